Background: an optimization exercise with open tools, aiming at small area, a short achievable clock period and few clock cycles. Do not read the settings as production practice. At most, simulation tests tie the RTL to the original design; equivalence was not proved. Runs are listed by start time; runs that overlapped did not see each other's results, and the first one shown may already differ from the original design. The series may have gaps, and a smaller design here may also do less where the tests do not look. Function not checked in runs 2 to 7, 15 to 19, 22, 23, 25 to 28, 33 and 34: the RTL went through the layout flow alone. Power and IR drop assume default switching activity.

--- flow/run.sh ---
#!/bin/bash
# synth_recipe.tcl (not shown) runs the flow's synth.tcl, then flattens the netlist and writes it again
# the make line also repeats each setting of config.mk as NAME=value (left out here)
make -C /OpenROAD-flow-scripts/flow DESIGN_CONFIG=/design/flow/config.mk WORK_HOME=/design/flow/orfs CLKGATE_MAP_FILE= SYNTH_SCRIPT=/design/flow/synth_recipe.tcl finish
--- flow/config.mk ---
export PLATFORM = sky130hd
export DESIGN_NAME = css_disckey
export DESIGN_NICKNAME = css_disckey
export VERILOG_FILES = /design/flow/design.v
export SDC_FILE = /design/flow/constraint.sdc
export NUM_CORES = 4
export LEC_CHECK = 0
export CAP_MARGIN = 20
export CORE_MARGIN = 2
export CORE_UTILIZATION = 40
export PLACE_DENSITY = 0.6
export SLEW_MARGIN = 20
--- flow/constraint.sdc ---
create_clock -name core_clock -period 6.0 [get_ports {clk}]
set_input_delay 1.2000 -clock core_clock [delete_from_list [all_inputs] [get_ports {clk}]]
set_output_delay 1.2000 -clock core_clock [all_outputs]
set_load 0.01 [all_outputs]
--- flow/design.v ---
module css_t1 (
    input  wire [7:0] a,
    output reg  [7:0] t1
);
    always @(*) begin
        case (a)
            8'h00: t1 = 8'h33;
            8'h01: t1 = 8'h73;
            8'h02: t1 = 8'h3B;
            8'h03: t1 = 8'h26;
            8'h04: t1 = 8'h63;
            8'h05: t1 = 8'h23;
            8'h06: t1 = 8'h6B;
            8'h07: t1 = 8'h76;
            8'h08: t1 = 8'h3E;
            8'h09: t1 = 8'h7E;
            8'h0A: t1 = 8'h36;
            8'h0B: t1 = 8'h2B;
            8'h0C: t1 = 8'h6E;
            8'h0D: t1 = 8'h2E;
            8'h0E: t1 = 8'h66;
            8'h0F: t1 = 8'h7B;
            8'h10: t1 = 8'hD3;
            8'h11: t1 = 8'h93;
            8'h12: t1 = 8'hDB;
            8'h13: t1 = 8'h06;
            8'h14: t1 = 8'h43;
            8'h15: t1 = 8'h03;
            8'h16: t1 = 8'h4B;
            8'h17: t1 = 8'h96;
            8'h18: t1 = 8'hDE;
            8'h19: t1 = 8'h9E;
            8'h1A: t1 = 8'hD6;
            8'h1B: t1 = 8'h0B;
            8'h1C: t1 = 8'h4E;
            8'h1D: t1 = 8'h0E;
            8'h1E: t1 = 8'h46;
            8'h1F: t1 = 8'h9B;
            8'h20: t1 = 8'h57;
            8'h21: t1 = 8'h17;
            8'h22: t1 = 8'h5F;
            8'h23: t1 = 8'h82;
            8'h24: t1 = 8'hC7;
            8'h25: t1 = 8'h87;
            8'h26: t1 = 8'hCF;
            8'h27: t1 = 8'h12;
            8'h28: t1 = 8'h5A;
            8'h29: t1 = 8'h1A;
            8'h2A: t1 = 8'h52;
            8'h2B: t1 = 8'h8F;
            8'h2C: t1 = 8'hCA;
            8'h2D: t1 = 8'h8A;
            8'h2E: t1 = 8'hC2;
            8'h2F: t1 = 8'h1F;
            8'h30: t1 = 8'hD9;
            8'h31: t1 = 8'h99;
            8'h32: t1 = 8'hD1;
            8'h33: t1 = 8'h00;
            8'h34: t1 = 8'h49;
            8'h35: t1 = 8'h09;
            8'h36: t1 = 8'h41;
            8'h37: t1 = 8'h90;
            8'h38: t1 = 8'hD8;
            8'h39: t1 = 8'h98;
            8'h3A: t1 = 8'hD0;
            8'h3B: t1 = 8'h01;
            8'h3C: t1 = 8'h48;
            8'h3D: t1 = 8'h08;
            8'h3E: t1 = 8'h40;
            8'h3F: t1 = 8'h91;
            8'h40: t1 = 8'h3D;
            8'h41: t1 = 8'h7D;
            8'h42: t1 = 8'h35;
            8'h43: t1 = 8'h24;
            8'h44: t1 = 8'h6D;
            8'h45: t1 = 8'h2D;
            8'h46: t1 = 8'h65;
            8'h47: t1 = 8'h74;
            8'h48: t1 = 8'h3C;
            8'h49: t1 = 8'h7C;
            8'h4A: t1 = 8'h34;
            8'h4B: t1 = 8'h25;
            8'h4C: t1 = 8'h6C;
            8'h4D: t1 = 8'h2C;
            8'h4E: t1 = 8'h64;
            8'h4F: t1 = 8'h75;
            8'h50: t1 = 8'hDD;
            8'h51: t1 = 8'h9D;
            8'h52: t1 = 8'hD5;
            8'h53: t1 = 8'h04;
            8'h54: t1 = 8'h4D;
            8'h55: t1 = 8'h0D;
            8'h56: t1 = 8'h45;
            8'h57: t1 = 8'h94;
            8'h58: t1 = 8'hDC;
            8'h59: t1 = 8'h9C;
            8'h5A: t1 = 8'hD4;
            8'h5B: t1 = 8'h05;
            8'h5C: t1 = 8'h4C;
            8'h5D: t1 = 8'h0C;
            8'h5E: t1 = 8'h44;
            8'h5F: t1 = 8'h95;
            8'h60: t1 = 8'h59;
            8'h61: t1 = 8'h19;
            8'h62: t1 = 8'h51;
            8'h63: t1 = 8'h80;
            8'h64: t1 = 8'hC9;
            8'h65: t1 = 8'h89;
            8'h66: t1 = 8'hC1;
            8'h67: t1 = 8'h10;
            8'h68: t1 = 8'h58;
            8'h69: t1 = 8'h18;
            8'h6A: t1 = 8'h50;
            8'h6B: t1 = 8'h81;
            8'h6C: t1 = 8'hC8;
            8'h6D: t1 = 8'h88;
            8'h6E: t1 = 8'hC0;
            8'h6F: t1 = 8'h11;
            8'h70: t1 = 8'hD7;
            8'h71: t1 = 8'h97;
            8'h72: t1 = 8'hDF;
            8'h73: t1 = 8'h02;
            8'h74: t1 = 8'h47;
            8'h75: t1 = 8'h07;
            8'h76: t1 = 8'h4F;
            8'h77: t1 = 8'h92;
            8'h78: t1 = 8'hDA;
            8'h79: t1 = 8'h9A;
            8'h7A: t1 = 8'hD2;
            8'h7B: t1 = 8'h0F;
            8'h7C: t1 = 8'h4A;
            8'h7D: t1 = 8'h0A;
            8'h7E: t1 = 8'h42;
            8'h7F: t1 = 8'h9F;
            8'h80: t1 = 8'h53;
            8'h81: t1 = 8'h13;
            8'h82: t1 = 8'h5B;
            8'h83: t1 = 8'h86;
            8'h84: t1 = 8'hC3;
            8'h85: t1 = 8'h83;
            8'h86: t1 = 8'hCB;
            8'h87: t1 = 8'h16;
            8'h88: t1 = 8'h5E;
            8'h89: t1 = 8'h1E;
            8'h8A: t1 = 8'h56;
            8'h8B: t1 = 8'h8B;
            8'h8C: t1 = 8'hCE;
            8'h8D: t1 = 8'h8E;
            8'h8E: t1 = 8'hC6;
            8'h8F: t1 = 8'h1B;
            8'h90: t1 = 8'hB3;
            8'h91: t1 = 8'hF3;
            8'h92: t1 = 8'hBB;
            8'h93: t1 = 8'hA6;
            8'h94: t1 = 8'hE3;
            8'h95: t1 = 8'hA3;
            8'h96: t1 = 8'hEB;
            8'h97: t1 = 8'hF6;
            8'h98: t1 = 8'hBE;
            8'h99: t1 = 8'hFE;
            8'h9A: t1 = 8'hB6;
            8'h9B: t1 = 8'hAB;
            8'h9C: t1 = 8'hEE;
            8'h9D: t1 = 8'hAE;
            8'h9E: t1 = 8'hE6;
            8'h9F: t1 = 8'hFB;
            8'hA0: t1 = 8'h37;
            8'hA1: t1 = 8'h77;
            8'hA2: t1 = 8'h3F;
            8'hA3: t1 = 8'h22;
            8'hA4: t1 = 8'h67;
            8'hA5: t1 = 8'h27;
            8'hA6: t1 = 8'h6F;
            8'hA7: t1 = 8'h72;
            8'hA8: t1 = 8'h3A;
            8'hA9: t1 = 8'h7A;
            8'hAA: t1 = 8'h32;
            8'hAB: t1 = 8'h2F;
            8'hAC: t1 = 8'h6A;
            8'hAD: t1 = 8'h2A;
            8'hAE: t1 = 8'h62;
            8'hAF: t1 = 8'h7F;
            8'hB0: t1 = 8'hB9;
            8'hB1: t1 = 8'hF9;
            8'hB2: t1 = 8'hB1;
            8'hB3: t1 = 8'hA0;
            8'hB4: t1 = 8'hE9;
            8'hB5: t1 = 8'hA9;
            8'hB6: t1 = 8'hE1;
            8'hB7: t1 = 8'hF0;
            8'hB8: t1 = 8'hB8;
            8'hB9: t1 = 8'hF8;
            8'hBA: t1 = 8'hB0;
            8'hBB: t1 = 8'hA1;
            8'hBC: t1 = 8'hE8;
            8'hBD: t1 = 8'hA8;
            8'hBE: t1 = 8'hE0;
            8'hBF: t1 = 8'hF1;
            8'hC0: t1 = 8'h5D;
            8'hC1: t1 = 8'h1D;
            8'hC2: t1 = 8'h55;
            8'hC3: t1 = 8'h84;
            8'hC4: t1 = 8'hCD;
            8'hC5: t1 = 8'h8D;
            8'hC6: t1 = 8'hC5;
            8'hC7: t1 = 8'h14;
            8'hC8: t1 = 8'h5C;
            8'hC9: t1 = 8'h1C;
            8'hCA: t1 = 8'h54;
            8'hCB: t1 = 8'h85;
            8'hCC: t1 = 8'hCC;
            8'hCD: t1 = 8'h8C;
            8'hCE: t1 = 8'hC4;
            8'hCF: t1 = 8'h15;
            8'hD0: t1 = 8'hBD;
            8'hD1: t1 = 8'hFD;
            8'hD2: t1 = 8'hB5;
            8'hD3: t1 = 8'hA4;
            8'hD4: t1 = 8'hED;
            8'hD5: t1 = 8'hAD;
            8'hD6: t1 = 8'hE5;
            8'hD7: t1 = 8'hF4;
            8'hD8: t1 = 8'hBC;
            8'hD9: t1 = 8'hFC;
            8'hDA: t1 = 8'hB4;
            8'hDB: t1 = 8'hA5;
            8'hDC: t1 = 8'hEC;
            8'hDD: t1 = 8'hAC;
            8'hDE: t1 = 8'hE4;
            8'hDF: t1 = 8'hF5;
            8'hE0: t1 = 8'h39;
            8'hE1: t1 = 8'h79;
            8'hE2: t1 = 8'h31;
            8'hE3: t1 = 8'h20;
            8'hE4: t1 = 8'h69;
            8'hE5: t1 = 8'h29;
            8'hE6: t1 = 8'h61;
            8'hE7: t1 = 8'h70;
            8'hE8: t1 = 8'h38;
            8'hE9: t1 = 8'h78;
            8'hEA: t1 = 8'h30;
            8'hEB: t1 = 8'h21;
            8'hEC: t1 = 8'h68;
            8'hED: t1 = 8'h28;
            8'hEE: t1 = 8'h60;
            8'hEF: t1 = 8'h71;
            8'hF0: t1 = 8'hB7;
            8'hF1: t1 = 8'hF7;
            8'hF2: t1 = 8'hBF;
            8'hF3: t1 = 8'hA2;
            8'hF4: t1 = 8'hE7;
            8'hF5: t1 = 8'hA7;
            8'hF6: t1 = 8'hEF;
            8'hF7: t1 = 8'hF2;
            8'hF8: t1 = 8'hBA;
            8'hF9: t1 = 8'hFA;
            8'hFA: t1 = 8'hB2;
            8'hFB: t1 = 8'hAF;
            8'hFC: t1 = 8'hEA;
            8'hFD: t1 = 8'hAA;
            8'hFE: t1 = 8'hE2;
            8'hFF: t1 = 8'hFF;
            default: t1 = 8'h00;
        endcase
    end
endmodule
module css_disckey (
    input  wire        clk,
    input  wire        rst,         
    input  wire        start,       
    output wire        ready,
    output wire [8:0]  slot_addr,
    input  wire [39:0] slot_data,
    output wire        done,        
    output wire        found,
    output wire [39:0] disc_key
);
    localparam [3:0] S_IDLE  = 4'd0,
                     S_ADDR  = 4'd1,
                     S_FETCH = 4'd2,
                     S_SEED  = 4'd3,
                     S_KS    = 4'd4,
                     S_MIX   = 4'd5,
                     S_CHECK = 4'd6,
                     S_DONE  = 4'd7;
    reg  [3:0]  state;
    reg  [4:0]  pidx;           
    reg  [8:0]  sidx;           
    reg         phase;          
    reg         hit;
    reg  [39:0] verifier;
    reg  [39:0] cand;
    reg  [39:0] ck;             
    reg  [8:0]  lfsr1_lo;
    reg  [7:0]  lfsr1_hi;
    reg  [31:0] lfsr0;
    reg         carry;
    reg  [7:0]  kst [0:4];      
    reg  [7:0]  d   [0:4];      
    reg  [3:0]  step;           
    function [7:0] rev8(input [7:0] b);
        integer k;
        begin
            for (k = 0; k < 8; k = k + 1)
                rev8[k] = b[7-k];
        end
    endfunction
    function [7:0] t2(input [7:0] i);
        t2 = i ^ (i >> 3) ^ (i >> 6);
    endfunction
    function [7:0] t3(input [8:0] i);
        case (i[2:0])
            3'd0: t3 = 8'h00;
            3'd1: t3 = 8'h24;
            3'd2: t3 = 8'h49;
            3'd3: t3 = 8'h6D;
            3'd4: t3 = 8'h92;
            3'd5: t3 = 8'hB6;
            3'd6: t3 = 8'hDB;
            default: t3 = 8'hFF;
        endcase
    endfunction
    function [39:0] player_key(input [4:0] p);
        reg [7:0] pb;
        begin
            pb = {3'b000, p};
            player_key = {8'd7 * pb + 8'd1, 8'd5 * pb + 8'd1, 8'd3 * pb + 8'd1,
                          8'd2 * pb + 8'd1, pb + 8'd1};
        end
    endfunction
    wire [7:0] o1_raw = t2(lfsr1_hi) ^ t3(lfsr1_lo);
    wire [7:0] o1     = rev8(o1_raw);
    wire [7:0] o0     = lfsr0[26:19] ^ lfsr0[18:11] ^ lfsr0[17:10] ^ lfsr0[14:7];
    wire [8:0] ks_sum = {8'd0, carry} + {1'b0, o0} + {1'b0, o1};
    wire [7:0]  ck0 = ck[7:0];
    wire [7:0]  ck1 = ck[15:8];
    wire [7:0]  ck2 = ck[23:16];
    wire [7:0]  ck3 = ck[31:24];
    wire [7:0]  ck4 = ck[39:32];
    wire [24:0] raw = {ck4, ck3, ck2[7:3], 1'b1, ck2[2:0]};
    reg  [31:0] lfsr0_seed;
    integer b;
    always @(*) begin
        lfsr0_seed = 32'd0;
        for (b = 0; b < 25; b = b + 1)
            lfsr0_seed[31-b] = raw[b];
    end
    wire [3:0] mstep = (step >= 4'd5) ? step - 4'd5 : step;
    wire [2:0] midx  = 3'd4 - mstep[2:0];
    wire [7:0] t1_in = d[midx];
    wire [7:0] t1_out;
    reg  [7:0] pred;
    always @(*) begin
        if (midx != 3'd0)
            pred = d[midx - 3'd1];
        else if (step < 4'd5)
            pred = d[4];
        else
            pred = 8'd0;
    end
    wire [7:0] mix_out = kst[midx] ^ t1_out ^ pred;
    css_t1 u_t1 (.a(t1_in), .t1(t1_out));
    wire [39:0] d_flat = {d[4], d[3], d[2], d[1], d[0]};
    integer n;
    always @(posedge clk) begin
        if (rst) begin
            state <= S_IDLE;
            hit   <= 1'b0;
            pidx  <= 5'd0;
            sidx  <= 9'd0;
        end else begin
            case (state)
                S_IDLE: begin
                    if (start) begin
                        pidx  <= 5'd0;
                        sidx  <= 9'd0;
                        hit   <= 1'b0;
                        state <= S_ADDR;
                    end
                end
                S_ADDR: begin
                    state <= S_FETCH;
                end
                S_FETCH: begin
                    if (sidx == 9'd0) begin
                        verifier <= slot_data;
                        sidx     <= 9'd1;
                        state    <= S_ADDR;
                    end else begin
                        ck       <= player_key(pidx);
                        for (n = 0; n < 5; n = n + 1)
                            d[n] <= slot_data[8*n +: 8];
                        phase    <= 1'b0;
                        state    <= S_SEED;
                    end
                end
                S_SEED: begin
                    lfsr1_lo <= {1'b1, ck0};
                    lfsr1_hi <= ck1;
                    lfsr0    <= lfsr0_seed;
                    carry    <= 1'b0;
                    step     <= 4'd0;
                    state    <= S_KS;
                end
                S_KS: begin
                    lfsr1_hi  <= lfsr1_lo[8:1];
                    lfsr1_lo  <= {lfsr1_lo[0], o1_raw};
                    lfsr0     <= {o0, lfsr0[31:8]};
                    kst[step[2:0]] <= ks_sum[7:0];
                    carry     <= ks_sum[8];
                    if (step == 4'd4) begin
                        step  <= 4'd0;
                        state <= S_MIX;
                    end else begin
                        step  <= step + 4'd1;
                    end
                end
                S_MIX: begin
                    d[midx] <= mix_out;
                    if (step == 4'd9) begin
                        step  <= 4'd0;
                        state <= S_CHECK;
                    end else begin
                        step <= step + 4'd1;
                    end
                end
                S_CHECK: begin
                    if (phase == 1'b0) begin
                        cand  <= d_flat;
                        ck    <= d_flat;
                        for (n = 0; n < 5; n = n + 1)
                            d[n] <= verifier[8*n +: 8];
                        phase <= 1'b1;
                        state <= S_SEED;
                    end else if (d_flat == cand) begin
                        hit   <= 1'b1;
                        state <= S_DONE;
                    end else if (sidx == 9'd408) begin
                        if (pidx == 5'd31) begin
                            state <= S_DONE;
                        end else begin
                            pidx  <= pidx + 5'd1;
                            sidx  <= 9'd1;
                            state <= S_ADDR;
                        end
                    end else begin
                        sidx  <= sidx + 9'd1;
                        state <= S_ADDR;
                    end
                end
                S_DONE: begin
                    state <= S_IDLE;
                end
                default: state <= S_IDLE;
            endcase
        end
    end
    assign ready     = (state == S_IDLE);
    assign slot_addr = sidx;
    assign done      = (state == S_DONE);
    assign found     = (state == S_DONE) && hit;
    assign disc_key  = cand;
endmodule
==> run_results.csv, run 1 <==
group,metric,value,unit
detailed_routing,vias_per_cell,5.34,
layout,antenna_cells,0,
critical_path,reg2reg_depth,14,
detailed_routing,wirelength,38600,um
sta,max-slew-margin-rel,41.5,%
sta,setup-tns-final,0,ns
critical_path,r2r_slack,1.16,ns
die,dieArea,38000,um^2
critical_path,crit_end,"d[1][5]$_DFFE_PP_",
die,start_util,40.8,%
die,fp.dieW,195,um
power_and_ir_drop,seq_power_share,49.8,%
global_route,grtUsageTotal,20.4,%
sta,setup_viol,0,
detailed_routing,via_count,9468,
critical_path,worst_setup_path_end_kind,"flop",
die,core,35700,um^2
sta,fin_crit_sh,80.7,%
power_and_ir_drop,combPwrFrac,6.9,%
detailed_routing,first_iter_violations,797,
critical_path,worstSetupPathType,"flop to flop",
yosys,avgSynthCellArea,12.3,um^2
yosys,yosys_most_used_dff,"edfxtp_1",
global_route,antenna_found_initial,0,
cts,postCtsResizedCells,0,
yosys,synth_commonest_cells,"edfxtp_1, nand2_1, a21oi_1",
yosys,ys_types,59,
global_route,grt_max_degree,64,
critical_path,start_kind,"flop",
sta,maxSlewViolCount,0,
sta,period_needed,4.84,ns
power_and_ir_drop,p_per_area,262,nW/um^2
cts,clk_latency,0.52,ns
cts,cts_hold_buf,0,
die,rows,69,
critical_path,cp-startpoint,"step[0]$_SDFFCE_PP0P_",
cts,post_cts_buffers,0,
cts,ctsLongestPathBuffers,3,
yosys,yosys_warnings,2,
yosys,synth_edf_count,272,
yosys,synth_nets,1267,
critical_path,cp_data_required_time,6.24,ns
placed_design,place.gp.congestion,0.830,
yosys,yosys.area.top_type_share,56.0,%
global_route,grt_pass1_vias,9519,
placed_design,io_buffers,94,
cts,cts-root-buf,"clkbuf_16",
yosys,ys_ff_latch,290,
layout,layout-drive-gt1-share,9.60,%
critical_path,rr_endpoint,"d[1][5]$_DFFE_PP_",
critical_path,critical_path_arrival,5.08,ns
sta,finalHoldViolations,0,
sta,fin_ws,1.16,ns
yosys,seq_area_frac_synth,58.5,%
global_route,grt_pass1_wl,58800,um
critical_path,cpMostUsedCell,"xnor2_1",
detailed_routing,drtPass1Iterations,5,
hold_path,hold_path_class,"flop to flop",
yosys,synth_area,14600,um^2
sta,rsz0062_at_grt,"no",
cts,path_clk_slew,0.06,ns
detailed_routing,wl_per_cell,21.8,um
cts,cts_made_buffers,34,
power_and_ir_drop,p_sw_share,22.1,%
yosys,synth_area_leaders,"edfxtp_1, nand2_1, mux4_2",
yosys,synthArstFlopShare,0,%
run_status,status,"complete, no violations",
critical_path,cpPeakStageDelay,0.62,ns
detailed_routing,post-route-drc-count,0,
critical_path,path_cells,"inv_1, ha_1, nand2b_2, a211oi_4, nor2_8, clkinv_4, buf_4, mux4_2, mux2i_1, inv_1, xnor2_1, xnor2_1, xnor2_1, o21ai_0",
cts,htreeDepth,2,
yosys,synth.most_common_cell,"edfxtp_1",
power_and_ir_drop,irDropWorstVdd,0.208,mV
yosys,syn_inst,1184,
sta,fmax,206,MHz
layout,area_delta_synth_final,18.0,%
cts,cts_sinks,290,
critical_path,cpMaxStageDelayCell,"xnor2_1",
layout,final_nets,1372,
global_route,grt_overflow,0,
critical_path,cp_max_fo,30,
sta,skew,0.0235,ns
job,maxCapViolCount,0,
die,ios,95,
sta,tightest_slew,0.875,ns
detailed_routing,postRouteAntennaNets,0,
power_and_ir_drop,p_leak,6.21,nW
placed_design,place_ws,1.18,ns
yosys,yosysTopAreaCell,"edfxtp_1",
placed_design,place_hpwl,27900,um
cts,cts_tree,"done",
power_and_ir_drop,p_int,0.00351,W
hold_path,hold_path_depth,2,
critical_path,r2r_start,"step[0]$_SDFFCE_PP0P_",
die,die_h,195,um
power_and_ir_drop,p_clk_share,43.3,%
power_and_ir_drop,power_switching,0.000999,W
layout by cell type, fill, tap and decap left out, types with 18 or more instances in the layout:
master           count
a211oi_1            32
a21oi_1             63
and2_1              43
buf_4               23
clkbuf_16           35
clkdlybuf4s50_1     94
dfxtp_1             18
edfxtp_1           272
ha_1                33
inv_1               36
mux2i_1             47
mux4_2              32
nand2_1            194
nor2_1              53
o21ai_0             51
xnor2_1             50
xor2_1              61
registers in the layout, summed over array words and instances, names as in the netlist:
name      count
step          4
lfsr1_lo      9
state         3
lfsr0        25
verifier     40
d            64
sidx          9
phase         1
hit           1
ck           40
carry         1
kst          40
cand         40
pidx          5
lfsr1_hi      8
critical path, delay by kind of cell, from the launching register on:
family,cells,cell delay [ns]
buffers and inverters,4,0.88
DFF,1,0.53
xor gates and xnor gates,3,1.03
muxes,2,0.90
and+or+nand+nor,2,0.30
adders and majority gates,1,0.30
AOI/OAI and AO/OA,2,0.58
routing by layer:
metal	GRT usage (%)	vias up	wire length [um]
li1	-	4525	-
met1	28.1	4588	17100
met2	33.4	304	18500
met3	3.71	51	2230
met4	5.17	0	849
met5	0	-	0
layout make-up:
cell class | instances | area [um^2]
Fill cell | 3249 | 18500
Sequential cell | 290 | 8530
Multi-Input combinational cell | 805 | 5740
Timing Repair Buffer | 119 | 1150
Clock buffer | 40 | 895
Tap cell | 461 | 577
Clock inverter | 19 | 168
Inverter | 39 | 151
metrics by stage:
stage          area [um^2]  cells  hold slack, ns  power (W)  util, %
2_1_floorplan        14600   1184           0.446    0.00248        -
3_3_place_gp         16100   1714           0.459    0.00259     45.2
3_5_place_dp         16100   1714           0.473    0.00260     45.2
4_1_cts              17200   1773           0.490    0.00455     48.2
5_1_grt              17200   1773           0.530    0.00467     48.2
6_report             17200   1773           0.493    0.00451     48.2
how the worst min path moves through the flow:
stage / to / slack [ns] / start
4_1_cts: hit$_SDFFE_PP0P_ / 0.49 / hit$_SDFFE_PP0P_
3_3_place_gp: hit$_SDFFE_PP0P_ / 0.46 / hit$_SDFFE_PP0P_
3_5_place_dp: hit$_SDFFE_PP0P_ / 0.47 / hit$_SDFFE_PP0P_
5_1_grt: lfsr1_hi[2]$_DFFE_PP_ / 0.53 / lfsr1_lo[3]$_DFFE_PP_
6_report: hit$_SDFFE_PP0P_ / 0.49 / hit$_SDFFE_PP0P_
2_1_floorplan: hit$_SDFFE_PP0P_ / 0.45 / hit$_SDFFE_PP0P_
logic make-up (layout without fill, tap and decap cells):
kind of cell	after synthesis	in the layout	share of synthesized area [%]
simple gates	375	375	11.8
xor+xnor	114	114	7.00
fa+ha+maj	40	40	3.74
compound gates	195	195	8.16
mux	81	81	8.32
flops	290	290	58.5
buf+inv	89	217	2.56
power by group through the flow:
stage	Combinational, W	Sequential (W)	Clock [W]
floorplan	0.000195	0.00228	0
finish	0.000312	0.00225	0.00196
global route	0.000340	0.00225	0.00208
CTS	0.000312	0.00225	0.00200
detailed placement	0.000311	0.00229	0
global placement	0.000305	0.00229	0
Testbench counts, summed over its fixed seeds: cycles 9,769,196.
==> run 2: changes to the inputs <==
==> flow/design.v (replaced) <==
module css_t1 (
    input  wire [7:0] a,
    output wire [7:0] t1
);
    wire x07 = a[7] ^ (a[5] | a[4]);
    wire x11 = a[1] & a[0];
    wire x12 = a[2] ^ x11;
    wire x14 = a[6] ^ (a[5] & a[4]);
    wire x18 = a[3] ^ x11;
    wire x21 = a[5] & ~a[4];
    assign t1[0] = ~x18;
    assign t1[1] = ~x14;
    assign t1[2] = (~a[5] | (t1[0] & (~a[6] | a[4]))) & (a[6] | x18 | x21);
    assign t1[3] = (a[3] | x14) ^ (a[1] & (~a[0] | x14));
    assign t1[4] = ~x12;
    assign t1[5] = ~x07;
    assign t1[6] = (a[2] | x07) ^ (a[0] & (~a[1] | x07));
    assign t1[7] = (t1[4] | a[7] | x21) & (~a[7] | ~a[5] | a[4]) & (a[4] | x12);
endmodule
module css_disckey (
    input  wire        clk,
    input  wire        rst,         
    input  wire        start,
    output wire        ready,
    output wire [8:0]  slot_addr,
    input  wire [39:0] slot_data,
    output wire        done,
    output wire        found,
    output wire [39:0] disc_key
);
    localparam [1279:0] KP_TAB = 1280'hC985DA13626BF1DB5663A5B5A3AE092279EC53373F778388A9209BC08D5C1C12CFA149390EA2674FD038EC929FFD6175842BCF01E6D05A3EDBE73B1FDEFAC8EA98C4B14502F5FE9AE8E9B01031C31F3F5248FF48B23AD3FA398318D688ECDD43BCF216F31C52DA6B5B5E3A6E419A617244435F35692B93BBC260697E737E664D329BCC76D6E1B2E8F56232AB58F3EAC78C62643323029C3A1F276770874CAF34;
    reg         busy;
    reg  [8:0]  addr_r;       
    reg         pres_val;     
    reg         pres_bub;     
    reg  [4:0]  pidx;         
    reg         s0_ver, s0_val, s0_bub, s0_last;
    reg         v1, l1, v2, l2, v3, l3;
    reg         done_r, found_r;
    reg  [39:0] vc;           
    reg  [39:0] r1;           
    reg  [39:0] r2;           
    reg  [39:0] r3k;          
    reg  [39:0] r3c;          
    wire [39:0] kp = s0_ver ? 40'd0 : KP_TAB[40*pidx +: 40];
    wire [39:0] e = slot_data;
    wire [39:0] te;
    genvar g;
    generate
        for (g = 0; g < 5; g = g + 1) begin : g_t1e
            css_t1 u (.a(e[8*g +: 8]), .t1(te[8*g +: 8]));
        end
    endgenerate
    wire [39:0] d1;
    assign d1[39:8] = kp[39:8] ^ te[39:8] ^ e[31:0];
    assign d1[7:0]  = kp[7:0] ^ te[7:0] ^ d1[39:32];
    wire [39:0] td;
    generate
        for (g = 0; g < 5; g = g + 1) begin : g_t1d
            css_t1 u (.a(r1[8*g +: 8]), .t1(td[8*g +: 8]));
        end
    endgenerate
    wire [39:0] cand = kp ^ td ^ {r1[31:0], 8'd0};
    wire [39:0] kc;
    css_ks u_ks (.ck(r2), .k(kc));
    wire [39:0] dv;
    assign dv[39:8] = r3k[39:8] ^ vc[39:8];
    assign dv[7:0]  = r3k[7:0] ^ r3k[39:32] ^ vc[7:0];
    wire [39:0] tv;
    generate
        for (g = 0; g < 5; g = g + 1) begin : g_t1v
            css_t1 u (.a(dv[8*g +: 8]), .t1(tv[8*g +: 8]));
        end
    endgenerate
    wire [39:0] want = r3k ^ {dv[31:0], 8'd0} ^ r3c;    
    wire        hit  = v3 && (tv == want);
    always @(posedge clk) begin
        r1  <= d1;
        r2  <= cand;
        r3k <= kc;
        if (!hit) r3c <= r2;
        if (s0_ver) vc <= d1;
    end
    always @(posedge clk) begin
        if (rst) begin
            busy     <= 1'b0;
            addr_r   <= 9'd0;
            pres_val <= 1'b0;
            pres_bub <= 1'b0;
            pidx     <= 5'd0;
            s0_ver   <= 1'b0;
            s0_val   <= 1'b0;
            s0_bub   <= 1'b0;
            s0_last  <= 1'b0;
            v1 <= 1'b0; l1 <= 1'b0;
            v2 <= 1'b0; l2 <= 1'b0;
            v3 <= 1'b0; l3 <= 1'b0;
            done_r   <= 1'b0;
            found_r  <= 1'b0;
        end else begin
            done_r  <= 1'b0;
            s0_ver  <= 1'b0;
            s0_val  <= pres_val;
            s0_bub  <= pres_bub;
            s0_last <= pres_val && (addr_r == 9'd408) && (pidx == 5'd31);
            v1 <= s0_val; l1 <= s0_last;
            v2 <= v1;     l2 <= l1;
            v3 <= v2;     l3 <= l2;
            if (s0_bub) pidx <= pidx + 5'd1;
            if (pres_val) begin
                if (addr_r == 9'd408) begin
                    pres_val <= 1'b0;
                    pres_bub <= (pidx != 5'd31);
                end else begin
                    addr_r <= addr_r + 9'd1;
                end
            end else if (pres_bub) begin
                pres_bub <= 1'b0;
                pres_val <= 1'b1;
                addr_r   <= 9'd1;
            end
            if (!busy) begin
                if (start) begin
                    busy     <= 1'b1;
                    s0_ver   <= 1'b1;
                    pres_val <= 1'b1;
                    pres_bub <= 1'b0;
                    addr_r   <= 9'd1;
                    pidx     <= 5'd0;
                end
            end else if (hit || (v3 && l3)) begin
                busy     <= 1'b0;
                done_r   <= 1'b1;
                found_r  <= hit;
                addr_r   <= 9'd0;
                pres_val <= 1'b0;
                pres_bub <= 1'b0;
                s0_val   <= 1'b0;
                s0_bub   <= 1'b0;
                s0_last  <= 1'b0;
                v1 <= 1'b0; v2 <= 1'b0; v3 <= 1'b0;
                l1 <= 1'b0; l2 <= 1'b0; l3 <= 1'b0;
            end
        end
    end
    assign ready     = !busy;
    assign slot_addr = addr_r;
    assign done      = done_r;
    assign found     = found_r;
    assign disc_key  = r3c;
endmodule
module css_ks (
    input  wire [39:0] ck,
    output wire [39:0] k
);
    function [7:0] rev8(input [7:0] b);
        integer j;
        begin
            for (j = 0; j < 8; j = j + 1)
                rev8[j] = b[7-j];
        end
    endfunction
    function [7:0] t23(input [7:0] hi, input [2:0] lo);
        begin
            t23 = hi ^ (hi >> 3) ^ (hi >> 6)
                ^ {lo[2], lo[1], lo[0], lo[2], lo[1], lo[0], lo[2], lo[1]};
        end
    endfunction
    wire [24:0] raw = {ck[39:32], ck[31:24], ck[23:19], 1'b1, ck[18:16]};
    reg  [31:0] l0;
    reg  [8:0]  lo;
    reg  [7:0]  hi, o1, o0;
    reg  [39:0] a, b;
    integer i, j;
    always @(*) begin
        l0 = 32'd0;
        for (j = 0; j < 25; j = j + 1)
            l0[31-j] = raw[j];
        lo = {1'b1, ck[7:0]};
        hi = ck[15:8];
        a  = 40'd0;
        b  = 40'd0;
        for (i = 0; i < 5; i = i + 1) begin
            o1 = t23(hi, lo[2:0]);
            hi = lo[8:1];
            lo = {lo[0], o1};
            o0 = l0[26:19] ^ l0[18:11] ^ l0[17:10] ^ l0[14:7];
            l0 = {o0, l0[31:8]};
            a[8*i +: 8] = o0;
            b[8*i +: 8] = rev8(o1);
        end
    end
    assign k = a + b;
endmodule
==> run 2 against run 1 <==
Compared with the run above:
- critical path depth grew 3
- final cell count increased by 45%
- synthesized area rose by 17%
- first-iteration DRC count up 63%
- flip-flop and latch count is 61 lower
- die area grew 17%
- final area rose by 13%
- routed wire length up 62%
- synthesized cell count up 62%
- via count increased by 54%
- register-to-register slack lost 0.15 ns
- worst hold slack worse by 0.047 ns
- critical path type unchanged
==> run_results.csv, run 2 <==
group,metric,value,unit
run_status,status,"complete, no violations",
die,die_h,211,um
yosys,synth_commonest_cells,"xnor2_1, dfxtp_1, nand2_1",
placed_design,place.gp.congestion,0.978,
cts,htreeDepth,1,
cts,postCtsResizedCells,0,
sta,hold_slack,0.446,ns
global_route,grt_pass1_wl,91200,um
detailed_routing,via_count,14600,
yosys,yosysTopAreaCell,"xnor2_1",
cts,post_cts_buffers,0,
critical_path,worst_setup_path_end_kind,"flop",
yosys,ys_types,84,
critical_path,r2r_start,"r2[1]$_DFF_P_",
critical_path,cpPeakStageDelay,0.79,ns
sta,tightest_slew,1.10,ns
layout,final_nets,2101,
critical_path,reg2reg_depth,17,
layout,regArea,5390,um^2
yosys,yosys_warnings,2,
global_route,antenna_found_initial,0,
cts,cts-root-buf,"clkbuf_16",
die,dieArea,44300,um^2
layout,layout-drive-gt1-share,5.18,%
critical_path,crit_family,"XOR/XNOR gates",
cts,cts_sinks,229,
detailed_routing,post-route-drc-count,0,
cts,ctsLongestPathBuffers,3,
cts,path_clk_slew,0.07,ns
sta,period_needed,5.00,ns
yosys,synth.most_common_cell,"xnor2_1",
hold_path,holdPathEnd,"l2$_SDFF_PP0_",
yosys,synth_area,17100,um^2
layout,layout_commonest_cell,"xnor2_1",
layout,area_delta_synth_final,14.3,%
sta,setup-tns-final,0,ns
sta,finalHoldViolations,0,
sta,fmax,200,MHz
detailed_routing,vias_per_cell,5.70,
sta,max-slew-margin-rel,26.2,%
critical_path,worstSetupPathType,"flop to flop",
yosys,synth_edf_count,80,
job,maxCapViolCount,0,
placed_design,io_buffers,94,
die,rows,75,
global_route,grt_max_degree,74,
layout,multi_input_area,11200,um^2
hold_path,hold_path_class,"flop to flop",
placed_design,place_hpwl,52000,um
yosys,synth_nets,2011,
yosys,synth_area_leaders,"xnor2_1, dfxtp_1, edfxtp_1",
cts,cts_made_buffers,26,
detailed_routing,first_iter_violations,1297,
hold_path,worstHoldStart,"l1$_SDFF_PP0_",
critical_path,start_kind,"flop",
yosys,avgSynthCellArea,8.91,um^2
layout,final_cell_mix,"xnor2_1, dfxtp_1, nand2_1",
sta,rsz0062_at_grt,"no",
hold_path,hold_path_depth,1,
yosys,yosys_most_used_dff,"dfxtp_1",
layout,antenna_cells,0,
sta,fin_crit_sh,83.3,%
global_route,grt_pass1_vias,13900,
detailed_routing,drtPass1Iterations,5,
critical_path,cp_data_required_time,6.42,ns
yosys,seq_area_frac_synth,31.5,%
cts,cts_tree,"done",
die,ios,95,
die,start_util,40.6,%
critical_path,critical_path_arrival,5.42,ns
detailed_routing,wirelength,62700,um
layout,fillers,4048,
critical_path,path_cells,"xnor2_1, xnor2_1, xnor2_1, xnor2_1, xor2_1, xnor2_1, inv_1, ha_1, and3_1, and2_1, a221oi_1, nor2_1, a211oi_1, a21boi_1, o41ai_1, o21ai_0, xnor2_1",
yosys,ys_ff_latch,229,
detailed_routing,postRouteAntennaNets,0,
yosys,synthArstFlopShare,0,%
critical_path,r2r_slack,1.00,ns
critical_path,cp_max_fo,5,
die,core,42000,um^2
global_route,grt_overflow,0,
sta,skew,0.0132,ns
critical_path,cp_num_buf_inv,1,
yosys,syn_inst,1916,
critical_path,cpMostUsedCell,"xnor2_1",
cts,clk_latency,0.54,ns
detailed_routing,wl_per_cell,24.4,um
global_route,grtUsageTotal,27.9,%
critical_path,rr_endpoint,"r3k[34]$_DFF_P_",
die,fp.dieW,211,um
cts,cts_hold_buf,0,
yosys,yosys.area.top_type_share,21.2,%
sta,maxSlewViolCount,0,
sta,setup_viol,0,
critical_path,cpMaxStageDelayCell,"o41ai_1",
==> run 2: routing by layer <==
metal	vias up	track usage, %	wire [um]
met1	6985	35.5	26300
li1	6913	-	-
met3	143	3.22	3280
met5	-	0	0
met4	0	11.4	3020
met2	583	47.9	30100
==> run 2: logic make-up (layout without fill, tap and decap cells) <==
logic type / after synthesis / count (layout) / synth area share [%]
xor+xnor: 572 / 572 / 30.8
buf+inv: 131 / 241 / 2.89
mux: 16 / 16 / 1.03
simple gates: 472 / 472 / 13.4
fa+ha+maj: 52 / 52 / 3.81
flops: 229 / 229 / 31.5
compound gates: 444 / 444 / 16.5
==> run 2: how the worst max path moves through the flow <==
stage | startpoint | end | slack (ns) | depth (start not counted)
3_3_place_gp | r2[1]$_DFF_P_ | r3k[34]$_DFF_P_ | 1.12 | 17
4_1_cts | r2[1]$_DFF_P_ | r3k[34]$_DFF_P_ | 1.03 | 17
3_5_place_dp | r2[1]$_DFF_P_ | r3k[34]$_DFF_P_ | 1.07 | 17
5_1_grt | r2[1]$_DFF_P_ | r3k[34]$_DFF_P_ | 0.58 | 17
6_report | r2[1]$_DFF_P_ | r3k[34]$_DFF_P_ | 1.00 | 17
2_1_floorplan | r2[1]$_DFF_P_ | r3k[34]$_DFF_P_ | 1.90 | 17
==> run 2: stage by stage <==
| stage | instances | instance area [um^2] | utilization [%] | setup slack [ns] |
|---|---|---|---|---|
| 4_1_cts | 2565 | 19500 | 46.4 | 1.03 |
| 3_3_place_gp | 2517 | 18700 | 44.4 | 1.12 |
| 3_5_place_dp | 2517 | 18700 | 44.4 | 1.07 |
| 5_1_grt | 2565 | 19500 | 46.4 | 0.580 |
| 2_1_floorplan | 1916 | 17100 | - | 1.90 |
| 6_report | 2565 | 19500 | 46.4 | 1.00 |
==> run 2: worst reg2reg max path: cells and delay by family, from the launching register on <==
kind | cells | cell delay, ns
XOR/XNOR | 7 | 1.84
AO/OA/AOI/OAI | 5 | 1.77
AND/OR/NAND/NOR | 3 | 0.45
flip-flops | 1 | 0.38
adder cells (fa/ha/maj) | 1 | 0.36
buffers and inverters | 1 | 0.09
==> run 2: final cells by class <==
class | count | share of cell area (%)
clock buffer | 36 | 3.90
clock inverter | 12 | 0.538
timing repair buffer | 115 | 5.63
inverter | 78 | 1.50
tap | 539 | 3.45
multi-input combinational | 1556 | 57.4
sequential | 229 | 27.6
Power of run 2 is left out: the tool's default activity adds up to more than one toggle a clock period on the data nets, which glitch-free logic cannot reach.
==> run 3: changes to the inputs <==
--- a/flow/design.v
+++ b/flow/design.v
@@ -30,3 +30,44 @@
 );
-    localparam [1279:0] KP_TAB = 1280'hC985DA13626BF1DB5663A5B5A3AE092279EC53373F778388A9209BC08D5C1C12CFA149390EA2674FD038EC929FFD6175842BCF01E6D05A3EDBE73B1FDEFAC8EA98C4B14502F5FE9AE8E9B01031C31F3F5248FF48B23AD3FA398318D688ECDD43BCF216F31C52DA6B5B5E3A6E419A617244435F35692B93BBC260697E737E664D329BCC76D6E1B2E8F56232AB58F3EAC78C62643323029C3A1F276770874CAF34;
+    localparam [31:0] KB0 = 32'h7BD57BD2;
+    localparam [31:0] KB1 = 32'hD1F1DFF6;
+    localparam [31:0] KB2 = 32'h1595220B;
+    localparam [31:0] KB3 = 32'h2FF92F58;
+    localparam [31:0] KB4 = 32'h14BFBFE1;
+    localparam [31:0] KB5 = 32'hD84791B3;
+    localparam [31:0] KB6 = 32'hC7243A82;
+    localparam [31:0] KB7 = 32'h088EF578;
+    localparam [31:0] KB8 = 32'h97134F2F;
+    localparam [31:0] KB9 = 32'hF19D1BDF;
+    localparam [31:0] KB10 = 32'h6541308B;
+    localparam [31:0] KB11 = 32'h2C1BE881;
+    localparam [31:0] KB12 = 32'hD0B151D0;
+    localparam [31:0] KB13 = 32'h231A68F7;
+    localparam [31:0] KB14 = 32'h512AAEA8;
+    localparam [31:0] KB15 = 32'h2EEA2129;
+    localparam [31:0] KB16 = 32'h6A5581C6;
+    localparam [31:0] KB17 = 32'hEB31DD3E;
+    localparam [31:0] KB18 = 32'h12F48663;
+    localparam [31:0] KB19 = 32'hD28AEDCB;
+    localparam [31:0] KB20 = 32'hC040D826;
+    localparam [31:0] KB21 = 32'h31F2D59C;
+    localparam [31:0] KB22 = 32'hD6FFDEF9;
+    localparam [31:0] KB23 = 32'hFFBBF828;
+    localparam [31:0] KB24 = 32'hFC754119;
+    localparam [31:0] KB25 = 32'h0F1A6E6B;
+    localparam [31:0] KB26 = 32'hA9003075;
+    localparam [31:0] KB27 = 32'h159A9502;
+    localparam [31:0] KB28 = 32'h7E9F7E3A;
+    localparam [31:0] KB29 = 32'h78CD17FE;
+    localparam [31:0] KB30 = 32'h5858EBFC;
+    localparam [31:0] KB31 = 32'hE41E7019;
+    localparam [31:0] KB32 = 32'hE9601300;
+    localparam [31:0] KB33 = 32'h583AD4C4;
+    localparam [31:0] KB34 = 32'h2A7E0D62;
+    localparam [31:0] KB35 = 32'hCB7A6C7A;
+    localparam [31:0] KB36 = 32'h0BDBED4B;
+    localparam [31:0] KB37 = 32'h7D524355;
+    localparam [31:0] KB38 = 32'hC0EE96FD;
+    localparam [31:0] KB39 = 32'hA0EE00B2;
+    wire [4:0]  pidx_w;
+    wire [39:0] kp_tab = {KB39[pidx_w], KB38[pidx_w], KB37[pidx_w], KB36[pidx_w], KB35[pidx_w], KB34[pidx_w], KB33[pidx_w], KB32[pidx_w], KB31[pidx_w], KB30[pidx_w], KB29[pidx_w], KB28[pidx_w], KB27[pidx_w], KB26[pidx_w], KB25[pidx_w], KB24[pidx_w], KB23[pidx_w], KB22[pidx_w], KB21[pidx_w], KB20[pidx_w], KB19[pidx_w], KB18[pidx_w], KB17[pidx_w], KB16[pidx_w], KB15[pidx_w], KB14[pidx_w], KB13[pidx_w], KB12[pidx_w], KB11[pidx_w], KB10[pidx_w], KB9[pidx_w], KB8[pidx_w], KB7[pidx_w], KB6[pidx_w], KB5[pidx_w], KB4[pidx_w], KB3[pidx_w], KB2[pidx_w], KB1[pidx_w], KB0[pidx_w]};
     reg         busy;
@@ -44,3 +85,4 @@
     reg  [39:0] r3c;          
-    wire [39:0] kp = s0_ver ? 40'd0 : KP_TAB[40*pidx +: 40];
+    assign pidx_w = pidx;
+    wire [39:0] kp = s0_ver ? 40'd0 : kp_tab;
     wire [39:0] e = slot_data;
@@ -76,2 +118,3 @@
     wire        hit  = v3 && (tv == want);
+    wire        fin  = !done_r && (hit || (v3 && l3));
     always @(posedge clk) begin
@@ -100,3 +143,4 @@
         end else begin
-            done_r  <= 1'b0;
+            done_r  <= fin;
+            if (fin) found_r <= hit;
             s0_ver  <= 1'b0;
@@ -130,6 +174,4 @@
                 end
-            end else if (hit || (v3 && l3)) begin
+            end else if (done_r) begin
                 busy     <= 1'b0;
-                done_r   <= 1'b1;
-                found_r  <= hit;
                 addr_r   <= 9'd0;
@@ -155,39 +197,253 @@
 );
-    function [7:0] rev8(input [7:0] b);
-        integer j;
-        begin
-            for (j = 0; j < 8; j = j + 1)
-                rev8[j] = b[7-j];
-        end
-    endfunction
-    function [7:0] t23(input [7:0] hi, input [2:0] lo);
-        begin
-            t23 = hi ^ (hi >> 3) ^ (hi >> 6)
-                ^ {lo[2], lo[1], lo[0], lo[2], lo[1], lo[0], lo[2], lo[1]};
-        end
-    endfunction
-    wire [24:0] raw = {ck[39:32], ck[31:24], ck[23:19], 1'b1, ck[18:16]};
-    reg  [31:0] l0;
-    reg  [8:0]  lo;
-    reg  [7:0]  hi, o1, o0;
-    reg  [39:0] a, b;
-    integer i, j;
-    always @(*) begin
-        l0 = 32'd0;
-        for (j = 0; j < 25; j = j + 1)
-            l0[31-j] = raw[j];
-        lo = {1'b1, ck[7:0]};
-        hi = ck[15:8];
-        a  = 40'd0;
-        b  = 40'd0;
-        for (i = 0; i < 5; i = i + 1) begin
-            o1 = t23(hi, lo[2:0]);
-            hi = lo[8:1];
-            lo = {lo[0], o1};
-            o0 = l0[26:19] ^ l0[18:11] ^ l0[17:10] ^ l0[14:7];
-            l0 = {o0, l0[31:8]};
-            a[8*i +: 8] = o0;
-            b[8*i +: 8] = rev8(o1);
-        end
-    end
+    wire x40 = ck[2] ^ ck[12];
+    wire x41 = ck[1] ^ ck[11];
+    wire x42 = ck[0] ^ ck[10];
+    wire x43 = ck[9] ^ ck[15];
+    wire x44 = ck[8] ^ ck[14];
+    wire x45 = ck[7] ^ x40;
+    wire x46 = ck[6] ^ x41;
+    wire x47 = ck[4] ^ x43;
+    wire x48 = ck[5] ^ x42;
+    wire x49 = ck[3] ^ x44;
+    wire x50 = ck[13] ^ x48;
+    wire x51 = x45 ^ x47;
+    wire x52 = x46 ^ x49;
+    wire x53 = ck[26] ^ ck[35];
+    wire x54 = ck[36] ^ ck[39];
+    wire x55 = ck[19] ^ ck[28];
+    wire x56 = ck[20] ^ ck[29];
+    wire x57 = ck[21] ^ ck[30];
+    wire x58 = ck[22] ^ ck[31];
+    wire x59 = ck[23] ^ ck[27];
+    wire x60 = ck[23] ^ ck[32];
+    wire x61 = ck[24] ^ ck[33];
+    wire x62 = ck[25] ^ ck[34];
+    wire x63 = ck[27] ^ ck[30];
+    wire x64 = ck[13] ^ x52;
+    wire x65 = ck[18] ^ ck[25];
+    wire x66 = ck[26] ^ ck[29];
+    wire x67 = ck[32] ^ ck[36];
+    wire x68 = ck[33] ^ ck[37];
+    wire x69 = ck[34] ^ ck[38];
+    wire x70 = ck[22] ^ x53;
+    wire x71 = ck[28] ^ x56;
+    wire x72 = ck[31] ^ x60;
+    wire x73 = ck[35] ^ x54;
+    wire x74 = ck[0] ^ ck[13];
+    wire x75 = ck[1] ^ ck[14];
+    wire x76 = ck[2] ^ ck[15];
+    wire x77 = ck[16] ^ ck[17];
+    wire x78 = ck[16] ^ ck[24];
+    wire x79 = ck[16] ^ ck[31];
+    wire x80 = ck[17] ^ ck[18];
+    wire x81 = ck[17] ^ ck[24];
+    wire x82 = ck[28] ^ ck[34];
+    wire x83 = ck[29] ^ ck[35];
+    wire x84 = ck[13] ^ x42;
+    wire x85 = ck[19] ^ x60;
+    wire x86 = ck[20] ^ x61;
+    wire x87 = ck[21] ^ x62;
+    wire x88 = ck[25] ^ x81;
+    wire x89 = ck[27] ^ x55;
+    wire x90 = ck[33] ^ x57;
+    wire x91 = ck[34] ^ x58;
+    wire x92 = x53 ^ x69;
+    wire x93 = x54 ^ x59;
+    wire x94 = x57 ^ x66;
+    wire x95 = x58 ^ x63;
+    wire x96 = x59 ^ x78;
+    wire x97 = x61 ^ x67;
+    wire x98 = x62 ^ x68;
+    wire x99 = x70 ^ x93;
+    wire x100 = ck[27] ^ x73;
+    wire x101 = ck[35] ^ x72;
+    wire x102 = ck[30] ^ x91;
+    wire x103 = ck[29] ^ x90;
+    wire x104 = ck[32] ^ x71;
+    wire x105 = ck[31] ^ x89;
+    wire x106 = ck[26] ^ x63;
+    wire x107 = x65 ^ x66;
+    wire x108 = ck[28] ^ x88;
+    wire x109 = ck[38] ^ x70;
+    wire x110 = x87 ^ x109;
+    wire x111 = ck[37] ^ x86;
+    wire x112 = x87 ^ x111;
+    wire x113 = ck[36] ^ x85;
+    wire x114 = x86 ^ x113;
+    wire x115 = ck[35] ^ x58;
+    wire x116 = x85 ^ x115;
+    wire x117 = ck[18] ^ x57;
+    wire x118 = x91 ^ x117;
+    wire x119 = x56 ^ x80;
+    wire x120 = x90 ^ x119;
+    wire x121 = ck[32] ^ x55;
+    wire x122 = x56 ^ x77;
+    wire x123 = x121 ^ x122;
+    wire x124 = x55 ^ x79;
+    wire x125 = x73 ^ x124;
+    wire x126 = ck[18] ^ ck[30];
+    wire x127 = x54 ^ x69;
+    wire x128 = x126 ^ x127;
+    wire x129 = ck[38] ^ x68;
+    wire x130 = x80 ^ x83;
+    wire x131 = x129 ^ x130;
+    wire x132 = ck[37] ^ x67;
+    wire x133 = x77 ^ x82;
+    wire x134 = x132 ^ x133;
+    wire x135 = ck[33] ^ ck[39];
+    wire x136 = x79 ^ x135;
+    wire x137 = ck[32] ^ ck[38];
+    wire x138 = x63 ^ x137;
+    wire x139 = x73 ^ x138;
+    wire x140 = ck[29] ^ ck[31];
+    wire x141 = ck[37] ^ x140;
+    wire x142 = x92 ^ x141;
+    wire x143 = ck[28] ^ ck[30];
+    wire x144 = ck[36] ^ x143;
+    wire x145 = x98 ^ x144;
+    wire x146 = ck[27] ^ x83;
+    wire x147 = x97 ^ x146;
+    wire x148 = x53 ^ x82;
+    wire x149 = x72 ^ x148;
+    wire x150 = ck[33] ^ x62;
+    wire x151 = x95 ^ x150;
+    wire x152 = ck[32] ^ x61;
+    wire x153 = x94 ^ x152;
+    wire x154 = ck[25] ^ x71;
+    wire x155 = x72 ^ x154;
+    wire x156 = ck[24] ^ x55;
+    wire x157 = x95 ^ x156;
+    wire x158 = x59 ^ x94;
+    wire x159 = ck[22] ^ ck[26];
+    wire x160 = x65 ^ x159;
+    wire x161 = x71 ^ x160;
+    wire x162 = ck[21] ^ x88;
+    wire x163 = x89 ^ x162;
+    wire x164 = ck[20] ^ ck[26];
+    wire x165 = x96 ^ x164;
+    wire x166 = ck[19] ^ x65;
+    wire x167 = x99 ^ x166;
+    wire x168 = ck[15] ^ x40;
+    wire x169 = ck[14] ^ x41;
+    wire x170 = x40 ^ x43;
+    wire x171 = x41 ^ x44;
+    wire x172 = x43 ^ x45;
+    wire x173 = x44 ^ x46;
+    wire x174 = ck[2] ^ x50;
+    wire x175 = ck[1] ^ x51;
+    wire x176 = ck[0] ^ x52;
+    wire x177 = ck[15] ^ x50;
+    wire x178 = ck[14] ^ x51;
+    wire x179 = x40 ^ x50;
+    wire x180 = x41 ^ x51;
+    wire x181 = x42 ^ x52;
+    wire x182 = x43 ^ x50;
+    wire x183 = x44 ^ x51;
+    wire x184 = x45 ^ x50;
+    wire x185 = x46 ^ x51;
+    wire x186 = x48 ^ x52;
+    wire x187 = x47 ^ x50;
+    wire x188 = x49 ^ x51;
+    wire x189 = ck[2] ^ ck[13];
+    wire x190 = x52 ^ x189;
+    wire x191 = ck[1] ^ x45;
+    wire x192 = x50 ^ x191;
+    wire x193 = ck[0] ^ x46;
+    wire x194 = x51 ^ x193;
+    wire x195 = x48 ^ x76;
+    wire x196 = x52 ^ x195;
+    wire x197 = x47 ^ x75;
+    wire x198 = x50 ^ x197;
+    wire x199 = x49 ^ x74;
+    wire x200 = x51 ^ x199;
+    wire x201 = ck[12] ^ ck[13];
+    wire x202 = ck[15] ^ x201;
+    wire x203 = x52 ^ x202;
+    wire x204 = ck[11] ^ ck[14];
+    wire x205 = x45 ^ x204;
+    wire x206 = x50 ^ x205;
+    wire x207 = ck[10] ^ ck[13];
+    wire x208 = x46 ^ x207;
+    wire x209 = x51 ^ x208;
+    wire [39:0] a, b;
+    assign a[0] = x100;
+    assign a[1] = x92;
+    assign a[2] = x98;
+    assign a[3] = x97;
+    assign a[4] = x101;
+    assign a[5] = x102;
+    assign a[6] = x103;
+    assign a[7] = x104;
+    assign a[8] = x105;
+    assign a[9] = ~x106;
+    assign a[10] = x107;
+    assign a[11] = x108;
+    assign a[12] = x96;
+    assign a[13] = x99;
+    assign a[14] = x110;
+    assign a[15] = x112;
+    assign a[16] = x114;
+    assign a[17] = ~x116;
+    assign a[18] = ~x118;
+    assign a[19] = x120;
+    assign a[20] = x123;
+    assign a[21] = ~x125;
+    assign a[22] = ~x128;
+    assign a[23] = x131;
+    assign a[24] = x134;
+    assign a[25] = x136;
+    assign a[26] = x139;
+    assign a[27] = x142;
+    assign a[28] = x145;
+    assign a[29] = x147;
+    assign a[30] = x149;
+    assign a[31] = x151;
+    assign a[32] = x153;
+    assign a[33] = x155;
+    assign a[34] = x157;
+    assign a[35] = ~x158;
+    assign a[36] = x161;
+    assign a[37] = x163;
+    assign a[38] = ~x165;
+    assign a[39] = x167;
+    assign b[0] = x76;
+    assign b[1] = x75;
+    assign b[2] = x74;
+    assign b[3] = x168;
+    assign b[4] = x169;
+    assign b[5] = x84;
+    assign b[6] = x170;
+    assign b[7] = x171;
+    assign b[8] = ~x84;
+    assign b[9] = x172;
+    assign b[10] = x173;
+    assign b[11] = ~x50;
+    assign b[12] = x51;
+    assign b[13] = x52;
+    assign b[14] = ~x174;
+    assign b[15] = x175;
+    assign b[16] = x176;
+    assign b[17] = ~x177;
+    assign b[18] = x178;
+    assign b[19] = x64;
+    assign b[20] = ~x179;
+    assign b[21] = x180;
+    assign b[22] = x181;
+    assign b[23] = ~x182;
+    assign b[24] = x183;
+    assign b[25] = ~x64;
+    assign b[26] = ~x184;
+    assign b[27] = x185;
+    assign b[28] = x186;
+    assign b[29] = ~x187;
+    assign b[30] = x188;
+    assign b[31] = ~x190;
+    assign b[32] = ~x192;
+    assign b[33] = x194;
+    assign b[34] = x196;
+    assign b[35] = ~x198;
+    assign b[36] = x200;
+    assign b[37] = ~x203;
+    assign b[38] = ~x206;
+    assign b[39] = x209;
     assign k = a + b;
==> run 3 against run 2 <==
Compared with the run above:
- still clean on timing, DRC and antenna
- critical path depth decreased by 1
- sequential share of layout area increased by 0.16 points
- core utilization decreased by 0.26 points
- maximum frequency increased by 3.5%
- worst hold slack got worse by 0.023 ns
- worst setup slack improved by 0.17 ns
- synthesized area increased by 0.12%
- critical path type unchanged
- largest cell class unchanged
==> run_results.csv, run 3 <==
group,metric,value,unit
run_status,status,"complete, no violations",
critical_path,cp_max_fo,7,
global_route,antenna_found_initial,0,
yosys,synth-xor-area-share,30.7,%
yosys,avgSynthCellArea,8.93,um^2
yosys,synth.most_common_cell,"xnor2_1",
yosys,seq_area_frac_synth,31.5,%
cts,path_clk_slew,0.06,ns
placed_design,place_ws,1.27,ns
global_route,grt_use_met2,43.6,%
yosys,yosys_most_used_dff,"dfxtp_1",
detailed_routing,postRouteAntennaNets,0,
layout,regArea,5390,um^2
layout,final_cell_area,19400,um^2
die,ios,95,
critical_path,worstSetupPathType,"flop to flop",
yosys,synth_edf_count,80,
yosys,synthAdderAreaFrac,3.92,%
sta,fmax,207,MHz
cts,postCtsResizedCells,0,
global_route,busiest_layer,"met2",
detailed_routing,wirelength,60300,um
yosys,synth-compound-area-share,17.5,%
sta,rsz0062_at_grt,"no",
yosys,yosys.area.top_type_share,21.0,%
job,maxCapViolCount,0,
layout,area_delta_synth_final,13.6,%
cts,post_cts_buffers,0,
cts,cts_made_buffers,26,
critical_path,cpMaxStageDelayCell,"dfxtp_1",
sta,fin_ws,1.17,ns
critical_path,cpPeakStageDelay,0.48,ns
global_route,met3_usage,2.44,%
layout,final_cell_mix,"xnor2_1, a21oi_1, dfxtp_1",
yosys,synthArstFlopShare,0,%
detailed_routing,wl_per_cell,23.8,um
yosys,synth_commonest_cells,"xnor2_1, a21oi_1, dfxtp_1",
global_route,grt_pass1_vias,13800,
global_route,grt_max_degree,73,
sta,fin_crit_sh,80.4,%
die,die_h,211,um
yosys,synth_nets,2009,
yosys,ys_ff_latch,229,
layout,antenna_cells,0,
sta,maxSlewViolCount,0,
yosys,yosys_warnings,1,
critical_path,cp_data_required_time,6.46,ns
layout,multi_input_area,11200,um^2
cts,cts-root-buf,"clkbuf_16",
cts,cts_hold_buf,0,
critical_path,worst_setup_path_end_kind,"flop",
placed_design,place_area,18500,um^2
die,start_util,40.7,%
layout,final_nets,2074,
die,rows,75,
cts,ctsLongestPathBuffers,3,
sta,setup-tns-final,0,ns
global_route,use_met1,37.6,%
layout,layout_commonest_cell,"xnor2_1",
sta,period_needed,4.83,ns
yosys,synth-simple-area-share,12.4,%
die,core,42000,um^2
cts,cts_tree,"done",
placed_design,place_hpwl,49500,um
placed_design,place.gp.congestion,0.958,
global_route,grt_pass1_wl,88900,um
die,dieArea,44400,um^2
critical_path,critical_path_arrival,5.29,ns
yosys,synth_area_leaders,"xnor2_1, dfxtp_1, edfxtp_1",
layout,layout-drive-gt1-share,4.25,%
die,fp.dieW,211,um
yosys,syn_inst,1913,
yosys,synth_area,17100,um^2
sta,skew,0.0292,ns
cts,cts_sinks,229,
cts,clk_latency,0.55,ns
sta,setup_viol,0,
sta,max-slew-margin-rel,29.4,%
placed_design,io_buffers,94,
detailed_routing,drtPass1Iterations,5,
yosys,yosysTopAreaCell,"xnor2_1",
layout,final_util,46.2,%
yosys,ys_types,83,
hold_path,hold_path_class,"flop to flop",
sta,tightest_slew,1.05,ns
critical_path,path_cells,"xor2_1, xnor2_1, xor2_1, xor2_1, xnor2_1, inv_1, ha_1, a21oi_1, o21ai_1, or3_1, nor3_1, o21ai_1, a31oi_1, o22ai_1, a221oi_1, xnor2_1",
global_route,grt_overflow,0,
global_route,grtUsageTotal,26.8,%
cts,htreeDepth,1,
detailed_routing,via_count,14500,
sta,finalHoldViolations,0,
yosys,synth.area.mux_share,0.900,%
detailed_routing,vias_per_cell,5.73,
layout,fillers,4104,
yosys,synth_comb_area_leader,"XOR/XNOR gates",
critical_path,start_kind,"flop",
detailed_routing,first_iter_violations,1680,
detailed_routing,post-route-drc-count,0,
==> run 3: cell count changes after synthesis, sizes merged, moves of 12 or more <==
cell    previous run  this run
nand2            140       119
a21oi            137       153
a31oi             13        27
nor3              44        30
nand2b            10        23
nor4              24        11
and3              17         5
==> run 3: critical path: cells and delay by family (launching register included) <==
family	cells	cell delay, ns
compound gates	6	1.62
flops	1	0.48
buf+inv	1	0.10
simple gates	2	0.58
fa+ha+maj	1	0.41
xor+xnor	6	1.56
==> run 3: routing by layer <==
layer / up-vias / wire length (um)
met4: 0 / 2150
met5: - / 0
met1: 6984 / 26900
li1: 6854 / -
met2: 603 / 27500
met3: 95 / 3770
==> run 3: kinds of logic after synthesis <==
kind of cell	count (synthesis)
xor gates and xnor gates	566
AOI/OAI and AO/OA	472
and+or+nand+nor	437
DFF	229
buffers and inverters	142
adders and majority gates	53
muxes	14
==> run 3: final timing paths <==
kind | slack (ns) | start | to | depth (start not counted)
worst max-delay path | 1.17 | r2[1]$_DFF_P_ | r3k[38]$_DFF_P_ | 16
worst min-delay path | 0.42 | l1$_SDFF_PP0_ | l2$_SDFF_PP0_ | 1
worst max register to register | 1.17 | r2[1]$_DFF_P_ | r3k[38]$_DFF_P_ | 16
worst min register to register | 0.42 | l1$_SDFF_PP0_ | l2$_SDFF_PP0_ | 1
==> run 3: metrics by stage <==
stage / std cells / hold slack, ns
after floorplan: 1913 / 0.406
after global placement: 2489 / 0.407
final: 2537 / 0.423
after global routing: 2537 / 0.443
after detailed placement: 2489 / 0.411
after CTS: 2537 / 0.425
==> run 3: layout make-up <==
class                      instances  share of cell area, %
clock buffer                      32                   3.69
timing repair buffer             102                   5.16
tap                              539                   3.47
multi-input combinational       1542                   57.6
inverter                          77                   1.49
sequential                       229                   27.8
clock inverter                    16                  0.870
Power of run 3 is left out for the same reason.
==> run 4: changes to the inputs <==
--- a/flow/config.mk
+++ b/flow/config.mk
@@ -7,2 +7,3 @@
 export LEC_CHECK = 0
+export ABC_CLOCK_PERIOD_IN_PS = 3000
 export CAP_MARGIN = 20
@@ -11,2 +12,3 @@
 export PLACE_DENSITY = 0.6
+export SETUP_SLACK_MARGIN = 2.5
 export SLEW_MARGIN = 20
==> run 4 against run 3 <==
Compared with the run above:
- first-iteration DRC count is 9.2% lower
- critical path depth is 1 higher
- routed wire length is 2.6% higher
- synthesized cell count stayed put
- final area is 6.7% higher
- critical endpoint unchanged
- synthesized area stayed put
- register-to-register slack better by 1.0 ns
- maximum frequency is 27% higher
- core utilization is 3.1 points higher
- sequential share of layout area is 1.6 points lower
- critical path type unchanged
==> run_results.csv, run 4 <==
group,metric,value,unit
critical_path,cpPeakStageDelay,0.39,ns
yosys,synth_edf_count,80,
cts,htreeDepth,1,
detailed_routing,wl_per_cell,23.9,um
die,ios,95,
yosys,yosys.area.top_type_share,21.0,%
yosys,synth_area_leaders,"xnor2_1, dfxtp_1, edfxtp_1",
layout,final_cell_mix,"xnor2_1, a21oi_1, dfxtp_1",
hold_path,worstHoldStart,"v2$_SDFF_PP0_",
layout,final_util,49.3,%
sta,maxSlewViolCount,0,
critical_path,worstSetupPathType,"flop to flop",
die,die_h,211,um
hold_path,holdPathEnd,"v3$_SDFF_PP0_",
die,fp.dieW,211,um
critical_path,path_cells,"xor2_4, xnor2_2, xor2_2, xor2_2, xnor2_2, xor2_2, inv_2, ha_4, o21ai_2, o21bai_1, or3_4, nor3_4, o21ai_2, a31oi_4, o22ai_2, a221oi_2, xnor2_1",
sta,setup-tns-final,0,ns
global_route,grtUsageTotal,27.1,%
yosys,ys_ff_latch,229,
detailed_routing,postRouteAntennaNets,0,
yosys,synth_area,17100,um^2
yosys,syn_inst,1913,
cts,clk_latency,0.56,ns
critical_path,cp_num_buf_inv,1,
run_status,status,"complete, no violations",
sta,finalHoldViolations,0,
critical_path,cp_max_fo,4,
detailed_routing,drtPass1Iterations,12,
yosys,synth.most_common_cell,"xnor2_1",
critical_path,r2r_start,"r2[11]$_DFF_P_",
cts,cts-root-buf,"clkbuf_16",
yosys,synthArstFlopShare,0,%
detailed_routing,first_iter_violations,1526,
global_route,grt_pass1_wl,89700,um
sta,setup_viol,0,
placed_design,place.gp.congestion,1.00,
sta,max-slew-margin-rel,37.7,%
critical_path,start_kind,"flop",
global_route,grt_pass1_vias,13900,
cts,ctsLongestPathBuffers,3,
critical_path,rr_endpoint,"r3k[38]$_DFF_P_",
layout,final_nets,2121,
detailed_routing,via_count,14700,
yosys,yosys_most_used_dff,"dfxtp_1",
placed_design,place_hpwl,49900,um
die,dieArea,44400,um^2
critical_path,worst_setup_path_end_kind,"flop",
cts,path_clk_slew,0.06,ns
die,rows,75,
sta,rsz0062_at_grt,"yes",
critical_path,crit_family,"XOR/XNOR gates",
layout,layout_commonest_cell,"xnor2_1",
sta,fin_crit_sh,63.5,%
die,start_util,40.7,%
yosys,avgSynthCellArea,8.93,um^2
detailed_routing,wirelength,61900,um
layout,area_delta_synth_final,21.2,%
hold_path,hold_path_class,"flop to flop",
global_route,grt_overflow,0,
detailed_routing,vias_per_cell,5.67,
global_route,antenna_found_initial,1,
layout,antenna_cells,0,
cts,cts_tree,"done",
die,core,42000,um^2
critical_path,cp_data_required_time,6.44,ns
detailed_routing,post-route-drc-count,0,
yosys,synth_commonest_cells,"xnor2_1, a21oi_1, dfxtp_1",
cts,cts_made_buffers,26,
yosys,synth_nets,2009,
critical_path,cpMaxStageDelayCell,"or3_4",
yosys,yosysTopAreaCell,"xnor2_1",
critical_path,r2r_slack,2.19,ns
yosys,yosys_warnings,1,
sta,period_needed,3.81,ns
hold_path,hold_path_depth,1,
placed_design,io_buffers,94,
yosys,seq_area_frac_synth,31.5,%
job,maxCapViolCount,0,
sta,fmax,263,MHz
yosys,ys_types,83,
sta,skew,0.0284,ns
cts,cts_sinks,229,
sta,tightest_slew,0.928,ns
critical_path,critical_path_arrival,4.25,ns
layout,layout-drive-gt1-share,13.2,%
critical_path,reg2reg_depth,17,
critical_path,cpMostUsedCell,"xor2_2",
global_route,grt_max_degree,73,
run 4: cell count changes in the layout (fill, tap and decap cells not counted), sizes merged:
cell,delta
clkinv,+1
inv,-2
buf,+47
clkinvlp,-3
clkbuf,+4
run 4: worst max-delay path by stage:
stage	startpoint	end	slack, ns	depth (start not counted)
final	r2[11]$_DFF_P_	r3k[38]$_DFF_P_	2.19	17
after global routing	r2[11]$_DFF_P_	r3k[35]$_DFF_P_	2.01	20
after CTS	r2[11]$_DFF_P_	r3k[38]$_DFF_P_	2.13	17
after detailed placement	r2[11]$_DFF_P_	r3k[38]$_DFF_P_	1.77	17
after global placement	r2[36]$_DFF_P_	r3k[36]$_DFF_P_	1.87	15
after floorplan	r2[11]$_DFF_P_	r3k[38]$_DFF_P_	2.32	17
run 4: kinds of logic after synthesis:
kind of cell | count (synthesis) | share of synthesized area (%)
AND/OR/NAND/NOR | 437 | 12.4
AO/OA/AOI/OAI | 472 | 17.5
buffers and inverters | 142 | 3.13
multiplexers | 14 | 0.900
flip-flops | 229 | 31.5
adder cells (fa/ha/maj) | 53 | 3.92
XOR/XNOR | 566 | 30.7
run 4: repair_timing:
item,4_1_cts,5_1_grt
gates resized for setup,79,96
pin swaps,33,41
setup buffers,33,15
hold buffers,0,0
hold endpoints to repair,0,0
endpoints found under the setup margin,70,80
run 4: cell type report:
| cell class | count | area, um^2 |
|---|---|---|
| Multi-Input combinational cell | 1542 | 12100 |
| Inverter | 77 | 292 |
| Timing Repair Buffer | 149 | 1410 |
| Sequential cell | 229 | 5430 |
| Clock buffer | 36 | 698 |
| Clock inverter | 12 | 138 |
| Tap cell | 539 | 674 |
| Fill cell | 3990 | 21300 |
run 4: layer usage:
layer  wire [um]  global-route usage [%]
met1       26800                    37.3
met4        2300                    9.25
met3        4330                    2.96
met5           0                       0
met2       28400                    44.4
run 4: worst register-to-register path, delay by kind of cell, from the launching register on:
family	cells	cell delay (ns)
AO/OA/AOI/OAI	6	0.96
XOR/XNOR	7	1.51
adder cells (fa/ha/maj)	1	0.24
buffers and inverters	1	0.07
flip-flops	1	0.36
AND/OR/NAND/NOR	2	0.57
run 4: stage by stage:
stage / cell area, um^2 / std cells / hold slack [ns] / setup WS, ns
final: 20700 / 2584 / 0.427 / 2.19
after CTS: 20100 / 2569 / 0.430 / 2.13
after global placement: 18600 / 2488 / 0.412 / 1.87
after detailed placement: 18600 / 2488 / 0.412 / 1.77
after floorplan: 17200 / 1913 / 0.406 / 2.32
after global routing: 20700 / 2584 / 0.449 / 2.01
Power of run 4 is left out for the same reason.
==> run 5: changes to the inputs <==
--- a/flow/config.mk
+++ b/flow/config.mk
@@ -7,3 +7,2 @@
 export LEC_CHECK = 0
-export ABC_CLOCK_PERIOD_IN_PS = 3000
 export CAP_MARGIN = 20
==> run 5 against run 4 <==
Compared with the run above:
- final area stayed put
- synthesized area stayed put
- register-to-register slack hardly changed
- clock skew stayed put
- routed wire length stayed put
- non-clock buffer count stayed put
- core utilization stayed put
- synthesized cell count stayed put
- global-route usage stayed put
- critical endpoint unchanged
- largest cell class unchanged
==> run_results.csv, run 5 <==
group,metric,value,unit
run_status,status,"complete, no violations",
global_route,grt_max_degree,73,
critical_path,path_cells,"xor2_4, xnor2_2, xor2_2, xor2_2, xnor2_2, xor2_2, inv_2, ha_4, o21ai_2, o21bai_1, or3_4, nor3_4, o21ai_2, a31oi_4, o22ai_2, a221oi_2, xnor2_1",
die,die_h,211,um
yosys,synth.most_common_cell,"xnor2_1",
die,rows,75,
sta,skew,0.0284,ns
die,start_util,40.7,%
critical_path,cp_num_buf_inv,1,
placed_design,io_buffers,94,
global_route,grtUsageTotal,27.1,%
job,maxCapViolCount,0,
cts,cts_made_buffers,26,
yosys,ys_types,83,
die,dieArea,44400,um^2
detailed_routing,via_count,14700,
yosys,synth_nets,2009,
yosys,yosys_most_used_dff,"dfxtp_1",
sta,tightest_slew,0.928,ns
cts,cts-root-buf,"clkbuf_16",
sta,setup_viol,0,
global_route,grt_pass1_vias,13900,
layout,final_nets,2121,
critical_path,cpMaxStageDelayCell,"or3_4",
cts,cts_sinks,229,
hold_path,hold_path_class,"flop to flop",
placed_design,place_hpwl,49900,um
yosys,synth_commonest_cells,"xnor2_1, a21oi_1, dfxtp_1",
sta,fmax,263,MHz
global_route,grt_overflow,0,
critical_path,cp_data_required_time,6.44,ns
critical_path,worst_setup_path_end_kind,"flop",
die,ios,95,
cts,path_clk_slew,0.06,ns
layout,antenna_cells,0,
sta,fin_crit_sh,63.5,%
yosys,yosys.area.top_type_share,21.0,%
layout,final_cell_mix,"xnor2_1, a21oi_1, dfxtp_1",
yosys,synth_edf_count,80,
cts,cts_tree,"done",
layout,area_delta_synth_final,21.2,%
critical_path,crit_family,"XOR/XNOR gates",
die,core,42000,um^2
sta,rsz0062_at_grt,"yes",
detailed_routing,post-route-drc-count,0,
yosys,yosysTopAreaCell,"xnor2_1",
global_route,antenna_found_initial,1,
yosys,avgSynthCellArea,8.93,um^2
critical_path,start_kind,"flop",
die,fp.dieW,211,um
global_route,grt_pass1_wl,89700,um
layout,layout-drive-gt1-share,13.2,%
yosys,synth_area_leaders,"xnor2_1, dfxtp_1, edfxtp_1",
yosys,synth_area,17100,um^2
detailed_routing,wirelength,61900,um
critical_path,cpPeakStageDelay,0.39,ns
yosys,yosys_warnings,1,
yosys,seq_area_frac_synth,31.5,%
sta,setup-tns-final,0,ns
cts,clk_latency,0.56,ns
sta,period_needed,3.81,ns
critical_path,cp_max_fo,4,
cts,htreeDepth,1,
layout,layout_commonest_cell,"xnor2_1",
critical_path,critical_path_arrival,4.25,ns
detailed_routing,wl_per_cell,23.9,um
cts,ctsLongestPathBuffers,3,
critical_path,worstSetupPathType,"flop to flop",
yosys,syn_inst,1913,
detailed_routing,first_iter_violations,1526,
sta,maxSlewViolCount,0,
yosys,synthArstFlopShare,0,%
detailed_routing,drtPass1Iterations,12,
detailed_routing,vias_per_cell,5.67,
placed_design,place.gp.congestion,1.00,
sta,finalHoldViolations,0,
sta,max-slew-margin-rel,37.7,%
yosys,ys_ff_latch,229,
detailed_routing,postRouteAntennaNets,0,
cts,cts_hold_buf,0,
critical_path,cpMostUsedCell,"xor2_2",
## run 5: path summary, 6_finish.rpt
kind                       start         endpoint  slack [ns]  depth (start not counted)
setup / recovery  r2[11]$_DFF_P_  r3k[38]$_DFF_P_        2.19                         17
setup reg to reg  r2[11]$_DFF_P_  r3k[38]$_DFF_P_        2.19                         17
hold / removal     v2$_SDFF_PP0_    v3$_SDFF_PP0_        0.43                          1
hold reg to reg    v2$_SDFF_PP0_    v3$_SDFF_PP0_        0.43                          1
## run 5: area by class of cell
cell class | count | area (um^2)
inverters | 77 | 292
fillers | 3990 | 21300
flip-flops and latches | 229 | 5430
clock inverters | 12 | 138
clock buffers | 36 | 698
repair buffers | 149 | 1410
multi-input cells | 1542 | 12100
well taps | 539 | 674
## run 5: logic make-up (layout without fill, tap and decap cells)
family | count (synthesis) | in the layout | share of synthesized area, %
xor+xnor | 566 | 566 | 30.7
compound gates | 472 | 472 | 17.5
simple gates | 437 | 437 | 12.4
flops | 229 | 229 | 31.5
buf+inv | 142 | 274 | 3.13
fa+ha+maj | 53 | 53 | 3.92
mux | 14 | 14 | 0.900
## run 5: what timing repair did
| item | in CTS | in global routing |
|---|---|---|
| endpoints found under the hold margin | 0 | 0 |
| gates resized for setup | 79 | 96 |
| setup buffers | 33 | 15 |
| endpoints found under the setup margin | 70 | 80 |
| pin swaps | 33 | 41 |
## run 5: routing by layer
layer / GRT usage [%] / up-vias / share of wire, % / wire length, um
met4: 9.25 / 0 / 3.7 / 2300
li1: - / 6916 / - / -
met5: 0 / - / 0 / 0
met2: 44.4 / 633 / 46 / 28400
met3: 2.96 / 114 / 7.0 / 4330
met1: 37.3 / 6993 / 43 / 26800
## run 5: worst reg2reg max path: stages (launching register included)
cell and delay (ns):
dfxtp_4 0.36, xor2_4 0.19, xnor2_2 0.24, xor2_2 0.23, xor2_2 0.31, xnor2_2 0.19
xor2_2 0.25, inv_2 0.07, ha_4 0.24, o21ai_2 0.11, o21bai_1 0.11, or3_4 0.39
nor3_4 0.18, o21ai_2 0.11, a31oi_4 0.25, o22ai_2 0.12, a221oi_2 0.26, xnor2_1 0.10
## run 5: per-stage QoR
step | hold WS [ns] | util (%) | std cells | setup WS [ns] | area, um^2
final | 0.427 | 49.3 | 2584 | 2.19 | 20700
after global routing | 0.449 | 49.3 | 2584 | 2.01 | 20700
after CTS | 0.430 | 47.9 | 2569 | 2.13 | 20100
after detailed placement | 0.412 | 44.3 | 2488 | 1.77 | 18600
after global placement | 0.412 | 44.3 | 2488 | 1.87 | 18600
after floorplan | 0.406 | - | 1913 | 2.32 | 17200
Power of run 5 is left out for the same reason.
==> run 6: changes to the inputs <==
--- a/flow/design.v
+++ b/flow/design.v
@@ -83,3 +83,3 @@
     reg  [39:0] r2;           
-    reg  [39:0] r3k;          
+    reg  [39:0] r3d;          
     reg  [39:0] r3c;          
@@ -97,3 +97,5 @@
     assign d1[39:8] = kp[39:8] ^ te[39:8] ^ e[31:0];
-    assign d1[7:0]  = kp[7:0] ^ te[7:0] ^ d1[39:32];
+    assign d1[7:0]  = kp[7:0] ^ te[7:0];
+    wire [39:0] vc_d = {d1[39:8], d1[7:0] ^ d1[39:32]};
+    wire [39:0] dd = {r1[39:8], r1[7:0] ^ r1[39:32]};
     wire [39:0] td;
@@ -101,11 +103,15 @@
         for (g = 0; g < 5; g = g + 1) begin : g_t1d
-            css_t1 u (.a(r1[8*g +: 8]), .t1(td[8*g +: 8]));
+            css_t1 u (.a(dd[8*g +: 8]), .t1(td[8*g +: 8]));
         end
     endgenerate
-    wire [39:0] cand = kp ^ td ^ {r1[31:0], 8'd0};
+    wire [39:0] cand = kp ^ td ^ {dd[31:0], 8'd0};
     wire [39:0] kc;
     css_ks u_ks (.ck(r2), .k(kc));
-    wire [39:0] dv;
-    assign dv[39:8] = r3k[39:8] ^ vc[39:8];
-    assign dv[7:0]  = r3k[7:0] ^ r3k[39:32] ^ vc[7:0];
+    wire [39:0] dv_d;
+    assign dv_d[39:8] = kc[39:8] ^ vc[39:8];
+    assign dv_d[7:0]  = kc[7:0] ^ kc[39:32] ^ vc[7:0];
+    wire [39:0] dv = r3d;
+    wire [39:0] kv;
+    assign kv[39:8] = dv[39:8] ^ vc[39:8];
+    assign kv[7:0]  = dv[7:0] ^ dv[39:32] ^ vc[39:32] ^ vc[7:0];
     wire [39:0] tv;
@@ -116,3 +122,3 @@
     endgenerate
-    wire [39:0] want = r3k ^ {dv[31:0], 8'd0} ^ r3c;    
+    wire [39:0] want = kv ^ {dv[31:0], 8'd0} ^ r3c;    
     wire        hit  = v3 && (tv == want);
@@ -122,5 +128,5 @@
         r2  <= cand;
-        r3k <= kc;
+        r3d <= dv_d;
         if (!hit) r3c <= r2;
-        if (s0_ver) vc <= d1;
+        if (s0_ver) vc <= vc_d;
     end
--- a/flow/config.mk
+++ b/flow/config.mk
@@ -11,3 +11,3 @@
 export PLACE_DENSITY = 0.6
-export SETUP_SLACK_MARGIN = 2.5
+export SETUP_SLACK_MARGIN = 3.5
 export SLEW_MARGIN = 20
==> run 6 against run 5 <==
Compared with the run above:
- still clean on timing, DRC and antenna
- synthesized cell count is 2.3% higher
- worst hold slack worse by 0.0028 ns
- via count is 7.1% higher
- worst setup slack worse by 0.33 ns
- first-iteration DRC count is 11% lower
- die area is 2.1% higher
- routed wire length is 9.9% higher
- clock skew is 0.014 ns lower
- final area is 15% higher
- critical path depth is 5 lower
- flip-flop and latch count stayed put
- global-route usage is 2.3 points higher
==> run_results.csv, run 6 <==
group,metric,value,unit
run_status,status,"complete, no violations",
detailed_routing,postRouteAntennaNets,0,
global_route,grt_pass1_vias,15300,
layout,area_delta_synth_final,35.9,%
critical_path,r2r_slack,1.86,ns
global_route,grt_overflow,0,
sta,setup_viol,0,
die,ios,95,
placed_design,place_area,19100,um^2
global_route,antenna_found_initial,0,
global_route,grtUsageTotal,29.4,%
yosys,yosysTopAreaCell,"xnor2_1",
yosys,yosys.area.top_type_share,22.3,%
cts,cts-root-buf,"clkbuf_16",
yosys,synth_commonest_cells,"xnor2_1, xor2_1, dfxtp_1",
detailed_routing,via_count,15700,
job,maxCapViolCount,0,
critical_path,worst_setup_path_end_kind,"flop",
layout,antenna_cells,0,
cts,htreeDepth,1,
yosys,synth_area,17500,um^2
cts,cts_made_buffers,27,
die,core,43100,um^2
yosys,synth_area_leaders,"xnor2_1, dfxtp_1, edfxtp_1",
yosys,synth.most_common_cell,"xnor2_1",
layout,fillers,3843,
detailed_routing,wirelength,68000,um
die,die_h,213,um
cts,cts_sinks,229,
yosys,yosys_most_used_dff,"dfxtp_1",
sta,fin_crit_sh,69.0,%
hold_path,hold_path_depth,1,
sta,fmax,241,MHz
yosys,syn_inst,1957,
sta,finalHoldViolations,0,
die,dieArea,45300,um^2
sta,rsz0062_at_grt,"yes",
layout,regArea,5550,um^2
cts,path_clk_slew,0.07,ns
detailed_routing,vias_per_cell,5.62,
sta,setup-tns-final,0,ns
placed_design,io_buffers,94,
sta,maxSlewViolCount,0,
critical_path,cp_max_fo,7,
cts,clk_latency,0.56,ns
critical_path,critical_path_arrival,4.58,ns
die,rows,76,
sta,hold_slack,0.424,ns
layout,final_cell_mix,"xnor2_1, buf_4, nand2_1",
critical_path,start_kind,"flop",
yosys,avgSynthCellArea,8.92,um^2
cts,ctsLongestPathBuffers,3,
critical_path,worstSetupPathType,"flop to flop",
cts,cts_tree,"done",
critical_path,reg2reg_depth,12,
detailed_routing,drtPass1Iterations,6,
yosys,ys_ff_latch,229,
layout,stdcell_count,2792,
yosys,synth_edf_count,80,
critical_path,cp_data_required_time,6.44,ns
layout,final_cell_area,23700,um^2
die,fp.dieW,213,um
detailed_routing,wl_per_cell,24.3,um
yosys,seq_area_frac_synth,30.8,%
global_route,grt_max_degree,72,
sta,period_needed,4.14,ns
layout,multi_input_area,13700,um^2
cts,cts_hold_buf,0,
sta,max-slew-margin-rel,47.3,%
yosys,yosys_warnings,1,
yosys,ys_types,88,
yosys,synth_nets,2052,
placed_design,place_hpwl,50400,um
layout,layout_commonest_cell,"xnor2_1",
detailed_routing,post-route-drc-count,0,
global_route,grt_pass1_wl,97700,um
sta,tightest_slew,0.786,ns
die,start_util,40.5,%
yosys,synthArstFlopShare,0,%
placed_design,place.gp.congestion,0.983,
layout,layout-drive-gt1-share,29.9,%
hold_path,hold_path_class,"flop to flop",
placed_design,dp.cells,2552,
detailed_routing,first_iter_violations,1355,
sta,skew,0.0149,ns
layout,final_nets,2281,
-- run 6: cell count changes after synthesis, sizes merged, moves of 8 or more --
cell,before,now
xor2,135,153
nand3,41,28
a31oi,27,19
and3,5,13
nand2,119,127
clkbuf,46,77
xnor2,413,448
nor2b,9,21
nor2,126,115
o21ai,105,87
o211ai,21,11
a21oi,153,138
-- run 6: final timing paths --
path                         end              start
setup / recovery  r3d[5]$_DFF_P_     r2[30]$_DFF_P_
hold reg to reg    v1$_SDFF_PP0_  s0_val$_SDFF_PP0_
hold / removal     v1$_SDFF_PP0_  s0_val$_SDFF_PP0_
setup reg to reg  r3d[5]$_DFF_P_     r2[30]$_DFF_P_
-- run 6: kinds of logic after synthesis --
| kind of cell | share of synthesized area, % |
|---|---|
| muxes | 1.38 |
| xor gates and xnor gates | 32.1 |
| AOI/OAI and AO/OA | 16.2 |
| buffers and inverters | 3.83 |
| and+or+nand+nor | 11.8 |
| adders and majority gates | 3.77 |
| DFF | 30.8 |
-- run 6: per-stage QoR --
stage	util [%]	setup WS, ns
after floorplan	-	1.90
after global placement	44.3	1.39
after detailed placement	44.3	1.32
after CTS	51.5	1.93
after global routing	55.1	1.80
final	55.1	1.86
-- run 6: cell type report --
| cell class | count | area share (%) |
|---|---|---|
| clock buffers | 35 | 3.20 |
| clock inverters | 15 | 0.802 |
| inverters | 81 | 1.35 |
| multi-input cells | 1558 | 57.6 |
| flip-flops and latches | 229 | 23.4 |
| well taps | 585 | 3.08 |
| repair buffers | 289 | 10.6 |
-- run 6: worst max-delay path: stages (launching register included) --
cell and delay (ns):
dfxtp_2 0.47, xor3_2 0.55, xor2_1 0.17, ha_1 0.42
a21o_1 0.15, nand2_1 0.14, o211ai_1 0.17, nor3b_2 0.09
or4b_4 0.50, a211o_4 0.39, a21boi_4 0.18, mux2_4 0.31
or4_4 0.47
-- run 6: layer usage --
metal / share of wire (%) / global-route usage [%] / up-vias
li1: - / - / 7223
met1: 40 / 37.4 / 7586
met2: 47 / 49.4 / 699
met3: 6.0 / 2.71 / 189
met4: 6.4 / 15.6 / 0
met5: 0 / 0 / -
-- run 6: repair_timing --
item / in CTS / in global routing
gates cloned: 6 / 0
pin swaps: 78 / 114
gates resized for setup: 449 / 242
setup buffers: 101 / 83
setup endpoints to repair: 254 / 144
Power of run 6 is left out for the same reason.
==> run 7: changes to the inputs <==
--- a/flow/config.mk
+++ b/flow/config.mk
@@ -11,3 +11,3 @@
 export PLACE_DENSITY = 0.6
-export SETUP_SLACK_MARGIN = 3.5
+export SETUP_SLACK_MARGIN = 2.5
 export SLEW_MARGIN = 20
==> run 7 against run 6 <==
Compared with the run above:
- worst setup slack better by 0.081 ns
- final area is 11% lower
- synthesized area is the same
- critical path type unchanged
==> run_results.csv, run 7 <==
group,metric,value,unit
critical_path,cpMaxStageDelayCell,"or4b_4",
sta,tightest_slew,1.14,ns
yosys,synth.most_common_cell,"xnor2_1",
yosys,yosys_warnings,1,
yosys,yosysTopAreaCell,"xnor2_1",
layout,area_delta_synth_final,20.6,%
hold_path,worstHoldStart,"s0_val$_SDFF_PP0_",
placed_design,dp.cells,2553,
layout,fillers,4077,
yosys,synth_edf_count,80,
sta,maxSlewViolCount,0,
yosys,synth_commonest_cells,"xnor2_1, xor2_1, dfxtp_1",
global_route,grt_max_degree,71,
yosys,synth_nets,2052,
cts,ctsLongestPathBuffers,3,
die,dieArea,45300,um^2
yosys,yosys_most_used_dff,"dfxtp_1",
detailed_routing,via_count,14800,
sta,skew,0.0409,ns
yosys,synth_area_leaders,"xnor2_1, dfxtp_1, edfxtp_1",
die,fp.dieW,213,um
yosys,ys_ff_latch,229,
die,ios,95,
die,core,43100,um^2
cts,cts_tree,"done",
global_route,antenna_found_initial,1,
layout,regArea,5460,um^2
detailed_routing,first_iter_violations,1387,
sta,setup_viol,0,
critical_path,worstSetupPathType,"flop to flop",
placed_design,place_hpwl,50300,um
die,rows,76,
job,maxCapViolCount,0,
cts,path_clk_slew,0.07,ns
detailed_routing,wl_per_cell,23.7,um
global_route,grt_overflow,0,
cts,cts_hold_buf,0,
critical_path,path_cells,"xnor2_4, xor2_2, xor2_2, xor2_2, buf_6, ha_4, nand3_4, o221a_4, o211ai_1, nor3b_2, or4b_4, a211o_4, a21boi_4, mux2_4, or4_1",
sta,finalHoldViolations,0,
detailed_routing,vias_per_cell,5.55,
layout,layout-drive-gt1-share,12.7,%
hold_path,hold_path_class,"flop to flop",
yosys,synthArstFlopShare,0,%
critical_path,cp_data_required_time,6.46,ns
sta,setup-tns-final,0,ns
die,die_h,213,um
critical_path,critical_path_arrival,4.52,ns
critical_path,cp_max_fo,4,
yosys,synth_area,17500,um^2
layout,multi_input_area,12100,um^2
detailed_routing,drtPass1Iterations,7,
critical_path,r2r_start,"r2[12]$_DFF_P_",
sta,period_needed,4.06,ns
yosys,syn_inst,1957,
placed_design,io_buffers,94,
cts,cts_made_buffers,27,
detailed_routing,wirelength,63300,um
global_route,grt_pass1_vias,14100,
placed_design,place.gp.congestion,0.996,
detailed_routing,post-route-drc-count,0,
detailed_routing,postRouteAntennaNets,0,
layout,antenna_cells,0,
yosys,avgSynthCellArea,8.92,um^2
sta,rsz0062_at_grt,"yes",
layout,layout_commonest_cell,"xnor2_1",
critical_path,cpMostUsedCell,"xor2_2",
layout,final_nets,2155,
sta,fmax,246,MHz
cts,htreeDepth,1,
layout,final_cell_mix,"xnor2_1, xor2_1, a21oi_1",
layout,final_util,48.9,%
yosys,ys_types,88,
global_route,grt_pass1_wl,92300,um
critical_path,cp-startpoint,"r2[12]$_DFF_P_",
critical_path,worst_setup_path_end_kind,"flop",
die,start_util,40.5,%
sta,max-slew-margin-rel,22.5,%
run_status,status,"complete, no violations",
yosys,seq_area_frac_synth,30.8,%
critical_path,start_kind,"flop",
cts,cts_sinks,229,
cts,clk_latency,0.58,ns
layout,stdcell_count,2666,
cts,cts-root-buf,"clkbuf_16",
yosys,yosys.area.top_type_share,22.3,%
critical_path,cpPeakStageDelay,0.50,ns
sta,fin_crit_sh,67.7,%
global_route,grtUsageTotal,27.7,%
run 7: cell counts after synthesis:
Identical to the previous run, type by type.
run 7: cells by family after synthesis:
group,after synthesis,share of synthesized area [%]
and+or+nand+nor,428,11.8
xor gates and xnor gates,613,32.1
buffers and inverters,176,3.83
DFF,229,30.8
adders and majority gates,52,3.77
muxes,21,1.38
AOI/OAI and AO/OA,438,16.2
run 7: repair_timing:
action,in CTS,in global routing
resized for setup,108,34
setup buffers,32,31
pin swaps,30,21
setup endpoints to repair,100,76
run 7: through the flow:
stage               cell area (um^2)  setup slack [ns]  hold WS, ns
floorplan                      17600              1.89        0.403
global placement               19000              1.36        0.407
detailed placement             19000              1.32        0.414
CTS                            20700              1.97        0.428
global route                   21100              1.83        0.451
finish                         21100              1.94        0.424
run 7: path summary, 6_finish.rpt:
| kind | endpoint | slack (ns) | cells past startpoint |
|---|---|---|---|
| hold reg to reg | v1$_SDFF_PP0_ | 0.42 | 1 |
| hold / removal | v1$_SDFF_PP0_ | 0.42 | 1 |
| setup / recovery | r3d[5]$_DFF_P_ | 1.94 | 15 |
| setup reg to reg | r3d[5]$_DFF_P_ | 1.94 | 15 |
run 7: critical path: cells and delay by family (launching register included):
| kind | cells | cell delay [ns] |
|---|---|---|
| AO/OA/AOI/OAI | 4 | 0.98 |
| XOR/XNOR | 4 | 0.74 |
| adder cells (fa/ha/maj) | 1 | 0.29 |
| buffers and inverters | 1 | 0.14 |
| flip-flops | 1 | 0.36 |
| multiplexers | 1 | 0.32 |
| AND/OR/NAND/NOR | 4 | 1.09 |
run 7: layout make-up:
class / instances / share of cell area (%)
inverter: 81 / 1.46
clock buffer: 29 / 3.29
clock inverter: 21 / 1.05
sequential: 229 / 25.9
tap: 585 / 3.48
multi-input combinational: 1552 / 57.5
timing repair buffer: 169 / 7.30
run 7: routing by layer:
| metal | share of wire [%] | GRT usage (%) |
|---|---|---|
| met2 | 46 | 45.9 |
| met1 | 42 | 35.9 |
| met5 | 0 | 0 |
| met4 | 6.1 | 14.1 |
| met3 | 5.6 | 2.84 |
Power of run 7 is left out for the same reason.
==> run 8: changes to the inputs <==
--- a/flow/design.v
+++ b/flow/design.v
@@ -78,3 +78,4 @@
     reg         s0_ver, s0_val, s0_bub, s0_last;
-    reg         v1, l1, v2, l2, v3, l3;
+    reg         s1_ver;
+    reg         v1, l1, v2, l2, v3, l3, v4, l4;
     reg         done_r, found_r;
@@ -83,4 +84,7 @@
     reg  [39:0] r2;           
-    reg  [39:0] r3d;          
+    reg  [39:0] r3s;          
+    reg  [4:1]  r3y;          
     reg  [39:0] r3c;          
+    reg  [4:0]  r4e;          
+    reg  [39:0] r4c;          
     assign pidx_w = pidx;
@@ -98,3 +102,2 @@
     assign d1[7:0]  = kp[7:0] ^ te[7:0];
-    wire [39:0] vc_d = {d1[39:8], d1[7:0] ^ d1[39:32]};
     wire [39:0] dd = {r1[39:8], r1[7:0] ^ r1[39:32]};
@@ -107,11 +110,29 @@
     wire [39:0] cand = kp ^ td ^ {dd[31:0], 8'd0};
-    wire [39:0] kc;
-    css_ks u_ks (.ck(r2), .k(kc));
-    wire [39:0] dv_d;
-    assign dv_d[39:8] = kc[39:8] ^ vc[39:8];
-    assign dv_d[7:0]  = kc[7:0] ^ kc[39:32] ^ vc[7:0];
-    wire [39:0] dv = r3d;
+    wire [39:0] ka, kb;
+    css_ks u_ks (.ck(r2), .a(ka), .b(kb));
+    wire [8:0]  bs [0:4];     
+    wire [4:0]  bp;           
+    genvar g2;
+    generate
+        for (g2 = 0; g2 < 5; g2 = g2 + 1) begin : g_bs
+            assign bs[g2] = {1'b0, ka[8*g2 +: 8]} + {1'b0, kb[8*g2 +: 8]};
+            assign bp[g2] = &(ka[8*g2 +: 8] ^ kb[8*g2 +: 8]);
+        end
+    endgenerate
+    wire [4:1] by;            
+    assign by[1] = bs[0][8];
+    assign by[2] = bs[1][8] | (bp[1] & bs[0][8]);
+    assign by[3] = bs[2][8] | (bp[2] & bs[1][8]) | (bp[2] & bp[1] & bs[0][8]);
+    assign by[4] = bs[3][8] | (bp[3] & by[3]);
+    wire [39:0] bsum = {bs[4][7:0], bs[3][7:0], bs[2][7:0], bs[1][7:0], bs[0][7:0]};
     wire [39:0] kv;
-    assign kv[39:8] = dv[39:8] ^ vc[39:8];
-    assign kv[7:0]  = dv[7:0] ^ dv[39:32] ^ vc[39:32] ^ vc[7:0];
+    assign kv[7:0] = r3s[7:0];
+    generate
+        for (g2 = 1; g2 < 5; g2 = g2 + 1) begin : g_inc
+            assign kv[8*g2 +: 8] = r3s[8*g2 +: 8] + {7'd0, r3y[g2]};
+        end
+    endgenerate
+    wire [39:0] dv;
+    assign dv[39:8] = kv[39:8] ^ vc[39:8];
+    assign dv[7:0]  = kv[7:0] ^ kv[39:32] ^ vc[7:0];
     wire [39:0] tv;
@@ -123,4 +144,10 @@
     wire [39:0] want = kv ^ {dv[31:0], 8'd0} ^ r3c;    
-    wire        hit  = v3 && (tv == want);
-    wire        fin  = !done_r && (hit || (v3 && l3));
+    wire [4:0]  eqb;
+    generate
+        for (g = 0; g < 5; g = g + 1) begin : g_eq
+            assign eqb[g] = (tv[8*g +: 8] == want[8*g +: 8]);
+        end
+    endgenerate
+    wire        hit  = v4 && (&r4e);
+    wire        fin  = !done_r && (hit || (v4 && l4));
     always @(posedge clk) begin
@@ -128,5 +155,8 @@
         r2  <= cand;
-        r3d <= dv_d;
-        if (!hit) r3c <= r2;
-        if (s0_ver) vc <= vc_d;
+        r3s <= bsum;
+        r3y <= by;
+        r3c <= r2;
+        r4e <= eqb;
+        if (!hit) r4c <= r3c;
+        if (s1_ver) vc <= dd;
     end
@@ -140,2 +170,3 @@
             s0_ver   <= 1'b0;
+            s1_ver   <= 1'b0;
             s0_val   <= 1'b0;
@@ -146,2 +177,3 @@
             v3 <= 1'b0; l3 <= 1'b0;
+            v4 <= 1'b0; l4 <= 1'b0;
             done_r   <= 1'b0;
@@ -152,2 +184,3 @@
             s0_ver  <= 1'b0;
+            s1_ver  <= s0_ver;
             s0_val  <= pres_val;
@@ -158,2 +191,3 @@
             v3 <= v2;     l3 <= l2;
+            v4 <= v3;     l4 <= l3;
             if (s0_bub) pidx <= pidx + 5'd1;
@@ -188,4 +222,4 @@
                 s0_last  <= 1'b0;
-                v1 <= 1'b0; v2 <= 1'b0; v3 <= 1'b0;
-                l1 <= 1'b0; l2 <= 1'b0; l3 <= 1'b0;
+                v1 <= 1'b0; v2 <= 1'b0; v3 <= 1'b0; v4 <= 1'b0;
+                l1 <= 1'b0; l2 <= 1'b0; l3 <= 1'b0; l4 <= 1'b0;
             end
@@ -197,3 +231,3 @@
     assign found     = found_r;
-    assign disc_key  = r3c;
+    assign disc_key  = r4c;
 endmodule
@@ -201,3 +235,4 @@
     input  wire [39:0] ck,
-    output wire [39:0] k
+    output wire [39:0] a,
+    output wire [39:0] b
 );
@@ -373,3 +408,2 @@
     wire x209 = x51 ^ x208;
-    wire [39:0] a, b;
     assign a[0] = x100;
@@ -454,3 +488,2 @@
     assign b[39] = x209;
-    assign k = a + b;
 endmodule
--- a/flow/config.mk
+++ b/flow/config.mk
@@ -11,3 +11,3 @@
 export PLACE_DENSITY = 0.6
-export SETUP_SLACK_MARGIN = 2.5
+export SETUP_SLACK_MARGIN = 3.2
 export SLEW_MARGIN = 20
==> run 8 against run 7 <==
Compared with the run above:
- register-to-register slack improved by 0.74 ns
- die area up 3.6%
- worst setup slack gained 0.74 ns
- critical path type unchanged
- synthesized area rose by 3.6%
- final cell count fell by 0.11%
==> run_results.csv, run 8 <==
group,metric,value,unit
detailed_routing,wl_per_cell,21.6,um
die,dieArea,47000,um^2
critical_path,cp-startpoint,"r2[4]$_DFF_P_",
global_route,grt_pass1_vias,13600,
critical_path,r2r_start,"r2[4]$_DFF_P_",
yosys,synth_area,18100,um^2
cts,cts_tree,"done",
layout,layout_commonest_cell,"xnor2_1",
critical_path,start_kind,"flop",
layout,final_cell_mix,"xnor2_1, dfxtp_1, xor2_1",
critical_path,crit_family,"XOR/XNOR gates",
detailed_routing,first_iter_violations,1354,
yosys,synth_commonest_cells,"xnor2_1, dfxtp_1, xor2_1",
sta,setup_viol,0,
yosys,seq_area_frac_synth,35.5,%
hold_path,hold_path_class,"flop to flop",
cts,cts-root-buf,"clkbuf_16",
critical_path,path_cells,"xnor2_2, xnor3_2, xnor2_4, xnor2_2, xor2_1, xor2_1, ha_1, a21o_1, a21oi_2, o21bai_1, a21oi_2, o21bai_1, a21oi_2, xnor2_1, xnor2_1",
critical_path,critical_path_arrival,3.74,ns
layout,area_delta_synth_final,24.6,%
sta,skew,0.0179,ns
yosys,ys_types,79,
yosys,synthArstFlopShare,0,%
critical_path,worst_setup_path_end_kind,"flop",
sta,setup-tns-final,0,ns
global_route,grtUsageTotal,23.9,%
cts,cts_sinks,281,
cts,htreeDepth,2,
critical_path,r2r_slack,2.68,ns
die,die_h,217,um
detailed_routing,vias_per_cell,5.42,
yosys,synth_area_leaders,"dfxtp_1, xnor2_1, edfxtp_1",
critical_path,cpMostUsedCell,"a21oi_2",
cts,cts_made_buffers,34,
detailed_routing,drtPass1Iterations,6,
die,start_util,40.7,%
cts,cts_hold_buf,0,
critical_path,reg2reg_depth,15,
run_status,status,"complete, no violations",
yosys,yosys.area.top_type_share,22.2,%
critical_path,cp_data_required_time,6.42,ns
job,maxCapViolCount,0,
placed_design,place_hpwl,44500,um
critical_path,crit_end,"r3s[39]$_DFF_P_",
die,rows,77,
die,core,44400,um^2
critical_path,rr_endpoint,"r3s[39]$_DFF_P_",
die,fp.dieW,217,um
sta,fmax,301,MHz
sta,rsz0062_at_grt,"yes",
yosys,yosys_most_used_dff,"dfxtp_1",
cts,clk_latency,0.55,ns
detailed_routing,postRouteAntennaNets,0,
critical_path,critical_path_depth,15,
sta,finalHoldViolations,0,
layout,layout-drive-gt1-share,16.7,%
detailed_routing,via_count,14400,
critical_path,cp_num_buf_inv,0,
detailed_routing,wl_met1,24800,um
yosys,yosys_warnings,1,
yosys,synth_edf_count,80,
yosys,avgSynthCellArea,9.57,um^2
sta,maxSlewViolCount,0,
yosys,yosysTopAreaCell,"dfxtp_1",
global_route,grt_overflow,0,
global_route,antenna_found_initial,1,
layout,final_nets,2150,
critical_path,cpPeakStageDelay,0.49,ns
yosys,ys_ff_latch,281,
global_route,grt_pass1_wl,84500,um
critical_path,worstSetupPathType,"flop to flop",
die,ios,95,
cts,path_clk_slew,0.06,ns
yosys,synth_nets,1996,
critical_path,cpMaxStageDelayCell,"xnor3_2",
detailed_routing,dr_wl_met3,3150,um
cts,ctsLongestPathBuffers,3,
sta,fin_crit_sh,55.3,%
sta,tightest_slew,0.961,ns
sta,max-slew-margin-rel,35.9,%
detailed_routing,top_layer_used,"met4",
layout,antenna_cells,0,
detailed_routing,post-route-drc-count,0,
yosys,synth.most_common_cell,"xnor2_1",
detailed_routing,wirelength,57600,um
critical_path,cp_max_fo,2,
detailed_routing,wl_met2,26700,um
global_route,grt_max_degree,77,
placed_design,io_buffers,94,
yosys,syn_inst,1891,
placed_design,place.gp.congestion,0.950,
sta,period_needed,3.32,ns
[run 8: cell count changes after synthesis, sizes merged, moves of 7 or more]
cell	change
clkbuf	-28
nand3	+17
ha	+7
a211oi	-8
xor2	-10
a21oi	-8
dfxtp	+52
nand2	-29
xnor2	-36
xnor3	+21
[run 8: how the worst min path moves through the flow]
stage,slack (ns),cells after the start,startpoint,to
after floorplan,0.33,0,r2[27]$_DFF_P_,r3c[27]$_DFF_P_
after global placement,0.37,0,r2[4]$_DFF_P_,r3c[4]$_DFF_P_
after detailed placement,0.38,0,r2[4]$_DFF_P_,r3c[4]$_DFF_P_
after CTS,0.41,0,r2[9]$_DFF_P_,r3c[9]$_DFF_P_
after global routing,0.41,0,r2[9]$_DFF_P_,r3c[9]$_DFF_P_
final,0.41,0,r2[9]$_DFF_P_,r3c[9]$_DFF_P_
[run 8: final cells by class]
cell class | count | area (um^2)
Fill cell | 4000 | 21900
Multi-Input combinational cell | 1463 | 12100
Sequential cell | 281 | 6500
Timing Repair Buffer | 181 | 1720
Clock buffer | 41 | 928
Tap cell | 592 | 741
Inverter | 84 | 319
Clock inverter | 21 | 214
[run 8: routing by layer]
metal / GRT usage [%] / up-vias
met5: 0 / -
met4: 11.2 / 0
met3: 3.42 / 116
met2: 39.1 / 510
met1: 31.3 / 6948
li1: - / 6853
[run 8: worst register-to-register path, stage by stage, from the launching register on]
cell and delay, ns:
dfxtp_4 0.35, xnor2_2 0.14, xnor3_2 0.49, xnor2_4 0.18, xnor2_2 0.22, xor2_1 0.27, xor2_1 0.23, ha_1 0.26
a21o_1 0.18, a21oi_2 0.13, o21bai_1 0.09, a21oi_2 0.16, o21bai_1 0.10, a21oi_2 0.17, xnor2_1 0.15, xnor2_1 0.09
[run 8: timing repair]
action / CTS / global route
endpoints found under the setup margin: 98 / 65
resized for setup: 116 / 91
pin swaps: 41 / 51
setup buffers: 48 / 31
[run 8: metrics by stage]
stage / hold slack [ns] / util [%] / setup slack [ns] / instances / area, um^2
2_1_floorplan: 0.326 / - / 2.79 / 1891 / 18200
6_report: 0.408 / 50.8 / 2.68 / 2663 / 22500
4_1_cts: 0.407 / 49.1 / 2.76 / 2632 / 21800
3_5_place_dp: 0.377 / 44.4 / 2.35 / 2522 / 19700
3_3_place_gp: 0.373 / 44.4 / 1.61 / 2522 / 19700
5_1_grt: 0.410 / 50.8 / 2.52 / 2663 / 22500
[run 8: cell families (layout without fill, tap and decap cells)]
kind of cell	Yosys count	in the layout	synth area share [%]
simple gates	401	401	10.8
mux	14	14	0.920
fa+ha+maj	65	65	4.63
flops	281	281	35.5
compound gates	394	394	13.7
buf+inv	147	327	3.09
xor+xnor	589	589	31.4
Testbench counts for the RTL of run 8, summed over its fixed seeds: cycles 272,231.
Power of run 8 is left out for the same reason.
==> run 9: changes to the inputs <==
--- a/flow/config.mk
+++ b/flow/config.mk
@@ -11,3 +11,3 @@
 export PLACE_DENSITY = 0.6
-export SETUP_SLACK_MARGIN = 3.2
+export SETUP_SLACK_MARGIN = 2.5
 export SLEW_MARGIN = 20
==> run 9 against run 8 <==
Compared with the run above:
- via count decreased by 3.2%
- clock-buffer cell count is 7 higher
- critical path type unchanged
- final area shrank 6.5%
- synthesized area is the same
- global-route usage down 0.76 points
- still clean on timing, DRC and antenna
- non-clock buffer count decreased by 59
- routed wire length shrank 4.5%
- maximum frequency is 3.7% lower
- final cell count down 2.2%
- synthesized cell count unchanged
- clock skew barely moved
==> run_results.csv, run 9 <==
group,metric,value,unit
placed_design,place_ws,2.07,ns
layout,layout_commonest_cell,"xnor2_1",
cts,cts-root-buf,"clkbuf_16",
cts,htreeDepth,2,
detailed_routing,first_iter_violations,1271,
sta,finalHoldViolations,0,
sta,maxSlewViolCount,0,
detailed_routing,wirelength,55000,um
layout,final_cell_mix,"xnor2_1, dfxtp_1, xor2_1",
critical_path,reg2reg_depth,15,
yosys,ys_types,79,
placed_design,place.gp.congestion,0.936,
cts,clk_latency,0.54,ns
yosys,syn_inst,1891,
layout,final_nets,2091,
hold_path,hold_path_depth,0,
detailed_routing,wl_met1,24000,um
sta,period_needed,3.45,ns
yosys,synth.most_common_cell,"xnor2_1",
yosys,ys_ff_latch,281,
yosys,yosys_most_used_dff,"dfxtp_1",
die,fp.dieW,217,um
detailed_routing,wl_per_cell,21.1,um
sta,skew,0.0183,ns
layout,final_cell_area,21100,um^2
detailed_routing,dr_wl_met3,3120,um
sta,fin_crit_sh,57.5,%
cts,cts_sinks,281,
cts,cts_made_buffers,34,
cts,cts_tree,"done",
placed_design,place_area,19600,um^2
detailed_routing,post-route-drc-count,0,
layout,area_delta_synth_final,16.5,%
critical_path,cp_max_fo,5,
global_route,grt_pass1_wl,82600,um
detailed_routing,via_count,14000,
sta,fmax,290,MHz
yosys,synth_area,18100,um^2
global_route,grt_pass1_vias,13500,
run_status,status,"complete, no violations",
die,start_util,40.7,%
critical_path,cp_data_required_time,6.46,ns
cts,path_clk_slew,0.06,ns
placed_design,io_buffers,94,
sta,tightest_slew,1.13,ns
global_route,grt_max_degree,77,
yosys,seq_area_frac_synth,35.5,%
sta,rsz0062_at_grt,"yes",
cts,ctsLongestPathBuffers,3,
yosys,yosys_warnings,1,
yosys,synth_edf_count,80,
detailed_routing,postRouteAntennaNets,0,
placed_design,place_hpwl,44000,um
sta,hold_slack,0.371,ns
die,ios,95,
detailed_routing,drtPass1Iterations,6,
sta,setup_viol,0,
die,rows,77,
layout,fillers,4185,
critical_path,critical_path_arrival,3.91,ns
yosys,synth_area_leaders,"dfxtp_1, xnor2_1, edfxtp_1",
yosys,yosysTopAreaCell,"dfxtp_1",
layout,layout-drive-gt1-share,7.46,%
global_route,grt_overflow,0,
yosys,synth_nets,1996,
detailed_routing,top_layer_used,"met4",
die,die_h,217,um
yosys,synthArstFlopShare,0,%
layout,antenna_cells,0,
critical_path,worst_setup_path_end_kind,"flop",
global_route,grtUsageTotal,23.2,%
sta,max-slew-margin-rel,23.8,%
global_route,antenna_found_initial,0,
sta,fin_ws,2.55,ns
job,maxCapViolCount,0,
die,dieArea,47000,um^2
critical_path,worstSetupPathType,"flop to flop",
yosys,avgSynthCellArea,9.57,um^2
cts,cts_hold_buf,0,
sta,setup-tns-final,0,ns
critical_path,start_kind,"flop",
hold_path,hold_path_class,"flop to flop",
die,core,44400,um^2
detailed_routing,vias_per_cell,5.36,
yosys,yosys.area.top_type_share,22.2,%
detailed_routing,wl_met2,26100,um
yosys,synth_commonest_cells,"xnor2_1, dfxtp_1, xor2_1",
[run 9: cell counts after synthesis]
Identical to the previous run, type by type.
[run 9: path summary, 6_finish.rpt]
kind,from,end,slack (ns)
min,r2[5]$_DFF_P_,r3c[5]$_DFF_P_,0.37
min reg2reg,r2[5]$_DFF_P_,r3c[5]$_DFF_P_,0.37
max reg2reg,r2[2]$_DFF_P_,r3s[39]$_DFF_P_,2.55
max,r2[2]$_DFF_P_,r3s[39]$_DFF_P_,2.55
[run 9: area by class of cell]
cell class | instances | area (um^2) | share of cell area (%)
clock buffer | 48 | 955 | 4.53
clock inverter | 14 | 148 | 0.701
inverter | 84 | 315 | 1.50
multi-input combinational | 1463 | 11300 | 53.7
sequential | 281 | 6460 | 30.6
tap | 592 | 741 | 3.52
timing repair buffer | 122 | 1150 | 5.46
[run 9: kinds of logic after synthesis]
group / share of synthesized area [%]
AO/OA/AOI/OAI: 13.7
XOR/XNOR: 31.4
adder cells (fa/ha/maj): 4.63
buffers and inverters: 3.09
flip-flops: 35.5
multiplexers: 0.920
AND/OR/NAND/NOR: 10.8
[run 9: per-layer routing]
metal | GRT usage, % | up-vias
met4 | 7.97 | 0
met2 | 38.8 | 511
met3 | 3.07 | 82
met5 | 0 | -
li1 | - | 6739
met1 | 30.7 | 6634
[run 9: worst max-delay path, stage by stage (launching register included)]
cell      delay [ns]
dfxtp_2         0.44
xnor2_4         0.16
xnor3_2         0.50
xnor2_2         0.18
xnor2_2         0.22
xor2_2          0.21
xor2_1          0.21
ha_1            0.26
a21o_1          0.19
a21oi_2         0.18
o21bai_1        0.10
a21oi_2         0.19
o21bai_1        0.08
a21oi_1         0.18
xnor2_1         0.15
xnor2_1         0.13
[run 9: through the flow]
stage	cells	utilization [%]
floorplan	1891	-
global placement	2524	44.2
detailed placement	2524	44.2
CTS	2593	47.1
global route	2604	47.4
finish	2604	47.4
[run 9: timing repair]
item	in CTS	in global routing
pin swaps	7	7
setup buffers	7	11
setup endpoints to repair	6	7
gates resized for setup	26	16
cloned	0	0
Power of run 9 is left out for the same reason.
==> run 10: changes to the inputs <==
--- a/flow/config.mk
+++ b/flow/config.mk
@@ -9,4 +9,4 @@
 export CORE_MARGIN = 2
-export CORE_UTILIZATION = 40
-export PLACE_DENSITY = 0.6
+export CORE_UTILIZATION = 60
+export PLACE_DENSITY = 0.75
 export SETUP_SLACK_MARGIN = 2.5
==> run 10 against run 9 <==
Compared with the run above:
- still clean on timing, DRC and antenna
- die area down 33%
- worst setup slack got worse by 0.039 ns
- critical path depth shrank 2
- worst hold slack gained 0.0033 ns
- core utilization up 23 points
- clock skew up 0.018 ns
- clock-buffer cell count decreased by 10
- routed wire length down 3.6%
- flip-flop and latch count did not move
- highest routed layer unchanged
==> run_results.csv, run 10 <==
group,metric,value,unit
run_status,status,"complete, no violations",
cts,ctsLongestPathBuffers,3,
yosys,yosys_most_used_dff,"dfxtp_1",
die,fp.dieW,178,um
detailed_routing,wirelength,53000,um
layout,layout-drive-gt1-share,7.53,%
sta,tightest_slew,0.958,ns
yosys,ys_ff_latch,281,
yosys,yosys.area.top_type_share,22.2,%
critical_path,start_kind,"flop",
yosys,yosys_warnings,1,
global_route,grt_overflow,0,
critical_path,cpPeakStageDelay,0.41,ns
sta,period_needed,3.49,ns
placed_design,io_buffers,94,
cts,clk_latency,0.58,ns
yosys,synth.most_common_cell,"xnor2_1",
yosys,synthArstFlopShare,0,%
sta,setup_viol,0,
sta,fin_crit_sh,58.1,%
cts,cts-root-buf,"clkbuf_16",
critical_path,cpMostUsedCell,"a21o_1",
die,die_h,178,um
detailed_routing,wl_per_cell,22.1,um
layout,area_delta_synth_final,14.7,%
yosys,avgSynthCellArea,9.57,um^2
cts,cts_hold_buf,0,
cts,path_clk_slew,0.06,ns
hold_path,holdPathEnd,"r3c[5]$_DFF_P_",
yosys,syn_inst,1891,
die,ios,95,
sta,fin_ws,2.51,ns
placed_design,place_hpwl,41600,um
global_route,grt_max_degree,77,
sta,maxSlewViolCount,0,
yosys,synth_area_leaders,"dfxtp_1, xnor2_1, edfxtp_1",
sta,skew,0.0364,ns
global_route,grtUsageTotal,33.0,%
layout,antenna_cells,0,
die,rows,63,
hold_path,hold_path_class,"flop to flop",
hold_path,hold_path_depth,0,
critical_path,path_cells,"xor2_2, xnor2_2, xnor2_1, ha_1, fa_2, a21o_1, a21oi_2, nor2b_1, o21a_1, o41ai_2, o211ai_1, a21o_1, a41o_1",
critical_path,critical_path_arrival,3.96,ns
global_route,grt_pass1_vias,13500,
critical_path,reg2reg_depth,13,
yosys,synth_nets,1996,
layout,layout_commonest_cell,"xnor2_1",
die,core,29600,um^2
critical_path,worst_setup_path_end_kind,"flop",
hold_path,worstHoldStart,"r2[5]$_DFF_P_",
detailed_routing,via_count,14300,
die,start_util,61.0,%
yosys,seq_area_frac_synth,35.5,%
layout,final_nets,2087,
critical_path,worstSetupPathType,"flop to flop",
global_route,grt_pass1_wl,78900,um
detailed_routing,vias_per_cell,5.95,
global_route,antenna_found_initial,1,
critical_path,r2r_slack,2.51,ns
yosys,synth_area,18100,um^2
sta,finalHoldViolations,0,
yosys,synth_edf_count,80,
cts,cts_made_buffers,30,
yosys,ys_types,79,
critical_path,r2r_start,"r2[36]$_DFF_P_",
sta,max-slew-margin-rel,36.1,%
placed_design,place.gp.congestion,0.965,
yosys,yosysTopAreaCell,"dfxtp_1",
detailed_routing,drtPass1Iterations,5,
critical_path,cp_max_fo,5,
sta,rsz0062_at_grt,"yes",
detailed_routing,postRouteAntennaNets,0,
layout,fillers,2282,
critical_path,cpMaxStageDelayCell,"fa_2",
sta,setup-tns-final,0,ns
layout,final_cell_mix,"xnor2_1, dfxtp_1, xor2_1",
die,dieArea,31600,um^2
cts,htreeDepth,1,
cts,cts_sinks,281,
placed_design,place_ws,2.14,ns
yosys,synth_commonest_cells,"xnor2_1, dfxtp_1, xor2_1",
cts,cts_tree,"done",
critical_path,rr_endpoint,"r3y[4]$_DFF_P_",
job,maxCapViolCount,0,
layout,final_util,70.0,%
sta,fmax,287,MHz
detailed_routing,post-route-drc-count,0,
detailed_routing,first_iter_violations,1104,
critical_path,cp_data_required_time,6.47,ns
## run 10: critical path, delay by kind of cell (launching register included)
family                   cells  cell delay, ns
XOR/XNOR                     3            0.69
AND/OR/NAND/NOR              1            0.06
adder cells (fa/ha/maj)      2            0.66
flip-flops                   1            0.37
AO/OA/AOI/OAI                7            1.60
## run 10: repair_timing
action,CTS,global route
pin swaps,7,17
setup endpoints to repair,4,7
setup buffers,7,13
gates resized for setup,20,23
## run 10: worst max path at each step
stage	from	to	slack, ns
floorplan	r2[2]$_DFF_P_	r3s[39]$_DFF_P_	2.53
global placement	pidx[1]$_SDFF_PP0_	r2[5]$_DFF_P_	2.25
detailed placement	r2[28]$_DFF_P_	r3y[4]$_DFF_P_	2.14
CTS	r2[36]$_DFF_P_	r3y[4]$_DFF_P_	2.50
global route	r2[36]$_DFF_P_	r3y[4]$_DFF_P_	2.42
finish	r2[36]$_DFF_P_	r3y[4]$_DFF_P_	2.51
## run 10: stage by stage
| step | cells | hold WS (ns) | cell area, um^2 |
|---|---|---|---|
| after detailed placement | 2320 | 0.367 | 19400 |
| after CTS | 2383 | 0.375 | 20600 |
| after global routing | 2396 | 0.380 | 20700 |
| final | 2396 | 0.374 | 20700 |
| after global placement | 2320 | 0.363 | 19400 |
| after floorplan | 1891 | 0.326 | 18100 |
## run 10: cell type report
cell class | count | area [um^2] | area share (%)
clock buffer | 38 | 842 | 4.06
clock inverter | 18 | 205 | 0.989
inverter | 84 | 315 | 1.52
multi-input combinational | 1463 | 11300 | 54.4
sequential | 281 | 6460 | 31.1
tap | 390 | 488 | 2.35
timing repair buffer | 122 | 1150 | 5.55
## run 10: cell families (layout without fill, tap and decap cells)
group | Yosys count | after routing | synth area share, %
compound gates | 394 | 394 | 13.7
xor+xnor | 589 | 589 | 31.4
fa+ha+maj | 65 | 65 | 4.63
buf+inv | 147 | 262 | 3.09
flops | 281 | 281 | 35.5
mux | 14 | 14 | 0.920
simple gates | 401 | 401 | 10.8
## run 10: per-layer routing
layer  vias up  part of all wire (%)  global-route usage (%)
li1       6729                     -                       -
met1      6783                    42                    42.5
met2       612                    47                    55.9
met3       128                   6.0                    3.13
met4         0                   5.4                    15.9
met5         -                     0                       0
Power of run 10 is left out for the same reason.
==> run 11: changes to the inputs <==
--- a/flow/design.v
+++ b/flow/design.v
@@ -30,44 +30,85 @@
 );
-    localparam [31:0] KB0 = 32'h7BD57BD2;
-    localparam [31:0] KB1 = 32'hD1F1DFF6;
-    localparam [31:0] KB2 = 32'h1595220B;
-    localparam [31:0] KB3 = 32'h2FF92F58;
-    localparam [31:0] KB4 = 32'h14BFBFE1;
-    localparam [31:0] KB5 = 32'hD84791B3;
-    localparam [31:0] KB6 = 32'hC7243A82;
-    localparam [31:0] KB7 = 32'h088EF578;
-    localparam [31:0] KB8 = 32'h97134F2F;
-    localparam [31:0] KB9 = 32'hF19D1BDF;
-    localparam [31:0] KB10 = 32'h6541308B;
-    localparam [31:0] KB11 = 32'h2C1BE881;
-    localparam [31:0] KB12 = 32'hD0B151D0;
-    localparam [31:0] KB13 = 32'h231A68F7;
-    localparam [31:0] KB14 = 32'h512AAEA8;
-    localparam [31:0] KB15 = 32'h2EEA2129;
-    localparam [31:0] KB16 = 32'h6A5581C6;
-    localparam [31:0] KB17 = 32'hEB31DD3E;
-    localparam [31:0] KB18 = 32'h12F48663;
-    localparam [31:0] KB19 = 32'hD28AEDCB;
-    localparam [31:0] KB20 = 32'hC040D826;
-    localparam [31:0] KB21 = 32'h31F2D59C;
-    localparam [31:0] KB22 = 32'hD6FFDEF9;
-    localparam [31:0] KB23 = 32'hFFBBF828;
-    localparam [31:0] KB24 = 32'hFC754119;
-    localparam [31:0] KB25 = 32'h0F1A6E6B;
-    localparam [31:0] KB26 = 32'hA9003075;
-    localparam [31:0] KB27 = 32'h159A9502;
-    localparam [31:0] KB28 = 32'h7E9F7E3A;
-    localparam [31:0] KB29 = 32'h78CD17FE;
-    localparam [31:0] KB30 = 32'h5858EBFC;
-    localparam [31:0] KB31 = 32'hE41E7019;
-    localparam [31:0] KB32 = 32'hE9601300;
-    localparam [31:0] KB33 = 32'h583AD4C4;
-    localparam [31:0] KB34 = 32'h2A7E0D62;
-    localparam [31:0] KB35 = 32'hCB7A6C7A;
-    localparam [31:0] KB36 = 32'h0BDBED4B;
-    localparam [31:0] KB37 = 32'h7D524355;
-    localparam [31:0] KB38 = 32'hC0EE96FD;
-    localparam [31:0] KB39 = 32'hA0EE00B2;
-    wire [4:0]  pidx_w;
-    wire [39:0] kp_tab = {KB39[pidx_w], KB38[pidx_w], KB37[pidx_w], KB36[pidx_w], KB35[pidx_w], KB34[pidx_w], KB33[pidx_w], KB32[pidx_w], KB31[pidx_w], KB30[pidx_w], KB29[pidx_w], KB28[pidx_w], KB27[pidx_w], KB26[pidx_w], KB25[pidx_w], KB24[pidx_w], KB23[pidx_w], KB22[pidx_w], KB21[pidx_w], KB20[pidx_w], KB19[pidx_w], KB18[pidx_w], KB17[pidx_w], KB16[pidx_w], KB15[pidx_w], KB14[pidx_w], KB13[pidx_w], KB12[pidx_w], KB11[pidx_w], KB10[pidx_w], KB9[pidx_w], KB8[pidx_w], KB7[pidx_w], KB6[pidx_w], KB5[pidx_w], KB4[pidx_w], KB3[pidx_w], KB2[pidx_w], KB1[pidx_w], KB0[pidx_w]};
+    localparam [15:0] KL0_0 = 16'hDFDC;
+    localparam [15:0] KL0_1 = 16'hDDFE;
+    localparam [15:0] KL0_2 = 16'h7701;
+    localparam [15:0] KL0_3 = 16'h3D3C;
+    localparam [15:0] KL0_4 = 16'h6779;
+    localparam [15:0] KL0_5 = 16'hCB55;
+    localparam [15:0] KL0_6 = 16'hB240;
+    localparam [15:0] KL0_7 = 16'h02FC;
+    localparam [15:0] KL0_8 = 16'h75B3;
+    localparam [15:0] KL0_9 = 16'hD75F;
+    localparam [15:0] KL0_10 = 16'hB941;
+    localparam [15:0] KL0_11 = 16'h2581;
+    localparam [15:0] KL0_12 = 16'hC5DC;
+    localparam [15:0] KL0_13 = 16'h148F;
+    localparam [15:0] KL0_14 = 16'hD020;
+    localparam [15:0] KL0_15 = 16'h2811;
+    localparam [15:0] KL0_16 = 16'h8F1A;
+    localparam [15:0] KL0_17 = 16'h95F6;
+    localparam [15:0] KL0_18 = 16'h4E29;
+    localparam [15:0] KL0_19 = 16'hC0B9;
+    localparam [15:0] KL0_20 = 16'h88C2;
+    localparam [15:0] KL0_21 = 16'h5CF6;
+    localparam [15:0] KL0_22 = 16'hEFED;
+    localparam [15:0] KL0_23 = 16'hF5C0;
+    localparam [15:0] KL0_24 = 16'hEF95;
+    localparam [15:0] KL0_25 = 16'h34A9;
+    localparam [15:0] KL0_26 = 16'h104F;
+    localparam [15:0] KL0_27 = 16'h7470;
+    localparam [15:0] KL0_28 = 16'hE7E4;
+    localparam [15:0] KL0_29 = 16'hCB7E;
+    localparam [15:0] KL0_30 = 16'hCC9E;
+    localparam [15:0] KL0_31 = 16'hA6C5;
+    localparam [15:0] KL0_32 = 16'h9850;
+    localparam [15:0] KL0_33 = 16'hC4EA;
+    localparam [15:0] KL0_34 = 16'h0E38;
+    localparam [15:0] KL0_35 = 16'h9CAC;
+    localparam [15:0] KL0_36 = 16'h1DB9;
+    localparam [15:0] KL0_37 = 16'hFC9F;
+    localparam [15:0] KL0_38 = 16'h8A6F;
+    localparam [15:0] KL0_39 = 16'h0A04;
+    localparam [15:0] KL1_0 = 16'h7879;
+    localparam [15:0] KL1_1 = 16'h8CBD;
+    localparam [15:0] KL1_2 = 16'h0853;
+    localparam [15:0] KL1_3 = 16'h7E72;
+    localparam [15:0] KL1_4 = 16'h0FFC;
+    localparam [15:0] KL1_5 = 16'hA18D;
+    localparam [15:0] KL1_6 = 16'h9479;
+    localparam [15:0] KL1_7 = 16'h2BC6;
+    localparam [15:0] KL1_8 = 16'h9137;
+    localparam [15:0] KL1_9 = 16'hCA3B;
+    localparam [15:0] KL1_10 = 16'h404B;
+    localparam [15:0] KL1_11 = 16'h63E8;
+    localparam [15:0] KL1_12 = 16'h8C08;
+    localparam [15:0] KL1_13 = 16'h536D;
+    localparam [15:0] KL1_14 = 16'h07FE;
+    localparam [15:0] KL1_15 = 16'h7F46;
+    localparam [15:0] KL1_16 = 16'h7089;
+    localparam [15:0] KL1_17 = 16'hF4A7;
+    localparam [15:0] KL1_18 = 16'h1C95;
+    localparam [15:0] KL1_19 = 16'h9BEB;
+    localparam [15:0] KL1_20 = 16'h80A5;
+    localparam [15:0] KL1_21 = 16'h4D8A;
+    localparam [15:0] KL1_22 = 16'h9FBE;
+    localparam [15:0] KL1_23 = 16'hFFE6;
+    localparam [15:0] KL1_24 = 16'hE402;
+    localparam [15:0] KL1_25 = 16'h3377;
+    localparam [15:0] KL1_26 = 16'hE044;
+    localparam [15:0] KL1_27 = 16'h0B81;
+    localparam [15:0] KL1_28 = 16'h7B77;
+    localparam [15:0] KL1_29 = 16'h6A1F;
+    localparam [15:0] KL1_30 = 16'h22FE;
+    localparam [15:0] KL1_31 = 16'hC342;
+    localparam [15:0] KL1_32 = 16'hE410;
+    localparam [15:0] KL1_33 = 16'h2788;
+    localparam [15:0] KL1_34 = 16'h7725;
+    localparam [15:0] KL1_35 = 16'hB767;
+    localparam [15:0] KL1_36 = 16'h3BE3;
+    localparam [15:0] KL1_37 = 16'h6110;
+    localparam [15:0] KL1_38 = 16'h8F9E;
+    localparam [15:0] KL1_39 = 16'hCF0D;
+    wire [3:0]  qidx_w;
+    wire [39:0] kp_tab0 = {KL0_39[qidx_w], KL0_38[qidx_w], KL0_37[qidx_w], KL0_36[qidx_w], KL0_35[qidx_w], KL0_34[qidx_w], KL0_33[qidx_w], KL0_32[qidx_w], KL0_31[qidx_w], KL0_30[qidx_w], KL0_29[qidx_w], KL0_28[qidx_w], KL0_27[qidx_w], KL0_26[qidx_w], KL0_25[qidx_w], KL0_24[qidx_w], KL0_23[qidx_w], KL0_22[qidx_w], KL0_21[qidx_w], KL0_20[qidx_w], KL0_19[qidx_w], KL0_18[qidx_w], KL0_17[qidx_w], KL0_16[qidx_w], KL0_15[qidx_w], KL0_14[qidx_w], KL0_13[qidx_w], KL0_12[qidx_w], KL0_11[qidx_w], KL0_10[qidx_w], KL0_9[qidx_w], KL0_8[qidx_w], KL0_7[qidx_w], KL0_6[qidx_w], KL0_5[qidx_w], KL0_4[qidx_w], KL0_3[qidx_w], KL0_2[qidx_w], KL0_1[qidx_w], KL0_0[qidx_w]};
+    wire [39:0] kp_tab1 = {KL1_39[qidx_w], KL1_38[qidx_w], KL1_37[qidx_w], KL1_36[qidx_w], KL1_35[qidx_w], KL1_34[qidx_w], KL1_33[qidx_w], KL1_32[qidx_w], KL1_31[qidx_w], KL1_30[qidx_w], KL1_29[qidx_w], KL1_28[qidx_w], KL1_27[qidx_w], KL1_26[qidx_w], KL1_25[qidx_w], KL1_24[qidx_w], KL1_23[qidx_w], KL1_22[qidx_w], KL1_21[qidx_w], KL1_20[qidx_w], KL1_19[qidx_w], KL1_18[qidx_w], KL1_17[qidx_w], KL1_16[qidx_w], KL1_15[qidx_w], KL1_14[qidx_w], KL1_13[qidx_w], KL1_12[qidx_w], KL1_11[qidx_w], KL1_10[qidx_w], KL1_9[qidx_w], KL1_8[qidx_w], KL1_7[qidx_w], KL1_6[qidx_w], KL1_5[qidx_w], KL1_4[qidx_w], KL1_3[qidx_w], KL1_2[qidx_w], KL1_1[qidx_w], KL1_0[qidx_w]};
     reg         busy;
@@ -76,17 +117,15 @@
     reg         pres_bub;     
-    reg  [4:0]  pidx;         
-    reg         s0_ver, s0_val, s0_bub, s0_last;
+    reg  [3:0]  qidx;         
+    reg         s0_ver, s0_val, s0_bub, s0_end, s0_last;
     reg         s1_ver;
-    reg         v1, l1, v2, l2, v3, l3, v4, l4;
+    reg         v1, n1, l1, v2, n2, l2, v3, n3, l3, v4, n4, l4;   
+    reg         pend1;        
     reg         done_r, found_r;
     reg  [39:0] vc;           
-    reg  [39:0] r1;           
-    reg  [39:0] r2;           
-    reg  [39:0] r3s;          
-    reg  [4:1]  r3y;          
-    reg  [39:0] r3c;          
-    reg  [4:0]  r4e;          
-    reg  [39:0] r4c;          
-    assign pidx_w = pidx;
-    wire [39:0] kp = s0_ver ? 40'd0 : kp_tab;
+    reg  [4:0]  r4e0, r4e1;   
+    reg  [39:0] r4c0;         
+    reg  [39:0] r4c1;         
+    assign qidx_w = qidx;
+    wire [39:0] kp0 = s0_ver ? 40'd0 : kp_tab0;
+    wire [39:0] kp1 = kp_tab1;
     wire [39:0] e = slot_data;
@@ -99,64 +138,18 @@
     endgenerate
-    wire [39:0] d1;
-    assign d1[39:8] = kp[39:8] ^ te[39:8] ^ e[31:0];
-    assign d1[7:0]  = kp[7:0] ^ te[7:0];
-    wire [39:0] dd = {r1[39:8], r1[7:0] ^ r1[39:32]};
-    wire [39:0] td;
-    generate
-        for (g = 0; g < 5; g = g + 1) begin : g_t1d
-            css_t1 u (.a(dd[8*g +: 8]), .t1(td[8*g +: 8]));
-        end
-    endgenerate
-    wire [39:0] cand = kp ^ td ^ {dd[31:0], 8'd0};
-    wire [39:0] ka, kb;
-    css_ks u_ks (.ck(r2), .a(ka), .b(kb));
-    wire [8:0]  bs [0:4];     
-    wire [4:0]  bp;           
-    genvar g2;
-    generate
-        for (g2 = 0; g2 < 5; g2 = g2 + 1) begin : g_bs
-            assign bs[g2] = {1'b0, ka[8*g2 +: 8]} + {1'b0, kb[8*g2 +: 8]};
-            assign bp[g2] = &(ka[8*g2 +: 8] ^ kb[8*g2 +: 8]);
-        end
-    endgenerate
-    wire [4:1] by;            
-    assign by[1] = bs[0][8];
-    assign by[2] = bs[1][8] | (bp[1] & bs[0][8]);
-    assign by[3] = bs[2][8] | (bp[2] & bs[1][8]) | (bp[2] & bp[1] & bs[0][8]);
-    assign by[4] = bs[3][8] | (bp[3] & by[3]);
-    wire [39:0] bsum = {bs[4][7:0], bs[3][7:0], bs[2][7:0], bs[1][7:0], bs[0][7:0]};
-    wire [39:0] kv;
-    assign kv[7:0] = r3s[7:0];
-    generate
-        for (g2 = 1; g2 < 5; g2 = g2 + 1) begin : g_inc
-            assign kv[8*g2 +: 8] = r3s[8*g2 +: 8] + {7'd0, r3y[g2]};
-        end
-    endgenerate
-    wire [39:0] dv;
-    assign dv[39:8] = kv[39:8] ^ vc[39:8];
-    assign dv[7:0]  = kv[7:0] ^ kv[39:32] ^ vc[7:0];
-    wire [39:0] tv;
-    generate
-        for (g = 0; g < 5; g = g + 1) begin : g_t1v
-            css_t1 u (.a(dv[8*g +: 8]), .t1(tv[8*g +: 8]));
-        end
-    endgenerate
-    wire [39:0] want = kv ^ {dv[31:0], 8'd0} ^ r3c;    
-    wire [4:0]  eqb;
-    generate
-        for (g = 0; g < 5; g = g + 1) begin : g_eq
-            assign eqb[g] = (tv[8*g +: 8] == want[8*g +: 8]);
-        end
-    endgenerate
-    wire        hit  = v4 && (&r4e);
-    wire        fin  = !done_r && (hit || (v4 && l4));
+    wire [39:0] base = {te[39:8] ^ e[31:0], te[7:0]};
+    wire [39:0] dd0, c30, c31;
+    wire [4:0]  eq0, eq1;
+    css_lane u_l0 (.clk(clk), .kp(kp0), .base(base), .vc(vc), .dd(dd0), .c3(c30), .eqb(eq0));
+    css_lane u_l1 (.clk(clk), .kp(kp1), .base(base), .vc(vc), .dd(),    .c3(c31), .eqb(eq1));
+    wire        hit0  = v4 && (&r4e0);
+    wire        hit1  = v4 && (&r4e1);
+    wire        take1 = !hit0 && n4 && (pend1 || hit1);    
+    wire        fin   = !done_r && v4 && (hit0 || (n4 && (pend1 || hit1 || l4)));
     always @(posedge clk) begin
-        r1  <= d1;
-        r2  <= cand;
-        r3s <= bsum;
-        r3y <= by;
-        r3c <= r2;
-        r4e <= eqb;
-        if (!hit) r4c <= r3c;
-        if (s1_ver) vc <= dd;
+        r4e0 <= eq0;
+        r4e1 <= eq1;
+        if (take1)      r4c0 <= r4c1;
+        else if (!hit0) r4c0 <= c30;
+        if (!(hit1 || pend1)) r4c1 <= c31;
+        if (s1_ver) vc <= dd0;
     end
@@ -168,3 +161,3 @@
             pres_bub <= 1'b0;
-            pidx     <= 5'd0;
+            qidx     <= 4'd0;
             s0_ver   <= 1'b0;
@@ -173,7 +166,9 @@
             s0_bub   <= 1'b0;
+            s0_end   <= 1'b0;
             s0_last  <= 1'b0;
-            v1 <= 1'b0; l1 <= 1'b0;
-            v2 <= 1'b0; l2 <= 1'b0;
-            v3 <= 1'b0; l3 <= 1'b0;
-            v4 <= 1'b0; l4 <= 1'b0;
+            v1 <= 1'b0; n1 <= 1'b0; l1 <= 1'b0;
+            v2 <= 1'b0; n2 <= 1'b0; l2 <= 1'b0;
+            v3 <= 1'b0; n3 <= 1'b0; l3 <= 1'b0;
+            v4 <= 1'b0; n4 <= 1'b0; l4 <= 1'b0;
+            pend1    <= 1'b0;
             done_r   <= 1'b0;
@@ -182,3 +177,5 @@
             done_r  <= fin;
-            if (fin) found_r <= hit;
+            if (fin) found_r <= hit0 || pend1 || hit1;
+            if (hit1) pend1 <= 1'b1;
+            if (v4 && n4) pend1 <= 1'b0;
             s0_ver  <= 1'b0;
@@ -187,8 +184,9 @@
             s0_bub  <= pres_bub;
-            s0_last <= pres_val && (addr_r == 9'd408) && (pidx == 5'd31);
-            v1 <= s0_val; l1 <= s0_last;
-            v2 <= v1;     l2 <= l1;
-            v3 <= v2;     l3 <= l2;
-            v4 <= v3;     l4 <= l3;
-            if (s0_bub) pidx <= pidx + 5'd1;
+            s0_end  <= pres_val && (addr_r == 9'd408);
+            s0_last <= qidx == 4'd15;
+            v1 <= s0_val; n1 <= s0_end; l1 <= s0_last;
+            v2 <= v1;     n2 <= n1;     l2 <= l1;
+            v3 <= v2;     n3 <= n2;     l3 <= l2;
+            v4 <= v3;     n4 <= n3;     l4 <= l3;
+            if (s0_bub) qidx <= qidx + 4'd1;
             if (pres_val) begin
@@ -196,3 +194,3 @@
                     pres_val <= 1'b0;
-                    pres_bub <= (pidx != 5'd31);
+                    pres_bub <= (qidx != 4'd15);
                 end else begin
@@ -206,2 +204,3 @@
             if (!busy) begin
+                pend1 <= 1'b0;
                 if (start) begin
@@ -212,3 +211,3 @@
                     addr_r   <= 9'd1;
-                    pidx     <= 5'd0;
+                    qidx     <= 4'd0;
                 end
@@ -221,5 +220,6 @@
                 s0_bub   <= 1'b0;
-                s0_last  <= 1'b0;
+                s0_end   <= 1'b0;
                 v1 <= 1'b0; v2 <= 1'b0; v3 <= 1'b0; v4 <= 1'b0;
-                l1 <= 1'b0; l2 <= 1'b0; l3 <= 1'b0; l4 <= 1'b0;
+                n1 <= 1'b0; n2 <= 1'b0; n3 <= 1'b0; n4 <= 1'b0;
+                pend1    <= 1'b0;
             end
@@ -231,3 +231,74 @@
     assign found     = found_r;
-    assign disc_key  = r4c;
+    assign disc_key  = r4c0;
+endmodule
+module css_lane (
+    input  wire        clk,
+    input  wire [39:0] kp,      
+    input  wire [39:0] base,    
+    input  wire [39:0] vc,      
+    output wire [39:0] dd,      
+    output wire [39:0] c3,      
+    output wire [4:0]  eqb      
+);
+    reg  [39:0] r1;           
+    reg  [39:0] r2;           
+    reg  [39:0] r3s;          
+    reg  [4:1]  r3y;          
+    reg  [39:0] r3c;          
+    genvar g;
+    wire [39:0] d1 = kp ^ base;
+    assign dd = {r1[39:8], r1[7:0] ^ r1[39:32]};
+    wire [39:0] td;
+    generate
+        for (g = 0; g < 5; g = g + 1) begin : g_t1d
+            css_t1 u (.a(dd[8*g +: 8]), .t1(td[8*g +: 8]));
+        end
+    endgenerate
+    wire [39:0] cand = kp ^ td ^ {dd[31:0], 8'd0};
+    wire [39:0] ka, kb;
+    css_ks u_ks (.ck(r2), .a(ka), .b(kb));
+    wire [8:0]  bs [0:4];     
+    wire [4:0]  bp;           
+    generate
+        for (g = 0; g < 5; g = g + 1) begin : g_bs
+            assign bs[g] = {1'b0, ka[8*g +: 8]} + {1'b0, kb[8*g +: 8]};
+            assign bp[g] = &(ka[8*g +: 8] ^ kb[8*g +: 8]);
+        end
+    endgenerate
+    wire [4:1] by;            
+    assign by[1] = bs[0][8];
+    assign by[2] = bs[1][8] | (bp[1] & bs[0][8]);
+    assign by[3] = bs[2][8] | (bp[2] & bs[1][8]) | (bp[2] & bp[1] & bs[0][8]);
+    assign by[4] = bs[3][8] | (bp[3] & by[3]);
+    wire [39:0] bsum = {bs[4][7:0], bs[3][7:0], bs[2][7:0], bs[1][7:0], bs[0][7:0]};
+    wire [39:0] kv;
+    assign kv[7:0] = r3s[7:0];
+    generate
+        for (g = 1; g < 5; g = g + 1) begin : g_inc
+            assign kv[8*g +: 8] = r3s[8*g +: 8] + {7'd0, r3y[g]};
+        end
+    endgenerate
+    wire [39:0] dv;
+    assign dv[39:8] = kv[39:8] ^ vc[39:8];
+    assign dv[7:0]  = kv[7:0] ^ kv[39:32] ^ vc[7:0];
+    wire [39:0] tv;
+    generate
+        for (g = 0; g < 5; g = g + 1) begin : g_t1v
+            css_t1 u (.a(dv[8*g +: 8]), .t1(tv[8*g +: 8]));
+        end
+    endgenerate
+    wire [39:0] want = kv ^ {dv[31:0], 8'd0} ^ r3c;    
+    generate
+        for (g = 0; g < 5; g = g + 1) begin : g_eq
+            assign eqb[g] = (tv[8*g +: 8] == want[8*g +: 8]);
+        end
+    endgenerate
+    assign c3 = r3c;
+    always @(posedge clk) begin
+        r1  <= d1;
+        r2  <= cand;
+        r3s <= bsum;
+        r3y <= by;
+        r3c <= r2;
+    end
 endmodule
--- a/flow/config.mk
+++ b/flow/config.mk
@@ -9,4 +9,4 @@
 export CORE_MARGIN = 2
-export CORE_UTILIZATION = 60
-export PLACE_DENSITY = 0.75
+export CORE_UTILIZATION = 40
+export PLACE_DENSITY = 0.6
 export SETUP_SLACK_MARGIN = 2.5
==> run 11 against run 10 <==
Compared with the run above:
- sequential share of layout area is 0.38 points lower
- first-iteration DRC count increased by 100%
- largest cell class unchanged
- core utilization decreased by 23 points
- via count grew 62%
- global-route usage is 8.1 points lower
- synthesized cell count grew 67%
- non-clock buffer count rose by 20
- critical endpoint is now u_l0.r3y[4]$_DFF_P_
- highest routed layer is now met5
- critical path depth is 3 higher
==> run_results.csv, run 11 <==
group,metric,value,unit
global_route,grt_max_degree,70,
die,start_util,40.4,%
job,maxCapViolCount,0,
critical_path,cp_max_fo,4,
sta,finalHoldViolations,0,
placed_design,place.gp.congestion,0.994,
detailed_routing,postRouteAntennaNets,0,
layout,area_delta_synth_final,15.7,%
detailed_routing,vias_per_cell,5.28,
detailed_routing,wl_per_cell,23.6,um
sta,setup_viol,0,
placed_design,place_hpwl,85000,um
critical_path,start_kind,"flop",
yosys,synth_area_leaders,"dfxtp_1, xnor2_1, edfxtp_1",
global_route,grtUsageTotal,24.9,%
detailed_routing,wirelength,103000,um
global_route,grt_pass1_vias,22100,
cts,htreeDepth,2,
cts,cts-root-buf,"clkbuf_16",
die,die_h,284,um
yosys,synth_edf_count,120,
cts,clk_latency,0.64,ns
cts,ctsLongestPathBuffers,3,
die,fp.dieW,284,um
layout,layout_commonest_cell,"xnor2_1",
yosys,synth_area,31400,um^2
detailed_routing,first_iter_violations,2228,
global_route,grt_pass1_wl,149000,um
run_status,status,"complete, no violations",
hold_path,hold_path_class,"flop to flop",
sta,tightest_slew,1.10,ns
yosys,syn_inst,3166,
sta,skew,0.0322,ns
critical_path,r2r_slack,2.51,ns
yosys,seq_area_frac_synth,35.4,%
cts,cts_tree,"done",
yosys,synthArstFlopShare,0,%
cts,cts_made_buffers,55,
critical_path,worstSetupPathType,"flop to flop",
sta,maxSlewViolCount,0,
die,rows,102,
sta,fin_crit_sh,58.2,%
yosys,avgSynthCellArea,9.90,um^2
yosys,yosys_warnings,2,
global_route,antenna_found_initial,2,
critical_path,cp_data_required_time,6.50,ns
yosys,yosys_most_used_dff,"dfxtp_1",
yosys,synth_commonest_cells,"xnor2_1, dfxtp_1, xor2_1",
layout,final_nets,3460,
sta,fmax,287,MHz
die,ios,95,
detailed_routing,via_count,23100,
sta,period_needed,3.49,ns
die,core,77600,um^2
yosys,synth.most_common_cell,"xnor2_1",
cts,cts_hold_buf,0,
global_route,grt_overflow,0,
yosys,synth_nets,3334,
detailed_routing,drtPass1Iterations,6,
yosys,yosys.area.top_type_share,23.9,%
placed_design,io_buffers,94,
layout,layout-drive-gt1-share,9.89,%
yosys,ys_ff_latch,495,
die,dieArea,80700,um^2
critical_path,worst_setup_path_end_kind,"flop",
sta,setup-tns-final,0,ns
sta,rsz0062_at_grt,"yes",
yosys,ys_types,89,
sta,max-slew-margin-rel,26.5,%
detailed_routing,post-route-drc-count,0,
cts,cts_sinks,495,
layout,final_cell_mix,"xnor2_1, dfxtp_1, xor2_1",
yosys,yosysTopAreaCell,"dfxtp_1",
critical_path,critical_path_arrival,3.99,ns
cts,path_clk_slew,0.06,ns
-- run 11: through the flow --
stage	std cells	utilization [%]	instance area [um^2]	hold WS (ns)	setup slack (ns)
floorplan	3166	-	31500	0.326	2.50
global placement	4234	43.2	33500	0.378	2.16
detailed placement	4234	43.2	33500	0.380	2.03
CTS	4359	46.3	35900	0.386	2.50
global route	4378	46.8	36300	0.394	2.34
finish	4381	46.8	36300	0.388	2.51
-- run 11: path summary, 6_finish.rpt --
path                            from                   to  cells past startpoint
hold reg to reg   u_l1.r2[7]$_DFF_P_  u_l1.r3c[7]$_DFF_P_                      0
setup reg to reg  u_l0.r2[2]$_DFF_P_  u_l0.r3y[4]$_DFF_P_                     16
setup / recovery  u_l0.r2[2]$_DFF_P_  u_l0.r3y[4]$_DFF_P_                     16
hold / removal    u_l1.r2[7]$_DFF_P_  u_l1.r3c[7]$_DFF_P_                      0
-- run 11: timing repair --
item | in CTS | in global routing
endpoints found under the setup margin | 14 | 14
setup buffers | 22 | 19
pin swaps | 15 | 25
resized for setup | 44 | 49
-- run 11: worst max-delay path: stages (launching register included) --
cell	delay, ns
dfxtp_4	0.37
xor2_4	0.20
xnor2_2	0.23
xnor2_2	0.17
xor2_2	0.22
xnor2_2	0.19
xor2_2	0.22
inv_1	0.13
ha_4	0.27
a21o_1	0.17
a21oi_2	0.16
o21bai_1	0.09
a21oi_2	0.16
o21bai_1	0.08
a2111o_1	0.45
a21oi_1	0.14
o21ai_0	0.09
-- run 11: per-layer routing --
metal,wire [um],GRT usage [%]
met1,45600,34.1
met2,45700,39.2
met3,6690,3.51
met4,5270,11.0
met5,13,0
-- run 11: cells by family after synthesis --
| kind of cell | Yosys count | share of synthesized area, % |
|---|---|---|
| DFF | 495 | 35.4 |
| AOI/OAI and AO/OA | 544 | 11.0 |
| adders and majority gates | 126 | 5.24 |
| and+or+nand+nor | 614 | 9.81 |
| xor gates and xnor gates | 1129 | 33.9 |
| muxes | 69 | 2.39 |
| buffers and inverters | 189 | 2.29 |
-- run 11: layout make-up --
cell class	instances	area (um^2)
Antenna cell	3	7.51
Timing Repair Buffer	142	1310
Sequential cell	495	11200
Inverter	116	435
Fill cell	7345	41300
Clock inverter	33	468
Clock buffer	70	1530
Multi-Input combinational cell	2482	20100
Tap cell	1040	1300
Testbench counts for the RTL of run 11, summed over its fixed seeds: cycles 138,818.
Power of run 11 is left out for the same reason.
==> run 12: changes to the inputs <==
--- a/flow/config.mk
+++ b/flow/config.mk
@@ -13 +13,2 @@
 export SLEW_MARGIN = 20
+export SYNTH_HIERARCHICAL = 1
==> run 12 against run 11 <==
Compared with the run above:
- first-iteration DRC count decreased by 6.5%
- synthesized cell count increased by 2.3%
- global-route usage decreased by 1.4 points
- clock-buffer cell count decreased by 3
- still clean on timing, DRC and antenna
- critical path type unchanged
- core utilization decreased by 2.4 points
==> run_results.csv, run 12 <==
group,metric,value,unit
run_status,status,"complete, no violations",
placed_design,io_buffers,94,
detailed_routing,drtPass1Iterations,5,
yosys,yosys_warnings,8,
critical_path,r2r_start,"u_l0.r3y[4]$_DFF_P_",
placed_design,place.gp.congestion,0.993,
cts,cts-root-buf,"clkbuf_16",
placed_design,place_hpwl,82400,um
sta,maxSlewViolCount,0,
critical_path,start_kind,"flop",
critical_path,path_cells,"ha_1, ha_1, nand3_1, xor2_4, xnor2_1, a21boi_0, nor3_1, o32ai_1, xor2_1, xnor2_1, nand4_1, nor2_1",
cts,cts_made_buffers,54,
layout,layout-drive-gt1-share,8.79,%
global_route,grt_pass1_vias,21900,
critical_path,cp_max_fo,5,
die,die_h,290,um
critical_path,critical_path_arrival,3.98,ns
die,fp.dieW,290,um
critical_path,cp_num_buf_inv,0,
critical_path,worstSetupPathType,"flop to flop",
yosys,synth_area,32700,um^2
global_route,grt_pass1_wl,147000,um
detailed_routing,vias_per_cell,5.41,
sta,fmax,291,MHz
layout,fillers,7677,
critical_path,r2r_slack,2.56,ns
critical_path,crit_family,"XOR/XNOR gates",
detailed_routing,wl_per_cell,23.7,um
cts,cts_tree,"done",
die,start_util,40.5,%
critical_path,critical_path_depth,12,
detailed_routing,post-route-drc-count,0,
critical_path,reg2reg_depth,12,
layout,final_cell_area,35800,um^2
die,dieArea,84100,um^2
critical_path,cpMaxStageDelayCell,"xnor2_1",
cts,ctsLongestPathBuffers,3,
critical_path,rr_endpoint,"r4e0[0]$_DFF_P_",
cts,path_clk_slew,0.06,ns
yosys,syn_inst,3238,
global_route,grtUsageTotal,23.5,%
die,core,80800,um^2
job,maxCapViolCount,0,
placed_design,place_area,33600,um^2
cts,htreeDepth,2,
sta,finalHoldViolations,0,
detailed_routing,via_count,23200,
critical_path,worst_setup_path_end_kind,"flop",
layout,final_cell_mix,"xnor2_1, xor2_1, dfxtp_1",
detailed_routing,first_iter_violations,2083,
die,ios,95,
sta,fin_crit_sh,57.4,%
sta,tightest_slew,1.11,ns
sta,skew,0.0209,ns
cts,clk_latency,0.62,ns
cts,cts_sinks,495,
sta,period_needed,3.44,ns
layout,final_nets,3356,
yosys,avgSynthCellArea,10.1,um^2
global_route,grt_overflow,0,
placed_design,dp.cells,4178,
detailed_routing,wirelength,102000,um
critical_path,cp-startpoint,"u_l0.r3y[4]$_DFF_P_",
sta,hold_slack,0.379,ns
global_route,grt_max_degree,84,
detailed_routing,postRouteAntennaNets,0,
global_route,antenna_found_initial,2,
sta,setup-tns-final,0,ns
critical_path,crit_end,"r4e0[0]$_DFF_P_",
layout,layout_commonest_cell,"xnor2_1",
sta,max-slew-margin-rel,26.3,%
critical_path,cp_data_required_time,6.54,ns
sta,rsz0062_at_grt,"yes",
yosys,synth_nets,3410,
critical_path,cpPeakStageDelay,0.80,ns
hold_path,hold_path_class,"flop to flop",
layout,stdcell_count,4291,
layout,area_delta_synth_final,9.52,%
die,rows,104,
sta,setup_viol,0,
## run 12: through the flow
| stage | worst slack, ns | util (%) |
|---|---|---|
| final | 2.56 | 44.3 |
| after global routing | 2.43 | 44.3 |
| after CTS | 2.51 | 44.0 |
| after detailed placement | 2.38 | 41.6 |
| after global placement | 2.44 | 41.6 |
| after floorplan | 2.55 | - |
## run 12: cell type report
cell class                 count  area [um^2]  share of cell area, %
antenna                        1         2.50                0.00698
clock buffer                  67         1520                   4.25
clock inverter                35          379                   1.06
inverter                      56          210                  0.587
multi-input combinational   2464        20200                   56.3
sequential                   495        11100                   31.1
tap                         1060         1330                   3.70
timing repair buffer         113         1080                   3.02
## run 12: worst min-delay path by stage
stage | from | to | slack, ns | cells past startpoint
floorplan | u_l0.r2[0]$_DFF_P_ | u_l0.r3c[0]$_DFF_P_ | 0.33 | 0
global placement | u_l1.r2[6]$_DFF_P_ | u_l1.r3c[6]$_DFF_P_ | 0.37 | 0
detailed placement | u_l1.r2[6]$_DFF_P_ | u_l1.r3c[6]$_DFF_P_ | 0.37 | 0
CTS | u_l1.r2[5]$_DFF_P_ | u_l1.r3c[5]$_DFF_P_ | 0.38 | 0
global route | u_l1.r2[5]$_DFF_P_ | u_l1.r3c[5]$_DFF_P_ | 0.38 | 0
finish | u_l1.r2[6]$_DFF_P_ | u_l1.r3c[6]$_DFF_P_ | 0.38 | 0
## run 12: routing by layer
| layer | GRT usage, % | wire (um) | vias up |
|---|---|---|---|
| met3 | 3.32 | 6360 | 158 |
| met5 | 0 | 0 | - |
| met2 | 37.1 | 45200 | 855 |
| met1 | 32.8 | 46200 | 11200 |
| met4 | 8.36 | 3830 | 0 |
| li1 | - | - | 11000 |
## run 12: repair_timing
| action | in CTS | in global routing |
|---|---|---|
| gates cloned | 0 | 0 |
| pin swaps | 2 | 5 |
| setup endpoints to repair | 2 | 13 |
| setup buffers | 2 | 8 |
| hold buffers | 0 | 0 |
| gates resized for setup | 6 | 36 |
Power of run 12 is left out for the same reason.
==> run 13: changes to the inputs <==
--- a/flow/config.mk
+++ b/flow/config.mk
@@ -7,2 +7,3 @@
 export LEC_CHECK = 0
+export ABC_AREA = 1
 export CAP_MARGIN = 20
@@ -13,2 +14 @@
 export SLEW_MARGIN = 20
-export SYNTH_HIERARCHICAL = 1
==> run 13 against run 12 <==
Compared with the run above:
- largest cell class unchanged
- global-route usage is 3.6 points higher
- die area is 0.82% higher
- critical endpoint is now u_l0.r3s[38]$_DFF_P_
- first-iteration DRC count is 24% higher
==> run_results.csv, run 13 <==
group,metric,value,unit
sta,fmax,299,MHz
sta,setup_viol,0,
layout,final_cell_mix,"nand2_1, xor2_1, inv_1",
critical_path,cp_max_fo,7,
critical_path,r2r_start,"u_l0.r2[0]$_DFF_P_",
global_route,grtUsageTotal,27.1,%
cts,cts_sinks,495,
critical_path,cp_data_required_time,6.56,ns
yosys,ys_types,54,
global_route,grt_max_degree,56,
yosys,synth_edf_count,120,
detailed_routing,wirelength,117000,um
critical_path,cp_num_buf_inv,1,
cts,cts-root-buf,"clkbuf_16",
yosys,synth_commonest_cells,"nand2_1, xor2_1, inv_1",
sta,rsz0062_at_grt,"yes",
critical_path,worst_setup_path_end_kind,"flop",
layout,layout-drive-gt1-share,3.89,%
detailed_routing,post-route-drc-count,0,
sta,tightest_slew,1.14,ns
job,maxCapViolCount,0,
detailed_routing,vias_per_cell,5.10,
detailed_routing,via_count,28100,
global_route,grt_pass1_vias,26500,
die,core,81800,um^2
detailed_routing,postRouteAntennaNets,0,
yosys,yosys_warnings,2,
critical_path,crit_family,"XOR/XNOR gates",
sta,maxSlewViolCount,0,
placed_design,io_buffers,94,
yosys,yosysTopAreaCell,"dfxtp_1",
cts,path_clk_slew,0.06,ns
sta,max-slew-margin-rel,22.8,%
critical_path,critical_path_arrival,3.90,ns
critical_path,cp-startpoint,"u_l0.r2[0]$_DFF_P_",
sta,fin_crit_sh,55.7,%
critical_path,cpPeakStageDelay,0.47,ns
run_status,status,"complete, no violations",
cts,ctsLongestPathBuffers,3,
die,fp.dieW,291,um
die,dieArea,84800,um^2
critical_path,worstSetupPathType,"flop to flop",
cts,clk_latency,0.63,ns
critical_path,path_cells,"or2_2, nand2_4, xor2_4, xor2_4, xor2_2, xor2_1, ha_1, inv_1, fa_1, o21ai_1, a21oi_1, o21ai_0, xor2_1",
cts,cts_made_buffers,55,
yosys,synth_nets,4466,
sta,period_needed,3.34,ns
yosys,yosys_most_used_dff,"dfxtp_1",
detailed_routing,wl_per_cell,21.3,um
global_route,antenna_found_initial,11,
die,ios,95,
global_route,grt_overflow,0,
yosys,yosys.area.top_type_share,22.8,%
yosys,syn_inst,4298,
cts,htreeDepth,2,
detailed_routing,first_iter_violations,2578,
global_route,grt_pass1_wl,169000,um
yosys,synthArstFlopShare,0,%
yosys,synth.most_common_cell,"nand2_1",
yosys,synth_area,33000,um^2
layout,layout_commonest_cell,"nand2_1",
critical_path,cpMaxStageDelayCell,"fa_1",
placed_design,place_hpwl,99100,um
detailed_routing,drtPass1Iterations,6,
yosys,ys_ff_latch,495,
yosys,synth_area_leaders,"dfxtp_1, xor2_1, nand2_1",
hold_path,hold_path_class,"flop to flop",
critical_path,r2r_slack,2.66,ns
cts,cts_hold_buf,0,
sta,setup-tns-final,0,ns
die,die_h,291,um
sta,finalHoldViolations,0,
layout,final_nets,4570,
yosys,avgSynthCellArea,7.67,um^2
sta,skew,0.0222,ns
die,start_util,40.3,%
hold_path,worstHoldStart,"u_l1.r2[7]$_DFF_P_",
layout,area_delta_synth_final,12.3,%
placed_design,place.gp.congestion,1.04,
critical_path,start_kind,"flop",
yosys,seq_area_frac_synth,33.7,%
die,rows,105,
cts,cts_tree,"done",
==> run 13: worst paths after layout <==
path | end | cells past startpoint
setup / recovery | u_l0.r3s[38]$_DFF_P_ | 13
hold / removal | u_l1.r3c[7]$_DFF_P_ | 0
setup reg to reg | u_l0.r3s[38]$_DFF_P_ | 13
hold reg to reg | u_l1.r3c[7]$_DFF_P_ | 0
==> run 13: metrics by stage <==
step	area [um^2]	hold slack (ns)	utilization, %	cells	setup slack, ns
6_report	37000	0.364	45.2	5519	2.66
5_1_grt	37000	0.372	45.2	5518	2.46
4_1_cts	37000	0.366	45.2	5517	2.59
3_5_place_dp	35100	0.357	42.9	5414	2.62
3_3_place_gp	35100	0.357	42.9	5414	2.71
2_1_floorplan	33000	0.326	-	4298	2.91
==> run 13: cells by family after synthesis <==
kind of cell,after synthesis,share of synthesized area (%)
buffers and inverters,588,6.76
DFF,495,33.7
xor gates and xnor gates,910,25.1
adders and majority gates,125,4.95
muxes,26,0.884
AOI/OAI and AO/OA,290,5.13
and+or+nand+nor,1864,23.5
==> run 13: final cells by class <==
cell class | count | area [um^2]
Antenna cell | 1 | 2.50
Clock buffer | 71 | 1530
Clock inverter | 32 | 375
Fill cell | 8179 | 44800
Inverter | 535 | 2010
Multi-Input combinational cell | 3215 | 19700
Sequential cell | 495 | 11100
Tap cell | 1070 | 1340
Timing Repair Buffer | 100 | 986
==> run 13: layer usage <==
| layer | track usage, % | vias to the layer above | wire length, um |
|---|---|---|---|
| met5 | 0 | - | 11 |
| met4 | 13.1 | 2 | 6490 |
| met3 | 3.92 | 274 | 8540 |
| met2 | 43.8 | 1156 | 51900 |
| met1 | 35.5 | 12900 | 50400 |
| li1 | - | 13800 | - |
==> run 13: repair_timing <==
action / 4_1_cts / 5_1_grt
setup endpoints to repair: 0 / 5
gates resized for setup: 0 / 8
setup buffers: 0 / 1
Power of run 13 is left out for the same reason.
==> run 14: changes to the inputs <==
--- a/flow/config.mk
+++ b/flow/config.mk
@@ -7,3 +7,2 @@
 export LEC_CHECK = 0
-export ABC_AREA = 1
 export CAP_MARGIN = 20
@@ -12,3 +11,3 @@
 export PLACE_DENSITY = 0.6
-export SETUP_SLACK_MARGIN = 2.5
+export SETUP_SLACK_MARGIN = 3.1
 export SLEW_MARGIN = 20
==> run 14 against run 13 <==
Compared with the run above:
- highest routed layer is now met4
- via count shrank 15%
- clock-buffer cell count decreased by 3
- critical path depth up 4
==> run_results.csv, run 14 <==
group,metric,value,unit
yosys,synth_edf_count,120,
global_route,grt_overflow,0,
die,ios,95,
die,fp.dieW,284,um
critical_path,start_kind,"flop",
yosys,syn_inst,3166,
sta,period_needed,3.48,ns
run_status,status,"complete, no violations",
yosys,synth_area_leaders,"dfxtp_1, xnor2_1, edfxtp_1",
cts,ctsLongestPathBuffers,3,
sta,tightest_slew,1.00,ns
die,rows,102,
placed_design,io_buffers,94,
die,start_util,40.4,%
layout,final_cell_mix,"xnor2_1, dfxtp_1, xor2_1",
cts,cts_hold_buf,0,
global_route,grt_pass1_wl,153000,um
global_route,antenna_found_initial,2,
layout,area_delta_synth_final,22.1,%
sta,setup-tns-final,0,ns
yosys,synth.most_common_cell,"xnor2_1",
layout,layout-drive-gt1-share,17.7,%
cts,htreeDepth,2,
sta,maxSlewViolCount,0,
yosys,synth_nets,3334,
sta,fmax,287,MHz
die,core,77600,um^2
yosys,avgSynthCellArea,9.90,um^2
layout,final_nets,3552,
global_route,grtUsageTotal,25.7,%
yosys,seq_area_frac_synth,35.4,%
global_route,grt_pass1_vias,22900,
yosys,synth_area,31400,um^2
cts,cts-root-buf,"clkbuf_16",
detailed_routing,vias_per_cell,5.32,
die,dieArea,80700,um^2
yosys,yosys.area.top_type_share,23.9,%
critical_path,worst_setup_path_end_kind,"flop",
global_route,grt_max_degree,113,
placed_design,place_hpwl,86700,um
cts,cts_tree,"done",
detailed_routing,wirelength,107000,um
critical_path,cp_max_fo,3,
yosys,yosys_warnings,2,
die,die_h,284,um
yosys,ys_ff_latch,495,
sta,setup_viol,0,
critical_path,worstSetupPathType,"flop to flop",
detailed_routing,post-route-drc-count,0,
sta,max-slew-margin-rel,33.1,%
placed_design,place.gp.congestion,0.966,
critical_path,critical_path_arrival,4.02,ns
sta,skew,0.0293,ns
sta,fin_crit_sh,58.0,%
sta,rsz0062_at_grt,"yes",
yosys,yosysTopAreaCell,"dfxtp_1",
critical_path,r2r_slack,2.52,ns
cts,cts_sinks,495,
critical_path,cp_data_required_time,6.54,ns
yosys,yosys_most_used_dff,"dfxtp_1",
detailed_routing,postRouteAntennaNets,0,
cts,cts_made_buffers,53,
yosys,synth_commonest_cells,"xnor2_1, dfxtp_1, xor2_1",
sta,finalHoldViolations,0,
detailed_routing,via_count,23800,
detailed_routing,first_iter_violations,2149,
job,maxCapViolCount,0,
cts,path_clk_slew,0.06,ns
yosys,ys_types,89,
yosys,synthArstFlopShare,0,%
detailed_routing,drtPass1Iterations,6,
layout,layout_commonest_cell,"xnor2_1",
detailed_routing,wl_per_cell,24.0,um
hold_path,hold_path_class,"flop to flop",
cts,clk_latency,0.63,ns
[run 14: cell count changes after synthesis, moves of 26 or more]
cell	change
xnor3_1	+26
xor2_1	-279
nand3_1	-339
nand2b_1	+30
a21oi_1	+76
nor2b_1	+33
nor2_1	-84
inv_1	-419
xnor2_1	+463
a21o_1	+27
nand2_1	-984
[run 14: final cells by class]
type,count,area (um^2)
Clock inverter,32,334
Antenna cell,1,2.50
Multi-Input combinational cell,2482,21400
Clock buffer,68,1520
Timing Repair Buffer,236,2100
Fill cell,7103,39300
Sequential cell,495,11200
Tap cell,1040,1300
Inverter,116,437
[run 14: critical path: stages (launching register included)]
cell,delay [ns]
dfxtp_4,0.36
xor2_4,0.19
xnor2_2,0.22
xnor2_2,0.16
xor2_2,0.25
xnor2_2,0.16
buf_6,0.14
xnor3_2,0.31
xnor2_4,0.16
xnor2_1,0.15
ha_1,0.29
a21o_1,0.17
a21oi_2,0.15
o21bai_1,0.09
a21oi_2,0.16
o21ai_1,0.10
xnor2_1,0.19
xnor2_1,0.15
[run 14: stage by stage]
stage | setup WS, ns | cells | instance area, um^2 | utilization (%) | hold slack, ns
after floorplan | 2.66 | 3166 | 31800 | - | 0.326
after global placement | 2.38 | 4233 | 33800 | 43.5 | 0.376
after detailed placement | 2.34 | 4233 | 33800 | 43.5 | 0.379
after CTS | 2.59 | 4425 | 37300 | 48.1 | 0.387
after global routing | 2.35 | 4469 | 38300 | 49.3 | 0.385
final | 2.52 | 4470 | 38300 | 49.3 | 0.380
[run 14: worst paths after layout]
check,from,endpoint,cells past startpoint
setup / recovery,u_l0.r2[15]$_DFF_P_,u_l0.r3s[39]$_DFF_P_,17
hold reg to reg,u_l1.r2[7]$_DFF_P_,u_l1.r3c[7]$_DFF_P_,0
setup reg to reg,u_l0.r2[15]$_DFF_P_,u_l0.r3s[39]$_DFF_P_,17
hold / removal,u_l1.r2[7]$_DFF_P_,u_l1.r3c[7]$_DFF_P_,0
[run 14: logic make-up after synthesis]
logic type,Yosys count,synth area share [%]
flip-flops,495,35.4
XOR/XNOR,1129,33.9
adder cells (fa/ha/maj),126,5.24
multiplexers,69,2.39
AO/OA/AOI/OAI,544,11.0
AND/OR/NAND/NOR,614,9.81
buffers and inverters,189,2.29
[run 14: per-layer routing]
layer	track usage (%)	routed length (um)
met5	0	0
met4	11.6	5530
met3	3.36	6710
met2	41.5	48700
met1	34.4	46300
[run 14: what timing repair did]
| item | in CTS | in global routing |
|---|---|---|
| endpoints found under the setup margin | 149 | 47 |
| pin swaps | 80 | 68 |
| setup buffers | 92 | 44 |
| resized for setup | 183 | 116 |
| hold endpoints to repair | 0 | 0 |
Power of run 14 is left out for the same reason.
==> run 15: changes to the inputs <==
--- a/flow/design.v
+++ b/flow/design.v
@@ -110,5 +110,5 @@
     localparam [15:0] KL1_39 = 16'hCF0D;
-    wire [3:0]  qidx_w;
-    wire [39:0] kp_tab0 = {KL0_39[qidx_w], KL0_38[qidx_w], KL0_37[qidx_w], KL0_36[qidx_w], KL0_35[qidx_w], KL0_34[qidx_w], KL0_33[qidx_w], KL0_32[qidx_w], KL0_31[qidx_w], KL0_30[qidx_w], KL0_29[qidx_w], KL0_28[qidx_w], KL0_27[qidx_w], KL0_26[qidx_w], KL0_25[qidx_w], KL0_24[qidx_w], KL0_23[qidx_w], KL0_22[qidx_w], KL0_21[qidx_w], KL0_20[qidx_w], KL0_19[qidx_w], KL0_18[qidx_w], KL0_17[qidx_w], KL0_16[qidx_w], KL0_15[qidx_w], KL0_14[qidx_w], KL0_13[qidx_w], KL0_12[qidx_w], KL0_11[qidx_w], KL0_10[qidx_w], KL0_9[qidx_w], KL0_8[qidx_w], KL0_7[qidx_w], KL0_6[qidx_w], KL0_5[qidx_w], KL0_4[qidx_w], KL0_3[qidx_w], KL0_2[qidx_w], KL0_1[qidx_w], KL0_0[qidx_w]};
-    wire [39:0] kp_tab1 = {KL1_39[qidx_w], KL1_38[qidx_w], KL1_37[qidx_w], KL1_36[qidx_w], KL1_35[qidx_w], KL1_34[qidx_w], KL1_33[qidx_w], KL1_32[qidx_w], KL1_31[qidx_w], KL1_30[qidx_w], KL1_29[qidx_w], KL1_28[qidx_w], KL1_27[qidx_w], KL1_26[qidx_w], KL1_25[qidx_w], KL1_24[qidx_w], KL1_23[qidx_w], KL1_22[qidx_w], KL1_21[qidx_w], KL1_20[qidx_w], KL1_19[qidx_w], KL1_18[qidx_w], KL1_17[qidx_w], KL1_16[qidx_w], KL1_15[qidx_w], KL1_14[qidx_w], KL1_13[qidx_w], KL1_12[qidx_w], KL1_11[qidx_w], KL1_10[qidx_w], KL1_9[qidx_w], KL1_8[qidx_w], KL1_7[qidx_w], KL1_6[qidx_w], KL1_5[qidx_w], KL1_4[qidx_w], KL1_3[qidx_w], KL1_2[qidx_w], KL1_1[qidx_w], KL1_0[qidx_w]};
+    wire [15:0] qoh_w;
+    wire [39:0] kp_tab0 = {|(KL0_39 & qoh_w), |(KL0_38 & qoh_w), |(KL0_37 & qoh_w), |(KL0_36 & qoh_w), |(KL0_35 & qoh_w), |(KL0_34 & qoh_w), |(KL0_33 & qoh_w), |(KL0_32 & qoh_w), |(KL0_31 & qoh_w), |(KL0_30 & qoh_w), |(KL0_29 & qoh_w), |(KL0_28 & qoh_w), |(KL0_27 & qoh_w), |(KL0_26 & qoh_w), |(KL0_25 & qoh_w), |(KL0_24 & qoh_w), |(KL0_23 & qoh_w), |(KL0_22 & qoh_w), |(KL0_21 & qoh_w), |(KL0_20 & qoh_w), |(KL0_19 & qoh_w), |(KL0_18 & qoh_w), |(KL0_17 & qoh_w), |(KL0_16 & qoh_w), |(KL0_15 & qoh_w), |(KL0_14 & qoh_w), |(KL0_13 & qoh_w), |(KL0_12 & qoh_w), |(KL0_11 & qoh_w), |(KL0_10 & qoh_w), |(KL0_9 & qoh_w), |(KL0_8 & qoh_w), |(KL0_7 & qoh_w), |(KL0_6 & qoh_w), |(KL0_5 & qoh_w), |(KL0_4 & qoh_w), |(KL0_3 & qoh_w), |(KL0_2 & qoh_w), |(KL0_1 & qoh_w), |(KL0_0 & qoh_w)};
+    wire [39:0] kp_tab1 = {|(KL1_39 & qoh_w), |(KL1_38 & qoh_w), |(KL1_37 & qoh_w), |(KL1_36 & qoh_w), |(KL1_35 & qoh_w), |(KL1_34 & qoh_w), |(KL1_33 & qoh_w), |(KL1_32 & qoh_w), |(KL1_31 & qoh_w), |(KL1_30 & qoh_w), |(KL1_29 & qoh_w), |(KL1_28 & qoh_w), |(KL1_27 & qoh_w), |(KL1_26 & qoh_w), |(KL1_25 & qoh_w), |(KL1_24 & qoh_w), |(KL1_23 & qoh_w), |(KL1_22 & qoh_w), |(KL1_21 & qoh_w), |(KL1_20 & qoh_w), |(KL1_19 & qoh_w), |(KL1_18 & qoh_w), |(KL1_17 & qoh_w), |(KL1_16 & qoh_w), |(KL1_15 & qoh_w), |(KL1_14 & qoh_w), |(KL1_13 & qoh_w), |(KL1_12 & qoh_w), |(KL1_11 & qoh_w), |(KL1_10 & qoh_w), |(KL1_9 & qoh_w), |(KL1_8 & qoh_w), |(KL1_7 & qoh_w), |(KL1_6 & qoh_w), |(KL1_5 & qoh_w), |(KL1_4 & qoh_w), |(KL1_3 & qoh_w), |(KL1_2 & qoh_w), |(KL1_1 & qoh_w), |(KL1_0 & qoh_w)};
     reg         busy;
@@ -117,3 +117,3 @@
     reg         pres_bub;     
-    reg  [3:0]  qidx;         
+    reg  [15:0] qoh;          
     reg         s0_ver, s0_val, s0_bub, s0_end, s0_last;
@@ -127,4 +127,4 @@
     reg  [39:0] r4c1;         
-    assign qidx_w = qidx;
-    wire [39:0] kp0 = s0_ver ? 40'd0 : kp_tab0;
+    assign qoh_w = qoh;
+    wire [39:0] kp0 = kp_tab0;
     wire [39:0] kp1 = kp_tab1;
@@ -161,3 +161,3 @@
             pres_bub <= 1'b0;
-            qidx     <= 4'd0;
+            qoh      <= 16'd0;
             s0_ver   <= 1'b0;
@@ -185,3 +185,3 @@
             s0_end  <= pres_val && (addr_r == 9'd408);
-            s0_last <= qidx == 4'd15;
+            s0_last <= qoh[15];
             v1 <= s0_val; n1 <= s0_end; l1 <= s0_last;
@@ -190,3 +190,4 @@
             v4 <= v3;     n4 <= n3;     l4 <= l3;
-            if (s0_bub) qidx <= qidx + 4'd1;
+            if (s0_ver) qoh <= 16'd1;
+            if (s0_bub) qoh <= {qoh[14:0], 1'b0};
             if (pres_val) begin
@@ -194,3 +195,3 @@
                     pres_val <= 1'b0;
-                    pres_bub <= (qidx != 4'd15);
+                    pres_bub <= !qoh[15];
                 end else begin
@@ -211,3 +212,3 @@
                     addr_r   <= 9'd1;
-                    qidx     <= 4'd0;
+                    qoh      <= 16'd0;
                 end
--- a/flow/config.mk
+++ b/flow/config.mk
@@ -11,3 +11,3 @@
 export PLACE_DENSITY = 0.6
-export SETUP_SLACK_MARGIN = 3.1
+export SETUP_SLACK_MARGIN = 2.5
 export SLEW_MARGIN = 20
==> run 15 against run 14 <==
Compared with the run above:
- via count fell by 1.9%
- worst setup slack gained 0.033 ns
- critical path depth shrank 6
- first-iteration DRC count grew 11%
- still clean
- synthesized cell count increased by 0.41%
- synthesized area down 0.55%
==> run_results.csv, run 15 <==
group,metric,value,unit
detailed_routing,first_iter_violations,2382,
yosys,synth_nets,3327,
critical_path,rr_endpoint,"u_l1.r3y[4]$_DFF_P_",
job,maxCapViolCount,0,
yosys,ys_types,83,
sta,max-slew-margin-rel,30.6,%
detailed_routing,postRouteAntennaNets,0,
layout,final_cell_mix,"xnor2_1, dfxtp_1, xor2_1",
die,core,77300,um^2
critical_path,cpMostUsedCell,"xnor2_1",
yosys,synthArstFlopShare,0,%
sta,tightest_slew,1.03,ns
global_route,grt_use_met2,40.1,%
yosys,yosysTopAreaCell,"dfxtp_1",
placed_design,io_buffers,94,
cts,cts_sinks,507,
detailed_routing,wirelength,105000,um
critical_path,start_kind,"flop",
placed_design,place_hpwl,85500,um
critical_path,cpPeakStageDelay,0.57,ns
cts,path_clk_slew,0.06,ns
die,start_util,40.3,%
cts,cts_hold_buf,0,
critical_path,cp-startpoint,"u_l1.r2[21]$_DFF_P_",
detailed_routing,via_count,23300,
cts,ctsLongestPathBuffers,3,
yosys,avgSynthCellArea,9.81,um^2
yosys,seq_area_frac_synth,36.4,%
layout,layout-drive-gt1-share,10.4,%
cts,cts_made_buffers,56,
layout,final_nets,3450,
critical_path,reg2reg_depth,11,
critical_path,worstSetupPathType,"flop to flop",
global_route,grt_max_degree,44,
critical_path,cp_data_required_time,6.51,ns
sta,fmax,290,MHz
global_route,antenna_found_initial,3,
hold_path,hold_path_depth,0,
sta,maxSlewViolCount,0,
detailed_routing,post-route-drc-count,0,
global_route,grt_pass1_wl,151000,um
detailed_routing,wl_per_cell,23.8,um
yosys,ys_ff_latch,507,
sta,skew,0.0317,ns
sta,period_needed,3.45,ns
detailed_routing,drtPass1Iterations,6,
yosys,yosys_most_used_dff,"dfxtp_1",
global_route,met3_usage,3.22,%
global_route,grt_pass1_vias,22300,
sta,fin_crit_sh,57.5,%
cts,clk_latency,0.64,ns
sta,setup_viol,0,
detailed_routing,vias_per_cell,5.32,
cts,cts-root-buf,"clkbuf_16",
yosys,yosys.area.top_type_share,24.8,%
hold_path,hold_path_class,"flop to flop",
global_route,busiest_layer,"met2",
yosys,yosys_warnings,2,
critical_path,cpMaxStageDelayCell,"dfxtp_1",
yosys,synth_commonest_cells,"xnor2_1, dfxtp_1, xor2_1",
die,fp.dieW,283,um
global_route,grtUsageTotal,25.3,%
die,dieArea,80200,um^2
layout,layout_commonest_cell,"xnor2_1",
cts,cts_tree,"done",
critical_path,cp_max_fo,6,
hold_path,worstHoldStart,"u_l1.r2[8]$_DFF_P_",
placed_design,place.gp.congestion,1.00,
global_route,use_met1,34.7,%
die,rows,102,
layout,area_delta_synth_final,16.3,%
critical_path,critical_path_arrival,3.96,ns
die,ios,95,
yosys,synth_edf_count,120,
sta,rsz0062_at_grt,"yes",
critical_path,r2r_start,"u_l1.r2[21]$_DFF_P_",
yosys,synth_area,31200,um^2
global_route,grt_overflow,0,
yosys,synth_area_leaders,"dfxtp_1, xnor2_1, edfxtp_1",
die,die_h,283,um
critical_path,worst_setup_path_end_kind,"flop",
cts,htreeDepth,2,
critical_path,path_cells,"xor2_1, xnor2_1, xnor2_1, ha_1, o21ai_0, a2111oi_2, a21oi_1, maj3_1, o221ai_2, a21boi_1, o31ai_1",
critical_path,r2r_slack,2.55,ns
sta,setup-tns-final,0,ns
yosys,synth.most_common_cell,"xnor2_1",
run_status,status,"complete, no violations",
sta,finalHoldViolations,0,
yosys,syn_inst,3179,
hold_path,holdPathEnd,"u_l1.r3c[8]$_DFF_P_",
[run 15: changes by cell type after synthesis, moves of 15 or more]
cell | before | now
clkbuf_1 | 60 | 76
ha_1 | 116 | 95
inv_1 | 114 | 130
nand2_1 | 159 | 138
nand3_1 | 55 | 90
nor3_1 | 30 | 49
nor4_1 | 16 | 31
[run 15: worst max-delay path by stage]
stage / cells past startpoint / slack (ns) / endpoint
floorplan: 14 / 2.58 / u_l0.r3y[4]$_DFF_P_
global placement: 16 / 2.18 / u_l0.r3s[38]$_DFF_P_
detailed placement: 16 / 2.11 / u_l0.r3s[38]$_DFF_P_
CTS: 16 / 2.49 / u_l0.r3s[39]$_DFF_P_
global route: 12 / 2.32 / u_l1.r3y[4]$_DFF_P_
finish: 11 / 2.55 / u_l1.r3y[4]$_DFF_P_
[run 15: kinds of logic after synthesis]
logic type / after synthesis / share of synthesized area (%)
AOI/OAI and AO/OA: 469 / 9.24
xor gates and xnor gates: 1122 / 33.5
adders and majority gates: 107 / 4.52
buffers and inverters: 215 / 2.60
DFF: 507 / 36.4
muxes: 55 / 1.93
and+or+nand+nor: 704 / 11.8
[run 15: per-layer routing]
layer | wire length (um) | up-vias
met4 | 5380 | 0
met5 | 0 | -
li1 | - | 11100
met3 | 6940 | 210
met2 | 46500 | 945
met1 | 45900 | 11100
[run 15: critical path: cells and delay by family (launching register included)]
kind | cells | cell delay [ns]
compound gates | 6 | 1.22
xor+xnor | 3 | 0.77
fa+ha+maj | 2 | 0.77
flops | 1 | 0.57
[run 15: through the flow]
stage | util, % | setup WS (ns) | std cells | cell area [um^2] | hold slack [ns]
final | 46.9 | 2.55 | 4391 | 36300 | 0.380
after global routing | 46.9 | 2.32 | 4388 | 36300 | 0.393
after CTS | 46.2 | 2.49 | 4359 | 35700 | 0.384
after detailed placement | 42.9 | 2.11 | 4234 | 33200 | 0.361
after global placement | 42.9 | 2.18 | 4234 | 33200 | 0.357
after floorplan | - | 2.58 | 3179 | 31200 | 0.329
[run 15: final cells by class]
class	instances	area, um^2
diodes	3	7.51
inverters	130	488
well taps	1040	1300
flip-flops and latches	507	11400
repair buffers	150	1360
multi-input cells	2457	19800
clock inverters	21	275
clock buffers	83	1620
fillers	7295	41100
[run 15: what timing repair did]
| action | in CTS | in global routing |
|---|---|---|
| endpoints found under the setup margin | 15 | 16 |
| resized for setup | 83 | 73 |
| endpoints found under the hold margin | 0 | 0 |
| setup buffers | 21 | 29 |
| pin swaps | 9 | 26 |
Power of run 15 is left out for the same reason.
==> run 16: changes to the inputs <==
--- a/flow/config.mk
+++ b/flow/config.mk
@@ -13 +13,2 @@
 export SLEW_MARGIN = 20
+export SYNTH_HIERARCHICAL = 1
==> run 16 against run 15 <==
Compared with the run above:
- still clean on timing, DRC and antenna
- via count decreased by 1.6%
- final cell count down 3.3%
- non-clock buffer count shrank 38
- worst setup slack worse by 0.055 ns
- critical path depth is 1 lower
- core utilization fell by 2.4 points
- die area grew 4.1%
- synthesized area up 4.2%
- global-route usage is 1.2 points lower
- flip-flop and latch count is the same
- register-to-register slack lost 0.06 ns
- first-iteration DRC count is 13% lower
- critical endpoint is now u_l0.r3y[4]$_DFF_P_
- highest routed layer unchanged
==> run_results.csv, run 16 <==
group,metric,value,unit
die,fp.dieW,289,um
sta,setup-tns-final,0,ns
sta,setup_viol,0,
cts,cts_tree,"done",
detailed_routing,vias_per_cell,5.41,
yosys,synth_area,32500,um^2
global_route,grtUsageTotal,24.1,%
run_status,status,"complete, no violations",
critical_path,cp_max_fo,5,
yosys,synth_nets,3339,
job,maxCapViolCount,0,
detailed_routing,post-route-drc-count,0,
critical_path,start_kind,"flop",
cts,htreeDepth,2,
critical_path,worstSetupPathType,"flop to flop",
detailed_routing,wirelength,102000,um
yosys,yosys_warnings,8,
global_route,grt_pass1_vias,21700,
layout,final_cell_area,35800,um^2
layout,final_cell_mix,"xnor2_1, dfxtp_1, xor2_1",
layout,antenna_cells,0,
placed_design,place_ws,2.39,ns
yosys,syn_inst,3190,
global_route,grt_pass1_wl,148000,um
placed_design,io_buffers,94,
detailed_routing,postRouteAntennaNets,0,
cts,ctsLongestPathBuffers,3,
layout,layout-drive-gt1-share,9.51,%
cts,path_clk_slew,0.06,ns
sta,period_needed,3.50,ns
sta,skew,0.0178,ns
global_route,grt_overflow,0,
sta,finalHoldViolations,0,
detailed_routing,wl_per_cell,24.1,um
detailed_routing,via_count,23000,
critical_path,cp_data_required_time,6.52,ns
die,rows,104,
placed_design,place.gp.congestion,0.971,
sta,fin_crit_sh,58.4,%
layout,layout_commonest_cell,"xnor2_1",
sta,max-slew-margin-rel,27.1,%
die,start_util,40.4,%
detailed_routing,drtPass1Iterations,5,
layout,area_delta_synth_final,10.0,%
sta,tightest_slew,1.09,ns
cts,cts_sinks,507,
sta,fin_ws,2.50,ns
placed_design,place_hpwl,82600,um
critical_path,worst_setup_path_end_kind,"flop",
die,ios,95,
cts,clk_latency,0.63,ns
sta,rsz0062_at_grt,"yes",
die,dieArea,83500,um^2
detailed_routing,first_iter_violations,2066,
sta,hold_slack,0.382,ns
global_route,antenna_found_initial,3,
die,core,80400,um^2
layout,final_nets,3287,
cts,cts_made_buffers,55,
hold_path,hold_path_class,"flop to flop",
yosys,avgSynthCellArea,10.2,um^2
placed_design,place_area,33400,um^2
sta,maxSlewViolCount,0,
die,die_h,289,um
global_route,grt_max_degree,43,
sta,fmax,286,MHz
cts,cts_hold_buf,0,
layout,fillers,7648,
critical_path,critical_path_arrival,4.02,ns
cts,cts-root-buf,"clkbuf_16",
## run 16: critical path, cell delays in order, from the launching register on
cell and delay (ns):
dfxtp_1 0.44, xnor3_2 0.54, buf_4 0.18, xnor3_4 0.50, fa_1 0.45, a21o_1 0.17, a21oi_1 0.26, o221ai_1 0.22
or3_1 0.35, o22a_1 0.18, o31a_1 0.09
## run 16: repair_timing
item                                    CTS  global route
endpoints found under the setup margin    5            17
resized for setup                         9            48
hold endpoints to repair                  0             0
pin swaps                                 0             7
setup buffers                             0            13
## run 16: final timing paths
kind / from / slack, ns / depth (start not counted) / to
worst max register to register: u_l0.r2[6]$_DFF_P_ / 2.50 / 10 / u_l0.r3y[4]$_DFF_P_
worst max-delay path: u_l0.r2[6]$_DFF_P_ / 2.50 / 10 / u_l0.r3y[4]$_DFF_P_
worst min-delay path: u_l1.r2[5]$_DFF_P_ / 0.38 / 0 / u_l1.r3c[5]$_DFF_P_
worst min register to register: u_l1.r2[5]$_DFF_P_ / 0.38 / 0 / u_l1.r3c[5]$_DFF_P_
## run 16: final cells by class
class	count	area [um^2]	share of cell area (%)
Clock inverter	31	365	1.02
Inverter	41	154	0.430
Sequential cell	507	11400	31.8
Clock buffer	73	1590	4.44
Tap cell	1060	1330	3.71
Multi-Input combinational cell	2421	19900	55.6
Timing Repair Buffer	112	1080	3.01
## run 16: layer usage
| layer | GRT usage (%) | share of wire (%) |
|---|---|---|
| met1 | 33.1 | 45 |
| met2 | 37.9 | 44 |
| met3 | 3.56 | 6.3 |
| met4 | 9.91 | 4.8 |
| met5 | 0 | 0 |
## run 16: stage by stage
stage / utilization (%) / instances
detailed placement: 41.5 / 4128
finish: 44.5 / 4245
global placement: 41.5 / 4128
floorplan: - / 3190
CTS: 44.0 / 4232
global route: 44.5 / 4245
Power of run 16 is left out for the same reason.
==> run 17: changes to the inputs <==
--- a/flow/config.mk
+++ b/flow/config.mk
@@ -11,3 +11,3 @@
 export PLACE_DENSITY = 0.6
-export SETUP_SLACK_MARGIN = 2.5
+export SETUP_SLACK_MARGIN = 3.1
 export SLEW_MARGIN = 20
==> run 17 against run 16 <==
Compared with the run above:
- via count up 2.8%
- non-clock buffer count up 151
- still clean
- critical path type unchanged
- worst setup slack better by 0.50 ns
==> run_results.csv, run 17 <==
group,metric,value,unit
cts,clk_latency,0.63,ns
critical_path,reg2reg_depth,11,
critical_path,critical_path_arrival,3.52,ns
yosys,yosys_warnings,8,
layout,final_cell_area,39600,um^2
critical_path,r2r_slack,3.00,ns
placed_design,place_hpwl,80800,um
die,ios,95,
cts,cts_sinks,507,
sta,setup_viol,0,
layout,area_delta_synth_final,21.9,%
sta,maxSlewViolCount,0,
global_route,grt_overflow,0,
sta,rsz0062_at_grt,"yes",
sta,skew,0.0332,ns
hold_path,worstHoldStart,"u_l1.r2[6]$_DFF_P_",
hold_path,hold_path_class,"flop to flop",
detailed_routing,wl_per_cell,23.7,um
die,core,80400,um^2
die,dieArea,83500,um^2
critical_path,start_kind,"flop",
cts,cts_hold_buf,0,
die,start_util,40.4,%
hold_path,holdPathEnd,"u_l1.r3c[6]$_DFF_P_",
global_route,grt_pass1_wl,149000,um
layout,layout_commonest_cell,"xnor2_1",
cts,path_clk_slew,0.06,ns
critical_path,worstSetupPathType,"flop to flop",
sta,period_needed,3.00,ns
placed_design,io_buffers,94,
yosys,synth_area,32500,um^2
critical_path,cp_num_buf_inv,1,
layout,layout-drive-gt1-share,24.5,%
placed_design,place_area,33500,um^2
layout,final_cell_mix,"xnor2_1, xor2_1, dfxtp_1",
global_route,grt_pass1_vias,22400,
cts,cts_tree,"done",
die,rows,104,
detailed_routing,drtPass1Iterations,5,
yosys,avgSynthCellArea,10.2,um^2
critical_path,worst_setup_path_end_kind,"flop",
critical_path,cpMaxStageDelayCell,"xor3_2",
global_route,grt_max_degree,44,
critical_path,rr_endpoint,"u_l0.r3y[4]$_DFF_P_",
critical_path,cp_max_fo,4,
detailed_routing,first_iter_violations,2015,
placed_design,place.gp.congestion,0.978,
detailed_routing,vias_per_cell,5.37,
critical_path,path_cells,"xor3_2, buf_4, xnor3_2, xnor2_1, ha_1, a21o_1, a21oi_1, o221ai_2, or3_1, o22a_1, o31a_1",
critical_path,cpPeakStageDelay,0.48,ns
critical_path,cp-startpoint,"u_l0.r2[10]$_DFF_P_",
yosys,synth_nets,3339,
placed_design,place_ws,2.43,ns
detailed_routing,postRouteAntennaNets,0,
detailed_routing,post-route-drc-count,0,
sta,max-slew-margin-rel,27.0,%
global_route,antenna_found_initial,5,
cts,cts-root-buf,"clkbuf_16",
run_status,status,"complete, no violations",
hold_path,hold_path_depth,0,
cts,ctsLongestPathBuffers,3,
sta,fmax,333,MHz
layout,fillers,7221,
cts,htreeDepth,2,
sta,fin_crit_sh,50.0,%
global_route,grtUsageTotal,24.1,%
die,fp.dieW,289,um
sta,finalHoldViolations,0,
sta,fin_ws,3.00,ns
sta,setup-tns-final,0,ns
sta,hold_slack,0.362,ns
die,die_h,289,um
critical_path,crit_family,"XOR/XNOR gates",
cts,cts_made_buffers,56,
detailed_routing,via_count,23600,
job,maxCapViolCount,0,
layout,final_nets,3441,
detailed_routing,wirelength,104000,um
critical_path,r2r_start,"u_l0.r2[10]$_DFF_P_",
yosys,syn_inst,3190,
sta,tightest_slew,1.09,ns
critical_path,cp_data_required_time,6.52,ns
run 17: cell type report:
type	instances	area, um^2	area share [%]
timing repair buffer	263	2250	5.69
multi-input combinational	2423	22300	56.4
inverter	41	159	0.401
clock inverter	28	327	0.825
clock buffer	77	1600	4.05
antenna	1	2.50	0.00632
sequential	507	11600	29.2
tap	1060	1330	3.35
run 17: worst max-delay path by stage:
| stage | end | cells after the start |
|---|---|---|
| after CTS | u_l0.r3y[4]$_DFF_P_ | 10 |
| final | u_l0.r3y[4]$_DFF_P_ | 11 |
| after floorplan | u_l0.r3y[4]$_DFF_P_ | 13 |
| after global placement | r4e0[4]$_DFF_P_ | 14 |
| after global routing | r4e0[4]$_DFF_P_ | 14 |
| after detailed placement | u_l0.r3y[4]$_DFF_P_ | 11 |
run 17: per-layer routing:
layer	track usage, %	wire length [um]	vias to the layer above
met5	0	0	-
met3	3.72	6920	219
met1	32.7	45400	11400
met4	11.6	5580	0
met2	37.4	46500	902
li1	-	-	11100
run 17: through the flow:
step / util, % / cells
finish: 49.2 / 4400
global route: 49.2 / 4399
CTS: 46.8 / 4317
detailed placement: 41.7 / 4130
global placement: 41.7 / 4130
floorplan: - / 3190
run 17: what timing repair did:
| action | 4_1_cts | 5_1_grt |
|---|---|---|
| gates cloned | 1 | 1 |
| resized for setup | 308 | 248 |
| endpoints found under the setup margin | 81 | 36 |
| setup buffers | 81 | 81 |
| pin swaps | 97 | 122 |
Power of run 17 is left out for the same reason.
==> run 18: changes to the inputs <==
--- a/flow/config.mk
+++ b/flow/config.mk
@@ -10,2 +10,4 @@
 export CORE_UTILIZATION = 40
+export CTS_BUF_LIST = sky130_fd_sc_hd__clkbuf_4 sky130_fd_sc_hd__clkbuf_8
+export CTS_CLUSTER_SIZE = 24
 export PLACE_DENSITY = 0.6
==> run 18 against run 17 <==
Compared with the run above:
- core utilization hardly changed
- non-clock buffer count down 10
- worst setup slack got worse by 0.019 ns
- die area did not move
- critical path depth did not move
- synthesized cell count is the same
- worst hold slack hardly changed
- final area about the same
==> run_results.csv, run 18 <==
group,metric,value,unit
critical_path,r2r_slack,2.98,ns
layout,layout_commonest_cell,"xnor2_1",
critical_path,start_kind,"flop",
cts,ctsLongestPathBuffers,3,
sta,fmax,331,MHz
layout,area_delta_synth_final,21.8,%
global_route,grtUsageTotal,24.3,%
detailed_routing,drtPass1Iterations,5,
cts,path_clk_slew,0.06,ns
sta,setup-tns-final,0,ns
sta,setup_viol,0,
cts,cts_hold_buf,0,
critical_path,worstSetupPathType,"flop to flop",
yosys,synth_area,32500,um^2
cts,cts_sinks,507,
critical_path,critical_path_arrival,3.62,ns
sta,finalHoldViolations,0,
critical_path,cpPeakStageDelay,0.49,ns
detailed_routing,post-route-drc-count,0,
cts,cts_tree,"done",
die,dieArea,83500,um^2
cts,htreeDepth,3,
critical_path,cp_max_fo,4,
global_route,grt_max_degree,44,
run_status,status,"complete, no violations",
detailed_routing,postRouteAntennaNets,0,
critical_path,cp_num_buf_inv,1,
cts,clk_latency,0.73,ns
die,ios,95,
sta,tightest_slew,1.16,ns
sta,fin_crit_sh,50.3,%
cts,cts-root-buf,"clkbuf_8",
global_route,antenna_found_initial,4,
placed_design,place.gp.congestion,0.978,
sta,max-slew-margin-rel,21.7,%
critical_path,path_cells,"xnor3_2, xor3_2, buf_6, xor2_2, ha_2, a21o_1, a21oi_2, o221ai_2, or3_1, o22a_1, o31a_1",
yosys,syn_inst,3190,
critical_path,cp_data_required_time,6.60,ns
sta,maxSlewViolCount,0,
critical_path,worst_setup_path_end_kind,"flop",
detailed_routing,via_count,23700,
detailed_routing,wl_per_cell,23.6,um
placed_design,place_hpwl,80800,um
die,die_h,289,um
hold_path,hold_path_class,"flop to flop",
global_route,grt_pass1_vias,22700,
cts,cts_made_buffers,89,
layout,layout-drive-gt1-share,25.0,%
detailed_routing,wirelength,105000,um
die,core,80400,um^2
die,fp.dieW,289,um
yosys,avgSynthCellArea,10.2,um^2
yosys,yosys_warnings,8,
global_route,grt_overflow,0,
yosys,synth_nets,3339,
critical_path,crit_family,"XOR/XNOR gates",
placed_design,io_buffers,94,
layout,final_cell_mix,"xnor2_1, xor2_1, dfxtp_1",
critical_path,cpMaxStageDelayCell,"xnor3_2",
detailed_routing,first_iter_violations,1797,
sta,period_needed,3.02,ns
sta,skew,0.0429,ns
die,rows,104,
global_route,grt_pass1_wl,150000,um
job,maxCapViolCount,0,
detailed_routing,vias_per_cell,5.33,
die,start_util,40.4,%
sta,rsz0062_at_grt,"yes",
layout,final_nets,3464,
run 18: through the flow:
step	setup slack, ns	hold WS, ns	cells	utilization, %	cell area, um^2
6_report	2.98	0.362	4448	49.2	39600
5_1_grt	2.92	0.375	4447	49.2	39600
4_1_cts	3.01	0.369	4376	47.0	37800
3_5_place_dp	2.43	0.369	4130	41.7	33500
3_3_place_gp	2.45	0.368	4130	41.7	33500
2_1_floorplan	2.88	0.326	3190	-	32600
run 18: layout make-up:
cell class,instances,area [um^2]
clock inverter,39,563
antenna,2,5.00
clock buffer,123,1570
fill,7247,40800
sequential,507,11600
timing repair buffer,253,2170
inverter,41,159
tap,1060,1330
multi-input combinational,2423,22200
run 18: per-layer routing:
metal / GRT usage, % / routed length [um] / up-vias
met1: 32.5 / 45400 / 11300
met4: 11.7 / 5710 / 0
met3: 4.22 / 7330 / 248
met5: 0 / 0 / -
li1: - / - / 11200
met2: 38.0 / 46500 / 937
run 18: timing repair:
action	CTS	global route
gates resized for setup	306	230
endpoints found under the setup margin	89	44
setup buffers	83	69
pin swaps	85	117
cloned	1	1
run 18: path summary, 6_finish.rpt:
| check | startpoint | cells past startpoint | end |
|---|---|---|---|
| setup / recovery | u_l0.r2[6]$_DFF_P_ | 11 | u_l0.r3y[4]$_DFF_P_ |
| hold / removal | u_l1.r2[6]$_DFF_P_ | 0 | u_l1.r3c[6]$_DFF_P_ |
| setup reg to reg | u_l0.r2[6]$_DFF_P_ | 11 | u_l0.r3y[4]$_DFF_P_ |
| hold reg to reg | u_l1.r2[6]$_DFF_P_ | 0 | u_l1.r3c[6]$_DFF_P_ |
run 18: worst reg2reg max path, cell delays in order (launching register included):
cell	delay (ns)
dfxtp_2	0.37
xnor3_2	0.49
xor3_2	0.49
buf_6	0.17
xor2_2	0.14
ha_2	0.20
a21o_1	0.19
a21oi_2	0.14
o221ai_2	0.12
or3_1	0.32
o22a_1	0.18
o31a_1	0.10
Power of run 18 is left out for the same reason.
==> run 19: changes to the inputs <==
--- a/flow/config.mk
+++ b/flow/config.mk
@@ -10,6 +10,4 @@
 export CORE_UTILIZATION = 40
-export CTS_BUF_LIST = sky130_fd_sc_hd__clkbuf_4 sky130_fd_sc_hd__clkbuf_8
-export CTS_CLUSTER_SIZE = 24
 export PLACE_DENSITY = 0.6
-export SETUP_SLACK_MARGIN = 3.1
+export SETUP_SLACK_MARGIN = 3.6
 export SLEW_MARGIN = 20
==> run 19 against run 18 <==
Compared with the run above:
- critical path depth is 1 higher
- maximum frequency is 1.1% lower
- worst setup slack worse by 0.032 ns
- via count is 2.7% higher
- register-to-register slack worse by 0.03 ns
- first-iteration DRC count is 23% higher
- flip-flop and latch count stayed put
- worst hold slack better by 0.0017 ns
- synthesized cell count stayed put
- clock skew is 0.00082 ns higher
- critical path type unchanged
- highest routed layer unchanged
==> run_results.csv, run 19 <==
group,metric,value,unit
job,maxCapViolCount,0,
layout,fillers,7024,
detailed_routing,wirelength,109000,um
yosys,synth_nets,3339,
global_route,antenna_found_initial,7,
layout,final_nets,3556,
yosys,avgSynthCellArea,10.2,um^2
die,fp.dieW,289,um
cts,ctsLongestPathBuffers,3,
die,core,80400,um^2
global_route,grt_pass1_wl,156000,um
yosys,syn_inst,3190,
cts,cts_sinks,507,
sta,setup-tns-final,0,ns
hold_path,hold_path_class,"flop to flop",
critical_path,r2r_start,"u_l0.r2[12]$_DFF_P_",
layout,layout_commonest_cell,"xnor2_1",
placed_design,place.gp.congestion,1.01,
detailed_routing,wl_per_cell,24.1,um
critical_path,critical_path_depth,12,
cts,htreeDepth,2,
cts,cts_made_buffers,56,
detailed_routing,via_count,24300,
cts,cts_tree,"done",
critical_path,critical_path_arrival,3.59,ns
yosys,synth_area,32500,um^2
critical_path,worst_setup_path_end_kind,"flop",
placed_design,io_buffers,94,
placed_design,place_hpwl,82900,um
critical_path,cpPeakStageDelay,0.51,ns
critical_path,cp_max_fo,5,
detailed_routing,vias_per_cell,5.39,
cts,path_clk_slew,0.06,ns
detailed_routing,postRouteAntennaNets,0,
critical_path,cpMaxStageDelayCell,"xor3_2",
critical_path,worstSetupPathType,"flop to flop",
layout,area_delta_synth_final,29.0,%
sta,fin_crit_sh,50.9,%
critical_path,cp-startpoint,"u_l0.r2[12]$_DFF_P_",
sta,tightest_slew,0.921,ns
critical_path,r2r_slack,2.95,ns
global_route,grtUsageTotal,25.3,%
sta,skew,0.0437,ns
critical_path,start_kind,"flop",
sta,max-slew-margin-rel,38.6,%
critical_path,path_cells,"xnor2_4, xor3_2, inv_4, buf_4, buf_8, xnor2_1, ha_1, a21oi_2, o221ai_2, or3_1, o22a_1, o31a_1",
layout,layout-drive-gt1-share,33.7,%
detailed_routing,post-route-drc-count,0,
die,rows,104,
die,dieArea,83500,um^2
detailed_routing,drtPass1Iterations,5,
critical_path,cp_data_required_time,6.53,ns
global_route,grt_max_degree,44,
sta,rsz0062_at_grt,"yes",
global_route,grt_pass1_vias,23500,
critical_path,rr_endpoint,"u_l0.r3y[4]$_DFF_P_",
critical_path,crit_end,"u_l0.r3y[4]$_DFF_P_",
cts,clk_latency,0.65,ns
run_status,status,"complete, no violations",
sta,maxSlewViolCount,0,
layout,final_cell_mix,"xnor2_1, xor2_1, dfxtp_1",
detailed_routing,first_iter_violations,2209,
placed_design,place_area,34500,um^2
global_route,grt_overflow,0,
sta,setup_viol,0,
sta,period_needed,3.05,ns
die,start_util,40.4,%
critical_path,crit_family,"XOR/XNOR gates",
critical_path,reg2reg_depth,12,
die,die_h,289,um
critical_path,cp_num_buf_inv,3,
sta,finalHoldViolations,0,
yosys,yosys_warnings,8,
sta,fmax,328,MHz
cts,cts-root-buf,"clkbuf_16",
hold_path,worstHoldStart,"u_l1.r2[6]$_DFF_P_",
die,ios,95,
layout,final_cell_area,41900,um^2
[run 19: cell types whose count changed in the layout (fill, tap and decap cells not counted), sizes merged]
cell and change:
clkinvlp +6, dlymetal6s2s +22, inv +2, clkinv -8, dlygate4sd2 -6, buf +176
clkdlybuf4s50 -68, diode -1, bufinv -6, clkbuf -50, xnor2 +1
[run 19: area by class of cell]
cell class	count	area, um^2	share of cell area (%)
antenna	1	2.50	0.00597
sequential	507	11600	27.8
inverter	41	161	0.385
clock buffer	73	1570	3.74
tap	1060	1330	3.16
clock inverter	33	424	1.01
multi-input combinational	2424	23700	56.5
timing repair buffer	377	3120	7.43
[run 19: metal layers]
layer / vias up / wire length [um] / GRT usage (%)
li1: 11400 / - / -
met1: 11800 / 47100 / 34.9
met2: 944 / 49400 / 40.4
met3: 213 / 6990 / 2.99
met4: 0 / 5270 / 9.94
met5: - / 0 / 0
[run 19: repair_timing]
action | in CTS | in global routing
setup buffers | 193 | 85
gates resized for setup | 686 | 223
endpoints found under the setup margin | 224 | 140
gates cloned | 2 | 1
hold buffers | 0 | 0
pin swaps | 198 | 140
[run 19: how the worst min path moves through the flow]
stage	endpoint	slack, ns	depth (start not counted)
2_1_floorplan	u_l0.r3c[0]$_DFF_P_	0.33	0
3_3_place_gp	u_l1.r3c[6]$_DFF_P_	0.36	0
3_5_place_dp	u_l1.r3c[6]$_DFF_P_	0.36	0
4_1_cts	u_l1.r3c[6]$_DFF_P_	0.36	0
5_1_grt	u_l1.r3c[6]$_DFF_P_	0.37	0
6_report	u_l1.r3c[6]$_DFF_P_	0.36	0
[run 19: through the flow]
stage / util (%) / hold slack, ns / instances / setup WS (ns)
finish: 52.1 / 0.363 / 4516 / 2.95
global route: 52.1 / 0.372 / 4515 / 2.85
CTS: 49.9 / 0.363 / 4429 / 3.01
detailed placement: 42.8 / 0.362 / 4128 / 2.39
global placement: 42.8 / 0.359 / 4128 / 2.43
floorplan: - / 0.326 / 3190 / 2.89
[run 19: worst register-to-register path: cells and delay by family, from the launching register on]
kind,cells,cell delay [ns]
AO/OA/AOI/OAI,4,0.65
XOR/XNOR,3,0.90
adder cells (fa/ha/maj),1,0.34
buffers and inverters,3,0.35
flip-flops,1,0.38
AND/OR/NAND/NOR,1,0.32
Power of run 19 is left out for the same reason.
==> run 20: changes to the inputs <==
--- a/flow/design.v
+++ b/flow/design.v
@@ -246,3 +246,4 @@
     reg  [39:0] r3s;          
-    reg  [4:1]  r3y;          
+    reg  [3:0]  r3g;          
+    reg  [3:1]  r3p;          
     reg  [39:0] r3c;          
@@ -268,8 +269,8 @@
     endgenerate
-    wire [4:1] by;            
-    assign by[1] = bs[0][8];
-    assign by[2] = bs[1][8] | (bp[1] & bs[0][8]);
-    assign by[3] = bs[2][8] | (bp[2] & bs[1][8]) | (bp[2] & bp[1] & bs[0][8]);
-    assign by[4] = bs[3][8] | (bp[3] & by[3]);
     wire [39:0] bsum = {bs[4][7:0], bs[3][7:0], bs[2][7:0], bs[1][7:0], bs[0][7:0]};
+    wire [4:1] y;
+    assign y[1] = r3g[0];
+    assign y[2] = r3g[1] | (r3p[1] & r3g[0]);
+    assign y[3] = r3g[2] | (r3p[2] & r3g[1]) | (r3p[2] & r3p[1] & r3g[0]);
+    assign y[4] = r3g[3] | (r3p[3] & r3g[2]) | (r3p[3] & r3p[2] & r3g[1]) | (r3p[3] & r3p[2] & r3p[1] & r3g[0]);
     wire [39:0] kv;
@@ -278,3 +279,3 @@
         for (g = 1; g < 5; g = g + 1) begin : g_inc
-            assign kv[8*g +: 8] = r3s[8*g +: 8] + {7'd0, r3y[g]};
+            assign kv[8*g +: 8] = r3s[8*g +: 8] + {7'd0, y[g]};
         end
@@ -293,3 +294,3 @@
         for (g = 0; g < 5; g = g + 1) begin : g_eq
-            assign eqb[g] = (tv[8*g +: 8] == want[8*g +: 8]);
+            css_eq8 u (.a(tv[8*g +: 8]), .b(want[8*g +: 8]), .eq(eqb[g]));
         end
@@ -301,3 +302,4 @@
         r3s <= bsum;
-        r3y <= by;
+        r3g <= {bs[3][8], bs[2][8], bs[1][8], bs[0][8]};
+        r3p <= bp[3:1];
         r3c <= r2;
@@ -305,2 +307,9 @@
 endmodule
+module css_eq8 (
+    input  wire [7:0] a,
+    input  wire [7:0] b,
+    output wire       eq
+);
+    assign eq = (a == b);
+endmodule
 module css_ks (
--- a/flow/config.mk
+++ b/flow/config.mk
@@ -11,3 +11,3 @@
 export PLACE_DENSITY = 0.6
-export SETUP_SLACK_MARGIN = 3.6
+export SETUP_SLACK_MARGIN = 3.1
 export SLEW_MARGIN = 20
==> run 20 against run 19 <==
Compared with the run above:
- core utilization is 4.9 points lower
- worst hold slack better by 0.014 ns
- final cell count is 2.4% lower
- routed wire length is 4.0% lower
- highest routed layer unchanged
- clock skew is 0.0017 ns higher
- synthesized area is 2.2% higher
- sequential share of layout area is 2.1 points higher
- final area is 7.6% lower
- flip-flop and latch count is 6 higher
- first-iteration DRC count is 2.5% lower
- still clean
- via count is 2.3% lower
==> run_results.csv, run 20 <==
group,metric,value,unit
run_status,status,"complete, no violations",
die,core,82100,um^2
cts,path_clk_slew,0.06,ns
critical_path,cp_max_fo,8,
sta,maxSlewViolCount,0,
sta,max-slew-margin-rel,30.3,%
detailed_routing,wirelength,104000,um
die,dieArea,85400,um^2
critical_path,worst_setup_path_end_kind,"flop",
placed_design,place.gp.congestion,0.996,
critical_path,crit_end,"r4e0[4]$_DFF_P_",
global_route,grt_overflow,0,
layout,layout_commonest_cell,"xnor2_1",
die,rows,105,
layout,antenna_cells,0,
critical_path,rr_endpoint,"r4e0[4]$_DFF_P_",
cts,cts_hold_buf,0,
placed_design,dp.cells,4227,
critical_path,reg2reg_depth,15,
cts,htreeDepth,2,
sta,period_needed,3.02,ns
critical_path,cp_data_required_time,6.57,ns
critical_path,critical_path_arrival,3.59,ns
detailed_routing,wl_per_cell,23.7,um
cts,cts_made_buffers,57,
yosys,syn_inst,3286,
detailed_routing,postRouteAntennaNets,0,
sta,rsz0062_at_grt,"yes",
yosys,avgSynthCellArea,10.1,um^2
cts,clk_latency,0.67,ns
die,fp.dieW,292,um
layout,stdcell_count,4406,
critical_path,critical_path_depth,15,
sta,setup_viol,0,
critical_path,r2r_slack,2.98,ns
die,die_h,292,um
sta,setup-tns-final,0,ns
layout,fillers,7440,
global_route,grtUsageTotal,23.8,%
critical_path,cpMostUsedCell,"a21o_1",
layout,final_nets,3438,
placed_design,io_buffers,94,
sta,fin_crit_sh,50.3,%
critical_path,r2r_start,"u_l0.r3g[0]$_DFF_P_",
detailed_routing,post-route-drc-count,0,
sta,finalHoldViolations,0,
yosys,synth_area,33200,um^2
cts,ctsLongestPathBuffers,3,
global_route,antenna_found_initial,2,
yosys,synth_nets,3435,
global_route,grt_pass1_wl,152000,um
die,start_util,40.5,%
layout,final_cell_mix,"xnor2_1, dfxtp_1, xor2_1",
global_route,grt_max_degree,43,
critical_path,cpMaxStageDelayCell,"dfxtp_2",
hold_path,hold_path_class,"flop to flop",
layout,layout-drive-gt1-share,18.2,%
cts,cts_tree,"done",
detailed_routing,via_count,23800,
detailed_routing,vias_per_cell,5.40,
critical_path,crit_family,"compound AO/OA/AOI/OAI gates",
cts,cts_sinks,513,
detailed_routing,first_iter_violations,2154,
critical_path,path_cells,"a21o_1, a21o_1, a21o_1, ha_4, ha_4, nand3_4, xor2_4, buf_12, xnor2_4, and4b_1, a221oi_2, o31a_1, xnor2_1, nand4_1, nor2_1",
sta,fmax,331,MHz
job,maxCapViolCount,0,
sta,tightest_slew,1.05,ns
placed_design,place_hpwl,82400,um
critical_path,start_kind,"flop",
critical_path,cp_num_buf_inv,1,
layout,area_delta_synth_final,16.6,%
critical_path,cp-startpoint,"u_l0.r3g[0]$_DFF_P_",
critical_path,cpPeakStageDelay,0.32,ns
critical_path,worstSetupPathType,"flop to flop",
detailed_routing,drtPass1Iterations,5,
yosys,yosys_warnings,8,
global_route,grt_pass1_vias,22800,
cts,cts-root-buf,"clkbuf_16",
die,ios,95,
sta,skew,0.0454,ns
[run 20: changes by cell type in the layout (fill, tap and decap cells not counted), sizes merged, moves of 10 or more]
cell	before	now
o21a	12	2
nand4	37	49
buf	335	75
xnor2	633	606
xor2	379	401
inv	48	94
dlymetal6s2s	23	1
nand3	76	108
clkdlybuf4s50	15	93
[run 20: worst min-delay path by stage]
stage | from | to | cells after the start
finish | u_l1.r2[6]$_DFF_P_ | u_l1.r3c[6]$_DFF_P_ | 0
floorplan | u_l0.r2[0]$_DFF_P_ | u_l0.r3c[0]$_DFF_P_ | 0
detailed placement | u_l1.r2[6]$_DFF_P_ | u_l1.r3c[6]$_DFF_P_ | 0
CTS | u_l1.r2[6]$_DFF_P_ | u_l1.r3c[6]$_DFF_P_ | 0
global route | u_l1.r2[6]$_DFF_P_ | u_l1.r3c[6]$_DFF_P_ | 0
global placement | u_l1.r2[6]$_DFF_P_ | u_l1.r3c[6]$_DFF_P_ | 0
[run 20: layout make-up]
| cell class | count | area (um^2) | area share (%) |
|---|---|---|---|
| multi-input combinational | 2455 | 21900 | 56.5 |
| inverter | 93 | 357 | 0.920 |
| tap | 1070 | 1340 | 3.45 |
| clock inverter | 32 | 449 | 1.16 |
| clock buffer | 74 | 1560 | 4.03 |
| timing repair buffer | 169 | 1560 | 4.02 |
| sequential | 513 | 11600 | 29.9 |
[run 20: what timing repair did]
item,in CTS,in global routing
pin swaps,41,77
setup buffers,27,44
cloned,1,1
endpoints found under the setup margin,50,43
resized for setup,177,192
[run 20: worst register-to-register path, cell delays in order, from the launching register on]
cell and delay (ns):
dfxtp_2 0.32, a21o_1 0.20, a21o_1 0.21, a21o_1 0.24, ha_4 0.20, ha_4 0.20, nand3_4 0.11, xor2_4 0.20
buf_12 0.14, xnor2_4 0.16, and4b_1 0.24, a221oi_2 0.18, o31a_1 0.20, xnor2_1 0.13, nand4_1 0.10, nor2_1 0.12
[run 20: stage by stage]
step	cell area, um^2	util [%]	hold WS (ns)	setup WS [ns]
after floorplan	33300	-	0.326	3.09
after global placement	34100	41.5	0.378	2.43
after detailed placement	34100	41.5	0.378	2.41
after CTS	37400	45.5	0.386	3.03
after global routing	38800	47.2	0.390	2.84
final	38800	47.2	0.378	2.98
[run 20: routing by layer]
metal  GRT usage, %  vias up  share of wire (%)
met2           36.8      920                 44
met3           3.55      218                6.8
met4           10.2        0                4.7
met5              0        -                  0
met1           33.1    11400                 44
li1               -    11300                  -
Testbench counts for the RTL of run 20, summed over its fixed seeds: cycles 138,818.
Power of run 20 is left out for the same reason.
==> run 21: changes to the inputs <==
--- a/flow/config.mk
+++ b/flow/config.mk
@@ -11,3 +11,3 @@
 export PLACE_DENSITY = 0.6
-export SETUP_SLACK_MARGIN = 3.1
+export SETUP_SLACK_MARGIN = 3.4
 export SLEW_MARGIN = 20
==> run 21 against run 20 <==
Compared with the run above:
- still clean on timing, DRC and antenna
- critical path depth stayed put
- global-route usage grew 0.71 points
- via count increased by 5.0%
- worst hold slack got worse by 0.0070 ns
- synthesized area is the same
==> run_results.csv, run 21 <==
group,metric,value,unit
layout,regArea,11700,um^2
cts,cts_made_buffers,56,
critical_path,cp_num_buf_inv,1,
placed_design,place.gp.congestion,0.997,
cts,cts_tree,"done",
sta,rsz0062_at_grt,"yes",
sta,maxSlewViolCount,0,
sta,setup-tns-final,0,ns
cts,htreeDepth,2,
die,fp.dieW,292,um
cts,cts_hold_buf,0,
sta,period_needed,2.95,ns
run_status,status,"complete, no violations",
die,die_h,292,um
critical_path,cp_data_required_time,6.58,ns
sta,fmax,339,MHz
detailed_routing,drtPass1Iterations,7,
critical_path,critical_path_arrival,3.53,ns
critical_path,cp-startpoint,"u_l1.r3p[1]$_DFF_P_",
critical_path,crit_family,"compound AO/OA/AOI/OAI gates",
sta,finalHoldViolations,0,
critical_path,rr_endpoint,"r4e1[0]$_DFF_P_",
layout,final_nets,3564,
sta,setup_viol,0,
cts,clk_latency,0.65,ns
global_route,grt_pass1_vias,23800,
global_route,grt_pass1_wl,156000,um
detailed_routing,wl_per_cell,24.0,um
layout,multi_input_area,23200,um^2
sta,max-slew-margin-rel,35.3,%
cts,cts_sinks,513,
yosys,avgSynthCellArea,10.1,um^2
critical_path,r2r_slack,3.05,ns
sta,skew,0.0504,ns
critical_path,cpPeakStageDelay,0.31,ns
cts,path_clk_slew,0.06,ns
layout,final_cell_mix,"xnor2_1, xor2_1, dfxtp_1",
yosys,synth_area,33200,um^2
layout,area_delta_synth_final,23.8,%
die,ios,95,
die,rows,105,
critical_path,r2r_start,"u_l1.r3p[1]$_DFF_P_",
critical_path,path_cells,"a21o_4, a21o_1, a21o_1, ha_4, ha_4, nand3_4, xor2_4, buf_6, xnor2_4, and4b_1, a221oi_2, o31a_1, xnor2_1, nand4_1, nor2_1",
critical_path,start_kind,"flop",
layout,layout_commonest_cell,"xnor2_1",
sta,fin_crit_sh,49.2,%
die,core,82100,um^2
sta,tightest_slew,0.971,ns
placed_design,place_hpwl,83000,um
critical_path,cpMaxStageDelayCell,"dfxtp_1",
global_route,antenna_found_initial,2,
critical_path,worstSetupPathType,"flop to flop",
critical_path,cp_max_fo,5,
die,start_util,40.5,%
critical_path,worst_setup_path_end_kind,"flop",
critical_path,crit_end,"r4e1[0]$_DFF_P_",
layout,layout-drive-gt1-share,25.9,%
placed_design,io_buffers,94,
global_route,grtUsageTotal,24.5,%
layout,fillers,7179,
global_route,grt_max_degree,43,
critical_path,critical_path_depth,15,
cts,ctsLongestPathBuffers,3,
cts,cts-root-buf,"clkbuf_16",
critical_path,reg2reg_depth,15,
detailed_routing,post-route-drc-count,0,
yosys,synth_nets,3435,
detailed_routing,postRouteAntennaNets,0,
detailed_routing,vias_per_cell,5.51,
job,maxCapViolCount,0,
global_route,grt_overflow,0,
detailed_routing,wirelength,109000,um
detailed_routing,first_iter_violations,2271,
hold_path,hold_path_class,"flop to flop",
yosys,syn_inst,3286,
die,dieArea,85400,um^2
detailed_routing,via_count,25000,
yosys,yosys_warnings,8,
## run 21: how the worst min path moves through the flow
stage,startpoint,to,cells after the start
after floorplan,u_l0.r2[0]$_DFF_P_,u_l0.r3c[0]$_DFF_P_,0
after global placement,u_l1.r2[6]$_DFF_P_,u_l1.r3c[6]$_DFF_P_,0
after detailed placement,u_l0.r2[6]$_DFF_P_,u_l0.r3c[6]$_DFF_P_,0
after CTS,u_l1.r2[6]$_DFF_P_,u_l1.r3c[6]$_DFF_P_,0
after global routing,u_l1.r2[1]$_DFF_P_,u_l1.r3c[1]$_DFF_P_,0
final,u_l1.r2[6]$_DFF_P_,u_l1.r3c[6]$_DFF_P_,0
## run 21: cell type report
cell class / instances / area share, %
clock inverters: 39 / 1.13
diodes: 2 / 0.0122
multi-input cells: 2457 / 56.3
clock buffers: 67 / 3.66
well taps: 1070 / 3.25
repair buffers: 294 / 6.35
inverters: 93 / 0.861
flip-flops and latches: 513 / 28.4
## run 21: stage by stage
step	std cells	utilization (%)	hold slack (ns)	cell area [um^2]	setup slack [ns]
detailed placement	4228	42.0	0.368	34500	2.74
global route	4533	50.1	0.379	41100	2.91
global placement	4228	42.0	0.367	34500	2.77
CTS	4448	47.8	0.367	39200	3.06
floorplan	3286	-	0.326	33600	3.22
finish	4535	50.1	0.371	41100	3.05
## run 21: layer usage
layer | share of wire (%) | global-route usage (%) | wire [um]
met3 | 7.3 | 3.97 | 7980
met5 | 0 | 0 | 0
met2 | 45 | 38.4 | 48600
met1 | 43 | 33.4 | 46600
met4 | 5.3 | 11.0 | 5790
## run 21: what timing repair did
action	CTS	global route
cloned	3	1
pin swaps	108	136
endpoints found under the setup margin	149	62
endpoints found under the hold margin	0	0
setup buffers	111	84
gates resized for setup	408	227
Power of run 21 is left out for the same reason.
==> run 22: changes to the inputs <==
--- a/flow/design.v
+++ b/flow/design.v
@@ -249,6 +249,29 @@
     reg  [39:0] r3c;          
-    genvar g;
     wire [39:0] d1 = kp ^ base;
+    wire [39:0] cand;
+    css_mix u_mix (.r1(r1), .kp(kp), .dd(dd), .cand(cand));
+    wire [39:0] bsum;
+    wire [3:0]  bg;
+    wire [3:1]  bp;
+    css_key u_key (.ck(r2), .s(bsum), .g(bg), .p(bp));
+    css_vfy u_vfy (.s(r3s), .g(r3g), .p(r3p), .cand(r3c), .vc(vc), .eqb(eqb));
+    assign c3 = r3c;
+    always @(posedge clk) begin
+        r1  <= d1;
+        r2  <= cand;
+        r3s <= bsum;
+        r3g <= bg;
+        r3p <= bp;
+        r3c <= r2;
+    end
+endmodule
+module css_mix (
+    input  wire [39:0] r1,
+    input  wire [39:0] kp,
+    output wire [39:0] dd,
+    output wire [39:0] cand
+);
     assign dd = {r1[39:8], r1[7:0] ^ r1[39:32]};
     wire [39:0] td;
+    genvar g;
     generate
@@ -258,57 +281,68 @@
     endgenerate
-    wire [39:0] cand = kp ^ td ^ {dd[31:0], 8'd0};
+    assign cand = td ^ (kp ^ {dd[31:0], 8'd0});
+endmodule
+module css_key (
+    input  wire [39:0] ck,
+    output wire [39:0] s,
+    output wire [3:0]  g,
+    output wire [3:1]  p
+);
     wire [39:0] ka, kb;
-    css_ks u_ks (.ck(r2), .a(ka), .b(kb));
-    wire [8:0]  bs [0:4];     
-    wire [4:0]  bp;           
+    css_ks u_ks (.ck(ck), .a(ka), .b(kb));
+    wire [8:0] bs [0:4];
+    genvar i;
     generate
-        for (g = 0; g < 5; g = g + 1) begin : g_bs
-            assign bs[g] = {1'b0, ka[8*g +: 8]} + {1'b0, kb[8*g +: 8]};
-            assign bp[g] = &(ka[8*g +: 8] ^ kb[8*g +: 8]);
+        for (i = 0; i < 5; i = i + 1) begin : g_bs
+            assign bs[i] = {1'b0, ka[8*i +: 8]} + {1'b0, kb[8*i +: 8]};
+            assign s[8*i +: 8] = bs[i][7:0];
         end
     endgenerate
-    wire [39:0] bsum = {bs[4][7:0], bs[3][7:0], bs[2][7:0], bs[1][7:0], bs[0][7:0]};
+    assign g = {bs[3][8], bs[2][8], bs[1][8], bs[0][8]};
+    assign p[1] = &(ka[15:8] ^ kb[15:8]);
+    assign p[2] = &(ka[23:16] ^ kb[23:16]);
+    assign p[3] = &(ka[31:24] ^ kb[31:24]);
+endmodule
+module css_vfy (
+    input  wire [39:0] s,
+    input  wire [3:0]  g,
+    input  wire [3:1]  p,
+    input  wire [39:0] cand,
+    input  wire [39:0] vc,
+    output wire [4:0]  eqb
+);
     wire [4:1] y;
-    assign y[1] = r3g[0];
-    assign y[2] = r3g[1] | (r3p[1] & r3g[0]);
-    assign y[3] = r3g[2] | (r3p[2] & r3g[1]) | (r3p[2] & r3p[1] & r3g[0]);
-    assign y[4] = r3g[3] | (r3p[3] & r3g[2]) | (r3p[3] & r3p[2] & r3g[1]) | (r3p[3] & r3p[2] & r3p[1] & r3g[0]);
-    wire [39:0] kv;
-    assign kv[7:0] = r3s[7:0];
+    assign y[1] = g[0];
+    assign y[2] = g[1] | (p[1] & g[0]);
+    assign y[3] = g[2] | (p[2] & g[1]) | (p[2] & p[1] & g[0]);
+    assign y[4] = g[3] | (p[3] & g[2]) | (p[3] & p[2] & g[1]) | (p[3] & p[2] & p[1] & g[0]);
+    wire [39:0] dl;           
+    assign dl[7:0] = 8'd0;
+    genvar i, j;
     generate
-        for (g = 1; g < 5; g = g + 1) begin : g_inc
-            assign kv[8*g +: 8] = r3s[8*g +: 8] + {7'd0, y[g]};
+        for (i = 1; i < 5; i = i + 1) begin : g_dl
+            assign dl[8*i] = y[i];
+            for (j = 1; j < 8; j = j + 1) begin : g_b
+                assign dl[8*i + j] = y[i] & (&s[8*i +: j]);
+            end
         end
     endgenerate
-    wire [39:0] dv;
-    assign dv[39:8] = kv[39:8] ^ vc[39:8];
-    assign dv[7:0]  = kv[7:0] ^ kv[39:32] ^ vc[7:0];
+    wire [39:0] sv = s ^ vc;                                    
+    wire [39:0] dv;                                             
+    assign dv[39:8] = sv[39:8] ^ dl[39:8];
+    assign dv[7:0]  = (sv[7:0] ^ s[39:32]) ^ dl[39:32];
+    wire [39:0] ew;
+    assign ew[7:0]   = s[7:0] ^ cand[7:0];
+    assign ew[15:8]  = s[15:8] ^ (sv[7:0] ^ s[39:32]) ^ cand[15:8];
+    assign ew[39:16] = s[39:16] ^ sv[31:8] ^ cand[39:16];
+    wire [39:0] want;
+    assign want[7:0]   = ew[7:0];
+    assign want[15:8]  = ew[15:8] ^ (dl[15:8] ^ dl[39:32]);
+    assign want[39:16] = ew[39:16] ^ (dl[39:16] ^ dl[31:8]);
     wire [39:0] tv;
     generate
-        for (g = 0; g < 5; g = g + 1) begin : g_t1v
-            css_t1 u (.a(dv[8*g +: 8]), .t1(tv[8*g +: 8]));
-        end
-    endgenerate
-    wire [39:0] want = kv ^ {dv[31:0], 8'd0} ^ r3c;    
-    generate
-        for (g = 0; g < 5; g = g + 1) begin : g_eq
-            css_eq8 u (.a(tv[8*g +: 8]), .b(want[8*g +: 8]), .eq(eqb[g]));
+        for (i = 0; i < 5; i = i + 1) begin : g_t1v
+            css_t1 u (.a(dv[8*i +: 8]), .t1(tv[8*i +: 8]));
+            assign eqb[i] = (tv[8*i +: 8] == want[8*i +: 8]);
         end
     endgenerate
-    assign c3 = r3c;
-    always @(posedge clk) begin
-        r1  <= d1;
-        r2  <= cand;
-        r3s <= bsum;
-        r3g <= {bs[3][8], bs[2][8], bs[1][8], bs[0][8]};
-        r3p <= bp[3:1];
-        r3c <= r2;
-    end
-endmodule
-module css_eq8 (
-    input  wire [7:0] a,
-    input  wire [7:0] b,
-    output wire       eq
-);
-    assign eq = (a == b);
 endmodule
--- a/flow/config.mk
+++ b/flow/config.mk
@@ -11,4 +11,5 @@
 export PLACE_DENSITY = 0.6
-export SETUP_SLACK_MARGIN = 3.4
+export SETUP_SLACK_MARGIN = 3.1
 export SLEW_MARGIN = 20
 export SYNTH_HIERARCHICAL = 1
+export SYNTH_MINIMUM_KEEP_SIZE = 100
==> run 22 against run 21 <==
Compared with the run above:
- flip-flop and latch count is the same
- synthesized area grew 7.2%
- die area grew 7.1%
- register-to-register slack gained 0.096 ns
- via count grew 7.0%
- still clean on timing, DRC and antenna
- routed wire length grew 8.4%
- final area shrank 1.1%
- highest routed layer is now met5
- first-iteration DRC count grew 6.2%
- final cell count grew 7.7%
==> run_results.csv, run 22 <==
group,metric,value,unit
critical_path,r2r_slack,3.15,ns
sta,setup_viol,0,
detailed_routing,wirelength,118000,um
sta,max-slew-margin-rel,26.8,%
die,start_util,40.3,%
yosys,yosys_warnings,9,
cts,htreeDepth,2,
detailed_routing,first_iter_violations,2412,
cts,cts-root-buf,"clkbuf_16",
global_route,antenna_found_initial,11,
die,die_h,302,um
cts,cts_sinks,513,
layout,area_delta_synth_final,14.2,%
critical_path,cp_data_required_time,6.55,ns
hold_path,hold_path_depth,0,
run_status,status,"complete, no violations",
critical_path,r2r_start,"u_l1.r3p[3]$_DFF_P_",
hold_path,holdPathEnd,"u_l0.r3c[5]$_DFF_P_",
critical_path,worst_setup_path_end_kind,"flop",
yosys,synth_area,35600,um^2
detailed_routing,wl_per_cell,24.2,um
detailed_routing,post-route-drc-count,0,
detailed_routing,vias_per_cell,5.48,
sta,skew,0.0335,ns
sta,fin_crit_sh,47.6,%
sta,period_needed,2.85,ns
critical_path,rr_endpoint,"r4e1[4]$_DFF_P_",
global_route,grt_max_degree,43,
hold_path,hold_path_class,"flop to flop",
critical_path,critical_path_arrival,3.40,ns
global_route,grt_overflow,0,
sta,tightest_slew,1.10,ns
placed_design,place_hpwl,93600,um
cts,cts_made_buffers,58,
cts,cts_tree,"done",
yosys,synth_nets,3834,
hold_path,worstHoldStart,"u_l0.r2[5]$_DFF_P_",
critical_path,reg2reg_depth,9,
die,ios,95,
layout,layout_commonest_cell,"xnor2_1",
layout,final_nets,3799,
global_route,grt_pass1_wl,169000,um
critical_path,worstSetupPathType,"flop to flop",
detailed_routing,via_count,26700,
placed_design,place.gp.congestion,1.01,
global_route,grtUsageTotal,25.1,%
cts,ctsLongestPathBuffers,3,
die,dieArea,91500,um^2
detailed_routing,drtPass1Iterations,5,
global_route,grt_pass1_vias,25000,
sta,maxSlewViolCount,0,
job,maxCapViolCount,0,
critical_path,start_kind,"flop",
layout,layout-drive-gt1-share,16.6,%
layout,fillers,8309,
sta,rsz0062_at_grt,"yes",
die,fp.dieW,302,um
yosys,avgSynthCellArea,9.63,um^2
detailed_routing,postRouteAntennaNets,0,
cts,clk_latency,0.66,ns
critical_path,cp_max_fo,17,
sta,setup-tns-final,0,ns
cts,path_clk_slew,0.06,ns
yosys,syn_inst,3701,
sta,finalHoldViolations,0,
layout,final_cell_mix,"xnor2_1, xor2_1, dfxtp_1",
die,core,88400,um^2
sta,fmax,350,MHz
placed_design,io_buffers,94,
die,rows,109,
## run 22: how the worst max path moves through the flow
stage,slack [ns],to,from
2_1_floorplan,3.10,u_l0.r3s[22]$_DFF_P_,u_l0.r2[1]$_DFF_P_
3_3_place_gp,2.42,r4e1[0]$_DFF_P_,u_l1.r3s[32]$_DFF_P_
3_5_place_dp,2.37,r4e0[0]$_DFF_P_,u_l0.r3s[32]$_DFF_P_
4_1_cts,2.99,r4e1[0]$_DFF_P_,u_l1.r3s[32]$_DFF_P_
5_1_grt,3.03,r4e1[0]$_DFF_P_,vc[1]$_DFFE_PP_
6_report,3.15,r4e1[4]$_DFF_P_,u_l1.r3p[3]$_DFF_P_
## run 22: area by class of cell
cell class | instances | area, um^2 | area share [%]
clock buffers | 67 | 1530 | 3.75
multi-input cells | 2779 | 23200 | 57.1
well taps | 1165 | 1460 | 3.58
inverters | 108 | 413 | 1.02
repair buffers | 206 | 1840 | 4.52
diodes | 1 | 2.50 | 0.00615
clock inverters | 43 | 568 | 1.40
flip-flops and latches | 513 | 11700 | 28.7
## run 22: worst max-delay path, stage by stage, from the launching register on
cell and delay [ns]:
dfxtp_1 0.41, nand2_2 0.17, o21a_4 0.33, or3_1 0.41, and2_0 0.29, xnor2_1 0.36
xnor2_1 0.18, mux2i_1 0.10, a211o_1 0.23, nor4_1 0.25
## run 22: through the flow
| stage | setup WS, ns | cells | area [um^2] | util [%] | hold WS, ns |
|---|---|---|---|---|---|
| 3_3_place_gp | 2.42 | 4665 | 36300 | 41.1 | 0.365 |
| 5_1_grt | 3.03 | 4881 | 40700 | 46.0 | 0.371 |
| 3_5_place_dp | 2.37 | 4665 | 36300 | 41.1 | 0.367 |
| 6_report | 3.15 | 4882 | 40700 | 46.0 | 0.366 |
| 4_1_cts | 2.99 | 4819 | 39400 | 44.5 | 0.373 |
| 2_1_floorplan | 3.10 | 3701 | 35700 | - | 0.326 |
## run 22: layer usage
layer / wire length [um] / up-vias / track usage (%)
met5: 40 / - / 0
met4: 5910 / 4 / 11.2
met3: 9460 / 250 / 4.60
met2: 51900 / 1147 / 38.9
met1: 50700 / 12700 / 34.2
li1: - / 12600 / -
## run 22: timing repair
item,4_1_cts,5_1_grt
setup endpoints to repair,68,49
pin swaps,26,41
gates cloned,0,2
hold buffers,0,0
gates resized for setup,158,169
endpoints found under the hold margin,0,0
setup buffers,44,60
Power of run 22 is left out for the same reason.
==> run 23: changes to the inputs <==
--- a/flow/config.mk
+++ b/flow/config.mk
@@ -14,2 +14,2 @@
 export SYNTH_HIERARCHICAL = 1
-export SYNTH_MINIMUM_KEEP_SIZE = 100
+export SYNTH_MINIMUM_KEEP_SIZE = 200
==> run 23 against run 22 <==
Compared with the run above:
- routed wire length is 0.23% higher
- worst setup slack worse by 0.37 ns
- clock-buffer cell count is 7 higher
- clock skew is 0.033 ns higher
- highest routed layer is now met4
- global-route usage is 1.1 points higher
- critical path type unchanged
- still clean on timing, DRC and antenna
==> run_results.csv, run 23 <==
group,metric,value,unit
placed_design,place_ws,2.25,ns
global_route,grt_max_degree,43,
sta,setup_viol,0,
yosys,synth_nets,3662,
layout,final_cell_mix,"xnor2_1, dfxtp_1, xor2_1",
sta,tightest_slew,1.09,ns
sta,finalHoldViolations,0,
critical_path,reg2reg_depth,12,
hold_path,hold_path_class,"flop to flop",
cts,cts-root-buf,"clkbuf_16",
placed_design,io_buffers,94,
detailed_routing,via_count,26800,
yosys,syn_inst,3537,
critical_path,start_kind,"flop",
cts,htreeDepth,2,
placed_design,place.gp.congestion,1.02,
layout,layout_commonest_cell,"xnor2_1",
critical_path,cp-startpoint,"u_l0.r2[12]$_DFF_P_",
sta,fin_ws,2.77,ns
critical_path,worstSetupPathType,"flop to flop",
critical_path,r2r_slack,2.77,ns
critical_path,cp_max_fo,4,
sta,period_needed,3.23,ns
global_route,grt_pass1_vias,24900,
critical_path,cpMaxStageDelayCell,"xnor3_2",
cts,cts_tree,"done",
layout,final_cell_area,41600,um^2
global_route,grtUsageTotal,26.2,%
die,start_util,40.5,%
global_route,grt_overflow,0,
sta,rsz0062_at_grt,"yes",
critical_path,cpMostUsedCell,"xnor2_1",
detailed_routing,vias_per_cell,5.48,
detailed_routing,postRouteAntennaNets,0,
detailed_routing,wl_per_cell,24.2,um
critical_path,critical_path_depth,12,
sta,maxSlewViolCount,0,
placed_design,place_area,35700,um^2
detailed_routing,drtPass1Iterations,6,
cts,clk_latency,0.67,ns
critical_path,rr_endpoint,"u_l0.r3s[39]$_DFF_P_",
critical_path,r2r_start,"u_l0.r2[12]$_DFF_P_",
sta,fmax,310,MHz
sta,setup-tns-final,0,ns
yosys,yosys_warnings,9,
critical_path,crit_end,"u_l0.r3s[39]$_DFF_P_",
detailed_routing,first_iter_violations,2487,
critical_path,worst_setup_path_end_kind,"flop",
job,maxCapViolCount,0,
layout,multi_input_area,23200,um^2
layout,area_delta_synth_final,22.2,%
critical_path,critical_path_arrival,3.81,ns
layout,fillers,7582,
detailed_routing,post-route-drc-count,0,
layout,layout-drive-gt1-share,20.6,%
global_route,antenna_found_initial,2,
sta,fin_crit_sh,53.8,%
cts,cts_made_buffers,60,
critical_path,crit_family,"XOR/XNOR gates",
critical_path,path_cells,"xnor3_2, xnor2_4, buf_12, xor2_4, buf_4, xnor2_1, xor2_1, ha_1, a21oi_2, o21bai_1, a21oi_1, xnor2_1",
cts,cts_sinks,513,
die,die_h,296,um
global_route,grt_pass1_wl,168000,um
sta,skew,0.0669,ns
placed_design,place_hpwl,92200,um
critical_path,cp_num_buf_inv,2,
cts,path_clk_slew,0.06,ns
run_status,status,"complete, no violations",
critical_path,cpPeakStageDelay,0.48,ns
layout,regArea,11700,um^2
die,core,84000,um^2
layout,final_nets,3838,
critical_path,cp_data_required_time,6.59,ns
layout,final_util,49.5,%
die,fp.dieW,296,um
die,ios,95,
yosys,synth_area,34000,um^2
yosys,avgSynthCellArea,9.62,um^2
die,dieArea,87400,um^2
cts,ctsLongestPathBuffers,3,
die,rows,106,
detailed_routing,wirelength,118000,um
sta,max-slew-margin-rel,27.4,%
[run 23: worst min-delay path by stage]
stage                              startpoint                   end  depth (start not counted)
after floorplan           u_l0.r2[14]$_DFF_P_  u_l0.r3c[14]$_DFF_P_                          0
after global placement     u_l1.r2[6]$_DFF_P_   u_l1.r3c[6]$_DFF_P_                          0
after global routing       u_l1.r2[6]$_DFF_P_   u_l1.r3c[6]$_DFF_P_                          0
final                      u_l1.r2[6]$_DFF_P_   u_l1.r3c[6]$_DFF_P_                          0
after CTS                  u_l1.r2[6]$_DFF_P_   u_l1.r3c[6]$_DFF_P_                          0
after detailed placement   u_l1.r2[6]$_DFF_P_   u_l1.r3c[6]$_DFF_P_                          0
[run 23: through the flow]
step / instances / hold WS [ns]
global route: 4899 / 0.370
floorplan: 3537 / 0.326
CTS: 4810 / 0.362
global placement: 4593 / 0.362
finish: 4900 / 0.370
detailed placement: 4593 / 0.364
[run 23: final cells by class]
class                      instances  share of cell area, %
multi-input combinational       2721                   55.9
sequential                       513                   28.0
timing repair buffer             297                   6.24
clock buffer                      74                   3.94
tap                             1134                   3.41
clock inverter                    40                   1.42
inverter                         120                   1.09
antenna                            1                0.00602
[run 23: timing repair]
action	CTS	global route
setup buffers	103	89
hold buffers	0	0
gates resized for setup	240	199
endpoints found under the setup margin	76	64
pin swaps	98	120
endpoints found under the hold margin	0	0
[run 23: layer usage]
metal / vias to the layer above / part of all wire [%] / track usage [%]
met2: 1200 / 44 / 40.6
met5: - / 0 / 0
met1: 12900 / 43 / 36.0
li1: 12500 / - / -
met3: 250 / 7.3 / 3.46
met4: 0 / 5.7 / 13.0
[run 23: worst register-to-register path, delay by kind of cell (launching register included)]
| family | cells | cell delay (ns) |
|---|---|---|
| XOR/XNOR | 6 | 1.60 |
| AO/OA/AOI/OAI | 3 | 0.44 |
| adder cells (fa/ha/maj) | 1 | 0.41 |
| flip-flops | 1 | 0.38 |
| buffers and inverters | 2 | 0.34 |
Power of run 23 is left out for the same reason.
==> run 24: changes to the inputs <==
==> flow/design.v: back to that of run 20 <==
==> flow/flow/run.sh (new file) <==
#!/bin/bash
set -euo pipefail
export BUFFER_PORTS_ARGS="-buffer_cell sky130_fd_sc_hd__buf_2"
bash standard.sh > standard.log 2>&1
==> flow/standard.sh (new file) <==
#!/bin/bash
# synth_recipe.tcl (not shown) runs the flow's synth.tcl, then flattens the netlist and writes it again
# the make line also repeats each setting of config.mk as NAME=value (left out here)
make -C /OpenROAD-flow-scripts/flow DESIGN_CONFIG=/design/flow/config.mk WORK_HOME=/design/flow/orfs CLKGATE_MAP_FILE= SYNTH_SCRIPT=/design/flow/synth_recipe.tcl "${@:-finish}"
--- a/flow/config.mk
+++ b/flow/config.mk
@@ -14,2 +14 @@
 export SYNTH_HIERARCHICAL = 1
-export SYNTH_MINIMUM_KEEP_SIZE = 200
removed: flow/run.sh
==> run 24 against run 23 <==
Compared with the run above:
- synthesized area fell by 2.3%
- synthesized cell count fell by 7.1%
- critical endpoint is now r4e0[0]$_DFF_P_
- routed wire length fell by 12%
- highest routed layer is now met5
- core utilization fell by 3.6 points
- final area fell by 9.3%
- final cell count fell by 10%
- non-clock buffer count fell by 147
- clock-buffer cell count fell by 7
==> run_results.csv, run 24 <==
group,metric,value,unit
layout,final_cell_mix,"xnor2_1, xor2_1, dfxtp_1",
critical_path,cpMaxStageDelayCell,"dfxtp_2",
cts,cts_hold_buf,0,
cts,clk_latency,0.63,ns
critical_path,worst_setup_path_end_kind,"flop",
job,maxCapViolCount,0,
hold_path,hold_path_class,"flop to flop",
placed_design,io_buffers,94,
die,start_util,40.5,%
sta,rsz0062_at_grt,"yes",
cts,cts_tree,"done",
critical_path,path_cells,"a21o_1, a21o_1, a21o_1, ha_4, ha_4, nand3_2, xor2_4, buf_12, xnor2_4, and3b_2, nor3_4, o32ai_4, xnor2_1, nand4_1, nor2_1",
placed_design,place.gp.congestion,1.00,
detailed_routing,via_count,23900,
sta,fmax,342,MHz
layout,layout_commonest_cell,"xnor2_1",
detailed_routing,vias_per_cell,5.44,
critical_path,cp_data_required_time,6.57,ns
die,dieArea,85400,um^2
cts,cts_sinks,513,
layout,stdcell_count,4388,
sta,setup_viol,0,
sta,fin_crit_sh,48.8,%
sta,tightest_slew,1.01,ns
detailed_routing,postRouteAntennaNets,0,
die,fp.dieW,292,um
yosys,synth_nets,3435,
yosys,yosys_warnings,8,
layout,final_nets,3420,
detailed_routing,wirelength,104000,um
layout,antenna_cells,0,
critical_path,cp_max_fo,5,
die,ios,95,
sta,skew,0.0208,ns
layout,layout-drive-gt1-share,20.2,%
detailed_routing,post-route-drc-count,0,
detailed_routing,wl_per_cell,23.6,um
run_status,status,"complete, no violations",
cts,path_clk_slew,0.07,ns
layout,area_delta_synth_final,13.6,%
sta,period_needed,2.93,ns
critical_path,cpPeakStageDelay,0.32,ns
die,rows,105,
critical_path,critical_path_arrival,3.50,ns
cts,cts-root-buf,"clkbuf_16",
detailed_routing,first_iter_violations,2352,
cts,htreeDepth,2,
yosys,avgSynthCellArea,10.1,um^2
global_route,grt_overflow,0,
global_route,grt_pass1_vias,22400,
sta,maxSlewViolCount,0,
sta,max-slew-margin-rel,32.8,%
die,die_h,292,um
global_route,grt_pass1_wl,150000,um
placed_design,place_hpwl,81900,um
critical_path,cp_num_buf_inv,1,
global_route,grt_max_degree,43,
critical_path,crit_family,"simple AND/OR/NAND/NOR gates",
critical_path,worstSetupPathType,"flop to flop",
sta,setup-tns-final,0,ns
yosys,syn_inst,3286,
cts,cts_made_buffers,56,
sta,finalHoldViolations,0,
critical_path,cpMostUsedCell,"a21o_1",
placed_design,dp.cells,4228,
global_route,antenna_found_initial,2,
die,core,82100,um^2
critical_path,start_kind,"flop",
yosys,synth_area,33200,um^2
detailed_routing,drtPass1Iterations,5,
cts,ctsLongestPathBuffers,3,
global_route,grtUsageTotal,23.6,%
run 24: changes by cell type in the layout (fill, tap and decap cells not counted), sizes merged, moves of 50 or more:
cell | before | now
o21ai | 115 | 43
buf | 203 | 150
and3b | 0 | 50
clkdlybuf4s50 | 89 | 0
xnor2 | 752 | 608
nand2 | 168 | 88
a21boi | 0 | 52
run 24: final cells by class:
cell class / instances / area, um^2
tap: 1070 / 1340
clock inverter: 38 / 355
timing repair buffer: 150 / 936
multi-input combinational: 2457 / 21600
inverter: 93 / 354
fill: 7555 / 44400
clock buffer: 67 / 1570
sequential: 513 / 11600
run 24: repair_timing:
| item | in CTS | in global routing |
|---|---|---|
| setup endpoints to repair | 45 | 38 |
| resized for setup | 162 | 158 |
| hold endpoints to repair | 0 | 0 |
| pin swaps | 33 | 44 |
| cloned | 1 | 3 |
| setup buffers | 24 | 27 |
run 24: through the flow:
stage                     setup slack, ns  cell area [um^2]  utilization, %  hold slack (ns)
after global placement               2.63             33600            41.0            0.400
after floorplan                      3.09             33300               -            0.326
final                                3.07             37700            45.9            0.391
after global routing                 2.95             37700            45.9            0.395
after CTS                            3.01             36600            44.6            0.392
after detailed placement             2.57             33600            41.0            0.400
run 24: final timing paths:
check / startpoint / endpoint / slack (ns) / depth (start not counted)
max: u_l0.r3g[0]$_DFF_P_ / r4e0[0]$_DFF_P_ / 3.07 / 15
max reg2reg: u_l0.r3g[0]$_DFF_P_ / r4e0[0]$_DFF_P_ / 3.07 / 15
min: u_l1.r2[5]$_DFF_P_ / u_l1.r3c[5]$_DFF_P_ / 0.39 / 0
min reg2reg: u_l1.r2[5]$_DFF_P_ / u_l1.r3c[5]$_DFF_P_ / 0.39 / 0
run 24: layer usage:
metal	GRT usage [%]	vias up	share of wire [%]
li1	-	11200	-
met1	33.2	11500	45
met2	36.6	963	44
met3	3.40	199	7.1
met4	9.08	2	4.2
met5	0	-	0.013
Testbench counts for the RTL of run 24, summed over its fixed seeds: cycles 138,818.
Power of run 24 is left out for the same reason.
==> run 25: changes to the inputs <==
==> flow/design.v: back to that of run 22 <==
--- a/flow/config.mk
+++ b/flow/config.mk
@@ -14 +14,2 @@
 export SYNTH_HIERARCHICAL = 1
+export SYNTH_MINIMUM_KEEP_SIZE = 100
==> run 25 against run 24 <==
Compared with the run above:
- synthesized cell count increased by 13%
- register-to-register slack gained 0.03 ns
- clock skew up 0.049 ns
- global-route usage is 1.5 points higher
- final cell count is 11% higher
- die area rose by 7.1%
==> run_results.csv, run 25 <==
group,metric,value,unit
sta,fin_ws,3.11,ns
detailed_routing,vias_per_cell,5.52,
critical_path,cp_max_fo,8,
global_route,grtUsageTotal,25.1,%
global_route,grt_overflow,0,
yosys,synth_nets,3834,
hold_path,hold_path_class,"flop to flop",
critical_path,cpMaxStageDelayCell,"edfxtp_1",
sta,setup-tns-final,0,ns
detailed_routing,drtPass1Iterations,7,
sta,maxSlewViolCount,0,
critical_path,cp_num_buf_inv,0,
sta,hold_slack,0.382,ns
detailed_routing,postRouteAntennaNets,0,
global_route,grt_pass1_vias,25000,
sta,tightest_slew,0.921,ns
layout,final_cell_mix,"xnor2_1, xor2_1, dfxtp_1",
layout,antenna_cells,0,
detailed_routing,post-route-drc-count,0,
sta,fin_crit_sh,48.2,%
critical_path,cp_data_required_time,6.51,ns
run_status,status,"complete, no violations",
sta,max-slew-margin-rel,38.2,%
cts,path_clk_slew,0.07,ns
sta,finalHoldViolations,0,
global_route,antenna_found_initial,4,
die,rows,109,
detailed_routing,via_count,26900,
sta,setup_viol,0,
layout,final_nets,3797,
die,start_util,40.3,%
cts,cts_tree,"done",
yosys,yosys_warnings,9,
die,ios,95,
yosys,syn_inst,3701,
placed_design,place_hpwl,93600,um
yosys,avgSynthCellArea,9.63,um^2
critical_path,path_cells,"xnor2_2, a211o_1, o21ai_0, a22oi_1, xor2_2, mux2i_1, o21ai_1, xnor2_1, nor4_1",
die,die_h,302,um
critical_path,r2r_slack,3.11,ns
cts,cts_made_buffers,59,
critical_path,rr_endpoint,"r4e1[1]$_DFF_P_",
sta,skew,0.0699,ns
die,dieArea,91500,um^2
layout,fillers,8356,
global_route,grt_pass1_wl,168000,um
global_route,grt_max_degree,43,
critical_path,crit_end,"r4e1[1]$_DFF_P_",
job,maxCapViolCount,0,
cts,htreeDepth,2,
placed_design,place.gp.congestion,1.03,
critical_path,reg2reg_depth,9,
layout,layout_commonest_cell,"xnor2_1",
critical_path,crit_family,"XOR/XNOR gates",
cts,clk_latency,0.69,ns
detailed_routing,wl_per_cell,24.3,um
detailed_routing,wirelength,119000,um
die,core,88400,um^2
critical_path,critical_path_arrival,3.41,ns
placed_design,place_ws,2.30,ns
cts,cts-root-buf,"clkbuf_16",
sta,period_needed,2.89,ns
sta,fmax,346,MHz
cts,ctsLongestPathBuffers,3,
critical_path,cp-startpoint,"vc[13]$_DFFE_PP_",
critical_path,worst_setup_path_end_kind,"flop",
critical_path,critical_path_depth,9,
yosys,synth_area,35600,um^2
detailed_routing,first_iter_violations,2658,
sta,rsz0062_at_grt,"yes",
cts,cts_sinks,513,
critical_path,r2r_start,"vc[13]$_DFFE_PP_",
critical_path,worstSetupPathType,"flop to flop",
layout,layout-drive-gt1-share,18.8,%
layout,area_delta_synth_final,12.7,%
die,fp.dieW,302,um
placed_design,io_buffers,94,
critical_path,start_kind,"flop",
critical_path,cpPeakStageDelay,0.67,ns
## run 25: cell type report
type,count,area (um^2),area share [%]
tap,1165,1460,3.63
inverter,108,415,1.03
multi-input combinational,2778,23200,57.7
timing repair buffer,204,1350,3.36
clock inverter,43,493,1.23
clock buffer,69,1620,4.03
sequential,513,11600,29.0
## run 25: per-stage QoR
step           instances  instance area, um^2  util, %
3_3_place_gp        4664                35900     40.6
4_1_cts             4822                38900     44.0
6_report            4880                40200     45.4
2_1_floorplan       3701                35700        -
3_5_place_dp        4664                35900     40.6
5_1_grt             4880                40200     45.4
## run 25: what timing repair did
item,in CTS,in global routing
setup endpoints to repair,56,40
setup buffers,46,57
cloned,0,1
gates resized for setup,142,167
pin swaps,30,45
hold buffers,0,0
## run 25: how the worst min path moves through the flow
stage                                   from                   to  slack, ns  cells past startpoint
final                     u_l0.r2[6]$_DFF_P_  u_l0.r3c[6]$_DFF_P_       0.38                      0
after floorplan           u_l0.r2[0]$_DFF_P_  u_l0.r3c[0]$_DFF_P_       0.33                      0
after detailed placement  u_l0.r2[6]$_DFF_P_  u_l0.r3c[6]$_DFF_P_       0.38                      0
after CTS                 u_l0.r2[6]$_DFF_P_  u_l0.r3c[6]$_DFF_P_       0.39                      0
after global routing      u_l0.r2[6]$_DFF_P_  u_l0.r3c[6]$_DFF_P_       0.39                      0
after global placement    u_l1.r2[5]$_DFF_P_  u_l1.r3c[5]$_DFF_P_       0.37                      0
## run 25: metal layers
metal / wire length [um] / track usage (%) / part of all wire, %
met1: 52800 / 35.1 / 44
met4: 5860 / 10.8 / 4.9
met2: 51700 / 38.8 / 44
met5: 0 / 0 / 0
met3: 8320 / 3.23 / 7.0
Power of run 25 is left out for the same reason.
==> run 26: changes to the inputs <==
--- a/flow/config.mk
+++ b/flow/config.mk
@@ -11,3 +11,3 @@
 export PLACE_DENSITY = 0.6
-export SETUP_SLACK_MARGIN = 3.1
+export SETUP_SLACK_MARGIN = 3.3
 export SLEW_MARGIN = 20
==> run 26 against run 25 <==
Compared with the run above:
- still clean
- global-route usage rose by 0.055 points
- clock-buffer cell count fell by 1
- worst hold slack improved by 0.0073 ns
- worst setup slack improved by 0.11 ns
- routed wire length rose by 0.73%
- register-to-register slack improved by 0.11 ns
- largest cell class unchanged
==> run_results.csv, run 26 <==
group,metric,value,unit
critical_path,cp_num_buf_inv,2,
sta,maxSlewViolCount,0,
die,fp.dieW,302,um
global_route,grt_max_degree,43,
cts,cts-root-buf,"clkbuf_16",
detailed_routing,vias_per_cell,5.49,
hold_path,worstHoldStart,"u_l0.r2[6]$_DFF_P_",
hold_path,hold_path_class,"flop to flop",
cts,cts_tree,"done",
global_route,antenna_found_initial,4,
cts,path_clk_slew,0.06,ns
detailed_routing,first_iter_violations,2647,
detailed_routing,wl_per_cell,24.0,um
critical_path,cpMostUsedCell,"xor2_1",
detailed_routing,post-route-drc-count,0,
yosys,syn_inst,3701,
critical_path,worst_setup_path_end_kind,"flop",
sta,max-slew-margin-rel,36.3,%
sta,fmax,360,MHz
die,die_h,302,um
critical_path,path_cells,"xor3_2, buf_4, buf_12, xnor3_1, xor2_1, ha_4, and3_1, a221oi_2, a21oi_1, xor2_1",
cts,htreeDepth,2,
detailed_routing,wirelength,120000,um
sta,setup_viol,0,
critical_path,cp_max_fo,6,
layout,final_cell_area,41900,um^2
placed_design,place_hpwl,93500,um
yosys,avgSynthCellArea,9.63,um^2
layout,layout-drive-gt1-share,23.9,%
job,maxCapViolCount,0,
die,core,88400,um^2
hold_path,holdPathEnd,"u_l0.r3c[6]$_DFF_P_",
sta,rsz0062_at_grt,"yes",
global_route,grtUsageTotal,25.1,%
placed_design,place_area,36000,um^2
detailed_routing,postRouteAntennaNets,0,
sta,skew,0.0482,ns
sta,fin_crit_sh,46.4,%
yosys,yosys_warnings,9,
hold_path,hold_path_depth,0,
die,ios,95,
sta,setup-tns-final,0,ns
global_route,grt_pass1_wl,168000,um
critical_path,cp_data_required_time,6.52,ns
global_route,grt_overflow,0,
critical_path,rr_endpoint,"u_l0.r3s[23]$_DFF_P_",
sta,tightest_slew,0.954,ns
critical_path,r2r_slack,3.22,ns
global_route,grt_pass1_vias,25000,
die,rows,109,
layout,final_cell_mix,"xnor2_1, xor2_1, dfxtp_1",
critical_path,cp-startpoint,"u_l0.r2[10]$_DFF_P_",
sta,finalHoldViolations,0,
critical_path,cpMaxStageDelayCell,"xor3_2",
detailed_routing,via_count,27300,
yosys,synth_area,35600,um^2
die,start_util,40.3,%
sta,hold_slack,0.389,ns
placed_design,io_buffers,94,
cts,ctsLongestPathBuffers,3,
critical_path,crit_family,"XOR/XNOR gates",
layout,layout_commonest_cell,"xnor2_1",
critical_path,r2r_start,"u_l0.r2[10]$_DFF_P_",
critical_path,reg2reg_depth,10,
sta,period_needed,2.78,ns
die,dieArea,91500,um^2
critical_path,cpPeakStageDelay,0.45,ns
layout,final_util,47.4,%
detailed_routing,drtPass1Iterations,5,
placed_design,place.gp.congestion,0.988,
cts,cts_sinks,513,
layout,final_nets,3899,
run_status,status,"complete, no violations",
critical_path,start_kind,"flop",
critical_path,critical_path_arrival,3.30,ns
cts,cts_hold_buf,0,
cts,clk_latency,0.67,ns
layout,area_delta_synth_final,17.6,%
cts,cts_made_buffers,57,
yosys,synth_nets,3834,
critical_path,worstSetupPathType,"flop to flop",
-- run 26: layout make-up --
class / instances / area [um^2]
Fill cell: 8236 / 46500
Multi-Input combinational cell: 2780 / 24000
Sequential cell: 513 / 11700
Timing Repair Buffer: 306 / 2200
Clock buffer: 68 / 1570
Tap cell: 1165 / 1460
Clock inverter: 39 / 504
Inverter: 108 / 413
Antenna cell: 2 / 5.00
-- run 26: worst max path at each step --
stage                           end  slack, ns  cells after the start
5_1_grt             r4e1[1]$_DFF_P_       3.12                     11
3_5_place_dp        r4e1[0]$_DFF_P_       2.36                      9
3_3_place_gp        r4e1[0]$_DFF_P_       2.39                      9
4_1_cts        u_l0.r3s[22]$_DFF_P_       3.24                      9
2_1_floorplan  u_l1.r3s[22]$_DFF_P_       3.21                     11
6_report       u_l0.r3s[23]$_DFF_P_       3.22                     10
-- run 26: repair_timing --
item                                    4_1_cts  5_1_grt
gates cloned                                  1        2
pin swaps                                    49       86
resized for setup                           256      211
endpoints found under the setup margin       67       50
setup buffers                                76      125
-- run 26: worst reg2reg max path, cell delays in order (launching register included) --
cell and delay (ns):
dfxtp_4 0.36, xor3_2 0.45, buf_4 0.16, buf_12 0.13
xnor3_1 0.27, xor2_1 0.27, ha_4 0.27, and3_1 0.16
a221oi_2 0.30, a21oi_1 0.13, xor2_1 0.16
-- run 26: through the flow --
stage	setup slack [ns]	cells
after floorplan	3.21	3701
after global placement	2.39	4666
after detailed placement	2.36	4667
after CTS	3.24	4851
after global routing	3.12	4979
final	3.22	4981
-- run 26: metal layers --
| metal | vias to the layer above | wire length, um | global-route usage (%) |
|---|---|---|---|
| li1 | 12800 | - | - |
| met3 | 276 | 9000 | 3.96 |
| met1 | 13100 | 51700 | 34.8 |
| met4 | 0 | 6730 | 11.9 |
| met5 | - | 0 | 0 |
| met2 | 1183 | 52100 | 38.4 |
Power of run 26 is left out for the same reason.
==> run 27: changes to the inputs <==
--- a/flow/design.v
+++ b/flow/design.v
@@ -120,7 +120,7 @@
     reg         s1_ver;
-    reg         v1, n1, l1, v2, n2, l2, v3, n3, l3, v4, n4, l4;   
+    reg         v1, n1, l1, v2, n2, l2, v3, n3, l3;   
     reg         pend1;        
+    reg         late;         
     reg         done_r, found_r;
     reg  [39:0] vc;           
-    reg  [4:0]  r4e0, r4e1;   
     reg  [39:0] r4c0;         
@@ -143,12 +143,8 @@
     css_lane u_l1 (.clk(clk), .kp(kp1), .base(base), .vc(vc), .dd(),    .c3(c31), .eqb(eq1));
-    wire        hit0  = v4 && (&r4e0);
-    wire        hit1  = v4 && (&r4e1);
-    wire        take1 = !hit0 && n4 && (pend1 || hit1);    
-    wire        fin   = !done_r && v4 && (hit0 || (n4 && (pend1 || hit1 || l4)));
+    wire        hit0 = v3 && (&eq0);
+    wire        hit1 = v3 && (&eq1);
+    wire        fin  = !done_r && (late || (v3 && (hit0 || (n3 && l3 && !pend1 && !hit1))));
     always @(posedge clk) begin
-        r4e0 <= eq0;
-        r4e1 <= eq1;
-        if (take1)      r4c0 <= r4c1;
-        else if (!hit0) r4c0 <= c30;
-        if (!(hit1 || pend1)) r4c1 <= c31;
+        r4c0 <= late ? r4c1 : c30;
+        if (!pend1) r4c1 <= c31;
         if (s1_ver) vc <= dd0;
@@ -171,4 +167,4 @@
             v3 <= 1'b0; n3 <= 1'b0; l3 <= 1'b0;
-            v4 <= 1'b0; n4 <= 1'b0; l4 <= 1'b0;
             pend1    <= 1'b0;
+            late     <= 1'b0;
             done_r   <= 1'b0;
@@ -177,5 +173,6 @@
             done_r  <= fin;
-            if (fin) found_r <= hit0 || pend1 || hit1;
+            if (fin) found_r <= late || hit0;
+            late    <= !done_r && v3 && n3 && !hit0 && (pend1 || hit1);
             if (hit1) pend1 <= 1'b1;
-            if (v4 && n4) pend1 <= 1'b0;
+            if (v3 && n3) pend1 <= 1'b0;
             s0_ver  <= 1'b0;
@@ -189,3 +186,2 @@
             v3 <= v2;     n3 <= n2;     l3 <= l2;
-            v4 <= v3;     n4 <= n3;     l4 <= l3;
             if (s0_ver) qoh <= 16'd1;
@@ -222,5 +218,6 @@
                 s0_end   <= 1'b0;
-                v1 <= 1'b0; v2 <= 1'b0; v3 <= 1'b0; v4 <= 1'b0;
-                n1 <= 1'b0; n2 <= 1'b0; n3 <= 1'b0; n4 <= 1'b0;
+                v1 <= 1'b0; v2 <= 1'b0; v3 <= 1'b0;
+                n1 <= 1'b0; n2 <= 1'b0; n3 <= 1'b0;
                 pend1    <= 1'b0;
+                late     <= 1'b0;
             end
@@ -246,4 +243,3 @@
     reg  [39:0] r3s;          
-    reg  [3:0]  r3g;          
-    reg  [3:1]  r3p;          
+    reg  [4:1]  r3y;          
     reg  [39:0] r3c;          
@@ -253,6 +249,5 @@
     wire [39:0] bsum;
-    wire [3:0]  bg;
-    wire [3:1]  bp;
-    css_key u_key (.ck(r2), .s(bsum), .g(bg), .p(bp));
-    css_vfy u_vfy (.s(r3s), .g(r3g), .p(r3p), .cand(r3c), .vc(vc), .eqb(eqb));
+    wire [4:1]  by;
+    css_key u_key (.ck(r2), .s(bsum), .y(by));
+    css_vfy u_vfy (.s(r3s), .y(r3y), .cand(r3c), .vc(vc), .eqb(eqb));
     assign c3 = r3c;
@@ -262,4 +257,3 @@
         r3s <= bsum;
-        r3g <= bg;
-        r3p <= bp;
+        r3y <= by;
         r3c <= r2;
@@ -286,4 +280,3 @@
     output wire [39:0] s,
-    output wire [3:0]  g,
-    output wire [3:1]  p
+    output wire [4:1]  y
 );
@@ -291,14 +284,31 @@
     css_ks u_ks (.ck(ck), .a(ka), .b(kb));
-    wire [8:0] bs [0:4];
-    genvar i;
+    genvar i, l;
     generate
         for (i = 0; i < 5; i = i + 1) begin : g_bs
-            assign bs[i] = {1'b0, ka[8*i +: 8]} + {1'b0, kb[8*i +: 8]};
-            assign s[8*i +: 8] = bs[i][7:0];
+            assign s[8*i +: 8] = ka[8*i +: 8] + kb[8*i +: 8];
         end
     endgenerate
-    assign g = {bs[3][8], bs[2][8], bs[1][8], bs[0][8]};
-    assign p[1] = &(ka[15:8] ^ kb[15:8]);
-    assign p[2] = &(ka[23:16] ^ kb[23:16]);
-    assign p[3] = &(ka[31:24] ^ kb[31:24]);
+    wire [31:0] g0 = ka[31:0] & kb[31:0];
+    wire [31:0] p0 = ka[31:0] ^ kb[31:0];
+    wire [15:0] g1, p1;
+    wire [7:0]  g2, p2;
+    wire [3:0]  g3, p3;
+    generate
+        for (l = 0; l < 16; l = l + 1) begin : g_l1
+            assign g1[l] = g0[2*l+1] | (p0[2*l+1] & g0[2*l]);
+            assign p1[l] = p0[2*l+1] & p0[2*l];
+        end
+        for (l = 0; l < 8; l = l + 1) begin : g_l2
+            assign g2[l] = g1[2*l+1] | (p1[2*l+1] & g1[2*l]);
+            assign p2[l] = p1[2*l+1] & p1[2*l];
+        end
+        for (l = 0; l < 4; l = l + 1) begin : g_l3
+            assign g3[l] = g2[2*l+1] | (p2[2*l+1] & g2[2*l]);
+            assign p3[l] = p2[2*l+1] & p2[2*l];
+        end
+    endgenerate
+    assign y[1] = g3[0];
+    assign y[2] = g3[1] | (p3[1] & g3[0]);
+    assign y[3] = g3[2] | (p3[2] & g3[1]) | (p3[2] & p3[1] & g3[0]);
+    assign y[4] = (g3[3] | (p3[3] & g3[2])) | ((p3[3] & p3[2]) & (g3[1] | (p3[1] & g3[0])));
 endmodule
@@ -306,4 +316,3 @@
     input  wire [39:0] s,
-    input  wire [3:0]  g,
-    input  wire [3:1]  p,
+    input  wire [4:1]  y,
     input  wire [39:0] cand,
@@ -312,7 +321,2 @@
 );
-    wire [4:1] y;
-    assign y[1] = g[0];
-    assign y[2] = g[1] | (p[1] & g[0]);
-    assign y[3] = g[2] | (p[2] & g[1]) | (p[2] & p[1] & g[0]);
-    assign y[4] = g[3] | (p[3] & g[2]) | (p[3] & p[2] & g[1]) | (p[3] & p[2] & p[1] & g[0]);
     wire [39:0] dl;           
--- a/flow/config.mk
+++ b/flow/config.mk
@@ -11,3 +11,3 @@
 export PLACE_DENSITY = 0.6
-export SETUP_SLACK_MARGIN = 3.3
+export SETUP_SLACK_MARGIN = 3.1
 export SLEW_MARGIN = 20
==> run 27 against run 26 <==
Compared with the run above:
- maximum frequency is 20% lower
- routed wire length is 1.9% lower
- die area is 3.6% lower
- critical path type unchanged
- critical endpoint is now done_r$_SDFF_PP0_
==> run_results.csv, run 27 <==
group,metric,value,unit
run_status,status,"complete, no violations",
job,maxCapViolCount,0,
cts,path_clk_slew,0.06,ns
die,ios,95,
die,rows,107,
cts,ctsLongestPathBuffers,3,
sta,fin_ws,2.51,ns
detailed_routing,first_iter_violations,2592,
yosys,syn_inst,3553,
hold_path,worstHoldStart,"u_l1.r2[5]$_DFF_P_",
sta,skew,0.0546,ns
layout,final_cell_area,39700,um^2
placed_design,place_area,34600,um^2
cts,clk_latency,0.66,ns
layout,area_delta_synth_final,15.6,%
detailed_routing,post-route-drc-count,0,
sta,max-slew-margin-rel,25.9,%
die,dieArea,88100,um^2
layout,final_cell_mix,"xnor2_1, dfxtp_1, xor2_1",
yosys,avgSynthCellArea,9.66,um^2
critical_path,critical_path_arrival,4.02,ns
critical_path,worstSetupPathType,"flop to flop",
global_route,grt_max_degree,44,
sta,maxSlewViolCount,0,
critical_path,cp_data_required_time,6.53,ns
cts,cts_hold_buf,0,
critical_path,reg2reg_depth,13,
global_route,grt_pass1_vias,25200,
placed_design,place_ws,2.12,ns
sta,finalHoldViolations,0,
hold_path,hold_path_depth,0,
layout,stdcell_count,4776,
die,core,85100,um^2
detailed_routing,postRouteAntennaNets,0,
yosys,synth_nets,3686,
sta,rsz0062_at_grt,"yes",
placed_design,io_buffers,94,
placed_design,dp.cells,4514,
layout,fillers,8002,
sta,fmax,286,MHz
detailed_routing,via_count,26400,
die,fp.dieW,297,um
cts,htreeDepth,2,
critical_path,r2r_slack,2.51,ns
sta,setup_viol,0,
cts,cts_sinks,495,
cts,cts-root-buf,"clkbuf_16",
detailed_routing,drtPass1Iterations,6,
layout,layout_commonest_cell,"xnor2_1",
layout,multi_input_area,23200,um^2
layout,layout-drive-gt1-share,22.9,%
cts,cts_made_buffers,57,
critical_path,start_kind,"flop",
critical_path,rr_endpoint,"done_r$_SDFF_PP0_",
placed_design,place.gp.congestion,1.01,
hold_path,holdPathEnd,"u_l1.r3c[5]$_DFF_P_",
layout,regArea,10900,um^2
global_route,grt_pass1_wl,169000,um
hold_path,hold_path_class,"flop to flop",
critical_path,r2r_start,"vc[33]$_DFFE_PP_",
critical_path,cp_max_fo,4,
sta,tightest_slew,1.10,ns
global_route,antenna_found_initial,11,
sta,setup-tns-final,0,ns
detailed_routing,vias_per_cell,5.53,
placed_design,place_hpwl,92500,um
global_route,grt_overflow,0,
critical_path,worst_setup_path_end_kind,"flop",
yosys,yosys_warnings,8,
die,die_h,297,um
layout,final_nets,3713,
detailed_routing,wirelength,117000,um
sta,period_needed,3.49,ns
sta,fin_crit_sh,58.2,%
global_route,grtUsageTotal,25.8,%
yosys,synth_area,34300,um^2
die,start_util,40.3,%
detailed_routing,wl_per_cell,24.6,um
cts,cts_tree,"done",
run 27: area by class of cell:
class / instances / share of cell area, %
Clock inverter: 32 / 1.05
Clock buffer: 76 / 4.11
Sequential cell: 495 / 27.6
Timing Repair Buffer: 250 / 4.33
Multi-Input combinational cell: 2686 / 58.5
Inverter: 90 / 0.870
Tap cell: 1144 / 3.61
Antenna cell: 3 / 0.0189
run 27: metal layers:
layer	vias to the layer above	wire [um]	global-route usage (%)
met5	-	12	0
met4	2	6600	13.1
met3	288	9470	4.45
met2	1243	50600	39.0
met1	12600	50500	35.4
li1	12200	-	-
run 27: how the worst max path moves through the flow:
stage / from / end / slack (ns) / cells past startpoint
after CTS: u_l0.r3s[32]$_DFF_P_ / done_r$_SDFF_PP0_ / 2.70 / 15
after global placement: u_l1.r3s[33]$_DFF_P_ / late$_SDFF_PP0_ / 2.22 / 12
after floorplan: u_l1.r3s[33]$_DFF_P_ / late$_SDFF_PP0_ / 2.65 / 15
after detailed placement: u_l0.r3s[32]$_DFF_P_ / done_r$_SDFF_PP0_ / 2.12 / 11
after global routing: u_l1.r3s[32]$_DFF_P_ / done_r$_SDFF_PP0_ / 2.41 / 13
final: vc[33]$_DFFE_PP_ / done_r$_SDFF_PP0_ / 2.51 / 13
run 27: timing repair:
action,4_1_cts,5_1_grt
pin swaps,95,39
setup buffers,121,30
resized for setup,341,75
endpoints found under the setup margin,56,20
run 27: per-stage QoR:
stage	hold WS, ns	utilization, %
floorplan	0.326	-
global placement	0.349	40.6
detailed placement	0.354	40.6
CTS	0.358	45.8
global route	0.370	46.6
finish	0.357	46.6
run 27: critical path: stages, from the launching register on:
cell and delay, ns:
edfxtp_1 0.44, buf_6 0.17, xnor2_4 0.16, and3_4 0.20
or4_4 0.52, and2_4 0.19, o32ai_4 0.23, xnor2_1 0.15
o21ai_0 0.14, nor4_2 0.44, a31oi_1 0.21, buf_4 0.19
a311oi_2 0.24, nor4_1 0.08
Power of run 27 is left out for the same reason.
==> run 28: changes to the inputs <==
--- a/flow/design.v
+++ b/flow/design.v
@@ -245,27 +245,6 @@
     reg  [39:0] r3c;          
+    genvar g;
     wire [39:0] d1 = kp ^ base;
-    wire [39:0] cand;
-    css_mix u_mix (.r1(r1), .kp(kp), .dd(dd), .cand(cand));
-    wire [39:0] bsum;
-    wire [4:1]  by;
-    css_key u_key (.ck(r2), .s(bsum), .y(by));
-    css_vfy u_vfy (.s(r3s), .y(r3y), .cand(r3c), .vc(vc), .eqb(eqb));
-    assign c3 = r3c;
-    always @(posedge clk) begin
-        r1  <= d1;
-        r2  <= cand;
-        r3s <= bsum;
-        r3y <= by;
-        r3c <= r2;
-    end
-endmodule
-module css_mix (
-    input  wire [39:0] r1,
-    input  wire [39:0] kp,
-    output wire [39:0] dd,
-    output wire [39:0] cand
-);
     assign dd = {r1[39:8], r1[7:0] ^ r1[39:32]};
     wire [39:0] td;
-    genvar g;
     generate
@@ -275,15 +254,9 @@
     endgenerate
-    assign cand = td ^ (kp ^ {dd[31:0], 8'd0});
-endmodule
-module css_key (
-    input  wire [39:0] ck,
-    output wire [39:0] s,
-    output wire [4:1]  y
-);
+    wire [39:0] cand = kp ^ td ^ {dd[31:0], 8'd0};
     wire [39:0] ka, kb;
-    css_ks u_ks (.ck(ck), .a(ka), .b(kb));
-    genvar i, l;
+    css_ks u_ks (.ck(r2), .a(ka), .b(kb));
+    wire [8:0]  bs [0:4];     
     generate
-        for (i = 0; i < 5; i = i + 1) begin : g_bs
-            assign s[8*i +: 8] = ka[8*i +: 8] + kb[8*i +: 8];
+        for (g = 0; g < 5; g = g + 1) begin : g_bs
+            assign bs[g] = {1'b0, ka[8*g +: 8]} + {1'b0, kb[8*g +: 8]};
         end
@@ -296,57 +269,59 @@
     generate
-        for (l = 0; l < 16; l = l + 1) begin : g_l1
-            assign g1[l] = g0[2*l+1] | (p0[2*l+1] & g0[2*l]);
-            assign p1[l] = p0[2*l+1] & p0[2*l];
-        end
-        for (l = 0; l < 8; l = l + 1) begin : g_l2
-            assign g2[l] = g1[2*l+1] | (p1[2*l+1] & g1[2*l]);
-            assign p2[l] = p1[2*l+1] & p1[2*l];
-        end
-        for (l = 0; l < 4; l = l + 1) begin : g_l3
-            assign g3[l] = g2[2*l+1] | (p2[2*l+1] & g2[2*l]);
-            assign p3[l] = p2[2*l+1] & p2[2*l];
-        end
-    endgenerate
-    assign y[1] = g3[0];
-    assign y[2] = g3[1] | (p3[1] & g3[0]);
-    assign y[3] = g3[2] | (p3[2] & g3[1]) | (p3[2] & p3[1] & g3[0]);
-    assign y[4] = (g3[3] | (p3[3] & g3[2])) | ((p3[3] & p3[2]) & (g3[1] | (p3[1] & g3[0])));
-endmodule
-module css_vfy (
-    input  wire [39:0] s,
-    input  wire [4:1]  y,
-    input  wire [39:0] cand,
-    input  wire [39:0] vc,
-    output wire [4:0]  eqb
-);
-    wire [39:0] dl;           
-    assign dl[7:0] = 8'd0;
-    genvar i, j;
-    generate
-        for (i = 1; i < 5; i = i + 1) begin : g_dl
-            assign dl[8*i] = y[i];
-            for (j = 1; j < 8; j = j + 1) begin : g_b
-                assign dl[8*i + j] = y[i] & (&s[8*i +: j]);
-            end
-        end
-    endgenerate
-    wire [39:0] sv = s ^ vc;                                    
-    wire [39:0] dv;                                             
-    assign dv[39:8] = sv[39:8] ^ dl[39:8];
-    assign dv[7:0]  = (sv[7:0] ^ s[39:32]) ^ dl[39:32];
-    wire [39:0] ew;
-    assign ew[7:0]   = s[7:0] ^ cand[7:0];
-    assign ew[15:8]  = s[15:8] ^ (sv[7:0] ^ s[39:32]) ^ cand[15:8];
-    assign ew[39:16] = s[39:16] ^ sv[31:8] ^ cand[39:16];
-    wire [39:0] want;
-    assign want[7:0]   = ew[7:0];
-    assign want[15:8]  = ew[15:8] ^ (dl[15:8] ^ dl[39:32]);
-    assign want[39:16] = ew[39:16] ^ (dl[39:16] ^ dl[31:8]);
+        for (g = 0; g < 16; g = g + 1) begin : g_l1
+            assign g1[g] = g0[2*g+1] | (p0[2*g+1] & g0[2*g]);
+            assign p1[g] = p0[2*g+1] & p0[2*g];
+        end
+        for (g = 0; g < 8; g = g + 1) begin : g_l2
+            assign g2[g] = g1[2*g+1] | (p1[2*g+1] & g1[2*g]);
+            assign p2[g] = p1[2*g+1] & p1[2*g];
+        end
+        for (g = 0; g < 4; g = g + 1) begin : g_l3
+            assign g3[g] = g2[2*g+1] | (p2[2*g+1] & g2[2*g]);
+            assign p3[g] = p2[2*g+1] & p2[2*g];
+        end
+    endgenerate
+    wire [4:1] by;            
+    assign by[1] = g3[0];
+    assign by[2] = g3[1] | (p3[1] & g3[0]);
+    assign by[3] = g3[2] | (p3[2] & g3[1]) | (p3[2] & p3[1] & g3[0]);
+    assign by[4] = (g3[3] | (p3[3] & g3[2])) | ((p3[3] & p3[2]) & (g3[1] | (p3[1] & g3[0])));
+    wire [39:0] bsum = {bs[4][7:0], bs[3][7:0], bs[2][7:0], bs[1][7:0], bs[0][7:0]};
+    wire [4:1] y = r3y;
+    wire [39:0] kv;
+    assign kv[7:0] = r3s[7:0];
+    generate
+        for (g = 1; g < 5; g = g + 1) begin : g_inc
+            assign kv[8*g +: 8] = r3s[8*g +: 8] + {7'd0, y[g]};
+        end
+    endgenerate
+    wire [39:0] dv;
+    assign dv[39:8] = kv[39:8] ^ vc[39:8];
+    assign dv[7:0]  = kv[7:0] ^ kv[39:32] ^ vc[7:0];
     wire [39:0] tv;
     generate
-        for (i = 0; i < 5; i = i + 1) begin : g_t1v
-            css_t1 u (.a(dv[8*i +: 8]), .t1(tv[8*i +: 8]));
-            assign eqb[i] = (tv[8*i +: 8] == want[8*i +: 8]);
+        for (g = 0; g < 5; g = g + 1) begin : g_t1v
+            css_t1 u (.a(dv[8*g +: 8]), .t1(tv[8*g +: 8]));
         end
     endgenerate
+    wire [39:0] want = kv ^ {dv[31:0], 8'd0} ^ r3c;    
+    generate
+        for (g = 0; g < 5; g = g + 1) begin : g_eq
+            css_eq8 u (.a(tv[8*g +: 8]), .b(want[8*g +: 8]), .eq(eqb[g]));
+        end
+    endgenerate
+    assign c3 = r3c;
+    always @(posedge clk) begin
+        r1  <= d1;
+        r2  <= cand;
+        r3s <= bsum;
+        r3y <= by;
+        r3c <= r2;
+    end
+endmodule
+module css_eq8 (
+    input  wire [7:0] a,
+    input  wire [7:0] b,
+    output wire       eq
+);
+    assign eq = (a == b);
 endmodule
--- a/flow/config.mk
+++ b/flow/config.mk
@@ -14,2 +14 @@
 export SYNTH_HIERARCHICAL = 1
-export SYNTH_MINIMUM_KEEP_SIZE = 100
==> run 28 against run 27 <==
Compared with the run above:
- still clean
- routed wire length is 13% lower
- register-to-register slack better by 0.20 ns
- via count is 11% lower
- highest routed layer unchanged
==> run_results.csv, run 28 <==
group,metric,value,unit
detailed_routing,post-route-drc-count,0,
detailed_routing,wirelength,102000,um
global_route,grt_max_degree,44,
die,fp.dieW,286,um
yosys,syn_inst,3188,
critical_path,worstSetupPathType,"flop to flop",
sta,finalHoldViolations,0,
detailed_routing,wl_per_cell,23.7,um
global_route,grt_pass1_wl,147000,um
cts,cts_sinks,495,
cts,cts_made_buffers,53,
placed_design,io_buffers,94,
die,core,78900,um^2
detailed_routing,first_iter_violations,2218,
layout,fillers,7230,
sta,skew,0.0305,ns
layout,antenna_cells,0,
global_route,grt_pass1_vias,22200,
global_route,grtUsageTotal,24.1,%
global_route,antenna_found_initial,2,
critical_path,critical_path_arrival,3.84,ns
placed_design,place.gp.congestion,0.988,
job,maxCapViolCount,0,
layout,layout_commonest_cell,"xnor2_1",
die,ios,95,
sta,maxSlewViolCount,0,
detailed_routing,postRouteAntennaNets,0,
detailed_routing,drtPass1Iterations,6,
sta,rsz0062_at_grt,"yes",
critical_path,start_kind,"flop",
sta,fin_crit_sh,54.9,%
critical_path,worst_setup_path_end_kind,"flop",
cts,path_clk_slew,0.06,ns
global_route,grt_overflow,0,
sta,fmax,304,MHz
die,die_h,286,um
layout,final_nets,3386,
sta,setup_viol,0,
layout,area_delta_synth_final,18.5,%
run_status,status,"complete, no violations",
layout,layout-drive-gt1-share,24.2,%
critical_path,cp_data_required_time,6.55,ns
die,dieArea,81700,um^2
detailed_routing,vias_per_cell,5.45,
yosys,avgSynthCellArea,9.97,um^2
sta,period_needed,3.29,ns
cts,htreeDepth,2,
cts,ctsLongestPathBuffers,3,
yosys,synth_nets,3337,
layout,final_cell_mix,"xnor2_1, xor2_1, dfxtp_1",
sta,tightest_slew,1.24,ns
cts,cts_tree,"done",
die,rows,103,
die,start_util,40.3,%
yosys,synth_area,31800,um^2
placed_design,place_hpwl,79400,um
sta,max-slew-margin-rel,17.1,%
cts,clk_latency,0.63,ns
yosys,yosys_warnings,8,
critical_path,cp_max_fo,3,
sta,setup-tns-final,0,ns
cts,cts-root-buf,"clkbuf_16",
hold_path,hold_path_class,"flop to flop",
detailed_routing,via_count,23600,
-- run 28: cell type report --
cell class,instances,area [um^2],area share (%)
tap,1050,1310,3.49
sequential,495,10900,28.9
timing repair buffer,217,1510,4.00
multi-input combinational,2433,22000,58.4
clock buffer,64,1440,3.83
inverter,37,146,0.389
clock inverter,33,363,0.963
-- run 28: path summary, 6_finish.rpt --
check	start	endpoint	slack [ns]	depth (start not counted)
worst min-delay path	u_l1.r2[6]$_DFF_P_	u_l1.r3c[6]$_DFF_P_	0.37	0
worst max register to register	u_l1.r3s[24]$_DFF_P_	late$_SDFF_PP0_	2.71	16
worst min register to register	u_l1.r2[6]$_DFF_P_	u_l1.r3c[6]$_DFF_P_	0.37	0
worst max-delay path	u_l1.r3s[24]$_DFF_P_	late$_SDFF_PP0_	2.71	16
-- run 28: metal layers --
layer  part of all wire [%]  vias to the layer above  global-route usage, %  routed length, um
met1                     44                    11300                   33.7              45200
met4                    4.7                        2                   11.1               4800
met5                 0.0098                        -                      0                 10
met2                     44                      994                   36.6              44900
li1                       -                    11100                      -                  -
met3                    7.4                      232                   3.56               7530
-- run 28: metrics by stage --
step                      cell area [um^2]  cells  hold WS [ns]  worst slack (ns)  util, %
after floorplan                      32000   3188         0.326              2.99        -
after global placement               32300   4109         0.359              2.27     41.0
after detailed placement             32300   4109         0.370              2.26     41.0
after CTS                            36300   4271         0.374              2.73     46.1
after global routing                 37700   4329         0.379              2.58     47.8
final                                37700   4329         0.371              2.71     47.8
-- run 28: timing repair --
item,CTS,global route
setup buffers,65,56
gates cloned,0,2
gates resized for setup,304,162
pin swaps,66,88
endpoints found under the setup margin,39,22
hold buffers,0,0
-- run 28: critical path, cell delays in order (launching register included) --
cell and delay, ns:
dfxtp_2 0.34, ha_4 0.16, and3_4 0.20, nand2_2 0.09, xor2_4 0.17, xnor2_2 0.16
buf_4 0.17, o21ai_0 0.30, nand2_1 0.16, o2bb2ai_1 0.17, xnor2_1 0.17, nand4_1 0.14
nor2_4 0.19, and4_4 0.26, a31oi_4 0.11, or3_4 0.36, nor3_2 0.10
Power of run 28 is left out for the same reason.
==> run 29: changes to the inputs <==
==> flow/design.v: back to that of run 20 <==
--- a/flow/config.mk
+++ b/flow/config.mk
@@ -9,4 +9,4 @@
 export CORE_MARGIN = 2
-export CORE_UTILIZATION = 40
-export PLACE_DENSITY = 0.6
+export CORE_UTILIZATION = 65
+export PLACE_DENSITY = 0.8
 export SETUP_SLACK_MARGIN = 3.1
==> run 29 against run 28 <==
Compared with the run above:
- routed wire length increased by 6.2%
- worst setup slack improved by 0.18 ns
- register-to-register slack improved by 0.18 ns
- worst hold slack improved by 0.0011 ns
- final cell count decreased by 7.5%
- global-route usage increased by 16 points
- clock-buffer cell count increased by 4
- final area decreased by 0.98%
- via count increased by 8.8%
- sequential share of layout area increased by 2.2 points
- largest cell class unchanged
==> run_results.csv, run 29 <==
group,metric,value,unit
die,die_h,230,um
yosys,synth_nets,3435,
critical_path,cp-startpoint,"u_l0.r3p[1]$_DFF_P_",
global_route,busiest_layer,"met2",
layout,multi_input_area,21600,um^2
global_route,grt_pass1_wl,156000,um
sta,fin_crit_sh,51.9,%
critical_path,start_kind,"flop",
yosys,yosys_warnings,8,
global_route,antenna_found_initial,5,
die,dieArea,52900,um^2
detailed_routing,vias_per_cell,6.41,
critical_path,r2r_start,"u_l0.r3p[1]$_DFF_P_",
die,ios,95,
cts,path_clk_slew,0.07,ns
global_route,grt_max_degree,43,
placed_design,place.gp.congestion,1.07,
cts,clk_latency,0.62,ns
job,maxCapViolCount,0,
detailed_routing,drtPass1Iterations,8,
global_route,use_met1,51.0,%
yosys,synth_area,33200,um^2
sta,hold_slack,0.373,ns
critical_path,cp_max_fo,7,
detailed_routing,via_count,25700,
placed_design,place_hpwl,83000,um
detailed_routing,post-route-drc-count,0,
critical_path,worst_setup_path_end_kind,"flop",
yosys,avgSynthCellArea,10.1,um^2
sta,period_needed,3.11,ns
layout,layout_commonest_cell,"xnor2_1",
cts,ctsLongestPathBuffers,3,
cts,cts-root-buf,"clkbuf_16",
sta,rsz0062_at_grt,"yes",
global_route,grt_pass1_vias,24700,
global_route,grt_overflow,0,
critical_path,critical_path_arrival,3.66,ns
global_route,grtUsageTotal,39.6,%
die,rows,82,
detailed_routing,wirelength,109000,um
sta,max-slew-margin-rel,28.5,%
layout,fillers,3385,
detailed_routing,postRouteAntennaNets,0,
detailed_routing,wl_per_cell,27.2,um
cts,cts_made_buffers,52,
cts,htreeDepth,2,
layout,regArea,11600,um^2
die,start_util,66.1,%
layout,final_nets,3436,
sta,fmax,321,MHz
sta,setup-tns-final,0,ns
critical_path,cp_data_required_time,6.55,ns
die,core,50300,um^2
cts,cts_tree,"done",
hold_path,hold_path_class,"flop to flop",
sta,maxSlewViolCount,0,
sta,finalHoldViolations,0,
layout,area_delta_synth_final,12.3,%
global_route,met3_usage,7.19,%
die,fp.dieW,230,um
yosys,syn_inst,3286,
cts,cts_sinks,513,
sta,tightest_slew,1.07,ns
critical_path,worstSetupPathType,"flop to flop",
layout,layout-drive-gt1-share,19.9,%
hold_path,worstHoldStart,"u_l1.r2[5]$_DFF_P_",
layout,final_util,74.2,%
detailed_routing,first_iter_violations,2905,
sta,setup_viol,0,
placed_design,io_buffers,94,
layout,final_cell_mix,"xnor2_1, xor2_1, dfxtp_1",
sta,skew,0.0261,ns
run_status,status,"complete, no violations",
global_route,grt_use_met2,62.0,%
-- run 29: area by class of cell --
cell class,instances,area share (%)
clock buffers,68,3.81
diodes,1,0.00671
inverters,93,0.956
well taps,672,2.25
flip-flops and latches,513,31.1
multi-input cells,2455,57.8
clock inverters,29,1.13
repair buffers,172,2.94
-- run 29: worst paths after layout --
check,end,slack [ns],cells past startpoint
worst min-delay path,u_l1.r3c[5]$_DFF_P_,0.37,0
worst max-delay path,r4e0[0]$_DFF_P_,2.89,13
worst min register to register,u_l1.r3c[5]$_DFF_P_,0.37,0
worst max register to register,r4e0[0]$_DFF_P_,2.89,13
-- run 29: timing repair --
action	4_1_cts	5_1_grt
pin swaps	48	51
hold buffers	0	0
setup endpoints to repair	45	39
resized for setup	179	141
setup buffers	38	33
gates cloned	2	0
-- run 29: per-stage QoR --
stage                     setup slack (ns)  instances  instance area (um^2)
after floorplan                       3.09       3286                 33300
after global placement                2.62       3832                 33200
after detailed placement              2.52       3832                 33200
after CTS                             3.01       3969                 36300
after global routing                  2.81       4002                 37300
final                                 2.89       4003                 37300
-- run 29: worst max-delay path, stage by stage, from the launching register on --
cell and delay, ns:
dfxtp_1 0.30, a21o_1 0.20, a21o_1 0.22, a21o_1 0.26, ha_4 0.21, ha_4 0.19
xor2_2 0.41, xnor2_2 0.26, and4b_1 0.26, a221oi_2 0.19, o31a_1 0.19, xnor2_1 0.14
nand4_1 0.13, nor2_1 0.10
-- run 29: per-layer routing --
layer	wire length, um	share of wire, %	vias to the layer above
li1	-	-	11300
met1	41400	38	12500
met2	48900	45	1513
met3	10100	9.3	393
met4	8280	7.6	6
met5	37	0.034	-
Testbench counts for the RTL of run 29, summed over its fixed seeds: cycles 138,818.
Power of run 29 is left out for the same reason.
==> run 30: changes to the inputs <==
--- a/flow/config.mk
+++ b/flow/config.mk
@@ -9,5 +9,5 @@
 export CORE_MARGIN = 2
-export CORE_UTILIZATION = 65
-export PLACE_DENSITY = 0.8
-export SETUP_SLACK_MARGIN = 3.1
+export CORE_UTILIZATION = 50
+export PLACE_DENSITY = 0.7
+export SETUP_SLACK_MARGIN = 3.0
 export SLEW_MARGIN = 20
==> run 30 against run 29 <==
Compared with the run above:
- global-route usage fell by 11 points
- maximum frequency increased by 5.4%
- synthesized cell count unchanged
- largest cell class unchanged
- worst hold slack better by 0.023 ns
- critical path depth grew 1
- worst setup slack better by 0.16 ns
- sequential share of layout area increased by 0.25 points
- routed wire length shrank 7.7%
- critical endpoint is now r4e0[3]$_DFF_P_
==> run_results.csv, run 30 <==
group,metric,value,unit
run_status,status,"complete, no violations",
sta,period_needed,2.95,ns
cts,cts_sinks,513,
critical_path,reg2reg_depth,14,
placed_design,place_ws,2.53,ns
placed_design,place.gp.congestion,1.03,
sta,max-slew-margin-rel,18.0,%
cts,htreeDepth,2,
detailed_routing,via_count,24100,
critical_path,r2r_start,"u_l0.r3g[0]$_DFF_P_",
sta,finalHoldViolations,0,
die,ios,95,
yosys,syn_inst,3286,
cts,cts_tree,"done",
global_route,antenna_found_initial,4,
global_route,grt_pass1_wl,146000,um
cts,cts_made_buffers,55,
detailed_routing,vias_per_cell,5.78,
die,fp.dieW,262,um
cts,ctsLongestPathBuffers,3,
yosys,yosys_warnings,8,
sta,tightest_slew,1.23,ns
detailed_routing,first_iter_violations,2688,
die,core,65700,um^2
cts,cts_hold_buf,0,
critical_path,worstSetupPathType,"flop to flop",
detailed_routing,postRouteAntennaNets,0,
detailed_routing,post-route-drc-count,0,
layout,fillers,5595,
critical_path,critical_path_arrival,3.53,ns
hold_path,holdPathEnd,"u_l1.r3c[5]$_DFF_P_",
global_route,grt_overflow,0,
die,start_util,50.5,%
cts,clk_latency,0.65,ns
hold_path,worstHoldStart,"u_l1.r2[5]$_DFF_P_",
job,maxCapViolCount,0,
sta,setup-tns-final,0,ns
layout,layout_commonest_cell,"xnor2_1",
hold_path,hold_path_depth,0,
yosys,synth_area,33200,um^2
placed_design,io_buffers,94,
critical_path,path_cells,"a21o_1, a21o_1, buf_4, ha_2, ha_2, nand3_2, xor2_4, xnor2_4, or3_1, a21oi_1, o2bb2ai_1, xnor2_1, nand4_1, nor2_1",
critical_path,worst_setup_path_end_kind,"flop",
layout,regArea,11500,um^2
cts,cts-root-buf,"clkbuf_16",
critical_path,r2r_slack,3.05,ns
layout,multi_input_area,21100,um^2
critical_path,rr_endpoint,"r4e0[3]$_DFF_P_",
sta,fmax,338,MHz
sta,maxSlewViolCount,0,
detailed_routing,wirelength,100000,um
layout,final_cell_mix,"xnor2_1, dfxtp_1, xor2_1",
critical_path,cpPeakStageDelay,0.42,ns
detailed_routing,wl_per_cell,24.1,um
sta,setup_viol,0,
yosys,avgSynthCellArea,10.1,um^2
critical_path,cpMaxStageDelayCell,"or3_1",
sta,fin_crit_sh,49.2,%
hold_path,hold_path_class,"flop to flop",
cts,path_clk_slew,0.06,ns
layout,final_nets,3408,
layout,layout-drive-gt1-share,17.4,%
sta,rsz0062_at_grt,"yes",
critical_path,cp_data_required_time,6.58,ns
detailed_routing,drtPass1Iterations,6,
yosys,synth_nets,3435,
global_route,grtUsageTotal,28.8,%
sta,skew,0.0357,ns
global_route,grt_max_degree,43,
placed_design,place_hpwl,79000,um
critical_path,start_kind,"flop",
layout,final_util,56.1,%
die,die_h,262,um
critical_path,cp_max_fo,9,
die,rows,94,
layout,area_delta_synth_final,11.0,%
layout,antenna_cells,0,
sta,fin_ws,3.05,ns
die,dieArea,68500,um^2
global_route,grt_pass1_vias,22700,
[run 30: worst max-delay path, delay by kind of cell, from the launching register on]
family                     cells  cell delay, ns
AOI/OAI and AO/OA              4            0.55
and+or+nand+nor                4            0.76
adders and majority gates      2            0.46
buffers and inverters          1            0.12
DFF                            1            0.33
xor gates and xnor gates       3            0.67
[run 30: layout make-up]
type                       count  area share (%)
clock inverter                35            1.15
clock buffer                  69            4.10
inverter                      93           0.954
multi-input combinational   2454            57.2
sequential                   513            31.3
timing repair buffer         142            2.35
tap                          864            2.93
[run 30: per-stage QoR]
stage / hold slack (ns) / cells / cell area, um^2
CTS: 0.394 / 4137 / 35900
global placement: 0.388 / 4019 / 33300
floorplan: 0.326 / 3286 / 33200
detailed placement: 0.389 / 4019 / 33300
global route: 0.397 / 4170 / 36900
finish: 0.396 / 4170 / 36900
[run 30: per-layer routing]
metal	wire length, um	vias up	GRT usage [%]
li1	-	11200	-
met1	42400	11500	39.2
met5	12	-	0
met3	8190	270	4.43
met4	4870	2	12.1
met2	45000	1090	45.5
[run 30: what timing repair did]
action | CTS | global route
setup buffers | 14 | 32
cloned | 0 | 1
pin swaps | 14 | 42
endpoints found under the setup margin | 32 | 39
gates resized for setup | 85 | 137
endpoints found under the hold margin | 0 | 0
[run 30: worst max path at each step]
stage / slack, ns / to / from
floorplan: 3.00 / u_l0.r3s[38]$_DFF_P_ / u_l0.r2[11]$_DFF_P_
global placement: 2.60 / u_l1.r3s[38]$_DFF_P_ / u_l1.r2[0]$_DFF_P_
detailed placement: 2.53 / r4e1[0]$_DFF_P_ / u_l1.r3g[0]$_DFF_P_
CTS: 2.95 / r4e1[0]$_DFF_P_ / u_l1.r3g[0]$_DFF_P_
global route: 2.90 / r4e0[3]$_DFF_P_ / u_l0.r3g[0]$_DFF_P_
finish: 3.05 / r4e0[3]$_DFF_P_ / u_l0.r3g[0]$_DFF_P_
Power of run 30 is left out for the same reason.
==> run 31: changes to the inputs <==
--- a/flow/config.mk
+++ b/flow/config.mk
@@ -7,2 +7,3 @@
 export LEC_CHECK = 0
+export ABC_AREA = 1
 export CAP_MARGIN = 20
@@ -11,3 +12,3 @@
 export PLACE_DENSITY = 0.7
-export SETUP_SLACK_MARGIN = 3.0
+export SETUP_SLACK_MARGIN = 3.2
 export SLEW_MARGIN = 20
==> run 31 against run 30 <==
Compared with the run above:
- global-route usage is 3.3 points higher
- first-iteration DRC count rose by 30%
- register-to-register slack better by 0.09 ns
- via count is 37% higher
- synthesized cell count grew 65%
- final cell count is 54% higher
- critical endpoint is now r4e0[1]$_DFF_P_
- worst setup slack improved by 0.090 ns
==> run_results.csv, run 31 <==
group,metric,value,unit
layout,fillers,7100,
critical_path,worstSetupPathType,"flop to flop",
yosys,synth_nets,5583,
layout,layout-drive-gt1-share,13.5,%
detailed_routing,via_count,33000,
critical_path,cp_data_required_time,6.57,ns
die,ios,95,
cts,clk_latency,0.63,ns
global_route,use_met1,44.3,%
global_route,grt_pass1_vias,30200,
cts,ctsLongestPathBuffers,3,
sta,finalHoldViolations,0,
layout,area_delta_synth_final,9.08,%
detailed_routing,drtPass1Iterations,7,
die,dieArea,77300,um^2
cts,cts_tree,"done",
sta,fmax,349,MHz
detailed_routing,wirelength,126000,um
global_route,grt_overflow,0,
global_route,antenna_found_initial,14,
global_route,met3_usage,4.55,%
detailed_routing,postRouteAntennaNets,0,
sta,setup-tns-final,0,ns
cts,cts-root-buf,"clkbuf_16",
cts,path_clk_slew,0.07,ns
placed_design,place.gp.congestion,1.03,
sta,tightest_slew,1.11,ns
hold_path,hold_path_depth,0,
job,maxCapViolCount,0,
global_route,grt_use_met2,49.9,%
placed_design,io_buffers,94,
critical_path,worst_setup_path_end_kind,"flop",
layout,antenna_cells,0,
die,die_h,278,um
global_route,grtUsageTotal,32.0,%
yosys,yosys_warnings,8,
die,rows,100,
run_status,status,"complete, no violations",
critical_path,rr_endpoint,"r4e0[1]$_DFF_P_",
critical_path,cpMaxStageDelayCell,"xor2_1",
critical_path,cp_num_buf_inv,2,
die,core,74400,um^2
critical_path,r2r_start,"u_l0.r3g[0]$_DFF_P_",
critical_path,cpPeakStageDelay,0.51,ns
critical_path,cpMostUsedCell,"nor2_1",
sta,setup_viol,0,
yosys,synth_area,37500,um^2
sta,fin_crit_sh,47.7,%
critical_path,crit_family,"XOR/XNOR gates",
critical_path,path_cells,"buf_4, ha_1, ha_1, xor2_1, nand2_2, xor2_1, nor2_1, nor2_1, inv_1, nand2_1, nand2_1, nor2_1, nand2_1, nor2_1",
global_route,busiest_layer,"met2",
layout,final_util,55.0,%
detailed_routing,wl_per_cell,19.5,um
hold_path,hold_path_class,"flop to flop",
detailed_routing,first_iter_violations,3503,
layout,final_nets,5567,
cts,cts_made_buffers,57,
sta,period_needed,2.86,ns
global_route,grt_max_degree,44,
hold_path,worstHoldStart,"u_l0.r2[3]$_DFF_P_",
die,start_util,50.4,%
die,fp.dieW,278,um
critical_path,critical_path_arrival,3.44,ns
sta,rsz0062_at_grt,"yes",
sta,skew,0.0224,ns
critical_path,reg2reg_depth,14,
placed_design,place_hpwl,105000,um
cts,htreeDepth,2,
detailed_routing,post-route-drc-count,0,
critical_path,start_kind,"flop",
sta,maxSlewViolCount,0,
global_route,grt_pass1_wl,185000,um
hold_path,holdPathEnd,"u_l0.r3c[3]$_DFF_P_",
sta,max-slew-margin-rel,25.8,%
critical_path,cp_max_fo,5,
cts,cts_sinks,513,
layout,final_cell_mix,"nand2_1, inv_1, nor2_1",
yosys,syn_inst,5434,
detailed_routing,vias_per_cell,5.13,
critical_path,r2r_slack,3.14,ns
layout,layout_commonest_cell,"nand2_1",
yosys,avgSynthCellArea,6.91,um^2
[run 31: routing by layer]
layer  share of wire [%]  routed length, um
met1                  43              54400
met2                  43              54200
met3                 8.8              11000
met4                 4.7               5910
met5               0.010                 13
[run 31: worst register-to-register path, delay by kind of cell, from the launching register on]
family / cells / cell delay [ns]
xor gates and xnor gates: 2 / 0.80
adders and majority gates: 2 / 0.71
buffers and inverters: 2 / 0.19
DFF: 1 / 0.33
and+or+nand+nor: 8 / 0.79
[run 31: per-stage QoR]
stage	std cells	cell area, um^2	worst slack, ns	hold slack [ns]
floorplan	5434	37500	3.23	0.326
global placement	6297	37800	2.75	0.373
detailed placement	6297	37800	2.74	0.383
CTS	6417	40200	3.04	0.385
global route	6434	41000	2.92	0.392
finish	6434	41000	3.14	0.386
[run 31: final cells by class]
| type | count | area (um^2) | area share [%] |
|---|---|---|---|
| clock buffers | 70 | 1610 | 3.93 |
| clock inverters | 36 | 449 | 1.10 |
| inverters | 871 | 3290 | 8.04 |
| multi-input cells | 3851 | 22100 | 54.1 |
| well taps | 969 | 1210 | 2.96 |
| repair buffers | 124 | 703 | 1.72 |
| flip-flops and latches | 513 | 11600 | 28.2 |
[run 31: how the worst max path moves through the flow]
stage	startpoint	to	slack, ns	cells after the start
2_1_floorplan	u_l0.r3g[0]$_DFF_P_	r4e0[0]$_DFF_P_	3.23	20
3_3_place_gp	v4$_SDFF_PP0_	r4c0[11]$_DFFE_PP_	2.75	6
3_5_place_dp	v4$_SDFF_PP0_	r4c0[14]$_DFFE_PP_	2.74	6
4_1_cts	u_l1.r3g[0]$_DFF_P_	r4e1[0]$_DFF_P_	3.04	19
5_1_grt	u_l0.r3g[0]$_DFF_P_	r4e0[0]$_DFF_P_	2.92	22
6_report	u_l0.r3g[0]$_DFF_P_	r4e0[1]$_DFF_P_	3.14	14
[run 31: timing repair]
item	CTS	global route
setup buffers	12	17
setup endpoints to repair	55	84
resized for setup	52	167
cloned	2	0
pin swaps	15	49
hold buffers	0	0
Power of run 31 is left out for the same reason.
==> run 32: changes to the inputs <==
--- a/flow/config.mk
+++ b/flow/config.mk
@@ -10,5 +10,5 @@
 export CORE_MARGIN = 2
-export CORE_UTILIZATION = 50
-export PLACE_DENSITY = 0.7
-export SETUP_SLACK_MARGIN = 3.2
+export CORE_UTILIZATION = 40
+export PLACE_DENSITY = 0.6
+export SETUP_SLACK_MARGIN = 3.1
 export SLEW_MARGIN = 20
==> run 32 against run 31 <==
Compared with the run above:
- global-route usage down 4.4 points
- sequential share of layout area down 0.12 points
- routed wire length up 6.7%
- still clean on timing, DRC and antenna
- highest routed layer unchanged
- worst hold slack better by 0.0043 ns
- synthesized cell count unchanged
- clock-buffer cell count up 9
- final area up 0.12%
==> run_results.csv, run 32 <==
group,metric,value,unit
run_status,status,"complete, no violations",
sta,fmax,348,MHz
yosys,synth_area,37500,um^2
die,core,93200,um^2
die,dieArea,96300,um^2
critical_path,critical_path_arrival,3.46,ns
layout,final_cell_mix,"nand2_1, inv_1, nor2_1",
sta,rsz0062_at_grt,"yes",
die,start_util,40.3,%
hold_path,hold_path_class,"flop to flop",
layout,layout_commonest_cell,"nand2_1",
cts,cts_sinks,513,
global_route,grtUsageTotal,27.6,%
yosys,syn_inst,5434,
sta,setup-tns-final,0,ns
global_route,grt_overflow,0,
sta,max-slew-margin-rel,34.7,%
sta,period_needed,2.87,ns
die,fp.dieW,310,um
die,rows,112,
layout,fillers,9581,
sta,tightest_slew,0.976,ns
cts,clk_latency,0.67,ns
critical_path,worstSetupPathType,"flop to flop",
global_route,grt_max_degree,57,
detailed_routing,wl_per_cell,20.0,um
cts,ctsLongestPathBuffers,3,
placed_design,place.gp.congestion,1.03,
placed_design,place_hpwl,113000,um
sta,maxSlewViolCount,0,
global_route,grt_pass1_wl,193000,um
yosys,avgSynthCellArea,6.91,um^2
detailed_routing,wirelength,134000,um
detailed_routing,vias_per_cell,4.86,
critical_path,cpMaxStageDelayCell,"xor2_1",
layout,final_nets,5557,
sta,finalHoldViolations,0,
critical_path,cp_max_fo,4,
cts,cts_hold_buf,0,
critical_path,cpPeakStageDelay,0.43,ns
sta,skew,0.0370,ns
job,maxCapViolCount,0,
cts,cts-root-buf,"clkbuf_16",
detailed_routing,via_count,32600,
critical_path,start_kind,"flop",
critical_path,path_cells,"a21oi_2, inv_1, a21oi_1, inv_1, a21o_1, ha_4, ha_4, xnor2_4, xnor2_1, xor2_1, inv_1, nand2_1, nand2_1, nor2_1, nand2_1, nor2_1",
global_route,grt_pass1_vias,29900,
yosys,yosys_warnings,8,
cts,htreeDepth,2,
sta,fin_crit_sh,47.9,%
detailed_routing,drtPass1Iterations,6,
die,die_h,310,um
detailed_routing,first_iter_violations,2722,
yosys,synth_nets,5583,
layout,layout-drive-gt1-share,12.7,%
placed_design,io_buffers,94,
detailed_routing,post-route-drc-count,0,
detailed_routing,postRouteAntennaNets,0,
layout,area_delta_synth_final,9.21,%
global_route,antenna_found_initial,4,
critical_path,cp_data_required_time,6.59,ns
die,ios,95,
sta,setup_viol,0,
cts,cts_tree,"done",
cts,cts_made_buffers,58,
critical_path,worst_setup_path_end_kind,"flop",
cts,path_clk_slew,0.07,ns
run 32: cell types whose count changed in the layout (fill, tap and decap cells not counted), moves of 5 or more:
cell,delta
dfxtp_2,-17
inv_6,-5
nand2_4,-6
nor2_1,+6
xor2_2,+9
dfxtp_1,+21
xor2_1,-5
xnor2_1,+6
ha_1,-5
bufinv_16,-5
buf_4,-9
clkbuf_1,+6
run 32: metal layers:
layer | GRT usage (%) | vias up | share of wire [%]
li1 | - | 16400 | -
met2 | 46.2 | 1050 | 45
met5 | 0 | - | 0.022
met1 | 35.1 | 14900 | 43
met3 | 2.79 | 281 | 5.4
met4 | 15.0 | 4 | 6.5
run 32: final timing paths:
| kind | slack (ns) | start | end | cells after the start |
|---|---|---|---|---|
| setup / recovery | 3.13 | u_l0.r3g[0]$_DFF_P_ | r4e0[4]$_DFF_P_ | 16 |
| setup reg to reg | 3.13 | u_l0.r3g[0]$_DFF_P_ | r4e0[4]$_DFF_P_ | 16 |
| hold / removal | 0.39 | u_l1.r2[8]$_DFF_P_ | u_l1.r3c[8]$_DFF_P_ | 0 |
| hold reg to reg | 0.39 | u_l1.r2[8]$_DFF_P_ | u_l1.r3c[8]$_DFF_P_ | 0 |
run 32: layout make-up:
class / count / area, um^2 / share of cell area (%)
multi-input combinational: 3850 / 22000 / 53.7
inverter: 871 / 3280 / 8.01
clock inverter: 29 / 278 / 0.677
tap: 1254 / 1570 / 3.83
clock buffer: 79 / 1720 / 4.19
timing repair buffer: 114 / 627 / 1.53
antenna: 2 / 5.00 / 0.0122
sequential: 513 / 11500 / 28.1
run 32: through the flow:
stage                     area (um^2)  cells  utilization (%)  hold slack (ns)  setup slack (ns)
after floorplan                 37500   5434                -            0.326              3.23
after global placement          38200   6591             41.0            0.388              2.66
after detailed placement        38200   6591             41.0            0.394              2.58
after CTS                       40500   6703             43.5            0.389              3.03
after global routing            41000   6710             44.0            0.404              2.90
final                           41000   6712             44.0            0.390              3.13
run 32: worst max-delay path: cells and delay by family (launching register included):
kind,cells,cell delay [ns]
xor gates and xnor gates,3,1.01
AOI/OAI and AO/OA,3,0.50
adders and majority gates,2,0.37
and+or+nand+nor,5,0.37
DFF,1,0.33
buffers and inverters,3,0.25
run 32: what timing repair did:
action	in CTS	in global routing
setup endpoints to repair	48	56
pin swaps	6	22
resized for setup	56	107
cloned	1	0
setup buffers	3	7
Power of run 32 is left out for the same reason.
==> run 33: changes to the inputs <==
--- a/flow/design.v
+++ b/flow/design.v
@@ -110,4 +110,4 @@
     localparam [15:0] KL1_39 = 16'hCF0D;
-    wire [15:0] qoh_w;
-    wire [39:0] kp_tab0 = {|(KL0_39 & qoh_w), |(KL0_38 & qoh_w), |(KL0_37 & qoh_w), |(KL0_36 & qoh_w), |(KL0_35 & qoh_w), |(KL0_34 & qoh_w), |(KL0_33 & qoh_w), |(KL0_32 & qoh_w), |(KL0_31 & qoh_w), |(KL0_30 & qoh_w), |(KL0_29 & qoh_w), |(KL0_28 & qoh_w), |(KL0_27 & qoh_w), |(KL0_26 & qoh_w), |(KL0_25 & qoh_w), |(KL0_24 & qoh_w), |(KL0_23 & qoh_w), |(KL0_22 & qoh_w), |(KL0_21 & qoh_w), |(KL0_20 & qoh_w), |(KL0_19 & qoh_w), |(KL0_18 & qoh_w), |(KL0_17 & qoh_w), |(KL0_16 & qoh_w), |(KL0_15 & qoh_w), |(KL0_14 & qoh_w), |(KL0_13 & qoh_w), |(KL0_12 & qoh_w), |(KL0_11 & qoh_w), |(KL0_10 & qoh_w), |(KL0_9 & qoh_w), |(KL0_8 & qoh_w), |(KL0_7 & qoh_w), |(KL0_6 & qoh_w), |(KL0_5 & qoh_w), |(KL0_4 & qoh_w), |(KL0_3 & qoh_w), |(KL0_2 & qoh_w), |(KL0_1 & qoh_w), |(KL0_0 & qoh_w)};
+    wire [15:0] qoh_w, qe_w;
+    wire [39:0] kp_tab0 = {|(KL0_39 & qe_w), |(KL0_38 & qe_w), |(KL0_37 & qe_w), |(KL0_36 & qe_w), |(KL0_35 & qe_w), |(KL0_34 & qe_w), |(KL0_33 & qe_w), |(KL0_32 & qe_w), |(KL0_31 & qe_w), |(KL0_30 & qe_w), |(KL0_29 & qe_w), |(KL0_28 & qe_w), |(KL0_27 & qe_w), |(KL0_26 & qe_w), |(KL0_25 & qe_w), |(KL0_24 & qe_w), |(KL0_23 & qe_w), |(KL0_22 & qe_w), |(KL0_21 & qe_w), |(KL0_20 & qe_w), |(KL0_19 & qe_w), |(KL0_18 & qe_w), |(KL0_17 & qe_w), |(KL0_16 & qe_w), |(KL0_15 & qe_w), |(KL0_14 & qe_w), |(KL0_13 & qe_w), |(KL0_12 & qe_w), |(KL0_11 & qe_w), |(KL0_10 & qe_w), |(KL0_9 & qe_w), |(KL0_8 & qe_w), |(KL0_7 & qe_w), |(KL0_6 & qe_w), |(KL0_5 & qe_w), |(KL0_4 & qe_w), |(KL0_3 & qe_w), |(KL0_2 & qe_w), |(KL0_1 & qe_w), |(KL0_0 & qe_w)};
     wire [39:0] kp_tab1 = {|(KL1_39 & qoh_w), |(KL1_38 & qoh_w), |(KL1_37 & qoh_w), |(KL1_36 & qoh_w), |(KL1_35 & qoh_w), |(KL1_34 & qoh_w), |(KL1_33 & qoh_w), |(KL1_32 & qoh_w), |(KL1_31 & qoh_w), |(KL1_30 & qoh_w), |(KL1_29 & qoh_w), |(KL1_28 & qoh_w), |(KL1_27 & qoh_w), |(KL1_26 & qoh_w), |(KL1_25 & qoh_w), |(KL1_24 & qoh_w), |(KL1_23 & qoh_w), |(KL1_22 & qoh_w), |(KL1_21 & qoh_w), |(KL1_20 & qoh_w), |(KL1_19 & qoh_w), |(KL1_18 & qoh_w), |(KL1_17 & qoh_w), |(KL1_16 & qoh_w), |(KL1_15 & qoh_w), |(KL1_14 & qoh_w), |(KL1_13 & qoh_w), |(KL1_12 & qoh_w), |(KL1_11 & qoh_w), |(KL1_10 & qoh_w), |(KL1_9 & qoh_w), |(KL1_8 & qoh_w), |(KL1_7 & qoh_w), |(KL1_6 & qoh_w), |(KL1_5 & qoh_w), |(KL1_4 & qoh_w), |(KL1_3 & qoh_w), |(KL1_2 & qoh_w), |(KL1_1 & qoh_w), |(KL1_0 & qoh_w)};
@@ -118,2 +118,3 @@
     reg  [15:0] qoh;          
+    reg         kodd;         
     reg         s0_ver, s0_val, s0_bub, s0_end, s0_last;
@@ -121,3 +122,7 @@
     reg         v1, n1, l1, v2, n2, l2, v3, n3, l3, v4, n4, l4;   
+    reg  [8:0]  s4;           
+    reg         adv;          
     reg         pend1;        
+    reg  [8:0]  slot1;        
+    reg         rp1, rp2, rp3;   
     reg         done_r, found_r;
@@ -125,7 +130,6 @@
     reg  [4:0]  r4e0, r4e1;   
-    reg  [39:0] r4c0;         
-    reg  [39:0] r4c1;         
     assign qoh_w = qoh;
-    wire [39:0] kp0 = kp_tab0;
+    assign qe_w  = qoh & {16{!kodd}};
     wire [39:0] kp1 = kp_tab1;
+    wire [39:0] kp0 = kp_tab0 | (kp1 & {40{kodd}});
     wire [39:0] e = slot_data;
@@ -139,10 +143,11 @@
     wire [39:0] base = {te[39:8] ^ e[31:0], te[7:0]};
-    wire [39:0] dd0, c30, c31;
+    wire [39:0] dd0, cand0;
     wire [4:0]  eq0, eq1;
-    css_lane u_l0 (.clk(clk), .kp(kp0), .base(base), .vc(vc), .dd(dd0), .c3(c30), .eqb(eq0));
-    css_lane u_l1 (.clk(clk), .kp(kp1), .base(base), .vc(vc), .dd(),    .c3(c31), .eqb(eq1));
+    css_lane u_l0 (.clk(clk), .kp(kp0), .base(base), .vc(vc), .dd(dd0), .c2(cand0), .eqb(eq0));
+    css_lane u_l1 (.clk(clk), .kp(kp1), .base(base), .vc(vc), .dd(),    .c2(),      .eqb(eq1));
     wire        hit0  = v4 && (&r4e0);
     wire        hit1  = v4 && (&r4e1);
-    wire        take1 = !hit0 && n4 && (pend1 || hit1);    
-    wire        fin   = !done_r && v4 && (hit0 || (n4 && (pend1 || hit1 || l4)));
+    wire        rep   = !rp1 && !rp2 && !rp3 && !done_r && v4 && (hit0 || (n4 && (pend1 || hit1)));
+    wire        nf    = !done_r && v4 && n4 && l4 && !hit0 && !hit1 && !pend1;
+    wire [15:0] q4    = adv ? {1'b0, qoh[15:1]} : qoh;
     always @(posedge clk) begin
@@ -150,6 +155,4 @@
         r4e1 <= eq1;
-        if (take1)      r4c0 <= r4c1;
-        else if (!hit0) r4c0 <= c30;
-        if (!(hit1 || pend1)) r4c1 <= c31;
         if (s1_ver) vc <= dd0;
+        if (hit1 && !pend1) slot1 <= s4;
     end
@@ -162,2 +165,3 @@
             qoh      <= 16'd0;
+            kodd     <= 1'b0;
             s0_ver   <= 1'b0;
@@ -172,3 +176,8 @@
             v4 <= 1'b0; n4 <= 1'b0; l4 <= 1'b0;
+            s4       <= 9'd1;
+            adv      <= 1'b0;
             pend1    <= 1'b0;
+            rp1      <= 1'b0;
+            rp2      <= 1'b0;
+            rp3      <= 1'b0;
             done_r   <= 1'b0;
@@ -176,6 +185,7 @@
         end else begin
-            done_r  <= fin;
-            if (fin) found_r <= hit0 || pend1 || hit1;
-            if (hit1) pend1 <= 1'b1;
-            if (v4 && n4) pend1 <= 1'b0;
+            done_r  <= rp3 || nf;
+            found_r <= rp3;
+            rp2     <= rp1;
+            rp3     <= rp2;
+            rp1     <= 1'b0;
             s0_ver  <= 1'b0;
@@ -192,2 +202,7 @@
             if (s0_bub) qoh <= {qoh[14:0], 1'b0};
+            if (s0_bub) adv <= 1'b1;
+            if (v4) s4 <= n4 ? 9'd1 : s4 + 9'd1;
+            if (v4 && n4) adv <= 1'b0;
+            if (hit1) pend1 <= 1'b1;
+            if (v4 && n4) pend1 <= 1'b0;
             if (pres_val) begin
@@ -205,3 +220,2 @@
             if (!busy) begin
-                pend1 <= 1'b0;
                 if (start) begin
@@ -213,2 +227,6 @@
                     qoh      <= 16'd0;
+                    kodd     <= 1'b0;
+                    s4       <= 9'd1;
+                    adv      <= 1'b0;
+                    pend1    <= 1'b0;
                 end
@@ -225,2 +243,15 @@
                 pend1    <= 1'b0;
+            end else if (rep) begin
+                rp1      <= 1'b1;
+                addr_r   <= hit0 ? s4 : (pend1 ? slot1 : s4);
+                qoh      <= q4;
+                kodd     <= !hit0;
+                pres_val <= 1'b0;
+                pres_bub <= 1'b0;
+                s0_val   <= 1'b0;
+                s0_bub   <= 1'b0;
+                s0_end   <= 1'b0;
+                v1 <= 1'b0; v2 <= 1'b0; v3 <= 1'b0; v4 <= 1'b0;
+                n1 <= 1'b0; n2 <= 1'b0; n3 <= 1'b0; n4 <= 1'b0;
+                pend1    <= 1'b0;
             end
@@ -232,3 +263,3 @@
     assign found     = found_r;
-    assign disc_key  = r4c0;
+    assign disc_key  = cand0;
 endmodule
@@ -240,3 +271,3 @@
     output wire [39:0] dd,      
-    output wire [39:0] c3,      
+    output wire [39:0] c2,      
     output wire [4:0]  eqb      
@@ -297,3 +328,3 @@
     endgenerate
-    assign c3 = r3c;
+    assign c2 = r2;
     always @(posedge clk) begin
--- a/flow/config.mk
+++ b/flow/config.mk
@@ -7,8 +7,7 @@
 export LEC_CHECK = 0
-export ABC_AREA = 1
 export CAP_MARGIN = 20
 export CORE_MARGIN = 2
-export CORE_UTILIZATION = 40
-export PLACE_DENSITY = 0.6
-export SETUP_SLACK_MARGIN = 3.1
+export CORE_UTILIZATION = 50
+export PLACE_DENSITY = 0.7
+export SETUP_SLACK_MARGIN = 3.0
 export SLEW_MARGIN = 20
==> run 33 against run 32 <==
Compared with the run above:
- synthesized area is 14% lower
- register-to-register slack lost 0.15 ns
- sequential share of layout area is 0.84 points lower
- non-clock buffer count increased by 29
- maximum frequency down 5.1%
- via count shrank 25%
- critical path depth is 11 lower
- clock-buffer cell count decreased by 14
- first-iteration DRC count decreased by 11%
- critical endpoint is now u_l0.r1[1]$_DFF_P_
- largest cell class unchanged
==> run_results.csv, run 33 <==
group,metric,value,unit
cts,ctsLongestPathBuffers,3,
critical_path,start_kind,"flop",
die,dieArea,66900,um^2
detailed_routing,drtPass1Iterations,6,
critical_path,crit_end,"u_l0.r1[1]$_DFF_P_",
detailed_routing,vias_per_cell,5.81,
yosys,synth_nets,3536,
layout,layout_commonest_cell,"xnor2_1",
die,fp.dieW,259,um
critical_path,cpMaxStageDelayCell,"nor4_1",
hold_path,hold_path_class,"flop to flop",
placed_design,place.gp.congestion,1.02,
critical_path,worst_setup_path_end_kind,"flop",
global_route,grt_max_degree,43,
cts,path_clk_slew,0.07,ns
cts,clk_latency,0.62,ns
detailed_routing,first_iter_violations,2434,
cts,cts-root-buf,"clkbuf_16",
cts,cts_made_buffers,49,
detailed_routing,via_count,24600,
sta,fin_crit_sh,50.4,%
critical_path,critical_path_arrival,3.51,ns
global_route,grtUsageTotal,28.3,%
global_route,antenna_found_initial,5,
layout,area_delta_synth_final,9.87,%
layout,final_nets,3486,
yosys,syn_inst,3386,
critical_path,cp-startpoint,"qoh[2]$_SDFFE_PP0P_",
die,core,64300,um^2
sta,rsz0062_at_grt,"yes",
detailed_routing,wl_per_cell,22.9,um
die,ios,95,
critical_path,path_cells,"or2_1, nor4_1, nand3_1, a2bb2oi_1, xor2_1",
run_status,status,"complete, no violations",
die,rows,93,
critical_path,rr_endpoint,"u_l0.r1[1]$_DFF_P_",
cts,cts_tree,"done",
critical_path,cp_max_fo,12,
global_route,grt_pass1_vias,23100,
yosys,synth_area,32400,um^2
sta,setup-tns-final,0,ns
placed_design,place_hpwl,75600,um
critical_path,r2r_start,"qoh[2]$_SDFFE_PP0P_",
global_route,grt_overflow,0,
cts,cts_hold_buf,0,
yosys,avgSynthCellArea,9.58,um^2
critical_path,cpPeakStageDelay,0.91,ns
sta,fmax,330,MHz
sta,tightest_slew,1.14,ns
cts,htreeDepth,2,
detailed_routing,postRouteAntennaNets,0,
detailed_routing,post-route-drc-count,0,
sta,period_needed,3.03,ns
sta,max-slew-margin-rel,23.0,%
critical_path,reg2reg_depth,5,
critical_path,r2r_slack,2.97,ns
die,start_util,50.4,%
sta,finalHoldViolations,0,
die,die_h,259,um
layout,layout-drive-gt1-share,16.9,%
yosys,yosys_warnings,8,
sta,skew,0.0303,ns
sta,maxSlewViolCount,0,
global_route,grt_pass1_wl,144000,um
critical_path,worstSetupPathType,"flop to flop",
placed_design,io_buffers,94,
detailed_routing,wirelength,97100,um
layout,final_cell_mix,"xnor2_1, dfxtp_1, xor2_1",
sta,setup_viol,0,
layout,antenna_cells,0,
job,maxCapViolCount,0,
cts,cts_sinks,456,
critical_path,cp_data_required_time,6.48,ns
## run 33: how the worst min path moves through the flow
stage                        from             endpoint  slack [ns]  cells past startpoint
6_report       u_l1.r2[5]$_DFF_P_  u_l1.r3c[5]$_DFF_P_        0.40                      0
5_1_grt        u_l1.r2[5]$_DFF_P_  u_l1.r3c[5]$_DFF_P_        0.40                      0
4_1_cts        u_l0.r2[6]$_DFF_P_  u_l0.r3c[6]$_DFF_P_        0.40                      0
3_5_place_dp   u_l1.r2[6]$_DFF_P_  u_l1.r3c[6]$_DFF_P_        0.40                      0
3_3_place_gp   u_l0.r2[6]$_DFF_P_  u_l0.r3c[6]$_DFF_P_        0.39                      0
2_1_floorplan  u_l1.r2[0]$_DFF_P_  u_l1.r3c[0]$_DFF_P_        0.33                      0
## run 33: final cells by class
class                      count  area, um^2
sequential                   456        9710
timing repair buffer         143         876
inverter                      93         352
clock inverter                26         287
clock buffer                  65        1400
fill                        5633       28700
tap                          855        1070
multi-input combinational   2593       22000
## run 33: worst max-delay path: cells and delay by family (launching register included)
| kind | cells | cell delay, ns |
|---|---|---|
| AND/OR/NAND/NOR | 3 | 1.86 |
| AO/OA/AOI/OAI | 1 | 0.31 |
| XOR/XNOR | 1 | 0.20 |
| flip-flops | 1 | 0.51 |
## run 33: stage by stage
stage,hold slack [ns],cell area (um^2),worst slack [ns],util (%),std cells
floorplan,0.326,32400,3.00,-,3386
global placement,0.390,32500,2.62,50.5,4103
detailed placement,0.398,32500,2.61,50.5,4103
CTS,0.401,34900,2.97,54.2,4206
global route,0.405,35600,2.87,55.4,4231
finish,0.399,35600,2.97,55.4,4231
## run 33: metal layers
layer	GRT usage, %	share of wire, %
met1	38.9	43
met5	0	0.022
met4	12.1	4.8
met2	44.0	44
met3	4.51	8.4
## run 33: timing repair
action | 4_1_cts | 5_1_grt
setup buffers | 12 | 24
gates cloned | 0 | 1
endpoints found under the hold margin | 0 | 0
resized for setup | 102 | 116
pin swaps | 13 | 41
endpoints found under the setup margin | 36 | 39
Power of run 33 is left out for the same reason.
==> run 34: changes to the inputs <==
--- a/flow/config.mk
+++ b/flow/config.mk
@@ -9,5 +9,5 @@
 export CORE_MARGIN = 2
-export CORE_UTILIZATION = 50
-export PLACE_DENSITY = 0.7
-export SETUP_SLACK_MARGIN = 3.0
+export CORE_UTILIZATION = 40
+export PLACE_DENSITY = 0.6
+export SETUP_SLACK_MARGIN = 3.1
 export SLEW_MARGIN = 20
==> run 34 against run 33 <==
Compared with the run above:
- still clean
- critical path depth rose by 6
- routed wire length is 4.7% higher
- synthesized cell count stayed put
- critical path type unchanged
- largest cell class unchanged
==> run_results.csv, run 34 <==
group,metric,value,unit
global_route,met3_usage,3.97,%
critical_path,worstSetupPathType,"flop to flop",
sta,skew,0.0245,ns
global_route,grt_overflow,0,
detailed_routing,post-route-drc-count,0,
placed_design,place.gp.congestion,0.983,
placed_design,place_hpwl,78400,um
detailed_routing,first_iter_violations,1879,
yosys,syn_inst,3386,
layout,final_cell_mix,"xnor2_1, dfxtp_1, xor2_1",
sta,fmax,333,MHz
yosys,synth_nets,3536,
cts,cts_tree,"done",
run_status,status,"complete, no violations",
sta,setup-tns-final,0,ns
global_route,grt_max_degree,44,
die,ios,95,
critical_path,critical_path_arrival,3.49,ns
global_route,busiest_layer,"met2",
die,fp.dieW,289,um
sta,finalHoldViolations,0,
die,die_h,289,um
global_route,use_met1,32.3,%
die,rows,104,
cts,path_clk_slew,0.06,ns
sta,tightest_slew,1.08,ns
layout,final_nets,3521,
hold_path,worstHoldStart,"u_l1.r2[1]$_DFF_P_",
cts,clk_latency,0.62,ns
cts,htreeDepth,2,
detailed_routing,wirelength,102000,um
sta,rsz0062_at_grt,"yes",
sta,maxSlewViolCount,0,
yosys,avgSynthCellArea,9.58,um^2
layout,layout-drive-gt1-share,20.0,%
global_route,grt_use_met2,37.4,%
critical_path,cp_max_fo,5,
critical_path,start_kind,"flop",
detailed_routing,drtPass1Iterations,6,
placed_design,place_ws,2.50,ns
die,dieArea,83400,um^2
cts,cts_sinks,456,
detailed_routing,postRouteAntennaNets,0,
detailed_routing,via_count,24400,
cts,cts_made_buffers,50,
critical_path,cp_data_required_time,6.48,ns
critical_path,r2r_start,"u_l0.r2[10]$_DFF_P_",
global_route,antenna_found_initial,1,
cts,ctsLongestPathBuffers,3,
die,core,80400,um^2
global_route,grt_pass1_wl,147000,um
detailed_routing,wl_per_cell,22.7,um
detailed_routing,vias_per_cell,5.45,
layout,area_delta_synth_final,13.7,%
yosys,yosys_warnings,8,
sta,setup_viol,0,
hold_path,hold_path_class,"flop to flop",
sta,fin_ws,2.99,ns
cts,cts-root-buf,"clkbuf_16",
global_route,grt_pass1_vias,22900,
critical_path,worst_setup_path_end_kind,"flop",
sta,fin_crit_sh,50.1,%
global_route,grtUsageTotal,23.6,%
job,maxCapViolCount,0,
critical_path,cp-startpoint,"u_l0.r2[10]$_DFF_P_",
placed_design,io_buffers,94,
layout,layout_commonest_cell,"xnor2_1",
die,start_util,40.3,%
yosys,synth_area,32400,um^2
sta,max-slew-margin-rel,27.7,%
sta,period_needed,3.01,ns
## run 34: path summary, 6_finish.rpt
check	endpoint	slack, ns	cells past startpoint
setup / recovery	u_l0.r3s[38]$_DFF_P_	2.99	11
setup reg to reg	u_l0.r3s[38]$_DFF_P_	2.99	11
hold / removal	u_l1.r3c[1]$_DFF_P_	0.39	0
hold reg to reg	u_l1.r3c[1]$_DFF_P_	0.39	0
## run 34: through the flow
stage / utilization [%] / std cells / instance area (um^2) / hold slack, ns
6_report: 45.9 / 4472 / 36900 / 0.386
5_1_grt: 45.9 / 4471 / 36900 / 0.390
4_1_cts: 44.4 / 4426 / 35700 / 0.390
3_5_place_dp: 40.7 / 4303 / 32800 / 0.399
3_3_place_gp: 40.7 / 4303 / 32800 / 0.406
2_1_floorplan: - / 3386 / 32500 / 0.326
## run 34: cell type report
cell class	instances	area [um^2]
flip-flops and latches	456	9750
fillers	7611	43500
inverters	93	354
multi-input cells	2596	22600
clock inverters	21	270
well taps	1060	1330
diodes	1	2.50
clock buffers	71	1480
repair buffers	174	1130
## run 34: repair_timing
| item | CTS | global route |
|---|---|---|
| pin swaps | 29 | 72 |
| setup buffers | 29 | 43 |
| hold buffers | 0 | 0 |
| cloned | 2 | 2 |
| endpoints found under the setup margin | 50 | 41 |
| resized for setup | 168 | 165 |
## run 34: per-layer routing
layer  up-vias  share of wire [%]
met1     11700                 44
met4         0                3.9
li1      11600                  -
met5         -                  0
met2       908                 45
met3       201                6.8
## run 34: worst max-delay path, stage by stage (launching register included)
cell and delay [ns]:
dfxtp_4 0.38, xor3_2 0.47, xnor3_2 0.43, xnor2_2 0.25, ha_2 0.24, inv_2 0.04
fa_2 0.34, nor2b_1 0.12, o21ai_1 0.08, a21boi_1 0.25, mux2i_1 0.21, nand2_1 0.07
Power of run 34 is left out for the same reason.
==> run 35: changes to the inputs <==
--- a/flow/design.v
+++ b/flow/design.v
@@ -110,4 +110,4 @@
     localparam [15:0] KL1_39 = 16'hCF0D;
-    wire [15:0] qoh_w, qe_w;
-    wire [39:0] kp_tab0 = {|(KL0_39 & qe_w), |(KL0_38 & qe_w), |(KL0_37 & qe_w), |(KL0_36 & qe_w), |(KL0_35 & qe_w), |(KL0_34 & qe_w), |(KL0_33 & qe_w), |(KL0_32 & qe_w), |(KL0_31 & qe_w), |(KL0_30 & qe_w), |(KL0_29 & qe_w), |(KL0_28 & qe_w), |(KL0_27 & qe_w), |(KL0_26 & qe_w), |(KL0_25 & qe_w), |(KL0_24 & qe_w), |(KL0_23 & qe_w), |(KL0_22 & qe_w), |(KL0_21 & qe_w), |(KL0_20 & qe_w), |(KL0_19 & qe_w), |(KL0_18 & qe_w), |(KL0_17 & qe_w), |(KL0_16 & qe_w), |(KL0_15 & qe_w), |(KL0_14 & qe_w), |(KL0_13 & qe_w), |(KL0_12 & qe_w), |(KL0_11 & qe_w), |(KL0_10 & qe_w), |(KL0_9 & qe_w), |(KL0_8 & qe_w), |(KL0_7 & qe_w), |(KL0_6 & qe_w), |(KL0_5 & qe_w), |(KL0_4 & qe_w), |(KL0_3 & qe_w), |(KL0_2 & qe_w), |(KL0_1 & qe_w), |(KL0_0 & qe_w)};
+    wire [15:0] qoh_w;
+    wire [39:0] kp_tab0 = {|(KL0_39 & qoh_w), |(KL0_38 & qoh_w), |(KL0_37 & qoh_w), |(KL0_36 & qoh_w), |(KL0_35 & qoh_w), |(KL0_34 & qoh_w), |(KL0_33 & qoh_w), |(KL0_32 & qoh_w), |(KL0_31 & qoh_w), |(KL0_30 & qoh_w), |(KL0_29 & qoh_w), |(KL0_28 & qoh_w), |(KL0_27 & qoh_w), |(KL0_26 & qoh_w), |(KL0_25 & qoh_w), |(KL0_24 & qoh_w), |(KL0_23 & qoh_w), |(KL0_22 & qoh_w), |(KL0_21 & qoh_w), |(KL0_20 & qoh_w), |(KL0_19 & qoh_w), |(KL0_18 & qoh_w), |(KL0_17 & qoh_w), |(KL0_16 & qoh_w), |(KL0_15 & qoh_w), |(KL0_14 & qoh_w), |(KL0_13 & qoh_w), |(KL0_12 & qoh_w), |(KL0_11 & qoh_w), |(KL0_10 & qoh_w), |(KL0_9 & qoh_w), |(KL0_8 & qoh_w), |(KL0_7 & qoh_w), |(KL0_6 & qoh_w), |(KL0_5 & qoh_w), |(KL0_4 & qoh_w), |(KL0_3 & qoh_w), |(KL0_2 & qoh_w), |(KL0_1 & qoh_w), |(KL0_0 & qoh_w)};
     wire [39:0] kp_tab1 = {|(KL1_39 & qoh_w), |(KL1_38 & qoh_w), |(KL1_37 & qoh_w), |(KL1_36 & qoh_w), |(KL1_35 & qoh_w), |(KL1_34 & qoh_w), |(KL1_33 & qoh_w), |(KL1_32 & qoh_w), |(KL1_31 & qoh_w), |(KL1_30 & qoh_w), |(KL1_29 & qoh_w), |(KL1_28 & qoh_w), |(KL1_27 & qoh_w), |(KL1_26 & qoh_w), |(KL1_25 & qoh_w), |(KL1_24 & qoh_w), |(KL1_23 & qoh_w), |(KL1_22 & qoh_w), |(KL1_21 & qoh_w), |(KL1_20 & qoh_w), |(KL1_19 & qoh_w), |(KL1_18 & qoh_w), |(KL1_17 & qoh_w), |(KL1_16 & qoh_w), |(KL1_15 & qoh_w), |(KL1_14 & qoh_w), |(KL1_13 & qoh_w), |(KL1_12 & qoh_w), |(KL1_11 & qoh_w), |(KL1_10 & qoh_w), |(KL1_9 & qoh_w), |(KL1_8 & qoh_w), |(KL1_7 & qoh_w), |(KL1_6 & qoh_w), |(KL1_5 & qoh_w), |(KL1_4 & qoh_w), |(KL1_3 & qoh_w), |(KL1_2 & qoh_w), |(KL1_1 & qoh_w), |(KL1_0 & qoh_w)};
@@ -126,3 +126,3 @@
     reg  [8:0]  slot1;        
-    reg         rp1, rp2, rp3;   
+    reg         rp1, rp2, rp3, rp4;   
     reg         done_r, found_r;
@@ -131,5 +131,4 @@
     assign qoh_w = qoh;
-    assign qe_w  = qoh & {16{!kodd}};
+    wire [39:0] kp0 = kp_tab0;
     wire [39:0] kp1 = kp_tab1;
-    wire [39:0] kp0 = kp_tab0 | (kp1 & {40{kodd}});
     wire [39:0] e = slot_data;
@@ -143,9 +142,11 @@
     wire [39:0] base = {te[39:8] ^ e[31:0], te[7:0]};
-    wire [39:0] dd0, cand0;
+    wire [39:0] dd0, c20, c21, c30;
     wire [4:0]  eq0, eq1;
-    css_lane u_l0 (.clk(clk), .kp(kp0), .base(base), .vc(vc), .dd(dd0), .c2(cand0), .eqb(eq0));
-    css_lane u_l1 (.clk(clk), .kp(kp1), .base(base), .vc(vc), .dd(),    .c2(),      .eqb(eq1));
+    css_lane u_l0 (.clk(clk), .kp(kp0), .base(base), .vc(vc), .c3in(kodd ? c21 : c20),
+                   .dd(dd0), .c2(c20), .c3(c30), .eqb(eq0));
+    css_lane u_l1 (.clk(clk), .kp(kp1), .base(base), .vc(vc), .c3in(c21),
+                   .dd(),    .c2(c21), .c3(),    .eqb(eq1));
     wire        hit0  = v4 && (&r4e0);
     wire        hit1  = v4 && (&r4e1);
-    wire        rep   = !rp1 && !rp2 && !rp3 && !done_r && v4 && (hit0 || (n4 && (pend1 || hit1)));
+    wire        rep   = !rp1 && !rp2 && !rp3 && !rp4 && !done_r && v4 && (hit0 || (n4 && (pend1 || hit1)));
     wire        nf    = !done_r && v4 && n4 && l4 && !hit0 && !hit1 && !pend1;
@@ -182,2 +183,3 @@
             rp3      <= 1'b0;
+            rp4      <= 1'b0;
             done_r   <= 1'b0;
@@ -185,6 +187,7 @@
         end else begin
-            done_r  <= rp3 || nf;
-            found_r <= rp3;
+            done_r  <= rp4 || nf;
+            found_r <= rp4;
             rp2     <= rp1;
             rp3     <= rp2;
+            rp4     <= rp3;
             rp1     <= 1'b0;
@@ -263,3 +266,3 @@
     assign found     = found_r;
-    assign disc_key  = cand0;
+    assign disc_key  = c30;
 endmodule
@@ -270,4 +273,6 @@
     input  wire [39:0] vc,      
+    input  wire [39:0] c3in,    
     output wire [39:0] dd,      
     output wire [39:0] c2,      
+    output wire [39:0] c3,      
     output wire [4:0]  eqb      
@@ -329,2 +334,3 @@
     assign c2 = r2;
+    assign c3 = r3c;
     always @(posedge clk) begin
@@ -335,3 +341,3 @@
         r3p <= bp[3:1];
-        r3c <= r2;
+        r3c <= c3in;
     end
==> run 35 against run 34 <==
Compared with the run above:
- still clean
- flip-flop and latch count is 1 higher
- synthesized cell count is 0.56% lower
- global-route usage is 0.78 points higher
- final area is 0.22% lower
- core utilization hardly changed
- sequential share of layout area is 0.11 points higher
==> run_results.csv, run 35 <==
group,metric,value,unit
yosys,avgSynthCellArea,9.59,um^2
die,start_util,40.2,%
hold_path,hold_path_class,"flop to flop",
detailed_routing,drtPass1Iterations,5,
sta,max-slew-margin-rel,27.8,%
yosys,synth_nets,3517,
cts,path_clk_slew,0.06,ns
detailed_routing,post-route-drc-count,0,
die,ios,95,
cts,cts_tree,"done",
detailed_routing,via_count,24200,
yosys,synth_area,32300,um^2
yosys,syn_inst,3367,
die,dieArea,83000,um^2
layout,fillers,7488,
critical_path,cpMostUsedCell,"inv_1",
run_status,status,"complete, no violations",
critical_path,cp_data_required_time,6.51,ns
cts,htreeDepth,2,
sta,finalHoldViolations,0,
sta,fmax,342,MHz
critical_path,cp_max_fo,8,
die,die_h,288,um
sta,period_needed,2.92,ns
critical_path,cpMaxStageDelayCell,"xnor3_1",
detailed_routing,wirelength,103000,um
placed_design,place.gp.congestion,0.990,
sta,setup_viol,0,
detailed_routing,wl_per_cell,23.2,um
sta,skew,0.0196,ns
global_route,grt_max_degree,42,
layout,final_cell_mix,"xnor2_1, dfxtp_1, xor2_1",
sta,maxSlewViolCount,0,
detailed_routing,first_iter_violations,2140,
critical_path,worst_setup_path_end_kind,"flop",
global_route,grtUsageTotal,24.4,%
layout,layout_commonest_cell,"xnor2_1",
placed_design,io_buffers,94,
critical_path,cpPeakStageDelay,0.52,ns
cts,cts_made_buffers,51,
cts,ctsLongestPathBuffers,3,
die,fp.dieW,288,um
cts,cts-root-buf,"clkbuf_16",
critical_path,worstSetupPathType,"flop to flop",
sta,rsz0062_at_grt,"yes",
die,core,80300,um^2
detailed_routing,postRouteAntennaNets,0,
layout,area_delta_synth_final,14.0,%
sta,fin_crit_sh,48.7,%
detailed_routing,vias_per_cell,5.42,
sta,tightest_slew,1.08,ns
yosys,yosys_warnings,8,
die,rows,104,
critical_path,path_cells,"xnor3_1, xnor2_2, xor2_1, ha_1, inv_1, fa_2, inv_1, a21o_1, a21oi_4, nor2_1, a211o_1",
sta,setup-tns-final,0,ns
global_route,grt_overflow,0,
critical_path,start_kind,"flop",
job,maxCapViolCount,0,
critical_path,critical_path_arrival,3.44,ns
global_route,antenna_found_initial,0,
global_route,grt_pass1_vias,23100,
global_route,grt_pass1_wl,151000,um
placed_design,place_hpwl,82400,um
cts,clk_latency,0.63,ns
layout,final_nets,3510,
cts,cts_hold_buf,0,
layout,layout-drive-gt1-share,20.2,%
cts,cts_sinks,457,
==> run 35: area by class of cell <==
class / count / area (um^2) / area share (%)
inverters: 91 / 342 / 0.928
clock inverters: 28 / 327 / 0.887
flip-flops and latches: 457 / 9770 / 26.5
clock buffers: 68 / 1400 / 3.80
multi-input cells: 2576 / 22500 / 61.1
diodes: 1 / 2.50 / 0.00680
repair buffers: 183 / 1170 / 3.19
well taps: 1060 / 1330 / 3.60
==> run 35: critical path, delay by kind of cell (launching register included) <==
family          cells  cell delay [ns]
xor+xnor            3             0.99
compound gates      3             0.66
flops               1             0.51
fa+ha+maj           2             0.45
buf+inv             2             0.12
simple gates        1             0.07
==> run 35: worst paths after layout <==
check	from	end	slack, ns	depth (start not counted)
hold / removal	u_l1.r2[6]$_DFF_P_	u_l1.r3c[6]$_DFF_P_	0.39	0
setup reg to reg	u_l1.r2[32]$_DFF_P_	u_l1.r3g[2]$_DFF_P_	3.08	11
setup / recovery	u_l1.r2[32]$_DFF_P_	u_l1.r3g[2]$_DFF_P_	3.08	11
hold reg to reg	u_l1.r2[6]$_DFF_P_	u_l1.r3c[6]$_DFF_P_	0.39	0
==> run 35: stage by stage <==
stage | std cells | utilization [%] | hold WS, ns | cell area [um^2] | setup slack, ns
floorplan | 3367 | - | 0.341 | 32300 | 3.09
global placement | 4286 | 40.7 | 0.404 | 32700 | 2.53
detailed placement | 4286 | 40.7 | 0.405 | 32700 | 2.48
CTS | 4407 | 44.3 | 0.413 | 35500 | 2.95
global route | 4463 | 45.8 | 0.390 | 36800 | 2.92
finish | 4464 | 45.9 | 0.391 | 36800 | 3.08
==> run 35: timing repair <==
action / 4_1_cts / 5_1_grt
pin swaps: 29 / 60
setup buffers: 25 / 53
gates resized for setup: 171 / 153
endpoints found under the setup margin: 53 / 42
cloned: 0 / 3
==> run 35: per-layer routing <==
layer	GRT usage, %	wire length, um	vias to the layer above
met4	10.6	5010	0
li1	-	-	11500
met3	3.63	6930	211
met2	37.9	45800	903
met1	33.7	45700	11600
met5	0	0	-
Testbench counts for the RTL of run 35, summed over its fixed seeds: cycles 138,914.
Power of run 35 is left out for the same reason.
==> run 36: changes to the inputs <==
--- a/flow/config.mk
+++ b/flow/config.mk
@@ -9,5 +9,5 @@
 export CORE_MARGIN = 2
-export CORE_UTILIZATION = 40
-export PLACE_DENSITY = 0.6
-export SETUP_SLACK_MARGIN = 3.1
+export CORE_UTILIZATION = 50
+export PLACE_DENSITY = 0.7
+export SETUP_SLACK_MARGIN = 3.0
 export SLEW_MARGIN = 20
==> run 36 against run 35 <==
Compared with the run above:
- first-iteration DRC count up 21%
- final area fell by 4.0%
- synthesized area is the same
- critical path depth decreased by 1
- synthesized cell count unchanged
- core utilization increased by 9.3 points
- final cell count shrank 5.9%
- highest routed layer unchanged
==> run_results.csv, run 36 <==
group,metric,value,unit
sta,max-slew-margin-rel,21.5,%
cts,clk_latency,0.62,ns
die,core,64100,um^2
detailed_routing,first_iter_violations,2583,
yosys,avgSynthCellArea,9.59,um^2
cts,cts_tree,"done",
detailed_routing,vias_per_cell,5.74,
hold_path,hold_path_depth,0,
global_route,grt_pass1_vias,22700,
cts,cts-root-buf,"clkbuf_16",
cts,htreeDepth,2,
placed_design,place.gp.congestion,1.06,
hold_path,hold_path_class,"flop to flop",
detailed_routing,via_count,24100,
die,ios,95,
cts,cts_made_buffers,50,
global_route,grtUsageTotal,28.4,%
critical_path,worstSetupPathType,"flop to flop",
die,rows,93,
layout,final_cell_area,35300,um^2
sta,maxSlewViolCount,0,
critical_path,critical_path_arrival,3.51,ns
placed_design,place_ws,2.52,ns
layout,final_util,55.1,%
layout,area_delta_synth_final,9.40,%
critical_path,worst_setup_path_end_kind,"flop",
sta,fmax,336,MHz
layout,final_cell_mix,"xnor2_1, dfxtp_1, xor2_1",
sta,setup_viol,0,
sta,tightest_slew,1.17,ns
detailed_routing,postRouteAntennaNets,0,
critical_path,start_kind,"flop",
job,maxCapViolCount,0,
cts,ctsLongestPathBuffers,3,
global_route,grt_overflow,0,
cts,cts_sinks,457,
global_route,grt_max_degree,42,
sta,setup-tns-final,0,ns
sta,period_needed,2.97,ns
sta,fin_ws,3.03,ns
detailed_routing,post-route-drc-count,0,
die,die_h,258,um
layout,final_nets,3452,
cts,cts_hold_buf,0,
sta,skew,0.0270,ns
critical_path,cp_data_required_time,6.53,ns
placed_design,place_hpwl,76700,um
global_route,grt_pass1_wl,144000,um
layout,layout_commonest_cell,"xnor2_1",
sta,fin_crit_sh,49.5,%
sta,rsz0062_at_grt,"yes",
die,fp.dieW,258,um
yosys,synth_nets,3517,
global_route,antenna_found_initial,1,
critical_path,reg2reg_depth,10,
yosys,syn_inst,3367,
critical_path,cp_max_fo,7,
layout,layout-drive-gt1-share,16.6,%
run_status,status,"complete, no violations",
yosys,synth_area,32300,um^2
sta,finalHoldViolations,0,
detailed_routing,wirelength,96600,um
die,dieArea,66600,um^2
detailed_routing,wl_per_cell,23.0,um
yosys,yosys_warnings,8,
die,start_util,50.4,%
cts,path_clk_slew,0.06,ns
detailed_routing,drtPass1Iterations,7,
placed_design,io_buffers,94,
placed_design,place_area,32300,um^2
run 36: cell types whose count changed in the layout (fill, tap and decap cells not counted), sizes merged:
cell,previous run,this run
bufinv,4,5
buf,183,129
clkbuf,68,67
clkinvlp,5,4
clkinv,16,15
xnor2,614,611
run 36: worst paths after layout:
kind | startpoint | endpoint | slack (ns)
max | u_l1.r2[0]$_DFF_P_ | u_l1.r3s[23]$_DFF_P_ | 3.03
min | u_l1.r2[6]$_DFF_P_ | u_l1.r3c[6]$_DFF_P_ | 0.42
max reg2reg | u_l1.r2[0]$_DFF_P_ | u_l1.r3s[23]$_DFF_P_ | 3.03
min reg2reg | u_l1.r2[6]$_DFF_P_ | u_l1.r3c[6]$_DFF_P_ | 0.42
run 36: per-layer routing:
metal / GRT usage, % / up-vias / share of wire (%)
met1: 38.9 / 11400 / 43
li1: - / 11400 / -
met5: 0 / - / 0
met3: 5.37 / 262 / 8.7
met4: 12.8 / 0 / 5.5
met2: 43.6 / 1076 / 43
run 36: metrics by stage:
step / instances / hold slack, ns
finish: 4200 / 0.417
global placement: 4073 / 0.409
global route: 4199 / 0.417
detailed placement: 4073 / 0.410
CTS: 4179 / 0.424
floorplan: 3367 / 0.341
run 36: timing repair:
| item | CTS | global route |
|---|---|---|
| setup buffers | 12 | 20 |
| endpoints found under the hold margin | 0 | 0 |
| setup endpoints to repair | 39 | 45 |
| pin swaps | 10 | 51 |
| gates resized for setup | 93 | 119 |
run 36: worst max-delay path, cell delays in order, from the launching register on:
cell	delay, ns
dfxtp_4	0.43
xor3_2	0.50
buf_4	0.18
xnor2_2	0.16
xor2_1	0.31
ha_1	0.31
a21oi_1	0.23
o2111ai_1	0.22
a21o_1	0.23
a21oi_1	0.17
xnor2_1	0.14
run 36: final cells by class:
| type | instances | area, um^2 |
|---|---|---|
| Multi-Input combinational cell | 2573 | 21800 |
| Fill cell | 5606 | 28800 |
| Sequential cell | 457 | 9720 |
| Antenna cell | 1 | 2.50 |
| Clock inverter | 27 | 322 |
| Timing Repair Buffer | 129 | 741 |
| Clock buffer | 67 | 1380 |
| Inverter | 91 | 342 |
| Tap cell | 855 | 1070 |
Power of run 36 is left out for the same reason.
==> run 37: changes to the inputs <==
--- a/flow/config.mk
+++ b/flow/config.mk
@@ -9,4 +9,4 @@
 export CORE_MARGIN = 2
-export CORE_UTILIZATION = 50
-export PLACE_DENSITY = 0.7
+export CORE_UTILIZATION = 55
+export PLACE_DENSITY = 0.72
 export SETUP_SLACK_MARGIN = 3.0
==> run 37 against run 36 <==
Compared with the run above:
- still clean on timing, DRC and antenna
- flip-flop and latch count stayed put
- final cell count down 1.8%
- via count grew 2.3%
- clock skew grew 0.0085 ns
- worst hold slack better by 0.0056 ns
- register-to-register slack got worse by 0.12 ns
- largest cell class unchanged
- highest routed layer unchanged
==> run_results.csv, run 37 <==
group,metric,value,unit
sta,fin_crit_sh,51.5,%
critical_path,cpMostUsedCell,"xor2_1",
sta,rsz0062_at_grt,"yes",
sta,skew,0.0355,ns
detailed_routing,via_count,24700,
detailed_routing,first_iter_violations,2165,
critical_path,critical_path_arrival,3.59,ns
sta,hold_slack,0.422,ns
global_route,grt_pass1_vias,24100,
detailed_routing,wirelength,107000,um
placed_design,place_hpwl,85500,um
global_route,grt_pass1_wl,155000,um
sta,finalHoldViolations,0,
job,maxCapViolCount,0,
critical_path,r2r_start,"u_l1.r2[21]$_DFF_P_",
critical_path,cp-startpoint,"u_l1.r2[21]$_DFF_P_",
layout,antenna_cells,0,
die,rows,88,
critical_path,start_kind,"flop",
cts,cts_made_buffers,51,
critical_path,cpMaxStageDelayCell,"dfxtp_1",
cts,cts-root-buf,"clkbuf_16",
detailed_routing,wl_per_cell,25.9,um
layout,area_delta_synth_final,10.7,%
layout,layout_commonest_cell,"xnor2_1",
yosys,yosys_warnings,8,
yosys,synth_nets,3517,
sta,period_needed,3.09,ns
sta,max-slew-margin-rel,21.3,%
placed_design,io_buffers,94,
critical_path,crit_family,"XOR/XNOR gates",
critical_path,cp_data_required_time,6.50,ns
layout,stdcell_count,4123,
placed_design,place.gp.congestion,1.02,
die,ios,95,
die,start_util,55.8,%
critical_path,cpPeakStageDelay,0.68,ns
detailed_routing,drtPass1Iterations,5,
layout,layout-drive-gt1-share,18.0,%
cts,cts_tree,"done",
sta,tightest_slew,1.18,ns
hold_path,hold_path_class,"flop to flop",
critical_path,worstSetupPathType,"flop to flop",
sta,maxSlewViolCount,0,
layout,final_nets,3466,
die,dieArea,60700,um^2
cts,cts_hold_buf,0,
run_status,status,"complete, no violations",
critical_path,worst_setup_path_end_kind,"flop",
global_route,grt_overflow,0,
placed_design,dp.cells,3992,
detailed_routing,post-route-drc-count,0,
detailed_routing,vias_per_cell,5.98,
die,fp.dieW,246,um
yosys,syn_inst,3367,
hold_path,worstHoldStart,"u_l1.r2[5]$_DFF_P_",
cts,htreeDepth,2,
sta,setup_viol,0,
yosys,avgSynthCellArea,9.59,um^2
global_route,grt_max_degree,42,
detailed_routing,postRouteAntennaNets,0,
cts,clk_latency,0.62,ns
cts,ctsLongestPathBuffers,3,
yosys,synth_area,32300,um^2
cts,cts_sinks,457,
layout,final_cell_mix,"xnor2_1, dfxtp_1, xor2_1",
global_route,antenna_found_initial,0,
critical_path,path_cells,"xor2_2, xor2_1, xor2_1, ha_1, inv_1, fa_1, nor2b_1, o21ai_0, a21boi_1, mux2i_1, nand2_1",
sta,fmax,323,MHz
critical_path,cp_num_buf_inv,1,
die,core,57900,um^2
cts,path_clk_slew,0.06,ns
die,die_h,246,um
sta,setup-tns-final,0,ns
global_route,grtUsageTotal,34.5,%
critical_path,cp_max_fo,5,
run 37: routing by layer:
layer	wire, um	GRT usage [%]	vias up
met3	8230	5.62	303
met5	0	0	-
met2	47800	54.4	1098
li1	-	-	11400
met4	6670	18.9	0
met1	44000	45.2	11900
run 37: worst paths after layout:
path         cells after the start                    to  slack [ns]
min reg2reg                      0   u_l1.r3c[5]$_DFF_P_        0.42
min                              0   u_l1.r3c[5]$_DFF_P_        0.42
max reg2reg                     11  u_l1.r3s[38]$_DFF_P_        2.91
max                             11  u_l1.r3s[38]$_DFF_P_        2.91
run 37: per-stage QoR:
step,util [%],area [um^2],worst slack (ns)
global route,61.8,35800,2.81
floorplan,-,32300,3.00
finish,61.8,35800,2.91
detailed placement,55.7,32300,2.53
CTS,60.0,34700,2.84
global placement,55.7,32300,2.57
run 37: layout make-up:
class,count,area [um^2]
clock buffer,70,1450
inverter,91,344
multi-input combinational,2575,22100
tap,765,957
clock inverter,25,328
timing repair buffer,140,855
fill,4805,22200
sequential,457,9720
run 37: repair_timing:
action	CTS	global route
resized for setup	107	147
gates cloned	0	2
pin swaps	14	38
setup buffers	17	17
endpoints found under the setup margin	43	48
Power of run 37 is left out for the same reason.
==> run 38: changes to the inputs <==
--- a/flow/config.mk
+++ b/flow/config.mk
@@ -9,5 +9,5 @@
 export CORE_MARGIN = 2
-export CORE_UTILIZATION = 55
-export PLACE_DENSITY = 0.72
-export SETUP_SLACK_MARGIN = 3.0
+export CORE_UTILIZATION = 50
+export PLACE_DENSITY = 0.7
+export SETUP_SLACK_MARGIN = 3.2
 export SLEW_MARGIN = 20
==> run 38 against run 37 <==
Compared with the run above:
- still clean
- maximum frequency grew 1.5%
- via count increased by 1.0%
- non-clock buffer count grew 52
- worst setup slack gained 0.047 ns
- routed wire length decreased by 3.7%
- highest routed layer unchanged
==> run_results.csv, run 38 <==
group,metric,value,unit
run_status,status,"complete, no violations",
cts,cts_sinks,457,
sta,finalHoldViolations,0,
layout,multi_input_area,22500,um^2
sta,fmax,328,MHz
placed_design,place.gp.congestion,1.04,
placed_design,place_hpwl,80200,um
critical_path,path_cells,"a21o_1, a21o_1, a21o_1, ha_4, ha_4, nand3_4, xor2_2, buf_6, xnor2_4, buf_6, or3_4, a21oi_2, o2bb2ai_2, xnor2_1, nand4_1, nor2_1",
hold_path,hold_path_class,"flop to flop",
global_route,antenna_found_initial,5,
critical_path,cpMostUsedCell,"a21o_1",
cts,ctsLongestPathBuffers,3,
detailed_routing,drtPass1Iterations,7,
cts,clk_latency,0.64,ns
yosys,syn_inst,3367,
global_route,use_met1,40.2,%
global_route,met3_usage,5.25,%
layout,final_cell_area,36800,um^2
yosys,synth_nets,3517,
die,start_util,50.4,%
critical_path,worst_setup_path_end_kind,"flop",
critical_path,cpMaxStageDelayCell,"dfxtp_4",
critical_path,cp_max_fo,4,
cts,cts_hold_buf,0,
global_route,grt_use_met2,46.2,%
critical_path,start_kind,"flop",
placed_design,place_area,32500,um^2
sta,max-slew-margin-rel,25.1,%
sta,skew,0.0283,ns
layout,final_cell_mix,"xnor2_1, dfxtp_1, xor2_1",
critical_path,cp_data_required_time,6.55,ns
sta,period_needed,3.04,ns
die,die_h,258,um
cts,cts_made_buffers,51,
yosys,synth_area,32300,um^2
placed_design,io_buffers,94,
job,maxCapViolCount,0,
sta,setup_viol,0,
layout,final_nets,3516,
layout,area_delta_synth_final,13.9,%
global_route,grt_pass1_wl,150000,um
detailed_routing,postRouteAntennaNets,0,
detailed_routing,wl_per_cell,24.1,um
cts,htreeDepth,2,
sta,setup-tns-final,0,ns
critical_path,critical_path_arrival,3.59,ns
global_route,grt_overflow,0,
global_route,grt_max_degree,42,
layout,layout_commonest_cell,"xnor2_1",
global_route,busiest_layer,"met2",
cts,path_clk_slew,0.06,ns
sta,fin_crit_sh,50.7,%
die,dieArea,66600,um^2
die,rows,93,
sta,tightest_slew,1.12,ns
cts,cts_tree,"done",
cts,cts-root-buf,"clkbuf_16",
sta,maxSlewViolCount,0,
detailed_routing,post-route-drc-count,0,
global_route,grtUsageTotal,29.9,%
layout,regArea,9790,um^2
detailed_routing,wirelength,103000,um
layout,layout-drive-gt1-share,21.5,%
critical_path,cpPeakStageDelay,0.36,ns
critical_path,worstSetupPathType,"flop to flop",
die,ios,95,
detailed_routing,vias_per_cell,5.84,
detailed_routing,first_iter_violations,3046,
layout,final_util,57.4,%
die,fp.dieW,258,um
detailed_routing,via_count,24900,
sta,rsz0062_at_grt,"yes",
critical_path,r2r_slack,2.96,ns
global_route,grt_pass1_vias,23400,
yosys,avgSynthCellArea,9.59,um^2
layout,fillers,5367,
die,core,64100,um^2
yosys,yosys_warnings,8,
run 38: critical path: cells and delay by family (launching register included):
family,cells,cell delay (ns)
adders and majority gates,2,0.37
xor gates and xnor gates,3,0.45
DFF,1,0.36
AOI/OAI and AO/OA,5,0.76
and+or+nand+nor,4,0.68
buffers and inverters,2,0.33
run 38: layer usage:
metal  vias up  routed length [um]  part of all wire, %
li1      11500                   -                    -
met1     11800               42900                   42
met2      1286               45000                   44
met3       302                8780                  8.5
met4         0                6160                  6.0
met5         -                   0                    0
run 38: path summary, 6_finish.rpt:
path	startpoint	to	cells after the start
setup reg to reg	u_l1.r3g[0]$_DFF_P_	r4e1[0]$_DFF_P_	16
hold reg to reg	u_l1.r2[6]$_DFF_P_	u_l1.r3c[6]$_DFF_P_	0
hold / removal	u_l1.r2[6]$_DFF_P_	u_l1.r3c[6]$_DFF_P_	0
setup / recovery	u_l1.r3g[0]$_DFF_P_	r4e1[0]$_DFF_P_	16
run 38: repair_timing:
item | 4_1_cts | 5_1_grt
pin swaps | 51 | 51
setup endpoints to repair | 58 | 41
cloned | 0 | 0
hold endpoints to repair | 0 | 0
gates resized for setup | 204 | 152
setup buffers | 44 | 49
run 38: area by class of cell:
type / count / area share [%]
clock inverter: 37 / 1.23
antenna: 2 / 0.0136
multi-input combinational: 2573 / 61.2
inverter: 91 / 0.942
sequential: 457 / 26.6
timing repair buffer: 192 / 3.47
tap: 855 / 2.91
clock buffer: 57 / 3.58
run 38: metrics by stage:
| stage | hold slack, ns | setup slack (ns) | instances |
|---|---|---|---|
| 6_report | 0.381 | 2.96 | 4264 |
| 5_1_grt | 0.388 | 2.87 | 4262 |
| 4_1_cts | 0.374 | 3.04 | 4213 |
| 3_5_place_dp | 0.364 | 2.47 | 4075 |
| 3_3_place_gp | 0.355 | 2.52 | 4075 |
| 2_1_floorplan | 0.341 | 3.18 | 3367 |
Power of run 38 is left out for the same reason.
==> run 39: changes to the inputs <==
--- a/flow/design.v
+++ b/flow/design.v
@@ -282,4 +282,3 @@
     reg  [39:0] r3s;          
-    reg  [3:0]  r3g;          
-    reg  [3:1]  r3p;          
+    reg  [4:1]  r3y;          
     reg  [39:0] r3c;          
@@ -298,3 +297,2 @@
     wire [8:0]  bs [0:4];     
-    wire [4:0]  bp;           
     generate
@@ -302,11 +300,30 @@
             assign bs[g] = {1'b0, ka[8*g +: 8]} + {1'b0, kb[8*g +: 8]};
-            assign bp[g] = &(ka[8*g +: 8] ^ kb[8*g +: 8]);
         end
     endgenerate
+    wire [31:0] g0 = ka[31:0] & kb[31:0];
+    wire [31:0] p0 = ka[31:0] ^ kb[31:0];
+    wire [15:0] g1, p1;
+    wire [7:0]  g2, p2;
+    wire [3:0]  g3, p3;
+    generate
+        for (g = 0; g < 16; g = g + 1) begin : g_l1
+            assign g1[g] = g0[2*g+1] | (p0[2*g+1] & g0[2*g]);
+            assign p1[g] = p0[2*g+1] & p0[2*g];
+        end
+        for (g = 0; g < 8; g = g + 1) begin : g_l2
+            assign g2[g] = g1[2*g+1] | (p1[2*g+1] & g1[2*g]);
+            assign p2[g] = p1[2*g+1] & p1[2*g];
+        end
+        for (g = 0; g < 4; g = g + 1) begin : g_l3
+            assign g3[g] = g2[2*g+1] | (p2[2*g+1] & g2[2*g]);
+            assign p3[g] = p2[2*g+1] & p2[2*g];
+        end
+    endgenerate
+    wire [4:1] by;            
+    assign by[1] = g3[0];
+    assign by[2] = g3[1] | (p3[1] & g3[0]);
+    assign by[3] = g3[2] | (p3[2] & g3[1]) | (p3[2] & p3[1] & g3[0]);
+    assign by[4] = (g3[3] | (p3[3] & g3[2])) | ((p3[3] & p3[2]) & (g3[1] | (p3[1] & g3[0])));
     wire [39:0] bsum = {bs[4][7:0], bs[3][7:0], bs[2][7:0], bs[1][7:0], bs[0][7:0]};
-    wire [4:1] y;
-    assign y[1] = r3g[0];
-    assign y[2] = r3g[1] | (r3p[1] & r3g[0]);
-    assign y[3] = r3g[2] | (r3p[2] & r3g[1]) | (r3p[2] & r3p[1] & r3g[0]);
-    assign y[4] = r3g[3] | (r3p[3] & r3g[2]) | (r3p[3] & r3p[2] & r3g[1]) | (r3p[3] & r3p[2] & r3p[1] & r3g[0]);
+    wire [4:1] y = r3y;
     wire [39:0] kv;
@@ -339,4 +356,3 @@
         r3s <= bsum;
-        r3g <= {bs[3][8], bs[2][8], bs[1][8], bs[0][8]};
-        r3p <= bp[3:1];
+        r3y <= by;
         r3c <= c3in;
==> run 39 against run 38 <==
Compared with the run above:
- worst hold slack got worse by 0.010 ns
- worst setup slack improved by 0.070 ns
- die area decreased by 2.4%
- flip-flop and latch count decreased by 6
- highest routed layer is now met5
- core utilization decreased by 0.092 points
- critical path depth decreased by 7
- synthesized area decreased by 2.4%
==> run_results.csv, run 39 <==
group,metric,value,unit
layout,final_cell_mix,"xnor2_1, xor2_1, dfxtp_1",
global_route,grt_overflow,0,
hold_path,hold_path_class,"flop to flop",
layout,fillers,5242,
cts,path_clk_slew,0.06,ns
sta,period_needed,2.98,ns
critical_path,cp_max_fo,5,
sta,finalHoldViolations,0,
yosys,yosys_warnings,8,
detailed_routing,via_count,24400,
detailed_routing,vias_per_cell,5.83,
global_route,antenna_found_initial,3,
cts,htreeDepth,2,
run_status,status,"complete, no violations",
critical_path,worstSetupPathType,"flop to flop",
critical_path,r2r_start,"u_l1.r2[6]$_DFF_P_",
layout,final_nets,3448,
yosys,syn_inst,3285,
sta,fmax,336,MHz
layout,antenna_cells,0,
die,start_util,50.2,%
detailed_routing,postRouteAntennaNets,0,
sta,max-slew-margin-rel,21.7,%
layout,regArea,9710,um^2
die,core,62700,um^2
detailed_routing,drtPass1Iterations,6,
global_route,grt_pass1_vias,22700,
die,fp.dieW,255,um
critical_path,cp_data_required_time,6.50,ns
sta,skew,0.0210,ns
placed_design,place_hpwl,77400,um
detailed_routing,wl_per_cell,23.8,um
critical_path,critical_path_arrival,3.47,ns
sta,setup-tns-final,0,ns
die,rows,92,
global_route,grtUsageTotal,29.5,%
critical_path,r2r_slack,3.03,ns
detailed_routing,wirelength,99500,um
layout,layout_commonest_cell,"xnor2_1",
placed_design,place.gp.congestion,1.02,
yosys,synth_nets,3435,
cts,cts_tree,"done",
die,dieArea,65100,um^2
layout,layout-drive-gt1-share,21.1,%
cts,cts-root-buf,"clkbuf_16",
cts,cts_sinks,451,
layout,area_delta_synth_final,14.0,%
sta,tightest_slew,1.17,ns
job,maxCapViolCount,0,
critical_path,reg2reg_depth,9,
global_route,grt_pass1_wl,143000,um
detailed_routing,post-route-drc-count,0,
critical_path,rr_endpoint,"u_l1.r3y[4]$_DFF_P_",
critical_path,start_kind,"flop",
cts,ctsLongestPathBuffers,3,
die,die_h,255,um
sta,maxSlewViolCount,0,
critical_path,worst_setup_path_end_kind,"flop",
placed_design,io_buffers,94,
cts,cts_made_buffers,50,
hold_path,worstHoldStart,"u_l1.r2[5]$_DFF_P_",
sta,fin_crit_sh,49.6,%
cts,cts_hold_buf,0,
hold_path,hold_path_depth,0,
detailed_routing,first_iter_violations,2832,
sta,rsz0062_at_grt,"yes",
yosys,synth_area,31500,um^2
sta,setup_viol,0,
cts,clk_latency,0.61,ns
yosys,avgSynthCellArea,9.59,um^2
global_route,grt_max_degree,42,
layout,multi_input_area,22000,um^2
hold_path,holdPathEnd,"u_l1.r3c[5]$_DFF_P_",
die,ios,95,
[run 39: cell count changes in the layout (fill, tap and decap cells not counted), sizes merged, moves of 9 or more]
cell    change
inv        -51
nand3      -26
nor2       +16
a211oi     +12
xnor2      +11
nor3       -10
o21ai      +10
clkbuf      +9
[run 39: area by class of cell]
cell class              count  share of cell area (%)
repair buffers            200                    3.71
clock buffers              66                    4.04
clock inverters            28                   0.742
multi-input cells        2560                    61.2
inverters                  35                   0.379
flip-flops and latches    451                    27.0
well taps                 846                    2.95
[run 39: through the flow]
step	setup slack [ns]	hold WS, ns	instance area, um^2	utilization [%]	cells
3_5_place_dp	2.49	0.411	31700	50.5	3993
5_1_grt	2.97	0.390	35900	57.3	4186
6_report	3.03	0.371	35900	57.3	4186
4_1_cts	3.10	0.405	34500	55.0	4132
3_3_place_gp	2.48	0.408	31700	50.5	3993
2_1_floorplan	3.01	0.341	31600	-	3285
[run 39: layer usage]
metal / GRT usage, % / vias to the layer above / wire (um)
met5: 0 / - / 13
met4: 15.3 / 2 / 6160
met3: 4.69 / 303 / 7970
met2: 45.0 / 1146 / 43100
met1: 40.3 / 11600 / 42300
li1: - / 11300 / -
[run 39: what timing repair did]
action | CTS | global route
gates cloned | 0 | 1
setup endpoints to repair | 59 | 34
pin swaps | 41 | 66
resized for setup | 172 | 172
setup buffers | 45 | 53
[run 39: worst max-delay path by stage]
stage | start | end | slack, ns | depth (start not counted)
after detailed placement | u_l1.r2[32]$_DFF_P_ | u_l1.r3y[4]$_DFF_P_ | 2.49 | 10
after floorplan | u_l1.r2[1]$_DFF_P_ | u_l1.r3y[4]$_DFF_P_ | 3.01 | 12
final | u_l1.r2[6]$_DFF_P_ | u_l1.r3y[4]$_DFF_P_ | 3.03 | 9
after global placement | u_l1.r2[32]$_DFF_P_ | u_l1.r3y[4]$_DFF_P_ | 2.48 | 10
after CTS | u_l1.r2[15]$_DFF_P_ | u_l1.r3y[4]$_DFF_P_ | 3.10 | 11
after global routing | u_l1.r2[6]$_DFF_P_ | u_l1.r3y[4]$_DFF_P_ | 2.97 | 9
[run 39: critical path: stages, from the launching register on]
cell,delay (ns)
dfxtp_4,0.35
xnor3_2,0.41
xor3_2,0.54
buf_6,0.16
xnor2_1,0.15
ha_2,0.22
or3_1,0.38
o211ai_1,0.23
o211ai_2,0.15
a211o_1,0.27
Testbench counts for the RTL of run 39, summed over its fixed seeds: cycles 138,914.
Power of run 39 is left out for the same reason.
==> run 40: changes to the inputs <==
--- a/flow/config.mk
+++ b/flow/config.mk
@@ -11,3 +11,3 @@
 export PLACE_DENSITY = 0.7
-export SETUP_SLACK_MARGIN = 3.2
+export SETUP_SLACK_MARGIN = 3.0
 export SLEW_MARGIN = 20
==> run 40 against run 39 <==
Compared with the run above:
- final area is 4.2% lower
- core utilization decreased by 2.4 points
- via count fell by 1.8%
- critical path depth increased by 1
- first-iteration DRC count fell by 4.3%
==> run_results.csv, run 40 <==
group,metric,value,unit
run_status,status,"complete, no violations",
sta,setup-tns-final,0,ns
critical_path,reg2reg_depth,10,
layout,layout-drive-gt1-share,16.1,%
cts,cts_sinks,451,
detailed_routing,drtPass1Iterations,6,
sta,tightest_slew,1.19,ns
layout,final_nets,3382,
die,die_h,255,um
hold_path,hold_path_depth,0,
critical_path,cpPeakStageDelay,0.55,ns
critical_path,cpMaxStageDelayCell,"xnor3_2",
detailed_routing,via_count,23900,
layout,final_cell_mix,"xnor2_1, xor2_1, dfxtp_1",
sta,maxSlewViolCount,0,
detailed_routing,postRouteAntennaNets,0,
detailed_routing,post-route-drc-count,0,
critical_path,path_cells,"xnor3_2, xnor2_4, xor2_1, ha_4, fa_2, nand2_2, a21oi_2, o211ai_1, o211ai_2, a211o_1",
die,ios,95,
sta,period_needed,2.98,ns
layout,final_util,54.9,%
cts,cts-root-buf,"clkbuf_16",
placed_design,place_hpwl,76300,um
cts,clk_latency,0.60,ns
critical_path,worstSetupPathType,"flop to flop",
layout,antenna_cells,0,
sta,max-slew-margin-rel,20.7,%
die,fp.dieW,255,um
detailed_routing,wl_per_cell,23.5,um
die,rows,92,
layout,area_delta_synth_final,9.25,%
cts,cts_made_buffers,48,
critical_path,start_kind,"flop",
sta,finalHoldViolations,0,
yosys,syn_inst,3285,
hold_path,hold_path_class,"flop to flop",
yosys,avgSynthCellArea,9.59,um^2
sta,skew,0.0290,ns
sta,rsz0062_at_grt,"yes",
detailed_routing,first_iter_violations,2710,
layout,regArea,9630,um^2
critical_path,critical_path_arrival,3.46,ns
global_route,grt_pass1_wl,141000,um
cts,cts_tree,"done",
placed_design,io_buffers,94,
cts,ctsLongestPathBuffers,3,
die,dieArea,65100,um^2
yosys,yosys_warnings,8,
global_route,grtUsageTotal,29.1,%
global_route,grt_max_degree,42,
layout,layout_commonest_cell,"xnor2_1",
detailed_routing,wirelength,96800,um
yosys,synth_area,31500,um^2
yosys,synth_nets,3435,
die,start_util,50.2,%
global_route,grt_overflow,0,
sta,setup_viol,0,
critical_path,cp_data_required_time,6.48,ns
job,maxCapViolCount,0,
sta,fin_crit_sh,49.7,%
cts,path_clk_slew,0.06,ns
global_route,grt_pass1_vias,22300,
global_route,antenna_found_initial,3,
critical_path,cp_max_fo,7,
detailed_routing,vias_per_cell,5.82,
layout,fillers,5439,
sta,fmax,335,MHz
die,core,62700,um^2
cts,htreeDepth,2,
critical_path,worst_setup_path_end_kind,"flop",
placed_design,place.gp.congestion,1.08,
layout,multi_input_area,21100,um^2
-- run 40: routing by layer --
metal | track usage, % | part of all wire (%) | vias up
li1 | - | - | 11200
met4 | 14.8 | 6.1 | 0
met1 | 39.6 | 42 | 11300
met2 | 44.1 | 43 | 1139
met3 | 5.38 | 8.5 | 287
met5 | 0 | 0 | -
-- run 40: final timing paths --
kind,from,to,slack (ns)
hold reg to reg,u_l1.r2[11]$_DFF_P_,u_l1.r3c[11]$_DFF_P_,0.39
hold / removal,u_l1.r2[11]$_DFF_P_,u_l1.r3c[11]$_DFF_P_,0.39
setup / recovery,u_l0.r2[32]$_DFF_P_,u_l0.r3y[4]$_DFF_P_,3.02
setup reg to reg,u_l0.r2[32]$_DFF_P_,u_l0.r3y[4]$_DFF_P_,3.02
-- run 40: stage by stage --
| stage | instances | area, um^2 | hold WS, ns | worst slack (ns) |
|---|---|---|---|---|
| after CTS | 4086 | 33700 | 0.401 | 2.86 |
| final | 4116 | 34400 | 0.393 | 3.02 |
| after detailed placement | 3988 | 31600 | 0.410 | 2.51 |
| after floorplan | 3285 | 31600 | 0.341 | 2.96 |
| after global placement | 3988 | 31600 | 0.408 | 2.55 |
| after global routing | 4116 | 34400 | 0.403 | 2.93 |
-- run 40: repair_timing --
item                       in CTS  in global routing
gates resized for setup        70                112
cloned                          0                  0
setup buffers                  10                 30
pin swaps                      10                 25
setup endpoints to repair      25                 25
hold buffers                    0                  0
-- run 40: final cells by class --
cell class,count,share of cell area (%)
inverter,35,0.396
clock inverter,21,0.770
tap,846,3.07
timing repair buffer,137,2.30
clock buffer,67,4.17
sequential,451,28.0
multi-input combinational,2559,61.3
-- run 40: critical path, delay by kind of cell, from the launching register on --
family | cells | cell delay, ns
and+or+nand+nor | 1 | 0.09
DFF | 1 | 0.49
AOI/OAI and AO/OA | 4 | 0.71
adders and majority gates | 2 | 0.57
xor gates and xnor gates | 3 | 1.01
Power of run 40 is left out for the same reason.
==> run 41: changes to the inputs <==
--- a/flow/config.mk
+++ b/flow/config.mk
@@ -11,3 +11,3 @@
 export PLACE_DENSITY = 0.7
-export SETUP_SLACK_MARGIN = 3.0
+export SETUP_SLACK_MARGIN = 2.9
 export SLEW_MARGIN = 20
==> run 41 against run 40 <==
Compared with the run above:
- still clean
- synthesized area unchanged
- via count decreased by 1.2%
- clock skew down 0.0066 ns
- register-to-register slack lost 0.14 ns
- clock-buffer cell count decreased by 1
- flip-flop and latch count unchanged
- maximum frequency fell by 4.4%
- final cell count is 0.15% lower
- final area decreased by 1.1%
- first-iteration DRC count fell by 4.9%
- worst hold slack gained 0.023 ns
- worst setup slack worse by 0.14 ns
- critical endpoint is now u_l1.r3y[4]$_DFF_P_
- highest routed layer is now met5
==> run_results.csv, run 41 <==
group,metric,value,unit
sta,fin_crit_sh,52.0,%
die,dieArea,65100,um^2
cts,path_clk_slew,0.06,ns
global_route,grt_pass1_wl,141000,um
placed_design,place.gp.congestion,1.05,
critical_path,cpMaxStageDelayCell,"dfxtp_1",
critical_path,worstSetupPathType,"flop to flop",
sta,hold_slack,0.416,ns
detailed_routing,wl_per_cell,23.5,um
sta,tightest_slew,1.12,ns
die,start_util,50.2,%
sta,rsz0062_at_grt,"yes",
critical_path,cp_max_fo,8,
yosys,yosys_warnings,8,
die,fp.dieW,255,um
hold_path,worstHoldStart,"u_l1.r2[7]$_DFF_P_",
placed_design,place_hpwl,77500,um
cts,clk_latency,0.62,ns
placed_design,io_buffers,94,
die,rows,92,
hold_path,hold_path_class,"flop to flop",
cts,cts_made_buffers,49,
layout,layout_commonest_cell,"xnor2_1",
detailed_routing,postRouteAntennaNets,0,
global_route,grtUsageTotal,29.3,%
sta,period_needed,3.12,ns
layout,final_cell_mix,"xnor2_1, xor2_1, dfxtp_1",
sta,maxSlewViolCount,0,
detailed_routing,first_iter_violations,2576,
sta,skew,0.0224,ns
yosys,syn_inst,3285,
critical_path,worst_setup_path_end_kind,"flop",
sta,fmax,320,MHz
layout,layout-drive-gt1-share,14.3,%
global_route,antenna_found_initial,2,
detailed_routing,post-route-drc-count,0,
yosys,synth_nets,3435,
critical_path,crit_family,"compound AO/OA/AOI/OAI gates",
critical_path,cp_data_required_time,6.50,ns
critical_path,cp_num_buf_inv,0,
cts,cts_sinks,451,
sta,setup-tns-final,0,ns
job,maxCapViolCount,0,
layout,final_nets,3372,
cts,cts_tree,"done",
yosys,avgSynthCellArea,9.59,um^2
yosys,synth_area,31500,um^2
die,core,62700,um^2
sta,finalHoldViolations,0,
detailed_routing,via_count,23700,
global_route,grt_pass1_vias,22200,
cts,cts-root-buf,"clkbuf_16",
layout,area_delta_synth_final,7.99,%
critical_path,reg2reg_depth,9,
hold_path,holdPathEnd,"u_l1.r3c[7]$_DFF_P_",
cts,htreeDepth,2,
critical_path,critical_path_arrival,3.62,ns
critical_path,r2r_slack,2.88,ns
sta,max-slew-margin-rel,25.4,%
detailed_routing,drtPass1Iterations,6,
critical_path,r2r_start,"u_l1.r2[35]$_DFF_P_",
die,ios,95,
critical_path,cpPeakStageDelay,0.74,ns
hold_path,hold_path_depth,0,
detailed_routing,vias_per_cell,5.75,
critical_path,path_cells,"xnor2_2, xnor3_1, xnor2_1, ha_1, a211oi_1, nor3b_1, o41ai_2, o211ai_2, a211o_1",
run_status,status,"complete, no violations",
global_route,grt_max_degree,42,
die,die_h,255,um
critical_path,start_kind,"flop",
cts,ctsLongestPathBuffers,3,
sta,setup_viol,0,
global_route,grt_overflow,0,
detailed_routing,wirelength,96800,um
critical_path,rr_endpoint,"u_l1.r3y[4]$_DFF_P_",
-- run 41: cell types whose count changed in the layout (fill, tap and decap cells not counted), sizes merged --
cell and delta:
clkbuf -1, diode +1, clkinv -1, bufinv -2
buf -11, inv +6, clkinvlp +2
-- run 41: worst max-delay path by stage --
stage | startpoint | to | cells past startpoint
floorplan | u_l1.r2[2]$_DFF_P_ | u_l1.r3y[4]$_DFF_P_ | 12
global placement | u_l1.r2[32]$_DFF_P_ | u_l1.r3y[4]$_DFF_P_ | 10
detailed placement | u_l1.r2[32]$_DFF_P_ | u_l1.r3y[4]$_DFF_P_ | 10
CTS | u_l1.r2[9]$_DFF_P_ | u_l1.r3y[4]$_DFF_P_ | 11
global route | u_l1.r2[15]$_DFF_P_ | u_l1.r3y[4]$_DFF_P_ | 11
finish | u_l1.r2[35]$_DFF_P_ | u_l1.r3y[4]$_DFF_P_ | 9
-- run 41: layout make-up --
class,count,area (um^2)
fill,5600,28700
multi-input combinational,2559,20800
sequential,451,9600
clock buffer,66,1430
tap,846,1060
timing repair buffer,126,714
clock inverter,26,290
inverter,35,134
antenna,1,2.50
-- run 41: what timing repair did --
| item | CTS | global route |
|---|---|---|
| hold buffers | 0 | 0 |
| setup buffers | 7 | 20 |
| hold endpoints to repair | 0 | 0 |
| pin swaps | 8 | 11 |
| endpoints found under the setup margin | 19 | 18 |
| gates resized for setup | 48 | 76 |
-- run 41: stage by stage --
step	setup slack, ns	utilization [%]	cells	instance area [um^2]
6_report	2.88	54.3	4110	34000
5_1_grt	2.77	54.3	4109	34000
4_1_cts	2.81	53.5	4089	33500
3_5_place_dp	2.53	50.3	3990	31600
3_3_place_gp	2.58	50.3	3990	31600
2_1_floorplan	2.90	-	3285	31500
-- run 41: layer usage --
| layer | global-route usage (%) | vias up | wire [um] |
|---|---|---|---|
| met4 | 14.7 | 2 | 5530 |
| met5 | 0 | - | 12 |
| li1 | - | 11200 | - |
| met3 | 5.80 | 257 | 8010 |
| met2 | 44.1 | 1069 | 41300 |
| met1 | 39.8 | 11200 | 41900 |
Power of run 41 is left out for the same reason.
==> run 42: changes to the inputs <==
--- a/flow/config.mk
+++ b/flow/config.mk
@@ -10,4 +10,6 @@
 export CORE_UTILIZATION = 50
+export CTS_CLUSTER_DIAMETER = 80
+export CTS_CLUSTER_SIZE = 40
 export PLACE_DENSITY = 0.7
-export SETUP_SLACK_MARGIN = 2.9
+export SETUP_SLACK_MARGIN = 3.0
 export SLEW_MARGIN = 20
==> run 42 against run 41 <==
Compared with the run above:
- first-iteration DRC count is 8.6% higher
- synthesized cell count did not move
- global-route usage down 0.64 points
- still clean
- non-clock buffer count up 20
- final area is 0.21% lower
- flip-flop and latch count unchanged
- critical path depth grew 1
- highest routed layer unchanged
- maximum frequency grew 4.5%
- final cell count decreased by 0.58%
- clock-buffer cell count decreased by 39
==> run_results.csv, run 42 <==
group,metric,value,unit
run_status,status,"complete, no violations",
yosys,yosys_warnings,8,
critical_path,cp_max_fo,4,
detailed_routing,first_iter_violations,2797,
critical_path,reg2reg_depth,10,
global_route,met3_usage,4.83,%
sta,maxSlewViolCount,0,
cts,clk_latency,0.62,ns
sta,rsz0062_at_grt,"yes",
sta,tightest_slew,1.13,ns
yosys,synth_area,31500,um^2
die,ios,95,
sta,skew,0.0541,ns
global_route,grt_pass1_vias,21900,
detailed_routing,drtPass1Iterations,8,
sta,finalHoldViolations,0,
sta,fin_crit_sh,49.8,%
yosys,synth_nets,3435,
hold_path,holdPathEnd,"u_l1.r3c[6]$_DFF_P_",
detailed_routing,postRouteAntennaNets,0,
critical_path,cp_data_required_time,6.53,ns
die,dieArea,65100,um^2
global_route,busiest_layer,"met2",
global_route,use_met1,39.2,%
layout,final_nets,3370,
hold_path,hold_path_class,"flop to flop",
global_route,grtUsageTotal,28.6,%
die,core,62700,um^2
critical_path,start_kind,"flop",
detailed_routing,wirelength,95900,um
placed_design,io_buffers,94,
detailed_routing,vias_per_cell,5.80,
cts,cts-root-buf,"clkbuf_16",
layout,final_cell_mix,"xnor2_1, xor2_1, dfxtp_1",
layout,area_delta_synth_final,7.76,%
detailed_routing,post-route-drc-count,0,
critical_path,r2r_start,"u_l0.r2[10]$_DFF_P_",
global_route,grt_use_met2,43.5,%
die,die_h,255,um
layout,layout-drive-gt1-share,15.2,%
sta,setup-tns-final,0,ns
critical_path,worstSetupPathType,"flop to flop",
critical_path,critical_path_arrival,3.52,ns
cts,cts_made_buffers,27,
job,maxCapViolCount,0,
sta,setup_viol,0,
layout,layout_commonest_cell,"xnor2_1",
cts,path_clk_slew,0.11,ns
cts,cts_sinks,451,
global_route,grt_max_degree,42,
hold_path,worstHoldStart,"u_l1.r2[6]$_DFF_P_",
detailed_routing,via_count,23700,
yosys,avgSynthCellArea,9.59,um^2
critical_path,worst_setup_path_end_kind,"flop",
global_route,grt_pass1_wl,139000,um
die,rows,92,
global_route,grt_overflow,0,
critical_path,r2r_slack,3.01,ns
cts,htreeDepth,1,
detailed_routing,wl_per_cell,23.5,um
placed_design,place.gp.congestion,1.08,
layout,antenna_cells,0,
cts,ctsLongestPathBuffers,3,
critical_path,rr_endpoint,"u_l0.r3s[23]$_DFF_P_",
die,fp.dieW,255,um
yosys,syn_inst,3285,
global_route,antenna_found_initial,2,
placed_design,place_hpwl,76300,um
sta,period_needed,2.99,ns
sta,max-slew-margin-rel,24.1,%
die,start_util,50.2,%
hold_path,hold_path_depth,0,
cts,cts_tree,"done",
sta,fmax,335,MHz
[run 42: changes by cell type in the layout (fill, tap and decap cells not counted), sizes merged]
| cell | change |
|---|---|
| clkbuf | -39 |
| inv | +2 |
| buf | +20 |
| diode | -1 |
| bufinv | -3 |
| clkinvlp | -5 |
| clkinv | +2 |
[run 42: layout make-up]
type | count | area [um^2]
Fill cell | 5483 | 28800
Multi-Input combinational cell | 2559 | 21100
Sequential cell | 451 | 9660
Tap cell | 846 | 1060
Timing Repair Buffer | 146 | 865
Clock buffer | 27 | 676
Clock inverter | 22 | 442
Inverter | 35 | 136
[run 42: how the worst max path moves through the flow]
stage	from	to	slack, ns	depth (start not counted)
after global placement	u_l0.r2[32]$_DFF_P_	u_l0.r3y[4]$_DFF_P_	2.55	10
after floorplan	u_l1.r2[12]$_DFF_P_	u_l1.r3y[4]$_DFF_P_	2.96	13
after detailed placement	u_l0.r2[32]$_DFF_P_	u_l0.r3y[4]$_DFF_P_	2.51	10
final	u_l0.r2[10]$_DFF_P_	u_l0.r3s[23]$_DFF_P_	3.01	10
after CTS	u_l0.r2[39]$_DFF_P_	u_l0.r3y[4]$_DFF_P_	2.87	10
after global routing	u_l0.r2[36]$_DFF_P_	u_l0.r3y[4]$_DFF_P_	2.89	9
[run 42: through the flow]
| stage | hold slack, ns | setup slack [ns] | std cells | cell area (um^2) | util, % |
|---|---|---|---|---|---|
| 2_1_floorplan | 0.341 | 2.96 | 3285 | 31600 | - |
| 3_3_place_gp | 0.408 | 2.55 | 3988 | 31600 | 50.4 |
| 3_5_place_dp | 0.410 | 2.51 | 3988 | 31600 | 50.4 |
| 5_1_grt | 0.403 | 2.89 | 4086 | 34000 | 54.1 |
| 4_1_cts | 0.403 | 2.87 | 4051 | 33200 | 52.8 |
| 6_report | 0.395 | 3.01 | 4086 | 34000 | 54.1 |
[run 42: repair_timing]
item	in CTS	in global routing
gates resized for setup	79	111
pin swaps	9	21
endpoints found under the setup margin	27	24
hold buffers	0	0
setup buffers	14	35
[run 42: worst max-delay path: stages (launching register included)]
cell and delay [ns]:
dfxtp_2 0.39, xor3_2 0.50, buf_4 0.18, xnor2_1 0.27, xor2_1 0.48, ha_1 0.35, a21o_1 0.20, nand2_1 0.07
a21oi_1 0.08, o21ai_0 0.22, xnor2_1 0.17
[run 42: layer usage]
layer / vias to the layer above / share of wire, %
li1: 11100 / -
met1: 11200 / 43
met2: 1120 / 43
met3: 251 / 8.3
met4: 2 / 5.6
met5: - / 0.014
Power of run 42 is left out for the same reason.
==> run 43: changes to the inputs <==
--- a/flow/config.mk
+++ b/flow/config.mk
@@ -10,4 +10,2 @@
 export CORE_UTILIZATION = 50
-export CTS_CLUSTER_DIAMETER = 80
-export CTS_CLUSTER_SIZE = 40
 export PLACE_DENSITY = 0.7
@@ -16 +14,2 @@
 export SYNTH_HIERARCHICAL = 1
+export SYNTH_MINIMUM_KEEP_SIZE = 100
==> run 43 against run 42 <==
Compared with the run above:
- critical endpoint is now u_l0.r3y[4]$_DFF_P_
- flip-flop and latch count did not move
- clock skew fell by 0.025 ns
- maximum frequency down 8.8%
- final cell count grew 4.5%
- routed wire length increased by 12%
- critical path depth is 3 higher
- non-clock buffer count grew 52
==> run_results.csv, run 43 <==
group,metric,value,unit
layout,final_util,56.2,%
global_route,grtUsageTotal,31.4,%
global_route,grt_max_degree,42,
critical_path,start_kind,"flop",
detailed_routing,wl_per_cell,25.2,um
sta,rsz0062_at_grt,"yes",
detailed_routing,via_count,24200,
critical_path,worst_setup_path_end_kind,"flop",
detailed_routing,post-route-drc-count,0,
layout,stdcell_count,4271,
yosys,synth_area,32400,um^2
detailed_routing,wirelength,108000,um
layout,final_cell_area,36100,um^2
sta,fin_crit_sh,54.6,%
global_route,antenna_found_initial,8,
detailed_routing,postRouteAntennaNets,0,
placed_design,place_area,32400,um^2
die,ios,95,
cts,path_clk_slew,0.06,ns
global_route,grt_pass1_wl,154000,um
detailed_routing,wl_met2,47900,um
yosys,synth_nets,3539,
yosys,syn_inst,3389,
die,rows,93,
layout,area_delta_synth_final,11.6,%
critical_path,cp_max_fo,3,
critical_path,cp_data_required_time,6.49,ns
yosys,avgSynthCellArea,9.55,um^2
layout,final_cell_mix,"xnor2_1, dfxtp_1, xor2_1",
die,dieArea,66800,um^2
layout,layout-drive-gt1-share,18.8,%
global_route,grt_pass1_vias,23000,
sta,period_needed,3.28,ns
critical_path,critical_path_arrival,3.77,ns
placed_design,place.gp.congestion,1.04,
detailed_routing,first_iter_violations,2247,
cts,cts_hold_buf,0,
run_status,status,"complete, no violations",
cts,ctsLongestPathBuffers,3,
sta,tightest_slew,1.17,ns
cts,cts_made_buffers,50,
detailed_routing,wl_met1,46100,um
die,die_h,258,um
detailed_routing,drtPass1Iterations,5,
sta,finalHoldViolations,0,
global_route,grt_overflow,0,
cts,cts_tree,"done",
layout,layout_commonest_cell,"xnor2_1",
die,core,64200,um^2
cts,cts_sinks,451,
sta,setup_viol,0,
placed_design,place_hpwl,87200,um
sta,setup-tns-final,0,ns
die,fp.dieW,258,um
layout,fillers,5693,
yosys,yosys_warnings,8,
sta,skew,0.0289,ns
placed_design,io_buffers,94,
detailed_routing,vias_per_cell,5.67,
cts,clk_latency,0.63,ns
detailed_routing,dr_wl_met3,8090,um
cts,htreeDepth,2,
critical_path,worstSetupPathType,"flop to flop",
sta,maxSlewViolCount,0,
placed_design,dp.cells,4087,
hold_path,hold_path_class,"flop to flop",
die,start_util,50.4,%
cts,cts-root-buf,"clkbuf_16",
sta,max-slew-margin-rel,21.6,%
layout,final_nets,3524,
detailed_routing,top_layer_used,"met5",
job,maxCapViolCount,0,
sta,fmax,305,MHz
==> run 43: timing repair <==
item                                    in CTS  in global routing
endpoints found under the hold margin        0                  0
gates resized for setup                    140                129
endpoints found under the setup margin      34                 33
pin swaps                                   35                 64
setup buffers                               34                 56
==> run 43: worst paths after layout <==
check                 startpoint  depth (start not counted)                  end  slack, ns
max          u_l0.r2[39]$_DFF_P_                         13  u_l0.r3y[4]$_DFF_P_       2.72
min           u_l1.r2[6]$_DFF_P_                          0  u_l1.r3c[6]$_DFF_P_       0.40
max reg2reg  u_l0.r2[39]$_DFF_P_                         13  u_l0.r3y[4]$_DFF_P_       2.72
min reg2reg   u_l1.r2[6]$_DFF_P_                          0  u_l1.r3c[6]$_DFF_P_       0.40
==> run 43: layout make-up <==
| cell class | instances | area [um^2] | area share (%) |
|---|---|---|---|
| antenna | 1 | 2.50 | 0.00693 |
| clock buffer | 59 | 1310 | 3.61 |
| clock inverter | 34 | 468 | 1.30 |
| inverter | 125 | 479 | 1.33 |
| multi-input combinational | 2548 | 21800 | 60.5 |
| sequential | 451 | 9690 | 26.8 |
| tap | 855 | 1070 | 2.96 |
| timing repair buffer | 198 | 1270 | 3.52 |
==> run 43: critical path, cell delays in order, from the launching register on <==
cell and delay, ns:
dfxtp_4 0.37, xor2_4 0.20, xnor2_2 0.16, xnor2_2 0.15, ha_2 0.20, fa_2 0.35
a21o_1 0.18, a21oi_2 0.16, o21bai_1 0.12, a21oi_2 0.19, o21ai_2 0.10, a211o_1 0.26
a221o_1 0.38, a221o_1 0.33
==> run 43: stage by stage <==
stage               hold slack (ns)  worst slack, ns
floorplan                     0.341             2.58
global placement              0.395             2.33
detailed placement            0.400             2.25
CTS                           0.392             2.71
global route                  0.398             2.62
finish                        0.397             2.72
==> run 43: layer usage <==
metal  up-vias  global-route usage [%]
met4         2                    13.5
met2       976                    49.6
met3       249                    5.75
met5         -                       0
met1     11700                    42.2
li1      11300                       -
Power of run 43 is left out for the same reason.
==> run 44: changes to the inputs <==
--- a/flow/config.mk
+++ b/flow/config.mk
@@ -7,3 +7,3 @@
 export LEC_CHECK = 0
-export CAP_MARGIN = 20
+export CAP_MARGIN = 5
 export CORE_MARGIN = 2
@@ -12,4 +12,3 @@
 export SETUP_SLACK_MARGIN = 3.0
-export SLEW_MARGIN = 20
+export SLEW_MARGIN = 5
 export SYNTH_HIERARCHICAL = 1
-export SYNTH_MINIMUM_KEEP_SIZE = 100
==> run 44 against run 43 <==
Compared with the run above:
- final cell count decreased by 3.6%
- synthesized cell count down 3.1%
- register-to-register slack improved by 0.29 ns
- clock-buffer cell count grew 8
- global-route usage shrank 2.3 points
- worst hold slack worse by 0.0040 ns
- sequential share of layout area up 1.2 points
- non-clock buffer count is 61 lower
- worst setup slack improved by 0.29 ns
==> run_results.csv, run 44 <==
group,metric,value,unit
run_status,status,"complete, no violations",
detailed_routing,wl_per_cell,23.5,um
placed_design,place_hpwl,76300,um
hold_path,worstHoldStart,"u_l1.r2[11]$_DFF_P_",
global_route,antenna_found_initial,3,
layout,final_cell_mix,"xnor2_1, xor2_1, dfxtp_1",
layout,layout_commonest_cell,"xnor2_1",
critical_path,r2r_slack,3.02,ns
die,ios,95,
detailed_routing,via_count,23900,
sta,maxSlewViolCount,0,
yosys,yosys_warnings,8,
detailed_routing,wirelength,96800,um
placed_design,place.gp.congestion,1.08,
global_route,grt_max_degree,42,
global_route,grt_overflow,0,
sta,skew,0.0290,ns
critical_path,worst_setup_path_end_kind,"flop",
cts,cts_made_buffers,48,
cts,htreeDepth,2,
layout,layout-drive-gt1-share,16.1,%
sta,setup_viol,0,
sta,tightest_slew,1.19,ns
die,start_util,50.2,%
sta,max-slew-margin-rel,20.7,%
layout,regArea,9630,um^2
die,rows,92,
sta,period_needed,2.98,ns
critical_path,cp_max_fo,7,
sta,fmax,335,MHz
die,dieArea,65100,um^2
hold_path,holdPathEnd,"u_l1.r3c[11]$_DFF_P_",
cts,path_clk_slew,0.06,ns
critical_path,r2r_start,"u_l0.r2[32]$_DFF_P_",
sta,finalHoldViolations,0,
critical_path,rr_endpoint,"u_l0.r3y[4]$_DFF_P_",
yosys,avgSynthCellArea,9.59,um^2
layout,fillers,5439,
layout,multi_input_area,21100,um^2
sta,setup-tns-final,0,ns
detailed_routing,first_iter_violations,2710,
detailed_routing,drtPass1Iterations,6,
sta,fin_crit_sh,49.7,%
global_route,grt_pass1_vias,22300,
global_route,grtUsageTotal,29.1,%
layout,area_delta_synth_final,9.25,%
die,fp.dieW,255,um
cts,cts_sinks,451,
cts,clk_latency,0.60,ns
critical_path,cp_data_required_time,6.48,ns
detailed_routing,postRouteAntennaNets,0,
cts,cts-root-buf,"clkbuf_16",
placed_design,io_buffers,94,
hold_path,hold_path_depth,0,
detailed_routing,post-route-drc-count,0,
critical_path,worstSetupPathType,"flop to flop",
die,die_h,255,um
cts,cts_tree,"done",
job,maxCapViolCount,0,
critical_path,reg2reg_depth,10,
layout,final_nets,3382,
global_route,grt_pass1_wl,141000,um
yosys,syn_inst,3285,
critical_path,critical_path_arrival,3.46,ns
placed_design,place_ws,2.51,ns
hold_path,hold_path_class,"flop to flop",
critical_path,cp-startpoint,"u_l0.r2[32]$_DFF_P_",
sta,fin_ws,3.02,ns
yosys,synth_area,31500,um^2
die,core,62700,um^2
layout,antenna_cells,0,
detailed_routing,vias_per_cell,5.82,
critical_path,start_kind,"flop",
yosys,synth_nets,3435,
cts,ctsLongestPathBuffers,3,
sta,rsz0062_at_grt,"yes",
## run 44: layout make-up
cell class / count / area share, %
tap: 846 / 3.07
multi-input combinational: 2559 / 61.3
clock buffer: 67 / 4.17
clock inverter: 21 / 0.770
sequential: 451 / 28.0
timing repair buffer: 137 / 2.30
inverter: 35 / 0.396
## run 44: worst max-delay path by stage
stage                                to  slack [ns]
floorplan           u_l1.r3y[4]$_DFF_P_        2.96
global placement    u_l0.r3y[4]$_DFF_P_        2.55
detailed placement  u_l0.r3y[4]$_DFF_P_        2.51
CTS                 u_l0.r3y[4]$_DFF_P_        2.86
global route        u_l0.r3y[4]$_DFF_P_        2.93
finish              u_l0.r3y[4]$_DFF_P_        3.02
## run 44: what timing repair did
action | in CTS | in global routing
setup endpoints to repair | 25 | 25
setup buffers | 10 | 30
pin swaps | 10 | 25
gates resized for setup | 70 | 112
hold buffers | 0 | 0
## run 44: layer usage
layer,part of all wire [%],track usage (%),up-vias
li1,-,-,11200
met1,42,39.6,11300
met2,43,44.1,1139
met3,8.5,5.38,287
met4,6.1,14.8,0
met5,0,0,-
## run 44: worst max-delay path: stages, from the launching register on
cell and delay, ns:
dfxtp_2 0.49, xnor3_2 0.55, xnor2_4 0.30, xor2_1 0.16, ha_4 0.19, fa_2 0.38, nand2_2 0.09, a21oi_2 0.07
o211ai_1 0.21, o211ai_2 0.15, a211o_1 0.28
## run 44: through the flow
step,std cells,util (%),instance area [um^2],hold slack [ns]
global route,4116,54.9,34400,0.403
finish,4116,54.9,34400,0.393
CTS,4086,53.7,33700,0.401
detailed placement,3988,50.4,31600,0.410
floorplan,3285,-,31600,0.341
global placement,3988,50.4,31600,0.408
Power of run 44 is left out for the same reason.

==> re-timing with driven ports <==
The results above use ideal ports. As a check the final layouts listed here were re-extracted and re-timed, cells and wires unchanged.
Step 1: set_driving_cell puts a clkbuf_16 on clk and a buf_2 on each other input, an assumption about the parent block.
Step 2 also shifts input and output timing later by t, the mid clock arrival at the registers, as if the neighbouring blocks saw the same clock.
Slacks: no drivers / after step 1 / after step 2; pairs: no drivers / after step 1.
run | t (ns) | slack for setup (ns) | worst hold slack (ns)
run 1 | 0.554 | 1.157 / 1.157 / 1.157 | 0.493 / 0.493 / 0.493
run 2 | 0.588 | 1.003 / 1.003 / 1.003 | 0.446 / 0.446 / 0.446
run 3 | 0.591 | 1.174 / 1.174 / 1.174 | 0.423 / 0.423 / 0.423
run 4 | 0.592 | 2.193 / 2.193 / 2.189 | 0.427 / 0.427 / 0.427
run 5 | 0.592 | 2.193 / 2.193 / 2.189 | 0.427 / 0.427 / 0.427
run 6 | 0.608 | 1.858 / 1.858 / 1.858 | 0.424 / 0.424 / 0.424
run 7 | 0.611 | 1.940 / 1.940 / 1.940 | 0.424 / 0.424 / 0.424
run 8 | 0.593 | 2.680 / 2.680 / 2.680 | 0.408 / 0.408 / 0.408
run 9 | 0.589 | 2.551 / 2.551 / 2.551 | 0.371 / 0.371 / 0.371
run 10 | 0.611 | 2.512 / 2.512 / 2.512 | 0.374 / 0.374 / 0.374
run 11 | 0.686 | 2.510 / 2.510 / 2.510 | 0.388 / 0.388 / 0.388
run 12 | 0.675 | 2.558 / 2.558 / 2.529 | 0.379 / 0.379 / 0.379
run 13 | 0.691 | 2.660 / 2.660 / 2.660 | 0.364 / 0.364 / 0.364
run 14 | 0.679 | 2.520 / 2.520 / 2.520 | 0.380 / 0.380 / 0.380
run 15 | 0.688 | 2.553 / 2.553 / 2.417 | 0.380 / 0.380 / 0.380
run 16 | 0.684 | 2.498 / 2.498 / 2.498 | 0.382 / 0.382 / 0.382
run 17 | 0.678 | 2.999 / 2.999 / 2.597 | 0.362 / 0.362 / 0.362
run 18 | 0.771 | 2.980 / 2.980 / 2.585 | 0.362 / 0.362 / 0.362
run 19 | 0.698 | 2.947 / 2.947 / 2.947 | 0.363 / 0.363 / 0.363
run 20 | 0.706 | 2.982 / 2.982 / 2.664 | 0.378 / 0.378 / 0.378
run 21 | 0.688 | 3.050 / 3.050 / 2.862 | 0.371 / 0.371 / 0.371
run 22 | 0.708 | 3.146 / 3.113 / 2.518 | 0.366 / 0.366 / 0.366
run 23 | 0.710 | 2.775 / 2.775 / 2.524 | 0.370 / 0.370 / 0.370
run 24 | 0.686 | 3.074 / 3.074 / 3.054 | 0.391 / 0.391 / 0.391
run 25 | 0.724 | 3.107 / 3.107 / 2.778 | 0.382 / 0.382 / 0.382
run 26 | 0.724 | 3.219 / 3.219 / 2.855 | 0.389 / 0.389 / 0.389
run 27 | 0.704 | 2.507 / 2.507 / 2.507 | 0.357 / 0.357 / 0.357
run 28 | 0.680 | 2.709 / 2.709 / 2.709 | 0.371 / 0.371 / 0.371
run 29 | 0.669 | 2.886 / 2.886 / 2.886 | 0.373 / 0.373 / 0.373
run 30 | 0.696 | 3.045 / 3.045 / 2.938 | 0.396 / 0.396 / 0.396
run 31 | 0.689 | 3.135 / 3.135 / 3.135 | 0.386 / 0.386 / 0.386
run 32 | 0.719 | 3.128 / 3.128 / 3.128 | 0.390 / 0.390 / 0.390
run 33 | 0.672 | 2.973 / 2.973 / 2.949 | 0.399 / 0.399 / 0.399
run 34 | 0.667 | 2.993 / 2.993 / 2.932 | 0.386 / 0.386 / 0.386
run 35 | 0.687 | 3.079 / 3.079 / 2.898 | 0.391 / 0.391 / 0.391
run 36 | 0.671 | 3.028 / 3.028 / 2.890 | 0.417 / 0.417 / 0.417
run 37 | 0.661 | 2.909 / 2.909 / 2.909 | 0.422 / 0.422 / 0.422
run 38 | 0.693 | 2.955 / 2.955 / 2.955 | 0.381 / 0.381 / 0.381
run 39 | 0.666 | 3.025 / 3.025 / 2.948 | 0.371 / 0.371 / 0.371
run 40 | 0.644 | 3.015 / 3.015 / 2.963 | 0.393 / 0.393 / 0.393
run 41 | 0.671 | 2.878 / 2.878 / 2.878 | 0.416 / 0.416 / 0.416
run 42 | 0.654 | 3.013 / 3.013 / 2.970 | 0.395 / 0.395 / 0.395
run 43 | 0.679 | 2.724 / 2.724 / 2.724 | 0.397 / 0.397 / 0.397
run 44 | 0.644 | 3.015 / 3.015 / 2.963 | 0.393 / 0.393 / 0.393
After both steps setup and hold are still met in every run listed. For run 22, which loses most, drivers alone change the setup slack by -0.033 ns; drivers and shift together by -0.628 ns.
